Context: an optimization exercise on an open-source flow, tuned for small area. The choices shown serve that exercise and are no tape-out recipe.
RTL that was checked went through simulation tests only; none was proved equivalent to the original.
Order is by start time. A run may have started before the one above it ended, and the first run may already hold edits.
Not every run is shown, and edits may drop behaviour that the tests do not exercise.
Only the layout flow was run in runs 1, 4 to 8 and 10; the RTL was not checked for function there.
Power and IR drop assume default switching activity.

## flow/run.sh

```bash
#!/bin/bash
# synth_recipe.tcl (not shown) runs the flow's synth.tcl, then flattens the netlist and writes it again
# the make line also repeats each setting of config.mk as NAME=value (left out here)
make -C /OpenROAD-flow-scripts/flow DESIGN_CONFIG=/design/flow/config.mk WORK_HOME=/design/flow/orfs CLKGATE_MAP_FILE= SYNTH_SCRIPT=/design/flow/synth_recipe.tcl finish
```

## flow/config.mk

```make
export PLATFORM = sky130hd
export DESIGN_NAME = ecb
export DESIGN_NICKNAME = ecb
export VERILOG_FILES = /design/flow/design.v
export SDC_FILE = /design/flow/constraint.sdc
export NUM_CORES = 4
export LEC_CHECK = 0
export CAP_MARGIN = 20
export CORE_MARGIN = 2
export CORE_UTILIZATION = 40
export SLEW_MARGIN = 20
```

## flow/constraint.sdc

```tcl
create_clock -name core_clock -period 10.0 [get_ports {clk}]
set_input_delay 2.0000 -clock core_clock [delete_from_list [all_inputs] [get_ports {clk}]]
set_output_delay 2.0000 -clock core_clock [all_outputs]
set_load 0.01 [all_outputs]
```

## flow/design.v

```verilog
module ecb (
    input  wire        clk,
    input  wire        rst,         
    input  wire        in_valid,
    input  wire [7:0]  in_data,
    input  wire        in_last,
    output wire        in_ready,
    output reg         done,
    output reg  [3:0]  status,
    output reg  [63:0] rdata
);
    localparam [7:0] OP_NOP        = 8'h00;
    localparam [7:0] OP_RD         = 8'h01;
    localparam [7:0] OP_FR_BUILD   = 8'h10;
    localparam [7:0] OP_FR_BUILD_T = 8'h11;
    localparam [7:0] OP_FR_VERIFY  = 8'h12;
    localparam [7:0] OP_FR_STATUS  = 8'h13;
    localparam [7:0] OP_CTR_INIT   = 8'h20;
    localparam [7:0] OP_CTR_SAMPLE = 8'h21;
    localparam [7:0] OP_CLS_SETTH  = 8'h30;
    localparam [7:0] OP_CLS_CLASS  = 8'h31;
    localparam [3:0] F_NONE       = 4'd0;
    localparam [3:0] F_ILLEGAL_OP = 4'd1;
    localparam [3:0] F_BAD_LEN    = 4'd2;
    localparam [3:0] F_BAD_LED_OP = 4'd3;
    localparam [3:0] F_NOT_INIT   = 4'd4;
    localparam [3:0] F_NOT_CONFIG = 4'd5;
    localparam [3:0] F_USAGE_NAN  = 4'd6;
    localparam [3:0] F_BAD_REG    = 4'd7;
    localparam [3:0] F_BAD_FIELD  = 4'd8;
    localparam [63:0] U64_MAX = 64'hFFFF_FFFF_FFFF_FFFF;
    reg [7:0]  fault_r;
    reg [7:0]  addr_r;
    reg [15:0] csum_r;
    reg        vok_r;
    reg [15:0] vsum_r;
    reg [7:0]  cframe [0:10];
    reg        st_avail;
    reg [1:0]  st_reason;
    reg [1:0]  st_mode;
    reg [7:0]  st_bright, st_r, st_g, st_b;
    reg [15:0] st_thigh, st_tlow, st_ton, st_toff;
    reg        st_tanom;
    reg [63:0] base_rx, base_tx;
    reg        base_valid;
    reg [63:0] delta_rx, delta_tx;
    reg        delta_valid;
    reg        wrap_rx, wrap_tx;
    reg [7:0]  th_low, th_med, th_high;
    reg        th_valid;
    reg [1:0]  vstate;
    reg        vs_upd;
    localparam MAXLEN = 18;
    reg [7:0] req [0:MAXLEN-1];
    reg [4:0] len;
    reg       exec;               
    assign in_ready = !exec;
    wire accept = in_valid && in_ready;
    integer i;
    always @(posedge clk) begin
        if (accept && len < MAXLEN)
            req[len] <= in_data;
    end
    function [15:0] chk9;
        input [71:0] f;           
        integer k;
        begin
            chk9 = 16'd0;
            for (k = 0; k < 9; k = k + 1)
                chk9 = chk9 + {8'd0, f[71 - 8*k -: 8]};
        end
    endfunction
    function [63:0] wdelta;
        input [63:0] cur;
        input [63:0] prev;
        begin
            if (cur >= prev)
                wdelta = cur - prev;
            else
                wdelta = (U64_MAX - prev) + cur;
        end
    endfunction
    function f64_lt;
        input [63:0] u;
        input [7:0]  t;
        reg   [10:0] e;
        reg   [52:0] m;
        reg   [52:0] ip;
        begin
            e = u[62:52];
            m = {1'b1, u[51:0]};
            if (u[62:0] == 63'd0)             
                f64_lt = (t != 8'd0);
            else if (u[63])                   
                f64_lt = 1'b1;
            else if (e < 11'd1023)            
                f64_lt = (t != 8'd0);
            else if (e >= 11'd1031)           
                f64_lt = 1'b0;
            else begin                        
                ip = m >> (11'd1075 - e);
                f64_lt = (ip[8:0] < {1'b0, t});
            end
        end
    endfunction
    function [1:0] classify;
        input [63:0] u;
        input [7:0]  l, m, h;
        begin
            if (f64_lt(u, l))      classify = 2'd0;
            else if (f64_lt(u, m)) classify = 2'd1;
            else if (f64_lt(u, h)) classify = 2'd2;
            else                   classify = 2'd3;
        end
    endfunction
    wire [7:0] op = req[0];
    reg        op_known;
    reg [4:0]  op_len;
    always @(*) begin
        op_known = 1'b1;
        case (op)
            OP_NOP:        op_len = 5'd1;
            OP_RD:         op_len = 5'd2;
            OP_FR_BUILD:   op_len = 5'd7;
            OP_FR_BUILD_T: op_len = 5'd7;
            OP_FR_VERIFY:  op_len = 5'd13;
            OP_FR_STATUS:  op_len = 5'd13;
            OP_CTR_INIT:   op_len = 5'd17;
            OP_CTR_SAMPLE: op_len = 5'd18;
            OP_CLS_SETTH:  op_len = 5'd4;
            OP_CLS_CLASS:  op_len = 5'd10;
            default: begin op_known = 1'b0; op_len = 5'd0; end
        endcase
    end
    reg [63:0] rd_val;
    reg        rd_ok;
    always @(*) begin
        rd_ok  = 1'b1;
        rd_val = 64'd0;
        case (req[1])
            8'h00: rd_val = {60'd0, status};
            8'h01: rd_val = {56'd0, fault_r};
            8'h10: rd_val = {56'd0, addr_r};
            8'h11: rd_val = {48'd0, csum_r};
            8'h12: rd_val = {63'd0, vok_r};
            8'h13: rd_val = {48'd0, vsum_r};
            8'h20: rd_val = {56'd0, cframe[0]};
            8'h21: rd_val = {56'd0, cframe[1]};
            8'h22: rd_val = {56'd0, cframe[2]};
            8'h23: rd_val = {56'd0, cframe[3]};
            8'h24: rd_val = {56'd0, cframe[4]};
            8'h25: rd_val = {56'd0, cframe[5]};
            8'h26: rd_val = {56'd0, cframe[6]};
            8'h27: rd_val = {56'd0, cframe[7]};
            8'h28: rd_val = {56'd0, cframe[8]};
            8'h29: rd_val = {56'd0, cframe[9]};
            8'h2A: rd_val = {56'd0, cframe[10]};
            8'h30: rd_val = {63'd0, st_avail};
            8'h31: rd_val = {62'd0, st_reason};
            8'h32: rd_val = {62'd0, st_mode};
            8'h33: rd_val = {56'd0, st_bright};
            8'h34: rd_val = {56'd0, st_r};
            8'h35: rd_val = {56'd0, st_g};
            8'h36: rd_val = {56'd0, st_b};
            8'h37: rd_val = {48'd0, st_thigh};
            8'h38: rd_val = {48'd0, st_tlow};
            8'h39: rd_val = {48'd0, st_ton};
            8'h3A: rd_val = {48'd0, st_toff};
            8'h3B: rd_val = {63'd0, st_tanom};
            8'h40: rd_val = base_rx;
            8'h41: rd_val = base_tx;
            8'h42: rd_val = {63'd0, base_valid};
            8'h43: rd_val = delta_rx;
            8'h44: rd_val = delta_tx;
            8'h45: rd_val = {63'd0, delta_valid};
            8'h46: rd_val = {63'd0, wrap_rx};
            8'h47: rd_val = {63'd0, wrap_tx};
            8'h50: rd_val = {56'd0, th_low};
            8'h51: rd_val = {56'd0, th_med};
            8'h52: rd_val = {56'd0, th_high};
            8'h53: rd_val = {63'd0, th_valid};
            8'h54: rd_val = {62'd0, vstate};
            8'h55: rd_val = {63'd0, vs_upd};
            default: rd_ok = 1'b0;
        endcase
    end
    wire [7:0]  b_opc   = req[2];
    wire [15:0] t_on    = {req[3], req[4]};
    wire [15:0] t_off   = {req[5], req[6]};
    wire [15:0] t_high  = t_on + t_off;
    wire [7:0]  flags   = req[1];
    wire [7:0]  rlen    = req[1];
    wire [63:0] init_rx = {req[1], req[2], req[3], req[4], req[5], req[6], req[7], req[8]};
    wire [63:0] init_tx = {req[9], req[10], req[11], req[12], req[13], req[14], req[15], req[16]};
    wire [63:0] smp_rx  = {req[2], req[3], req[4], req[5], req[6], req[7], req[8], req[9]};
    wire [63:0] smp_tx  = {req[10], req[11], req[12], req[13], req[14], req[15], req[16], req[17]};
    wire [63:0] usage   = {req[2], req[3], req[4], req[5], req[6], req[7], req[8], req[9]};
    wire        usage_nan = (usage[62:52] == 11'h7FF) && (usage[51:0] != 52'd0);
    wire [71:0] build_f = (op == OP_FR_BUILD_T)
                        ? {8'hA0, 8'h01, 8'h00, 8'h00, b_opc, t_high, t_on}
                        : {8'hA0, 8'h01, 8'h00, 8'h00, b_opc, req[3], req[4], req[5], req[6]};
    wire [15:0] build_s = chk9(build_f);
    wire [71:0] rx_f    = {req[2], req[3], req[4], req[5], req[6], req[7], req[8], req[9], req[10]};
    wire [15:0] rx_s    = chk9(rx_f);
    wire [15:0] rx_trl  = {req[11], req[12]};
    wire        rx_ok   = (rlen == 8'd11) && (rx_s != 16'd0) && (rx_s == rx_trl);
    wire [15:0] rx_thigh = {req[7], req[8]};
    wire [15:0] rx_tlow  = {req[9], req[10]};
    reg [3:0] fcode;
    always @(*) begin
        fcode = F_NONE;
        if (!op_known)
            fcode = F_ILLEGAL_OP;
        else if (len != op_len)
            fcode = F_BAD_LEN;
        else if ((op == OP_CTR_SAMPLE || op == OP_CLS_CLASS) && flags[7:1] != 7'd0)
            fcode = F_BAD_FIELD;
        else begin
            case (op)
                OP_RD:
                    if (!rd_ok) fcode = F_BAD_REG;
                OP_FR_BUILD:
                    if (b_opc < 8'h01 || b_opc > 8'h05) fcode = F_BAD_LED_OP;
                OP_FR_BUILD_T:
                    if (b_opc != 8'h04 && b_opc != 8'h05) fcode = F_BAD_LED_OP;
                OP_CTR_SAMPLE:
                    if (!base_valid) fcode = F_NOT_INIT;
                OP_CLS_CLASS:
                    if (flags[0]) begin
                        if (!th_valid)      fcode = F_NOT_CONFIG;
                        else if (usage_nan) fcode = F_USAGE_NAN;
                    end
                default: ;
            endcase
        end
    end
    wire ok = (fcode == F_NONE);
    always @(posedge clk) begin
        if (rst) begin
            len    <= 5'd0;
            exec   <= 1'b0;
            done   <= 1'b0;
            status <= 4'd0;
            rdata  <= 64'd0;
            fault_r <= 8'd0;
            addr_r  <= 8'd0;
            csum_r  <= 16'd0;
            vok_r   <= 1'b0;
            vsum_r  <= 16'd0;
            for (i = 0; i < 11; i = i + 1)
                cframe[i] <= 8'd0;
            st_avail  <= 1'b0;
            st_reason <= 2'd0;
            st_mode   <= 2'd0;
            st_bright <= 8'd0;
            st_r      <= 8'd0;
            st_g      <= 8'd0;
            st_b      <= 8'd0;
            st_thigh  <= 16'd0;
            st_tlow   <= 16'd0;
            st_ton    <= 16'd0;
            st_toff   <= 16'd0;
            st_tanom  <= 1'b0;
            base_rx     <= 64'd0;
            base_tx     <= 64'd0;
            base_valid  <= 1'b0;
            delta_rx    <= 64'd0;
            delta_tx    <= 64'd0;
            delta_valid <= 1'b0;
            wrap_rx     <= 1'b0;
            wrap_tx     <= 1'b0;
            th_low   <= 8'd0;
            th_med   <= 8'd0;
            th_high  <= 8'd0;
            th_valid <= 1'b0;
            vstate   <= 2'd0;
            vs_upd   <= 1'b0;
        end else begin
            done <= 1'b0;
            if (accept) begin
                if (len != 5'd31)
                    len <= len + 5'd1;
                if (in_last)
                    exec <= 1'b1;
            end
            if (exec) begin
                exec   <= 1'b0;
                len    <= 5'd0;
                done   <= 1'b1;
                status <= fcode;
                if (!ok)
                    fault_r <= fault_r | (8'd1 << (fcode - 4'd1));
                else begin
                    case (op)
                        OP_RD:
                            rdata <= rd_val;
                        OP_FR_BUILD, OP_FR_BUILD_T: begin
                            for (i = 0; i < 9; i = i + 1)
                                cframe[i] <= build_f[71 - 8*i -: 8];
                            cframe[9]  <= build_s[15:8];
                            cframe[10] <= build_s[7:0];
                            csum_r <= build_s;
                            addr_r <= req[1];
                        end
                        OP_FR_VERIFY: begin
                            vsum_r <= rx_s;
                            vok_r  <= rx_ok;
                        end
                        OP_FR_STATUS: begin
                            vsum_r <= rx_s;
                            vok_r  <= rx_ok;
                            if (rx_ok && req[2] <= 8'd3) begin
                                st_avail  <= 1'b1;
                                st_reason <= 2'd0;
                                st_mode   <= req[2][1:0];
                                st_bright <= req[3];
                                st_r      <= req[4];
                                st_g      <= req[5];
                                st_b      <= req[6];
                                st_thigh  <= rx_thigh;
                                st_tlow   <= rx_tlow;
                                st_ton    <= rx_tlow;
                                st_toff   <= rx_thigh - rx_tlow;
                                st_tanom  <= (rx_thigh < rx_tlow);
                            end else begin
                                st_avail  <= 1'b0;
                                if (rlen != 8'd11)
                                    st_reason <= 2'd1;    
                                else if (!rx_ok)
                                    st_reason <= 2'd2;    
                                else
                                    st_reason <= 2'd3;    
                                st_mode   <= 2'd0;
                                st_bright <= 8'd0;
                                st_r      <= 8'd0;
                                st_g      <= 8'd0;
                                st_b      <= 8'd0;
                                st_thigh  <= 16'd0;
                                st_tlow   <= 16'd0;
                                st_ton    <= 16'd0;
                                st_toff   <= 16'd0;
                                st_tanom  <= 1'b0;
                            end
                        end
                        OP_CTR_INIT: begin
                            base_rx     <= init_rx;
                            base_tx     <= init_tx;
                            base_valid  <= 1'b1;
                            delta_rx    <= 64'd0;
                            delta_tx    <= 64'd0;
                            delta_valid <= 1'b0;
                            wrap_rx     <= 1'b0;
                            wrap_tx     <= 1'b0;
                        end
                        OP_CTR_SAMPLE: begin
                            delta_rx    <= wdelta(smp_rx, base_rx);
                            delta_tx    <= wdelta(smp_tx, base_tx);
                            wrap_rx     <= (smp_rx < base_rx);
                            wrap_tx     <= (smp_tx < base_tx);
                            delta_valid <= !flags[0];
                            base_rx     <= smp_rx;
                            base_tx     <= smp_tx;
                        end
                        OP_CLS_SETTH: begin
                            th_low   <= req[1];
                            th_med   <= req[2];
                            th_high  <= req[3];
                            th_valid <= 1'b1;
                        end
                        OP_CLS_CLASS: begin
                            if (flags[0]) begin
                                vstate <= classify(usage, th_low, th_med, th_high);
                                vs_upd <= 1'b1;
                            end else
                                vs_upd <= 1'b0;
                        end
                        default: ;    
                    endcase
                end
            end
        end
    end
endmodule
```

==> results of run 1 <==
## registers in the layout, indices dropped and copies added, names as in the netlist, 8 cells and up
register,flops
fault_r,8
th_high,8
base_tx,64
delta_tx,64
th_low,8
th_med,8
st_r,8
st_toff,16
st_b,8
cframe,51
vsum_r,12
base_rx,64
st_g,8
rdata,64
req,144
addr_r,8
st_bright,8
st_thigh,16
delta_rx,64
st_tlow,16
## logic make-up (layout without fill, tap and decap cells)
kind of cell | count (synthesis) | in the layout | synth area share [%]
AND/OR/NAND/NOR | 1737 | 1737 | 17.4
other | 0 | 7 | 0
multiplexers | 127 | 127 | 4.27
AO/OA/AOI/OAI | 1496 | 1496 | 23.5
XOR/XNOR | 176 | 176 | 3.57
adder cells (fa/ha/maj) | 302 | 302 | 10.2
flip-flops | 674 | 674 | 34.6
buffers and inverters | 707 | 667 | 6.46
## metrics by stage
step | total power (W) | utilization (%) | instance area [µm²]
CTS | 0.00623 | 44.8 | 47900
detailed placement | 0.00310 | 42.2 | 45200
global placement | 0.00310 | 42.2 | 45200
global route | 0.00634 | 44.8 | 47900
finish | 0.00622 | 44.8 | 47900
floorplan | 0.00299 | - | 43200
## power breakdown
| part | leakage, nW | total [W] | switching [W] | internal, W |
|---|---|---|---|---|
| logic | 10.0 | 0.000250 | 0.000185 | 0.0000644 |
| registers | 5.57 | 0.00280 | 0.0000139 | 0.00278 |
| clock network | 1.34 | 0.00318 | 0.00132 | 0.00186 |
| total | 16.9 | 0.00622 | 0.00152 | 0.00471 |
## synthesized netlist by cell type (14+ instances only)
cell and instances:
a31oi_1 31, a221oi_1 28, nor2_1 612, nand4_1 70
nor2b_1 31, a311oi_1 178, a22oi_1 281, or3_1 15
edfxtp_1 144, mux2i_1 69, nand3b_1 14, a21oi_1 397
nand2b_1 20, a21o_1 89, ha_1 216, xor2_1 75
nand3_1 85, nand2_1 694, o21bai_1 62, buf_2 35
fa_1 84, and3_1 24, mux2_2 14, inv_1 329
a211oi_1 58, o21ai_1 45, and2_1 15, o21ai_0 155
dfxtp_1 530, o31ai_1 20, xnor2_1 101, nor3b_1 16
o21a_1 18, nor3_1 69, clkbuf_1 314, nor4_1 33
a222oi_1 15, mux4_2 40
## worst max path at each step
| stage | start | end | slack (ns) | cells after the start |
|---|---|---|---|---|
| after floorplan | req[3][6]$_DFFE_PP_ | vstate[0]$_SDFFE_PP0P_ | 4.26 | 23 |
| after detailed placement | req[2][1]$_DFFE_PP_ | st_b[4]$_SDFFE_PP0P_ | 3.24 | 23 |
| after global placement | req[8][1]$_DFFE_PP_ | st_mode[1]$_SDFFE_PP0P_ | 3.27 | 23 |
| after global routing | req[6][0]$_DFFE_PP_ | st_bright[0]$_SDFFE_PP0P_ | 2.78 | 23 |
| after CTS | req[8][1]$_DFFE_PP_ | st_bright[2]$_SDFFE_PP0P_ | 3.22 | 23 |
| final | req[8][2]$_DFFE_PP_ | st_g[1]$_SDFFE_PP0P_ | 3.14 | 23 |
## worst max-delay path, cell delays in order (launching register included)
cell	delay, ns
edfxtp_1	0.61
fa_1	0.61
inv_1	0.06
fa_1	0.50
fa_1	0.52
fa_1	0.49
inv_1	0.07
ha_1	0.18
inv_1	0.06
fa_1	0.40
nor2b_1	0.12
o21ai_0	0.11
a21boi_0	0.24
o21ai_0	0.14
a21boi_0	0.25
o21ai_0	0.13
a21boi_0	0.44
nor3_1	0.10
nor3b_1	0.20
o2111ai_1	0.29
nor3_4	0.51
buf_4	0.44
a22oi_1	0.11
nor2_1	0.13
## final cells by class
cell class	count	area (µm²)	share of cell area [%]
inverter	330	1240	2.58
multi-input combinational	3838	25600	53.4
sequential	674	14900	31.1
antenna	7	17.5	0.0365
timing repair buffer	189	1640	3.41
tap	1403	1760	3.66
clock inverter	39	522	1.09
clock buffer	109	2230	4.66
## metal layers
| metal | GRT usage (%) | share of wire, % | vias up |
|---|---|---|---|
| li1 | - | - | 18600 |
| met1 | 49.0 | 42 | 20600 |
| met2 | 51.9 | 42 | 2442 |
| met3 | 8.02 | 11 | 416 |
| met4 | 14.4 | 4.6 | 4 |
| met5 | 0 | 0.028 | - |
==> summary.md, run 1 <==
| Metric | Value |
|---|---|
| Category of the worst setup path capture point | flip-flop |
| Outcome | complete, no violations |
| Number of design rule violations left after detail routing | 0 |
| I/O Pins | 82 |
| Critical path fanouts, max | 29 |
| Initial antenna violation count | 10 |
| Filler cell count | 10600 |
| Synth unique cells | 97 |
| Worst min path class | flip-flop to flip-flop |
| Number of warnings issued by yosys | 2 |
| Setup violators final | 0 |
| Setup slack on the worst flop-to-flop path | 3.14 ns |
| Residual antenna-violating net count after detailed routing | 0 |
| Number of buffers created by CTS | 80 |
| Number of buffers inserted to repair setup after CTS | 0 |
| Worst setup path class | flip-flop to flip-flop |
| Post-synth top area share | 24.6% |
| Clock latency on the worst-skew pair | 0.70 ns |
| Final critical delay including setup and external delays | 6.86 ns |
| Area growth syn-to-layout | 11.0% |
| Data required time of the worst path | 10.61 ns |
| Final critical-path setup slack | 3.14 ns |
| Vias in the first global route | 38800 |
| Setup repair after global routing missed its margin | no |
| Most common cell after layout, fill and taps aside | nand2_1 |
| Worst-case vdd ir drop | 139 µV |
| Via count | 42000 |
| First-pass GRT wire length | 284000 µm |
| Dpl hpwl | 146000 µm |
| Total core area | 107000 µm² |
| Detail-routed net length per standard cell | 30.3 µm |
| DR pass1 iterations | 9 |
| Horiz. Die Dim | 333 µm |
| GRT Total Usage | 35.1% |
| Non-filler cells in the finished layout | 6589 |
| Leading cell types in the layout, fill and taps excluded | nand2_1 (692), nor2_1 (604), dfxtp_1 (530), a21oi_1 (397), inv_1 (329) |
| Tcrit/Tclk final | 68.6% |
| Ys flop type | dfxtp_1 |
| P per Cell Area | 130 nW/µm² |
| TritonCTS clock tree | done |
| Start point of the worst hold path | delta_tx[33]$_SDFFE_PP0P_ |
| Total Negative Setup Slacks | 0 ns |
| Number of cells after detailed placement | 6433 |
| Share of synthesized flip-flops with an asynchronous set or reset | 0% |
| Worst hold slack after final layout | 0.445 ns |
| LEAKAGE | 16.9 nW |
| Cell type with the largest total area after synthesis | dfxtp_1 |
| Dpl ws | 3.24 ns |
| Count of port buffers added during placement | 81 |
| Area of the die | 111000 µm² |
| Global-route congestion overflow total | 0 |
| Synthesized Nets | 5531 |
| Post-synthesis cell area | 43200 µm² |
| Max Clk Rate | 146 MHz |
| Number of clock sinks | 674 |
| Standard-cell rows | 120 |
| H-Tree Level Count | 3 |
| Skew final | 0.0464 ns |
| Count of routing violations after the opening detailed-route iteration | 6380 |
| Per-cell via count in the routed design | 6.37 |
| RePlAce Congestion | 1.02 |
| Final Slew Violations | 0 |
| Synth Register Bits | 674 |
| Total wirelength of the detailed-routed design | 200000 µm |
| Instance count along the most critical hold path | 2 |
| Worst-case headroom to the max-slew limit | 13.4% |
| Number of flops mapped to enable cells by yosys | 144 |
| Worst-case reg-to-reg path depth | 23 |
| Endpoint with the worst hold slack | delta_tx[33]$_SDFFE_PP0P_ |
| Startpoint kind of the worst setup timing path | flip-flop |
| Biggest area contributors in the synthesized netlist | dfxtp_1 (25%), edfxtp_1 (10%), ha_1 (6.3%), nand2_1 (6.0%), nor2_1 (5.3%) |
| Least-Margin Pin Slew | 1.29 ns |
| Synth Instances | 5219 |
| Largest net degree at the start of global routing | 198 |
| Sequential share of the synthesized area | 34.6% |
| Number of failing hold endpoints at the final stage | 0 |
| Post-cts sizing count | 0 |
| Worst path arrival time | 7.47 ns |
| Per-instance average area after synthesis | 8.28 µm² |
| Buffer type at the clock tree root | clkbuf_16 |
| Nets | 5425 |
| Reg2Reg Capture Point | st_g[1]$_SDFFE_PP0P_ |
| Fraction of layout cells with a size suffix above 1 | 6.78% |
| Die outline height | 333 µm |
| Bufs on Longest Clock Path | 3 |
| Cts hold-fix bufs | 0 |
| Total of max-cap violations | 0 |
| Startpoint of the worst-slack reg-to-reg timing path | req[8][2]$_DFFE_PP_ |
| Effective utilization at floorplan | 40.4% |
| Reg clk slew, reported paths | 0.06 ns |
==> run 2, diff against run 1 <==
==> flow/design.v (replaced) <==
module ecb (
    input  wire        clk,
    input  wire        rst,         
    input  wire        in_valid,
    input  wire [7:0]  in_data,
    input  wire        in_last,
    output wire        in_ready,
    output reg         done,
    output reg  [3:0]  status,
    output reg  [63:0] rdata
);
    localparam [3:0] O_NOP = 4'd0, O_RD = 4'd1, O_BLD = 4'd2, O_BLDT = 4'd3,
                     O_VER = 4'd4, O_STA = 4'd5, O_INIT = 4'd6, O_SMP = 4'd7,
                     O_SETTH = 4'd8, O_CLS = 4'd9, O_ILL = 4'd15;
    reg  [3:0]   ph;           
    reg          clr;          
    reg  [4:0]   k;            
    reg  [3:0]   op;
    reg  [7:0]   b1;           
    reg          pend, run;
    reg  [2:0]   cnt;
    reg  [11:0]  acc;
    reg          cy;
    reg          cmp_dec, cmp_lt, wrx;    
    reg          veq, bad_opc, nanf, mnz;
    reg  [7:0]   fault_r;
    reg          vok;
    reg  [3:0]   vsum_hi;
    reg          built;
    reg          avail;
    reg  [1:0]   reason, mode;
    reg          tanom;
    reg          base_valid, delta_valid, wrap_rx, wrap_tx, th_valid;
    reg  [1:0]   vstate;
    reg          vs_upd;
    reg  [127:0] bs;    
    reg  [127:0] dl;    
    reg  [127:0] fa;    
    reg  [31:0]  th;    
    reg  [63:0]  sg;    
    wire [7:0] bs_m  = bs[127:120];
    wire [7:0] dl_m  = dl[127:120];
    wire [7:0] fa_m  = fa[127:120];
    wire [7:0] fa_j1 = fa[15:8];
    wire [7:0] th_m  = th[31:24];
    wire [7:0] sg_m  = sg[63:56];
    wire [7:0] rr_m  = rdata[7:0];
    wire [7:0] rr_c1 = rdata[55:48];
    wire [3:0] pm2        = ph - 4'd2;
    wire [7:0] stage_main = ph[3]  ? sg_m      : rr_m;       
    wire [7:0] stage_j1   = pm2[3] ? sg[15:8]  : rr_c1;      
    function [3:0] opdec;
        input [7:0] b;
        case (b)
            8'h00: opdec = O_NOP;
            8'h01: opdec = O_RD;
            8'h10: opdec = O_BLD;
            8'h11: opdec = O_BLDT;
            8'h12: opdec = O_VER;
            8'h13: opdec = O_STA;
            8'h20: opdec = O_INIT;
            8'h21: opdec = O_SMP;
            8'h30: opdec = O_SETTH;
            8'h31: opdec = O_CLS;
            default: opdec = O_ILL;
        endcase
    endfunction
    function [4:0] oplen;
        input [3:0] o;
        case (o)
            O_NOP:   oplen = 5'd1;
            O_RD:    oplen = 5'd2;
            O_BLD:   oplen = 5'd7;
            O_BLDT:  oplen = 5'd7;
            O_VER:   oplen = 5'd13;
            O_STA:   oplen = 5'd13;
            O_INIT:  oplen = 5'd17;
            O_SMP:   oplen = 5'd18;
            O_SETTH: oplen = 5'd4;
            O_CLS:   oplen = 5'd10;
            default: oplen = 5'd0;
        endcase
    endfunction
    function [4:0] tgt;
        input [3:0] o;
        input [4:0] kk;
        reg [3:0] p;
        begin
            tgt = 5'd0;
            p = 4'd0;
            case (o)
                O_BLD, O_BLDT:
                    case (kk)
                        5'd1: tgt = {1'b1, 4'd5};
                        5'd2: tgt = {1'b1, 4'd4};
                        5'd3: tgt = {1'b1, 4'd1};
                        5'd4: tgt = {1'b1, 4'd0};
                        5'd5: tgt = {1'b1, (o == O_BLDT) ? 4'd15 : 4'd3};
                        5'd6: tgt = {1'b1, (o == O_BLDT) ? 4'd14 : 4'd2};
                        default: ;
                    endcase
                O_STA:
                    if (kk >= 5'd3 && kk <= 5'd6) begin
                        p = kk[3:0] + 4'd9;  tgt = {1'b1, p};
                    end else if (kk >= 5'd7 && kk <= 5'd10) begin
                        p = 4'd2 - kk[3:0];  tgt = {1'b1, p};
                    end
                O_INIT:
                    if (kk >= 5'd1 && kk <= 5'd16) begin
                        p = 4'd8 - kk[3:0];  tgt = {1'b1, p};
                    end
                O_SMP:
                    if (kk >= 5'd2 && kk <= 5'd17) begin
                        p = 4'd9 - kk[3:0];  tgt = {1'b1, p};
                    end
                O_SETTH:
                    if (kk >= 5'd1 && kk <= 5'd3) begin
                        p = kk[3:0] - 4'd1;  tgt = {1'b1, p};
                    end
                O_CLS:
                    if (kk >= 5'd2 && kk <= 5'd9) begin
                        p = 4'd12 - kk[3:0]; tgt = {1'b1, p};
                    end
                default: ;
            endcase
        end
    endfunction
    wire [4:0] tg   = tgt(op, k);
    wire       stg  = (k != 5'd0) && tg[4];
    wire [3:0] tpos = tg[3:0];
    assign in_ready = !pend && !run && (!stg || ph == tpos);
    wire accept = in_valid && in_ready;
    reg  [7:0] rsrc;
    reg  [3:0] rq;
    reg  [3:0] rn;
    reg        rok;
    wire [8:0] sum;
    always @(*) begin
        rok  = 1'b1;
        rq   = 4'd0;
        rn   = 4'd1;
        rsrc = 8'd0;
        case (b1)
            8'h00: rsrc = {4'd0, status};
            8'h01: rsrc = fault_r;
            8'h10: begin rsrc = fa_m; rq = 4'd5; end
            8'h11: begin rsrc = fa_m; rq = 4'd6; rn = 4'd2; end
            8'h12: rsrc = {7'd0, vok};
            8'h13: begin rsrc = (cnt == 3'd0) ? th_m : {4'd0, vsum_hi}; rq = 4'd3; rn = 4'd2; end
            8'h20: rsrc = built ? 8'hA0 : 8'h00;
            8'h21: rsrc = {7'd0, built};
            8'h22, 8'h23: ;
            8'h24: begin rsrc = fa_m; rq = 4'd4; end
            8'h25: begin rsrc = fa_m; rq = 4'd1; end
            8'h26: begin rsrc = fa_m; rq = 4'd0; end
            8'h27: begin rsrc = fa_m; rq = 4'd3; end
            8'h28: begin rsrc = fa_m; rq = 4'd2; end
            8'h29: begin rsrc = fa_m; rq = 4'd7; end
            8'h2A: begin rsrc = fa_m; rq = 4'd6; end
            8'h30: rsrc = {7'd0, avail};
            8'h31: rsrc = {6'd0, reason};
            8'h32: rsrc = {6'd0, mode};
            8'h33: begin rsrc = fa_m; rq = 4'd12; end
            8'h34: begin rsrc = fa_m; rq = 4'd13; end
            8'h35: begin rsrc = fa_m; rq = 4'd14; end
            8'h36: begin rsrc = fa_m; rq = 4'd15; end
            8'h37: begin rsrc = fa_m; rq = 4'd10; rn = 4'd2; end
            8'h38, 8'h39: begin rsrc = fa_m; rq = 4'd8; rn = 4'd2; end
            8'h3A: begin rsrc = sum[7:0]; rq = 4'd10; rn = 4'd2; end
            8'h3B: rsrc = {7'd0, tanom};
            8'h40: begin rsrc = bs_m; rq = 4'd0; rn = 4'd8; end
            8'h41: begin rsrc = bs_m; rq = 4'd8; rn = 4'd8; end
            8'h42: rsrc = {7'd0, base_valid};
            8'h43: begin rsrc = dl_m; rq = 4'd0; rn = 4'd8; end
            8'h44: begin rsrc = dl_m; rq = 4'd8; rn = 4'd8; end
            8'h45: rsrc = {7'd0, delta_valid};
            8'h46: rsrc = {7'd0, wrap_rx};
            8'h47: rsrc = {7'd0, wrap_tx};
            8'h50: begin rsrc = th_m; rq = 4'd0; end
            8'h51: begin rsrc = th_m; rq = 4'd1; end
            8'h52: begin rsrc = th_m; rq = 4'd2; end
            8'h53: rsrc = {7'd0, th_valid};
            8'h54: rsrc = {6'd0, vstate};
            8'h55: rsrc = {7'd0, vs_upd};
            default: rok = 1'b0;
        endcase
    end
    reg [3:0] fcode;
    always @(*) begin
        fcode = 4'd0;
        if (op == O_ILL)
            fcode = 4'd1;
        else if (k != oplen(op))
            fcode = 4'd2;
        else if ((op == O_SMP || op == O_CLS) && b1[7:1] != 7'd0)
            fcode = 4'd8;
        else begin
            case (op)
                O_RD:          if (!rok) fcode = 4'd7;
                O_BLD, O_BLDT: if (bad_opc) fcode = 4'd3;
                O_SMP:         if (!base_valid) fcode = 4'd4;
                O_CLS:
                    if (b1[0]) begin
                        if (!th_valid) fcode = 4'd5;
                        else if (nanf) fcode = 4'd6;
                    end
                default: ;
            endcase
        end
    end
    wire ok   = (fcode == 4'd0);
    wire rdgo = (op == O_RD) && ok;
    wire xe   = run && ok && (op != O_RD);      
    wire [3:0] qs  = rdgo ? rq : 4'd0;
    wire       fin = rdgo ? (cnt == 3'd7) : (ph == 4'd15);
    reg [7:0] aa, bb;
    reg       ci;
    always @(*) begin
        aa = stage_main;
        bb = 8'd0;
        ci = 1'b0;
        if (!run) begin                        
            aa = in_data; bb = ~bs_m; ci = 1'b1;
        end else begin
            case (op)
                O_RD: begin                    
                    aa = fa_m; bb = ~fa_j1; ci = (cnt == 3'd0) ? 1'b1 : cy;
                end
                O_BLDT: begin
                    aa = (ph[3:1] == 3'b001) ? stage_j1 : stage_main;
                    bb = (ph[3:1] == 3'b000) ? stage_j1 : 8'd0;
                    ci = (ph == 4'd1) ? cy : 1'b0;
                end
                O_STA: begin
                    bb = ~stage_j1; ci = (ph == 4'd10) ? 1'b1 : cy;
                end
                O_SMP: begin
                    bb = ~bs_m;
                    ci = (ph == 4'd0) ? ~wrx : (ph == 4'd8) ? ~cmp_lt : cy;
                end
                default: ;
            endcase
        end
    end
    assign sum = {1'b0, aa} + {1'b0, bb} + {8'd0, ci};
    wire [11:0] acc_base = run ? ((ph == 4'd0) ? 12'h0A1 : acc)
                               : ((k == 5'd2) ? 12'd0 : acc);
    wire [7:0]  acc_add  = run ? sum[7:0] : in_data;
    wire [11:0] acc_nx   = acc_base + {4'd0, acc_add};
    wire vok_c = (b1 == 8'd11) && (acc != 12'd0) && veq;
    wire okst  = vok_c && cmp_dec;
    wire [7:0]  u2  = sg_m;
    wire [7:0]  u3  = sg[7:0];
    wire [7:0]  u4  = sg[15:8];
    wire [10:0] ue  = {u2[6:0], u3[7:4]};
    wire        u_nan   = (ue == 11'h7FF) && mnz;
    wire        u_zero  = (ue == 11'd0) && !mnz;
    wire        u_neg   = u2[7] && !u_zero;
    wire        u_big   = (ue > 11'h406);
    wire        u_small = (ue < 11'h3FF);
    wire [2:0]  ush     = 3'd6 - ue[2:0];
    wire [7:0]  ux      = u_small ? 8'd0 : ({1'b1, u3[3:0], u4[7:5]} >> ush);
    wire        lt_l = u_neg || (!u_big && ux < th[15:8]);
    wire        lt_m = u_neg || (!u_big && ux < th[7:0]);
    wire        lt_h = u_neg || (!u_big && ux < th[31:24]);
    wire [1:0]  cls  = lt_l ? 2'd0 : lt_m ? 2'd1 : lt_h ? 2'd2 : 2'd3;
    wire ctr_x  = xe && (op == O_INIT || op == O_SMP);
    wire [7:0] bs_in = ctr_x ? stage_main : (clr ? 8'd0 : bs_m);
    wire [7:0] dl_in = ctr_x ? ((op == O_SMP) ? sum[7:0] : 8'd0) : (clr ? 8'd0 : dl_m);
    wire fa_we = xe && ((((op == O_BLD) || (op == O_BLDT)) && !ph[3]) || ((op == O_STA) && ph[3]));
    wire [7:0] fa_wd = (op == O_STA)    ? (okst ? stage_main : 8'd0) :
                       (ph[2:0] == 3'd6) ? acc[7:0] :
                       (ph[2:0] == 3'd7) ? {4'd0, acc[11:8]} : sum[7:0];
    wire [7:0] fa_in = fa_we ? fa_wd : (clr ? 8'd0 : fa_m);
    wire th_we = xe && (((op == O_SETTH) && ph < 4'd3) || (((op == O_VER) || (op == O_STA)) && ph == 4'd3));
    wire [7:0] th_wd = (op == O_SETTH) ? stage_main : acc[7:0];
    wire [7:0] th_in = th_we ? th_wd : (clr ? 8'd0 : th_m);
    wire       swr   = accept && stg;
    wire [7:0] sg_in = (swr && tpos[3]) ? in_data : sg_m;
    wire [7:0] rd_in = (run && rdgo && ({1'b0, cnt} < rn) && !clr) ? rsrc : 8'd0;
    wire [7:0] rr_in = (run && rdgo) ? rd_in : (swr && !tpos[3]) ? in_data : rr_m;
    always @(posedge clk) begin
        bs    <= {bs[119:0], bs_in};
        dl    <= {dl[119:0], dl_in};
        fa    <= {fa[119:0], fa_in};
        th    <= {th[23:0], th_in};
        sg    <= {sg[55:0], sg_in};
        rdata <= {rr_in, rdata[63:8]};
        cy    <= sum[8];
    end
    wire       s_ne  = (sum[7:0] != 8'd0);
    wire       s_lt  = !sum[8];
    wire       dec_e = (k == 5'd2 || k == 5'd10) ? 1'b0 : cmp_dec;
    always @(posedge clk) begin
        if (rst) begin
            ph      <= 4'd0;
            clr     <= 1'b1;
            k       <= 5'd0;
            pend    <= 1'b0;
            run     <= 1'b0;
            done    <= 1'b0;
            status  <= 4'd0;
            fault_r <= 8'd0;
            vok     <= 1'b0;
            vsum_hi <= 4'd0;
            built   <= 1'b0;
            avail   <= 1'b0;
            reason  <= 2'd0;
            mode    <= 2'd0;
            tanom   <= 1'b0;
            base_valid  <= 1'b0;
            delta_valid <= 1'b0;
            wrap_rx     <= 1'b0;
            wrap_tx     <= 1'b0;
            th_valid    <= 1'b0;
            vstate      <= 2'd0;
            vs_upd      <= 1'b0;
        end else begin
            ph   <= ph + 4'd1;
            done <= 1'b0;
            if (ph == 4'd15)
                clr <= 1'b0;
            if (accept) begin
                if (k != 5'd31)
                    k <= k + 5'd1;
                if (k == 5'd0) begin
                    op   <= opdec(in_data);
                    nanf <= 1'b0;
                end
                if (k == 5'd1)
                    b1 <= in_data;
                if (in_last)
                    pend <= 1'b1;
                if (k != 5'd0) begin
                    case (op)
                        O_VER, O_STA: begin
                            if (k >= 5'd2 && k <= 5'd10)
                                acc <= acc_nx;
                            if (k == 5'd11)
                                veq <= (in_data == {4'd0, acc[11:8]});
                            if (k == 5'd12)
                                veq <= veq && (in_data == acc[7:0]);
                            if (k == 5'd2) begin
                                cmp_dec <= (in_data <= 8'd3);
                                cmp_lt  <= in_data[1];
                                wrx     <= in_data[0];
                            end
                        end
                        O_BLD:
                            if (k == 5'd2) bad_opc <= (in_data == 8'd0) || (in_data > 8'd5);
                        O_BLDT:
                            if (k == 5'd2) bad_opc <= (in_data != 8'd4) && (in_data != 8'd5);
                        O_SMP:
                            if (k >= 5'd2 && k <= 5'd17) begin
                                if (!dec_e) begin
                                    cmp_dec <= s_ne;
                                    cmp_lt  <= s_lt;
                                end
                                if (k == 5'd9)
                                    wrx <= dec_e ? cmp_lt : s_lt;
                            end
                        default: ;
                    endcase
                end
            end
            if (pend && ph == qs - 4'd1) begin
                pend <= 1'b0;
                run  <= 1'b1;
                cnt  <= 3'd0;
            end
            if (run) begin
                cnt <= cnt + 3'd1;
                if (fin) begin
                    run    <= 1'b0;
                    done   <= 1'b1;
                    status <= fcode;
                    if (!ok)
                        fault_r <= fault_r | (8'd1 << (fcode - 4'd1));
                    k <= 5'd0;
                end
            end
            if (xe) begin
                case (op)
                    O_BLD, O_BLDT: begin
                        if (ph <= 4'd4)
                            acc <= acc_nx;
                        if (ph == 4'd0)
                            built <= 1'b1;
                    end
                    O_VER, O_STA:
                        if (ph == 4'd3) begin
                            vsum_hi <= acc[11:8];
                            vok     <= vok_c;
                            if (op == O_STA) begin
                                avail  <= okst;
                                mode   <= okst ? {cmp_lt, wrx} : 2'd0;
                                reason <= okst ? 2'd0 : (b1 != 8'd11) ? 2'd1 : (!vok_c) ? 2'd2 : 2'd3;
                            end
                        end else if (op == O_STA && ph == 4'd11)
                            tanom <= okst && !sum[8];
                    O_INIT:
                        if (ph == 4'd0) begin
                            base_valid  <= 1'b1;
                            delta_valid <= 1'b0;
                            wrap_rx     <= 1'b0;
                            wrap_tx     <= 1'b0;
                        end
                    O_SMP:
                        if (ph == 4'd0) begin
                            wrap_rx     <= wrx;
                            wrap_tx     <= cmp_lt;
                            delta_valid <= !b1[0];
                        end
                    O_SETTH:
                        if (ph == 4'd0)
                            th_valid <= 1'b1;
                    O_CLS: begin
                        if (ph >= 4'd3 && ph <= 4'd8)
                            mnz <= ((ph == 4'd3) ? 1'b0 : mnz) | (|stage_main);
                        if (ph == 4'd9)
                            mnz <= mnz | (|stage_main[3:0]);
                        if (ph == 4'd10) begin
                            if (b1[0]) begin
                                nanf <= u_nan;
                                if (!u_nan) begin
                                    vstate <= cls;
                                    vs_upd <= 1'b1;
                                end
                            end else
                                vs_upd <= 1'b0;
                        end
                    end
                    default: ;
                endcase
            end
        end
    end
endmodule
==> summary.md, run 2 <==
| Metric | Value |
|---|---|
| Outcome | complete, no violations (unchanged) |
| Total of max-cap violations | 0 (unchanged) |
| Most numerous cell in the Yosys netlist | dfxtp_1 (was nand2_1) |
| Global-route congestion overflow total | 0 (unchanged) |
| Worst-case vdd ir drop | 174 µV (was 139 µV) |
| Effective utilization at floorplan | 40.6% (was 40.4%) |
| Cell chain of the critical path | inv_1, ha_1, nand2b_1, nand3_1, and2_1, a221o_1, a211oi_1, xor2_1, a31oi_1, nor3_1, clkdlybuf4s50_1 (was fa_1, inv_1, fa_1, fa_1, fa_1, inv_1, ha_1, inv_1, fa_1, nor2b_1, o21ai_0, a21boi_0, o21ai_0, a21boi_0, o21ai_0, a21boi_0, nor3_1, nor3b_1, o2111ai_1, nor3_4, buf_4, a22oi_1, nor2_1) |
| Number of failing hold endpoints at the final stage | 0 (unchanged) |
| Setup repair after global routing missed its margin | no (unchanged) |
| End-of-flow core utilization | 47.5% (was 44.8%) |
| Per-instance average area after synthesis | 11.1 µm² (was 8.28 µm²) |
| First-pass GRT wire length | 86700 µm (was 284000 µm) |
| Sequential power share | 49.7% (was 44.9%) |
| Area of the die | 54000 µm² (was 111000 µm²) |
| Final critical-path setup slack | 3.27 ns (was 3.14 ns) |
| Standard-cell rows | 83 (was 120) |
| Total Negative Setup Slacks | 0 ns (unchanged) |
| Number of buffers inserted to repair setup after CTS | 0 (unchanged) |
| Count of routing violations after the opening detailed-route iteration | 1454 (was 6380) |
| Detail-routed net length per standard cell | 21.7 µm (was 30.3 µm) |
| Horiz. Die Dim | 232 µm (was 333 µm) |
| Least-Margin Pin Slew | 1.15 ns (was 1.29 ns) |
| Largest net degree at the start of global routing | 41 (was 198) |
| Buffer type at the clock tree root | clkbuf_16 (unchanged) |
| Bufs on Longest Clock Path | 3 (unchanged) |
| Top cells by count, synth | dfxtp_1 (595), nand2_1 (152), nor2_1 (144) (was nand2_1 (694), nor2_1 (612), dfxtp_1 (530)) |
| Most common cell after layout, fill and taps aside | dfxtp_1 (was nand2_1) |
| Skew final | 0.0413 ns (was 0.0464 ns) |
| Worst min path class | flip-flop to flip-flop (unchanged) |
| Net Sw Frac | 22.2% (was 24.4%) |
| GRT Total Usage | 21.4% (was 35.1%) |
| Non-filler cells in the finished layout | 2681 (was 6589) |
| Category of the worst setup path capture point | output port (was flip-flop) |
| Total core area | 51400 µm² (was 107000 µm²) |
| Post-cts sizing count | 0 (unchanged) |
| Cts hold-fix bufs | 0 (unchanged) |
| Part of the power in combinational logic | 5.5% (was 4.0%) |
| DR pass1 iterations | 5 (was 9) |
| Worst setup path class | flip-flop to output port (was flip-flop to flip-flop) |
| Clock latency on the worst-skew pair | 0.62 ns (was 0.70 ns) |
| Post-synthesis cell area | 20900 µm² (was 43200 µm²) |
| Sequential share of the synthesized area | 62.0% (was 34.6%) |
| Worst path arrival time | 4.73 ns (was 7.47 ns) |
| Total wirelength of the detailed-routed design | 58300 µm (was 200000 µm) |
| I/O Pins | 82 (unchanged) |
| Final critical delay including setup and external delays | 6.73 ns (was 6.86 ns) |
| Total net switching power | 0.00115 W (was 0.00152 W) |
| Max Clk Rate | 149 MHz (was 146 MHz) |
| Synth unique cells | 97 (unchanged) |
| Nets | 2028 (was 5425) |
| CP max-delay cell | dfxtp_1 (was edfxtp_1) |
| H-Tree Level Count | 2 (was 3) |
| Dpl ws | 3.21 ns (was 3.24 ns) |
| Critical path fanouts, max | 18 (was 29) |
| Post-synth top area share | 57.1% (was 24.6%) |
| Dpl hpwl | 42700 µm (was 146000 µm) |
| Final Slew Violations | 0 (unchanged) |
| Ys flop type | dfxtp_1 (unchanged) |
| Registers with the most flip-flops | bs: 128 flops, dl: 128 flops, fa: 128 flops |
| Number of flops mapped to enable cells by yosys | 34 (was 144) |
| Worst path max stage delay | 0.78 ns (was 0.61 ns) |
| Data required time of the worst path | 8.00 ns (was 10.61 ns) |
| Die outline height | 232 µm (was 333 µm) |
| Initial antenna violation count | 2 (was 10) |
| Buffer and inverter count on the worst path | 2 (was 4) |
| Vias in the first global route | 13700 (was 38800) |
| Leading cell types in the layout, fill and taps excluded | dfxtp_1 (595), nand2_1 (152), nor2_1 (144), o21ai_0 (96), clkdlybuf4s50_1 (80) (was nand2_1 (692), nor2_1 (604), dfxtp_1 (530), a21oi_1 (397), inv_1 (329)) |
| Synth Instances | 1876 (was 5219) |
| LEAKAGE | 9.25 nW (was 16.9 nW) |
| Worst-case headroom to the max-slew limit | 21.0% (was 13.4%) |
| Per-cell via count in the routed design | 5.37 (was 6.37) |
| CP delay by family, top | compound AO/OA/AOI/OAI gates (was adder cells) |
| Synthesized Nets | 1951 (was 5531) |
| Residual antenna-violating net count after detailed routing | 0 (unchanged) |
| Number of design rule violations left after detail routing | 0 (unchanged) |
| Filler cell count | 4685 (was 10600) |
| Setup violators final | 0 (unchanged) |
| Number of buffers created by CTS | 59 (was 80) |
| P per Cell Area | 212 nW/µm² (was 130 nW/µm²) |
| Tcrit/Tclk final | 67.3% (was 68.6%) |
| Biggest area contributors in the synthesized netlist | dfxtp_1 (57%), edfxtp_1 (4.9%), ha_1 (3.6%), nand2_1 (2.7%), nor2_1 (2.6%) (was dfxtp_1 (25%), edfxtp_1 (10%), ha_1 (6.3%), nand2_1 (6.0%), nor2_1 (5.3%)) |
| Number of warnings issued by yosys | 1 (was 2) |
| Number of cells after detailed placement | 2571 (was 6433) |
| Synth Register Bits | 629 (was 674) |
| TritonCTS clock tree | done (unchanged) |
| Share of synthesized flip-flops with an asynchronous set or reset | 0% (unchanged) |
| RePlAce Congestion | 0.963 (was 1.02) |
| Count of port buffers added during placement | 81 (unchanged) |
| Startpoint kind of the worst setup timing path | flip-flop (unchanged) |
| Reg clk slew, reported paths | 0.06 ns (about the same) |
| Cell type with the largest total area after synthesis | dfxtp_1 (unchanged) |
| Via count | 14400 (was 42000) |
| Number of clock sinks | 629 (was 674) |
| Internal power component | 0.00403 W (was 0.00471 W) |
| Area growth syn-to-layout | 17.0% (was 11.0%) |
| Clock share of power | 44.8% (was 51.0%) |
| Fraction of layout cells with a size suffix above 1 | 8.65% (was 6.78%) |
[run 2: cell families after synthesis]
kind of cell	after synthesis	synth area share (%)
flops	629	62.0
buf+inv	156	3.11
fa+ha+maj	63	3.89
compound gates	373	12.4
xor+xnor	43	1.81
simple gates	545	13.5
mux	67	3.39
[run 2: through the flow]
| step | instance area [µm²] | hold slack (ns) | power (W) |
|---|---|---|---|
| floorplan | 20900 | 0.310 | 0.00281 |
| global route | 24400 | 0.300 | 0.00536 |
| detailed placement | 22300 | 0.312 | 0.00291 |
| CTS | 24400 | 0.296 | 0.00523 |
| finish | 24400 | 0.293 | 0.00518 |
| global placement | 22300 | 0.310 | 0.00291 |
[run 2: path summary, 6_finish.rpt]
kind	start	to	slack (ns)	cells after the start
worst max-delay path	k[2]$_SDFF_PP0_	in_ready	3.27	11
worst min-delay path	dl[64]$_DFF_P_	dl[72]$_DFF_P_	0.29	0
worst max register to register	op[2]$_DFFE_PP_	acc[8]$_DFFE_PN_	3.81	21
worst min register to register	dl[64]$_DFF_P_	dl[72]$_DFF_P_	0.29	0
[run 2: worst reg2reg max path: stages, from the launching register on]
cell,delay (ns)
edfxtp_1,0.66
nor2_1,0.34
nand2_1,0.27
or2_2,0.59
nor2_1,0.20
a221o_1,0.13
o21ai_0,0.11
fa_1,0.49
fa_1,0.42
xor2_1,0.40
nand2_1,0.12
o21ai_0,0.11
ha_1,0.29
nor2b_1,0.14
o21ai_0,0.21
a21boi_0,0.15
o21ai_0,0.27
a21boi_0,0.17
o21ai_0,0.38
nor3b_1,0.25
o22ai_1,0.11
o211a_1,0.13
[run 2: cell type report]
cell class	instances	area (µm²)	share of cell area, %
diodes	2	5.00	0.0205
clock inverters	25	338	1.38
clock buffers	82	1740	7.12
inverters	69	259	1.06
flip-flops and latches	629	12900	53.0
well taps	680	851	3.49
multi-input cells	1091	7300	29.9
repair buffers	103	991	4.06
[run 2: power by group through the flow]
stage / sequential [W] / combinational, W / clock [W]
finish: 0.00258 / 0.000287 / 0.00232
global route: 0.00258 / 0.000313 / 0.00247
CTS: 0.00257 / 0.000282 / 0.00238
detailed placement: 0.00263 / 0.000280 / 0
global placement: 0.00263 / 0.000281 / 0
floorplan: 0.00261 / 0.000201 / 0
[run 2: layer usage]
layer,wire length [µm],vias up,global-route usage (%)
li1,-,6760,-
met1,26200,6916,29.4
met2,25800,580,33.3
met3,3930,134,3.80
met4,2360,2,9.05
met5,13,-,0
==> run 3, diff against run 2 <==
--- a/flow/config.mk
+++ b/flow/config.mk
@@ -5,7 +5,9 @@
 export SDC_FILE = /design/flow/constraint.sdc
 export NUM_CORES = 4
 export LEC_CHECK = 0
+export ABC_AREA = 1
 export CAP_MARGIN = 20
 export CORE_MARGIN = 2
 export CORE_UTILIZATION = 40
+export CTS_BUF_LIST = sky130_fd_sc_hd__clkbuf_4
 export SLEW_MARGIN = 20
==> summary.md, run 3 <==
| Metric | Value |
|---|---|
| Bufs on Longest Clock Path | 3 (unchanged) |
| Fraction of layout cells with a size suffix above 1 | 14.6% (was 8.65%) |
| Total of max-cap violations | 0 (unchanged) |
| Filler cell count | 4881 (was 4685) |
| Data required time of the worst path | 10.62 ns (was 8.00 ns) |
| Critical path fanouts, max | 22 (was 18) |
| Per-instance average area after synthesis | 9.85 µm² (was 11.1 µm²) |
| Post-synthesis cell area | 20700 µm² (was 20900 µm²) |
| RePlAce Congestion | 0.994 (was 0.963) |
| Dpl ws | 3.06 ns (was 3.21 ns) |
| Max Clk Rate | 152 MHz (was 149 MHz) |
| Top cells by count, synth | dfxtp_1 (595), nand2_1 (343), inv_1 (198) (was dfxtp_1 (595), nand2_1 (152), nor2_1 (144)) |
| Setup repair after global routing missed its margin | no (unchanged) |
| Synthesized Nets | 2179 (was 1951) |
| Effective utilization at floorplan | 40.4% (was 40.6%) |
| Number of clock sinks | 629 (unchanged) |
| Category of the worst setup path capture point | flip-flop (was output port) |
| LEAKAGE | 10.2 nW (was 9.25 nW) |
| Worst path max stage delay | 0.90 ns (was 0.78 ns) |
| Initial antenna violation count | 2 (unchanged) |
| Number of buffers created by CTS | 154 (was 59) |
| Total Negative Setup Slacks | 0 ns (unchanged) |
| Setup slack on the worst flop-to-flop path | 3.43 ns (was 3.81 ns) |
| GRT Total Usage | 22.3% (was 21.4%) |
| Die outline height | 232 µm (about the same) |
| Global-route congestion overflow total | 0 (unchanged) |
| Registers with the most flip-flops | bs: 128 flops, dl: 128 flops, fa: 128 flops (unchanged) |
| CP max-delay cell | dfxtp_1 (unchanged) |
| Final critical delay including setup and external delays | 6.57 ns (was 6.73 ns) |
| Number of buffers inserted to repair setup after CTS | 0 (unchanged) |
| Horiz. Die Dim | 232 µm (about the same) |
| Final critical-path setup slack | 3.43 ns (was 3.27 ns) |
| Ys flop type | dfxtp_1 (unchanged) |
| Final Slew Violations | 0 (unchanged) |
| Buffer and inverter count on the worst path | 0 (was 2) |
| Residual antenna-violating net count after detailed routing | 0 (unchanged) |
| Worst hold slack after final layout | 0.271 ns (was 0.293 ns) |
| Count of port buffers added during placement | 81 (unchanged) |
| Number of warnings issued by yosys | 1 (unchanged) |
| Destination of the critical timing path | acc[11]$_DFFE_PN_ (was in_ready) |
| Total wirelength of the detailed-routed design | 58800 µm (was 58300 µm) |
| Dpl hpwl | 44500 µm (was 42700 µm) |
| Setup violators final | 0 (unchanged) |
| P per Cell Area | 225 nW/µm² (was 212 nW/µm²) |
| Standard-cell rows | 83 (unchanged) |
| Least-Margin Pin Slew | 1.26 ns (was 1.15 ns) |
| Area growth syn-to-layout | 16.7% (was 17.0%) |
| Worst path arrival time | 7.19 ns (was 4.73 ns) |
| TritonCTS clock tree | done (unchanged) |
| Synth Register Bits | 629 (unchanged) |
| CP delay by family, top | compound AO/OA/AOI/OAI gates (unchanged) |
| Tcrit/Tclk final | 65.7% (was 67.3%) |
| Most common cell after layout, fill and taps aside | dfxtp_1 (unchanged) |
| Per-cell via count in the routed design | 5.05 (was 5.37) |
| Cell chain of the critical path | o21ai_0, nand2_1, mux2_2, o21ai_0, o221ai_1, nand2_1, nand2_1, fa_1, fa_1, a21oi_1, o21ai_0, xor2_1, a21oi_1, ha_1, nand2_1, o21ai_0, a21oi_1, o21bai_1, nand2_1, a21boi_0, nand3_1, xor2_1, nand2_1, o21ai_0 (was inv_1, ha_1, nand2b_1, nand3_1, and2_1, a221o_1, a211oi_1, xor2_1, a31oi_1, nor3_1, clkdlybuf4s50_1) |
| Worst setup startpoint | ph[3]$_SDFF_PP0_ (was k[2]$_SDFF_PP0_) |
| Leading cell types in the layout, fill and taps excluded | dfxtp_1 (595), nand2_1 (343), clkbuf_4 (211), inv_1 (198), o21ai_0 (140) (was dfxtp_1 (595), nand2_1 (152), nor2_1 (144), o21ai_0 (96), clkdlybuf4s50_1 (80)) |
| Cts hold-fix bufs | 0 (unchanged) |
| Detail-routed net length per standard cell | 19.0 µm (was 21.7 µm) |
| Skew final | 0.0795 ns (was 0.0413 ns) |
| Nets | 2385 (was 2028) |
| Cell type with the largest total area after synthesis | dfxtp_1 (unchanged) |
| Biggest area contributors in the synthesized netlist | dfxtp_1 (57%), nand2_1 (6.2%), edfxtp_1 (4.9%), ha_1 (3.6%), inv_1 (3.6%) (was dfxtp_1 (57%), edfxtp_1 (4.9%), ha_1 (3.6%), nand2_1 (2.7%), nor2_1 (2.6%)) |
| Startpoint of the worst-slack reg-to-reg timing path | ph[3]$_SDFF_PP0_ (was op[2]$_DFFE_PP_) |
| Stages on the worst setup path | 24 (was 11) |
| Reg clk slew, reported paths | 0.07 ns (was 0.06 ns) |
| Outcome | complete, no violations (unchanged) |
| H-Tree Level Count | 4 (was 2) |
| Largest net degree at the start of global routing | 32 (was 41) |
| Fraction of synthesized area in multiplexers | 0.368% (was 3.39%) |
| Number of failing hold endpoints at the final stage | 0 (unchanged) |
| Area of the die | 53700 µm² (was 54000 µm²) |
| I/O Pins | 82 (unchanged) |
| Complex-gate fraction of the synthesized area | 10.9% (was 12.4%) |
| Synth unique cells | 67 (was 97) |
| Worst-case vdd ir drop | 97.3 µV (was 174 µV) |
| Footprint of the multi-input gates | 6760 µm² (was 7300 µm²) |
| Vias in the first global route | 15300 (was 13700) |
| Sequential share of the synthesized area | 62.4% (was 62.0%) |
| DR pass1 iterations | 6 (was 5) |
| Post-cts sizing count | 0 (unchanged) |
| Most numerous cell in the Yosys netlist | dfxtp_1 (unchanged) |
| Synth Instances | 2104 (was 1876) |
| Start point of the worst hold path | fa[97]$_DFF_P_ (was dl[64]$_DFF_P_) |
| Post-synthesis share of cell area spent on xor and xnor gates | 1.27% (was 1.81%) |
| Number of design rule violations left after detail routing | 0 (unchanged) |
| Basic-gate share of the synthesized area counting and, or, nand and nor cells | 16.1% (was 13.5%) |
| Worst-case headroom to the max-slew limit | 15.1% (was 21.0%) |
| Worst min path class | flip-flop to flip-flop (unchanged) |
| Count of routing violations after the opening detailed-route iteration | 1568 (was 1454) |
| Clock latency on the worst-skew pair | 0.96 ns (was 0.62 ns) |
| Buffer type at the clock tree root | clkbuf_4 (was clkbuf_16) |
| Share of synthesized flip-flops with an asynchronous set or reset | 0% (unchanged) |
| Worst-case reg-to-reg path depth | 24 (was 21) |
| Register Area | 12900 µm² (unchanged) |
| Total core area | 51300 µm² (was 51400 µm²) |
| Post-synthesis share of cell area spent on full adders, half adders and majority gates | 3.91% (was 3.89%) |
| Worst setup path class | flip-flop to flip-flop (was flip-flop to output port) |
| Startpoint kind of the worst setup timing path | flip-flop (unchanged) |
| Post-synth top area share | 57.5% (was 57.1%) |
| Cell repeated most along the worst path | nand2_1 |
| Reg2Reg Capture Point | acc[11]$_DFFE_PN_ (was acc[8]$_DFFE_PN_) |
| Via count | 15600 (was 14400) |
| Number of flops mapped to enable cells by yosys | 34 (unchanged) |
| First-pass GRT wire length | 89200 µm (was 86700 µm) |
| Dominant combinational cell family by area after synthesis | simple AND/OR/NAND/NOR gates (unchanged) |
[run 3: cell count changes after synthesis, moves of 17 or more]
| cell | delta |
|---|---|
| nand2_1 | +191 |
| inv_1 | +130 |
| nand3_1 | +71 |
| mux2i_1 | -45 |
| o21ai_0 | +45 |
| clkbuf_1 | -28 |
| nor2b_1 | -26 |
| a21oi_1 | +23 |
| o21ai_1 | +22 |
| inv_2 | +18 |
| nand4_1 | +17 |
| o22ai_1 | +17 |
[run 3: cells by family (layout without fill, tap and decap cells)]
family	count (synthesis)	in the layout
simple gates	728	728
flops	629	629
compound gates	383	383
buf+inv	264	572
fa+ha+maj	63	63
xor+xnor	30	30
mux	7	7
other cells	0	2
[run 3: metal layers]
layer | vias up | global-route usage [%] | share of wire [%]
li1 | 7507 | - | -
met1 | 7361 | 28.3 | 44
met2 | 642 | 34.0 | 44
met3 | 129 | 6.31 | 7.9
met4 | 0 | 12.9 | 4.4
met5 | - | 0 | 0
[run 3: stage by stage]
step | utilization, % | power [W] | cell area [µm²] | std cells
6_report | 47.2 | 0.00544 | 24200 | 3094
5_1_grt | 47.2 | 0.00573 | 24200 | 3094
4_1_cts | 47.2 | 0.00552 | 24200 | 3091
3_3_place_gp | 43.4 | 0.00345 | 22300 | 2833
2_1_floorplan | - | 0.00312 | 20700 | 2104
3_5_place_dp | 43.4 | 0.00345 | 22300 | 2833
[run 3: where the power goes]
part | switching [W] | internal (W) | total (W)
sequential | 0.0000908 | 0.00265 | 0.00274
clock | 0.000967 | 0.00107 | 0.00203
combinational | 0.000385 | 0.000284 | 0.000669
total | 0.00144 | 0.00400 | 0.00544
[run 3: worst min path at each step]
stage	cells after the start	slack (ns)	to
finish	0	0.27	fa[105]$_DFF_P_
global route	0	0.27	fa[105]$_DFF_P_
CTS	0	0.25	fa[105]$_DFF_P_
detailed placement	0	0.31	bs[25]$_DFF_P_
global placement	0	0.31	dl[71]$_DFF_P_
floorplan	0	0.31	bs[100]$_DFF_P_
[run 3: final cells by class]
type | instances | share of cell area (%)
clock inverter | 47 | 1.36
timing repair buffer | 94 | 3.74
antenna | 2 | 0.0207
tap | 680 | 3.52
sequential | 629 | 53.4
multi-input combinational | 1211 | 27.9
inverter | 220 | 3.43
clock buffer | 211 | 6.55
[run 3: worst register-to-register path, delay by kind of cell (launching register included)]
kind,cells,cell delay (ns)
multiplexers,1,0.42
AND/OR/NAND/NOR,7,0.98
XOR/XNOR,2,0.60
AO/OA/AOI/OAI,11,2.10
flip-flops,1,0.90
adder cells (fa/ha/maj),3,1.26
==> run 4, diff against run 3 <==
--- a/flow/design.v
+++ b/flow/design.v
@@ -9,9 +9,9 @@
     output reg  [3:0]  status,
     output reg  [63:0] rdata
 );
-    localparam [3:0] O_NOP = 4'd0, O_RD = 4'd1, O_BLD = 4'd2, O_BLDT = 4'd3,
-                     O_VER = 4'd4, O_STA = 4'd5, O_INIT = 4'd6, O_SMP = 4'd7,
-                     O_SETTH = 4'd8, O_CLS = 4'd9, O_ILL = 4'd15;
+    localparam [3:0] O_NOP = 4'd0, O_RD = 4'd1, O_VER = 4'd2, O_ILL = 4'd3,
+                     O_BLD = 4'd4, O_BLDT = 4'd5, O_STA = 4'd6, O_SETTH = 4'd7,
+                     O_INIT = 4'd8, O_SMP = 4'd9, O_CLS = 4'd10;
     reg  [3:0]   ph;           
     reg          clr;          
     reg  [4:0]   k;            
@@ -29,7 +29,6 @@
     reg          built;
     reg          avail;
     reg  [1:0]   reason, mode;
-    reg          tanom;
     reg          base_valid, delta_valid, wrap_rx, wrap_tx, th_valid;
     reg  [1:0]   vstate;
     reg          vs_upd;
@@ -46,6 +45,7 @@
     wire [7:0] sg_m  = sg[63:56];
     wire [7:0] rr_m  = rdata[7:0];
     wire [7:0] rr_c1 = rdata[55:48];
+    wire [7:0] rr_c5 = rdata[23:16];    
     wire [3:0] pm2        = ph - 4'd2;
     wire [7:0] stage_main = ph[3]  ? sg_m      : rr_m;       
     wire [7:0] stage_j1   = pm2[3] ? sg[15:8]  : rr_c1;      
@@ -81,53 +81,18 @@
             default: oplen = 5'd0;
         endcase
     endfunction
-    function [4:0] tgt;
+    function [3:0] cpos;
         input [3:0] o;
-        input [4:0] kk;
-        reg [3:0] p;
-        begin
-            tgt = 5'd0;
-            p = 4'd0;
-            case (o)
-                O_BLD, O_BLDT:
-                    case (kk)
-                        5'd1: tgt = {1'b1, 4'd5};
-                        5'd2: tgt = {1'b1, 4'd4};
-                        5'd3: tgt = {1'b1, 4'd1};
-                        5'd4: tgt = {1'b1, 4'd0};
-                        5'd5: tgt = {1'b1, (o == O_BLDT) ? 4'd15 : 4'd3};
-                        5'd6: tgt = {1'b1, (o == O_BLDT) ? 4'd14 : 4'd2};
-                        default: ;
-                    endcase
-                O_STA:
-                    if (kk >= 5'd3 && kk <= 5'd6) begin
-                        p = kk[3:0] + 4'd9;  tgt = {1'b1, p};
-                    end else if (kk >= 5'd7 && kk <= 5'd10) begin
-                        p = 4'd2 - kk[3:0];  tgt = {1'b1, p};
-                    end
-                O_INIT:
-                    if (kk >= 5'd1 && kk <= 5'd16) begin
-                        p = 4'd8 - kk[3:0];  tgt = {1'b1, p};
-                    end
-                O_SMP:
-                    if (kk >= 5'd2 && kk <= 5'd17) begin
-                        p = 4'd9 - kk[3:0];  tgt = {1'b1, p};
-                    end
-                O_SETTH:
-                    if (kk >= 5'd1 && kk <= 5'd3) begin
-                        p = kk[3:0] - 4'd1;  tgt = {1'b1, p};
-                    end
-                O_CLS:
-                    if (kk >= 5'd2 && kk <= 5'd9) begin
-                        p = 4'd12 - kk[3:0]; tgt = {1'b1, p};
-                    end
-                default: ;
-            endcase
-        end
+        case (o)
+            O_BLD, O_BLDT:  cpos = 4'd6;
+            O_STA, O_SETTH: cpos = 4'd2;
+            O_INIT:         cpos = 4'd8;
+            O_SMP:          cpos = 4'd9;
+            default:        cpos = 4'd12;
+        endcase
     endfunction
-    wire [4:0] tg   = tgt(op, k);
-    wire       stg  = (k != 5'd0) && tg[4];
-    wire [3:0] tpos = tg[3:0];
+    wire       stg  = (k != 5'd0) && (op[3:2] != 2'b00);
+    wire [3:0] tpos = cpos(op) - k[3:0];
     assign in_ready = !pend && !run && (!stg || ph == tpos);
     wire accept = in_valid && in_ready;
     reg  [7:0] rsrc;
@@ -146,28 +111,28 @@
             8'h10: begin rsrc = fa_m; rq = 4'd5; end
             8'h11: begin rsrc = fa_m; rq = 4'd6; rn = 4'd2; end
             8'h12: rsrc = {7'd0, vok};
-            8'h13: begin rsrc = (cnt == 3'd0) ? th_m : {4'd0, vsum_hi}; rq = 4'd3; rn = 4'd2; end
+            8'h13: begin rsrc = (cnt == 3'd0) ? th_m : {4'd0, vsum_hi}; rq = 4'd2; rn = 4'd2; end
             8'h20: rsrc = built ? 8'hA0 : 8'h00;
             8'h21: rsrc = {7'd0, built};
             8'h22, 8'h23: ;
             8'h24: begin rsrc = fa_m; rq = 4'd4; end
-            8'h25: begin rsrc = fa_m; rq = 4'd1; end
-            8'h26: begin rsrc = fa_m; rq = 4'd0; end
-            8'h27: begin rsrc = fa_m; rq = 4'd3; end
-            8'h28: begin rsrc = fa_m; rq = 4'd2; end
+            8'h25: begin rsrc = fa_m; rq = 4'd3; end
+            8'h26: begin rsrc = fa_m; rq = 4'd2; end
+            8'h27: begin rsrc = fa_m; rq = 4'd1; end
+            8'h28: begin rsrc = fa_m; rq = 4'd0; end
             8'h29: begin rsrc = fa_m; rq = 4'd7; end
             8'h2A: begin rsrc = fa_m; rq = 4'd6; end
             8'h30: rsrc = {7'd0, avail};
             8'h31: rsrc = {6'd0, reason};
             8'h32: rsrc = {6'd0, mode};
-            8'h33: begin rsrc = fa_m; rq = 4'd12; end
-            8'h34: begin rsrc = fa_m; rq = 4'd13; end
-            8'h35: begin rsrc = fa_m; rq = 4'd14; end
-            8'h36: begin rsrc = fa_m; rq = 4'd15; end
+            8'h33: begin rsrc = fa_m; rq = 4'd15; end
+            8'h34: begin rsrc = fa_m; rq = 4'd14; end
+            8'h35: begin rsrc = fa_m; rq = 4'd13; end
+            8'h36: begin rsrc = fa_m; rq = 4'd12; end
             8'h37: begin rsrc = fa_m; rq = 4'd10; rn = 4'd2; end
             8'h38, 8'h39: begin rsrc = fa_m; rq = 4'd8; rn = 4'd2; end
             8'h3A: begin rsrc = sum[7:0]; rq = 4'd10; rn = 4'd2; end
-            8'h3B: rsrc = {7'd0, tanom};
+            8'h3B: begin rsrc = {7'd0, !cy}; rq = 4'd12; end
             8'h40: begin rsrc = bs_m; rq = 4'd0; rn = 4'd8; end
             8'h41: begin rsrc = bs_m; rq = 4'd8; rn = 4'd8; end
             8'h42: rsrc = {7'd0, base_valid};
@@ -176,9 +141,9 @@
             8'h45: rsrc = {7'd0, delta_valid};
             8'h46: rsrc = {7'd0, wrap_rx};
             8'h47: rsrc = {7'd0, wrap_tx};
-            8'h50: begin rsrc = th_m; rq = 4'd0; end
-            8'h51: begin rsrc = th_m; rq = 4'd1; end
-            8'h52: begin rsrc = th_m; rq = 4'd2; end
+            8'h50: begin rsrc = th_m; rq = 4'd1; end
+            8'h51: begin rsrc = th_m; rq = 4'd0; end
+            8'h52: begin rsrc = th_m; rq = 4'd3; end
             8'h53: rsrc = {7'd0, th_valid};
             8'h54: rsrc = {6'd0, vstate};
             8'h55: rsrc = {7'd0, vs_upd};
@@ -219,25 +184,24 @@
         aa = stage_main;
         bb = 8'd0;
         ci = 1'b0;
-        if (!run) begin                        
+        if (op == O_RD) begin                  
+            aa = fa_m; bb = ~fa_j1; ci = (ph == 4'd10) ? 1'b1 : cy;
+        end else if (!run) begin               
             aa = in_data; bb = ~bs_m; ci = 1'b1;
         end else begin
             case (op)
-                O_RD: begin                    
-                    aa = fa_m; bb = ~fa_j1; ci = (cnt == 3'd0) ? 1'b1 : cy;
-                end
                 O_BLDT: begin
-                    aa = (ph[3:1] == 3'b001) ? stage_j1 : stage_main;
-                    bb = (ph[3:1] == 3'b000) ? stage_j1 : 8'd0;
-                    ci = (ph == 4'd1) ? cy : 1'b0;
-                end
-                O_STA: begin
-                    bb = ~stage_j1; ci = (ph == 4'd10) ? 1'b1 : cy;
+                    aa = (ph[3:1] == 3'b000) ? rr_c5 : stage_main;
+                    bb = (ph[3:1] == 3'b001) ? stage_j1 : 8'd0;
+                    ci = (ph == 4'd3) ? cy : 1'b0;
                 end
                 O_SMP: begin
                     bb = ~bs_m;
                     ci = (ph == 4'd0) ? ~wrx : (ph == 4'd8) ? ~cmp_lt : cy;
                 end
+                O_CLS: begin                   
+                    aa = acc[7:0]; bb = ~th_m; ci = 1'b1;
+                end
                 default: ;
             endcase
         end
@@ -260,10 +224,7 @@
     wire        u_small = (ue < 11'h3FF);
     wire [2:0]  ush     = 3'd6 - ue[2:0];
     wire [7:0]  ux      = u_small ? 8'd0 : ({1'b1, u3[3:0], u4[7:5]} >> ush);
-    wire        lt_l = u_neg || (!u_big && ux < th[15:8]);
-    wire        lt_m = u_neg || (!u_big && ux < th[7:0]);
-    wire        lt_h = u_neg || (!u_big && ux < th[31:24]);
-    wire [1:0]  cls  = lt_l ? 2'd0 : lt_m ? 2'd1 : lt_h ? 2'd2 : 2'd3;
+    wire        u_lt = acc[8] || (!acc[9] && !sum[8]);    
     wire ctr_x  = xe && (op == O_INIT || op == O_SMP);
     wire [7:0] bs_in = ctr_x ? stage_main : (clr ? 8'd0 : bs_m);
     wire [7:0] dl_in = ctr_x ? ((op == O_SMP) ? sum[7:0] : 8'd0) : (clr ? 8'd0 : dl_m);
@@ -272,7 +233,7 @@
                        (ph[2:0] == 3'd6) ? acc[7:0] :
                        (ph[2:0] == 3'd7) ? {4'd0, acc[11:8]} : sum[7:0];
     wire [7:0] fa_in = fa_we ? fa_wd : (clr ? 8'd0 : fa_m);
-    wire th_we = xe && (((op == O_SETTH) && ph < 4'd3) || (((op == O_VER) || (op == O_STA)) && ph == 4'd3));
+    wire th_we = xe && (((op == O_SETTH) && (ph[3:1] == 3'b000 || ph == 4'd15)) || (((op == O_VER) || (op == O_STA)) && ph == 4'd2));
     wire [7:0] th_wd = (op == O_SETTH) ? stage_main : acc[7:0];
     wire [7:0] th_in = th_we ? th_wd : (clr ? 8'd0 : th_m);
     wire       swr   = accept && stg;
@@ -307,7 +268,6 @@
             avail   <= 1'b0;
             reason  <= 2'd0;
             mode    <= 2'd0;
-            tanom   <= 1'b0;
             base_valid  <= 1'b0;
             delta_valid <= 1'b0;
             wrap_rx     <= 1'b0;
@@ -388,7 +348,7 @@
                             built <= 1'b1;
                     end
                     O_VER, O_STA:
-                        if (ph == 4'd3) begin
+                        if (ph == 4'd2) begin
                             vsum_hi <= acc[11:8];
                             vok     <= vok_c;
                             if (op == O_STA) begin
@@ -396,8 +356,7 @@
                                 mode   <= okst ? {cmp_lt, wrx} : 2'd0;
                                 reason <= okst ? 2'd0 : (b1 != 8'd11) ? 2'd1 : (!vok_c) ? 2'd2 : 2'd3;
                             end
-                        end else if (op == O_STA && ph == 4'd11)
-                            tanom <= okst && !sum[8];
+                        end
                     O_INIT:
                         if (ph == 4'd0) begin
                             base_valid  <= 1'b1;
@@ -419,16 +378,19 @@
                             mnz <= ((ph == 4'd3) ? 1'b0 : mnz) | (|stage_main);
                         if (ph == 4'd9)
                             mnz <= mnz | (|stage_main[3:0]);
-                        if (ph == 4'd10) begin
-                            if (b1[0]) begin
+                        if (b1[0]) begin
+                            if (ph == 4'd10) begin
                                 nanf <= u_nan;
+                                acc  <= {2'b00, u_big, u_neg, ux};
                                 if (!u_nan) begin
-                                    vstate <= cls;
+                                    vstate <= 2'd3;
                                     vs_upd <= 1'b1;
                                 end
-                            end else
-                                vs_upd <= 1'b0;
-                        end
+                            end
+                            if (ph >= 4'd11 && ph <= 4'd13 && u_lt)
+                                vstate <= 2'd13 - ph[1:0];
+                        end else if (ph == 4'd10)
+                            vs_upd <= 1'b0;
                     end
                     default: ;
                 endcase
--- a/flow/config.mk
+++ b/flow/config.mk
@@ -9,5 +9,7 @@
 export CAP_MARGIN = 20
 export CORE_MARGIN = 2
 export CORE_UTILIZATION = 40
-export CTS_BUF_LIST = sky130_fd_sc_hd__clkbuf_4
+export CTS_BUF_LIST = sky130_fd_sc_hd__clkbuf_8
+export CTS_CLUSTER_DIAMETER = 50
+export CTS_CLUSTER_SIZE = 16
 export SLEW_MARGIN = 20
==> summary.md, run 4 <==
| Metric | Value |
|---|---|
| Outcome | complete, no violations (unchanged) |
| Reg2Reg Capture Point | acc[9]$_DFFE_PN_ (was acc[11]$_DFFE_PN_) |
| Total of max-cap violations | 0 (unchanged) |
| P per Cell Area | 209 nW/µm² (was 225 nW/µm²) |
| Fraction of layout cells with a size suffix above 1 | 6.69% (was 14.6%) |
| Number of cells after detailed placement | 2777 (was 2833) |
| Post-synth top area share | 58.9% (was 57.5%) |
| Die outline height | 229 µm (was 232 µm) |
| Area growth syn-to-layout | 12.8% (was 16.7%) |
| Final critical delay including setup and external delays | 6.57 ns (about the same) |
| Count of routing violations after the opening detailed-route iteration | 1552 (was 1568) |
| First-pass GRT wire length | 86000 µm (was 89200 µm) |
| Setup violators final | 0 (unchanged) |
| Tcrit/Tclk final | 65.7% (about the same) |
| Number of clock sinks | 628 (was 629) |
| Least-Margin Pin Slew | 0.985 ns (was 1.26 ns) |
| Worst setup startpoint | op[1]$_DFFE_PP_ (was ph[3]$_SDFF_PP0_) |
| Stages on the worst setup path | 31 (was 24) |
| Category of the worst setup path capture point | flip-flop (unchanged) |
| Startpoint kind of the worst setup timing path | flip-flop (unchanged) |
| Worst-case headroom to the max-slew limit | 33.8% (was 15.1%) |
| Detail-routed net length per standard cell | 20.2 µm (was 19.0 µm) |
| Nets | 2218 (was 2385) |
| Synth unique cells | 61 (was 67) |
| Total wirelength of the detailed-routed design | 57600 µm (was 58800 µm) |
| Ys flop type | dfxtp_1 (unchanged) |
| Worst setup path class | flip-flop to flip-flop (unchanged) |
| Buffer type at the clock tree root | clkbuf_8 (was clkbuf_4) |
| Final Slew Violations | 0 (unchanged) |
| Non-filler cells in the finished layout | 2855 (was 3094) |
| Bufs on Longest Clock Path | 3 (unchanged) |
| Antenna cell count | 0 (was 2) |
| Clock latency on the worst-skew pair | 0.71 ns (was 0.96 ns) |
| CP delay by family, top | simple AND/OR/NAND/NOR gates (was compound AO/OA/AOI/OAI gates) |
| Horiz. Die Dim | 229 µm (was 232 µm) |
| Total Negative Setup Slacks | 0 ns (unchanged) |
| Number of buffers created by CTS | 54 (was 154) |
| Skew final | 0.0506 ns (was 0.0795 ns) |
| Via count | 14600 (was 15600) |
| Finished layout cell area | 22800 µm² (was 24200 µm²) |
| Destination of the critical timing path | acc[9]$_DFFE_PN_ (was acc[11]$_DFFE_PN_) |
| Cts hold-fix bufs | 0 (unchanged) |
| Count of port buffers added during placement | 81 (unchanged) |
| Most numerous cell in the Yosys netlist | dfxtp_1 (unchanged) |
| I/O Pins | 82 (unchanged) |
| Reg clk slew, reported paths | 0.09 ns (was 0.07 ns) |
| Residual antenna-violating net count after detailed routing | 0 (unchanged) |
| RePlAce Congestion | 0.930 (was 0.994) |
| Worst path arrival time | 7.02 ns (was 7.19 ns) |
| Number of buffers inserted to repair setup after CTS | 0 (unchanged) |
| Data required time of the worst path | 10.45 ns (was 10.62 ns) |
| Cell repeated most along the worst path | nand2_1 (unchanged) |
| Top cells by count, synth | dfxtp_1 (594), nand2_1 (338), o21ai_0 (194) (was dfxtp_1 (595), nand2_1 (343), inv_1 (198)) |
| Startpoint of the worst-slack reg-to-reg timing path | op[1]$_DFFE_PP_ (was ph[3]$_SDFF_PP0_) |
| CP max-delay cell | nor2_1 (was dfxtp_1) |
| Post-cts sizing count | 0 (unchanged) |
| Per-cell via count in the routed design | 5.13 (was 5.05) |
| Share of synthesized flip-flops with an asynchronous set or reset | 0% (unchanged) |
| Global-route congestion overflow total | 0 (unchanged) |
| Worst min path class | flip-flop to flip-flop (unchanged) |
| Post-placement cell area | 21800 µm² (was 22300 µm²) |
| Critical path fanouts, max | 8 (was 22) |
| TritonCTS clock tree | done (unchanged) |
| Setup repair after global routing missed its margin | no (unchanged) |
| Buffer and inverter count on the worst path | 5 (was 0) |
| Synth Instances | 2059 (was 2104) |
| Area of the die | 52300 µm² (was 53700 µm²) |
| Sequential share of the synthesized area | 63.9% (was 62.4%) |
| Worst path max stage delay | 0.72 ns (was 0.90 ns) |
| Max Clk Rate | 152 MHz (about the same) |
| Setup slack on the worst flop-to-flop path | 3.43 ns (about the same) |
| Number of design rule violations left after detail routing | 0 (unchanged) |
| Leading cell types in the layout, fill and taps excluded | dfxtp_1 (594), nand2_1 (338), o21ai_0 (194), inv_1 (181), nor2_1 (141) (was dfxtp_1 (595), nand2_1 (343), clkbuf_4 (211), inv_1 (198), o21ai_0 (140)) |
| GRT Total Usage | 21.8% (was 22.3%) |
| Total core area | 50000 µm² (was 51300 µm²) |
| Number of flops mapped to enable cells by yosys | 34 (unchanged) |
| Initial antenna violation count | 3 (was 2) |
| Standard-cell rows | 82 (was 83) |
| Number of failing hold endpoints at the final stage | 0 (unchanged) |
| Cell type with the largest total area after synthesis | dfxtp_1 (unchanged) |
| Largest net degree at the start of global routing | 43 (was 32) |
| Filler cell count | 4847 (was 4881) |
| Most common cell after layout, fill and taps aside | dfxtp_1 (unchanged) |
| Per-instance average area after synthesis | 9.81 µm² (was 9.85 µm²) |
| H-Tree Level Count | 2 (was 4) |
| Vias in the first global route | 13900 (was 15300) |
| Registers with the most flip-flops | bs: 128 flops, dl: 128 flops, fa: 128 flops (unchanged) |
| Synth Register Bits | 628 (was 629) |
| Biggest area contributors in the synthesized netlist | dfxtp_1 (59%), nand2_1 (6.3%), edfxtp_1 (5.1%), o21ai_0 (4.8%), inv_1 (3.3%) (was dfxtp_1 (57%), nand2_1 (6.2%), edfxtp_1 (4.9%), ha_1 (3.6%), inv_1 (3.6%)) |
| Number of warnings issued by yosys | 2 (was 1) |
| Post-synthesis cell area | 20200 µm² (was 20700 µm²) |
| Effective utilization at floorplan | 40.4% (about the same) |
| Synthesized Nets | 2116 (was 2179) |
| Dpl hpwl | 43600 µm (was 44500 µm) |
| Worst-case vdd ir drop | 145 µV (was 97.3 µV) |
| DR pass1 iterations | 6 (unchanged) |
| Worst-case reg-to-reg path depth | 31 (was 24) |
| LEAKAGE | 9.15 nW (was 10.2 nW) |
==> run 4: layer usage <==
metal	routed length, µm	GRT usage [%]	share of wire, %
met4	2280	8.97	4.0
met1	25300	29.3	44
met3	3600	3.57	6.2
met5	0	0	0
met2	26400	35.0	46
==> run 4: per-stage QoR <==
step	utilization, %	total power (W)	worst slack (ns)	hold slack (ns)
global placement	43.6	0.00339	3.13	0.310
global route	45.6	0.00498	2.93	0.286
detailed placement	43.6	0.00340	3.13	0.312
finish	45.6	0.00475	3.43	0.294
floorplan	-	0.00311	4.49	0.310
CTS	45.6	0.00480	3.70	0.282
==> run 4: logic make-up after synthesis <==
family / count (synthesis) / share of synthesized area [%]
AOI/OAI and AO/OA: 408 / 11.8
xor gates and xnor gates: 34 / 1.47
adders and majority gates: 45 / 2.94
buffers and inverters: 243 / 4.62
DFF: 628 / 63.9
muxes: 5 / 0.254
and+or+nand+nor: 696 / 15.0
==> run 4: layout make-up <==
cell class,count,area (µm²),share of cell area (%)
Clock buffer,54,743,3.26
Clock inverter,24,265,1.16
Inverter,189,712,3.12
Multi-Input combinational cell,1188,6360,27.9
Sequential cell,628,12900,56.7
Tap cell,672,841,3.69
Timing Repair Buffer,100,953,4.18
==> run 4: report_power, final <==
part,total [W],internal [W],switching [W]
clock network,0.00140,0.000561,0.000843
registers,0.00277,0.00266,0.000112
logic,0.000577,0.000216,0.000361
total,0.00475,0.00344,0.00132
==> run 4: worst min-delay path by stage <==
stage                                from              end  cells past startpoint
after detailed placement  bs[103]$_DFF_P_  bs[111]$_DFF_P_                      0
after global routing       fa[27]$_DFF_P_   fa[35]$_DFF_P_                      0
final                      dl[14]$_DFF_P_   dl[22]$_DFF_P_                      0
after global placement     fa[67]$_DFF_P_   fa[75]$_DFF_P_                      0
after CTS                  dl[14]$_DFF_P_   dl[22]$_DFF_P_                      0
after floorplan            bs[92]$_DFF_P_  bs[100]$_DFF_P_                      0
==> run 5, diff against run 4 <==
--- a/flow/config.mk
+++ b/flow/config.mk
@@ -9,7 +9,7 @@
 export CAP_MARGIN = 20
 export CORE_MARGIN = 2
 export CORE_UTILIZATION = 40
-export CTS_BUF_LIST = sky130_fd_sc_hd__clkbuf_8
-export CTS_CLUSTER_DIAMETER = 50
-export CTS_CLUSTER_SIZE = 16
+export CTS_BUF_LIST = sky130_fd_sc_hd__clkbuf_16
+export CTS_CLUSTER_DIAMETER = 60
+export CTS_CLUSTER_SIZE = 24
 export SLEW_MARGIN = 20
==> summary.md, run 5 <==
| Metric | Value |
|---|---|
| Start point of the worst hold path | sg[40]$_DFF_P_ (was dl[14]$_DFF_P_) |
| Post-synth top area share | 58.9% (unchanged) |
| Number of warnings issued by yosys | 2 (unchanged) |
| Worst setup startpoint | op[1]$_DFFE_PP_ (unchanged) |
| Biggest area contributors in the synthesized netlist | dfxtp_1 (59%), nand2_1 (6.3%), edfxtp_1 (5.1%), o21ai_0 (4.8%), inv_1 (3.3%) (unchanged) |
| Startpoint of the worst-slack reg-to-reg timing path | op[1]$_DFFE_PP_ (unchanged) |
| LEAKAGE | 9.24 nW (was 9.15 nW) |
| Total Negative Setup Slacks | 0 ns (unchanged) |
| Outcome | complete, no violations (unchanged) |
| Tcrit/Tclk final | 64.7% (was 65.7%) |
| Clock share of power | 33.0% (was 29.5%) |
| Worst path max stage delay | 0.67 ns (was 0.72 ns) |
| Number of failing hold endpoints at the final stage | 0 (unchanged) |
| Registers with the most flip-flops | bs: 128 flops, dl: 128 flops, fa: 128 flops (unchanged) |
| Worst min path class | flip-flop to flip-flop (unchanged) |
| Non-filler cells in the finished layout | 2839 (was 2855) |
| Filler cell count | 4821 (was 4847) |
| Skew final | 0.0422 ns (was 0.0506 ns) |
| First-pass GRT wire length | 85900 µm (was 86000 µm) |
| Cell type with the largest total area after synthesis | dfxtp_1 (unchanged) |
| Worst path arrival time | 6.79 ns (was 7.02 ns) |
| Final critical delay including setup and external delays | 6.47 ns (was 6.57 ns) |
| Synth Instances | 2059 (unchanged) |
| Effective utilization at floorplan | 40.4% (unchanged) |
| Initial antenna violation count | 3 (unchanged) |
| Total net switching power | 0.00134 W (was 0.00132 W) |
| Data required time of the worst path | 10.32 ns (was 10.45 ns) |
| Sequential power share | 55.4% (was 58.3%) |
| Most common cell after layout, fill and taps aside | dfxtp_1 (unchanged) |
| Sequential share of the synthesized area | 63.9% (unchanged) |
| Vias in the first global route | 13900 (about the same) |
| Number of cells after detailed placement | 2777 (unchanged) |
| Cts hold-fix bufs | 0 (unchanged) |
| Most numerous cell in the Yosys netlist | dfxtp_1 (unchanged) |
| Bufs on Longest Clock Path | 3 (unchanged) |
| Cell repeated most along the worst path | nand2_1 (unchanged) |
| Max Clk Rate | 155 MHz (was 152 MHz) |
| Post-cts sizing count | 0 (unchanged) |
| Number of buffers created by CTS | 40 (was 54) |
| Area growth syn-to-layout | 14.1% (was 12.8%) |
| Part of the power in combinational logic | 11.5% (was 12.1%) |
| Least-Margin Pin Slew | 1.01 ns (was 0.985 ns) |
| Dpl hpwl | 43600 µm (unchanged) |
| Count of port buffers added during placement | 81 (unchanged) |
| Total wirelength of the detailed-routed design | 57700 µm (was 57600 µm) |
| Reg clk slew, reported paths | 0.09 ns (about the same) |
| Residual antenna-violating net count after detailed routing | 0 (unchanged) |
| Final critical-path setup slack | 3.53 ns (was 3.43 ns) |
| Setup repair after global routing missed its margin | no (unchanged) |
| Worst setup path class | flip-flop to flip-flop (unchanged) |
| Global-route congestion overflow total | 0 (unchanged) |
| CP max-delay cell | nor2_1 (unchanged) |
| Setup violators final | 0 (unchanged) |
| P per Cell Area | 217 nW/µm² (was 209 nW/µm²) |
| Detail-routed net length per standard cell | 20.3 µm (was 20.2 µm) |
| Critical path fanouts, max | 8 (unchanged) |
| Number of flops mapped to enable cells by yosys | 34 (unchanged) |
| Worst-case vdd ir drop | 207 µV (was 145 µV) |
| Category of the worst setup path capture point | flip-flop (unchanged) |
| Synth Register Bits | 628 (unchanged) |
| Buffer type at the clock tree root | clkbuf_16 (was clkbuf_8) |
| Startpoint kind of the worst setup timing path | flip-flop (unchanged) |
| Largest net degree at the start of global routing | 43 (unchanged) |
| H-Tree Level Count | 2 (unchanged) |
| TritonCTS clock tree | done (unchanged) |
| Top cells by count, synth | dfxtp_1 (594), nand2_1 (338), o21ai_0 (194) (unchanged) |
| Internal power component | 0.00366 W (was 0.00344 W) |
| Ys flop type | dfxtp_1 (unchanged) |
| Synthesized Nets | 2116 (unchanged) |
| Fraction of layout cells with a size suffix above 1 | 5.95% (was 6.69%) |
| DR pass1 iterations | 6 (unchanged) |
| Synth unique cells | 61 (unchanged) |
| Number of clock sinks | 628 (unchanged) |
| Total core area | 50000 µm² (unchanged) |
| Worst-case headroom to the max-slew limit | 32.1% (was 33.8%) |
| Clock latency on the worst-skew pair | 0.60 ns (was 0.71 ns) |
| I/O Pins | 82 (unchanged) |
| Nets | 2204 (was 2218) |
| RePlAce Congestion | 0.930 (unchanged) |
| Number of design rule violations left after detail routing | 0 (unchanged) |
| Via count | 14700 (was 14600) |
| Final Slew Violations | 0 (unchanged) |
| Standard-cell rows | 82 (unchanged) |
| Worst hold slack after final layout | 0.318 ns (was 0.294 ns) |
| Per-cell via count in the routed design | 5.17 (was 5.13) |
| Die outline height | 229 µm (unchanged) |
| Area of the die | 52300 µm² (unchanged) |
| Per-instance average area after synthesis | 9.81 µm² (unchanged) |
| Dpl ws | 3.13 ns (unchanged) |
| GRT Total Usage | 21.8% (about the same) |
| Antenna cell count | 0 (unchanged) |
| Share of synthesized flip-flops with an asynchronous set or reset | 0% (unchanged) |
| Number of buffers inserted to repair setup after CTS | 0 (unchanged) |
| Count of routing violations after the opening detailed-route iteration | 1599 (was 1552) |
| End-of-flow core utilization | 46.1% (was 45.6%) |
| Total of max-cap violations | 0 (unchanged) |
| Post-synthesis cell area | 20200 µm² (unchanged) |
| Leading cell types in the layout, fill and taps excluded | dfxtp_1 (594), nand2_1 (338), o21ai_0 (194), inv_1 (181), nor2_1 (141) (unchanged) |
| Horiz. Die Dim | 229 µm (unchanged) |
| Net Sw Frac | 26.8% (was 27.7%) |
run 5: cell counts after synthesis:
No cell type changed its count.
run 5: final cells by class:
cell class	count	area, µm²	area share (%)
clock buffers	41	1030	4.45
clock inverters	21	240	1.04
inverters	189	712	3.09
multi-input cells	1188	6360	27.6
flip-flops and latches	628	12900	56.0
well taps	672	841	3.65
repair buffers	100	953	4.14
run 5: per-layer routing:
layer | up-vias | wire length [µm] | global-route usage, %
met5 | - | 0 | 0
met4 | 0 | 2460 | 8.78
met3 | 135 | 3630 | 3.39
met2 | 576 | 26400 | 35.2
met1 | 6931 | 25100 | 29.2
li1 | 7035 | - | -
run 5: worst max-delay path, delay by kind of cell (launching register included):
kind,cells,cell delay (ns)
and+or+nand+nor,13,2.29
xor gates and xnor gates,2,0.61
AOI/OAI and AO/OA,9,1.50
buffers and inverters,5,0.84
DFF,1,0.45
adders and majority gates,2,0.55
run 5: logic make-up (layout without fill, tap and decap cells):
family	Yosys count	in the layout	synth area share, %
muxes	5	5	0.254
adders and majority gates	45	45	2.94
AOI/OAI and AO/OA	408	408	11.8
xor gates and xnor gates	34	34	1.47
DFF	628	628	63.9
and+or+nand+nor	696	696	15.0
buffers and inverters	243	351	4.62
run 5: power groups by stage:
stage / combinational (W) / sequential [W] / clock (W)
3_3_place_gp: 0.000566 / 0.00283 / 0
4_1_cts: 0.000570 / 0.00277 / 0.00170
3_5_place_dp: 0.000567 / 0.00283 / 0
6_report: 0.000577 / 0.00277 / 0.00165
2_1_floorplan: 0.000318 / 0.00280 / 0
5_1_grt: 0.000628 / 0.00279 / 0.00180
run 5: final timing paths:
| kind | end | slack, ns | cells after the start |
|---|---|---|---|
| hold reg to reg | sg[48]$_DFF_P_ | 0.32 | 0 |
| setup / recovery | acc[9]$_DFFE_PN_ | 3.53 | 31 |
| setup reg to reg | acc[9]$_DFFE_PN_ | 3.53 | 31 |
| hold / removal | sg[48]$_DFF_P_ | 0.32 | 0 |
run 5: per-stage QoR:
step,power [W],instance area (µm²)
3_3_place_gp,0.00339,21800
3_5_place_dp,0.00340,21800
4_1_cts,0.00505,23000
6_report,0.00500,23000
2_1_floorplan,0.00311,20200
5_1_grt,0.00521,23000
==> run 6, diff against run 5 <==
--- a/flow/design.v
+++ b/flow/design.v
@@ -18,7 +18,7 @@
     reg  [3:0]   op;
     reg  [7:0]   b1;           
     reg          pend, run;
-    reg  [2:0]   cnt;
+    reg  [3:0]   cnt;
     reg  [11:0]  acc;
     reg          cy;
     reg          cmp_dec, cmp_lt, wrx;    
@@ -95,55 +95,59 @@
     wire [3:0] tpos = cpos(op) - k[3:0];
     assign in_ready = !pend && !run && (!stg || ph == tpos);
     wire accept = in_valid && in_ready;
-    reg  [7:0] rsrc;
+    reg  [7:0] rsrc;      
+    reg  [1:0] rring;     
+    reg        rfromr;    
     reg  [3:0] rq;
     reg  [3:0] rn;
     reg        rok;
     wire [8:0] sum;
     always @(*) begin
-        rok  = 1'b1;
-        rq   = 4'd0;
-        rn   = 4'd1;
-        rsrc = 8'd0;
+        rok    = 1'b1;
+        rq     = 4'd0;
+        rn     = 4'd1;
+        rsrc   = 8'd0;
+        rring  = 2'd0;
+        rfromr = 1'b0;
         case (b1)
             8'h00: rsrc = {4'd0, status};
             8'h01: rsrc = fault_r;
-            8'h10: begin rsrc = fa_m; rq = 4'd5; end
-            8'h11: begin rsrc = fa_m; rq = 4'd6; rn = 4'd2; end
+            8'h10: begin rfromr = 1'b1; rq = 4'd5; end
+            8'h11: begin rfromr = 1'b1; rq = 4'd6; rn = 4'd2; end
             8'h12: rsrc = {7'd0, vok};
-            8'h13: begin rsrc = (cnt == 3'd0) ? th_m : {4'd0, vsum_hi}; rq = 4'd2; rn = 4'd2; end
+            8'h13: begin rfromr = (cnt == 4'd0); rring = 2'd3; rsrc = {4'd0, vsum_hi}; rq = 4'd2; rn = 4'd2; end
             8'h20: rsrc = built ? 8'hA0 : 8'h00;
             8'h21: rsrc = {7'd0, built};
             8'h22, 8'h23: ;
-            8'h24: begin rsrc = fa_m; rq = 4'd4; end
-            8'h25: begin rsrc = fa_m; rq = 4'd3; end
-            8'h26: begin rsrc = fa_m; rq = 4'd2; end
-            8'h27: begin rsrc = fa_m; rq = 4'd1; end
-            8'h28: begin rsrc = fa_m; rq = 4'd0; end
-            8'h29: begin rsrc = fa_m; rq = 4'd7; end
-            8'h2A: begin rsrc = fa_m; rq = 4'd6; end
+            8'h24: begin rfromr = 1'b1; rq = 4'd4; end
+            8'h25: begin rfromr = 1'b1; rq = 4'd3; end
+            8'h26: begin rfromr = 1'b1; rq = 4'd2; end
+            8'h27: begin rfromr = 1'b1; rq = 4'd1; end
+            8'h28: begin rfromr = 1'b1; rq = 4'd0; end
+            8'h29: begin rfromr = 1'b1; rq = 4'd7; end
+            8'h2A: begin rfromr = 1'b1; rq = 4'd6; end
             8'h30: rsrc = {7'd0, avail};
             8'h31: rsrc = {6'd0, reason};
             8'h32: rsrc = {6'd0, mode};
-            8'h33: begin rsrc = fa_m; rq = 4'd15; end
-            8'h34: begin rsrc = fa_m; rq = 4'd14; end
-            8'h35: begin rsrc = fa_m; rq = 4'd13; end
-            8'h36: begin rsrc = fa_m; rq = 4'd12; end
-            8'h37: begin rsrc = fa_m; rq = 4'd10; rn = 4'd2; end
-            8'h38, 8'h39: begin rsrc = fa_m; rq = 4'd8; rn = 4'd2; end
-            8'h3A: begin rsrc = sum[7:0]; rq = 4'd10; rn = 4'd2; end
-            8'h3B: begin rsrc = {7'd0, !cy}; rq = 4'd12; end
-            8'h40: begin rsrc = bs_m; rq = 4'd0; rn = 4'd8; end
-            8'h41: begin rsrc = bs_m; rq = 4'd8; rn = 4'd8; end
+            8'h33: begin rfromr = 1'b1; rq = 4'd15; end
+            8'h34: begin rfromr = 1'b1; rq = 4'd14; end
+            8'h35: begin rfromr = 1'b1; rq = 4'd13; end
+            8'h36: begin rfromr = 1'b1; rq = 4'd12; end
+            8'h37: begin rfromr = 1'b1; rq = 4'd10; rn = 4'd2; end
+            8'h38, 8'h39: begin rfromr = 1'b1; rq = 4'd8; rn = 4'd2; end
+            8'h3A: begin rfromr = 1'b1; rq = 4'd10; rn = 4'd2; end
+            8'h3B: begin rsrc = {7'd0, (cnt == 4'd2) && !cy}; rq = 4'd10; rn = 4'd3; end    
+            8'h40: begin rfromr = 1'b1; rring = 2'd1; rq = 4'd0; rn = 4'd8; end
+            8'h41: begin rfromr = 1'b1; rring = 2'd1; rq = 4'd8; rn = 4'd8; end
             8'h42: rsrc = {7'd0, base_valid};
-            8'h43: begin rsrc = dl_m; rq = 4'd0; rn = 4'd8; end
-            8'h44: begin rsrc = dl_m; rq = 4'd8; rn = 4'd8; end
+            8'h43: begin rfromr = 1'b1; rring = 2'd2; rq = 4'd0; rn = 4'd8; end
+            8'h44: begin rfromr = 1'b1; rring = 2'd2; rq = 4'd8; rn = 4'd8; end
             8'h45: rsrc = {7'd0, delta_valid};
             8'h46: rsrc = {7'd0, wrap_rx};
             8'h47: rsrc = {7'd0, wrap_tx};
-            8'h50: begin rsrc = th_m; rq = 4'd1; end
-            8'h51: begin rsrc = th_m; rq = 4'd0; end
-            8'h52: begin rsrc = th_m; rq = 4'd3; end
+            8'h50: begin rfromr = 1'b1; rring = 2'd3; rq = 4'd1; end
+            8'h51: begin rfromr = 1'b1; rring = 2'd3; rq = 4'd0; end
+            8'h52: begin rfromr = 1'b1; rring = 2'd3; rq = 4'd3; end
             8'h53: rsrc = {7'd0, th_valid};
             8'h54: rsrc = {6'd0, vstate};
             8'h55: rsrc = {7'd0, vs_upd};
@@ -177,17 +181,28 @@
     wire rdgo = (op == O_RD) && ok;
     wire xe   = run && ok && (op != O_RD);      
     wire [3:0] qs  = rdgo ? rq : 4'd0;
-    wire       fin = rdgo ? (cnt == 3'd7) : (ph == 4'd15);
+    wire       fin = rdgo ? (cnt == ((b1 == 8'h3B) ? 4'd9 : 4'd7)) : (ph == 4'd15);
+    wire rd_toff  = (b1[7:1] == 7'h1D);                
+    wire rd_delta = (b1[7:1] == 7'h21) || (b1 == 8'h44);   
+    wire rd_wrap  = b1[0] ? wrap_rx : wrap_tx;            
     reg [7:0] aa, bb;
     reg       ci;
     always @(*) begin
         aa = stage_main;
         bb = 8'd0;
         ci = 1'b0;
-        if (op == O_RD) begin                  
-            aa = fa_m; bb = ~fa_j1; ci = (ph == 4'd10) ? 1'b1 : cy;
-        end else if (!run) begin               
-            aa = in_data; bb = ~bs_m; ci = 1'b1;
+        if (op == O_RD) begin
+            case (rring)
+                2'd0: aa = fa_m;
+                2'd1: aa = bs_m;
+                2'd2: aa = dl_m;
+                default: aa = th_m;
+            endcase
+            if (rd_toff) begin
+                bb = ~fa_j1; ci = (ph == 4'd10) ? 1'b1 : cy;
+            end else if (rd_delta) begin
+                bb = {8{rd_wrap}}; ci = (ph[2:0] != 3'd0) && cy;
+            end
         end else begin
             case (op)
                 O_BLDT: begin
@@ -195,9 +210,9 @@
                     bb = (ph[3:1] == 3'b001) ? stage_j1 : 8'd0;
                     ci = (ph == 4'd3) ? cy : 1'b0;
                 end
-                O_SMP: begin
+                O_SMP: begin                   
                     bb = ~bs_m;
-                    ci = (ph == 4'd0) ? ~wrx : (ph == 4'd8) ? ~cmp_lt : cy;
+                    ci = (ph[2:0] == 3'd0) ? 1'b1 : cy;
                 end
                 O_CLS: begin                   
                     aa = acc[7:0]; bb = ~th_m; ci = 1'b1;
@@ -238,7 +253,7 @@
     wire [7:0] th_in = th_we ? th_wd : (clr ? 8'd0 : th_m);
     wire       swr   = accept && stg;
     wire [7:0] sg_in = (swr && tpos[3]) ? in_data : sg_m;
-    wire [7:0] rd_in = (run && rdgo && ({1'b0, cnt} < rn) && !clr) ? rsrc : 8'd0;
+    wire [7:0] rd_in = (run && rdgo && (cnt < rn) && !clr) ? (rfromr ? sum[7:0] : rsrc) : 8'd0;
     wire [7:0] rr_in = (run && rdgo) ? rd_in : (swr && !tpos[3]) ? in_data : rr_m;
     always @(posedge clk) begin
         bs    <= {bs[119:0], bs_in};
@@ -249,9 +264,6 @@
         rdata <= {rr_in, rdata[63:8]};
         cy    <= sum[8];
     end
-    wire       s_ne  = (sum[7:0] != 8'd0);
-    wire       s_lt  = !sum[8];
-    wire       dec_e = (k == 5'd2 || k == 5'd10) ? 1'b0 : cmp_dec;
     always @(posedge clk) begin
         if (rst) begin
             ph      <= 4'd0;
@@ -310,15 +322,6 @@
                             if (k == 5'd2) bad_opc <= (in_data == 8'd0) || (in_data > 8'd5);
                         O_BLDT:
                             if (k == 5'd2) bad_opc <= (in_data != 8'd4) && (in_data != 8'd5);
-                        O_SMP:
-                            if (k >= 5'd2 && k <= 5'd17) begin
-                                if (!dec_e) begin
-                                    cmp_dec <= s_ne;
-                                    cmp_lt  <= s_lt;
-                                end
-                                if (k == 5'd9)
-                                    wrx <= dec_e ? cmp_lt : s_lt;
-                            end
                         default: ;
                     endcase
                 end
@@ -326,10 +329,10 @@
             if (pend && ph == qs - 4'd1) begin
                 pend <= 1'b0;
                 run  <= 1'b1;
-                cnt  <= 3'd0;
+                cnt  <= 4'd0;
             end
             if (run) begin
-                cnt <= cnt + 3'd1;
+                cnt <= cnt + 4'd1;
                 if (fin) begin
                     run    <= 1'b0;
                     done   <= 1'b1;
@@ -364,12 +367,14 @@
                             wrap_rx     <= 1'b0;
                             wrap_tx     <= 1'b0;
                         end
-                    O_SMP:
-                        if (ph == 4'd0) begin
-                            wrap_rx     <= wrx;
-                            wrap_tx     <= cmp_lt;
+                    O_SMP: begin
+                        if (ph == 4'd0)
                             delta_valid <= !b1[0];
-                        end
+                        if (ph == 4'd7)
+                            wrap_rx <= !sum[8];
+                        if (ph == 4'd15)
+                            wrap_tx <= !sum[8];
+                    end
                     O_SETTH:
                         if (ph == 4'd0)
                             th_valid <= 1'b1;
--- a/flow/config.mk
+++ b/flow/config.mk
@@ -9,7 +9,7 @@
 export CAP_MARGIN = 20
 export CORE_MARGIN = 2
 export CORE_UTILIZATION = 40
-export CTS_BUF_LIST = sky130_fd_sc_hd__clkbuf_16
-export CTS_CLUSTER_DIAMETER = 60
-export CTS_CLUSTER_SIZE = 24
+export CTS_BUF_LIST = sky130_fd_sc_hd__clkbuf_4
+export CTS_CLUSTER_DIAMETER = 40
+export CTS_CLUSTER_SIZE = 10
 export SLEW_MARGIN = 20
==> summary.md, run 6 <==
| Metric | Value |
|---|---|
| Outcome | complete, no violations (unchanged) |
| Leading cell types in the layout, fill and taps excluded | dfxtp_1 (594), nand2_1 (393), inv_1 (171), o21ai_0 (168), nor2_1 (142) (was dfxtp_1 (594), nand2_1 (338), o21ai_0 (194), inv_1 (181), nor2_1 (141)) |
| Total Negative Setup Slacks | 0 ns (unchanged) |
| Post-synth top area share | 58.9% (about the same) |
| Worst path arrival time | 4.32 ns (was 6.79 ns) |
| Effective utilization at floorplan | 40.4% (about the same) |
| Category of the worst setup path capture point | output port (was flip-flop) |
| Critical path fanouts, max | 13 (was 8) |
| Global-route congestion overflow total | 0 (unchanged) |
| Worst-case reg-to-reg path depth | 30 (was 31) |
| Number of warnings issued by yosys | 2 (unchanged) |
| Skew final | 0.0356 ns (was 0.0422 ns) |
| Via count | 14800 (was 14700) |
| Total of max-cap violations | 0 (unchanged) |
| GRT Total Usage | 21.5% (was 21.8%) |
| First-pass GRT wire length | 85000 µm (was 85900 µm) |
| Biggest area contributors in the synthesized netlist | dfxtp_1 (59%), nand2_1 (7.3%), edfxtp_1 (5.2%), o21ai_0 (4.2%), inv_1 (3.2%) (was dfxtp_1 (59%), nand2_1 (6.3%), edfxtp_1 (5.1%), o21ai_0 (4.8%), inv_1 (3.3%)) |
| Residual antenna-violating net count after detailed routing | 0 (unchanged) |
| Worst-case vdd ir drop | 134 µV (was 207 µV) |
| Setup repair after global routing missed its margin | no (unchanged) |
| Worst hold slack after final layout | 0.322 ns (was 0.318 ns) |
| Count of routing violations after the opening detailed-route iteration | 1392 (was 1599) |
| Standard-cell rows | 82 (unchanged) |
| Cts hold-fix bufs | 0 (unchanged) |
| Per-instance average area after synthesis | 9.79 µm² (was 9.81 µm²) |
| Startpoint kind of the worst setup timing path | flip-flop (unchanged) |
| Max Clk Rate | 158 MHz (was 155 MHz) |
| Nets | 2256 (was 2204) |
| Die outline height | 229 µm (about the same) |
| Detail-routed net length per standard cell | 19.5 µm (was 20.3 µm) |
| Clock latency on the worst-skew pair | 0.83 ns (was 0.60 ns) |
| Final critical delay including setup and external delays | 6.32 ns (was 6.47 ns) |
| Non-filler cells in the finished layout | 2897 (was 2839) |
| Post-cts sizing count | 0 (unchanged) |
| Area growth syn-to-layout | 12.4% (was 14.1%) |
| Filler cell count | 4822 (was 4821) |
| Fraction of layout cells with a size suffix above 1 | 7.51% (was 5.95%) |
| Number of clock sinks | 629 (was 628) |
| Register Area | 12900 µm² (about the same) |
| Area of the die | 52300 µm² (about the same) |
| Cell type with the largest total area after synthesis | dfxtp_1 (unchanged) |
| Per-cell via count in the routed design | 5.10 (was 5.17) |
| Initial antenna violation count | 1 (was 3) |
| RePlAce Congestion | 1.03 (was 0.930) |
| Number of flops mapped to enable cells by yosys | 35 (was 34) |
| Total core area | 50000 µm² (unchanged) |
| Sequential share of the synthesized area | 64.1% (was 63.9%) |
| Least-Margin Pin Slew | 1.21 ns (was 1.01 ns) |
| Dpl hpwl | 42700 µm (was 43600 µm) |
| Post-synthesis cell area | 20200 µm² (about the same) |
| Reg clk slew, reported paths | 0.10 ns (was 0.09 ns) |
| Number of design rule violations left after detail routing | 0 (unchanged) |
| Synth unique cells | 57 (was 61) |
| Bufs on Longest Clock Path | 3 (unchanged) |
| DR pass1 iterations | 5 (was 6) |
| TritonCTS clock tree | done (unchanged) |
| Ys flop type | dfxtp_1 (unchanged) |
| Buffer type at the clock tree root | clkbuf_4 (was clkbuf_16) |
| LEAKAGE | 9.19 nW (was 9.24 nW) |
| Worst-case headroom to the max-slew limit | 18.0% (was 32.1%) |
| Count of port buffers added during placement | 81 (unchanged) |
| Total wirelength of the detailed-routed design | 56500 µm (was 57700 µm) |
| Footprint of the multi-input gates | 6370 µm² (was 6360 µm²) |
| Final Slew Violations | 0 (unchanged) |
| Instance count along the most critical hold path | 0 (unchanged) |
| Dpl ws | 3.85 ns (was 3.13 ns) |
| Number of buffers inserted to repair setup after CTS | 0 (unchanged) |
| Vias in the first global route | 14100 (was 13900) |
| Worst setup path class | flip-flop to output port (was flip-flop to flip-flop) |
| Tcrit/Tclk final | 63.2% (was 64.7%) |
| Registers with the most flip-flops | bs: 128 flops, dl: 128 flops, fa: 128 flops (unchanged) |
| Synthesized Nets | 2120 (was 2116) |
| Number of buffers created by CTS | 82 (was 40) |
| Most common cell after layout, fill and taps aside | dfxtp_1 (unchanged) |
| Number of failing hold endpoints at the final stage | 0 (unchanged) |
| Share of synthesized flip-flops with an asynchronous set or reset | 0% (unchanged) |
| Data required time of the worst path | 8.00 ns (was 10.32 ns) |
| P per Cell Area | 210 nW/µm² (was 217 nW/µm²) |
| Most numerous cell in the Yosys netlist | dfxtp_1 (unchanged) |
| Top cells by count, synth | dfxtp_1 (594), nand2_1 (393), inv_1 (171) (was dfxtp_1 (594), nand2_1 (338), o21ai_0 (194)) |
| Largest net degree at the start of global routing | 34 (was 43) |
| Worst min path class | flip-flop to flip-flop (unchanged) |
| H-Tree Level Count | 3 (was 2) |
| Setup violators final | 0 (unchanged) |
| Number of cells after detailed placement | 2786 (was 2777) |
| I/O Pins | 82 (unchanged) |
| Final critical-path setup slack | 3.68 ns (was 3.53 ns) |
| End-of-flow core utilization | 45.4% (was 46.1%) |
| Synth Register Bits | 629 (was 628) |
| Synth Instances | 2062 (was 2059) |
| Horiz. Die Dim | 229 µm (about the same) |
## run 6: cell types whose count changed in the layout (fill, tap and decap cells not counted), sizes merged, moves of 6 or more
| cell | previous run | this run |
|---|---|---|
| a211oi | 15 | 7 |
| a21oi | 76 | 68 |
| buf | 19 | 12 |
| bufinv | 0 | 6 |
| clkbuf | 41 | 87 |
| inv | 200 | 184 |
| nand2 | 346 | 406 |
| nand3 | 113 | 98 |
| nand4 | 22 | 34 |
| nor3 | 38 | 32 |
| o21ai | 213 | 201 |
| o31ai | 19 | 8 |
| xnor2 | 11 | 18 |
## run 6: metal layers
metal | routed length (µm) | GRT usage [%]
met1 | 24800 | 28.2
met2 | 25300 | 33.6
met3 | 3640 | 4.43
met4 | 2720 | 11.3
met5 | 0 | 0
## run 6: through the flow
step           area (µm²)  total power, W
2_1_floorplan       20200         0.00315
5_1_grt             22700         0.00501
4_1_cts             22700         0.00482
3_3_place_gp        21700         0.00344
6_report            22700         0.00477
3_5_place_dp        21700         0.00345
## run 6: report_power, final
group / total (W) / internal (W) / switching, W
logic: 0.000628 / 0.000234 / 0.000395
clock network: 0.00137 / 0.000577 / 0.000791
registers: 0.00277 / 0.00267 / 0.000110
total: 0.00477 / 0.00348 / 0.00130
## run 6: final cells by class
type	instances	area share, %
Antenna cell	2	0.0221
Clock buffer	87	2.88
Clock inverter	22	1.25
Inverter	185	3.06
Multi-Input combinational cell	1207	28.1
Sequential cell	629	57.0
Tap cell	672	3.71
Timing Repair Buffer	93	3.97
## run 6: final timing paths
check                  start                to  slack, ns
max          op[1]$_DFFE_PP_          in_ready       3.68
min           fa[27]$_DFF_P_    fa[35]$_DFF_P_       0.32
max reg2reg  b1[5]$_DFFE_PP_  acc[9]$_DFFE_PN_       3.77
min reg2reg   fa[27]$_DFF_P_    fa[35]$_DFF_P_       0.32
## run 6: kinds of logic (layout without fill, tap and decap cells)
| group | Yosys count | in the layout | share of synthesized area [%] |
|---|---|---|---|
| AND/OR/NAND/NOR | 754 | 754 | 16.4 |
| flip-flops | 629 | 629 | 64.1 |
| AO/OA/AOI/OAI | 366 | 366 | 10.4 |
| buffers and inverters | 226 | 387 | 4.30 |
| adder cells (fa/ha/maj) | 46 | 46 | 3.00 |
| XOR/XNOR | 38 | 38 | 1.65 |
| multiplexers | 3 | 3 | 0.149 |
| other | 0 | 2 | 0 |
## run 6: critical path, cell delays in order (launching register included)
cell and delay [ns]:
edfxtp_1 0.46, inv_2 0.14, nand2_1 0.10, nor2_1 0.12, buf_4 0.22, clkinv_1 0.38, ha_1 0.37, fa_1 0.38
xor2_1 0.17, xor2_1 0.14, nor3_1 0.16, nand3_1 0.10, nand2_1 0.06, nand2_1 0.11, inv_1 0.08, clkdlybuf4s50_1 0.53
==> run 7, diff against run 6 <==
--- a/flow/config.mk
+++ b/flow/config.mk
@@ -9,7 +9,7 @@
 export CAP_MARGIN = 20
 export CORE_MARGIN = 2
 export CORE_UTILIZATION = 40
-export CTS_BUF_LIST = sky130_fd_sc_hd__clkbuf_4
-export CTS_CLUSTER_DIAMETER = 40
-export CTS_CLUSTER_SIZE = 10
+export CTS_BUF_LIST = sky130_fd_sc_hd__clkbuf_8
+export CTS_CLUSTER_DIAMETER = 50
+export CTS_CLUSTER_SIZE = 18
 export SLEW_MARGIN = 20
==> summary.md, run 7 <==
| Metric | Value |
|---|---|
| Number of design rule violations left after detail routing | 0 (unchanged) |
| Antenna cell count | 0 (was 2) |
| Effective utilization at floorplan | 40.4% (unchanged) |
| Ys flop type | dfxtp_1 (unchanged) |
| Area growth syn-to-layout | 12.2% (was 12.4%) |
| Skew final | 0.0249 ns (was 0.0356 ns) |
| Leading cell types in the layout, fill and taps excluded | dfxtp_1 (594), nand2_1 (393), inv_1 (171), o21ai_0 (168), nor2_1 (142) (unchanged) |
| Standard-cell rows | 82 (unchanged) |
| Count of port buffers added during placement | 81 (unchanged) |
| Total wirelength of the detailed-routed design | 56200 µm (was 56500 µm) |
| Most common cell after layout, fill and taps aside | dfxtp_1 (unchanged) |
| Number of cells after detailed placement | 2786 (unchanged) |
| P per Cell Area | 209 nW/µm² (was 210 nW/µm²) |
| Bufs on Longest Clock Path | 3 (unchanged) |
| Worst setup path class | flip-flop to flip-flop (was flip-flop to output port) |
| DR pass1 iterations | 6 (was 5) |
| Synth Instances | 2062 (unchanged) |
| Die outline height | 229 µm (unchanged) |
| Horiz. Die Dim | 229 µm (unchanged) |
| Outcome | complete, no violations (unchanged) |
| Reg clk slew, reported paths | 0.10 ns (about the same) |
| CP max-delay cell | xor2_1 (was clkdlybuf4s50_1) |
| RePlAce Congestion | 1.03 (unchanged) |
| Cts hold-fix bufs | 0 (unchanged) |
| Area of the die | 52300 µm² (unchanged) |
| Startpoint kind of the worst setup timing path | flip-flop (unchanged) |
| Total of max-cap violations | 0 (unchanged) |
| Most numerous cell in the Yosys netlist | dfxtp_1 (unchanged) |
| Dpl hpwl | 42700 µm (unchanged) |
| Buffer type at the clock tree root | clkbuf_8 (was clkbuf_4) |
| Max Clk Rate | 160 MHz (was 158 MHz) |
| Post-cts sizing count | 0 (unchanged) |
| Data required time of the worst path | 10.39 ns (was 8.00 ns) |
| First-pass GRT wire length | 84000 µm (was 85000 µm) |
| Worst path max stage delay | 0.67 ns (was 0.53 ns) |
| Total core area | 50000 µm² (unchanged) |
| Share of synthesized flip-flops with an asynchronous set or reset | 0% (unchanged) |
| LEAKAGE | 9.12 nW (was 9.19 nW) |
| Least-Margin Pin Slew | 1.19 ns (was 1.21 ns) |
| Number of clock sinks | 629 (unchanged) |
| Per-cell via count in the routed design | 5.06 (was 5.10) |
| Number of warnings issued by yosys | 2 (unchanged) |
| Synth Register Bits | 629 (unchanged) |
| Count of routing violations after the opening detailed-route iteration | 1340 (was 1392) |
| Residual antenna-violating net count after detailed routing | 0 (unchanged) |
| Biggest area contributors in the synthesized netlist | dfxtp_1 (59%), nand2_1 (7.3%), edfxtp_1 (5.2%), o21ai_0 (4.2%), inv_1 (3.2%) (unchanged) |
| Worst-case vdd ir drop | 157 µV (was 134 µV) |
| Worst min path class | flip-flop to flip-flop (unchanged) |
| Detail-routed net length per standard cell | 19.7 µm (was 19.5 µm) |
| Cell repeated most along the worst path | nand2_1 (unchanged) |
| Number of failing hold endpoints at the final stage | 0 (unchanged) |
| Cell type with the largest total area after synthesis | dfxtp_1 (unchanged) |
| Worst-case headroom to the max-slew limit | 19.6% (was 18.0%) |
| TritonCTS clock tree | done (unchanged) |
| Largest net degree at the start of global routing | 34 (unchanged) |
| H-Tree Level Count | 2 (was 3) |
| Synthesized Nets | 2120 (unchanged) |
| Final Slew Violations | 0 (unchanged) |
| Post-synthesis cell area | 20200 µm² (unchanged) |
| Registers with the most flip-flops | bs: 128 flops, dl: 128 flops, fa: 128 flops (unchanged) |
| Post-synth top area share | 58.9% (unchanged) |
| Synth unique cells | 57 (unchanged) |
| Initial antenna violation count | 0 (was 1) |
| Via count | 14500 (was 14800) |
| I/O Pins | 82 (unchanged) |
| Fraction of layout cells with a size suffix above 1 | 5.87% (was 7.51%) |
| End-of-flow core utilization | 45.3% (was 45.4%) |
| Vias in the first global route | 13800 (was 14100) |
| Global-route congestion overflow total | 0 (unchanged) |
| Critical path fanouts, max | 17 (was 13) |
| Number of buffers inserted to repair setup after CTS | 0 (unchanged) |
| Number of flops mapped to enable cells by yosys | 35 (unchanged) |
| Total Negative Setup Slacks | 0 ns (unchanged) |
| Top cells by count, synth | dfxtp_1 (594), nand2_1 (393), inv_1 (171) (unchanged) |
| Number of buffers created by CTS | 49 (was 82) |
| Tcrit/Tclk final | 62.6% (was 63.2%) |
| Clock latency on the worst-skew pair | 0.64 ns (was 0.83 ns) |
| Per-instance average area after synthesis | 9.79 µm² (unchanged) |
| Nets | 2223 (was 2256) |
| Buffer and inverter count on the worst path | 4 (was 5) |
| Setup slack on the worst flop-to-flop path | 3.74 ns (was 3.77 ns) |
| Non-filler cells in the finished layout | 2854 (was 2897) |
| Sequential share of the synthesized area | 64.1% (unchanged) |
| GRT Total Usage | 21.2% (was 21.5%) |
| Setup violators final | 0 (unchanged) |
| Setup repair after global routing missed its margin | no (unchanged) |
| Category of the worst setup path capture point | flip-flop (was output port) |
| Worst path arrival time | 6.65 ns (was 4.32 ns) |
| Final critical delay including setup and external delays | 6.26 ns (was 6.32 ns) |
| CP delay by family, top | compound AO/OA/AOI/OAI gates (was buffers and inverters) |
run 7: layout make-up:
class | count | area [µm²]
inverters | 185 | 694
multi-input cells | 1207 | 6370
well taps | 672 | 841
fillers | 4786 | 27300
clock inverters | 18 | 206
repair buffers | 93 | 901
flip-flops and latches | 629 | 12900
clock buffers | 50 | 688
run 7: worst paths after layout:
kind / start / endpoint / depth (start not counted)
max: op[3]$_DFFE_PP_ / acc[6]$_DFFE_PN_ / 33
min: fa[47]$_DFF_P_ / fa[55]$_DFF_P_ / 0
max reg2reg: op[3]$_DFFE_PP_ / acc[6]$_DFFE_PN_ / 33
min reg2reg: fa[47]$_DFF_P_ / fa[55]$_DFF_P_ / 0
run 7: report_power, final:
part	total (W)	switching [W]	internal (W)
registers	0.00278	0.000110	0.00267
logic	0.000628	0.000394	0.000234
clock network	0.00132	0.000807	0.000517
total	0.00473	0.00131	0.00342
run 7: stage by stage:
| step | hold slack (ns) | total power (W) | instance area, µm² | setup slack, ns |
|---|---|---|---|---|
| after global placement | 0.310 | 0.00344 | 21700 | 3.89 |
| after floorplan | 0.310 | 0.00315 | 20200 | 5.05 |
| final | 0.322 | 0.00473 | 22600 | 3.74 |
| after global routing | 0.335 | 0.00494 | 22600 | 3.21 |
| after detailed placement | 0.312 | 0.00345 | 21700 | 3.85 |
| after CTS | 0.326 | 0.00476 | 22600 | 3.82 |
run 7: cell families (layout without fill, tap and decap cells):
group | Yosys count | after routing | synth area share (%)
AO/OA/AOI/OAI | 366 | 366 | 10.4
flip-flops | 629 | 629 | 64.1
XOR/XNOR | 38 | 38 | 1.65
adder cells (fa/ha/maj) | 46 | 46 | 3.00
AND/OR/NAND/NOR | 754 | 754 | 16.4
buffers and inverters | 226 | 346 | 4.30
multiplexers | 3 | 3 | 0.149
run 7: routing by layer:
metal | global-route usage [%] | share of wire (%)
met1 | 28.3 | 45
met2 | 33.4 | 45
met3 | 3.36 | 5.8
met5 | 0 | 0
met4 | 10.6 | 4.8
==> run 8, diff against run 7 <==
==> flow/flow/run.sh (new file) <==
#!/bin/bash
# The standard ORFS layout (standard.sh) with two changes:
#  - every input and output port is still buffered, with the smallest buffer cell;
#  - clock tree synthesis uses fixed sink clustering and no dummy loads.
set -euo pipefail
export BUFFER_PORTS_ARGS="-buffer_cell sky130_fd_sc_hd__buf_1"
export CTS_ARGS="-sink_clustering_enable -repair_clock_nets -buf_list sky130_fd_sc_hd__clkbuf_8 -sink_clustering_size 16 -sink_clustering_max_diameter 50 -dont_use_dummy_load"
bash standard.sh > standard_flow.log 2>&1
==> flow/standard.sh (new file) <==
#!/bin/bash
# synth_recipe.tcl (not shown) runs the flow's synth.tcl, then flattens the netlist and writes it again
# the make line also repeats each setting of config.mk as NAME=value (left out here)
make -C /OpenROAD-flow-scripts/flow DESIGN_CONFIG=/design/flow/config.mk WORK_HOME=/design/flow/orfs CLKGATE_MAP_FILE= SYNTH_SCRIPT=/design/flow/synth_recipe.tcl "${@:-finish}"
--- a/flow/config.mk
+++ b/flow/config.mk
@@ -9,7 +9,4 @@
 export CAP_MARGIN = 20
 export CORE_MARGIN = 2
 export CORE_UTILIZATION = 40
-export CTS_BUF_LIST = sky130_fd_sc_hd__clkbuf_8
-export CTS_CLUSTER_DIAMETER = 50
-export CTS_CLUSTER_SIZE = 18
 export SLEW_MARGIN = 20
removed: flow/run.sh
==> summary.md, run 8 <==
| Metric | Value |
|---|---|
| Number of buffers created by CTS | 54 (was 49) |
| Largest net degree at the start of global routing | 34 (unchanged) |
| CP max-delay cell | o21ai_0 (was xor2_1) |
| Reg2Reg Capture Point | acc[10]$_DFFE_PN_ (was acc[6]$_DFFE_PN_) |
| Per-instance average area after synthesis | 9.79 µm² (unchanged) |
| Reg clk slew, reported paths | 0.09 ns (was 0.10 ns) |
| Setup repair after global routing missed its margin | no (unchanged) |
| Footprint of the multi-input gates | 6370 µm² (unchanged) |
| Post-synthesis cell area | 20200 µm² (unchanged) |
| Worst setup path class | flip-flop to flip-flop (unchanged) |
| Number of clock sinks | 629 (unchanged) |
| Most common cell after layout, fill and taps aside | dfxtp_1 (unchanged) |
| Final critical delay including setup and external delays | 6.36 ns (was 6.26 ns) |
| Sequential share of the synthesized area | 64.1% (unchanged) |
| Filler cell count | 4870 (was 4786) |
| Cell repeated most along the worst path | o21ai_0 (was nand2_1) |
| First-pass GRT wire length | 84300 µm (was 84000 µm) |
| Effective utilization at floorplan | 40.4% (unchanged) |
| P per Cell Area | 206 nW/µm² (was 209 nW/µm²) |
| Share of synthesized flip-flops with an asynchronous set or reset | 0% (unchanged) |
| Register Area | 12900 µm² (unchanged) |
| Number of design rule violations left after detail routing | 0 (unchanged) |
| Area of the die | 52300 µm² (unchanged) |
| Cell type with the largest total area after synthesis | dfxtp_1 (unchanged) |
| Worst setup startpoint | b1[5]$_DFFE_PP_ (was op[3]$_DFFE_PP_) |
| End-of-flow core utilization | 44.1% (was 45.3%) |
| Most numerous cell in the Yosys netlist | dfxtp_1 (unchanged) |
| LEAKAGE | 8.87 nW (was 9.12 nW) |
| Outcome | complete, no violations (unchanged) |
| Synth unique cells | 57 (unchanged) |
| Setup violators final | 0 (unchanged) |
| Synthesized Nets | 2120 (unchanged) |
| GRT Total Usage | 21.4% (was 21.2%) |
| Endpoint with the worst hold slack | sg[20]$_DFF_P_ (was fa[55]$_DFF_P_) |
| Detail-routed net length per standard cell | 19.9 µm (was 19.7 µm) |
| Total Negative Setup Slacks | 0 ns (unchanged) |
| Cell chain of the critical path | inv_1, nand2_1, nor2_1, nand2_1, nand3_1, nor2_1, a221oi_1, o21ai_0, fa_1, inv_1, fa_1, o21ai_0, fa_1, nand3_1, nand2_1, a21oi_1, o21bai_1, a21oi_1, o21ai_0, nand3_1, xnor2_1, o21ai_0, nor2_1, o21ai_1 |
| Global-route congestion overflow total | 0 (unchanged) |
| Startpoint kind of the worst setup timing path | flip-flop (unchanged) |
| Critical path fanouts, max | 9 (was 17) |
| Standard-cell rows | 82 (unchanged) |
| Category of the worst setup path capture point | flip-flop (unchanged) |
| Count of port buffers added during placement | 81 (unchanged) |
| Ys flop type | dfxtp_1 (unchanged) |
| Total of max-cap violations | 0 (unchanged) |
| Worst-case vdd ir drop | 114 µV (was 157 µV) |
| Dpl hpwl | 43200 µm (was 42700 µm) |
| Skew final | 0.0831 ns (was 0.0249 ns) |
| Area growth syn-to-layout | 9.13% (was 12.2%) |
| Total core area | 50000 µm² (unchanged) |
| H-Tree Level Count | 2 (unchanged) |
| Least-Margin Pin Slew | 1.12 ns (was 1.19 ns) |
| Instance count along the most critical hold path | 0 (unchanged) |
| Number of cells after detailed placement | 2791 (was 2786) |
| DR pass1 iterations | 5 (was 6) |
| Fraction of layout cells with a size suffix above 1 | 5.48% (was 5.87%) |
| Nets | 2233 (was 2223) |
| Leading cell types in the layout, fill and taps excluded | dfxtp_1 (594), nand2_1 (393), inv_1 (171), o21ai_0 (168), nor2_1 (142) (unchanged) |
| Synth Register Bits | 629 (unchanged) |
| Biggest area contributors in the synthesized netlist | dfxtp_1 (59%), nand2_1 (7.3%), edfxtp_1 (5.2%), o21ai_0 (4.2%), inv_1 (3.2%) (unchanged) |
| Max Clk Rate | 157 MHz (was 160 MHz) |
| Buffer type at the clock tree root | clkbuf_8 (unchanged) |
| Bufs on Longest Clock Path | 3 (unchanged) |
| Synth Instances | 2062 (unchanged) |
| Number of warnings issued by yosys | 2 (unchanged) |
| Top cells by count, synth | dfxtp_1 (594), nand2_1 (393), inv_1 (171) (unchanged) |
| Vias in the first global route | 13700 (was 13800) |
| Worst-case headroom to the max-slew limit | 25.5% (was 19.6%) |
| Number of failing hold endpoints at the final stage | 0 (unchanged) |
| Startpoint of the worst-slack reg-to-reg timing path | b1[5]$_DFFE_PP_ (was op[3]$_DFFE_PP_) |
| Tcrit/Tclk final | 63.6% (was 62.6%) |
| Via count | 14500 (about the same) |
| Start point of the worst hold path | sg[12]$_DFF_P_ (was fa[47]$_DFF_P_) |
| Horiz. Die Dim | 229 µm (unchanged) |
| Total wirelength of the detailed-routed design | 56700 µm (was 56200 µm) |
| Worst min path class | flip-flop to flip-flop (unchanged) |
| Number of buffers inserted to repair setup after CTS | 0 (unchanged) |
| Number of flops mapped to enable cells by yosys | 35 (unchanged) |
| Cts hold-fix bufs | 0 (unchanged) |
| I/O Pins | 82 (unchanged) |
| Worst path arrival time | 6.68 ns (was 6.65 ns) |
| Die outline height | 229 µm (unchanged) |
| Setup slack on the worst flop-to-flop path | 3.64 ns (was 3.74 ns) |
| Registers with the most flip-flops | bs: 128 flops, dl: 128 flops, fa: 128 flops (unchanged) |
| Final Slew Violations | 0 (unchanged) |
| Data required time of the worst path | 10.32 ns (was 10.39 ns) |
| Residual antenna-violating net count after detailed routing | 0 (unchanged) |
| Post-cts sizing count | 0 (unchanged) |
| RePlAce Congestion | 1.01 (was 1.03) |
| Worst path max stage delay | 0.54 ns (was 0.67 ns) |
| TritonCTS clock tree | done (unchanged) |
| Per-cell via count in the routed design | 5.09 (was 5.06) |
| Count of routing violations after the opening detailed-route iteration | 1158 (was 1340) |
| Non-filler cells in the finished layout | 2845 (was 2854) |
| Post-synth top area share | 58.9% (unchanged) |
| Antenna cell count | 0 (unchanged) |
| Clock latency on the worst-skew pair | 0.64 ns (about the same) |
| Initial antenna violation count | 0 (unchanged) |
| Worst-case reg-to-reg path depth | 24 (was 33) |
[run 8: cell counts after synthesis]
Identical to the previous run, type by type.
[run 8: worst max-delay path, delay by kind of cell (launching register included)]
kind,cells,cell delay [ns]
buffers and inverters,2,0.22
XOR/XNOR,1,0.22
adder cells (fa/ha/maj),3,1.32
AND/OR/NAND/NOR,9,1.80
flip-flops,1,0.46
AO/OA/AOI/OAI,9,2.02
[run 8: worst max-delay path by stage]
stage / endpoint / slack [ns] / cells after the start
floorplan: acc[9]$_DFFE_PN_ / 5.05 / 31
global placement: acc[6]$_DFFE_PN_ / 4.01 / 33
detailed placement: acc[9]$_DFFE_PN_ / 3.80 / 30
CTS: acc[9]$_DFFE_PN_ / 3.70 / 30
global route: acc[9]$_DFFE_PN_ / 3.03 / 30
finish: acc[10]$_DFFE_PN_ / 3.64 / 24
[run 8: layout make-up]
class	count	share of cell area (%)
tap	672	3.82
inverter	185	3.15
sequential	629	58.8
clock buffer	54	3.37
timing repair buffer	98	1.96
multi-input combinational	1207	28.9
[run 8: logic make-up after synthesis]
kind of cell | synth area share [%]
XOR/XNOR | 1.65
AO/OA/AOI/OAI | 10.4
adder cells (fa/ha/maj) | 3.00
buffers and inverters | 4.30
multiplexers | 0.149
flip-flops | 64.1
AND/OR/NAND/NOR | 16.4
[run 8: per-layer routing]
| layer | track usage (%) | vias up | wire length [µm] |
|---|---|---|---|
| met5 | 0 | - | 0 |
| met4 | 9.09 | 0 | 2310 |
| met3 | 2.78 | 116 | 2860 |
| met2 | 34.2 | 487 | 25800 |
| met1 | 29.1 | 6871 | 25700 |
| li1 | - | 7003 | - |
[run 8: report_power, final]
part	switching, W	internal [W]
sequential	0.000109	0.00267
combinational	0.000397	0.000174
clock	0.000719	0.000479
[run 8: per-stage QoR]
| step | power, W | area [µm²] | setup slack [ns] | hold slack, ns |
|---|---|---|---|---|
| 2_1_floorplan | 0.00315 | 20200 | 5.05 | 0.310 |
| 3_3_place_gp | 0.00339 | 21300 | 4.01 | 0.310 |
| 3_5_place_dp | 0.00339 | 21300 | 3.80 | 0.312 |
| 4_1_cts | 0.00459 | 22000 | 3.70 | 0.272 |
| 5_1_grt | 0.00476 | 22000 | 3.03 | 0.268 |
| 6_report | 0.00454 | 22000 | 3.64 | 0.272 |
==> run 9, diff against run 8 <==
--- a/flow/design.v
+++ b/flow/design.v
@@ -18,7 +18,6 @@
     reg  [3:0]   op;
     reg  [7:0]   b1;           
     reg          pend, run;
-    reg  [3:0]   cnt;
     reg  [11:0]  acc;
     reg          cy;
     reg          cmp_dec, cmp_lt, wrx;    
@@ -26,7 +25,6 @@
     reg  [7:0]   fault_r;
     reg          vok;
     reg  [3:0]   vsum_hi;
-    reg          built;
     reg          avail;
     reg  [1:0]   reason, mode;
     reg          base_valid, delta_valid, wrap_rx, wrap_tx, th_valid;
@@ -102,6 +100,7 @@
     reg  [3:0] rn;
     reg        rok;
     wire [8:0] sum;
+    wire [3:0] cnt = ph - rq;    
     always @(*) begin
         rok    = 1'b1;
         rq     = 4'd0;
@@ -116,8 +115,8 @@
             8'h11: begin rfromr = 1'b1; rq = 4'd6; rn = 4'd2; end
             8'h12: rsrc = {7'd0, vok};
             8'h13: begin rfromr = (cnt == 4'd0); rring = 2'd3; rsrc = {4'd0, vsum_hi}; rq = 4'd2; rn = 4'd2; end
-            8'h20: rsrc = built ? 8'hA0 : 8'h00;
-            8'h21: rsrc = {7'd0, built};
+            8'h20: begin rsrc = (fa_m != 8'd0) ? 8'hA0 : 8'h00; rq = 4'd4; end    
+            8'h21: begin rsrc = {7'd0, fa_m != 8'd0}; rq = 4'd4; end
             8'h22, 8'h23: ;
             8'h24: begin rfromr = 1'b1; rq = 4'd4; end
             8'h25: begin rfromr = 1'b1; rq = 4'd3; end
@@ -276,7 +275,6 @@
             fault_r <= 8'd0;
             vok     <= 1'b0;
             vsum_hi <= 4'd0;
-            built   <= 1'b0;
             avail   <= 1'b0;
             reason  <= 2'd0;
             mode    <= 2'd0;
@@ -329,10 +327,8 @@
             if (pend && ph == qs - 4'd1) begin
                 pend <= 1'b0;
                 run  <= 1'b1;
-                cnt  <= 4'd0;
             end
             if (run) begin
-                cnt <= cnt + 4'd1;
                 if (fin) begin
                     run    <= 1'b0;
                     done   <= 1'b1;
@@ -347,8 +343,6 @@
                     O_BLD, O_BLDT: begin
                         if (ph <= 4'd4)
                             acc <= acc_nx;
-                        if (ph == 4'd0)
-                            built <= 1'b1;
                     end
                     O_VER, O_STA:
                         if (ph == 4'd2) begin
==> summary.md, run 9 <==
| Metric | Value |
|---|---|
| Number of failing hold endpoints at the final stage | 0 (unchanged) |
| Finished layout cell area | 21900 µm² (was 22000 µm²) |
| Nets | 2238 (was 2233) |
| Destination of the critical timing path | acc[9]$_DFFE_PN_ (was acc[10]$_DFFE_PN_) |
| Cell type with the largest total area after synthesis | dfxtp_1 (unchanged) |
| Met3 Resource Use GR | 3.74% (was 2.78%) |
| Per-instance average area after synthesis | 9.69 µm² (was 9.79 µm²) |
| Number of warnings issued by yosys | 2 (unchanged) |
| TritonCTS clock tree | done (unchanged) |
| Outcome | complete, no violations (unchanged) |
| Skew final | 0.0873 ns (was 0.0831 ns) |
| Die outline height | 228 µm (was 229 µm) |
| Count of port buffers added during placement | 81 (unchanged) |
| Most numerous cell in the Yosys netlist | dfxtp_1 (unchanged) |
| Cell repeated most along the worst path | nand2_1 (was o21ai_0) |
| Worst hold slack after final layout | 0.296 ns (was 0.272 ns) |
| Post-cts sizing count | 0 (unchanged) |
| Ys flop type | dfxtp_1 (unchanged) |
| Number of clock sinks | 624 (was 629) |
| Data required time of the worst path | 10.36 ns (was 10.32 ns) |
| First-pass GRT wire length | 84700 µm (was 84300 µm) |
| Number of design rule violations left after detail routing | 0 (unchanged) |
| Total core area | 49900 µm² (was 50000 µm²) |
| Biggest area contributors in the synthesized netlist | dfxtp_1 (59%), nand2_1 (7.1%), edfxtp_1 (4.6%), o21ai_0 (4.4%), inv_1 (3.1%) (was dfxtp_1 (59%), nand2_1 (7.3%), edfxtp_1 (5.2%), o21ai_0 (4.2%), inv_1 (3.2%)) |
| Horiz. Die Dim | 228 µm (was 229 µm) |
| Total of max-cap violations | 0 (unchanged) |
| Grt peak-use layer | met2 (unchanged) |
| Number of flops mapped to enable cells by yosys | 31 (was 35) |
| DR pass1 iterations | 5 (unchanged) |
| Worst min path class | flip-flop to flip-flop (unchanged) |
| Tcrit/Tclk final | 68.1% (was 63.6%) |
| Post-placement cell area | 21200 µm² (was 21300 µm²) |
| Post-synth top area share | 59.1% (was 58.9%) |
| Global-route congestion overflow total | 0 (unchanged) |
| Worst-case reg-to-reg path depth | 30 (was 24) |
| Reg2Reg Capture Point | acc[9]$_DFFE_PN_ (was acc[10]$_DFFE_PN_) |
| Residual antenna-violating net count after detailed routing | 0 (unchanged) |
| Worst path max stage delay | 0.66 ns (was 0.54 ns) |
| Grt met2 use | 35.2% (was 34.2%) |
| Final Slew Violations | 0 (unchanged) |
| Synth Instances | 2075 (was 2062) |
| Final critical delay including setup and external delays | 6.81 ns (was 6.36 ns) |
| Leading cell types in the layout, fill and taps excluded | dfxtp_1 (593), nand2_1 (380), o21ai_0 (176), inv_1 (168), nor2_1 (152) (was dfxtp_1 (594), nand2_1 (393), inv_1 (171), o21ai_0 (168), nor2_1 (142)) |
| Via count | 14600 (was 14500) |
| Standard-cell rows | 82 (unchanged) |
| LEAKAGE | 9.00 nW (was 8.87 nW) |
| Setup slack on the worst flop-to-flop path | 3.19 ns (was 3.64 ns) |
| CP max-delay cell | nand2_1 (was o21ai_0) |
| Filler cell count | 4883 (was 4870) |
| Worst setup path class | flip-flop to flip-flop (unchanged) |
| Setup repair after global routing missed its margin | no (unchanged) |
| Per-cell via count in the routed design | 5.11 (was 5.09) |
| Effective utilization at floorplan | 40.3% (was 40.4%) |
| Startpoint kind of the worst setup timing path | flip-flop (unchanged) |
| Area of the die | 52100 µm² (was 52300 µm²) |
| P per Cell Area | 221 nW/µm² (was 206 nW/µm²) |
| Number of buffers created by CTS | 53 (was 54) |
| Worst setup startpoint | op[1]$_DFFE_PP_ (was b1[5]$_DFFE_PP_) |
| Least-Margin Pin Slew | 1.13 ns (was 1.12 ns) |
| Startpoint of the worst-slack reg-to-reg timing path | op[1]$_DFFE_PP_ (was b1[5]$_DFFE_PP_) |
| GRT Total Usage | 21.6% (was 21.4%) |
| Post-synthesis cell area | 20100 µm² (was 20200 µm²) |
| Detail-routed net length per standard cell | 20.0 µm (was 19.9 µm) |
| Number of buffers inserted to repair setup after CTS | 0 (unchanged) |
| Buffer type at the clock tree root | clkbuf_8 (unchanged) |
| Synthesized Nets | 2134 (was 2120) |
| Worst-case vdd ir drop | 148 µV (was 114 µV) |
| Synth Register Bits | 624 (was 629) |
| Bufs on Longest Clock Path | 3 (unchanged) |
| Area growth syn-to-layout | 9.06% (was 9.13%) |
| Critical path fanouts, max | 21 (was 9) |
| Sequential share of the synthesized area | 63.7% (was 64.1%) |
| Registers with the most flip-flops | bs: 128 flops, dl: 128 flops, fa: 128 flops (unchanged) |
| RePlAce Congestion | 0.986 (was 1.01) |
| Share of synthesized flip-flops with an asynchronous set or reset | 0% (unchanged) |
| I/O Pins | 82 (unchanged) |
| Setup violators final | 0 (unchanged) |
| Largest net degree at the start of global routing | 32 (was 34) |
| Worst-case headroom to the max-slew limit | 23.7% (was 25.5%) |
| H-Tree Level Count | 2 (unchanged) |
| Antenna cell count | 0 (unchanged) |
| Initial antenna violation count | 1 (was 0) |
| Category of the worst setup path capture point | flip-flop (unchanged) |
| Top cells by count, synth | dfxtp_1 (593), nand2_1 (381), o21ai_0 (176) (was dfxtp_1 (594), nand2_1 (393), inv_1 (171)) |
| Total Negative Setup Slacks | 0 ns (unchanged) |
| Clock latency on the worst-skew pair | 0.67 ns (was 0.64 ns) |
| Vias in the first global route | 13800 (was 13700) |
| Synth unique cells | 56 (was 57) |
| Max Clk Rate | 147 MHz (was 157 MHz) |
| Worst path arrival time | 7.17 ns (was 6.68 ns) |
| Dpl hpwl | 43100 µm (was 43200 µm) |
| Met1 usage | 28.0% (was 29.1%) |
| Fraction of layout cells with a size suffix above 1 | 5.56% (was 5.48%) |
| Reg clk slew, reported paths | 0.09 ns (about the same) |
| Most common cell after layout, fill and taps aside | dfxtp_1 (unchanged) |
| Cts hold-fix bufs | 0 (unchanged) |
| Total wirelength of the detailed-routed design | 56900 µm (was 56700 µm) |
| Count of routing violations after the opening detailed-route iteration | 1308 (was 1158) |
-- run 9: cells by family (layout without fill, tap and decap cells) --
group           count (synthesis)  count (layout)  synth area share, %
compound gates                393             393                 11.3
fa+ha+maj                      47              47                 3.11
flops                         624             624                 63.7
simple gates                  733             733                 15.6
xor+xnor                       43              43                 1.87
mux                             1               1               0.0498
buf+inv                       234             336                 4.43
-- run 9: per-stage QoR --
| stage | instances | util, % | worst slack, ns | power [W] |
|---|---|---|---|---|
| 6_report | 2849 | 44.0 | 3.19 | 0.00484 |
| 5_1_grt | 2849 | 44.0 | 2.73 | 0.00507 |
| 4_1_cts | 2849 | 44.0 | 3.42 | 0.00487 |
| 3_5_place_dp | 2796 | 42.5 | 3.44 | 0.00368 |
| 3_3_place_gp | 2796 | 42.5 | 3.48 | 0.00368 |
| 2_1_floorplan | 2075 | - | 4.77 | 0.00335 |
-- run 9: area by class of cell --
cell class | count | area [µm²] | share of cell area [%]
flip-flops and latches | 624 | 12800 | 58.4
multi-input cells | 1217 | 6430 | 29.3
well taps | 672 | 841 | 3.83
clock buffers | 53 | 729 | 3.33
inverters | 187 | 703 | 3.21
repair buffers | 96 | 417 | 1.90
-- run 9: report_power, final --
part           total (W)  internal (W)  leakage [nW]  switching, W
registers        0.00288       0.00272          5.10      0.000160
logic           0.000761      0.000232          3.52      0.000529
clock network    0.00120      0.000471         0.381      0.000725
-- run 9: layer usage --
layer | vias to the layer above | part of all wire (%)
li1 | 7043 | -
met1 | 6856 | 43
met2 | 515 | 46
met3 | 138 | 6.1
met4 | 0 | 4.6
met5 | - | 0
-- run 9: critical path, delay by kind of cell, from the launching register on --
kind	cells	cell delay (ns)
AND/OR/NAND/NOR	10	1.90
flip-flops	1	0.44
buffers and inverters	5	0.97
AO/OA/AOI/OAI	10	1.84
XOR/XNOR	2	0.45
adder cells (fa/ha/maj)	3	0.95
-- run 9: how the worst min path moves through the flow --
| stage | from | depth (start not counted) | slack, ns | to |
|---|---|---|---|---|
| after global routing | fa[21]$_DFF_P_ | 0 | 0.28 | fa[29]$_DFF_P_ |
| final | fa[21]$_DFF_P_ | 0 | 0.30 | fa[29]$_DFF_P_ |
| after detailed placement | bs[93]$_DFF_P_ | 0 | 0.31 | bs[101]$_DFF_P_ |
| after global placement | bs[79]$_DFF_P_ | 0 | 0.31 | bs[87]$_DFF_P_ |
| after floorplan | bs[92]$_DFF_P_ | 0 | 0.31 | bs[100]$_DFF_P_ |
| after CTS | fa[21]$_DFF_P_ | 0 | 0.29 | fa[29]$_DFF_P_ |
==> run 10, diff against run 9 <==
--- a/flow/design.v
+++ b/flow/design.v
@@ -22,9 +22,7 @@
     reg          cy;
     reg          cmp_dec, cmp_lt, wrx;    
     reg          veq, bad_opc, nanf, mnz;
-    reg  [7:0]   fault_r;
     reg          vok;
-    reg  [3:0]   vsum_hi;
     reg          avail;
     reg  [1:0]   reason, mode;
     reg          base_valid, delta_valid, wrap_rx, wrap_tx, th_valid;
@@ -44,9 +42,9 @@
     wire [7:0] rr_m  = rdata[7:0];
     wire [7:0] rr_c1 = rdata[55:48];
     wire [7:0] rr_c5 = rdata[23:16];    
-    wire [3:0] pm2        = ph - 4'd2;
+    wire       pm2_hi     = (ph[3] && ph[2:1] != 2'b00) || (ph[3:1] == 3'b000);    
     wire [7:0] stage_main = ph[3]  ? sg_m      : rr_m;       
-    wire [7:0] stage_j1   = pm2[3] ? sg[15:8]  : rr_c1;      
+    wire [7:0] stage_j1   = pm2_hi ? sg[15:8]  : rr_c1;      
     function [3:0] opdec;
         input [7:0] b;
         case (b)
@@ -101,6 +99,12 @@
     reg        rok;
     wire [8:0] sum;
     wire [3:0] cnt = ph - rq;    
+    wire       rwin = (rn == 4'd8) ? !cnt[3] :
+                      (rn == 4'd3) ? (cnt[3:2] == 2'b00 && cnt[1:0] != 2'b11) :
+                      (rn == 4'd2) ? (cnt[3:1] == 3'b000) : (cnt == 4'd0);
+    wire       built  = (fa_m != 8'd0);                      
+    wire [7:0] csum_b = (cnt == 4'd6) ? ((b1 == 8'h29) ? {4'd0, acc[11:8]} : acc[7:0]) :
+                        (cnt == 4'd7) ? {4'd0, acc[11:8]} : 8'd0;
     always @(*) begin
         rok    = 1'b1;
         rq     = 4'd0;
@@ -110,21 +114,21 @@
         rfromr = 1'b0;
         case (b1)
             8'h00: rsrc = {4'd0, status};
-            8'h01: rsrc = fault_r;
+            8'h01: begin rfromr = 1'b1; rring = 2'd3; rq = 4'd2; end
             8'h10: begin rfromr = 1'b1; rq = 4'd5; end
-            8'h11: begin rfromr = 1'b1; rq = 4'd6; rn = 4'd2; end
+            8'h11: begin rsrc = csum_b; rn = 4'd8; end              
             8'h12: rsrc = {7'd0, vok};
-            8'h13: begin rfromr = (cnt == 4'd0); rring = 2'd3; rsrc = {4'd0, vsum_hi}; rq = 4'd2; rn = 4'd2; end
-            8'h20: begin rsrc = (fa_m != 8'd0) ? 8'hA0 : 8'h00; rq = 4'd4; end    
-            8'h21: begin rsrc = {7'd0, fa_m != 8'd0}; rq = 4'd4; end
+            8'h13: begin rfromr = 1'b1; rq = 4'd6; rn = 4'd2; end
+            8'h20: begin rsrc = built ? 8'hA0 : 8'h00; rq = 4'd4; end
+            8'h21: begin rsrc = {7'd0, built}; rq = 4'd4; end
             8'h22, 8'h23: ;
             8'h24: begin rfromr = 1'b1; rq = 4'd4; end
             8'h25: begin rfromr = 1'b1; rq = 4'd3; end
             8'h26: begin rfromr = 1'b1; rq = 4'd2; end
             8'h27: begin rfromr = 1'b1; rq = 4'd1; end
             8'h28: begin rfromr = 1'b1; rq = 4'd0; end
-            8'h29: begin rfromr = 1'b1; rq = 4'd7; end
-            8'h2A: begin rfromr = 1'b1; rq = 4'd6; end
+            8'h29: begin rsrc = (cnt == 4'd6) ? csum_b : 8'd0; rn = 4'd8; end
+            8'h2A: begin rsrc = (cnt == 4'd6) ? csum_b : 8'd0; rn = 4'd8; end
             8'h30: rsrc = {7'd0, avail};
             8'h31: rsrc = {6'd0, reason};
             8'h32: rsrc = {6'd0, mode};
@@ -180,7 +184,9 @@
     wire rdgo = (op == O_RD) && ok;
     wire xe   = run && ok && (op != O_RD);      
     wire [3:0] qs  = rdgo ? rq : 4'd0;
-    wire       fin = rdgo ? (cnt == ((b1 == 8'h3B) ? 4'd9 : 4'd7)) : (ph == 4'd15);
+    wire [3:0] ph1 = ph + 4'd1;
+    wire       rlate6 = (b1 == 8'h11) || (b1 == 8'h29) || (b1 == 8'h2A);
+    wire       fin = rdgo ? (cnt == ((b1 == 8'h3B) ? 4'd9 : rlate6 ? 4'd13 : 4'd7)) : (ph == 4'd15);
     wire rd_toff  = (b1[7:1] == 7'h1D);                
     wire rd_delta = (b1[7:1] == 7'h21) || (b1 == 8'h44);   
     wire rd_wrap  = b1[0] ? wrap_rx : wrap_tx;            
@@ -222,7 +228,7 @@
     end
     assign sum = {1'b0, aa} + {1'b0, bb} + {8'd0, ci};
     wire [11:0] acc_base = run ? ((ph == 4'd0) ? 12'h0A1 : acc)
-                               : ((k == 5'd2) ? 12'd0 : acc);
+                               : ((k == 5'd2) ? 12'd0 : acc);    
     wire [7:0]  acc_add  = run ? sum[7:0] : in_data;
     wire [11:0] acc_nx   = acc_base + {4'd0, acc_add};
     wire vok_c = (b1 == 8'd11) && (acc != 12'd0) && veq;
@@ -234,25 +240,56 @@
     wire        u_nan   = (ue == 11'h7FF) && mnz;
     wire        u_zero  = (ue == 11'd0) && !mnz;
     wire        u_neg   = u2[7] && !u_zero;
-    wire        u_big   = (ue > 11'h406);
-    wire        u_small = (ue < 11'h3FF);
-    wire [2:0]  ush     = 3'd6 - ue[2:0];
-    wire [7:0]  ux      = u_small ? 8'd0 : ({1'b1, u3[3:0], u4[7:5]} >> ush);
+    wire        u_big   = ue[10] && (ue[9:3] != 7'd0 || ue[2:0] == 3'd7);
+    wire        u_small = !ue[10] && (ue[9:0] != 10'h3FF);
+    wire [7:0]  um      = {1'b1, u3[3:0], u4[7:5]};
+    reg  [7:0]  ux;
+    always @(*) begin
+        case (ue[2:0])
+            3'd7: ux = {7'd0, um[7]};
+            3'd0: ux = {6'd0, um[7:6]};
+            3'd1: ux = {5'd0, um[7:5]};
+            3'd2: ux = {4'd0, um[7:4]};
+            3'd3: ux = {3'd0, um[7:3]};
+            3'd4: ux = {2'd0, um[7:2]};
+            3'd5: ux = {1'd0, um[7:1]};
+            default: ux = um;
+        endcase
+        if (u_small)
+            ux = 8'd0;
+    end
     wire        u_lt = acc[8] || (!acc[9] && !sum[8]);    
     wire ctr_x  = xe && (op == O_INIT || op == O_SMP);
     wire [7:0] bs_in = ctr_x ? stage_main : (clr ? 8'd0 : bs_m);
     wire [7:0] dl_in = ctr_x ? ((op == O_SMP) ? sum[7:0] : 8'd0) : (clr ? 8'd0 : dl_m);
-    wire fa_we = xe && ((((op == O_BLD) || (op == O_BLDT)) && !ph[3]) || ((op == O_STA) && ph[3]));
-    wire [7:0] fa_wd = (op == O_STA)    ? (okst ? stage_main : 8'd0) :
+    wire fa_we = xe && ((((op == O_BLD) || (op == O_BLDT)) && !ph[3] && ph[2:1] != 2'b11) ||
+                        (((op == O_VER) || (op == O_STA)) && ph[3:1] == 3'b011) ||
+                        ((op == O_STA) && ph[3]));
+    wire [7:0] fa_wd = ph[3]            ? (okst ? stage_main : 8'd0) :
                        (ph[2:0] == 3'd6) ? acc[7:0] :
                        (ph[2:0] == 3'd7) ? {4'd0, acc[11:8]} : sum[7:0];
     wire [7:0] fa_in = fa_we ? fa_wd : (clr ? 8'd0 : fa_m);
-    wire th_we = xe && (((op == O_SETTH) && (ph[3:1] == 3'b000 || ph == 4'd15)) || (((op == O_VER) || (op == O_STA)) && ph == 4'd2));
-    wire [7:0] th_wd = (op == O_SETTH) ? stage_main : acc[7:0];
+    wire th_fw = run && !ok && (ph == 4'd14);             
+    wire th_we = th_fw || (xe && (op == O_SETTH) && (ph[3:1] == 3'b000 || ph == 4'd15));
+    reg  [7:0] fbit;
+    always @(*) begin
+        case (fcode)
+            4'd1: fbit = 8'h01;
+            4'd2: fbit = 8'h02;
+            4'd3: fbit = 8'h04;
+            4'd4: fbit = 8'h08;
+            4'd5: fbit = 8'h10;
+            4'd6: fbit = 8'h20;
+            4'd7: fbit = 8'h40;
+            default: fbit = 8'h80;
+        endcase
+    end
+    wire [7:0] th_wd = th_fw ? (th_m | fbit) : stage_main;
     wire [7:0] th_in = th_we ? th_wd : (clr ? 8'd0 : th_m);
     wire       swr   = accept && stg;
+    wire       k2to10 = (k[4:3] == 2'b00 && k[2:1] != 2'b00) || (k[4:2] == 3'b010 && k[1:0] != 2'b11);
     wire [7:0] sg_in = (swr && tpos[3]) ? in_data : sg_m;
-    wire [7:0] rd_in = (run && rdgo && (cnt < rn) && !clr) ? (rfromr ? sum[7:0] : rsrc) : 8'd0;
+    wire [7:0] rd_in = (run && rdgo && rwin && !clr) ? (rfromr ? sum[7:0] : rsrc) : 8'd0;
     wire [7:0] rr_in = (run && rdgo) ? rd_in : (swr && !tpos[3]) ? in_data : rr_m;
     always @(posedge clk) begin
         bs    <= {bs[119:0], bs_in};
@@ -272,9 +309,7 @@
             run     <= 1'b0;
             done    <= 1'b0;
             status  <= 4'd0;
-            fault_r <= 8'd0;
             vok     <= 1'b0;
-            vsum_hi <= 4'd0;
             avail   <= 1'b0;
             reason  <= 2'd0;
             mode    <= 2'd0;
@@ -286,7 +321,7 @@
             vstate      <= 2'd0;
             vs_upd      <= 1'b0;
         end else begin
-            ph   <= ph + 4'd1;
+            ph   <= ph1;
             done <= 1'b0;
             if (ph == 4'd15)
                 clr <= 1'b0;
@@ -304,27 +339,27 @@
                 if (k != 5'd0) begin
                     case (op)
                         O_VER, O_STA: begin
-                            if (k >= 5'd2 && k <= 5'd10)
+                            if (k2to10)
                                 acc <= acc_nx;
                             if (k == 5'd11)
                                 veq <= (in_data == {4'd0, acc[11:8]});
                             if (k == 5'd12)
                                 veq <= veq && (in_data == acc[7:0]);
                             if (k == 5'd2) begin
-                                cmp_dec <= (in_data <= 8'd3);
+                                cmp_dec <= (in_data[7:2] == 6'd0);
                                 cmp_lt  <= in_data[1];
                                 wrx     <= in_data[0];
                             end
                         end
                         O_BLD:
-                            if (k == 5'd2) bad_opc <= (in_data == 8'd0) || (in_data > 8'd5);
+                            if (k == 5'd2) bad_opc <= (in_data[7:3] != 5'd0) || (in_data[2:0] == 3'd0) || (in_data[2:1] == 2'b11);
                         O_BLDT:
                             if (k == 5'd2) bad_opc <= (in_data != 8'd4) && (in_data != 8'd5);
                         default: ;
                     endcase
                 end
             end
-            if (pend && ph == qs - 4'd1) begin
+            if (pend && ph1 == qs) begin
                 pend <= 1'b0;
                 run  <= 1'b1;
             end
@@ -333,20 +368,15 @@
                     run    <= 1'b0;
                     done   <= 1'b1;
                     status <= fcode;
-                    if (!ok)
-                        fault_r <= fault_r | (8'd1 << (fcode - 4'd1));
                     k <= 5'd0;
                 end
             end
+            if (run && op == O_RD && (ph[3:2] == 2'b00 || ph == 4'd4))      
+                acc <= (ph == 4'd4 && !built) ? 12'd0 : acc_nx;
             if (xe) begin
                 case (op)
-                    O_BLD, O_BLDT: begin
-                        if (ph <= 4'd4)
-                            acc <= acc_nx;
-                    end
                     O_VER, O_STA:
                         if (ph == 4'd2) begin
-                            vsum_hi <= acc[11:8];
                             vok     <= vok_c;
                             if (op == O_STA) begin
                                 avail  <= okst;
@@ -373,7 +403,7 @@
                         if (ph == 4'd0)
                             th_valid <= 1'b1;
                     O_CLS: begin
-                        if (ph >= 4'd3 && ph <= 4'd8)
+                        if (ph == 4'd3 || ph[3:2] == 2'b01 || ph == 4'd8)
                             mnz <= ((ph == 4'd3) ? 1'b0 : mnz) | (|stage_main);
                         if (ph == 4'd9)
                             mnz <= mnz | (|stage_main[3:0]);
@@ -386,8 +416,8 @@
                                     vs_upd <= 1'b1;
                                 end
                             end
-                            if (ph >= 4'd11 && ph <= 4'd13 && u_lt)
-                                vstate <= 2'd13 - ph[1:0];
+                            if ((ph == 4'd11 || ph == 4'd12 || ph == 4'd13) && u_lt)
+                                vstate <= {ph[1:0] == 2'b11, ph[1:0] == 2'b00};
                         end else if (ph == 4'd10)
                             vs_upd <= 1'b0;
                     end
==> flow/flow/run.sh (replaced) <==
#!/bin/bash
# The standard ORFS layout (standard.sh) with these changes:
#  - every input and output port is still buffered, with the smallest buffer cell;
#  - clock tree synthesis uses fixed sink clustering and no dummy loads;
#  - after global routing, cells on paths with slack are downsized (power recovery).
set -euo pipefail
export BUFFER_PORTS_ARGS="-buffer_cell sky130_fd_sc_hd__buf_1"
export CTS_ARGS="-sink_clustering_enable -repair_clock_nets -buf_list sky130_fd_sc_hd__clkbuf_8 -sink_clustering_size 18 -sink_clustering_max_diameter 50 -dont_use_dummy_load"
export RECOVER_POWER=100
bash standard.sh > standard_flow.log 2>&1
==> summary.md, run 10 <==
| Metric | Value |
|---|---|
| Sequential share of the synthesized area | 64.8% (was 63.7%) |
| Number of buffers created by CTS | 49 (was 53) |
| Post-cts sizing count | 0 (unchanged) |
| Detail-routed net length per standard cell | 21.4 µm (was 20.0 µm) |
| Buffer type at the clock tree root | clkbuf_8 (unchanged) |
| I/O Pins | 82 (unchanged) |
| Reg clk slew, reported paths | 0.08 ns (was 0.09 ns) |
| Die outline height | 224 µm (was 228 µm) |
| Initial antenna violation count | 3 (was 1) |
| CP max-delay cell | dfxtp_1 (was nand2_1) |
| Ys flop type | dfxtp_1 (unchanged) |
| Horiz. Die Dim | 224 µm (was 228 µm) |
| Skew final | 0.0613 ns (was 0.0873 ns) |
| Number of design rule violations left after detail routing | 0 (unchanged) |
| Number of cells after detailed placement | 2608 (was 2796) |
| Setup repair after global routing missed its margin | no (unchanged) |
| Registers with the most flip-flops | bs: 128 flops, dl: 128 flops, fa: 128 flops (unchanged) |
| Standard-cell rows | 80 (was 82) |
| Tcrit/Tclk final | 69.9% (was 68.1%) |
| Worst path max stage delay | 0.92 ns (was 0.66 ns) |
| TritonCTS clock tree | done (unchanged) |
| Synth Register Bits | 612 (was 624) |
| Non-filler cells in the finished layout | 2658 (was 2849) |
| GRT Total Usage | 22.5% (was 21.6%) |
| Outcome | complete, no violations (unchanged) |
| Startpoint kind of the worst setup timing path | flip-flop (unchanged) |
| Per-cell via count in the routed design | 5.22 (was 5.11) |
| Data required time of the worst path | 10.36 ns (about the same) |
| Clock latency on the worst-skew pair | 0.63 ns (was 0.67 ns) |
| LEAKAGE | 8.48 nW (was 9.00 nW) |
| P per Cell Area | 225 nW/µm² (was 221 nW/µm²) |
| Worst min path class | flip-flop to flip-flop (unchanged) |
| Fraction of layout cells with a size suffix above 1 | 3.87% (was 5.56%) |
| Cts hold-fix bufs | 0 (unchanged) |
| Synth unique cells | 58 (was 56) |
| Worst-case headroom to the max-slew limit | 14.7% (was 23.7%) |
| Least-Margin Pin Slew | 1.28 ns (was 1.13 ns) |
| Cell type with the largest total area after synthesis | dfxtp_1 (unchanged) |
| Leading cell types in the layout, fill and taps excluded | dfxtp_1 (581), nand2_1 (305), inv_1 (202), nor2_1 (151), o21ai_0 (115) (was dfxtp_1 (593), nand2_1 (380), o21ai_0 (176), inv_1 (168), nor2_1 (152)) |
| Number of warnings issued by yosys | 1 (was 2) |
| H-Tree Level Count | 2 (unchanged) |
| Bufs on Longest Clock Path | 3 (unchanged) |
| Number of clock sinks | 612 (was 624) |
| RePlAce Congestion | 1.02 (was 0.986) |
| Biggest area contributors in the synthesized netlist | dfxtp_1 (60%), nand2_1 (5.8%), edfxtp_1 (4.8%), inv_1 (3.8%), nor2_1 (2.8%) (was dfxtp_1 (59%), nand2_1 (7.1%), edfxtp_1 (4.6%), o21ai_0 (4.4%), inv_1 (3.1%)) |
| CP delay by family, top | compound AO/OA/AOI/OAI gates (was simple AND/OR/NAND/NOR gates) |
| Finished layout cell area | 20900 µm² (was 21900 µm²) |
| Post-placement cell area | 20300 µm² (was 21200 µm²) |
| Post-synthesis cell area | 19400 µm² (was 20100 µm²) |
| Top cells by count, synth | dfxtp_1 (581), nand2_1 (300), inv_1 (198) (was dfxtp_1 (593), nand2_1 (381), o21ai_0 (176)) |
| Total wirelength of the detailed-routed design | 57000 µm (was 56900 µm) |
| Most numerous cell in the Yosys netlist | dfxtp_1 (unchanged) |
| Residual antenna-violating net count after detailed routing | 0 (unchanged) |
| Global-route congestion overflow total | 0 (unchanged) |
| Area growth syn-to-layout | 7.92% (was 9.06%) |
| Synthesized Nets | 1993 (was 2134) |
| Final Slew Violations | 0 (unchanged) |
| Worst-case vdd ir drop | 190 µV (was 148 µV) |
| Post-layout total power | 0.00470 W (was 0.00484 W) |
| Critical path fanouts, max | 26 (was 21) |
| Number of buffers inserted to repair setup after CTS | 0 (unchanged) |
| Per-instance average area after synthesis | 9.99 µm² (was 9.69 µm²) |
| Via count | 13900 (was 14600) |
| DR pass1 iterations | 6 (was 5) |
| Most common cell after layout, fill and taps aside | dfxtp_1 (unchanged) |
| Final critical delay including setup and external delays | 6.99 ns (was 6.81 ns) |
| Effective utilization at floorplan | 40.6% (was 40.3%) |
| Total Negative Setup Slacks | 0 ns (unchanged) |
| Total core area | 47700 µm² (was 49900 µm²) |
| First-pass GRT wire length | 83200 µm (was 84700 µm) |
| Vias in the first global route | 12800 (was 13800) |
| Count of routing violations after the opening detailed-route iteration | 1207 (was 1308) |
| Share of synthesized flip-flops with an asynchronous set or reset | 0% (unchanged) |
| Number of flops mapped to enable cells by yosys | 31 (unchanged) |
| Nets | 2096 (was 2238) |
| Setup violators final | 0 (unchanged) |
| Dpl hpwl | 44500 µm (was 43100 µm) |
| Count of port buffers added during placement | 81 (unchanged) |
| Buffer and inverter count on the worst path | 3 (was 5) |
| Synth Instances | 1941 (was 2075) |
| Worst setup path class | flip-flop to flip-flop (unchanged) |
| Max Clk Rate | 143 MHz (was 147 MHz) |
| Number of failing hold endpoints at the final stage | 0 (unchanged) |
| Worst hold slack after final layout | 0.278 ns (was 0.296 ns) |
| Worst path arrival time | 7.36 ns (was 7.17 ns) |
| Largest net degree at the start of global routing | 30 (was 32) |
| Total of max-cap violations | 0 (unchanged) |
| Post-synth top area share | 60.0% (was 59.1%) |
| Area of the die | 50200 µm² (was 52100 µm²) |
| Setup slack on the worst flop-to-flop path | 3.01 ns (was 3.19 ns) |
| Category of the worst setup path capture point | flip-flop (unchanged) |
## run 10: cell types whose count changed after synthesis, moves of 9 or more
cell	previous run	this run
inv_1	168	198
o21ai_1	30	19
xnor2_1	16	7
nor2_1	153	143
o22ai_1	13	27
clkbuf_1	36	24
nand2_1	381	300
a21oi_1	79	92
nand3_1	90	104
a31oi_1	4	16
o21ai_0	176	100
dfxtp_1	593	581
## run 10: report_power, final
group | switching [W] | internal (W)
Sequential | 0.000182 | 0.00267
Combinational | 0.000507 | 0.000210
Clock | 0.000698 | 0.000437
## run 10: cell families (layout without fill, tap and decap cells)
group,count (synthesis),count (layout),share of synthesized area (%)
xor+xnor,35,35,1.58
mux,1,1,0.0516
fa+ha+maj,40,40,2.78
other cells,0,1,0
compound gates,345,345,10.7
buf+inv,248,349,4.94
flops,612,612,64.8
simple gates,660,660,15.2
## run 10: path summary, 6_finish.rpt
check / start / end / depth (start not counted)
worst max register to register: ph[3]$_SDFF_PP0_ / acc[9]$_DFFE_PN_ / 25
worst min-delay path: bs[52]$_DFF_P_ / bs[60]$_DFF_P_ / 0
worst max-delay path: ph[3]$_SDFF_PP0_ / acc[9]$_DFFE_PN_ / 25
worst min register to register: bs[52]$_DFF_P_ / bs[60]$_DFF_P_ / 0
## run 10: routing by layer
layer	global-route usage, %	share of wire [%]
met1	32.4	47
met2	34.7	44
met3	3.20	6.6
met4	7.35	2.9
met5	0	0
## run 10: area by class of cell
class	count	area, µm²
sequential	612	12600
inverter	213	800
tap	615	769
clock buffer	49	674
timing repair buffer	87	342
antenna	1	2.50
fill	4620	26800
multi-input combinational	1081	5770
## run 10: metrics by stage
| step | util (%) | setup slack [ns] |
|---|---|---|
| after floorplan | - | 4.77 |
| after global placement | 42.6 | 3.32 |
| after detailed placement | 42.6 | 3.13 |
| after CTS | 44.0 | 3.13 |
| after global routing | 43.8 | 2.59 |
| final | 43.8 | 3.01 |
==> run 11, diff against run 10 <==
--- a/flow/design.v
+++ b/flow/design.v
@@ -22,12 +22,7 @@
     reg          cy;
     reg          cmp_dec, cmp_lt, wrx;    
     reg          veq, bad_opc, nanf, mnz;
-    reg          vok;
-    reg          avail;
-    reg  [1:0]   reason, mode;
     reg          base_valid, delta_valid, wrap_rx, wrap_tx, th_valid;
-    reg  [1:0]   vstate;
-    reg          vs_upd;
     reg  [127:0] bs;    
     reg  [127:0] dl;    
     reg  [127:0] fa;    
@@ -81,10 +76,11 @@
         input [3:0] o;
         case (o)
             O_BLD, O_BLDT:  cpos = 4'd6;
-            O_STA, O_SETTH: cpos = 4'd2;
+            O_STA:          cpos = 4'd2;
+            O_SETTH:        cpos = 4'd5;
             O_INIT:         cpos = 4'd8;
             O_SMP:          cpos = 4'd9;
-            default:        cpos = 4'd12;
+            default:        cpos = 4'd3;
         endcase
     endfunction
     wire       stg  = (k != 5'd0) && (op[3:2] != 2'b00);
@@ -102,7 +98,7 @@
     wire       rwin = (rn == 4'd8) ? !cnt[3] :
                       (rn == 4'd3) ? (cnt[3:2] == 2'b00 && cnt[1:0] != 2'b11) :
                       (rn == 4'd2) ? (cnt[3:1] == 3'b000) : (cnt == 4'd0);
-    wire       built  = (fa_m != 8'd0);                      
+    wire       built  = (fa_m[2:0] != 3'd0);                 
     wire [7:0] csum_b = (cnt == 4'd6) ? ((b1 == 8'h29) ? {4'd0, acc[11:8]} : acc[7:0]) :
                         (cnt == 4'd7) ? {4'd0, acc[11:8]} : 8'd0;
     always @(*) begin
@@ -114,24 +110,24 @@
         rfromr = 1'b0;
         case (b1)
             8'h00: rsrc = {4'd0, status};
-            8'h01: begin rfromr = 1'b1; rring = 2'd3; rq = 4'd2; end
+            8'h01: begin rfromr = 1'b1; rring = 2'd3; rq = 4'd1; end
             8'h10: begin rfromr = 1'b1; rq = 4'd5; end
             8'h11: begin rsrc = csum_b; rn = 4'd8; end              
-            8'h12: rsrc = {7'd0, vok};
-            8'h13: begin rfromr = 1'b1; rq = 4'd6; rn = 4'd2; end
+            8'h12: begin rsrc = {7'd0, fa_m[7]}; rq = 4'd7; end
+            8'h13: begin rfromr = (cnt == 4'd0); rsrc = {4'd0, fa_m[3:0]}; rq = 4'd6; rn = 4'd2; end
             8'h20: begin rsrc = built ? 8'hA0 : 8'h00; rq = 4'd4; end
             8'h21: begin rsrc = {7'd0, built}; rq = 4'd4; end
             8'h22, 8'h23: ;
-            8'h24: begin rfromr = 1'b1; rq = 4'd4; end
+            8'h24: begin rsrc = {5'd0, fa_m[2:0]}; rq = 4'd4; end
             8'h25: begin rfromr = 1'b1; rq = 4'd3; end
             8'h26: begin rfromr = 1'b1; rq = 4'd2; end
             8'h27: begin rfromr = 1'b1; rq = 4'd1; end
             8'h28: begin rfromr = 1'b1; rq = 4'd0; end
             8'h29: begin rsrc = (cnt == 4'd6) ? csum_b : 8'd0; rn = 4'd8; end
             8'h2A: begin rsrc = (cnt == 4'd6) ? csum_b : 8'd0; rn = 4'd8; end
-            8'h30: rsrc = {7'd0, avail};
-            8'h31: rsrc = {6'd0, reason};
-            8'h32: rsrc = {6'd0, mode};
+            8'h30: begin rsrc = {7'd0, fa_m[3]};   rq = 4'd4; end
+            8'h31: begin rsrc = {6'd0, fa_m[5:4]}; rq = 4'd4; end
+            8'h32: begin rsrc = {6'd0, fa_m[7:6]}; rq = 4'd4; end
             8'h33: begin rfromr = 1'b1; rq = 4'd15; end
             8'h34: begin rfromr = 1'b1; rq = 4'd14; end
             8'h35: begin rfromr = 1'b1; rq = 4'd13; end
@@ -148,12 +144,12 @@
             8'h45: rsrc = {7'd0, delta_valid};
             8'h46: rsrc = {7'd0, wrap_rx};
             8'h47: rsrc = {7'd0, wrap_tx};
-            8'h50: begin rfromr = 1'b1; rring = 2'd3; rq = 4'd1; end
-            8'h51: begin rfromr = 1'b1; rring = 2'd3; rq = 4'd0; end
-            8'h52: begin rfromr = 1'b1; rring = 2'd3; rq = 4'd3; end
+            8'h50: begin rfromr = 1'b1; rring = 2'd3; rq = 4'd0; end
+            8'h51: begin rfromr = 1'b1; rring = 2'd3; rq = 4'd3; end
+            8'h52: begin rfromr = 1'b1; rring = 2'd3; rq = 4'd2; end
             8'h53: rsrc = {7'd0, th_valid};
-            8'h54: rsrc = {6'd0, vstate};
-            8'h55: rsrc = {7'd0, vs_upd};
+            8'h54: begin rsrc = {6'd0, fa_m[5:4]}; rq = 4'd7; end
+            8'h55: begin rsrc = {7'd0, fa_m[6]};   rq = 4'd7; end
             default: rok = 1'b0;
         endcase
     end
@@ -183,10 +179,10 @@
     wire ok   = (fcode == 4'd0);
     wire rdgo = (op == O_RD) && ok;
     wire xe   = run && ok && (op != O_RD);      
-    wire [3:0] qs  = rdgo ? rq : 4'd0;
+    wire [3:0] qs  = rdgo ? rq : (op == O_CLS) ? 4'd8 : 4'd0;    
     wire [3:0] ph1 = ph + 4'd1;
     wire       rlate6 = (b1 == 8'h11) || (b1 == 8'h29) || (b1 == 8'h2A);
-    wire       fin = rdgo ? (cnt == ((b1 == 8'h3B) ? 4'd9 : rlate6 ? 4'd13 : 4'd7)) : (ph == 4'd15);
+    wire       fin = rdgo ? (cnt == ((b1 == 8'h3B) ? 4'd9 : rlate6 ? 4'd13 : 4'd7)) : (ph1 == qs);
     wire rd_toff  = (b1[7:1] == 7'h1D);                
     wire rd_delta = (b1[7:1] == 7'h21) || (b1 == 8'h44);   
     wire rd_wrap  = b1[0] ? wrap_rx : wrap_tx;            
@@ -198,7 +194,7 @@
         ci = 1'b0;
         if (op == O_RD) begin
             case (rring)
-                2'd0: aa = fa_m;
+                2'd0: aa = (ph == 4'd4) ? {5'd0, fa_m[2:0]} : fa_m;    
                 2'd1: aa = bs_m;
                 2'd2: aa = dl_m;
                 default: aa = th_m;
@@ -233,9 +229,9 @@
     wire [11:0] acc_nx   = acc_base + {4'd0, acc_add};
     wire vok_c = (b1 == 8'd11) && (acc != 12'd0) && veq;
     wire okst  = vok_c && cmp_dec;
-    wire [7:0]  u2  = sg_m;
-    wire [7:0]  u3  = sg[7:0];
-    wire [7:0]  u4  = sg[15:8];
+    wire [7:0]  u2  = rr_m;               
+    wire [7:0]  u3  = rdata[63:56];       
+    wire [7:0]  u4  = sg[15:8];           
     wire [10:0] ue  = {u2[6:0], u3[7:4]};
     wire        u_nan   = (ue == 11'h7FF) && mnz;
     wire        u_zero  = (ue == 11'd0) && !mnz;
@@ -262,15 +258,42 @@
     wire ctr_x  = xe && (op == O_INIT || op == O_SMP);
     wire [7:0] bs_in = ctr_x ? stage_main : (clr ? 8'd0 : bs_m);
     wire [7:0] dl_in = ctr_x ? ((op == O_SMP) ? sum[7:0] : 8'd0) : (clr ? 8'd0 : dl_m);
-    wire fa_we = xe && ((((op == O_BLD) || (op == O_BLDT)) && !ph[3] && ph[2:1] != 2'b11) ||
-                        (((op == O_VER) || (op == O_STA)) && ph[3:1] == 3'b011) ||
-                        ((op == O_STA) && ph[3]));
-    wire [7:0] fa_wd = ph[3]            ? (okst ? stage_main : 8'd0) :
-                       (ph[2:0] == 3'd6) ? acc[7:0] :
-                       (ph[2:0] == 3'd7) ? {4'd0, acc[11:8]} : sum[7:0];
-    wire [7:0] fa_in = fa_we ? fa_wd : (clr ? 8'd0 : fa_m);
-    wire th_fw = run && !ok && (ph == 4'd14);             
-    wire th_we = th_fw || (xe && (op == O_SETTH) && (ph[3:1] == 3'b000 || ph == 4'd15));
+    reg  [7:0] fa_wm, fa_wd;       
+    always @(*) begin
+        fa_wm = 8'h00;
+        fa_wd = sum[7:0];
+        if (xe) begin
+            case (op)
+                O_BLD, O_BLDT:
+                    if (ph[3:1] == 3'b010)                    
+                        fa_wm = ph[0] ? 8'hFF : 8'h07;
+                    else if (ph[3:2] == 2'b00)
+                        fa_wm = 8'hFF;
+                O_VER, O_STA: begin
+                    if (ph == 4'd6) begin
+                        fa_wm = 8'hFF; fa_wd = acc[7:0];
+                    end else if (ph == 4'd7) begin
+                        fa_wm = 8'h8F; fa_wd = {vok_c, 3'd0, acc[11:8]};
+                    end else if (op == O_STA && ph == 4'd4) begin
+                        fa_wm = 8'hF8;
+                        fa_wd = okst ? {cmp_lt, wrx, 2'd0, 1'b1, 3'd0}
+                                     : {2'd0, (b1 != 8'd11) ? 2'd1 : (!vok_c) ? 2'd2 : 2'd3, 4'd0};
+                    end else if (op == O_STA && ph[3]) begin
+                        fa_wm = 8'hFF; fa_wd = okst ? stage_main : 8'd0;
+                    end
+                end
+                O_CLS:
+                    if (ph == 4'd7) begin
+                        fa_wm = b1[0] ? 8'h70 : 8'h40;
+                        fa_wd = {1'b0, b1[0], cmp_lt, wrx, 4'd0};
+                    end
+                default: ;
+            endcase
+        end
+    end
+    wire [7:0] fa_in = (fa_wm & fa_wd) | (~fa_wm & (clr ? 8'd0 : fa_m));
+    wire th_fw = run && !ok && (ph[1:0] == 2'b01);        
+    wire th_we = th_fw || (xe && (op == O_SETTH) && (ph == 4'd2 || ph == 4'd3 || ph == 4'd4));
     reg  [7:0] fbit;
     always @(*) begin
         case (fcode)
@@ -309,17 +332,11 @@
             run     <= 1'b0;
             done    <= 1'b0;
             status  <= 4'd0;
-            vok     <= 1'b0;
-            avail   <= 1'b0;
-            reason  <= 2'd0;
-            mode    <= 2'd0;
             base_valid  <= 1'b0;
             delta_valid <= 1'b0;
             wrap_rx     <= 1'b0;
             wrap_tx     <= 1'b0;
             th_valid    <= 1'b0;
-            vstate      <= 2'd0;
-            vs_upd      <= 1'b0;
         end else begin
             ph   <= ph1;
             done <= 1'b0;
@@ -375,15 +392,6 @@
                 acc <= (ph == 4'd4 && !built) ? 12'd0 : acc_nx;
             if (xe) begin
                 case (op)
-                    O_VER, O_STA:
-                        if (ph == 4'd2) begin
-                            vok     <= vok_c;
-                            if (op == O_STA) begin
-                                avail  <= okst;
-                                mode   <= okst ? {cmp_lt, wrx} : 2'd0;
-                                reason <= okst ? 2'd0 : (b1 != 8'd11) ? 2'd1 : (!vok_c) ? 2'd2 : 2'd3;
-                            end
-                        end
                     O_INIT:
                         if (ph == 4'd0) begin
                             base_valid  <= 1'b1;
@@ -403,23 +411,20 @@
                         if (ph == 4'd0)
                             th_valid <= 1'b1;
                     O_CLS: begin
-                        if (ph == 4'd3 || ph[3:2] == 2'b01 || ph == 4'd8)
-                            mnz <= ((ph == 4'd3) ? 1'b0 : mnz) | (|stage_main);
-                        if (ph == 4'd9)
+                        if (ph[3:1] == 3'b101 || ph[3:2] == 2'b11)
+                            mnz <= ((ph == 4'd10) ? 1'b0 : mnz) | (|stage_main);
+                        if (ph == 4'd0)
                             mnz <= mnz | (|stage_main[3:0]);
-                        if (b1[0]) begin
-                            if (ph == 4'd10) begin
-                                nanf <= u_nan;
-                                acc  <= {2'b00, u_big, u_neg, ux};
-                                if (!u_nan) begin
-                                    vstate <= 2'd3;
-                                    vs_upd <= 1'b1;
-                                end
-                            end
-                            if ((ph == 4'd11 || ph == 4'd12 || ph == 4'd13) && u_lt)
-                                vstate <= {ph[1:0] == 2'b11, ph[1:0] == 2'b00};
-                        end else if (ph == 4'd10)
-                            vs_upd <= 1'b0;
+                        if (ph == 4'd1) begin
+                            nanf   <= b1[0] && u_nan;
+                            acc    <= {2'b00, u_big, u_neg, ux};
+                            cmp_lt <= 1'b1;
+                            wrx    <= 1'b1;
+                        end
+                        if ((ph == 4'd2 || ph == 4'd3 || ph == 4'd4) && u_lt) begin
+                            cmp_lt <= (ph == 4'd2);
+                            wrx    <= (ph == 4'd3);
+                        end
                     end
                     default: ;
                 endcase
==> summary.md, run 11 <==
| Metric | Value |
|---|---|
| Number of buffers inserted to repair setup after CTS | 0 (unchanged) |
| Clock latency on the worst-skew pair | 0.66 ns (was 0.63 ns) |
| Count of port buffers added during placement | 81 (unchanged) |
| Standard-cell rows | 80 (unchanged) |
| Final Slew Violations | 30 (was 0) |
| H-Tree Level Count | 2 (unchanged) |
| Cts hold-fix bufs | 0 (unchanged) |
| Synth unique cells | 64 (was 58) |
| Startpoint kind of the worst setup timing path | flip-flop (unchanged) |
| Total of max-cap violations | 1 (was 0) |
| Finished layout cell area | 20800 µm² (was 20900 µm²) |
| Area of the die | 49800 µm² (was 50200 µm²) |
| P per Cell Area | 229 nW/µm² (was 225 nW/µm²) |
| Post-synthesis cell area | 19200 µm² (was 19400 µm²) |
| Worst path arrival time | 7.02 ns (was 7.36 ns) |
| Number of failing hold endpoints at the final stage | 0 (unchanged) |
| Fraction of layout cells with a size suffix above 1 | 4.39% (was 3.87%) |
| Count of routing violations after the opening detailed-route iteration | 1398 (was 1207) |
| Worst min path class | flip-flop to flip-flop (unchanged) |
| Number of buffers created by CTS | 49 (unchanged) |
| Max Clk Rate | 151 MHz (was 143 MHz) |
| Synth Register Bits | 603 (was 612) |
| Post-cts sizing count | 0 (unchanged) |
| Final critical delay including setup and external delays | 6.60 ns (was 6.99 ns) |
| Setup violators final | 0 (unchanged) |
| Internal power component | 0.00331 W (was 0.00332 W) |
| Initial antenna violation count | 2 (was 3) |
| Antenna cell count | 0 (was 1) |
| Die outline height | 223 µm (was 224 µm) |
| First-pass GRT wire length | 85800 µm (was 83200 µm) |
| Setup repair after global routing missed its margin | no (unchanged) |
| Sequential power share | 58.3% (was 60.6%) |
| GRT Total Usage | 23.4% (was 22.5%) |
| Leading cell types in the layout, fill and taps excluded | dfxtp_1 (572), nand2_1 (281), inv_1 (211), nor2_1 (156), o21ai_0 (156) (was dfxtp_1 (581), nand2_1 (305), inv_1 (202), nor2_1 (151), o21ai_0 (115)) |
| Buffer type at the clock tree root | clkbuf_8 (unchanged) |
| Clock share of power | 23.8% (was 24.1%) |
| Sequential share of the synthesized area | 64.4% (was 64.8%) |
| Horiz. Die Dim | 223 µm (was 224 µm) |
| LEAKAGE | 8.52 nW (was 8.48 nW) |
| Number of clock sinks | 603 (was 612) |
| Global-route congestion overflow total | 0 (unchanged) |
| Registers with the most flip-flops | bs: 128 flops, dl: 128 flops, fa: 128 flops (unchanged) |
| TritonCTS clock tree | done (unchanged) |
| Layout check faults | max-capacitance violations, max-slew violations |
| Area growth syn-to-layout | 8.35% (was 7.92%) |
| Worst-case headroom to the max-slew limit | -28.7% (was 14.7%) |
| Total core area | 47500 µm² (was 47700 µm²) |
| Part of the power in combinational logic | 17.9% (was 15.2%) |
| Most common cell after layout, fill and taps aside | dfxtp_1 (unchanged) |
| Post-placement cell area | 20200 µm² (was 20300 µm²) |
| Number of flops mapped to enable cells by yosys | 31 (unchanged) |
| Synthesized Nets | 1998 (was 1993) |
| Tcrit/Tclk final | 66.0% (was 69.9%) |
| Number of design rule violations left after detail routing | 0 (unchanged) |
| Critical path fanouts, max | 10 (was 26) |
| Per-cell via count in the routed design | 5.26 (was 5.22) |
| Outcome | complete, but fails checks (was complete, no violations) |
| Total Negative Setup Slacks | 0 ns (unchanged) |
| Worst-case vdd ir drop | 202 µV (was 190 µV) |
| Total wirelength of the detailed-routed design | 58200 µm (was 57000 µm) |
| RePlAce Congestion | 0.962 (was 1.02) |
| Reg clk slew, reported paths | 0.10 ns (was 0.08 ns) |
| Effective utilization at floorplan | 40.4% (was 40.6%) |
| I/O Pins | 82 (unchanged) |
| DR pass1 iterations | 6 (unchanged) |
| Skew final | 0.0897 ns (was 0.0613 ns) |
| Via count | 14000 (was 13900) |
| Nets | 2103 (was 2096) |
| Data required time of the worst path | 10.42 ns (was 10.36 ns) |
| Dpl hpwl | 45300 µm (was 44500 µm) |
| Synth Instances | 1947 (was 1941) |
| Post-synth top area share | 59.6% (was 60.0%) |
| Share of synthesized flip-flops with an asynchronous set or reset | 0% (unchanged) |
| Cell type with the largest total area after synthesis | dfxtp_1 (unchanged) |
| Vias in the first global route | 13500 (was 12800) |
| Worst setup path class | flip-flop to flip-flop (unchanged) |
| Least-Margin Pin Slew | 1.93 ns (was 1.28 ns) |
| Top cells by count, synth | dfxtp_1 (572), nand2_1 (278), inv_1 (206) (was dfxtp_1 (581), nand2_1 (300), inv_1 (198)) |
| Per-instance average area after synthesis | 9.87 µm² (was 9.99 µm²) |
| Detail-routed net length per standard cell | 21.8 µm (was 21.4 µm) |
| Bufs on Longest Clock Path | 3 (unchanged) |
| Category of the worst setup path capture point | flip-flop (unchanged) |
| Total net switching power | 0.00147 W (was 0.00139 W) |
| Biggest area contributors in the synthesized netlist | dfxtp_1 (60%), nand2_1 (5.4%), edfxtp_1 (4.8%), inv_1 (4.0%), o21ai_0 (3.7%) (was dfxtp_1 (60%), nand2_1 (5.8%), edfxtp_1 (4.8%), inv_1 (3.8%), nor2_1 (2.8%)) |
| Most numerous cell in the Yosys netlist | dfxtp_1 (unchanged) |
| Ys flop type | dfxtp_1 (unchanged) |
| Net Sw Frac | 30.7% (was 29.5%) |
| Residual antenna-violating net count after detailed routing | 0 (unchanged) |
| Number of warnings issued by yosys | 1 (unchanged) |
| Largest net degree at the start of global routing | 30 (unchanged) |
-- run 11: through the flow --
stage	total power [W]	hold slack [ns]	utilization (%)	cells	setup WS, ns
finish	0.00478	0.254	43.8	2665	3.40
global route	0.00500	0.259	43.8	2665	3.08
CTS	0.00482	0.249	44.0	2665	3.59
detailed placement	0.00368	0.312	42.5	2616	3.60
global placement	0.00368	0.310	42.5	2616	3.66
floorplan	0.00327	0.310	-	1947	4.77
-- run 11: power by group through the flow --
stage          clock network, W  logic, W  registers [W]
2_1_floorplan                 0  0.000462        0.00281
3_3_place_gp                  0  0.000843        0.00284
3_5_place_dp                  0  0.000840        0.00284
4_1_cts                 0.00118  0.000847        0.00279
5_1_grt                 0.00127  0.000925        0.00281
6_report                0.00114  0.000855        0.00279
-- run 11: critical path, stage by stage, from the launching register on --
cell      delay, ns
edfxtp_1       0.47
inv_1          0.20
nand2_1        0.13
nor2_1         0.71
inv_1          0.28
o21ai_0        0.64
o21ai_0        0.37
o21ai_0        0.15
inv_1          0.07
ha_1           0.33
a21oi_1        0.18
o21ai_0        0.17
or2_2          0.33
nand2_1        0.21
o21ai_0        0.14
ha_1           0.38
nand2_1        0.06
o21ai_0        0.32
a21oi_1        0.11
o21ai_0        0.28
nand2_1        0.08
a21boi_0       0.28
nand3_1        0.13
xor2_1         0.15
nor2_1         0.06
o21a_1         0.17
-- run 11: area by class of cell --
type                    count  area (µm²)
flip-flops and latches    603       12400
clock buffers              49         674
multi-input cells        1082        5780
repair buffers             90         368
fillers                  4622       26700
inverters                 226         850
well taps                 615         769
-- run 11: logic make-up after synthesis --
group                      synth area share, %
buffers and inverters                     5.19
adders and majority gates                 2.73
xor gates and xnor gates                  1.41
AOI/OAI and AO/OA                         11.5
muxes                                    0.508
and+or+nand+nor                           14.2
DFF                                       64.4
-- run 11: path summary, 6_finish.rpt --
kind	from	endpoint	slack, ns	cells past startpoint
setup / recovery	op[1]$_DFFE_PP_	acc[11]$_DFFE_PN_	3.40	25
hold / removal	fa[111]$_DFF_P_	fa[119]$_DFF_P_	0.25	0
setup reg to reg	op[1]$_DFFE_PP_	acc[11]$_DFFE_PN_	3.40	25
hold reg to reg	fa[111]$_DFF_P_	fa[119]$_DFF_P_	0.25	0
-- run 11: layer usage --
layer	track usage, %	up-vias	wire length [µm]
li1	-	6650	-
met1	32.8	6584	26300
met2	36.0	654	25000
met3	4.69	135	4760
met4	7.88	0	2140
met5	0	-	0
==> run 12, diff against run 11 <==
==> flow/flow/run.sh (replaced) <==
#!/bin/bash
# The standard ORFS layout (standard.sh) with these changes:
#  - every input and output port is still buffered, with the smallest buffer cell;
#  - clock tree synthesis uses fixed sink clustering and no dummy loads;
#  - after global routing, cells on paths with slack are downsized (power recovery).
set -euo pipefail
export BUFFER_PORTS_ARGS="-buffer_cell sky130_fd_sc_hd__buf_1"
export CTS_ARGS="-sink_clustering_enable -repair_clock_nets -buf_list sky130_fd_sc_hd__clkbuf_4 -sink_clustering_size 10 -sink_clustering_max_diameter 40 -dont_use_dummy_load"
export RECOVER_POWER=100
bash standard.sh > standard_flow.log 2>&1
==> summary.md, run 12 <==
| Metric | Value |
|---|---|
| Outcome | complete, but fails checks (unchanged) |
| Layout check faults | max-capacitance violations, max-slew violations (unchanged) |
| Startpoint kind of the worst setup timing path | flip-flop (unchanged) |
| Vias in the first global route | 13800 (was 13500) |
| Synthesized Nets | 1998 (unchanged) |
| Standard-cell rows | 80 (unchanged) |
| Residual antenna-violating net count after detailed routing | 0 (unchanged) |
| Data required time of the worst path | 10.57 ns (was 10.42 ns) |
| CP max-delay cell | nor2_1 (unchanged) |
| Total Negative Setup Slacks | 0 ns (unchanged) |
| Effective utilization at floorplan | 40.4% (unchanged) |
| Post-cts sizing count | 0 (unchanged) |
| Category of the worst setup path capture point | flip-flop (unchanged) |
| GRT Total Usage | 23.6% (was 23.4%) |
| Sequential share of the synthesized area | 64.4% (unchanged) |
| Number of buffers created by CTS | 81 (was 49) |
| Synth Instances | 1947 (unchanged) |
| Final critical delay including setup and external delays | 6.58 ns (was 6.60 ns) |
| Die outline height | 223 µm (unchanged) |
| Grt peak-use layer | met2 (unchanged) |
| Clock share of power | 22.8% (was 23.8%) |
| Non-filler cells in the finished layout | 2703 (was 2665) |
| Count of port buffers added during placement | 81 (unchanged) |
| Max Clk Rate | 152 MHz (was 151 MHz) |
| Top cells by count, synth | dfxtp_1 (572), nand2_1 (278), inv_1 (206) (unchanged) |
| Skew final | 0.0921 ns (was 0.0897 ns) |
| CP delay by family, top | compound AO/OA/AOI/OAI gates (unchanged) |
| Worst-case headroom to the max-slew limit | -28.7% (about the same) |
| Worst setup startpoint | op[1]$_DFFE_PP_ (unchanged) |
| I/O Pins | 82 (unchanged) |
| Tcrit/Tclk final | 65.8% (was 66.0%) |
| Largest net degree at the start of global routing | 30 (unchanged) |
| End-of-flow core utilization | 43.7% (was 43.8%) |
| Area growth syn-to-layout | 8.07% (was 8.35%) |
| Cts hold-fix bufs | 0 (unchanged) |
| Buffer and inverter count on the worst path | 2 (was 3) |
| Critical path fanouts, max | 10 (unchanged) |
| Total wirelength of the detailed-routed design | 58400 µm (was 58200 µm) |
| Reg clk slew, reported paths | 0.09 ns (was 0.10 ns) |
| Ys flop type | dfxtp_1 (unchanged) |
| Dpl hpwl | 45300 µm (unchanged) |
| Startpoint of the worst-slack reg-to-reg timing path | op[1]$_DFFE_PP_ (unchanged) |
| Met3 Resource Use GR | 4.86% (was 4.69%) |
| Worst path arrival time | 7.15 ns (was 7.02 ns) |
| Worst setup path class | flip-flop to flip-flop (unchanged) |
| DR pass1 iterations | 5 (was 6) |
| TritonCTS clock tree | done (unchanged) |
| Final Slew Violations | 39 (was 30) |
| Most common cell after layout, fill and taps aside | dfxtp_1 (unchanged) |
| Setup violators final | 0 (unchanged) |
| Nets | 2135 (was 2103) |
| Number of design rule violations left after detail routing | 0 (unchanged) |
| Detail-routed net length per standard cell | 21.6 µm (was 21.8 µm) |
| Per-cell via count in the routed design | 5.24 (was 5.26) |
| Worst-case reg-to-reg path depth | 25 (unchanged) |
| Start point of the worst hold path | fa[87]$_DFF_P_ (was fa[111]$_DFF_P_) |
| Worst hold slack after final layout | 0.273 ns (was 0.254 ns) |
| Part of the power in combinational logic | 18.2% (was 17.9%) |
| Net Sw Frac | 31.2% (was 30.7%) |
| Initial antenna violation count | 4 (was 2) |
| Worst min path class | flip-flop to flip-flop (unchanged) |
| Worst path max stage delay | 0.71 ns (about the same) |
| P per Cell Area | 227 nW/µm² (was 229 nW/µm²) |
| Number of flops mapped to enable cells by yosys | 31 (unchanged) |
| Internal power component | 0.00324 W (was 0.00331 W) |
| Number of buffers inserted to repair setup after CTS | 0 (unchanged) |
| Leading cell types in the layout, fill and taps excluded | dfxtp_1 (572), nand2_1 (281), inv_1 (211), nor2_1 (157), o21ai_0 (156) (was dfxtp_1 (572), nand2_1 (281), inv_1 (211), nor2_1 (156), o21ai_0 (156)) |
| Cell repeated most along the worst path | o21ai_0 (unchanged) |
| Synth unique cells | 64 (unchanged) |
| Cell type with the largest total area after synthesis | dfxtp_1 (unchanged) |
| Worst-case vdd ir drop | 172 µV (was 202 µV) |
| Clock latency on the worst-skew pair | 0.82 ns (was 0.66 ns) |
| Post-synthesis cell area | 19200 µm² (unchanged) |
| Biggest area contributors in the synthesized netlist | dfxtp_1 (60%), nand2_1 (5.4%), edfxtp_1 (4.8%), inv_1 (4.0%), o21ai_0 (3.7%) (unchanged) |
| Registers with the most flip-flops | bs: 128 flops, dl: 128 flops, fa: 128 flops (unchanged) |
| Least-Margin Pin Slew | 1.93 ns (about the same) |
| Number of warnings issued by yosys | 1 (unchanged) |
| Fraction of layout cells with a size suffix above 1 | 5.81% (was 4.39%) |
| RePlAce Congestion | 0.962 (unchanged) |
| Number of clock sinks | 603 (unchanged) |
| Count of routing violations after the opening detailed-route iteration | 1332 (was 1398) |
| Total of max-cap violations | 2 (was 1) |
| Sequential power share | 59.0% (was 58.3%) |
| Number of cells after detailed placement | 2616 (unchanged) |
| First-pass GRT wire length | 86500 µm (was 85800 µm) |
| Global-route congestion overflow total | 0 (unchanged) |
| Met1 usage | 32.9% (was 32.8%) |
| H-Tree Level Count | 3 (was 2) |
| Area of the die | 49800 µm² (unchanged) |
| Buffer type at the clock tree root | clkbuf_4 (was clkbuf_8) |
| Total net switching power | 0.00147 W (about the same) |
| Setup repair after global routing missed its margin | no (unchanged) |
| Per-instance average area after synthesis | 9.87 µm² (unchanged) |
| Grt met2 use | 36.3% (was 36.0%) |
| Via count | 14200 (was 14000) |
| Post-layout total power | 0.00472 W (was 0.00478 W) |
| Most numerous cell in the Yosys netlist | dfxtp_1 (unchanged) |
| Synth Register Bits | 603 (unchanged) |
| Stages on the worst setup path | 25 (unchanged) |
| LEAKAGE | 8.54 nW (was 8.52 nW) |
| Instance count along the most critical hold path | 0 (unchanged) |
| Bufs on Longest Clock Path | 3 (unchanged) |
| Share of synthesized flip-flops with an asynchronous set or reset | 0% (unchanged) |
| Horiz. Die Dim | 223 µm (unchanged) |
| Total core area | 47500 µm² (unchanged) |
| Filler cell count | 4652 (was 4622) |
| Number of failing hold endpoints at the final stage | 0 (unchanged) |
| Post-synth top area share | 59.6% (unchanged) |
==> run 12: cell counts after synthesis <==
No cell type changed its count.
==> run 12: cell families after synthesis <==
family / Yosys count / synth area share [%]
and+or+nand+nor: 628 / 14.2
DFF: 603 / 64.4
AOI/OAI and AO/OA: 375 / 11.5
muxes: 9 / 0.508
xor gates and xnor gates: 31 / 1.41
buffers and inverters: 262 / 5.19
adders and majority gates: 39 / 2.73
==> run 12: area by class of cell <==
class	count	area (µm²)	area share [%]
timing repair buffer	90	368	1.77
clock buffer	81	608	2.93
tap	615	769	3.70
sequential	603	12400	59.6
multi-input combinational	1082	5780	27.8
inverter	226	850	4.09
antenna	6	15.0	0.0723
==> run 12: stage by stage <==
stage / setup slack, ns / instance area, µm²
after CTS: 3.57 / 20800
after global routing: 3.05 / 20800
after global placement: 3.66 / 20200
final: 3.42 / 20800
after floorplan: 4.77 / 19200
after detailed placement: 3.60 / 20200
==> run 12: worst paths after layout <==
kind              slack (ns)                 to
hold / removal          0.27     fa[95]$_DFF_P_
setup / recovery        3.42  acc[11]$_DFFE_PN_
setup reg to reg        3.42  acc[11]$_DFFE_PN_
hold reg to reg         0.27     fa[95]$_DFF_P_
==> run 12: power by group through the flow <==
stage / registers, W / clock network, W / logic, W
floorplan: 0.00281 / 0 / 0.000462
global placement: 0.00284 / 0 / 0.000843
detailed placement: 0.00284 / 0 / 0.000840
CTS: 0.00279 / 0.00113 / 0.000848
global route: 0.00281 / 0.00123 / 0.000923
finish: 0.00279 / 0.00107 / 0.000859
==> run 12: metal layers <==
| layer | vias to the layer above | wire, µm |
|---|---|---|
| li1 | 6754 | - |
| met1 | 6679 | 26800 |
| met2 | 611 | 25500 |
| met3 | 120 | 4290 |
| met4 | 2 | 1860 |
| met5 | - | 14 |
==> run 13, diff against run 12 <==
==> flow/flow/run.sh (replaced) <==
#!/bin/bash
# The standard ORFS layout (standard.sh) with these changes:
#  - every input and output port is still buffered, with the smallest buffer cell;
#  - clock tree synthesis uses fixed sink clustering and no dummy loads;
set -euo pipefail
export BUFFER_PORTS_ARGS="-buffer_cell sky130_fd_sc_hd__buf_1"
export CTS_ARGS="-sink_clustering_enable -repair_clock_nets -buf_list sky130_fd_sc_hd__clkbuf_8 -sink_clustering_size 18 -sink_clustering_max_diameter 50 -dont_use_dummy_load"
bash standard.sh > standard_flow.log 2>&1
==> summary.md, run 13 <==
| Metric | Value |
|---|---|
| Outcome | complete, no violations (was complete, but fails checks) |
| Complex-gate fraction of the synthesized area | 11.5% (unchanged) |
| Filler cell count | 4615 (was 4652) |
| Fraction of synthesized area in multiplexers | 0.508% (unchanged) |
| First-pass GRT wire length | 85800 µm (was 86500 µm) |
| Leading cell types in the layout, fill and taps excluded | dfxtp_1 (572), nand2_1 (278), inv_1 (206), nor2_1 (153), o21ai_0 (141) (was dfxtp_1 (572), nand2_1 (281), inv_1 (211), nor2_1 (157), o21ai_0 (156)) |
| Share of synthesized flip-flops with an asynchronous set or reset | 0% (unchanged) |
| H-Tree Level Count | 2 (was 3) |
| LEAKAGE | 8.53 nW (was 8.54 nW) |
| Setup slack on the worst flop-to-flop path | 3.42 ns (about the same) |
| Fraction of layout cells with a size suffix above 1 | 5.41% (was 5.81%) |
| Synth Register Bits | 603 (unchanged) |
| Ys flop type | dfxtp_1 (unchanged) |
| Worst path arrival time | 7.00 ns (was 7.15 ns) |
| Data required time of the worst path | 10.42 ns (was 10.57 ns) |
| Met3 WL | 4370 µm (was 4290 µm) |
| Cts hold-fix bufs | 0 (unchanged) |
| Final Slew Violations | 0 (was 39) |
| Setup repair after global routing missed its margin | no (unchanged) |
| Total of max-cap violations | 0 (was 2) |
| Amount of wire on met2 after detailed routing | 25200 µm (was 25500 µm) |
| RePlAce Congestion | 0.962 (unchanged) |
| P per Cell Area | 229 nW/µm² (was 227 nW/µm²) |
| Global-route congestion overflow total | 0 (unchanged) |
| Skew final | 0.0925 ns (was 0.0921 ns) |
| Setup violators final | 0 (unchanged) |
| Dominant combinational cell family by area after synthesis | simple AND/OR/NAND/NOR gates (unchanged) |
| Worst min path class | flip-flop to flip-flop (unchanged) |
| Standard-cell rows | 80 (unchanged) |
| Post-layout total power | 0.00479 W (was 0.00472 W) |
| Residual antenna-violating net count after detailed routing | 0 (unchanged) |
| Total wirelength of the detailed-routed design | 58100 µm (was 58400 µm) |
| Max Clk Rate | 152 MHz (about the same) |
| Tcrit/Tclk final | 65.8% (about the same) |
| Number of design rule violations left after detail routing | 0 (unchanged) |
| Least-Margin Pin Slew | 1.10 ns (was 1.93 ns) |
| Number of buffers inserted to repair setup after CTS | 0 (unchanged) |
| Synthesized Nets | 1998 (unchanged) |
| Critical path fanouts, max | 10 (unchanged) |
| Cell type with the largest total area after synthesis | dfxtp_1 (unchanged) |
| Worst setup path class | flip-flop to flip-flop (unchanged) |
| Post-cts sizing count | 0 (unchanged) |
| Worst hold slack after final layout | 0.254 ns (was 0.273 ns) |
| Worst-case headroom to the max-slew limit | 26.2% (was -28.7%) |
| Footprint of the multi-input gates | 5850 µm² (was 5780 µm²) |
| Met1 wire length | 26600 µm (was 26800 µm) |
| Synth unique cells | 64 (unchanged) |
| Top cells by count, synth | dfxtp_1 (572), nand2_1 (278), inv_1 (206) (unchanged) |
| GRT Total Usage | 23.4% (was 23.6%) |
| Net Sw Frac | 30.9% (was 31.2%) |
| Number of buffers created by CTS | 49 (was 81) |
| Synth Instances | 1947 (unchanged) |
| Biggest area contributors in the synthesized netlist | dfxtp_1 (60%), nand2_1 (5.4%), edfxtp_1 (4.8%), inv_1 (4.0%), o21ai_0 (3.7%) (unchanged) |
| Total core area | 47500 µm² (unchanged) |
| Top routing layer in use | met4 (was met5) |
| Category of the worst setup path capture point | flip-flop (unchanged) |
| Per-instance average area after synthesis | 9.87 µm² (unchanged) |
| Dpl hpwl | 45300 µm (unchanged) |
| Bufs on Longest Clock Path | 3 (unchanged) |
| Buffer type at the clock tree root | clkbuf_8 (was clkbuf_4) |
| Total net switching power | 0.00148 W (was 0.00147 W) |
| Per-cell via count in the routed design | 5.25 (was 5.24) |
| I/O Pins | 82 (unchanged) |
| Part of the power in combinational logic | 18.1% (was 18.2%) |
| TritonCTS clock tree | done (unchanged) |
| Register Area | 12400 µm² (unchanged) |
| Clock latency on the worst-skew pair | 0.67 ns (was 0.82 ns) |
| Registers with the most flip-flops | bs: 128 flops, dl: 128 flops, fa: 128 flops (unchanged) |
| Number of failing hold endpoints at the final stage | 0 (unchanged) |
| Largest net degree at the start of global routing | 30 (unchanged) |
| Initial antenna violation count | 2 (was 4) |
| Post-synthesis cell area | 19200 µm² (unchanged) |
| Post-synthesis share of cell area spent on xor and xnor gates | 1.41% (unchanged) |
| Post-synth top area share | 59.6% (unchanged) |
| Number of clock sinks | 603 (unchanged) |
| Sequential power share | 58.1% (was 59.0%) |
| Count of routing violations after the opening detailed-route iteration | 1393 (was 1332) |
| Basic-gate share of the synthesized area counting and, or, nand and nor cells | 14.2% (unchanged) |
| Worst-case vdd ir drop | 202 µV (was 172 µV) |
| Nets | 2103 (was 2135) |
| Via count | 14000 (was 14200) |
| Internal power component | 0.00331 W (was 0.00324 W) |
| Detail-routed net length per standard cell | 21.8 µm (was 21.6 µm) |
| Startpoint kind of the worst setup timing path | flip-flop (unchanged) |
| Number of warnings issued by yosys | 1 (unchanged) |
| Most common cell after layout, fill and taps aside | dfxtp_1 (unchanged) |
| Number of flops mapped to enable cells by yosys | 31 (unchanged) |
| Die outline height | 223 µm (unchanged) |
| Horiz. Die Dim | 223 µm (unchanged) |
| Area of the die | 49800 µm² (unchanged) |
| Vias in the first global route | 13500 (was 13800) |
| Sequential share of the synthesized area | 64.4% (unchanged) |
| Effective utilization at floorplan | 40.4% (unchanged) |
| Reg clk slew, reported paths | 0.10 ns (was 0.09 ns) |
| Count of port buffers added during placement | 81 (unchanged) |
| DR pass1 iterations | 6 (was 5) |
| Clock share of power | 23.8% (was 22.8%) |
| Final critical delay including setup and external delays | 6.58 ns (about the same) |
| Most numerous cell in the Yosys netlist | dfxtp_1 (unchanged) |
| Total Negative Setup Slacks | 0 ns (unchanged) |
| Post-synthesis share of cell area spent on full adders, half adders and majority gates | 2.73% (unchanged) |
| Area growth syn-to-layout | 8.74% (was 8.07%) |
==> run 13: cell counts after synthesis <==
No cell type changed its count.
==> run 13: worst paths after layout <==
path / start / end / depth (start not counted)
worst max-delay path: op[1]$_DFFE_PP_ / acc[11]$_DFFE_PN_ / 25
worst min-delay path: fa[111]$_DFF_P_ / fa[119]$_DFF_P_ / 0
worst max register to register: op[1]$_DFFE_PP_ / acc[11]$_DFFE_PN_ / 25
worst min register to register: fa[111]$_DFF_P_ / fa[119]$_DFF_P_ / 0
==> run 13: per-stage QoR <==
| stage | instance area (µm²) | cells | setup slack [ns] | util [%] |
|---|---|---|---|---|
| floorplan | 19200 | 1947 | 4.77 | - |
| global placement | 20200 | 2616 | 3.66 | 42.5 |
| detailed placement | 20200 | 2616 | 3.60 | 42.5 |
| CTS | 20900 | 2665 | 3.59 | 44.0 |
| global route | 20900 | 2665 | 3.14 | 44.0 |
| finish | 20900 | 2666 | 3.42 | 44.0 |
==> run 13: critical path: stages, from the launching register on <==
cell and delay (ns):
edfxtp_1 0.49, inv_2 0.15, nand2_1 0.11, nor2_1 0.70, inv_1 0.29, o21ai_0 0.64
o21ai_0 0.37, o21ai_0 0.16, inv_1 0.06, ha_1 0.33, a21oi_1 0.18, o21ai_0 0.17
or2_2 0.33, nand2_1 0.22, o21ai_0 0.14, ha_1 0.38, nand2_1 0.06, o21ai_0 0.31
a21oi_1 0.11, o21ai_0 0.28, nand2_1 0.08, a21boi_0 0.27, nand3_1 0.13, xor2_1 0.16
nor2_1 0.06, o21a_1 0.17
==> run 13: power groups by stage <==
stage	clock, W	combinational (W)	sequential [W]
after CTS	0.00118	0.000847	0.00279
final	0.00114	0.000866	0.00279
after global routing	0.00127	0.000934	0.00281
after floorplan	0	0.000462	0.00281
after global placement	0	0.000843	0.00284
after detailed placement	0	0.000840	0.00284
==> run 13: layout make-up <==
| type | count | share of cell area (%) |
|---|---|---|
| tap | 615 | 3.68 |
| multi-input combinational | 1082 | 28.0 |
| sequential | 603 | 59.2 |
| inverter | 226 | 4.06 |
| clock buffer | 49 | 3.23 |
| timing repair buffer | 90 | 1.78 |
| antenna | 1 | 0.0120 |
==> run 13: metal layers <==
metal,track usage [%],up-vias
li1,-,6661
met1,32.8,6586
met2,36.0,611
met3,4.69,127
met4,7.88,0
met5,0,-
==> run 13: kinds of logic (layout without fill, tap and decap cells) <==
group / count (synthesis) / count (layout)
and+or+nand+nor: 628 / 628
AOI/OAI and AO/OA: 375 / 375
DFF: 603 / 603
adders and majority gates: 39 / 39
buffers and inverters: 262 / 365
muxes: 9 / 9
other: 0 / 1
xor gates and xnor gates: 31 / 31
==> run 14, diff against run 13 <==
==> flow/flow/run.sh (replaced) <==
#!/bin/bash
# The standard ORFS layout (standard.sh) with these changes:
#  - every input and output port is still buffered, with the smallest buffer cell;
#  - clock tree synthesis uses fixed sink clustering and no dummy loads;
set -euo pipefail
export BUFFER_PORTS_ARGS="-buffer_cell sky130_fd_sc_hd__buf_1"
export CTS_ARGS="-sink_clustering_enable -repair_clock_nets -buf_list sky130_fd_sc_hd__clkbuf_4 -sink_clustering_size 10 -sink_clustering_max_diameter 40 -dont_use_dummy_load"
bash standard.sh > standard_flow.log 2>&1
==> summary.md, run 14 <==
| Metric | Value |
|---|---|
| Setup slack on the worst flop-to-flop path | 3.44 ns (was 3.42 ns) |
| RePlAce Congestion | 0.962 (unchanged) |
| Nets | 2135 (was 2103) |
| Most common cell after layout, fill and taps aside | dfxtp_1 (unchanged) |
| Endpoint with the worst hold slack | fa[95]$_DFF_P_ (was fa[119]$_DFF_P_) |
| DR pass1 iterations | 6 (unchanged) |
| Effective utilization at floorplan | 40.4% (unchanged) |
| P per Cell Area | 227 nW/µm² (was 229 nW/µm²) |
| Synth Instances | 1947 (unchanged) |
| Area growth syn-to-layout | 8.44% (was 8.74%) |
| Worst path max stage delay | 0.69 ns (was 0.70 ns) |
| Post-synthesis cell area | 19200 µm² (unchanged) |
| Worst-case vdd ir drop | 172 µV (was 202 µV) |
| Fraction of layout cells with a size suffix above 1 | 6.87% (was 5.41%) |
| Cts hold-fix bufs | 0 (unchanged) |
| Most numerous cell in the Yosys netlist | dfxtp_1 (unchanged) |
| Outcome | complete, no violations (unchanged) |
| Final critical delay including setup and external delays | 6.56 ns (was 6.58 ns) |
| Total wirelength of the detailed-routed design | 58500 µm (was 58100 µm) |
| Initial antenna violation count | 4 (was 2) |
| Total of max-cap violations | 0 (unchanged) |
| Number of buffers created by CTS | 81 (was 49) |
| Buffer type at the clock tree root | clkbuf_4 (was clkbuf_8) |
| Registers with the most flip-flops | bs: 128 flops, dl: 128 flops, fa: 128 flops (unchanged) |
| Cell type with the largest total area after synthesis | dfxtp_1 (unchanged) |
| Total Negative Setup Slacks | 0 ns (unchanged) |
| Vias in the first global route | 13800 (was 13500) |
| Share of synthesized flip-flops with an asynchronous set or reset | 0% (unchanged) |
| Standard-cell rows | 80 (unchanged) |
| Synthesized Nets | 1998 (unchanged) |
| Biggest area contributors in the synthesized netlist | dfxtp_1 (60%), nand2_1 (5.4%), edfxtp_1 (4.8%), inv_1 (4.0%), o21ai_0 (3.7%) (unchanged) |
| Dpl hpwl | 45300 µm (unchanged) |
| Cell repeated most along the worst path | o21ai_0 (unchanged) |
| Worst setup path class | flip-flop to flip-flop (unchanged) |
| Detail-routed net length per standard cell | 21.6 µm (was 21.8 µm) |
| Buffer and inverter count on the worst path | 2 (was 3) |
| TritonCTS clock tree | done (unchanged) |
| Reg2Reg Capture Point | acc[11]$_DFFE_PN_ (unchanged) |
| Worst-case headroom to the max-slew limit | 27.4% (was 26.2%) |
| Worst path arrival time | 7.13 ns (was 7.00 ns) |
| Horiz. Die Dim | 223 µm (unchanged) |
| Number of buffers inserted to repair setup after CTS | 0 (unchanged) |
| Number of design rule violations left after detail routing | 0 (unchanged) |
| Post-synth top area share | 59.6% (unchanged) |
| GRT Total Usage | 23.6% (was 23.4%) |
| Leading cell types in the layout, fill and taps excluded | dfxtp_1 (572), nand2_1 (278), inv_1 (206), nor2_1 (153), o21ai_0 (141) (unchanged) |
| Number of warnings issued by yosys | 1 (unchanged) |
| First-pass GRT wire length | 86500 µm (was 85800 µm) |
| CP max-delay cell | nor2_1 (unchanged) |
| H-Tree Level Count | 3 (was 2) |
| Largest net degree at the start of global routing | 30 (unchanged) |
| Worst min path class | flip-flop to flip-flop (unchanged) |
| I/O Pins | 82 (unchanged) |
| Clock latency on the worst-skew pair | 0.82 ns (was 0.67 ns) |
| Number of cells after detailed placement | 2616 (unchanged) |
| Worst hold slack after final layout | 0.273 ns (was 0.254 ns) |
| Non-filler cells in the finished layout | 2702 (was 2666) |
| Synth unique cells | 64 (unchanged) |
| Worst-case reg-to-reg path depth | 25 (unchanged) |
| Skew final | 0.0926 ns (was 0.0925 ns) |
| LEAKAGE | 8.55 nW (was 8.53 nW) |
| Number of failing hold endpoints at the final stage | 0 (unchanged) |
| Synth Register Bits | 603 (unchanged) |
| Setup violators final | 0 (unchanged) |
| Start point of the worst hold path | fa[87]$_DFF_P_ (was fa[111]$_DFF_P_) |
| Max Clk Rate | 152 MHz (about the same) |
| Startpoint kind of the worst setup timing path | flip-flop (unchanged) |
| Startpoint of the worst-slack reg-to-reg timing path | op[1]$_DFFE_PP_ (unchanged) |
| Residual antenna-violating net count after detailed routing | 0 (unchanged) |
| Ys flop type | dfxtp_1 (unchanged) |
| Sequential share of the synthesized area | 64.4% (unchanged) |
| Number of flops mapped to enable cells by yosys | 31 (unchanged) |
| Post-cts sizing count | 0 (unchanged) |
| Top cells by count, synth | dfxtp_1 (572), nand2_1 (278), inv_1 (206) (unchanged) |
| Data required time of the worst path | 10.57 ns (was 10.42 ns) |
| Area of the die | 49800 µm² (unchanged) |
| Die outline height | 223 µm (unchanged) |
| Instance count along the most critical hold path | 0 (unchanged) |
| Final Slew Violations | 0 (unchanged) |
| Bufs on Longest Clock Path | 3 (unchanged) |
| Per-instance average area after synthesis | 9.87 µm² (unchanged) |
| Tcrit/Tclk final | 65.6% (was 65.8%) |
| Total core area | 47500 µm² (unchanged) |
| Count of routing violations after the opening detailed-route iteration | 1344 (was 1393) |
| Category of the worst setup path capture point | flip-flop (unchanged) |
| Reg clk slew, reported paths | 0.09 ns (was 0.10 ns) |
| Number of clock sinks | 603 (unchanged) |
| Global-route congestion overflow total | 0 (unchanged) |
| Setup repair after global routing missed its margin | no (unchanged) |
| Least-Margin Pin Slew | 1.08 ns (was 1.10 ns) |
| Per-cell via count in the routed design | 5.26 (was 5.25) |
| CP delay by family, top | compound AO/OA/AOI/OAI gates (unchanged) |
| Via count | 14200 (was 14000) |
| Count of port buffers added during placement | 81 (unchanged) |
| Critical path fanouts, max | 10 (unchanged) |
## run 14: power breakdown
group | switching (W) | total (W) | internal (W)
Clock | 0.000702 | 0.00107 | 0.000372
Combinational | 0.000613 | 0.000867 | 0.000254
Sequential | 0.000165 | 0.00279 | 0.00262
## run 14: metal layers
layer / GRT usage [%] / vias to the layer above / wire length [µm]
met5: 0 / - / 14
met4: 8.34 / 2 / 1910
met3: 4.86 / 128 / 4160
met2: 36.3 / 622 / 25400
met1: 32.9 / 6701 / 27000
li1: - / 6751 / -
## run 14: area by class of cell
cell class / instances / area [µm²]
timing repair buffer: 90 / 372
inverter: 226 / 850
fill: 4643 / 26700
tap: 615 / 769
sequential: 603 / 12400
multi-input combinational: 1082 / 5850
antenna: 5 / 12.5
clock buffer: 81 / 608
## run 14: worst max path at each step
| stage | startpoint | depth (start not counted) | endpoint | slack [ns] |
|---|---|---|---|---|
| after floorplan | op[1]$_DFFE_PP_ | 28 | acc[11]$_DFFE_PN_ | 4.77 |
| after global placement | b1[1]$_DFFE_PP_ | 26 | acc[11]$_DFFE_PN_ | 3.66 |
| after detailed placement | op[1]$_DFFE_PP_ | 25 | acc[11]$_DFFE_PN_ | 3.60 |
| after CTS | op[1]$_DFFE_PP_ | 25 | acc[11]$_DFFE_PN_ | 3.57 |
| after global routing | b1[3]$_DFFE_PP_ | 27 | acc[11]$_DFFE_PN_ | 3.11 |
| final | op[1]$_DFFE_PP_ | 25 | acc[11]$_DFFE_PN_ | 3.44 |
## run 14: cells by family after synthesis
group,after synthesis,synth area share [%]
simple gates,628,14.2
flops,603,64.4
compound gates,375,11.5
buf+inv,262,5.19
fa+ha+maj,39,2.73
xor+xnor,31,1.41
mux,9,0.508
## run 14: through the flow
step / area (µm²) / util [%] / setup WS (ns) / total power, W
6_report: 20800 / 43.8 / 3.44 / 0.00473
5_1_grt: 20800 / 43.8 / 3.11 / 0.00497
4_1_cts: 20800 / 43.8 / 3.57 / 0.00476
3_5_place_dp: 20200 / 42.5 / 3.60 / 0.00368
3_3_place_gp: 20200 / 42.5 / 3.66 / 0.00368
2_1_floorplan: 19200 / - / 4.77 / 0.00327
==> run 15, diff against run 14 <==
==> flow/flow/run.sh (replaced) <==
#!/bin/bash
# The standard ORFS layout (standard.sh) with these changes:
#  - every input and output port is still buffered, with the smallest buffer cell;
#  - clock tree synthesis uses fixed sink clustering and no dummy loads;
set -euo pipefail
export BUFFER_PORTS_ARGS="-buffer_cell sky130_fd_sc_hd__buf_1"
export CTS_ARGS="-sink_clustering_enable -repair_clock_nets -buf_list sky130_fd_sc_hd__clkbuf_16 -sink_clustering_size 30 -sink_clustering_max_diameter 60 -dont_use_dummy_load"
bash standard.sh > standard_flow.log 2>&1
==> summary.md, run 15 <==
| Metric | Value |
|---|---|
| Number of failing hold endpoints at the final stage | 0 (unchanged) |
| Total Negative Setup Slacks | 0 ns (unchanged) |
| Biggest area contributors in the synthesized netlist | dfxtp_1 (60%), nand2_1 (5.4%), edfxtp_1 (4.8%), inv_1 (4.0%), o21ai_0 (3.7%) (unchanged) |
| Worst min path class | flip-flop to flip-flop (unchanged) |
| RePlAce Congestion | 0.962 (unchanged) |
| Number of cells after detailed placement | 2616 (unchanged) |
| Residual antenna-violating net count after detailed routing | 0 (unchanged) |
| Via count | 13900 (was 14200) |
| Post-synthesis cell area | 19200 µm² (unchanged) |
| Largest net degree at the start of global routing | 31 (was 30) |
| Category of the worst setup path capture point | flip-flop (unchanged) |
| Skew final | 0.113 ns (was 0.0926 ns) |
| Total wirelength of the detailed-routed design | 58200 µm (was 58500 µm) |
| Final critical delay including setup and external delays | 6.49 ns (was 6.56 ns) |
| Fraction of layout cells with a size suffix above 1 | 4.76% (was 6.87%) |
| GRT Total Usage | 23.2% (was 23.6%) |
| Worst path arrival time | 6.82 ns (was 7.13 ns) |
| Finished layout cell area | 21100 µm² (was 20800 µm²) |
| Sequential share of the synthesized area | 64.4% (unchanged) |
| Count of port buffers added during placement | 81 (unchanged) |
| Synthesized Nets | 1998 (unchanged) |
| P per Cell Area | 236 nW/µm² (was 227 nW/µm²) |
| Effective utilization at floorplan | 40.4% (unchanged) |
| Ys flop type | dfxtp_1 (unchanged) |
| Area of the die | 49800 µm² (unchanged) |
| Instance count along the most critical hold path | 0 (unchanged) |
| Most numerous cell in the Yosys netlist | dfxtp_1 (unchanged) |
| Cell type with the largest total area after synthesis | dfxtp_1 (unchanged) |
| Worst-case reg-to-reg path depth | 25 (unchanged) |
| Global-route congestion overflow total | 0 (unchanged) |
| Buffer type at the clock tree root | clkbuf_16 (was clkbuf_4) |
| Critical path fanouts, max | 10 (unchanged) |
| Startpoint kind of the worst setup timing path | flip-flop (unchanged) |
| Dpl hpwl | 45300 µm (unchanged) |
| Total core area | 47500 µm² (unchanged) |
| Registers with the most flip-flops | bs: 128 flops, dl: 128 flops, fa: 128 flops (unchanged) |
| Non-filler cells in the finished layout | 2652 (was 2702) |
| Worst setup path class | flip-flop to flip-flop (unchanged) |
| Number of flops mapped to enable cells by yosys | 31 (unchanged) |
| Setup violators final | 0 (unchanged) |
| Nets | 2089 (was 2135) |
| Per-cell via count in the routed design | 5.23 (was 5.26) |
| Count of routing violations after the opening detailed-route iteration | 1392 (was 1344) |
| Cts hold-fix bufs | 0 (unchanged) |
| Final Slew Violations | 0 (unchanged) |
| Leading cell types in the layout, fill and taps excluded | dfxtp_1 (572), nand2_1 (278), inv_1 (206), nor2_1 (153), o21ai_0 (141) (unchanged) |
| First-pass GRT wire length | 85300 µm (was 86500 µm) |
| Post-cts sizing count | 0 (unchanged) |
| DR pass1 iterations | 6 (unchanged) |
| I/O Pins | 82 (unchanged) |
| Tcrit/Tclk final | 64.9% (was 65.6%) |
| Die outline height | 223 µm (unchanged) |
| Startpoint of the worst-slack reg-to-reg timing path | op[1]$_DFFE_PP_ (unchanged) |
| Reg2Reg Capture Point | acc[11]$_DFFE_PN_ (unchanged) |
| Synth Register Bits | 603 (unchanged) |
| Worst-case vdd ir drop | 277 µV (was 172 µV) |
| H-Tree Level Count | 2 (was 3) |
| Setup repair after global routing missed its margin | no (unchanged) |
| Post-synth top area share | 59.6% (unchanged) |
| Initial antenna violation count | 3 (was 4) |
| Per-instance average area after synthesis | 9.87 µm² (unchanged) |
| Setup slack on the worst flop-to-flop path | 3.51 ns (was 3.44 ns) |
| Synth Instances | 1947 (unchanged) |
| Number of buffers created by CTS | 35 (was 81) |
| Vias in the first global route | 13400 (was 13800) |
| Endpoint with the worst hold slack | fa[38]$_DFF_P_ (was fa[95]$_DFF_P_) |
| TritonCTS clock tree | done (unchanged) |
| Worst-case headroom to the max-slew limit | 27.6% (was 27.4%) |
| Start point of the worst hold path | fa[30]$_DFF_P_ (was fa[87]$_DFF_P_) |
| Data required time of the worst path | 10.33 ns (was 10.57 ns) |
| Total of max-cap violations | 0 (unchanged) |
| Final critical-path setup slack | 3.51 ns (was 3.44 ns) |
| Share of synthesized flip-flops with an asynchronous set or reset | 0% (unchanged) |
| Area growth syn-to-layout | 9.78% (was 8.44%) |
| Bufs on Longest Clock Path | 3 (unchanged) |
| Most common cell after layout, fill and taps aside | dfxtp_1 (unchanged) |
| Cell repeated most along the worst path | o21ai_0 (unchanged) |
| Worst hold slack after final layout | 0.276 ns (was 0.273 ns) |
| Number of buffers inserted to repair setup after CTS | 0 (unchanged) |
| Reg clk slew, reported paths | 0.10 ns (was 0.09 ns) |
| Clock latency on the worst-skew pair | 0.59 ns (was 0.82 ns) |
| LEAKAGE | 8.61 nW (was 8.55 nW) |
| Outcome | complete, no violations (unchanged) |
| Number of warnings issued by yosys | 1 (unchanged) |
| Max Clk Rate | 154 MHz (was 152 MHz) |
| Number of design rule violations left after detail routing | 0 (unchanged) |
| Worst path max stage delay | 0.70 ns (was 0.69 ns) |
| Least-Margin Pin Slew | 1.08 ns (about the same) |
| Horiz. Die Dim | 223 µm (unchanged) |
| CP max-delay cell | nor2_1 (unchanged) |
| Synth unique cells | 64 (unchanged) |
| Number of clock sinks | 603 (unchanged) |
| Top cells by count, synth | dfxtp_1 (572), nand2_1 (278), inv_1 (206) (unchanged) |
| Dpl ws | 3.60 ns (unchanged) |
| Detail-routed net length per standard cell | 21.9 µm (was 21.6 µm) |
| Standard-cell rows | 80 (unchanged) |
| Post-placement cell area | 20200 µm² (unchanged) |
## run 15: cell counts after synthesis
Identical to the previous run, type by type.
## run 15: worst max path at each step
stage                              to  slack [ns]  cells past startpoint             from
finish              acc[11]$_DFFE_PN_        3.51                     25  op[1]$_DFFE_PP_
global route        acc[11]$_DFFE_PN_        3.18                     26  op[2]$_DFFE_PP_
CTS                 acc[11]$_DFFE_PN_        3.62                     25  op[1]$_DFFE_PP_
detailed placement  acc[11]$_DFFE_PN_        3.60                     25  op[1]$_DFFE_PP_
global placement    acc[11]$_DFFE_PN_        3.66                     26  b1[1]$_DFFE_PP_
floorplan           acc[11]$_DFFE_PN_        4.77                     28  op[1]$_DFFE_PP_
## run 15: per-stage QoR
step / power (W) / util [%]
2_1_floorplan: 0.00327 / -
4_1_cts: 0.00501 / 44.4
5_1_grt: 0.00519 / 44.4
3_3_place_gp: 0.00368 / 42.5
3_5_place_dp: 0.00368 / 42.5
6_report: 0.00499 / 44.4
## run 15: area by class of cell
class | count | area, µm²
sequential | 603 | 12400
timing repair buffer | 90 | 372
fill | 4585 | 26400
antenna | 1 | 2.50
tap | 615 | 769
clock buffer | 35 | 876
inverter | 226 | 850
multi-input combinational | 1082 | 5850
## run 15: report_power, final
part	internal [W]	total, W	switching [W]
Clock	0.000623	0.00134	0.000715
Combinational	0.000254	0.000866	0.000612
Sequential	0.00262	0.00279	0.000164
## run 15: metal layers
metal	up-vias	global-route usage (%)	share of wire (%)
li1	6630	-	-
met2	571	35.9	43
met4	2	8.66	3.3
met5	-	0	0.022
met1	6568	32.5	46
met3	107	4.02	7.2
## run 15: cell families (layout without fill, tap and decap cells)
| family | Yosys count | in the layout | synth area share (%) |
|---|---|---|---|
| AND/OR/NAND/NOR | 628 | 628 | 14.2 |
| flip-flops | 603 | 603 | 64.4 |
| AO/OA/AOI/OAI | 375 | 375 | 11.5 |
| buffers and inverters | 262 | 351 | 5.19 |
| adder cells (fa/ha/maj) | 39 | 39 | 2.73 |
| XOR/XNOR | 31 | 31 | 1.41 |
| multiplexers | 9 | 9 | 0.508 |
| other | 0 | 1 | 0 |
## run 15: worst max-delay path: cells and delay by family (launching register included)
kind | cells | cell delay [ns]
compound gates | 11 | 2.58
flops | 1 | 0.47
buf+inv | 2 | 0.42
fa+ha+maj | 2 | 0.83
xor+xnor | 1 | 0.16
simple gates | 9 | 1.81
==> run 16, diff against run 15 <==
==> flow/flow/run.sh (replaced) <==
#!/bin/bash
# The standard ORFS layout (standard.sh) with these changes:
#  - every input and output port is still buffered, with the smallest buffer cell;
#  - clock tree synthesis uses fixed sink clustering and no dummy loads;
set -euo pipefail
export BUFFER_PORTS_ARGS="-buffer_cell sky130_fd_sc_hd__buf_1"
export CTS_ARGS="-sink_clustering_enable -repair_clock_nets -buf_list sky130_fd_sc_hd__clkbuf_4 -sink_clustering_size 12 -sink_clustering_max_diameter 45 -dont_use_dummy_load"
bash standard.sh > standard_flow.log 2>&1
==> summary.md, run 16 <==
| Metric | Value |
|---|---|
| Setup slack on the worst flop-to-flop path | 3.45 ns (was 3.51 ns) |
| P per Cell Area | 225 nW/µm² (was 236 nW/µm²) |
| Startpoint kind of the worst setup timing path | flip-flop (unchanged) |
| Buffer type at the clock tree root | clkbuf_4 (was clkbuf_16) |
| Number of warnings issued by yosys | 1 (unchanged) |
| Detail-routed net length per standard cell | 21.7 µm (was 21.9 µm) |
| Cell type with the largest total area after synthesis | dfxtp_1 (unchanged) |
| Dpl hpwl | 45300 µm (unchanged) |
| Ys flop type | dfxtp_1 (unchanged) |
| Via count | 14100 (was 13900) |
| Effective utilization at floorplan | 40.4% (unchanged) |
| Setup violators final | 0 (unchanged) |
| Number of clock sinks | 603 (unchanged) |
| TritonCTS clock tree | done (unchanged) |
| Worst-case vdd ir drop | 174 µV (was 277 µV) |
| Worst hold slack after final layout | 0.267 ns (was 0.276 ns) |
| Number of flops mapped to enable cells by yosys | 31 (unchanged) |
| Clock latency on the worst-skew pair | 0.83 ns (was 0.59 ns) |
| Category of the worst setup path capture point | flip-flop (unchanged) |
| Area growth syn-to-layout | 7.92% (was 9.78%) |
| Synthesized Nets | 1998 (unchanged) |
| Synth Register Bits | 603 (unchanged) |
| Final critical delay including setup and external delays | 6.55 ns (was 6.49 ns) |
| Count of port buffers added during placement | 81 (unchanged) |
| Standard-cell rows | 80 (unchanged) |
| Fraction of layout cells with a size suffix above 1 | 6.33% (was 4.76%) |
| Data required time of the worst path | 10.55 ns (was 10.33 ns) |
| Reg clk slew, reported paths | 0.12 ns (was 0.10 ns) |
| Non-filler cells in the finished layout | 2686 (was 2652) |
| Number of buffers created by CTS | 69 (was 35) |
| Number of design rule violations left after detail routing | 0 (unchanged) |
| Leading cell types in the layout, fill and taps excluded | dfxtp_1 (572), nand2_1 (278), inv_1 (206), nor2_1 (153), o21ai_0 (141) (unchanged) |
| Horiz. Die Dim | 223 µm (unchanged) |
| Critical path fanouts, max | 10 (unchanged) |
| Worst-case headroom to the max-slew limit | 29.2% (was 27.6%) |
| Vias in the first global route | 13600 (was 13400) |
| Reg2Reg Capture Point | acc[11]$_DFFE_PN_ (unchanged) |
| Synth Instances | 1947 (unchanged) |
| GRT Total Usage | 23.6% (was 23.2%) |
| Top cells by count, synth | dfxtp_1 (572), nand2_1 (278), inv_1 (206) (unchanged) |
| First-pass GRT wire length | 86400 µm (was 85300 µm) |
| Share of synthesized flip-flops with an asynchronous set or reset | 0% (unchanged) |
| Bufs on Longest Clock Path | 3 (unchanged) |
| Total Negative Setup Slacks | 0 ns (unchanged) |
| Registers with the most flip-flops | bs: 128 flops, dl: 128 flops, fa: 128 flops (unchanged) |
| Biggest area contributors in the synthesized netlist | dfxtp_1 (60%), nand2_1 (5.4%), edfxtp_1 (4.8%), inv_1 (4.0%), o21ai_0 (3.7%) (unchanged) |
| Total of max-cap violations | 0 (unchanged) |
| Final Slew Violations | 0 (unchanged) |
| Filler cell count | 4643 (was 4585) |
| RePlAce Congestion | 0.962 (unchanged) |
| Count of routing violations after the opening detailed-route iteration | 1291 (was 1392) |
| Most numerous cell in the Yosys netlist | dfxtp_1 (unchanged) |
| Most common cell after layout, fill and taps aside | dfxtp_1 (unchanged) |
| Endpoint with the worst hold slack | dl[92]$_DFF_P_ (was fa[38]$_DFF_P_) |
| Synth unique cells | 64 (unchanged) |
| Instance count along the most critical hold path | 0 (unchanged) |
| Outcome | complete, no violations (unchanged) |
| Global-route congestion overflow total | 0 (unchanged) |
| Total core area | 47500 µm² (unchanged) |
| DR pass1 iterations | 6 (unchanged) |
| LEAKAGE | 8.49 nW (was 8.61 nW) |
| Setup repair after global routing missed its margin | no (unchanged) |
| Cts hold-fix bufs | 0 (unchanged) |
| H-Tree Level Count | 3 (was 2) |
| Worst setup path class | flip-flop to flip-flop (unchanged) |
| Residual antenna-violating net count after detailed routing | 0 (unchanged) |
| Skew final | 0.116 ns (was 0.113 ns) |
| Per-instance average area after synthesis | 9.87 µm² (unchanged) |
| Number of buffers inserted to repair setup after CTS | 0 (unchanged) |
| Per-cell via count in the routed design | 5.27 (was 5.23) |
| Die outline height | 223 µm (unchanged) |
| Startpoint of the worst-slack reg-to-reg timing path | op[1]$_DFFE_PP_ (unchanged) |
| Tcrit/Tclk final | 65.5% (was 64.9%) |
| Worst min path class | flip-flop to flip-flop (unchanged) |
| Start point of the worst hold path | dl[84]$_DFF_P_ (was fa[30]$_DFF_P_) |
| Max Clk Rate | 153 MHz (was 154 MHz) |
| Number of failing hold endpoints at the final stage | 0 (unchanged) |
| Post-synth top area share | 59.6% (unchanged) |
| Initial antenna violation count | 4 (was 3) |
| Largest net degree at the start of global routing | 30 (was 31) |
| Number of cells after detailed placement | 2616 (unchanged) |
| Sequential share of the synthesized area | 64.4% (unchanged) |
| Least-Margin Pin Slew | 1.06 ns (was 1.08 ns) |
| Worst setup startpoint | op[1]$_DFFE_PP_ (unchanged) |
| Worst-case reg-to-reg path depth | 25 (unchanged) |
| Nets | 2123 (was 2089) |
| Area of the die | 49800 µm² (unchanged) |
| Post-synthesis cell area | 19200 µm² (unchanged) |
| I/O Pins | 82 (unchanged) |
| Total wirelength of the detailed-routed design | 58400 µm (was 58200 µm) |
| Post-cts sizing count | 0 (unchanged) |
| Worst path arrival time | 7.10 ns (was 6.82 ns) |
==> run 16: area by class of cell <==
type                       instances  area (µm²)  area share (%)
timing repair buffer              90         372            1.79
antenna                            1        2.50          0.0121
multi-input combinational       1082        5850            28.2
sequential                       603       12400            59.7
inverter                         226         850            4.10
clock buffer                      69         518            2.50
tap                              615         769            3.71
==> run 16: worst max path at each step <==
stage          cells past startpoint                end
2_1_floorplan                     28  acc[11]$_DFFE_PN_
3_3_place_gp                      26  acc[11]$_DFFE_PN_
3_5_place_dp                      25  acc[11]$_DFFE_PN_
4_1_cts                           25  acc[11]$_DFFE_PN_
5_1_grt                           27  acc[11]$_DFFE_PN_
6_report                          25  acc[11]$_DFFE_PN_
==> run 16: where the power goes <==
part	switching (W)	total [W]	internal, W
combinational	0.000614	0.000868	0.000254
clock	0.000690	0.00101	0.000319
sequential	0.000164	0.00279	0.00262
total	0.00147	0.00466	0.00319
==> run 16: layer usage <==
| metal | vias up | share of wire (%) | GRT usage, % |
|---|---|---|---|
| li1 | 6729 | - | - |
| met1 | 6673 | 46 | 32.9 |
| met2 | 598 | 43 | 35.8 |
| met3 | 140 | 7.5 | 4.65 |
| met4 | 2 | 3.9 | 9.96 |
| met5 | - | 0.026 | 0 |
==> run 16: logic make-up (layout without fill, tap and decap cells) <==
family	count (synthesis)	in the layout	synth area share, %
compound gates	375	375	11.5
xor+xnor	31	31	1.41
fa+ha+maj	39	39	2.73
buf+inv	262	385	5.19
flops	603	603	64.4
mux	9	9	0.508
other cells	0	1	0
simple gates	628	628	14.2
==> run 16: through the flow <==
stage               setup WS [ns]  power, W  utilization [%]  cell area [µm²]
finish                       3.45   0.00466             43.6            20700
floorplan                    4.77   0.00327                -            19200
global placement             3.66   0.00368             42.5            20200
detailed placement           3.60   0.00368             42.5            20200
CTS                          3.59   0.00470             43.6            20700
global route                 3.12   0.00489             43.6            20700
==> run 16: critical path: stages, from the launching register on <==
cell,delay [ns]
edfxtp_1,0.49
inv_2,0.15
nand2_1,0.11
nor2_1,0.71
inv_1,0.28
o21ai_0,0.63
o221ai_1,0.20
nand2_1,0.13
o21ai_0,0.16
fa_1,0.45
a21oi_1,0.16
o21ai_0,0.17
or2_2,0.33
nand2_1,0.22
o21ai_0,0.14
ha_1,0.38
nand2_1,0.06
o21ai_0,0.32
a21oi_1,0.10
o21ai_0,0.27
nand2_1,0.08
a21boi_0,0.27
nand3_1,0.13
xor2_1,0.16
nor2_1,0.06
o21a_1,0.17
==> run 17, diff against run 16 <==
--- a/flow/design.v
+++ b/flow/design.v
@@ -77,10 +77,10 @@
         case (o)
             O_BLD, O_BLDT:  cpos = 4'd6;
             O_STA:          cpos = 4'd2;
-            O_SETTH:        cpos = 4'd5;
+            O_SETTH:        cpos = 4'd3;
             O_INIT:         cpos = 4'd8;
             O_SMP:          cpos = 4'd9;
-            default:        cpos = 4'd3;
+            default:        cpos = 4'd10;
         endcase
     endfunction
     wire       stg  = (k != 5'd0) && (op[3:2] != 2'b00);
@@ -110,7 +110,7 @@
         rfromr = 1'b0;
         case (b1)
             8'h00: rsrc = {4'd0, status};
-            8'h01: begin rfromr = 1'b1; rring = 2'd3; rq = 4'd1; end
+            8'h01: begin rfromr = 1'b1; rring = 2'd3; rq = 4'd3; end
             8'h10: begin rfromr = 1'b1; rq = 4'd5; end
             8'h11: begin rsrc = csum_b; rn = 4'd8; end              
             8'h12: begin rsrc = {7'd0, fa_m[7]}; rq = 4'd7; end
@@ -144,9 +144,9 @@
             8'h45: rsrc = {7'd0, delta_valid};
             8'h46: rsrc = {7'd0, wrap_rx};
             8'h47: rsrc = {7'd0, wrap_tx};
-            8'h50: begin rfromr = 1'b1; rring = 2'd3; rq = 4'd0; end
-            8'h51: begin rfromr = 1'b1; rring = 2'd3; rq = 4'd3; end
-            8'h52: begin rfromr = 1'b1; rring = 2'd3; rq = 4'd2; end
+            8'h50: begin rfromr = 1'b1; rring = 2'd3; rq = 4'd2; end
+            8'h51: begin rfromr = 1'b1; rring = 2'd3; rq = 4'd1; end
+            8'h52: begin rfromr = 1'b1; rring = 2'd3; rq = 4'd0; end
             8'h53: rsrc = {7'd0, th_valid};
             8'h54: begin rsrc = {6'd0, fa_m[5:4]}; rq = 4'd7; end
             8'h55: begin rsrc = {7'd0, fa_m[6]};   rq = 4'd7; end
@@ -229,32 +229,17 @@
     wire [11:0] acc_nx   = acc_base + {4'd0, acc_add};
     wire vok_c = (b1 == 8'd11) && (acc != 12'd0) && veq;
     wire okst  = vok_c && cmp_dec;
-    wire [7:0]  u2  = rr_m;               
-    wire [7:0]  u3  = rdata[63:56];       
-    wire [7:0]  u4  = sg[15:8];           
+    wire [7:0]  u2  = sg_m;
+    wire [7:0]  u3  = rdata[63:56];
+    wire [7:0]  u4  = rr_c1;
     wire [10:0] ue  = {u2[6:0], u3[7:4]};
-    wire        u_nan   = (ue == 11'h7FF) && mnz;
-    wire        u_zero  = (ue == 11'd0) && !mnz;
-    wire        u_neg   = u2[7] && !u_zero;
     wire        u_big   = ue[10] && (ue[9:3] != 7'd0 || ue[2:0] == 3'd7);
     wire        u_small = !ue[10] && (ue[9:0] != 10'h3FF);
-    wire [7:0]  um      = {1'b1, u3[3:0], u4[7:5]};
-    reg  [7:0]  ux;
-    always @(*) begin
-        case (ue[2:0])
-            3'd7: ux = {7'd0, um[7]};
-            3'd0: ux = {6'd0, um[7:6]};
-            3'd1: ux = {5'd0, um[7:5]};
-            3'd2: ux = {4'd0, um[7:4]};
-            3'd3: ux = {3'd0, um[7:3]};
-            3'd4: ux = {2'd0, um[7:2]};
-            3'd5: ux = {1'd0, um[7:1]};
-            default: ux = um;
-        endcase
-        if (u_small)
-            ux = 8'd0;
-    end
-    wire        u_lt = acc[8] || (!acc[9] && !sum[8]);    
+    wire [10:0] u_load  = u_small ? 11'd0 : u_big ? 11'h0FF :
+                          {3'd6 - ue[2:0], 1'b1, u3[3:0], u4[7:5]};
+    wire        u_lt    = !sum[8];                           
+    wire        u_neg   = cmp_dec && !(veq && !mnz);         
+    wire [1:0]  u_cls   = u_neg ? 2'd0 : {cmp_lt, wrx};
     wire ctr_x  = xe && (op == O_INIT || op == O_SMP);
     wire [7:0] bs_in = ctr_x ? stage_main : (clr ? 8'd0 : bs_m);
     wire [7:0] dl_in = ctr_x ? ((op == O_SMP) ? sum[7:0] : 8'd0) : (clr ? 8'd0 : dl_m);
@@ -285,15 +270,15 @@
                 O_CLS:
                     if (ph == 4'd7) begin
                         fa_wm = b1[0] ? 8'h70 : 8'h40;
-                        fa_wd = {1'b0, b1[0], cmp_lt, wrx, 4'd0};
+                        fa_wd = {1'b0, b1[0], u_cls, 4'd0};
                     end
                 default: ;
             endcase
         end
     end
     wire [7:0] fa_in = (fa_wm & fa_wd) | (~fa_wm & (clr ? 8'd0 : fa_m));
-    wire th_fw = run && !ok && (ph[1:0] == 2'b01);        
-    wire th_we = th_fw || (xe && (op == O_SETTH) && (ph == 4'd2 || ph == 4'd3 || ph == 4'd4));
+    wire th_fw = run && !ok && (ph[1:0] == 2'b11);        
+    wire th_we = th_fw || (xe && (op == O_SETTH) && (ph[3:2] == 2'b00 && ph[1:0] != 2'b11));
     reg  [7:0] fbit;
     always @(*) begin
         case (fcode)
@@ -411,20 +396,27 @@
                         if (ph == 4'd0)
                             th_valid <= 1'b1;
                     O_CLS: begin
-                        if (ph[3:1] == 3'b101 || ph[3:2] == 2'b11)
-                            mnz <= ((ph == 4'd10) ? 1'b0 : mnz) | (|stage_main);
-                        if (ph == 4'd0)
-                            mnz <= mnz | (|stage_main[3:0]);
-                        if (ph == 4'd1) begin
-                            nanf   <= b1[0] && u_nan;
-                            acc    <= {2'b00, u_big, u_neg, ux};
+                        if (ph == 4'd8) begin
+                            acc     <= {1'b0, u_load};
+                            cmp_dec <= u2[7];                    
+                            veq     <= (ue == 11'd0);
+                            bad_opc <= (ue == 11'h7FF);
+                            mnz     <= (|u3[3:0]) || (|u4);
+                        end
+                        if (ph[3] && ph != 4'd8 && acc[10:8] != 3'd0)
+                            acc <= {1'b0, acc[10:8] - 3'd1, 1'b0, acc[7:1]};
+                        if (ph == 4'd0) begin
                             cmp_lt <= 1'b1;
-                            wrx    <= 1'b1;
+                            wrx    <= !u_lt;
                         end
-                        if ((ph == 4'd2 || ph == 4'd3 || ph == 4'd4) && u_lt) begin
-                            cmp_lt <= (ph == 4'd2);
-                            wrx    <= (ph == 4'd3);
+                        if ((ph == 4'd1 || ph == 4'd2) && u_lt) begin
+                            cmp_lt <= 1'b0;
+                            wrx    <= (ph == 4'd1);
                         end
+                        if (ph != 4'd0 && ph[3:2] == 2'b00 || ph == 4'd4 || ph == 4'd5)
+                            mnz <= mnz || (|stage_main);
+                        if (ph == 4'd5)
+                            nanf <= b1[0] && bad_opc && (mnz || (|stage_main));
                     end
                     default: ;
                 endcase
==> flow/flow/run.sh (replaced) <==
#!/bin/bash
# The standard ORFS layout (standard.sh) with these changes:
#  - every input and output port is still buffered, with the smallest buffer cell;
#  - clock tree synthesis uses small buffers, fixed sink clustering and no dummy loads.
set -euo pipefail
export BUFFER_PORTS_ARGS="-buffer_cell sky130_fd_sc_hd__buf_1"
export CTS_ARGS="-sink_clustering_enable -repair_clock_nets -buf_list sky130_fd_sc_hd__clkbuf_4 -sink_clustering_size 12 -sink_clustering_max_diameter 45 -dont_use_dummy_load"
bash standard.sh > standard_flow.log 2>&1
==> summary.md, run 17 <==
| Metric | Value |
|---|---|
| Outcome | complete, no violations (unchanged) |
| Total Negative Setup Slacks | 0 ns (unchanged) |
| Registers with the most flip-flops | bs: 128 flops, dl: 128 flops, fa: 128 flops (unchanged) |
| Worst setup path class | flip-flop to flip-flop (unchanged) |
| GRT Total Usage | 24.3% (was 23.6%) |
| Dpl hpwl | 46400 µm (was 45300 µm) |
| Part of the power in combinational logic | 15.9% (was 18.6%) |
| Per-instance average area after synthesis | 9.90 µm² (was 9.87 µm²) |
| Top cells by count, synth | dfxtp_1 (572), nand2_1 (316), inv_1 (190) (was dfxtp_1 (572), nand2_1 (278), inv_1 (206)) |
| Count of port buffers added during placement | 81 (unchanged) |
| Number of buffers inserted to repair setup after CTS | 0 (unchanged) |
| Worst-case vdd ir drop | 112 µV (was 174 µV) |
| Critical path fanouts, max | 9 (was 10) |
| Most numerous cell in the Yosys netlist | dfxtp_1 (unchanged) |
| TritonCTS clock tree | done (unchanged) |
| CP max-delay cell | nor2_1 (unchanged) |
| Ys flop type | dfxtp_1 (unchanged) |
| Number of buffers created by CTS | 71 (was 69) |
| Setup slack on the worst flop-to-flop path | 3.68 ns (was 3.45 ns) |
| Max Clk Rate | 158 MHz (was 153 MHz) |
| Clock share of power | 22.6% (was 21.6%) |
| Post-cts sizing count | 0 (unchanged) |
| Worst-case headroom to the max-slew limit | 24.1% (was 29.2%) |
| Cts hold-fix bufs | 0 (unchanged) |
| Reg clk slew, reported paths | 0.10 ns (was 0.12 ns) |
| Per-cell via count in the routed design | 5.28 (was 5.27) |
| Biggest area contributors in the synthesized netlist | dfxtp_1 (60%), nand2_1 (6.2%), edfxtp_1 (4.8%), inv_1 (3.7%), o21ai_0 (3.2%) (was dfxtp_1 (60%), nand2_1 (5.4%), edfxtp_1 (4.8%), inv_1 (4.0%), o21ai_0 (3.7%)) |
| H-Tree Level Count | 3 (unchanged) |
| Post-synthesis cell area | 19200 µm² (about the same) |
| Detail-routed net length per standard cell | 22.3 µm (was 21.7 µm) |
| Number of design rule violations left after detail routing | 0 (unchanged) |
| Leading cell types in the layout, fill and taps excluded | dfxtp_1 (572), nand2_1 (316), inv_1 (190), nor2_1 (143), o21ai_0 (123) (was dfxtp_1 (572), nand2_1 (278), inv_1 (206), nor2_1 (153), o21ai_0 (141)) |
| Synth Instances | 1942 (was 1947) |
| Share of synthesized flip-flops with an asynchronous set or reset | 0% (unchanged) |
| Via count | 14300 (was 14100) |
| LEAKAGE | 8.74 nW (was 8.49 nW) |
| Buffer type at the clock tree root | clkbuf_4 (unchanged) |
| Total net switching power | 0.00136 W (was 0.00147 W) |
| Worst min path class | flip-flop to flip-flop (unchanged) |
| Dpl ws | 3.80 ns (was 3.60 ns) |
| Worst path arrival time | 6.85 ns (was 7.10 ns) |
| Sequential share of the synthesized area | 64.4% (about the same) |
| Internal power component | 0.00319 W (about the same) |
| Horiz. Die Dim | 223 µm (about the same) |
| Most common cell after layout, fill and taps aside | dfxtp_1 (unchanged) |
| Cell repeated most along the worst path | nand2_1 (was o21ai_0) |
| Total of max-cap violations | 0 (unchanged) |
| P per Cell Area | 218 nW/µm² (was 225 nW/µm²) |
| Clock latency on the worst-skew pair | 0.82 ns (was 0.83 ns) |
| I/O Pins | 82 (unchanged) |
| Total wirelength of the detailed-routed design | 60300 µm (was 58400 µm) |
| Data required time of the worst path | 10.53 ns (was 10.55 ns) |
| Nets | 2140 (was 2123) |
| Setup repair after global routing missed its margin | no (unchanged) |
| Final critical delay including setup and external delays | 6.32 ns (was 6.55 ns) |
| Synthesized Nets | 1998 (unchanged) |
| Setup violators final | 0 (unchanged) |
| Area growth syn-to-layout | 8.59% (was 7.92%) |
| Startpoint kind of the worst setup timing path | flip-flop (unchanged) |
| Tcrit/Tclk final | 63.2% (was 65.5%) |
| Final critical-path setup slack | 3.68 ns (was 3.45 ns) |
| Standard-cell rows | 80 (unchanged) |
| Largest net degree at the start of global routing | 34 (was 30) |
| Effective utilization at floorplan | 40.4% (about the same) |
| Area of the die | 49800 µm² (about the same) |
| Synth unique cells | 60 (was 64) |
| Fraction of layout cells with a size suffix above 1 | 6.58% (was 6.33%) |
| RePlAce Congestion | 0.967 (was 0.962) |
| Sequential power share | 61.5% (was 59.8%) |
| Number of warnings issued by yosys | 1 (unchanged) |
| Post-synth top area share | 59.6% (about the same) |
| Initial antenna violation count | 4 (unchanged) |
| Synth Register Bits | 603 (unchanged) |
| Number of clock sinks | 603 (unchanged) |
| Least-Margin Pin Slew | 1.14 ns (was 1.06 ns) |
| Skew final | 0.0773 ns (was 0.116 ns) |
| Number of flops mapped to enable cells by yosys | 31 (unchanged) |
| Die outline height | 223 µm (about the same) |
| Residual antenna-violating net count after detailed routing | 0 (unchanged) |
| Net Sw Frac | 29.8% (was 31.5%) |
| Global-route congestion overflow total | 0 (unchanged) |
| Bufs on Longest Clock Path | 3 (unchanged) |
| End-of-flow core utilization | 43.9% (was 43.6%) |
| Number of failing hold endpoints at the final stage | 0 (unchanged) |
| Count of routing violations after the opening detailed-route iteration | 1159 (was 1291) |
| Worst path max stage delay | 0.70 ns (was 0.71 ns) |
| DR pass1 iterations | 5 (was 6) |
| Total core area | 47500 µm² (unchanged) |
| Cell type with the largest total area after synthesis | dfxtp_1 (unchanged) |
| Final Slew Violations | 0 (unchanged) |
| Category of the worst setup path capture point | flip-flop (unchanged) |
| Vias in the first global route | 13700 (was 13600) |
| First-pass GRT wire length | 88300 µm (was 86400 µm) |
## run 17: cell types whose count changed after synthesis, moves of 5 or more
cell | previous run | this run
nand2_1 | 278 | 316
mux2_2 | 6 | 0
nand4_1 | 25 | 20
ha_1 | 34 | 39
nor4_1 | 11 | 17
nor3_1 | 40 | 45
o21ai_1 | 17 | 11
o21ai_0 | 142 | 123
o211ai_1 | 10 | 26
inv_1 | 206 | 190
a22oi_1 | 12 | 4
o22ai_1 | 36 | 27
nor2_1 | 155 | 143
## run 17: final timing paths
path,startpoint,end,depth (start not counted)
worst max register to register,op[1]$_DFFE_PP_,acc[11]$_DFFE_PN_,29
worst min register to register,fa[35]$_DFF_P_,fa[43]$_DFF_P_,0
worst max-delay path,op[1]$_DFFE_PP_,acc[11]$_DFFE_PN_,29
worst min-delay path,fa[35]$_DFF_P_,fa[43]$_DFF_P_,0
## run 17: through the flow
stage          std cells  hold slack (ns)  instance area [µm²]  total power (W)
2_1_floorplan       1942            0.310                19200          0.00319
3_3_place_gp        2626            0.310                20300          0.00355
3_5_place_dp        2626            0.312                20300          0.00356
4_1_cts             2697            0.247                20900          0.00458
5_1_grt             2700            0.250                20900          0.00476
6_report            2700            0.256                20900          0.00454
## run 17: cell type report
type	count	area, µm²
fillers	4689	26700
flip-flops and latches	603	12400
multi-input cells	1104	5960
well taps	615	769
inverters	202	758
clock buffers	71	533
repair buffers	102	462
diodes	3	7.51
## run 17: kinds of logic after synthesis
group / synth area share, %
AOI/OAI and AO/OA: 11.2
xor gates and xnor gates: 1.32
adders and majority gates: 3.06
buffers and inverters: 4.63
DFF: 64.4
muxes: 0.0521
and+or+nand+nor: 15.3
## run 17: critical path, delay by kind of cell (launching register included)
| family | cells | cell delay [ns] |
|---|---|---|
| adders and majority gates | 3 | 1.08 |
| and+or+nand+nor | 10 | 1.45 |
| buffers and inverters | 5 | 0.84 |
| DFF | 1 | 0.44 |
| AOI/OAI and AO/OA | 9 | 2.02 |
| xor gates and xnor gates | 2 | 0.28 |
## run 17: power groups by stage
stage	sequential [W]	clock (W)	combinational (W)
floorplan	0.00281	0	0.000380
global placement	0.00284	0	0.000707
detailed placement	0.00285	0	0.000709
CTS	0.00279	0.00108	0.000712
global route	0.00281	0.00117	0.000784
finish	0.00279	0.00103	0.000723
## run 17: metal layers
metal,track usage (%),vias to the layer above,share of wire [%]
met1,32.1,6769,44
met3,5.23,144,6.7
met2,38.4,567,45
met5,0,-,0.040
met4,10.7,4,4.3
li1,-,6771,-
==> run 18, diff against run 17 <==
==> flow/design.v: back to that of run 11 <==
==> summary.md, run 18 <==
| Metric | Value |
|---|---|
| Horiz. Die Dim | 223 µm (about the same) |
| Standard-cell rows | 80 (unchanged) |
| TritonCTS clock tree | done (unchanged) |
| Data required time of the worst path | 10.55 ns (was 10.53 ns) |
| Global-route congestion overflow total | 0 (unchanged) |
| RePlAce Congestion | 0.962 (was 0.967) |
| Detail-routed net length per standard cell | 21.7 µm (was 22.3 µm) |
| Number of clock sinks | 603 (unchanged) |
| Cell repeated most along the worst path | o21ai_0 (was nand2_1) |
| Category of the worst setup path capture point | flip-flop (unchanged) |
| Worst setup path class | flip-flop to flip-flop (unchanged) |
| Total core area | 47500 µm² (unchanged) |
| Top cells by count, synth | dfxtp_1 (572), nand2_1 (278), inv_1 (206) (was dfxtp_1 (572), nand2_1 (316), inv_1 (190)) |
| Least-Margin Pin Slew | 1.06 ns (was 1.14 ns) |
| Die outline height | 223 µm (about the same) |
| Dpl hpwl | 45300 µm (was 46400 µm) |
| Area of the die | 49800 µm² (about the same) |
| DR pass1 iterations | 6 (was 5) |
| Per-instance average area after synthesis | 9.87 µm² (was 9.90 µm²) |
| Via count | 14100 (was 14300) |
| Total of max-cap violations | 0 (unchanged) |
| Initial antenna violation count | 4 (unchanged) |
| Finished layout cell area | 20700 µm² (was 20900 µm²) |
| Post-synth top area share | 59.6% (about the same) |
| Post-synthesis cell area | 19200 µm² (about the same) |
| Cell type with the largest total area after synthesis | dfxtp_1 (unchanged) |
| Outcome | complete, no violations (unchanged) |
| Post-cts sizing count | 0 (unchanged) |
| Biggest area contributors in the synthesized netlist | dfxtp_1 (60%), nand2_1 (5.4%), edfxtp_1 (4.8%), inv_1 (4.0%), o21ai_0 (3.7%) (was dfxtp_1 (60%), nand2_1 (6.2%), edfxtp_1 (4.8%), inv_1 (3.7%), o21ai_0 (3.2%)) |
| Most numerous cell in the Yosys netlist | dfxtp_1 (unchanged) |
| Post-placement cell area | 20200 µm² (was 20300 µm²) |
| Tcrit/Tclk final | 65.5% (was 63.2%) |
| Cts hold-fix bufs | 0 (unchanged) |
| First-pass GRT wire length | 86400 µm (was 88300 µm) |
| Synth unique cells | 64 (was 60) |
| Reg clk slew, reported paths | 0.12 ns (was 0.10 ns) |
| Non-filler cells in the finished layout | 2686 (was 2700) |
| Leading cell types in the layout, fill and taps excluded | dfxtp_1 (572), nand2_1 (278), inv_1 (206), nor2_1 (153), o21ai_0 (141) (was dfxtp_1 (572), nand2_1 (316), inv_1 (190), nor2_1 (143), o21ai_0 (123)) |
| LEAKAGE | 8.49 nW (was 8.74 nW) |
| Number of flops mapped to enable cells by yosys | 31 (unchanged) |
| Worst path max stage delay | 0.71 ns (was 0.70 ns) |
| Max Clk Rate | 153 MHz (was 158 MHz) |
| Final Slew Violations | 0 (unchanged) |
| Final critical delay including setup and external delays | 6.55 ns (was 6.32 ns) |
| Fraction of layout cells with a size suffix above 1 | 6.33% (was 6.58%) |
| Most common cell after layout, fill and taps aside | dfxtp_1 (unchanged) |
| Residual antenna-violating net count after detailed routing | 0 (unchanged) |
| Worst hold slack after final layout | 0.267 ns (was 0.256 ns) |
| Synth Instances | 1947 (was 1942) |
| Endpoint with the worst hold slack | dl[92]$_DFF_P_ (was fa[43]$_DFF_P_) |
| Effective utilization at floorplan | 40.4% (about the same) |
| CP max-delay cell | nor2_1 (unchanged) |
| I/O Pins | 82 (unchanged) |
| Instance count along the most critical hold path | 0 (unchanged) |
| Number of buffers inserted to repair setup after CTS | 0 (unchanged) |
| Vias in the first global route | 13600 (was 13700) |
| Reg2Reg Capture Point | acc[11]$_DFFE_PN_ (unchanged) |
| Dpl ws | 3.60 ns (was 3.80 ns) |
| GRT Total Usage | 23.6% (was 24.3%) |
| Worst-case headroom to the max-slew limit | 29.2% (was 24.1%) |
| P per Cell Area | 225 nW/µm² (was 218 nW/µm²) |
| Startpoint kind of the worst setup timing path | flip-flop (unchanged) |
| Number of cells after detailed placement | 2616 (was 2626) |
| Worst-case reg-to-reg path depth | 25 (was 29) |
| Sequential share of the synthesized area | 64.4% (about the same) |
| Number of buffers created by CTS | 69 (was 71) |
| Start point of the worst hold path | dl[84]$_DFF_P_ (was fa[35]$_DFF_P_) |
| Number of failing hold endpoints at the final stage | 0 (unchanged) |
| Nets | 2123 (was 2140) |
| Largest net degree at the start of global routing | 30 (was 34) |
| Critical path fanouts, max | 10 (was 9) |
| Filler cell count | 4643 (was 4689) |
| Per-cell via count in the routed design | 5.27 (was 5.28) |
| Final critical-path setup slack | 3.45 ns (was 3.68 ns) |
| Worst path arrival time | 7.10 ns (was 6.85 ns) |
| Ys flop type | dfxtp_1 (unchanged) |
| Worst min path class | flip-flop to flip-flop (unchanged) |
| H-Tree Level Count | 3 (unchanged) |
| Buffer type at the clock tree root | clkbuf_4 (unchanged) |
| Skew final | 0.116 ns (was 0.0773 ns) |
| CP delay by family, top | compound AO/OA/AOI/OAI gates (unchanged) |
| Setup repair after global routing missed its margin | no (unchanged) |
| Clock latency on the worst-skew pair | 0.83 ns (was 0.82 ns) |
| Synthesized Nets | 1998 (unchanged) |
| Share of synthesized flip-flops with an asynchronous set or reset | 0% (unchanged) |
| Setup violators final | 0 (unchanged) |
| Bufs on Longest Clock Path | 3 (unchanged) |
| Worst-case vdd ir drop | 174 µV (was 112 µV) |
| Count of routing violations after the opening detailed-route iteration | 1291 (was 1159) |
| Number of warnings issued by yosys | 1 (unchanged) |
| Number of design rule violations left after detail routing | 0 (unchanged) |
| Area growth syn-to-layout | 7.92% (was 8.59%) |
| Startpoint of the worst-slack reg-to-reg timing path | op[1]$_DFFE_PP_ (unchanged) |
| Total Negative Setup Slacks | 0 ns (unchanged) |
| Setup slack on the worst flop-to-flop path | 3.45 ns (was 3.68 ns) |
| Buffer and inverter count on the worst path | 2 (was 5) |
| Synth Register Bits | 603 (unchanged) |
| Count of port buffers added during placement | 81 (unchanged) |
| Total wirelength of the detailed-routed design | 58400 µm (was 60300 µm) |
| Registers with the most flip-flops | bs: 128 flops, dl: 128 flops, fa: 128 flops (unchanged) |
==> run 18: worst max path at each step <==
stage               cells after the start  slack, ns           endpoint            start
finish                                 25       3.45  acc[11]$_DFFE_PN_  op[1]$_DFFE_PP_
floorplan                              28       4.77  acc[11]$_DFFE_PN_  op[1]$_DFFE_PP_
detailed placement                     25       3.60  acc[11]$_DFFE_PN_  op[1]$_DFFE_PP_
CTS                                    25       3.59  acc[11]$_DFFE_PN_  op[1]$_DFFE_PP_
global route                           27       3.12  acc[11]$_DFFE_PN_  b1[3]$_DFFE_PP_
global placement                       26       3.66  acc[11]$_DFFE_PN_  b1[1]$_DFFE_PP_
==> run 18: final cells by class <==
class,instances,area (µm²),area share (%)
clock buffer,69,518,2.50
inverter,226,850,4.10
timing repair buffer,90,372,1.79
multi-input combinational,1082,5850,28.2
tap,615,769,3.71
antenna,1,2.50,0.0121
sequential,603,12400,59.7
==> run 18: logic make-up after synthesis <==
group	share of synthesized area, %
AND/OR/NAND/NOR	14.2
flip-flops	64.4
AO/OA/AOI/OAI	11.5
buffers and inverters	5.19
adder cells (fa/ha/maj)	2.73
XOR/XNOR	1.41
multiplexers	0.508
==> run 18: report_power, final <==
part	switching [W]	internal, W
sequential	0.000164	0.00262
combinational	0.000614	0.000254
clock	0.000690	0.000319
total	0.00147	0.00319
==> run 18: worst reg2reg max path, delay by kind of cell (launching register included) <==
kind / cells / cell delay (ns)
fa+ha+maj: 2 / 0.83
buf+inv: 2 / 0.43
simple gates: 9 / 1.83
compound gates: 11 / 2.59
xor+xnor: 1 / 0.16
flops: 1 / 0.49
==> run 18: per-stage QoR <==
stage | util, % | total power (W)
4_1_cts | 43.6 | 0.00470
3_5_place_dp | 42.5 | 0.00368
6_report | 43.6 | 0.00466
5_1_grt | 43.6 | 0.00489
3_3_place_gp | 42.5 | 0.00368
2_1_floorplan | - | 0.00327
==> run 18: layer usage <==
| metal | global-route usage [%] | vias up | wire length (µm) |
|---|---|---|---|
| met4 | 9.96 | 2 | 2290 |
| met5 | 0 | - | 15 |
| met1 | 32.9 | 6673 | 26700 |
| met2 | 35.8 | 598 | 25100 |
| li1 | - | 6729 | - |
| met3 | 4.65 | 140 | 4390 |
==> run 19, diff against run 18 <==
--- a/flow/design.v
+++ b/flow/design.v
@@ -40,6 +40,45 @@
     wire       pm2_hi     = (ph[3] && ph[2:1] != 2'b00) || (ph[3:1] == 3'b000);    
     wire [7:0] stage_main = ph[3]  ? sg_m      : rr_m;       
     wire [7:0] stage_j1   = pm2_hi ? sg[15:8]  : rr_c1;      
+    function [8:0] add8;                 
+        input [7:0] a, b;
+        input       c;
+        integer i;
+        reg cc;
+        begin
+            cc = c;
+            for (i = 0; i < 8; i = i + 1) begin
+                add8[i] = a[i] ^ b[i] ^ cc;
+                cc = (a[i] & b[i]) | (cc & (a[i] ^ b[i]));
+            end
+            add8[8] = cc;
+        end
+    endfunction
+    function [4:0] inc5;                 
+        input [4:0] a;
+        input       c;
+        integer i;
+        reg cc;
+        begin
+            cc = c;
+            for (i = 0; i < 5; i = i + 1) begin
+                inc5[i] = a[i] ^ cc;
+                cc = a[i] & cc;
+            end
+        end
+    endfunction
+    function [3:0] sub4;                 
+        input [3:0] a, b;
+        integer i;
+        reg cc;
+        begin
+            cc = 1'b1;
+            for (i = 0; i < 4; i = i + 1) begin
+                sub4[i] = a[i] ^ ~b[i] ^ cc;
+                cc = (a[i] & ~b[i]) | (cc & (a[i] ^ ~b[i]));
+            end
+        end
+    endfunction
     function [3:0] opdec;
         input [7:0] b;
         case (b)
@@ -84,7 +123,7 @@
         endcase
     endfunction
     wire       stg  = (k != 5'd0) && (op[3:2] != 2'b00);
-    wire [3:0] tpos = cpos(op) - k[3:0];
+    wire [3:0] tpos = sub4(cpos(op), k[3:0]);
     assign in_ready = !pend && !run && (!stg || ph == tpos);
     wire accept = in_valid && in_ready;
     reg  [7:0] rsrc;      
@@ -94,7 +133,7 @@
     reg  [3:0] rn;
     reg        rok;
     wire [8:0] sum;
-    wire [3:0] cnt = ph - rq;    
+    wire [3:0] cnt = sub4(ph, rq);    
     wire       rwin = (rn == 4'd8) ? !cnt[3] :
                       (rn == 4'd3) ? (cnt[3:2] == 2'b00 && cnt[1:0] != 2'b11) :
                       (rn == 4'd2) ? (cnt[3:1] == 3'b000) : (cnt == 4'd0);
@@ -180,7 +219,8 @@
     wire rdgo = (op == O_RD) && ok;
     wire xe   = run && ok && (op != O_RD);      
     wire [3:0] qs  = rdgo ? rq : (op == O_CLS) ? 4'd8 : 4'd0;    
-    wire [3:0] ph1 = ph + 4'd1;
+    wire [4:0] ph1x = inc5({1'b0, ph}, 1'b1);
+    wire [3:0] ph1 = ph1x[3:0];
     wire       rlate6 = (b1 == 8'h11) || (b1 == 8'h29) || (b1 == 8'h2A);
     wire       fin = rdgo ? (cnt == ((b1 == 8'h3B) ? 4'd9 : rlate6 ? 4'd13 : 4'd7)) : (ph1 == qs);
     wire rd_toff  = (b1[7:1] == 7'h1D);                
@@ -222,11 +262,13 @@
             endcase
         end
     end
-    assign sum = {1'b0, aa} + {1'b0, bb} + {8'd0, ci};
+    assign sum = add8(aa, bb, ci);
     wire [11:0] acc_base = run ? ((ph == 4'd0) ? 12'h0A1 : acc)
                                : ((k == 5'd2) ? 12'd0 : acc);    
     wire [7:0]  acc_add  = run ? sum[7:0] : in_data;
-    wire [11:0] acc_nx   = acc_base + {4'd0, acc_add};
+    wire [8:0]  acc_lo   = add8(acc_base[7:0], acc_add, 1'b0);
+    wire [4:0]  acc_hi   = inc5({1'b0, acc_base[11:8]}, acc_lo[8]);
+    wire [11:0] acc_nx   = {acc_hi[3:0], acc_lo[7:0]};
     wire vok_c = (b1 == 8'd11) && (acc != 12'd0) && veq;
     wire okst  = vok_c && cmp_dec;
     wire [7:0]  u2  = rr_m;               
@@ -344,7 +386,7 @@
                 clr <= 1'b0;
             if (accept) begin
                 if (k != 5'd31)
-                    k <= k + 5'd1;
+                    k <= inc5(k, 1'b1);
                 if (k == 5'd0) begin
                     op   <= opdec(in_data);
                     nanf <= 1'b0;
==> flow/flow/run.sh (replaced) <==
#!/bin/bash
# The standard ORFS layout (standard.sh) with these changes:
#  - every input and output port is still buffered, with the smallest buffer cell;
#  - clock tree synthesis uses small buffers, fixed sink clustering and no dummy loads.
set -euo pipefail
export BUFFER_PORTS_ARGS="-buffer_cell sky130_fd_sc_hd__buf_1"
export CTS_ARGS="-sink_clustering_enable -repair_clock_nets -buf_list sky130_fd_sc_hd__clkbuf_4 -sink_clustering_size 10 -sink_clustering_max_diameter 40 -dont_use_dummy_load"
bash standard.sh > standard_flow.log 2>&1
==> summary.md, run 19 <==
| Metric | Value |
|---|---|
| Non-filler cells in the finished layout | 2642 (was 2686) |
| Top cells by count, synth | dfxtp_1 (572), nand2_1 (225), inv_1 (194) (was dfxtp_1 (572), nand2_1 (278), inv_1 (206)) |
| First-pass GRT wire length | 83600 µm (was 86400 µm) |
| End-of-flow core utilization | 43.7% (was 43.6%) |
| Footprint of the multi-input gates | 5790 µm² (was 5850 µm²) |
| Synthesized Nets | 1941 (was 1998) |
| Count of port buffers added during placement | 81 (unchanged) |
| Ys flop type | dfxtp_1 (unchanged) |
| Worst setup path class | flip-flop to flip-flop (unchanged) |
| Worst hold slack after final layout | 0.276 ns (was 0.267 ns) |
| H-Tree Level Count | 3 (unchanged) |
| Global-route congestion overflow total | 0 (unchanged) |
| Number of warnings issued by yosys | 1 (unchanged) |
| Cell repeated most along the worst path | fa_1 (was o21ai_0) |
| P per Cell Area | 241 nW/µm² (was 225 nW/µm²) |
| Post-synthesis cell area | 19100 µm² (was 19200 µm²) |
| Via count | 14000 (was 14100) |
| Cts hold-fix bufs | 0 (unchanged) |
| Total of max-cap violations | 0 (unchanged) |
| Clock share of power | 21.6% (about the same) |
| Cell type with the largest total area after synthesis | dfxtp_1 (unchanged) |
| Standard-cell rows | 80 (unchanged) |
| Per-cell via count in the routed design | 5.29 (was 5.27) |
| Skew final | 0.136 ns (was 0.116 ns) |
| Worst-case vdd ir drop | 193 µV (was 174 µV) |
| Leading cell types in the layout, fill and taps excluded | dfxtp_1 (572), nand2_1 (225), inv_1 (194), nor2_1 (167), o21ai_0 (151) (was dfxtp_1 (572), nand2_1 (278), inv_1 (206), nor2_1 (153), o21ai_0 (141)) |
| Horiz. Die Dim | 223 µm (about the same) |
| Final critical delay including setup and external delays | 8.20 ns (was 6.55 ns) |
| Worst path max stage delay | 0.56 ns (was 0.71 ns) |
| DR pass1 iterations | 5 (was 6) |
| Dpl hpwl | 43100 µm (was 45300 µm) |
| Register Area | 12400 µm² (unchanged) |
| Die outline height | 223 µm (about the same) |
| Vias in the first global route | 13300 (was 13600) |
| Residual antenna-violating net count after detailed routing | 0 (unchanged) |
| Synth unique cells | 58 (was 64) |
| Total Negative Setup Slacks | 0 ns (unchanged) |
| Sequential power share | 56.9% (was 59.8%) |
| Total wirelength of the detailed-routed design | 56300 µm (was 58400 µm) |
| GRT Total Usage | 22.7% (was 23.6%) |
| Area growth syn-to-layout | 8.47% (was 7.92%) |
| Max Clk Rate | 122 MHz (was 153 MHz) |
| RePlAce Congestion | 0.977 (was 0.962) |
| Startpoint kind of the worst setup timing path | flip-flop (unchanged) |
| Worst min path class | flip-flop to flip-flop (unchanged) |
| Total net switching power | 0.00164 W (was 0.00147 W) |
| Category of the worst setup path capture point | flip-flop (unchanged) |
| Post-synth top area share | 59.9% (was 59.6%) |
| Part of the power in combinational logic | 21.5% (was 18.6%) |
| Critical path fanouts, max | 20 (was 10) |
| Worst-case headroom to the max-slew limit | 29.6% (was 29.2%) |
| Nets | 2078 (was 2123) |
| Post-cts sizing count | 0 (unchanged) |
| TritonCTS clock tree | done (unchanged) |
| I/O Pins | 82 (unchanged) |
| LEAKAGE | 8.37 nW (was 8.49 nW) |
| Per-instance average area after synthesis | 10.1 µm² (was 9.87 µm²) |
| Number of design rule violations left after detail routing | 0 (unchanged) |
| Setup repair after global routing missed its margin | no (unchanged) |
| Most common cell after layout, fill and taps aside | dfxtp_1 (unchanged) |
| Bufs on Longest Clock Path | 3 (unchanged) |
| Buffer and inverter count on the worst path | 3 (was 2) |
| Sequential share of the synthesized area | 64.8% (was 64.4%) |
| Initial antenna violation count | 4 (unchanged) |
| Synth Instances | 1888 (was 1947) |
| Filler cell count | 4666 (was 4643) |
| Share of synthesized flip-flops with an asynchronous set or reset | 0% (unchanged) |
| Internal power component | 0.00335 W (was 0.00319 W) |
| Detail-routed net length per standard cell | 21.3 µm (was 21.7 µm) |
| Number of clock sinks | 603 (unchanged) |
| Outcome | complete, no violations (unchanged) |
| Clock latency on the worst-skew pair | 0.86 ns (was 0.83 ns) |
| Setup violators final | 0 (unchanged) |
| Registers with the most flip-flops | bs: 128 flops, dl: 128 flops, fa: 128 flops (unchanged) |
| Net Sw Frac | 32.8% (was 31.5%) |
| Worst path arrival time | 8.67 ns (was 7.10 ns) |
| Effective utilization at floorplan | 40.3% (was 40.4%) |
| Number of buffers inserted to repair setup after CTS | 0 (unchanged) |
| CP max-delay cell | nor2_1 (unchanged) |
| Data required time of the worst path | 10.47 ns (was 10.55 ns) |
| Least-Margin Pin Slew | 1.05 ns (was 1.06 ns) |
| Largest net degree at the start of global routing | 32 (was 30) |
| Number of cells after detailed placement | 2558 (was 2616) |
| Number of buffers created by CTS | 80 (was 69) |
| Reg clk slew, reported paths | 0.10 ns (was 0.12 ns) |
| Synth Register Bits | 603 (unchanged) |
| Biggest area contributors in the synthesized netlist | dfxtp_1 (60%), edfxtp_1 (4.9%), nand2_1 (4.4%), o21ai_0 (4.0%), inv_1 (3.8%) (was dfxtp_1 (60%), nand2_1 (5.4%), edfxtp_1 (4.8%), inv_1 (4.0%), o21ai_0 (3.7%)) |
| Number of flops mapped to enable cells by yosys | 31 (unchanged) |
| Count of routing violations after the opening detailed-route iteration | 1318 (was 1291) |
| Total core area | 47400 µm² (was 47500 µm²) |
| CP delay by family, top | adder cells (was compound AO/OA/AOI/OAI gates) |
| Tcrit/Tclk final | 82.0% (was 65.5%) |
| Fraction of layout cells with a size suffix above 1 | 6.72% (was 6.33%) |
| Final Slew Violations | 0 (unchanged) |
| Area of the die | 49600 µm² (was 49800 µm²) |
| Number of failing hold endpoints at the final stage | 0 (unchanged) |
| Most numerous cell in the Yosys netlist | dfxtp_1 (unchanged) |
| Buffer type at the clock tree root | clkbuf_4 (unchanged) |
==> run 19: changes by cell type after synthesis, moves of 12 or more <==
cell and delta:
fa_1 +14, nand2_1 -53, ha_1 -12, nor2_1 +12
o22ai_1 -18, nand3_1 +15, inv_1 -12, nor3_1 +13
==> run 19: routing by layer <==
layer	track usage, %	vias to the layer above	wire length, µm
li1	-	6565	-
met1	31.4	6621	25300
met2	35.0	648	24600
met3	5.09	132	4500
met4	8.14	0	1910
met5	0	-	0
==> run 19: final timing paths <==
kind | startpoint | to | slack [ns] | depth (start not counted)
worst max-delay path | op[1]$_DFFE_PP_ | acc[11]$_DFFE_PN_ | 1.80 | 26
worst max register to register | op[1]$_DFFE_PP_ | acc[11]$_DFFE_PN_ | 1.80 | 26
worst min-delay path | th[7]$_DFF_P_ | th[15]$_DFF_P_ | 0.28 | 0
worst min register to register | th[7]$_DFF_P_ | th[15]$_DFF_P_ | 0.28 | 0
==> run 19: cell families after synthesis <==
family                     synth area share (%)
and+or+nand+nor                            14.4
DFF                                        64.8
adders and majority gates                  3.43
muxes                                     0.432
buffers and inverters                      4.95
AOI/OAI and AO/OA                          11.0
xor gates and xnor gates                   1.01
==> run 19: layout make-up <==
class | instances | share of cell area [%]
diodes | 4 | 0.0483
repair buffers | 94 | 1.94
multi-input cells | 1037 | 27.9
flip-flops and latches | 603 | 59.7
inverters | 209 | 3.78
clock buffers | 80 | 2.90
well taps | 615 | 3.71
==> run 19: power groups by stage <==
stage               clock, W  sequential, W  combinational [W]
detailed placement         0        0.00289            0.00105
floorplan                  0        0.00287           0.000582
global placement           0        0.00289            0.00105
finish               0.00108        0.00284            0.00107
global route         0.00122        0.00287            0.00116
CTS                  0.00113        0.00284            0.00106
==> run 19: through the flow <==
stage	total power, W	setup WS [ns]	cell area, µm²
final	0.00499	1.80	20700
after global routing	0.00525	1.24	20700
after CTS	0.00503	1.80	20700
after detailed placement	0.00394	1.87	20100
after global placement	0.00394	2.01	20100
after floorplan	0.00345	2.57	19100
==> run 19: worst reg2reg max path, delay by kind of cell, from the launching register on <==
kind	cells	cell delay, ns
simple gates	7	1.28
fa+ha+maj	12	4.62
flops	1	0.47
buf+inv	3	0.81
xor+xnor	1	0.21
compound gates	3	0.51
==> run 20, diff against run 19 <==
==> flow/flow/run.sh (replaced) <==
#!/bin/bash
# The standard ORFS layout (standard.sh) with these changes:
#  - every input and output port is still buffered, with the smallest buffer cell;
#  - clock tree synthesis uses small buffers, fixed sink clustering and no dummy loads.
set -euo pipefail
export BUFFER_PORTS_ARGS="-buffer_cell sky130_fd_sc_hd__buf_1"
export CTS_ARGS="-sink_clustering_enable -repair_clock_nets -buf_list {sky130_fd_sc_hd__clkbuf_4 sky130_fd_sc_hd__clkbuf_8} -sink_clustering_size 12 -sink_clustering_max_diameter 45 -dont_use_dummy_load"
bash standard.sh > standard_flow.log 2>&1
==> summary.md, run 20 <==
| Metric | Value |
|---|---|
| H-Tree Level Count | 3 (unchanged) |
| Worst-case headroom to the max-slew limit | 27.5% (was 29.6%) |
| Top cells by count, synth | dfxtp_1 (572), nand2_1 (225), inv_1 (194) (unchanged) |
| Total Negative Setup Slacks | 0 ns (unchanged) |
| Worst path max stage delay | 0.57 ns (was 0.56 ns) |
| Top routing layer in use | met4 (unchanged) |
| Post-synthesis cell area | 19100 µm² (unchanged) |
| Sequential share of the synthesized area | 64.8% (unchanged) |
| P per Cell Area | 250 nW/µm² (was 241 nW/µm²) |
| Dpl hpwl | 43100 µm (unchanged) |
| I/O Pins | 82 (unchanged) |
| Post-synth top area share | 59.9% (unchanged) |
| Horiz. Die Dim | 223 µm (unchanged) |
| CP max-delay cell | nor2_1 (unchanged) |
| Area of the die | 49600 µm² (unchanged) |
| Number of failing hold endpoints at the final stage | 0 (unchanged) |
| Registers with the most flip-flops | bs: 128 flops, dl: 128 flops, fa: 128 flops (unchanged) |
| Reg clk slew, reported paths | 0.08 ns (was 0.10 ns) |
| Final critical-path setup slack | 1.77 ns (was 1.80 ns) |
| GRT Total Usage | 22.7% (about the same) |
| Outcome | complete, no violations (unchanged) |
| Startpoint kind of the worst setup timing path | flip-flop (unchanged) |
| Bufs on Longest Clock Path | 3 (unchanged) |
| Standard-cell rows | 80 (unchanged) |
| Synth Instances | 1888 (unchanged) |
| CP delay by family, top | adder cells (unchanged) |
| First-pass GRT wire length | 83300 µm (was 83600 µm) |
| Per-instance average area after synthesis | 10.1 µm² (unchanged) |
| Worst path arrival time | 8.56 ns (was 8.67 ns) |
| Endpoint with the worst hold slack | th[10]$_DFF_P_ (was th[15]$_DFF_P_) |
| Stages on the worst setup path | 26 (unchanged) |
| RePlAce Congestion | 0.977 (unchanged) |
| Synth unique cells | 58 (unchanged) |
| Final Slew Violations | 0 (unchanged) |
| Initial antenna violation count | 3 (was 4) |
| Data required time of the worst path | 10.34 ns (was 10.47 ns) |
| Synth Register Bits | 603 (unchanged) |
| Area growth syn-to-layout | 10.3% (was 8.47%) |
| Worst setup path class | flip-flop to flip-flop (unchanged) |
| Tcrit/Tclk final | 82.3% (was 82.0%) |
| Total of max-cap violations | 0 (unchanged) |
| Start point of the worst hold path | th[2]$_DFF_P_ (was th[7]$_DFF_P_) |
| Cts hold-fix bufs | 0 (unchanged) |
| Cell repeated most along the worst path | fa_1 (unchanged) |
| Via count | 13900 (was 14000) |
| Setup repair after global routing missed its margin | no (unchanged) |
| Detail-routed net length per standard cell | 21.5 µm (was 21.3 µm) |
| Post-cts sizing count | 0 (unchanged) |
| Worst-case vdd ir drop | 211 µV (was 193 µV) |
| Critical path fanouts, max | 20 (unchanged) |
| Number of clock sinks | 603 (unchanged) |
| Total wirelength of the detailed-routed design | 56500 µm (was 56300 µm) |
| Worst min path class | flip-flop to flip-flop (unchanged) |
| Dpl ws | 1.87 ns (unchanged) |
| Cell type with the largest total area after synthesis | dfxtp_1 (unchanged) |
| Buffer type at the clock tree root | clkbuf_8 (was clkbuf_4) |
| Synthesized Nets | 1941 (unchanged) |
| Most common cell after layout, fill and taps aside | dfxtp_1 (unchanged) |
| Most numerous cell in the Yosys netlist | dfxtp_1 (unchanged) |
| Amount of wire on met2 after detailed routing | 24700 µm (was 24600 µm) |
| Number of buffers inserted to repair setup after CTS | 0 (unchanged) |
| Category of the worst setup path capture point | flip-flop (unchanged) |
| Reg2Reg Capture Point | acc[11]$_DFFE_PN_ (unchanged) |
| Per-cell via count in the routed design | 5.29 (about the same) |
| Biggest area contributors in the synthesized netlist | dfxtp_1 (60%), edfxtp_1 (4.9%), nand2_1 (4.4%), o21ai_0 (4.0%), inv_1 (3.8%) (unchanged) |
| Leading cell types in the layout, fill and taps excluded | dfxtp_1 (572), nand2_1 (225), inv_1 (194), nor2_1 (167), o21ai_0 (151) (unchanged) |
| Number of flops mapped to enable cells by yosys | 31 (unchanged) |
| DR pass1 iterations | 6 (was 5) |
| Instance count along the most critical hold path | 0 (unchanged) |
| Global-route congestion overflow total | 0 (unchanged) |
| Setup slack on the worst flop-to-flop path | 1.77 ns (was 1.80 ns) |
| Met1 wire length | 25700 µm (was 25300 µm) |
| Number of buffers created by CTS | 69 (was 80) |
| Ys flop type | dfxtp_1 (unchanged) |
| Count of routing violations after the opening detailed-route iteration | 1318 (unchanged) |
| Count of port buffers added during placement | 81 (unchanged) |
| Number of design rule violations left after detail routing | 0 (unchanged) |
| Startpoint of the worst-slack reg-to-reg timing path | op[1]$_DFFE_PP_ (unchanged) |
| Effective utilization at floorplan | 40.3% (unchanged) |
| TritonCTS clock tree | done (unchanged) |
| Buffer and inverter count on the worst path | 3 (unchanged) |
| Least-Margin Pin Slew | 1.08 ns (was 1.05 ns) |
| Total core area | 47400 µm² (unchanged) |
| Clock latency on the worst-skew pair | 0.66 ns (was 0.86 ns) |
| Residual antenna-violating net count after detailed routing | 0 (unchanged) |
| Vias in the first global route | 13100 (was 13300) |
| LEAKAGE | 8.50 nW (was 8.37 nW) |
| Die outline height | 223 µm (unchanged) |
| Share of synthesized flip-flops with an asynchronous set or reset | 0% (unchanged) |
| Final critical delay including setup and external delays | 8.23 ns (was 8.20 ns) |
| Max Clk Rate | 122 MHz (about the same) |
| Met3 WL | 4330 µm (was 4500 µm) |
| Number of warnings issued by yosys | 1 (unchanged) |
| Setup violators final | 0 (unchanged) |
| Nets | 2067 (was 2078) |
| Largest net degree at the start of global routing | 32 (unchanged) |
| Skew final | 0.0843 ns (was 0.136 ns) |
| Fraction of layout cells with a size suffix above 1 | 6.21% (was 6.72%) |
| Worst-case reg-to-reg path depth | 26 (unchanged) |
## run 20: report_power, final
| part | total [W] | switching [W] | internal [W] |
|---|---|---|---|
| sequential | 0.00284 | 0.000186 | 0.00266 |
| combinational | 0.00107 | 0.000745 | 0.000330 |
| clock | 0.00135 | 0.000738 | 0.000611 |
| total | 0.00527 | 0.00167 | 0.00360 |
## run 20: cell families after synthesis
kind of cell,synth area share (%)
muxes,0.432
adders and majority gates,3.43
and+or+nand+nor,14.4
buffers and inverters,4.95
DFF,64.8
xor gates and xnor gates,1.01
AOI/OAI and AO/OA,11.0
## run 20: area by class of cell
| type | instances | area (µm²) |
|---|---|---|
| diodes | 1 | 2.50 |
| well taps | 615 | 769 |
| fillers | 4630 | 26400 |
| flip-flops and latches | 603 | 12400 |
| repair buffers | 94 | 402 |
| inverters | 209 | 785 |
| multi-input cells | 1037 | 5790 |
| clock buffers | 69 | 950 |
## run 20: how the worst max path moves through the flow
stage                     startpoint                end
floorplan           ph[2]$_SDFF_PP0_  acc[11]$_DFFE_PN_
global placement     b1[0]$_DFFE_PP_  acc[11]$_DFFE_PN_
detailed placement   b1[0]$_DFFE_PP_  acc[11]$_DFFE_PN_
CTS                  b1[0]$_DFFE_PP_  acc[11]$_DFFE_PN_
global route         b1[0]$_DFFE_PP_  acc[11]$_DFFE_PN_
finish               op[1]$_DFFE_PP_  acc[11]$_DFFE_PN_
## run 20: per-layer routing
metal | vias to the layer above | GRT usage (%)
li1 | 6512 | -
met1 | 6638 | 31.5
met2 | 617 | 34.9
met3 | 124 | 5.04
met4 | 0 | 7.84
met5 | - | 0
## run 20: stage by stage
stage | hold WS (ns) | instance area [µm²] | utilization [%] | power [W] | instances
floorplan | 0.310 | 19100 | - | 0.00345 | 1888
global placement | 0.310 | 20100 | 42.4 | 0.00394 | 2558
detailed placement | 0.312 | 20100 | 42.4 | 0.00394 | 2558
CTS | 0.268 | 21100 | 44.4 | 0.00530 | 2627
global route | 0.273 | 21100 | 44.4 | 0.00551 | 2628
finish | 0.273 | 21100 | 44.4 | 0.00527 | 2628
## run 20: worst reg2reg max path: cells and delay by family, from the launching register on
kind                       cells  cell delay, ns
AOI/OAI and AO/OA              3            0.51
and+or+nand+nor                7            1.29
buffers and inverters          3            0.82
adders and majority gates     12            4.63
DFF                            1            0.46
xor gates and xnor gates       1            0.22
==> run 21, diff against run 20 <==
==> flow/flow/run.sh (replaced) <==
#!/bin/bash
# The standard ORFS layout (standard.sh) with these changes:
#  - every input and output port is still buffered, with the smallest buffer cell;
#  - clock tree synthesis uses small buffers, fixed sink clustering and no dummy loads.
set -euo pipefail
export BUFFER_PORTS_ARGS="-buffer_cell sky130_fd_sc_hd__buf_1"
export CTS_ARGS="-sink_clustering_enable -repair_clock_nets -buf_list sky130_fd_sc_hd__clkbuf_4 -sink_clustering_size 11 -sink_clustering_max_diameter 40 -dont_use_dummy_load"
bash standard.sh > standard_flow.log 2>&1
==> summary.md, run 21 <==
| Metric | Value |
|---|---|
| Initial antenna violation count | 3 (unchanged) |
| Via count | 14000 (was 13900) |
| GRT Total Usage | 22.7% (about the same) |
| Internal power component | 0.00334 W (was 0.00360 W) |
| Fraction of layout cells with a size suffix above 1 | 6.54% (was 6.21%) |
| DR pass1 iterations | 6 (unchanged) |
| Cell type with the largest total area after synthesis | dfxtp_1 (unchanged) |
| Most common cell after layout, fill and taps aside | dfxtp_1 (unchanged) |
| Synth Instances | 1888 (unchanged) |
| RePlAce Congestion | 0.977 (unchanged) |
| Per-cell via count in the routed design | 5.30 (was 5.29) |
| P per Cell Area | 240 nW/µm² (was 250 nW/µm²) |
| Global-route congestion overflow total | 0 (unchanged) |
| Area growth syn-to-layout | 8.31% (was 10.3%) |
| Net Sw Frac | 32.9% (was 31.7%) |
| Count of port buffers added during placement | 81 (unchanged) |
| Number of buffers inserted to repair setup after CTS | 0 (unchanged) |
| TritonCTS clock tree | done (unchanged) |
| Share of synthesized flip-flops with an asynchronous set or reset | 0% (unchanged) |
| Setup violators final | 0 (unchanged) |
| Data required time of the worst path | 10.48 ns (was 10.34 ns) |
| Clock latency on the worst-skew pair | 0.83 ns (was 0.66 ns) |
| Dpl hpwl | 43100 µm (unchanged) |
| Horiz. Die Dim | 223 µm (unchanged) |
| Largest net degree at the start of global routing | 32 (unchanged) |
| Skew final | 0.0937 ns (was 0.0843 ns) |
| Ys flop type | dfxtp_1 (unchanged) |
| Die outline height | 223 µm (unchanged) |
| Number of failing hold endpoints at the final stage | 0 (unchanged) |
| Cts hold-fix bufs | 0 (unchanged) |
| Synth unique cells | 58 (unchanged) |
| First-pass GRT wire length | 83500 µm (was 83300 µm) |
| Residual antenna-violating net count after detailed routing | 0 (unchanged) |
| Effective utilization at floorplan | 40.3% (unchanged) |
| Reg clk slew, reported paths | 0.10 ns (was 0.08 ns) |
| Final critical delay including setup and external delays | 8.25 ns (was 8.23 ns) |
| Most numerous cell in the Yosys netlist | dfxtp_1 (unchanged) |
| Number of design rule violations left after detail routing | 0 (unchanged) |
| Setup repair after global routing missed its margin | no (unchanged) |
| Dominant combinational cell family by area after synthesis | simple AND/OR/NAND/NOR gates (unchanged) |
| Sequential share of the synthesized area | 64.8% (unchanged) |
| Total net switching power | 0.00164 W (was 0.00167 W) |
| Sequential power share | 57.2% (was 54.0%) |
| Number of buffers created by CTS | 76 (was 69) |
| Total wirelength of the detailed-routed design | 56500 µm (about the same) |
| H-Tree Level Count | 3 (unchanged) |
| Area of the die | 49600 µm² (unchanged) |
| Tcrit/Tclk final | 82.5% (was 82.3%) |
| Least-Margin Pin Slew | 1.05 ns (was 1.08 ns) |
| Total core area | 47400 µm² (unchanged) |
| Number of clock sinks | 603 (unchanged) |
| Post-synthesis share of cell area spent on xor and xnor gates | 1.01% (unchanged) |
| Number of flops mapped to enable cells by yosys | 31 (unchanged) |
| Worst path arrival time | 8.74 ns (was 8.56 ns) |
| Per-instance average area after synthesis | 10.1 µm² (unchanged) |
| Total Negative Setup Slacks | 0 ns (unchanged) |
| Post-synthesis share of cell area spent on full adders, half adders and majority gates | 3.43% (unchanged) |
| Detail-routed net length per standard cell | 21.4 µm (was 21.5 µm) |
| Startpoint kind of the worst setup timing path | flip-flop (unchanged) |
| Clock share of power | 21.2% (was 25.6%) |
| Vias in the first global route | 13200 (was 13100) |
| Max Clk Rate | 121 MHz (was 122 MHz) |
| Post-cts sizing count | 0 (unchanged) |
| Synthesized Nets | 1941 (unchanged) |
| Standard-cell rows | 80 (unchanged) |
| Part of the power in combinational logic | 21.7% (was 20.4%) |
| Category of the worst setup path capture point | flip-flop (unchanged) |
| Complex-gate fraction of the synthesized area | 11.0% (unchanged) |
| Bufs on Longest Clock Path | 3 (unchanged) |
| Total of max-cap violations | 0 (unchanged) |
| Critical path fanouts, max | 20 (unchanged) |
| Synth Register Bits | 603 (unchanged) |
| Outcome | complete, no violations (unchanged) |
| Filler cell count | 4682 (was 4630) |
| Post-synthesis cell area | 19100 µm² (unchanged) |
| Nets | 2074 (was 2067) |
| I/O Pins | 82 (unchanged) |
| Number of warnings issued by yosys | 1 (unchanged) |
| LEAKAGE | 8.35 nW (was 8.50 nW) |
| Basic-gate share of the synthesized area counting and, or, nand and nor cells | 14.4% (unchanged) |
| Biggest area contributors in the synthesized netlist | dfxtp_1 (60%), edfxtp_1 (4.9%), nand2_1 (4.4%), o21ai_0 (4.0%), inv_1 (3.8%) (unchanged) |
| Leading cell types in the layout, fill and taps excluded | dfxtp_1 (572), nand2_1 (225), inv_1 (194), nor2_1 (167), o21ai_0 (151) (unchanged) |
| Worst-case headroom to the max-slew limit | 29.4% (was 27.5%) |
| End-of-flow core utilization | 43.6% (was 44.4%) |
| Top cells by count, synth | dfxtp_1 (572), nand2_1 (225), inv_1 (194) (unchanged) |
| Buffer type at the clock tree root | clkbuf_4 (was clkbuf_8) |
| Post-synth top area share | 59.9% (unchanged) |
| Final Slew Violations | 0 (unchanged) |
| Worst-case vdd ir drop | 201 µV (was 211 µV) |
| Count of routing violations after the opening detailed-route iteration | 1317 (was 1318) |
| Fraction of synthesized area in multiplexers | 0.432% (unchanged) |
| Registers with the most flip-flops | bs: 128 flops, dl: 128 flops, fa: 128 flops (unchanged) |
| Worst min path class | flip-flop to flip-flop (unchanged) |
| Worst setup path class | flip-flop to flip-flop (unchanged) |
## run 21: layout make-up
cell class                      instances  area [µm²]  share of cell area (%)
Sequential cell                       603       12400                    59.8
Clock buffer                           76         571                    2.76
Timing Repair Buffer                   94         402                    1.94
Multi-Input combinational cell       1037        5790                    28.0
Tap cell                              615         769                    3.72
Inverter                              209         785                    3.79
Antenna cell                            4        10.0                  0.0483
## run 21: kinds of logic after synthesis
group / after synthesis
AO/OA/AOI/OAI: 351
XOR/XNOR: 22
adder cells (fa/ha/maj): 41
buffers and inverters: 248
flip-flops: 603
multiplexers: 8
AND/OR/NAND/NOR: 615
## run 21: worst paths after layout
path | start | end | slack (ns) | cells past startpoint
worst min register to register | dl[81]$_DFF_P_ | dl[89]$_DFF_P_ | 0.28 | 0
worst max register to register | op[1]$_DFFE_PP_ | acc[11]$_DFFE_PN_ | 1.75 | 26
worst min-delay path | dl[81]$_DFF_P_ | dl[89]$_DFF_P_ | 0.28 | 0
worst max-delay path | op[1]$_DFFE_PP_ | acc[11]$_DFFE_PN_ | 1.75 | 26
## run 21: metrics by stage
step	hold WS [ns]	total power, W	worst slack, ns	instances	cell area (µm²)
after floorplan	0.310	0.00345	2.57	1888	19100
after global placement	0.310	0.00394	2.01	2558	20100
after detailed placement	0.312	0.00394	1.87	2558	20100
after CTS	0.266	0.00501	1.83	2634	20700
after global routing	0.270	0.00521	1.27	2638	20700
final	0.276	0.00497	1.75	2638	20700
## run 21: worst max-delay path, stage by stage (launching register included)
cell	delay, ns
edfxtp_1	0.46
inv_1	0.12
nand2_1	0.10
nor2_1	0.59
inv_1	0.57
nor2_1	0.21
inv_1	0.13
a21oi_1	0.22
or3_1	0.17
fa_1	0.52
nand2_1	0.11
o21ai_0	0.10
ha_1	0.27
fa_1	0.46
fa_1	0.46
fa_1	0.47
fa_1	0.47
fa_1	0.47
fa_1	0.47
fa_1	0.45
ha_1	0.21
ha_1	0.19
ha_1	0.20
xnor2_1	0.20
nor2_1	0.07
o21ai_0	0.18
nor2_1	0.05
## run 21: power by group through the flow
stage          Clock, W  Sequential (W)  Combinational (W)
6_report        0.00105         0.00284            0.00108
5_1_grt         0.00119         0.00287            0.00116
4_1_cts         0.00110         0.00284            0.00106
3_5_place_dp          0         0.00289            0.00105
3_3_place_gp          0         0.00289            0.00105
2_1_floorplan         0         0.00287           0.000582
## run 21: layer usage
layer	global-route usage, %	up-vias	share of wire [%]
li1	-	6565	-
met1	31.3	6619	45
met2	35.2	671	44
met3	5.05	115	8.5
met4	7.73	0	3.0
met5	0	-	0
==> run 22, diff against run 21 <==
--- a/flow/design.v
+++ b/flow/design.v
@@ -35,11 +35,8 @@
     wire [7:0] th_m  = th[31:24];
     wire [7:0] sg_m  = sg[63:56];
     wire [7:0] rr_m  = rdata[7:0];
-    wire [7:0] rr_c1 = rdata[55:48];
-    wire [7:0] rr_c5 = rdata[23:16];    
-    wire       pm2_hi     = (ph[3] && ph[2:1] != 2'b00) || (ph[3:1] == 3'b000);    
-    wire [7:0] stage_main = ph[3]  ? sg_m      : rr_m;       
-    wire [7:0] stage_j1   = pm2_hi ? sg[15:8]  : rr_c1;      
+    wire [7:0] stage_main = rr_m;           
+    wire [7:0] stage_j1   = sg[15:8];       
     function [8:0] add8;                 
         input [7:0] a, b;
         input       c;
@@ -123,7 +120,9 @@
         endcase
     endfunction
     wire       stg  = (k != 5'd0) && (op[3:2] != 2'b00);
-    wire [3:0] tpos = sub4(cpos(op), k[3:0]);
+    wire       bld_t56 = (op == O_BLDT) && (k == 5'd5 || k == 5'd6);
+    wire       bld_k36 = (op == O_BLD || op == O_BLDT) && (k == 5'd3 || k == 5'd4 || k == 5'd5 || k == 5'd6);
+    wire [3:0] tpos = sub4(cpos(op), k[3:0]) ^ {bld_t56, bld_t56, bld_k36, 1'b0};
     assign in_ready = !pend && !run && (!stg || ph == tpos);
     wire accept = in_valid && in_ready;
     reg  [7:0] rsrc;      
@@ -158,10 +157,10 @@
             8'h21: begin rsrc = {7'd0, built}; rq = 4'd4; end
             8'h22, 8'h23: ;
             8'h24: begin rsrc = {5'd0, fa_m[2:0]}; rq = 4'd4; end
-            8'h25: begin rfromr = 1'b1; rq = 4'd3; end
-            8'h26: begin rfromr = 1'b1; rq = 4'd2; end
-            8'h27: begin rfromr = 1'b1; rq = 4'd1; end
-            8'h28: begin rfromr = 1'b1; rq = 4'd0; end
+            8'h25: begin rfromr = 1'b1; rq = 4'd1; end
+            8'h26: begin rfromr = 1'b1; rq = 4'd0; end
+            8'h27: begin rfromr = 1'b1; rq = 4'd3; end
+            8'h28: begin rfromr = 1'b1; rq = 4'd2; end
             8'h29: begin rsrc = (cnt == 4'd6) ? csum_b : 8'd0; rn = 4'd8; end
             8'h2A: begin rsrc = (cnt == 4'd6) ? csum_b : 8'd0; rn = 4'd8; end
             8'h30: begin rsrc = {7'd0, fa_m[3]};   rq = 4'd4; end
@@ -246,10 +245,10 @@
             end
         end else begin
             case (op)
-                O_BLDT: begin
-                    aa = (ph[3:1] == 3'b000) ? rr_c5 : stage_main;
-                    bb = (ph[3:1] == 3'b001) ? stage_j1 : 8'd0;
-                    ci = (ph == 4'd3) ? cy : 1'b0;
+                O_BLDT: begin                  
+                    aa = (ph[3:1] == 3'b001) ? 8'd0 : stage_main;
+                    bb = (ph[3:2] == 2'b00) ? stage_j1 : 8'd0;
+                    ci = (ph == 4'd1) ? cy : 1'b0;
                 end
                 O_SMP: begin                   
                     bb = ~bs_m;
@@ -272,7 +271,7 @@
     wire vok_c = (b1 == 8'd11) && (acc != 12'd0) && veq;
     wire okst  = vok_c && cmp_dec;
     wire [7:0]  u2  = rr_m;               
-    wire [7:0]  u3  = rdata[63:56];       
+    wire [7:0]  u3  = sg[7:0];            
     wire [7:0]  u4  = sg[15:8];           
     wire [10:0] ue  = {u2[6:0], u3[7:4]};
     wire        u_nan   = (ue == 11'h7FF) && mnz;
@@ -353,9 +352,9 @@
     wire [7:0] th_in = th_we ? th_wd : (clr ? 8'd0 : th_m);
     wire       swr   = accept && stg;
     wire       k2to10 = (k[4:3] == 2'b00 && k[2:1] != 2'b00) || (k[4:2] == 3'b010 && k[1:0] != 2'b11);
-    wire [7:0] sg_in = (swr && tpos[3]) ? in_data : sg_m;
+    wire [7:0] sg_in = swr ? in_data : rr_m;
     wire [7:0] rd_in = (run && rdgo && rwin && !clr) ? (rfromr ? sum[7:0] : rsrc) : 8'd0;
-    wire [7:0] rr_in = (run && rdgo) ? rd_in : (swr && !tpos[3]) ? in_data : rr_m;
+    wire [7:0] rr_in = (run && rdgo) ? rd_in : sg_m;
     always @(posedge clk) begin
         bs    <= {bs[119:0], bs_in};
         dl    <= {dl[119:0], dl_in};
==> summary.md, run 22 <==
| Metric | Value |
|---|---|
| Outcome | complete, no violations (unchanged) |
| Synth Instances | 1792 (was 1888) |
| Synthesized Nets | 1844 (was 1941) |
| Area growth syn-to-layout | 8.03% (was 8.31%) |
| Worst setup path class | flip-flop to flip-flop (unchanged) |
| Filler cell count | 4524 (was 4682) |
| Cell repeated most along the worst path | fa_1 (unchanged) |
| Post-synth top area share | 60.9% (was 59.9%) |
| Total net switching power | 0.00151 W (was 0.00164 W) |
| Dpl hpwl | 41400 µm (was 43100 µm) |
| Residual antenna-violating net count after detailed routing | 0 (unchanged) |
| Reg clk slew, reported paths | 0.09 ns (was 0.10 ns) |
| Via count | 13200 (was 14000) |
| Sequential share of the synthesized area | 65.9% (was 64.8%) |
| Detail-routed net length per standard cell | 21.4 µm (about the same) |
| Buffer and inverter count on the worst path | 4 (was 3) |
| Most common cell after layout, fill and taps aside | dfxtp_1 (unchanged) |
| Biggest area contributors in the synthesized netlist | dfxtp_1 (61%), edfxtp_1 (5.0%), nand2_1 (4.4%), inv_1 (3.4%), o21ai_0 (2.9%) (was dfxtp_1 (60%), edfxtp_1 (4.9%), nand2_1 (4.4%), o21ai_0 (4.0%), inv_1 (3.8%)) |
| Net Sw Frac | 31.8% (was 32.9%) |
| Part of the power in combinational logic | 20.0% (was 21.7%) |
| Number of buffers created by CTS | 73 (was 76) |
| Buffer type at the clock tree root | clkbuf_4 (unchanged) |
| Vias in the first global route | 12300 (was 13200) |
| Number of flops mapped to enable cells by yosys | 31 (unchanged) |
| Final critical delay including setup and external delays | 8.53 ns (was 8.25 ns) |
| Post-synthesis cell area | 18800 µm² (was 19100 µm²) |
| Number of buffers inserted to repair setup after CTS | 0 (unchanged) |
| Share of synthesized flip-flops with an asynchronous set or reset | 0% (unchanged) |
| Standard-cell rows | 79 (was 80) |
| Critical path fanouts, max | 9 (was 20) |
| Per-instance average area after synthesis | 10.5 µm² (was 10.1 µm²) |
| Cts hold-fix bufs | 0 (unchanged) |
| RePlAce Congestion | 0.994 (was 0.977) |
| Worst min path class | flip-flop to flip-flop (unchanged) |
| Setup repair after global routing missed its margin | no (unchanged) |
| Number of failing hold endpoints at the final stage | 0 (unchanged) |
| End-of-flow core utilization | 43.7% (was 43.6%) |
| Total Negative Setup Slacks | 0 ns (unchanged) |
| Horiz. Die Dim | 221 µm (was 223 µm) |
| Number of design rule violations left after detail routing | 0 (unchanged) |
| Max Clk Rate | 117 MHz (was 121 MHz) |
| TritonCTS clock tree | done (unchanged) |
| Sequential power share | 58.5% (was 57.2%) |
| Worst path arrival time | 9.12 ns (was 8.74 ns) |
| Number of clock sinks | 603 (unchanged) |
| Initial antenna violation count | 3 (unchanged) |
| Worst-case headroom to the max-slew limit | 30.6% (was 29.4%) |
| CP max-delay cell | nor2_1 (unchanged) |
| Worst path max stage delay | 0.66 ns (was 0.59 ns) |
| Clock share of power | 21.5% (was 21.2%) |
| Most numerous cell in the Yosys netlist | dfxtp_1 (unchanged) |
| Startpoint kind of the worst setup timing path | flip-flop (unchanged) |
| First-pass GRT wire length | 78800 µm (was 83500 µm) |
| Per-cell via count in the routed design | 5.21 (was 5.30) |
| Clock latency on the worst-skew pair | 0.79 ns (was 0.83 ns) |
| Count of port buffers added during placement | 81 (unchanged) |
| Category of the worst setup path capture point | flip-flop (unchanged) |
| Skew final | 0.0669 ns (was 0.0937 ns) |
| Total wirelength of the detailed-routed design | 54100 µm (was 56500 µm) |
| DR pass1 iterations | 5 (was 6) |
| Fraction of layout cells with a size suffix above 1 | 7.98% (was 6.54%) |
| Die outline height | 221 µm (was 223 µm) |
| Largest net degree at the start of global routing | 31 (was 32) |
| Ys flop type | dfxtp_1 (unchanged) |
| Synth Register Bits | 603 (unchanged) |
| LEAKAGE | 8.18 nW (was 8.35 nW) |
| Least-Margin Pin Slew | 1.04 ns (was 1.05 ns) |
| Number of warnings issued by yosys | 1 (unchanged) |
| GRT Total Usage | 22.3% (was 22.7%) |
| Setup violators final | 0 (unchanged) |
| H-Tree Level Count | 3 (unchanged) |
| CP delay by family, top | adder cells (unchanged) |
| Post-cts sizing count | 0 (unchanged) |
| Tcrit/Tclk final | 85.3% (was 82.5%) |
| Effective utilization at floorplan | 40.5% (was 40.3%) |
| I/O Pins | 82 (unchanged) |
| Global-route congestion overflow total | 0 (unchanged) |
| Internal power component | 0.00324 W (was 0.00334 W) |
| Count of routing violations after the opening detailed-route iteration | 1203 (was 1317) |
| Setup slack on the worst flop-to-flop path | 1.47 ns (was 1.75 ns) |
| P per Cell Area | 234 nW/µm² (was 240 nW/µm²) |
| Nets | 1971 (was 2074) |
| Final Slew Violations | 0 (unchanged) |
| Bufs on Longest Clock Path | 3 (unchanged) |
| Worst-case vdd ir drop | 171 µV (was 201 µV) |
| Total of max-cap violations | 0 (unchanged) |
| Leading cell types in the layout, fill and taps excluded | dfxtp_1 (572), nand2_1 (220), inv_1 (171), nor2_1 (134), o21ai_0 (109) (was dfxtp_1 (572), nand2_1 (225), inv_1 (194), nor2_1 (167), o21ai_0 (151)) |
| Total core area | 46500 µm² (was 47400 µm²) |
| Cell type with the largest total area after synthesis | dfxtp_1 (unchanged) |
| Synth unique cells | 62 (was 58) |
| Area of the die | 48700 µm² (was 49600 µm²) |
| Top cells by count, synth | dfxtp_1 (572), nand2_1 (220), inv_1 (171) (was dfxtp_1 (572), nand2_1 (225), inv_1 (194)) |
| Data required time of the worst path | 10.58 ns (was 10.48 ns) |
| Registers with the most flip-flops | bs: 128 flops, dl: 128 flops, fa: 128 flops (unchanged) |
==> run 22: cell count changes in the layout (fill, tap and decap cells not counted), moves of 6 or more <==
cell       before  now
o21ai_0       151  109
nand3_1       106   73
nor2_1        167  134
inv_1         194  171
nor3_1         53   35
a21oi_1        72   86
o22ai_1        18   29
o21ai_1         8   18
o221ai_1       17    9
a2bb2oi_1       7    0
mux2i_1         6    0
nor4_1         10   16
==> run 22: power by group through the flow <==
stage | logic, W | clock network, W | registers, W
finish | 0.000953 | 0.00102 | 0.00278
global route | 0.00104 | 0.00117 | 0.00280
CTS | 0.000938 | 0.00107 | 0.00278
detailed placement | 0.000932 | 0 | 0.00284
global placement | 0.000928 | 0 | 0.00283
floorplan | 0.000568 | 0 | 0.00279
==> run 22: layer usage <==
layer  up-vias  share of wire, %  track usage (%)
met4         0               3.9             10.0
met1      6291                46             31.0
met2       519                44             33.9
met3       129               6.1             4.22
li1       6228                 -                -
met5         -                 0                0
==> run 22: path summary, 6_finish.rpt <==
path	endpoint	from	depth (start not counted)
setup / recovery	acc[11]$_DFFE_PN_	op[3]$_DFFE_PP_	27
hold / removal	fa[71]$_DFF_P_	fa[63]$_DFF_P_	0
setup reg to reg	acc[11]$_DFFE_PN_	op[3]$_DFFE_PP_	27
hold reg to reg	fa[71]$_DFF_P_	fa[63]$_DFF_P_	0
==> run 22: cell families (layout without fill, tap and decap cells) <==
| logic type | Yosys count | after routing | synth area share [%] |
|---|---|---|---|
| other | 0 | 2 | 0 |
| AOI/OAI and AO/OA | 342 | 342 | 11.1 |
| adders and majority gates | 40 | 40 | 3.42 |
| buffers and inverters | 227 | 352 | 4.77 |
| xor gates and xnor gates | 25 | 25 | 1.16 |
| and+or+nand+nor | 555 | 555 | 13.7 |
| DFF | 603 | 603 | 65.9 |
==> run 22: final cells by class <==
cell class,instances,area [µm²],area share [%]
flip-flops and latches,603,12400,61.0
multi-input cells,962,5530,27.2
well taps,607,759,3.74
inverters,190,718,3.54
clock buffers,73,548,2.70
repair buffers,89,364,1.79
diodes,2,5.00,0.0246
==> run 22: worst register-to-register path, cell delays in order, from the launching register on <==
cell	delay (ns)
edfxtp_1	0.42
inv_1	0.11
nand2_1	0.15
nor2_1	0.30
inv_1	0.12
nor2_1	0.66
a21oi_1	0.16
inv_1	0.28
o221ai_1	0.17
o21ai_0	0.13
inv_1	0.09
fa_1	0.40
fa_1	0.47
fa_1	0.61
nand2_1	0.12
o21ai_0	0.12
fa_1	0.45
fa_1	0.47
fa_1	0.47
fa_1	0.46
fa_1	0.46
fa_1	0.48
ha_1	0.23
ha_1	0.20
ha_1	0.20
xor2_1	0.20
o21ai_0	0.13
a221oi_1	0.30
==> run 22: per-stage QoR <==
step	cells	power (W)	cell area (µm²)	worst slack (ns)	hold WS, ns
floorplan	1792	0.00336	18800	2.79	0.310
global placement	2451	0.00376	19800	1.94	0.310
detailed placement	2451	0.00377	19800	1.63	0.312
CTS	2524	0.00479	20300	1.61	0.286
global route	2525	0.00501	20300	1.10	0.290
finish	2526	0.00476	20300	1.47	0.287
==> run 23, diff against run 22 <==
--- a/flow/design.v
+++ b/flow/design.v
@@ -320,7 +320,7 @@
                         fa_wd = okst ? {cmp_lt, wrx, 2'd0, 1'b1, 3'd0}
                                      : {2'd0, (b1 != 8'd11) ? 2'd1 : (!vok_c) ? 2'd2 : 2'd3, 4'd0};
                     end else if (op == O_STA && ph[3]) begin
-                        fa_wm = 8'hFF; fa_wd = okst ? stage_main : 8'd0;
+                        fa_wm = 8'hFF; fa_wd = okst ? sum[7:0] : 8'd0;    
                     end
                 end
                 O_CLS:
==> summary.md, run 23 <==
| Metric | Value |
|---|---|
| CP max-delay cell | nor2_1 (unchanged) |
| Outcome | complete, no violations (unchanged) |
| Worst path max stage delay | 0.70 ns (was 0.66 ns) |
| Leading cell types in the layout, fill and taps excluded | dfxtp_1 (572), nand2_1 (226), inv_1 (175), nor2_1 (147), o21ai_0 (122) (was dfxtp_1 (572), nand2_1 (220), inv_1 (171), nor2_1 (134), o21ai_0 (109)) |
| Total of max-cap violations | 0 (unchanged) |
| Number of buffers inserted to repair setup after CTS | 0 (unchanged) |
| First-pass GRT wire length | 80400 µm (was 78800 µm) |
| RePlAce Congestion | 1.01 (was 0.994) |
| Category of the worst setup path capture point | flip-flop (unchanged) |
| Registers with the most flip-flops | bs: 128 flops, dl: 128 flops, fa: 128 flops (unchanged) |
| Most common cell after layout, fill and taps aside | dfxtp_1 (unchanged) |
| Register Area | 12400 µm² (unchanged) |
| Finished layout cell area | 20100 µm² (was 20300 µm²) |
| Number of failing hold endpoints at the final stage | 0 (unchanged) |
| Final critical delay including setup and external delays | 8.34 ns (was 8.53 ns) |
| Number of clock sinks | 603 (unchanged) |
| Buffer type at the clock tree root | clkbuf_4 (unchanged) |
| Share of synthesized flip-flops with an asynchronous set or reset | 0% (unchanged) |
| Cts hold-fix bufs | 0 (unchanged) |
| Max Clk Rate | 120 MHz (was 117 MHz) |
| Top cells by count, synth | dfxtp_1 (572), nand2_1 (226), inv_1 (175) (was dfxtp_1 (572), nand2_1 (220), inv_1 (171)) |
| Initial antenna violation count | 2 (was 3) |
| Post-placement cell area | 19600 µm² (was 19800 µm²) |
| Synthesized Nets | 1832 (was 1844) |
| H-Tree Level Count | 3 (unchanged) |
| Worst setup path class | flip-flop to flip-flop (unchanged) |
| Largest net degree at the start of global routing | 31 (unchanged) |
| I/O Pins | 82 (unchanged) |
| Via count | 13100 (was 13200) |
| Buffer and inverter count on the worst path | 1 (was 4) |
| Number of design rule violations left after detail routing | 0 (unchanged) |
| Reg clk slew, reported paths | 0.10 ns (was 0.09 ns) |
| Vias in the first global route | 12500 (was 12300) |
| Cell type with the largest total area after synthesis | dfxtp_1 (unchanged) |
| Total Negative Setup Slacks | 0 ns (unchanged) |
| Cell repeated most along the worst path | fa_1 (unchanged) |
| Tcrit/Tclk final | 83.4% (was 85.3%) |
| Dpl hpwl | 42800 µm (was 41400 µm) |
| Footprint of the multi-input gates | 5280 µm² (was 5530 µm²) |
| Number of flops mapped to enable cells by yosys | 31 (unchanged) |
| Startpoint kind of the worst setup timing path | flip-flop (unchanged) |
| Filler cell count | 4403 (was 4524) |
| Data required time of the worst path | 10.60 ns (was 10.58 ns) |
| Area growth syn-to-layout | 8.59% (was 8.03%) |
| Per-cell via count in the routed design | 5.17 (was 5.21) |
| Global-route congestion overflow total | 0 (unchanged) |
| Ys flop type | dfxtp_1 (unchanged) |
| Count of port buffers added during placement | 81 (unchanged) |
| Post-synth top area share | 61.8% (was 60.9%) |
| Final Slew Violations | 0 (unchanged) |
| Most numerous cell in the Yosys netlist | dfxtp_1 (unchanged) |
| Nets | 1974 (was 1971) |
| Residual antenna-violating net count after detailed routing | 0 (unchanged) |
| Synth Instances | 1780 (was 1792) |
| Biggest area contributors in the synthesized netlist | dfxtp_1 (62%), edfxtp_1 (5.0%), nand2_1 (4.6%), inv_1 (3.5%), o21ai_0 (3.3%) (was dfxtp_1 (61%), edfxtp_1 (5.0%), nand2_1 (4.4%), inv_1 (3.4%), o21ai_0 (2.9%)) |
| Setup repair after global routing missed its margin | no (unchanged) |
| Worst-case headroom to the max-slew limit | 21.0% (was 30.6%) |
| TritonCTS clock tree | done (unchanged) |
| Horiz. Die Dim | 219 µm (was 221 µm) |
| Worst-case vdd ir drop | 157 µV (was 171 µV) |
| Count of routing violations after the opening detailed-route iteration | 1233 (was 1203) |
| Area of the die | 48100 µm² (was 48700 µm²) |
| Total core area | 45600 µm² (was 46500 µm²) |
| LEAKAGE | 8.13 nW (was 8.18 nW) |
| GRT Total Usage | 23.2% (was 22.3%) |
| Clock latency on the worst-skew pair | 0.83 ns (was 0.79 ns) |
| Worst path arrival time | 8.94 ns (was 9.12 ns) |
| Die outline height | 219 µm (was 221 µm) |
| Effective utilization at floorplan | 40.7% (was 40.5%) |
| Number of buffers created by CTS | 73 (unchanged) |
| Detail-routed net length per standard cell | 21.9 µm (was 21.4 µm) |
| Post-cts sizing count | 0 (unchanged) |
| Least-Margin Pin Slew | 1.17 ns (was 1.04 ns) |
| Setup violators final | 0 (unchanged) |
| Number of warnings issued by yosys | 1 (unchanged) |
| Standard-cell rows | 78 (was 79) |
| Fraction of layout cells with a size suffix above 1 | 7.03% (was 7.98%) |
| Worst hold slack after final layout | 0.272 ns (was 0.287 ns) |
| Skew final | 0.0803 ns (was 0.0669 ns) |
| Per-instance average area after synthesis | 10.4 µm² (was 10.5 µm²) |
| Critical path fanouts, max | 11 (was 9) |
| Worst min path class | flip-flop to flip-flop (unchanged) |
| Bufs on Longest Clock Path | 3 (unchanged) |
| Total wirelength of the detailed-routed design | 55400 µm (was 54100 µm) |
| CP delay by family, top | adder cells (unchanged) |
| Synth Register Bits | 603 (unchanged) |
| Synth unique cells | 55 (was 62) |
| Post-synthesis cell area | 18500 µm² (was 18800 µm²) |
| P per Cell Area | 237 nW/µm² (was 234 nW/µm²) |
| Sequential share of the synthesized area | 66.8% (was 65.9%) |
| DR pass1 iterations | 8 (was 5) |
[run 23: cell count changes in the layout (fill, tap and decap cells not counted), sizes merged, moves of 4 or more]
cell / previous run / this run
nand3: 77 / 82
nor4: 17 / 6
buf: 89 / 97
o21ai: 131 / 135
nor2: 153 / 159
nand2: 234 / 238
a21oi: 88 / 82
[run 23: area by class of cell]
type                    count  area share [%]
diodes                      4          0.0497
clock buffers              73            2.72
inverters                 194            3.63
multi-input cells         953            26.2
flip-flops and latches    603            61.5
well taps                 600            3.73
repair buffers             97            2.11
[run 23: metal layers]
layer / global-route usage [%] / wire, µm / vias to the layer above
li1: - / - / 6185
met1: 30.5 / 23700 / 6173
met2: 36.2 / 24800 / 573
met3: 4.70 / 4070 / 121
met4: 12.2 / 2780 / 0
met5: 0 / 0 / -
[run 23: final timing paths]
| kind | endpoint | depth (start not counted) | slack [ns] | startpoint |
|---|---|---|---|---|
| hold / removal | dl[119]$_DFF_P_ | 0 | 0.27 | dl[111]$_DFF_P_ |
| setup reg to reg | acc[11]$_DFFE_PN_ | 25 | 1.66 | b1[5]$_DFFE_PP_ |
| hold reg to reg | dl[119]$_DFF_P_ | 0 | 0.27 | dl[111]$_DFF_P_ |
| setup / recovery | acc[11]$_DFFE_PN_ | 25 | 1.66 | b1[5]$_DFFE_PP_ |
[run 23: where the power goes]
part / leakage (nW) / total [W] / switching [W] / internal [W]
combinational: 2.87 / 0.000927 / 0.000644 / 0.000284
clock: 0.336 / 0.00103 / 0.000693 / 0.000337
sequential: 4.92 / 0.00281 / 0.000156 / 0.00266
[run 23: worst register-to-register path: stages, from the launching register on]
cell	delay, ns
edfxtp_1	0.46
inv_2	0.10
nand2_1	0.05
nor2_1	0.70
o21ai_0	0.33
nand3_1	0.31
o21ai_0	0.11
a21oi_1	0.22
o21ai_0	0.17
fa_1	0.43
fa_1	0.47
fa_1	0.46
fa_1	0.46
fa_1	0.46
fa_1	0.47
fa_1	0.61
nand2_1	0.11
o21ai_0	0.11
fa_1	0.46
fa_1	0.45
ha_1	0.21
ha_1	0.20
ha_1	0.20
xor2_1	0.18
o21ai_0	0.11
a221oi_1	0.31
[run 23: through the flow]
stage               instances  util, %  power (W)  setup WS [ns]
floorplan                1780        -    0.00335           2.81
global placement         2447     42.9    0.00378           2.05
detailed placement       2447     42.9    0.00378           1.82
CTS                      2520     44.1    0.00482           1.77
global route             2524     44.2    0.00502           1.32
finish                   2524     44.2    0.00477           1.66
[run 23: cell families after synthesis]
logic type,share of synthesized area (%)
AOI/OAI and AO/OA,10.7
xor gates and xnor gates,1.13
adders and majority gates,3.47
buffers and inverters,4.70
DFF,66.8
and+or+nand+nor,13.2

-- static timing again, ports no longer ideal --
Ports are ideal in the flow. The routed layouts listed here were re-timed in OpenROAD.
Step 1, drivers: a clkbuf_16 drives clk and a buf_2 each remaining input, both assumed.
Step 2 also shifts input and output timing later by t, the mid clock arrival at the registers, as if the neighbouring blocks saw the same clock.
Slacks: no drivers / after step 1 / after step 2; pairs: no drivers / after step 1.
run | t, ns | setup slack, ns | worst setup path after step 2
run 1 | 0.758 | 3.144 / 3.144 / 3.144 | register to register
run 2 | 0.660 | 3.273 / 3.216 / 3.100 | input to register
run 3 | 0.971 | 3.435 / 3.435 / 3.000 | input to register
run 4 | 0.734 | 3.432 / 3.432 / 3.018 | input to register
run 5 | 0.637 | 3.531 / 3.531 / 3.009 | input to register
run 6 | 0.861 | 3.678 / 3.627 / 3.770 | register to register
run 7 | 0.687 | 3.737 / 3.737 / 3.737 | register to register
run 8 | 0.652 | 3.643 / 3.643 / 3.643 | register to register
run 9 | 0.686 | 3.189 / 3.189 / 3.189 | register to register
run 10 | 0.649 | 3.006 / 3.006 / 3.006 | register to register
run 11 | 0.669 | 3.396 / 3.396 / 3.396 | register to register
run 12 | 0.830 | 3.422 / 3.422 / 3.422 | register to register
run 13 | 0.673 | 3.423 / 3.423 / 3.423 | register to register
run 14 | 0.830 | 3.439 / 3.439 / 3.439 | register to register
run 15 | 0.594 | 3.508 / 3.508 / 3.508 | register to register
run 16 | 0.829 | 3.450 / 3.450 / 3.450 | register to register
run 17 | 0.839 | 3.678 / 3.678 / 3.678 | register to register
run 18 | 0.829 | 3.450 / 3.450 / 3.450 | register to register
run 19 | 0.844 | 1.795 / 1.795 / 1.795 | register to register
run 20 | 0.668 | 1.771 / 1.771 / 1.771 | register to register
run 21 | 0.834 | 1.747 / 1.747 / 1.747 | register to register
run 22 | 0.816 | 1.466 / 1.466 / 1.466 | register to register
run 23 | 0.841 | 1.661 / 1.661 / 1.661 | register to register
The setup slack of run 5, which loses most, moves by 0.000 ns with the drivers and by -0.522 ns with both steps.
